This design comes from an exercise in tuning for small area, a short achievable clock period and few clock cycles on the open sky130 flow, not from production work. At most, simulation tests tie the RTL to the original design; equivalence was not proved. Runs are listed by start time; runs that overlapped did not see each other's results, and the first one shown may already differ from the original design. Some runs may be left out. An edit can pass the tests and still lose a function that they never use. The RTL of runs 3 to 6, 11 to 16, 18, 20 and 21 was laid out without a check of its function.

**design.v**
```verilog
module bfx_core (
    input  wire         clk,
    input  wire         rst,
    input  wire         cmd_valid,
    output wire         cmd_ready,
    input  wire [127:0] cmd_hdr,
    input  wire         pay_valid,
    output wire         pay_ready,
    input  wire [7:0]   pay_data,
    output wire         rsp_valid,
    input  wire         rsp_ready,
    output wire [7:0]   rsp_status,
    output wire [31:0]  rsp_value,
    output wire [31:0]  rsp_rlen,
    output wire         res_valid,
    input  wire         res_ready,
    output wire [7:0]   res_data
);
    localparam [7:0] OP_WRAP        = 8'h01, OP_ALLOCATE     = 8'h02,
                     OP_REMAINING   = 8'h03, OP_FLIP         = 8'h04,
                     OP_GET_BITS    = 8'h10, OP_GET_BITS_AT  = 8'h11,
                     OP_GET_BYTES   = 8'h12, OP_GET_BYTES_AT = 8'h13,
                     OP_PUT_BITS    = 8'h20, OP_PUT_BITS_AT  = 8'h21,
                     OP_PUT_BYTES   = 8'h22, OP_PUT_BYTES_AT = 8'h23,
                     OP_PUT_INT     = 8'h24, OP_PUT_SHORT    = 8'h25,
                     OP_ARRAY       = 8'h30, OP_USED_ARRAY   = 8'h31,
                     OP_PICK_MIDDLE = 8'h40, OP_PICK_LEFT    = 8'h41,
                     OP_PICK_RIGHT  = 8'h42, OP_RIGHT_MASK   = 8'h43,
                     OP_LEFT_MASK   = 8'h44;
    localparam [7:0] ST_OK = 8'd0, ST_INVALID_ARG = 8'd1, ST_OUT_OF_RANGE = 8'd2,
                     ST_ILLEGAL = 8'd3, ST_NO_BUFFER = 8'd4, ST_CAPACITY = 8'd5;
    localparam [2:0] S_IDLE = 3'd0, S_DECODE = 3'd1, S_EXEC = 3'd2,
                     S_RESP = 3'd3, S_OUT = 3'd4;
    reg         valid;
    reg [5:0]   len;           
    reg [8:0]   cap;           
    reg [2:0]   pad;           
    reg [5:0]   cur_byte;      
    reg [2:0]   cur_bit;       
    reg [255:0] store;         
    reg [2:0]   state;
    reg [7:0]   h_op;
    reg [23:0]  h_rsv;
    reg [31:0]  h_a, h_b, h_c;
    reg         ok;            
    reg [8:0]   ptr;           
    reg [8:0]   bits_left;     
    reg [31:0]  pay_left;      
    reg [31:0]  sreg;          
    reg [5:0]   out_left;      
    reg [7:0]   last_mask;     
    reg [7:0]   r_status;
    reg [31:0]  r_value;
    reg [5:0]   r_rlen;
    wire [271:0] store_ext = {store, 16'h0000};
    wire [5:0]   k         = ptr[8:3];
    wire [2:0]   b         = ptr[2:0];
    wire [15:0]  window    = store_ext[271 - {k, 3'b000} -: 16];
    wire [15:0]  win_sh    = window << b;
    wire [3:0]   put_chunk = (bits_left >= 9'd8) ? 4'd8 : {1'b0, bits_left[2:0]};
    wire [3:0]   get_chunk = (bits_left[2:0] != 3'd0) ? {1'b0, bits_left[2:0]} : 4'd8;
    wire [3:0]   ext_n     = (state == S_OUT) ? get_chunk : h_a[3:0];
    wire [7:0]   extracted = win_sh[15:8] >> (4'd8 - ext_n);
    wire [7:0]   put_src   = (h_op == OP_PUT_BYTES || h_op == OP_PUT_BYTES_AT || h_op == OP_WRAP)
                             ? pay_data : sreg[31:24];
    wire [7:0]   put_val   = put_src >> (4'd8 - put_chunk);
    wire [4:0]   ins_sh    = 5'd16 - {2'b00, b} - {1'b0, put_chunk};
    wire [15:0]  ins_mask  = ((16'h0001 << put_chunk) - 16'h0001) << ins_sh;
    wire [15:0]  ins_bits  = {8'h00, put_val} << ins_sh;
    wire [15:0]  new_win   = (window & ~ins_mask) | ins_bits;
    wire rsv_z  = (h_rsv == 24'd0);
    wire a_z    = (h_a == 32'd0);
    wire b_z    = (h_b == 32'd0);
    wire c_z    = (h_c == 32'd0);
    wire c8_z   = (h_c[31:8] == 24'd0);
    wire c16_z  = (h_c[31:16] == 16'd0);
    reg legal;
    always @(*) begin
        case (h_op)
            OP_WRAP:                         legal = a_z && b_z;
            OP_ALLOCATE:                     legal = b_z && c_z;
            OP_REMAINING, OP_FLIP,
            OP_ARRAY, OP_USED_ARRAY:         legal = a_z && b_z && c_z;
            OP_GET_BITS, OP_GET_BYTES:       legal = b_z && c_z;
            OP_GET_BITS_AT, OP_GET_BYTES_AT: legal = c_z;
            OP_PUT_BITS:                     legal = b_z && c8_z;
            OP_PUT_BITS_AT:                  legal = c8_z;
            OP_PUT_BYTES:                    legal = b_z;
            OP_PUT_BYTES_AT:                 legal = 1'b1;
            OP_PUT_INT:                      legal = b_z;
            OP_PUT_SHORT:                    legal = b_z && c16_z;
            OP_PICK_MIDDLE:                  legal = c8_z;
            OP_PICK_LEFT, OP_PICK_RIGHT:     legal = b_z && c8_z;
            OP_RIGHT_MASK, OP_LEFT_MASK:     legal = b_z && c_z;
            default:                         legal = 1'b0;
        endcase
        legal = legal && rsv_z;
    end
    wire has_payload = (h_op == OP_WRAP) || (h_op == OP_PUT_BYTES) || (h_op == OP_PUT_BYTES_AT);
    wire is_picker   = (h_op[7:4] == 4'h4);
    wire needs_buf   = !(h_op == OP_WRAP || h_op == OP_ALLOCATE || is_picker);
    wire        n_neg    = h_a[31];
    wire        n_gt8    = !n_neg && (h_a > 32'd8);
    wire        n_gt16   = !n_neg && (h_a > 32'd16);
    wire        n_gt32   = !n_neg && (h_a > 32'd32);
    wire        n_le0    = n_neg || (h_a == 32'd0);
    wire [8:0]  len_bits = {len, 3'b000};
    wire [8:0]  pos      = {cur_byte, cur_bit};
    wire [8:0]  remaining = len_bits - pos - {6'd0, pad};
    wire        rem_lt_n   = !n_neg && ({23'd0, remaining} < h_a);
    wire [33:0] start_n    = {2'b00, h_b} + {2'b00, h_a};
    wire        in_storage = !h_b[31] && (h_b[31:3] < {23'd0, len}) &&
                             (start_n <= {25'd0, len_bits});
    wire        absput_ok  = (start_n + {31'd0, pad} <= {25'd0, len_bits});
    wire        n_gt_dlen  = !n_neg && ({3'b000, h_a} > {h_c, 3'b000});
    wire        pm_ok      = !h_a[31] && !h_b[31] && (h_a <= h_b) && (h_b <= 32'd8);
    reg [7:0] status;
    always @(*) begin
        status = ST_OK;
        if (!legal)
            status = ST_ILLEGAL;
        else if (needs_buf && !valid)
            status = ST_NO_BUFFER;
        else begin
            case (h_op)
                OP_WRAP:
                    if (c_z)                          status = ST_INVALID_ARG;
                    else if (h_c > 32'd32)            status = ST_CAPACITY;
                OP_ALLOCATE:
                    if (n_le0)                        status = ST_INVALID_ARG;
                    else if (h_a > 32'd256)           status = ST_CAPACITY;
                OP_GET_BITS, OP_PUT_BITS:
                    if (n_neg || n_gt8)               status = ST_INVALID_ARG;
                    else if (rem_lt_n)                status = ST_OUT_OF_RANGE;
                OP_GET_BITS_AT:
                    if (n_neg || n_gt8)               status = ST_INVALID_ARG;
                    else if (rem_lt_n || !in_storage) status = ST_OUT_OF_RANGE;
                OP_GET_BYTES:
                    if (n_neg)                        status = ST_INVALID_ARG;
                    else if (rem_lt_n)                status = ST_OUT_OF_RANGE;
                OP_GET_BYTES_AT:
                    if (n_neg)                        status = ST_INVALID_ARG;
                    else if (rem_lt_n || !in_storage) status = ST_OUT_OF_RANGE;
                OP_PUT_BITS_AT:
                    if (n_neg || n_gt8)               status = ST_INVALID_ARG;
                    else if (rem_lt_n || !in_storage || !absput_ok)
                                                      status = ST_OUT_OF_RANGE;
                OP_PUT_BYTES:
                    if (n_neg || n_gt_dlen)           status = ST_INVALID_ARG;
                    else if (rem_lt_n)                status = ST_OUT_OF_RANGE;
                OP_PUT_BYTES_AT:
                    if (n_neg || n_gt_dlen)           status = ST_INVALID_ARG;
                    else if (rem_lt_n || !in_storage || !absput_ok)
                                                      status = ST_OUT_OF_RANGE;
                OP_PUT_INT:
                    if (n_neg || n_gt32)              status = ST_INVALID_ARG;
                    else if (rem_lt_n)                status = ST_OUT_OF_RANGE;
                OP_PUT_SHORT:
                    if (n_neg || n_gt16)              status = ST_INVALID_ARG;
                    else if (rem_lt_n)                status = ST_OUT_OF_RANGE;
                OP_PICK_MIDDLE:
                    if (!pm_ok)                       status = ST_INVALID_ARG;
                OP_PICK_LEFT, OP_PICK_RIGHT, OP_RIGHT_MASK, OP_LEFT_MASK:
                    if (n_neg || n_gt8)               status = ST_INVALID_ARG;
                default: ;
            endcase
        end
    end
    wire [3:0] n4       = h_a[3:0];
    wire [7:0] data8    = h_c[7:0];
    wire [7:0] pm_shift = data8 << h_a[3:0];
    wire [3:0] pm_width = h_b[3:0] - h_a[3:0];
    wire [8:0] low_ones = (9'd1 << n4) - 9'd1;
    reg [31:0] dec_value;
    always @(*) begin
        case (h_op)
            OP_REMAINING:   dec_value = {23'd0, remaining};
            OP_PICK_MIDDLE: dec_value = {24'd0, pm_shift >> (4'd8 - pm_width)};
            OP_PICK_LEFT:   dec_value = {24'd0, data8 >> (4'd8 - n4)};
            OP_PICK_RIGHT:  dec_value = {24'd0, data8 & low_ones[7:0]};
            OP_RIGHT_MASK:  dec_value = {24'd0, low_ones[7:0]};
            OP_LEFT_MASK:   dec_value = {24'd0, 8'hFF << (4'd8 - n4)};
            default:        dec_value = 32'd0;
        endcase
    end
    wire [8:0] n9      = h_a[8:0];
    wire [8:0] n_bytes = (n9 + 9'd7) >> 3;      
    reg  [5:0] dec_rlen;
    always @(*) begin
        case (h_op)
            OP_GET_BYTES, OP_GET_BYTES_AT: dec_rlen = n_bytes[5:0];
            OP_ARRAY:                      dec_rlen = len;
            OP_USED_ARRAY:                 dec_rlen = cur_byte + {5'd0, cur_bit != 3'd0};
            default:                       dec_rlen = 6'd0;
        endcase
    end
    function [7:0] top_mask(input [2:0] m);
        top_mask = (m == 3'd0) ? 8'hFF : (8'hFF << (4'd8 - {1'b0, m}));
    endfunction
    assign cmd_ready  = (state == S_IDLE);
    assign pay_ready  = (state == S_EXEC) && has_payload && (pay_left != 32'd0);
    assign rsp_valid  = (state == S_RESP);
    assign rsp_status = r_status;
    assign rsp_value  = r_value;
    assign rsp_rlen   = {26'd0, r_rlen};
    assign res_valid  = (state == S_OUT);
    assign res_data   = (out_left == 6'd1) ? (extracted & last_mask) : extracted;
    wire pay_fire = pay_valid && pay_ready;
    wire res_fire = res_valid && res_ready;
    integer i;
    always @(posedge clk) begin
        if (rst) begin
            state <= S_IDLE;
            valid <= 1'b0;
        end else begin
            case (state)
            S_IDLE: begin
                if (cmd_valid) begin
                    h_op  <= cmd_hdr[127:120];
                    h_rsv <= cmd_hdr[119:96];
                    h_a   <= cmd_hdr[95:64];
                    h_b   <= cmd_hdr[63:32];
                    h_c   <= cmd_hdr[31:0];
                    state <= S_DECODE;
                end
            end
            S_DECODE: begin
                ok        <= (status == ST_OK);
                r_status  <= status;
                r_value   <= (status == ST_OK) ? dec_value : 32'd0;
                r_rlen    <= (status == ST_OK) ? dec_rlen : 6'd0;
                pay_left  <= has_payload ? h_c : 32'd0;
                bits_left <= 9'd0;
                state     <= S_RESP;
                if (has_payload)
                    state <= S_EXEC;
                if (status == ST_OK) begin
                    case (h_op)
                    OP_WRAP: begin
                        valid     <= 1'b1;
                        len       <= h_c[5:0];
                        cap       <= {h_c[5:0], 3'b000};
                        pad       <= 3'd0;
                        cur_byte  <= 6'd0;
                        cur_bit   <= 3'd0;
                        ptr       <= 9'd0;
                        bits_left <= {h_c[5:0], 3'b000};
                    end
                    OP_ALLOCATE: begin
                        valid    <= 1'b1;
                        len      <= n_bytes[5:0];
                        cap      <= n9;
                        pad      <= (n9[2:0] == 3'd0) ? 3'd0 : 3'd0 - n9[2:0];
                        cur_byte <= 6'd0;
                        cur_bit  <= 3'd0;
                        store    <= 256'd0;
                    end
                    OP_FLIP: begin
                        if (cur_bit != 3'd0)
                            pad <= 3'd0 - cur_bit;
                        cur_byte <= 6'd0;
                        cur_bit  <= 3'd0;
                    end
                    OP_GET_BITS, OP_PUT_BITS, OP_PUT_BYTES, OP_PUT_INT, OP_PUT_SHORT: begin
                        {cur_byte, cur_bit} <= pos + n9;
                        ptr       <= pos;
                        bits_left <= n9;
                        state     <= S_EXEC;
                    end
                    OP_GET_BITS_AT, OP_PUT_BITS_AT, OP_PUT_BYTES_AT: begin
                        ptr       <= h_b[8:0];
                        bits_left <= n9;
                        state     <= S_EXEC;
                    end
                    OP_GET_BYTES: begin
                        {cur_byte, cur_bit} <= pos + n9;
                        ptr       <= pos;
                        bits_left <= n9;
                        out_left  <= dec_rlen;
                        last_mask <= 8'hFF;
                    end
                    OP_GET_BYTES_AT: begin
                        ptr       <= h_b[8:0];
                        bits_left <= n9;
                        out_left  <= dec_rlen;
                        last_mask <= 8'hFF;
                    end
                    OP_ARRAY: begin
                        ptr       <= 9'd0;
                        bits_left <= {dec_rlen, 3'b000};
                        out_left  <= dec_rlen;
                        last_mask <= top_mask(cap[2:0]);
                    end
                    OP_USED_ARRAY: begin
                        ptr       <= 9'd0;
                        bits_left <= {dec_rlen, 3'b000};
                        out_left  <= dec_rlen;
                        last_mask <= top_mask(cur_bit);
                    end
                    default: ;
                    endcase
                    case (h_op)
                    OP_PUT_BITS, OP_PUT_BITS_AT: sreg <= {data8 << (4'd8 - n4), 24'd0};
                    OP_PUT_INT:                  sreg <= h_c << (6'd32 - h_a[5:0]);
                    OP_PUT_SHORT:                sreg <= {h_c[15:0] << (5'd16 - h_a[4:0]), 16'd0};
                    default: ;
                    endcase
                end
            end
            S_EXEC: begin
                if (has_payload) begin
                    if (pay_left == 32'd0)
                        state <= S_RESP;
                    else if (pay_fire) begin
                        pay_left <= pay_left - 32'd1;
                        if (ok && bits_left != 9'd0) begin
                            for (i = 0; i < 32; i = i + 1) begin
                                if (i == k)     store[255 - 8*i -: 8] <= new_win[15:8];
                                if (i == k + 1) store[255 - 8*i -: 8] <= new_win[7:0];
                            end
                            ptr       <= ptr + {5'd0, put_chunk};
                            bits_left <= bits_left - {5'd0, put_chunk};
                        end
                        if (pay_left == 32'd1)
                            state <= S_RESP;
                    end
                end else if (h_op == OP_GET_BITS || h_op == OP_GET_BITS_AT) begin
                    r_value <= {24'd0, extracted};
                    state   <= S_RESP;
                end else begin
                    if (bits_left == 9'd0)
                        state <= S_RESP;
                    else begin
                        for (i = 0; i < 32; i = i + 1) begin
                            if (i == k)     store[255 - 8*i -: 8] <= new_win[15:8];
                            if (i == k + 1) store[255 - 8*i -: 8] <= new_win[7:0];
                        end
                        ptr       <= ptr + {5'd0, put_chunk};
                        bits_left <= bits_left - {5'd0, put_chunk};
                        sreg      <= sreg << 8;
                        if (bits_left <= 9'd8)
                            state <= S_RESP;
                    end
                end
            end
            S_RESP: begin
                if (rsp_ready)
                    state <= (r_rlen != 6'd0) ? S_OUT : S_IDLE;
            end
            S_OUT: begin
                if (res_fire) begin
                    ptr       <= ptr + {5'd0, get_chunk};
                    bits_left <= bits_left - {5'd0, get_chunk};
                    out_left  <= out_left - 6'd1;
                    if (out_left == 6'd1)
                        state <= S_IDLE;
                end
            end
            default: state <= S_IDLE;
            endcase
        end
    end
endmodule
```
**run.sh**
```bash
#!/bin/bash
# synth_recipe.tcl (not shown) runs the flow's synth.tcl, then flattens the netlist and writes it again
# the make line also repeats each setting of config.mk as NAME=value (left out here)
make -C /OpenROAD-flow-scripts/flow DESIGN_CONFIG=/design/flow/config.mk WORK_HOME=/design/flow/orfs CLKGATE_MAP_FILE= SYNTH_SCRIPT=/design/flow/synth_recipe.tcl finish
```
**config.mk**
```make
export PLATFORM = sky130hd
export DESIGN_NAME = bfx_core
export DESIGN_NICKNAME = bfx_core
export VERILOG_FILES = /design/flow/design.v
export SDC_FILE = /design/flow/constraint.sdc
export NUM_CORES = 4
export LEC_CHECK = 0
export CAP_MARGIN = 20
export CORE_MARGIN = 2
export CORE_UTILIZATION = 40
export SLEW_MARGIN = 20
```
**constraint.sdc**
```tcl
create_clock -name core_clock -period 10.0 [get_ports {clk}]
set_input_delay 2.0000 -clock core_clock [delete_from_list [all_inputs] [get_ports {clk}]]
set_output_delay 2.0000 -clock core_clock [all_outputs]
set_load 0.01 [all_outputs]
```
==> results of run 1 <==
[worst max-delay path, delay by kind of cell (launching register included)]
family	cells	cell delay, ns
buf+inv	3	1.29
simple gates	3	0.38
flops	1	0.77
fa+ha+maj	1	0.78
compound gates	6	2.03
mux	2	0.97
[metal layers]
| metal | global-route usage [%] | up-vias | wire length, microns |
|---|---|---|---|
| met5 | 0 | - | 97 |
| met4 | 12.7 | 12 | 8270 |
| met3 | 6.03 | 513 | 21100 |
| met2 | 47.3 | 2814 | 76900 |
| met1 | 44.7 | 20100 | 73200 |
| li1 | - | 18100 | - |
[per-stage QoR]
step	cell area (sq um)	setup slack, ns	hold slack (ns)	utilization [%]	cells
floorplan	43000	0.172	0.445	-	4775
global placement	45800	1.95	0.489	42.9	6089
detailed placement	45800	1.83	0.507	42.9	6089
CTS	47700	1.09	0.523	44.7	6204
global route	47700	0.784	0.545	44.7	6205
finish	47700	1.03	0.514	44.7	6207
[cell usage after synthesis, types with 13 or more instances]
master                        n  area [sq um]
sky130_fd_sc_hd__a2111oi_0   16           140
sky130_fd_sc_hd__a211oi_1    51           383
sky130_fd_sc_hd__a21o_1      48           360
sky130_fd_sc_hd__a21oi_1    239          1200
sky130_fd_sc_hd__a221oi_1    28           245
sky130_fd_sc_hd__a22oi_1     20           150
sky130_fd_sc_hd__a311oi_1    13           114
sky130_fd_sc_hd__a31oi_1     45           282
sky130_fd_sc_hd__and2_1      28           175
sky130_fd_sc_hd__and3_1      43           269
sky130_fd_sc_hd__buf_1       35           131
sky130_fd_sc_hd__buf_2       54           270
sky130_fd_sc_hd__buf_4       69           518
sky130_fd_sc_hd__clkbuf_1   188           706
sky130_fd_sc_hd__edfxtp_1   520         15600
sky130_fd_sc_hd__ha_1       200          2500
sky130_fd_sc_hd__inv_1      193           724
sky130_fd_sc_hd__mux2_2      18           203
sky130_fd_sc_hd__mux2i_1    131          1310
sky130_fd_sc_hd__mux4_2     101          2270
sky130_fd_sc_hd__nand2_1    401          1510
sky130_fd_sc_hd__nand2b_1    30           188
sky130_fd_sc_hd__nand3_1    177           886
sky130_fd_sc_hd__nand4_1     46           288
sky130_fd_sc_hd__nor2_1     523          1960
sky130_fd_sc_hd__nor2b_1     40           250
sky130_fd_sc_hd__nor3_1     125           626
sky130_fd_sc_hd__nor4_1      57           357
sky130_fd_sc_hd__o211ai_1    35           263
sky130_fd_sc_hd__o21a_1      26           195
sky130_fd_sc_hd__o21ai_0    386          1930
sky130_fd_sc_hd__o21bai_1    21           158
sky130_fd_sc_hd__o221ai_1    71           622
sky130_fd_sc_hd__o22ai_1    228          1430
sky130_fd_sc_hd__o31ai_1     31           233
sky130_fd_sc_hd__o32ai_1     18           158
sky130_fd_sc_hd__or2_2       17           106
sky130_fd_sc_hd__or3_1       36           225
sky130_fd_sc_hd__or4_1       18           135
sky130_fd_sc_hd__xnor2_1     80           701
sky130_fd_sc_hd__xor2_1      37           324
[how the worst max path moves through the flow]
stage	start	end	slack [ns]	depth (start not counted)
5_1_grt	ptr[4]	res_data[3]	0.78	16
4_1_cts	ptr[3]	res_data[2]	1.09	17
3_5_place_dp	ptr[3]	res_data[2]	1.83	17
6_report	ptr[4]	res_data[0]	1.03	15
3_3_place_gp	ptr[3]	res_data[2]	1.95	17
2_1_floorplan	h_a[1]	store[0]	0.17	12
[layout by cell type, fill, tap and decap left out, drive strengths merged, types with 21 or more instances in the layout]
cell and count:
nor2 525, edfxtp 520, nand2 402, o21ai 400, a21oi 240, o22ai 229, inv 204, ha 200
nand3 177, clkdlybuf4s50 171, mux2i 131, nor3 126, mux4 101, buf 91, xnor2 82, o221ai 72
clkbuf 72, nor4 61, conb 54, a211oi 53, a21o 48, nand4 47, a31oi 45, and3 43
clkinv 43, nor2b 40, xor2 38, or3 38, o211ai 37, o31ai 33, and2 32, nand2b 30
a221oi 30, o21a 27, o21bai 21
[final cells by class]
type / instances / area, sq um
Tap cell: 1403 / 1760
Inverter: 208 / 781
Sequential cell: 524 / 15700
Antenna cell: 2 / 5.00
Multi-Input combinational cell: 3692 / 25100
Timing Repair Buffer: 263 / 2410
Fill cell: 10400 / 58900
Clock buffer: 71 / 1560
Clock inverter: 44 / 355
[sequential cells by signal, summed over array words and instances (netlist names), 8 cells and up]
name and flops:
sreg 32, store 256, bits_left 9, h_a 32
pay_left 32, r_value 9, last_mask 8, h_c 32
h_b 32, ptr 9, h_op 8, h_rsv 24
[cell families (layout without fill, tap and decap cells)]
family,Yosys count,in the layout,share of synthesized area [%]
other cells,1,56,0.00875
mux,250,250,8.84
flops,524,524,36.6
buf+inv,559,586,5.73
fa+ha+maj,209,209,6.26
xor+xnor,120,120,2.53
simple gates,1608,1608,17.7
compound gates,1451,1451,22.3
==> results.txt, run 1 <==
Critical path
The worst reg2reg path depth is 18. In this run the critical register-to-register path is launched from bits_left[4]. In this design, the stage delay of the slowest critical-path cell is 0.78 ns. The type of origin of the critical path is a flip-flop.

The data arrival time of the worst path is 6.97 ns. The cell with the biggest individual delay on the critical path is sky130_fd_sc_hd__ha_4. The signal on the critical path passes through inv_1 > ha_4 > buf_4 > mux2_2 > nor2_1 > a21oi_1 > mux4_2 > a221oi_2 > nor2_2 > a2111oi_1 > a311oi_1 > a32o_1 > a311oi_2 > nor3_1 > clkdlybuf4s50_1. The data required time of the worst path is around 8 ns. STA classifies the critical path endpoint as a primary output. In this run the worst path has a maximum fanout of 41.

The endpoint identified for the worst register-to-register timing path is store[69]. In this run the register-to-register setup slack is 2.88 ns. The category of the most critical setup path is reg2out.

Final layout
The synthesis-to-finish area growth is 11.3%. The final layout contains around 5100 nets. The fraction of layout cells with a size suffix above 1 is ~8.4%.

Placed design
At the end of routability-driven placement, the weighted congestion stood at slightly above 1. Detailed placement finished with a half-perimeter wire length of between 100000 and 150000 microns. The count of input and output buffers is ~170.

Synthesis
The synthesized instance count is 4722. The count of distinct cell types in the synthesized netlist is 123. For this run, the number of Yosys warnings is 1. The sequential fraction of the synthesis area is 36.6%. The average cell area after synthesis is 9.07 sq um. In the synthesized netlist the dominant register cell turns out to be sky130_fd_sc_hd__edfxtp_1. The share of synthesized registers carrying an async set or reset is 0%. The synthesized netlist occupies a cell area of 42800 sq um.

The flop and latch count out of synthesis is 524. The synthesized design contains 520 enable-type register cells.

Timing
The clock arrives with 0.0609 ns of skew. The worst pin sits at a relative slew slack of 19.0%. The part of the cycle the worst path needs is 89.7%. Summed over all failing endpoints, the final setup total negative slack is 0 ns. Subtracting the final worst setup slack from the clock period gives around 9 ns. The total count of hold-check failures in the final report is 0. Derived from the worst setup path, the maximum achievable clock frequency is 0.111 GHz. The final setup violation count is 0. The final-report max-slew violation count is 0. At the pin with the least slew margin, the transition time is ~1.2 ns.

Setup repair after global routing left no endpoint under its margin.

Detailed routing
After detailed routing, the average wire length per cell comes to 28.9 microns. For this run, design rule violations remaining after detail routing come to 0. The first detailed-routing pass took 8 iterations. The detailed-route via count is about 41000. The final antenna-violating net count is 0.

The routed wire length is roughly 180000 microns. The via-per-instance ratio is between 6 and 7. The first routing iteration left 6118 violations.

Clock network
The total number of H-tree levels is 2. CTS saw between 500 and 600 sinks. Once the clock tree was built, the setup fixing pass inserted 0 buffers. The post-cts sizing count is 0.

TritonCTS built the clock tree. The number of buffers inserted during clock tree synthesis is 61. The buffer type at the clock tree root is sky130_fd_sc_hd__clkbuf_16. The longest clock path from root to sink contains 3 buffers. After clock tree synthesis, the flow added hold-fix buffers numbering 0.

Clock-pin slew was measured on the worst setup and hold paths at 0.06 ns. The clock latency of the later-clocked register in the worst-skew pair is 0.71 ns.

Global routing
The first global-routing pass estimated 262000 microns of wire. The overall track demand over capacity in global routing is about a third. The number of antenna violations at the first check in global routing is 14. The largest net degree at the start of global routing is approximately 140. After global routing the overflow that remains totals 0. The via count of the first global-routing pass is 38200.

Die
The vertical die dimension is 331 microns. The overall die area is 110000 sq um. Once the floorplan was initialized, standard cells occupied 40.2% of the core. The area of the core is 107000 sq um. For this design the top-level I/O count stands at 226. The floorplan has 120 rows.

The floorplan die width is between 300 and 400 microns.

Min path
The worst min-delay path endpoint is sreg[13]. In this run the worst hold path is classified as reg2reg. The hold path startpoint is sreg[5]. The worst hold path was traced through 2 stages.

Outcome
The flow ran to the end and the layout has no timing, DRC or antenna violations.

Job
The number of max-cap violations is 0.
Testbench counts, summed over its fixed seeds: cycles 26,477.
Power of run 1 is not shown: the default activity estimate is doubtful for this run.
==> inputs of run 2 (changes only) <==
==> design.v (replaced) <==
module bfx_core (
    input  wire         clk,
    input  wire         rst,
    input  wire         cmd_valid,
    output wire         cmd_ready,
    input  wire [127:0] cmd_hdr,
    input  wire         pay_valid,
    output wire         pay_ready,
    input  wire [7:0]   pay_data,
    output wire         rsp_valid,
    input  wire         rsp_ready,
    output wire [7:0]   rsp_status,
    output wire [31:0]  rsp_value,
    output wire [31:0]  rsp_rlen,
    output wire         res_valid,
    input  wire         res_ready,
    output wire [7:0]   res_data
);
    localparam [7:0] OP_WRAP        = 8'h01, OP_ALLOCATE     = 8'h02,
                     OP_REMAINING   = 8'h03, OP_FLIP         = 8'h04,
                     OP_GET_BITS    = 8'h10, OP_GET_BITS_AT  = 8'h11,
                     OP_GET_BYTES   = 8'h12, OP_GET_BYTES_AT = 8'h13,
                     OP_PUT_BITS    = 8'h20, OP_PUT_BITS_AT  = 8'h21,
                     OP_PUT_BYTES   = 8'h22, OP_PUT_BYTES_AT = 8'h23,
                     OP_PUT_INT     = 8'h24, OP_PUT_SHORT    = 8'h25,
                     OP_ARRAY       = 8'h30, OP_USED_ARRAY   = 8'h31,
                     OP_PICK_MIDDLE = 8'h40, OP_PICK_LEFT    = 8'h41,
                     OP_PICK_RIGHT  = 8'h42, OP_RIGHT_MASK   = 8'h43,
                     OP_LEFT_MASK   = 8'h44;
    localparam [2:0] ST_OK = 3'd0, ST_INVALID_ARG = 3'd1, ST_OUT_OF_RANGE = 3'd2,
                     ST_ILLEGAL = 3'd3, ST_NO_BUFFER = 3'd4, ST_CAPACITY = 3'd5;
    reg         valid;
    reg [5:0]   len;           
    reg [2:0]   cap3;          
    reg [2:0]   pad;           
    reg [8:0]   pos;           
    reg [255:0] store;
    reg         cmd_rdy;       
    reg         rsp_v;
    reg [2:0]   r_status;
    reg [8:0]   r_value;
    reg [5:0]   r_rlen;
    reg         res_v;
    reg [7:0]   res_d;
    reg [5:0]   res_left;      
    reg [7:0]   lmask;         
    reg         pay_rdy;
    reg [31:0]  pay_left;      
    reg         src_pay;       
    reg [8:0]   bl;            
    reg [8:0]   ptr;           
    reg [31:0]  sreg;          
    reg         at_get;        
    reg         at_bytes;
    reg [3:0]   at_n;
    reg         clr;           
    wire [5:0]  k    = ptr[8:3];
    wire [2:0]  b    = ptr[2:0];
    wire [4:0]  m_o  = ptr[8:4];               
    wire [4:0]  m_e  = ptr[8:4] + {4'd0, ptr[3]};  
    reg  [7:0]  ev, ov;
    integer i;
    always @(*) begin
        ev = 8'h00;
        ov = 8'h00;
        for (i = 0; i < 16; i = i + 1) begin
            if (m_e == i) ev = store[255 - 16*i -: 8];
            if (m_o == i) ov = store[247 - 16*i -: 8];
        end
    end
    wire [15:0] win  = k[0] ? {ov, ev} : {ev, ov};
    wire [15:0] wsh  = win << b;
    wire [7:0]  w8   = wsh[15:8];              
    wire [3:0]  chunk = (bl[8:3] != 6'd0) ? 4'd8 : {1'b0, bl[2:0]};
    wire [7:0]  tmask = ~(8'hFF >> chunk);
    wire [39:0] sx    = {sreg, 8'h00} >> bl[5:0];
    wire [7:0]  src8  = src_pay ? pay_data : sx[7:0];
    wire [15:0] d16   = {src8 & tmask, 8'h00} >> b;
    wire [15:0] m16   = {tmask, 8'h00} >> b;
    wire [15:0] mrg   = (win & ~m16) | d16;
    wire [7:0]  we_v  = clr ? 8'h00 : (k[0] ? mrg[7:0]  : mrg[15:8]);
    wire [7:0]  wo_v  = clr ? 8'h00 : (k[0] ? mrg[15:8] : mrg[7:0]);
    wire pay_fire = pay_valid && pay_rdy;
    wire wen      = (bl != 9'd0) && (src_pay ? pay_fire : 1'b1);
    wire last_chunk = (bl[8:4] == 5'd0) && (bl[3] == 1'b0 || bl[2:0] == 3'd0);
    wire [7:0]  op  = cmd_hdr[127:120];
    wire [23:0] rsv = cmd_hdr[119:96];
    wire [31:0] A   = cmd_hdr[95:64];
    wire [31:0] B   = cmd_hdr[63:32];
    wire [31:0] C   = cmd_hdr[31:0];
    wire rsv_z = (rsv == 24'd0);
    wire a_z   = (A == 32'd0);
    wire b_z   = (B == 32'd0);
    wire c_z   = (C == 32'd0);
    wire c8_z  = (C[31:8] == 24'd0);
    wire c16_z = (C[31:16] == 16'd0);
    reg legal;
    always @(*) begin
        case (op)
            OP_WRAP:                         legal = a_z && b_z;
            OP_ALLOCATE:                     legal = b_z && c_z;
            OP_REMAINING, OP_FLIP,
            OP_ARRAY, OP_USED_ARRAY:         legal = a_z && b_z && c_z;
            OP_GET_BITS, OP_GET_BYTES:       legal = b_z && c_z;
            OP_GET_BITS_AT, OP_GET_BYTES_AT: legal = c_z;
            OP_PUT_BITS:                     legal = b_z && c8_z;
            OP_PUT_BITS_AT:                  legal = c8_z;
            OP_PUT_BYTES:                    legal = b_z;
            OP_PUT_BYTES_AT:                 legal = 1'b1;
            OP_PUT_INT:                      legal = b_z;
            OP_PUT_SHORT:                    legal = b_z && c16_z;
            OP_PICK_MIDDLE:                  legal = c8_z;
            OP_PICK_LEFT, OP_PICK_RIGHT:     legal = b_z && c8_z;
            OP_RIGHT_MASK, OP_LEFT_MASK:     legal = b_z && c_z;
            default:                         legal = 1'b0;
        endcase
        legal = legal && rsv_z;
    end
    wire has_payload = (op == OP_WRAP) || (op == OP_PUT_BYTES) || (op == OP_PUT_BYTES_AT);
    wire needs_buf   = !(op == OP_WRAP || op == OP_ALLOCATE || op[7:4] == 4'h4);
    wire [8:0]  a9      = A[8:0];
    wire        a_neg   = A[31];
    wire        a_small = (A[31:9] == 23'd0);            
    wire        a_le8   = (A[31:4] == 28'd0) && (A[3:0] <= 4'd8);
    wire        a_le16  = (A[31:5] == 27'd0) && (A[4:0] <= 5'd16);
    wire        a_le32  = (A[31:6] == 26'd0) && (A[5:0] <= 6'd32);
    wire        a_le256 = a_small && (a9 <= 9'd256);
    wire [8:0]  len8    = {len, 3'b000};
    wire [8:0]  rem     = len8 - pos - {6'd0, pad};
    wire        rem_lt  = !(a_small && (a9 <= rem));
    wire [9:0]  s_n     = {2'b00, B[7:0]} + {1'b0, a9};
    wire        in_stor = (B[31:8] == 24'd0) && (B[7:3] < len) && (s_n <= {1'b0, len8});
    wire        abs_ok  = (s_n + {7'd0, pad} <= {1'b0, len8});
    wire        gt_dlen = ({3'b000, A} > {C, 3'b000});
    wire        c_gt32  = (C[31:6] != 26'd0) || (C[5:0] > 6'd32);
    wire        pm_ok   = !a_neg && (B[31:4] == 28'd0) && (B[3:0] <= 4'd8) &&
                          (A[31:4] == 28'd0) && (A[3:0] <= B[3:0]);
    reg [2:0] status;
    always @(*) begin
        status = ST_OK;
        if (!legal)
            status = ST_ILLEGAL;
        else if (needs_buf && !valid)
            status = ST_NO_BUFFER;
        else begin
            case (op)
                OP_WRAP:
                    if (c_z)                          status = ST_INVALID_ARG;
                    else if (c_gt32)                  status = ST_CAPACITY;
                OP_ALLOCATE:
                    if (a_neg || a_z)                 status = ST_INVALID_ARG;
                    else if (!a_le256)                status = ST_CAPACITY;
                OP_GET_BITS, OP_PUT_BITS:
                    if (!a_le8)                       status = ST_INVALID_ARG;
                    else if (rem_lt)                  status = ST_OUT_OF_RANGE;
                OP_GET_BITS_AT:
                    if (!a_le8)                       status = ST_INVALID_ARG;
                    else if (rem_lt || !in_stor)      status = ST_OUT_OF_RANGE;
                OP_GET_BYTES:
                    if (a_neg)                        status = ST_INVALID_ARG;
                    else if (rem_lt)                  status = ST_OUT_OF_RANGE;
                OP_GET_BYTES_AT:
                    if (a_neg)                        status = ST_INVALID_ARG;
                    else if (rem_lt || !in_stor)      status = ST_OUT_OF_RANGE;
                OP_PUT_BITS_AT:
                    if (!a_le8)                       status = ST_INVALID_ARG;
                    else if (rem_lt || !in_stor || !abs_ok)
                                                      status = ST_OUT_OF_RANGE;
                OP_PUT_BYTES:
                    if (a_neg || gt_dlen)             status = ST_INVALID_ARG;
                    else if (rem_lt)                  status = ST_OUT_OF_RANGE;
                OP_PUT_BYTES_AT:
                    if (a_neg || gt_dlen)             status = ST_INVALID_ARG;
                    else if (rem_lt || !in_stor || !abs_ok)
                                                      status = ST_OUT_OF_RANGE;
                OP_PUT_INT:
                    if (!a_le32)                      status = ST_INVALID_ARG;
                    else if (rem_lt)                  status = ST_OUT_OF_RANGE;
                OP_PUT_SHORT:
                    if (!a_le16)                      status = ST_INVALID_ARG;
                    else if (rem_lt)                  status = ST_OUT_OF_RANGE;
                OP_PICK_MIDDLE:
                    if (!pm_ok)                       status = ST_INVALID_ARG;
                OP_PICK_LEFT, OP_PICK_RIGHT, OP_RIGHT_MASK, OP_LEFT_MASK:
                    if (!a_le8)                       status = ST_INVALID_ARG;
                default: ;
            endcase
        end
    end
    wire ok = (status == ST_OK);
    wire [3:0] n4       = A[3:0];
    wire [7:0] data8    = C[7:0];
    wire [3:0] pm_width = B[3:0] - n4;
    wire [7:0] low_ones = ~(8'hFF << n4);
    wire [7:0] get_val  = w8 >> (4'd8 - n4);
    reg [8:0] value;
    always @(*) begin
        case (op)
            OP_REMAINING:   value = rem;
            OP_GET_BITS:    value = {1'b0, get_val};
            OP_PICK_MIDDLE: value = {1'b0, (data8 << n4) >> (4'd8 - pm_width)};
            OP_PICK_LEFT:   value = {1'b0, data8 >> (4'd8 - n4)};
            OP_PICK_RIGHT:  value = {1'b0, data8 & low_ones};
            OP_RIGHT_MASK:  value = {1'b0, low_ones};
            OP_LEFT_MASK:   value = {1'b0, 8'hFF << (4'd8 - n4)};
            default:        value = 9'd0;
        endcase
    end
    wire [5:0] n_bytes  = a9[8:3] + {5'd0, a9[2:0] != 3'd0};    
    wire [5:0] used_len = pos[8:3] + {5'd0, pos[2:0] != 3'd0};
    wire [3:0] first_r  = (a9[2:0] == 3'd0) ? 4'd8 : {1'b0, a9[2:0]};
    reg [5:0] rlen;
    always @(*) begin
        case (op)
            OP_GET_BYTES, OP_GET_BYTES_AT: rlen = n_bytes;
            OP_ARRAY:                      rlen = len;
            OP_USED_ARRAY:                 rlen = used_len;
            default:                       rlen = 6'd0;
        endcase
    end
    function [7:0] top_mask(input [2:0] m);
        top_mask = (m == 3'd0) ? 8'hFF : ~(8'hFF >> m);
    endfunction
    wire [7:0] s0       = store[255:248];
    wire [7:0] arr_mask = top_mask(cap3);
    wire [7:0] use_mask = top_mask(pos[2:0]);
    assign cmd_ready  = cmd_rdy;
    assign pay_ready  = pay_rdy;
    assign rsp_valid  = rsp_v;
    assign rsp_status = {5'd0, r_status};
    assign rsp_value  = {23'd0, r_value};
    assign rsp_rlen   = {26'd0, r_rlen};
    assign res_valid  = res_v;
    assign res_data   = res_d;
    wire hdr_fire = cmd_valid && cmd_rdy;
    wire rsp_fire = rsp_v && rsp_ready;
    wire res_fire = res_v && res_ready;
    reg        n_rsp_v, n_res_v, n_pay_rdy, n_at_get, n_clr;
    reg [8:0]  n_bl;
    always @(*) begin
        n_rsp_v   = rsp_v && !rsp_fire;
        n_res_v   = res_v && !(res_fire && res_left == 6'd1);
        n_pay_rdy = pay_rdy && !(pay_fire && pay_left == 32'd1);
        n_at_get  = 1'b0;
        n_clr     = 1'b0;
        n_bl      = wen ? bl - {5'd0, chunk} : bl;
        if (at_get) begin
            n_rsp_v = 1'b1;
            n_res_v = at_bytes && (res_left != 6'd0);
        end
        if (hdr_fire) begin
            n_rsp_v   = !(ok && (op == OP_GET_BITS_AT || op == OP_GET_BYTES_AT));
            n_at_get  = ok && (op == OP_GET_BITS_AT || op == OP_GET_BYTES_AT);
            n_res_v   = ok && (op == OP_GET_BYTES || op == OP_ARRAY || op == OP_USED_ARRAY) &&
                        (rlen != 6'd0);
            n_pay_rdy = has_payload && !c_z;
            n_clr     = ok && (op == OP_ALLOCATE);
            n_bl      = 9'd0;
            if (ok) begin
                case (op)
                    OP_WRAP:        n_bl = {C[5:0], 3'b000};
                    OP_PUT_BITS, OP_PUT_BITS_AT, OP_PUT_BYTES, OP_PUT_BYTES_AT,
                    OP_PUT_INT, OP_PUT_SHORT:
                                    n_bl = a9;
                    default: ;
                endcase
            end
        end
    end
    always @(posedge clk) begin
        if (rst) begin
            cmd_rdy <= 1'b1;
            rsp_v   <= 1'b0;
            res_v   <= 1'b0;
            pay_rdy <= 1'b0;
            at_get  <= 1'b0;
            clr     <= 1'b0;
            bl      <= 9'd0;
            valid   <= 1'b0;
        end else begin
            cmd_rdy <= !(n_rsp_v || n_res_v || n_pay_rdy || n_at_get || n_clr ||
                         n_bl != 9'd0);
            rsp_v   <= n_rsp_v;
            res_v   <= n_res_v;
            pay_rdy <= n_pay_rdy;
            at_get  <= n_at_get;
            clr     <= n_clr;
            bl      <= n_bl;
            if (wen)
                ptr <= last_chunk ? pos : ptr + {5'd0, chunk};
            if (pay_fire)
                pay_left <= pay_left - 32'd1;
            if (res_fire) begin
                res_left <= res_left - 6'd1;
                if (res_left == 6'd1)
                    ptr <= pos;
                else begin
                    res_d <= w8 & ((res_left == 6'd2) ? lmask : 8'hFF);
                    ptr   <= ptr + 9'd8;
                end
            end
            if (at_get) begin
                if (at_bytes) begin
                    res_d <= w8 >> (4'd8 - at_n);
                    ptr   <= (res_left != 6'd0) ? ptr + {5'd0, at_n} : pos;
                end else begin
                    r_value <= {1'b0, w8 >> (4'd8 - at_n)};
                    ptr     <= pos;
                end
            end
            if (hdr_fire) begin
                r_status <= status;
                r_value  <= ok ? value : 9'd0;
                r_rlen   <= ok ? rlen : 6'd0;
                pay_left <= C;
                res_left <= rlen;
                sreg     <= C;
                src_pay  <= has_payload;
                at_bytes <= (op == OP_GET_BYTES_AT);
                at_n     <= (op == OP_GET_BYTES_AT) ? first_r : n4;
                lmask    <= 8'hFF;
                if (ok) begin
                    case (op)
                    OP_WRAP: begin
                        valid <= 1'b1;
                        len   <= C[5:0];
                        cap3  <= 3'd0;
                        pad   <= 3'd0;
                        pos   <= 9'd0;
                        ptr   <= 9'd0;
                    end
                    OP_ALLOCATE: begin
                        valid <= 1'b1;
                        len   <= n_bytes;
                        cap3  <= a9[2:0];
                        pad   <= 3'd0 - a9[2:0];
                        pos   <= 9'd0;
                        ptr   <= 9'd0;
                    end
                    OP_FLIP: begin
                        if (pos[2:0] != 3'd0)
                            pad <= 3'd0 - pos[2:0];
                        pos <= 9'd0;
                        ptr <= 9'd0;
                    end
                    OP_GET_BITS: begin
                        pos <= pos + a9;
                        ptr <= pos + a9;
                    end
                    OP_GET_BYTES: begin
                        pos   <= pos + a9;
                        res_d <= w8 >> (4'd8 - first_r);
                        if (a9 != 9'd0)
                            ptr <= pos + {5'd0, first_r};
                    end
                    OP_GET_BITS_AT, OP_GET_BYTES_AT: begin
                        ptr <= B[8:0];
                    end
                    OP_PUT_BITS, OP_PUT_BYTES, OP_PUT_INT, OP_PUT_SHORT: begin
                        pos <= pos + a9;
                    end
                    OP_PUT_BITS_AT, OP_PUT_BYTES_AT: begin
                        if (a9 != 9'd0)
                            ptr <= B[8:0];
                    end
                    OP_ARRAY: begin
                        res_d <= s0 & ((len == 6'd1) ? arr_mask : 8'hFF);
                        lmask <= arr_mask;
                        ptr   <= 9'd8;
                    end
                    OP_USED_ARRAY: begin
                        res_d <= s0 & ((used_len == 6'd1) ? use_mask : 8'hFF);
                        lmask <= use_mask;
                        if (used_len != 6'd0)
                            ptr <= 9'd8;
                    end
                    default: ;
                    endcase
                end
            end
        end
    end
    always @(posedge clk) begin
        for (i = 0; i < 32; i = i + 1)
            if (clr || (wen && (k == i || k + 6'd1 == i)))
                store[255 - 8*i -: 8] <= (i % 2 == 0) ? we_v : wo_v;
    end
endmodule
==> run 2 against run 1 <==
  * Sequential cell count decreased by 113
  * Via count decreased by 33%
  * Hold slack improved by 0.047 ns
  * Global-route usage decreased by 3.1 points
  * Critical path type is now in2reg
==> results.txt, run 2 <==
Outcome
The run finished with no timing, DRC or antenna violations.

Global routing
The overall track demand over capacity in global routing is 28.5% (-3.1 points). The via count of the first global-routing pass is 25900 (-32%). The leftover overflow at the end of global routing is 0 (unchanged). The first-pass GRT wire length is 170000 microns (-35%). The largest net degree at the start of global routing was 65 (-52%). The number of antenna violations at the first check in global routing is 2 (-12).

Detailed routing
The detailed-route via count came to 28000 (-33%). The final antenna-violating net count is 0 (unchanged). The number of DRC violations after detailed routing is 0 (unchanged). The number of DRC markers in iteration 0 was 3676 (-40%). The via-per-instance ratio is 6.34 (-5.1%). The routed wire length is 115000 microns (-36%). The number of search-and-repair iterations in the first detailed-routing pass is 7 (-1). The per-cell routed wire length is 26.2 microns (-9.4%).

Die
The overall die area was 79000 sq um (-28%). The number of top-level pins came to 226 (unchanged). The standard-cell row count is 101 (-16%).

The area of the core came to 75900 sq um (-29%). The floorplan die width is 281 microns (-15%). The initial core utilization is 40.4% (+0.26 points). The vertical die dimension is 281 microns (-15%).

Critical path
The signal on the critical path passes through clkdlybuf4s50_1 > buf_4 > inv_1 > fa_1 > o21bai_1 > a21oi_1 > nor2b_1 > o31a_1 > o21a_1 > nor2_1 > xnor2_1 > ha_1 > and3_1 > nand3_1 > o32ai_1 > o211a_1 > nand4_1 > a211oi_1 > a211oi_1 > nor3_4 > nand2_1 > a21oi_1. The worst reg2reg path depth was 16 (-2). The data arrival time of the worst path was 7.99 ns (+1.02 ns). The worst register-to-register path ends at res_d[0]. The cell with the biggest individual delay on the critical path is sky130_fd_sc_hd__a21oi_1. The internal reg-to-reg setup slack was 2.33 ns (-0.55 ns). The data required time of the worst path is 10.22 ns (+2.22 ns). The delay of the slowest cell on the worst path is 0.88 ns (+0.10 ns).

In this run the critical register-to-register path is launched from ptr[4]. The worst setup path is captured at a flip-flop. The category of the most critical setup path is in2reg. The worst setup path is launched from an input port. The maximum fanout along the worst path came to 21 (-49%).

Placed design
The final weighted congestion of routability-driven global placement is 0.998 (-2.7%). The instance area after placement was 33300 sq um (-27%). The count of input and output buffers is 171 (unchanged).

The cell total after placement came to 4314 (-29%). The placed wire-length estimate is 85200 microns (-34%).

Synthesis
The area fraction in and, or, nand and nor cells after synthesis is 17.0% (-0.68 points). The sequential fraction of the synthesis area is 39.7% (+3.0 points). The fraction of the mapped netlist area in adder cells was 6.09% (-0.18 points). The share of cell area taken by muxes after synthesis came to 6.28% (-2.6 points). The flop and latch count out of synthesis is 411 (-22%).

sky130_fd_sc_hd__edfxtp_1 takes more of the synthesized area than any other cell. The post-synthesis xor/xnor area fraction is 2.82% (+0.29 points). The top-area cell type share of the netlist area came to 38.6% (+2.2 points). The post-synthesis instance area came to 30700 sq um (-28%). The number of enable flip-flop cells after synthesis was 395 (-24%). After synthesis, the cell types taking the most area are sky130_fd_sc_hd__edfxtp_1 (39%), sky130_fd_sc_hd__ha_1 (5.5%), sky130_fd_sc_hd__a21oi_1 (3.5%).

The number of synthesis warnings is 1 (unchanged). The count of distinct cell types in the synthesized netlist is 99 (-20%). The synthesized instance count is 3256 (-31%). In the synthesized netlist, the cells that appear most often are sky130_fd_sc_hd__edfxtp_1 (395), sky130_fd_sc_hd__nor2_1 (272), sky130_fd_sc_hd__nand2_1 (270). The area fraction in compound gates after synthesis is 22.3% (+0.042 points). Among all cell types in the netlist, the one instantiated most often is sky130_fd_sc_hd__edfxtp_1. The share of synthesized registers carrying an async set or reset is 0% (unchanged). The average cell area after synthesis was 9.43 sq um (+4.0%).

The largest family of logic cells by synthesized area is compound AO/OA/AOI/OAI gates. The most used flip-flop cell after synthesis is sky130_fd_sc_hd__edfxtp_1.

Final layout
The most common library cell in the layout ignoring fill and taps is sky130_fd_sc_hd__edfxtp_1. In the layout the commonest cells are sky130_fd_sc_hd__edfxtp_1 (395), sky130_fd_sc_hd__nor2_1 (271), sky130_fd_sc_hd__nand2_1 (269). The final cell utilization of the core is 46.0% (+1.2 points).

The number of nets in the final layout is 3622 (-29%). The synthesis-to-finish area growth is 13.6%. The flip-flop count of the largest register after layout came to 256 (unchanged). In the final layout, the registers with the most flip-flops are store x256, pay_left x32, sreg x32. The register name with the most flops is store. The final non-filler cell area came to 34900 sq um (-27%). The fraction of layout cells with a size suffix above 1 came to 8.65% (+0.22 points). The number of standard cells in the layout, taps in and fillers out came to 4407 (-29%).

Timing
The worst slew slack as a fraction of its limit was 18.4% (-0.59 points). The clock skew after layout is 0.0220 ns (-0.0389 ns). The slew at the pin closest to its max-slew limit is 1.22 ns (+0.0181 ns).

The total count of hold-check failures in the final report is 0 (unchanged). The peak clock frequency supported by timing is 0.129 GHz (+16%). The final setup violation count came to 0 (unchanged). The final-layout setup total negative slack is 0 ns (unchanged). The final critical path time including I/O delays and setup is 7.76 ns (-1.21 ns). The part of the cycle the worst path needs is 77.6% (-12 points). Setup repair after global routing left no endpoint under its margin. The final-report max-slew violation count came to 0 (unchanged).

Min path
The number of cells on the worst hold path is 1 (-1). The worst min-delay path endpoint is valid. The min-delay analysis places its worst path in the category reg2reg. The hold path startpoint is valid.

Clock network
The number of hold buffers added after CTS is 0 (unchanged). The buffer type at the clock tree root is sky130_fd_sc_hd__clkbuf_16. The clock latency of the later-clocked register in the worst-skew pair is 0.61 ns (-0.10 ns).

The clock-pin slew of the registers on the worst-case setup and hold paths is 0.06 ns (about the same). The TritonCTS clock tree is built. The post-cts sizing count is 0 (unchanged).

The number of buffers on the longest clock path is 3 (unchanged). The setup fix buffers added after clock tree synthesis was 0 (unchanged). The total number of H-tree levels is 2 (unchanged).

The CTS sink count came to 411 (-22%). The number of buffers inserted during clock tree synthesis came to 48 (-21%).

Job
The number of max-cap violations came to 0 (unchanged).
run 2: changes by cell type after synthesis, sizes merged, moves of 38 or more:
cell    previous run  this run
clkbuf           189       151
nor2             525       272
mux4             101        42
inv              198       131
o221ai            72        23
edfxtp           520       395
mux2i            131        69
ha               200       135
nand3            177        83
buf              162       115
o22ai            229        40
o21ai            400       205
nand2            402       271
run 2: layout make-up:
class                      instances  area (sq um)
fill                            7365         41000
antenna                            1          2.50
multi-input combinational       2496         17100
tap                             1030          1290
inverter                         136           510
clock inverter                    36           340
clock buffer                      54          1240
timing repair buffer             243          2260
sequential                       411         12200
run 2: kinds of logic after synthesis:
| kind of cell | after synthesis |
|---|---|
| simple gates | 1052 |
| mux | 137 |
| xor+xnor | 99 |
| flops | 411 |
| compound gates | 1009 |
| other cells | 2 |
| buf+inv | 402 |
| fa+ha+maj | 144 |
run 2: worst max-delay path, delay by kind of cell:
family / cells / cell delay, ns
xor gates and xnor gates: 1 / 0.16
adders and majority gates: 2 / 0.87
AOI/OAI and AO/OA: 9 / 2.37
and+or+nand+nor: 7 / 1.48
buffers and inverters: 3 / 1.08
run 2: how the worst max path moves through the flow:
stage	startpoint	depth (start not counted)	slack [ns]	to
2_1_floorplan	cmd_hdr[64]	22	2.86	pos[0]
3_3_place_gp	cmd_hdr[64]	23	1.85	pos[1]
3_5_place_dp	cmd_hdr[65]	22	1.74	pos[1]
4_1_cts	cmd_hdr[65]	22	2.36	pos[1]
5_1_grt	cmd_hdr[66]	19	1.88	pos[1]
6_report	cmd_hdr[65]	22	2.24	pos[1]
run 2: per-layer routing:
metal | share of wire [%] | vias to the layer above | track usage, %
met5 | 0.0078 | - | 0
met4 | 4.2 | 2 | 11.1
met3 | 8.6 | 259 | 4.48
met2 | 45 | 1546 | 44.8
met1 | 42 | 13600 | 39.3
li1 | - | 12600 | -
run 2: stage by stage:
step | setup WS (ns) | hold slack [ns]
after floorplan | 2.86 | 0.428
after global placement | 1.85 | 0.511
after CTS | 2.36 | 0.544
final | 2.24 | 0.562
after detailed placement | 1.74 | 0.524
after global routing | 1.88 | 0.578
Testbench counts for the RTL of run 2, summed over its fixed seeds: cycles 18,513.
Power of run 2 is not shown: the default activity estimate is doubtful for this run.
==> inputs of run 3 (changes only) <==
--- a/design.v
+++ b/design.v
@@ -44,44 +44,50 @@
     reg [7:0]   res_d;
     reg [5:0]   res_left;      
-    reg [7:0]   lmask;         
     reg         pay_rdy;
-    reg [31:0]  pay_left;      
-    reg         src_pay;       
+    reg [31:0]  creg;          
     reg [8:0]   bl;            
     reg [8:0]   ptr;           
-    reg [31:0]  sreg;          
-    reg         at_get;        
-    reg         at_bytes;
-    reg [3:0]   at_n;
-    reg         clr;           
+    reg         c1;            
+    reg         ok_r;          
+    reg [8:0]   n_r;           
+    reg         k_wrap, k_alloc, k_flip, k_seq, k_getat, k_at_bytes,
+                k_arr, k_used, k_pay;
     wire [5:0]  k    = ptr[8:3];
     wire [2:0]  b    = ptr[2:0];
-    wire [4:0]  m_o  = ptr[8:4];               
-    wire [4:0]  m_e  = ptr[8:4] + {4'd0, ptr[3]};  
-    reg  [7:0]  ev, ov;
-    integer i;
-    always @(*) begin
-        ev = 8'h00;
-        ov = 8'h00;
-        for (i = 0; i < 16; i = i + 1) begin
-            if (m_e == i) ev = store[255 - 16*i -: 8];
-            if (m_o == i) ov = store[247 - 16*i -: 8];
+    wire [3:0]  m_o  = ptr[7:4];                     
+    wire [4:0]  m_e  = ptr[8:4] + {4'd0, ptr[3]};    
+    wire [7:0]  eb [0:15];
+    wire [7:0]  ob [0:15];
+    genvar g;
+    generate
+        for (g = 0; g < 16; g = g + 1) begin : g_eo
+            assign eb[g] = store[255 - 16*g -: 8];
+            assign ob[g] = store[247 - 16*g -: 8];
         end
-    end
+    endgenerate
+    wire [7:0]  ev   = eb[m_e[3:0]];
+    wire [7:0]  ov   = ob[m_o];
     wire [15:0] win  = k[0] ? {ov, ev} : {ev, ov};
     wire [15:0] wsh  = win << b;
-    wire [7:0]  w8   = wsh[15:8];              
+    wire [7:0]  w8   = wsh[15:8];                    
     wire [3:0]  chunk = (bl[8:3] != 6'd0) ? 4'd8 : {1'b0, bl[2:0]};
     wire [7:0]  tmask = ~(8'hFF >> chunk);
-    wire [39:0] sx    = {sreg, 8'h00} >> bl[5:0];
-    wire [7:0]  src8  = src_pay ? pay_data : sx[7:0];
+    wire [7:0]  sral  = creg[7:0] << (4'd8 - chunk);    
+    wire [7:0]  src8  = k_pay ? pay_data : sral;
     wire [15:0] d16   = {src8 & tmask, 8'h00} >> b;
     wire [15:0] m16   = {tmask, 8'h00} >> b;
     wire [15:0] mrg   = (win & ~m16) | d16;
-    wire [7:0]  we_v  = clr ? 8'h00 : (k[0] ? mrg[7:0]  : mrg[15:8]);
-    wire [7:0]  wo_v  = clr ? 8'h00 : (k[0] ? mrg[15:8] : mrg[7:0]);
-    wire pay_fire = pay_valid && pay_rdy;
-    wire wen      = (bl != 9'd0) && (src_pay ? pay_fire : 1'b1);
-    wire last_chunk = (bl[8:4] == 5'd0) && (bl[3] == 1'b0 || bl[2:0] == 3'd0);
+    wire        pay_fire = pay_valid && pay_rdy;
+    wire        wact     = ok_r && (bl != 9'd0);
+    wire        wen      = wact && (!k_pay || pay_fire);
+    wire        clr      = c1 && ok_r && k_alloc;
+    wire [7:0]  we_v     = clr ? 8'h00 : (k[0] ? mrg[7:0]  : mrg[15:8]);
+    wire [7:0]  wo_v     = clr ? 8'h00 : (k[0] ? mrg[15:8] : mrg[7:0]);
+    wire [8:0]  bl_nx    = bl - {5'd0, chunk};
+    wire [3:0]  chunk_nx = (bl_nx[8:3] != 6'd0) ? 4'd8 : {1'b0, bl_nx[2:0]};
+    wire        mv      = c1 && ok_r && k_seq;
+    wire [8:0]  pos_add = pos + n_r;
+    wire [8:0]  pos_new = (c1 && ok_r && (k_wrap || k_alloc || k_flip)) ? 9'd0 :
+                          mv ? pos_add : pos;
     wire [7:0]  op  = cmd_hdr[127:120];
     wire [23:0] rsv = cmd_hdr[119:96];
@@ -95,4 +101,23 @@
     wire c8_z  = (C[31:8] == 24'd0);
     wire c16_z = (C[31:16] == 16'd0);
+    wire is_wrap   = (op == OP_WRAP);
+    wire is_alloc  = (op == OP_ALLOCATE);
+    wire is_flip   = (op == OP_FLIP);
+    wire is_gbits  = (op == OP_GET_BITS);
+    wire is_gbyt   = (op == OP_GET_BYTES);
+    wire is_gbitsa = (op == OP_GET_BITS_AT);
+    wire is_gbyta  = (op == OP_GET_BYTES_AT);
+    wire is_pbits  = (op == OP_PUT_BITS);
+    wire is_pbitsa = (op == OP_PUT_BITS_AT);
+    wire is_pbyt   = (op == OP_PUT_BYTES);
+    wire is_pbyta  = (op == OP_PUT_BYTES_AT);
+    wire is_pint   = (op == OP_PUT_INT);
+    wire is_pshort = (op == OP_PUT_SHORT);
+    wire is_arr    = (op == OP_ARRAY);
+    wire is_used   = (op == OP_USED_ARRAY);
+    wire is_getat  = is_gbitsa || is_gbyta;
+    wire is_putat  = is_pbitsa || is_pbyta;
+    wire is_pay    = is_wrap || is_pbyt || is_pbyta;
+    wire is_sput   = is_pbits || is_pbitsa || is_pint || is_pshort;
     reg legal;
     always @(*) begin
@@ -117,6 +142,5 @@
         legal = legal && rsv_z;
     end
-    wire has_payload = (op == OP_WRAP) || (op == OP_PUT_BYTES) || (op == OP_PUT_BYTES_AT);
-    wire needs_buf   = !(op == OP_WRAP || op == OP_ALLOCATE || op[7:4] == 4'h4);
+    wire needs_buf = !(is_wrap || is_alloc || op[7:4] == 4'h4);
     wire [8:0]  a9      = A[8:0];
     wire        a_neg   = A[31];
@@ -127,12 +151,14 @@
     wire        a_le256 = a_small && (a9 <= 9'd256);
     wire [8:0]  len8    = {len, 3'b000};
-    wire [8:0]  rem     = len8 - pos - {6'd0, pad};
+    wire [8:0]  len8p   = len8 - {6'd0, pad};
+    wire [8:0]  rem     = len8p - pos;
     wire        rem_lt  = !(a_small && (a9 <= rem));
-    wire [9:0]  s_n     = {2'b00, B[7:0]} + {1'b0, a9};
-    wire        in_stor = (B[31:8] == 24'd0) && (B[7:3] < len) && (s_n <= {1'b0, len8});
-    wire        abs_ok  = (s_n + {7'd0, pad} <= {1'b0, len8});
+    wire [10:0] st_sum  = {2'b00, len8}  - {3'b000, B[7:0]} - {2'b00, a9};
+    wire [10:0] ab_sum  = {2'b00, len8p} - {3'b000, B[7:0]} - {2'b00, a9};
+    wire        in_stor = (B[31:8] == 24'd0) && (B[7:3] < len) && !st_sum[10];
+    wire        abs_ok  = !ab_sum[10];
     wire        gt_dlen = ({3'b000, A} > {C, 3'b000});
     wire        c_gt32  = (C[31:6] != 26'd0) || (C[5:0] > 6'd32);
-    wire        pm_ok   = !a_neg && (B[31:4] == 28'd0) && (B[3:0] <= 4'd8) &&
+    wire        pm_ok   = (B[31:4] == 28'd0) && (B[3:0] <= 4'd8) &&
                           (A[31:4] == 28'd0) && (A[3:0] <= B[3:0]);
     reg [2:0] status;
@@ -193,10 +219,14 @@
     wire [3:0] pm_width = B[3:0] - n4;
     wire [7:0] low_ones = ~(8'hFF << n4);
-    wire [7:0] get_val  = w8 >> (4'd8 - n4);
+    wire [3:0] first_r  = (a9[2:0] == 3'd0) ? 4'd8 : {1'b0, a9[2:0]};
+    wire [3:0] nr_r     = k_at_bytes ? ((n_r[2:0] == 3'd0) ? 4'd8 : {1'b0, n_r[2:0]})
+                                     : n_r[3:0];
+    wire [3:0] sh_n     = cmd_rdy ? (is_gbyt ? first_r : n4) : nr_r;
+    wire [7:0] rd_n     = w8 >> (4'd8 - sh_n);
     reg [8:0] value;
     always @(*) begin
         case (op)
             OP_REMAINING:   value = rem;
-            OP_GET_BITS:    value = {1'b0, get_val};
+            OP_GET_BITS:    value = {1'b0, rd_n};
             OP_PICK_MIDDLE: value = {1'b0, (data8 << n4) >> (4'd8 - pm_width)};
             OP_PICK_LEFT:   value = {1'b0, data8 >> (4'd8 - n4)};
@@ -209,5 +239,4 @@
     wire [5:0] n_bytes  = a9[8:3] + {5'd0, a9[2:0] != 3'd0};    
     wire [5:0] used_len = pos[8:3] + {5'd0, pos[2:0] != 3'd0};
-    wire [3:0] first_r  = (a9[2:0] == 3'd0) ? 4'd8 : {1'b0, a9[2:0]};
     reg [5:0] rlen;
     always @(*) begin
@@ -225,4 +254,8 @@
     wire [7:0] arr_mask = top_mask(cap3);
     wire [7:0] use_mask = top_mask(pos[2:0]);
+    wire [7:0] lmask    = k_arr ? arr_mask : k_used ? use_mask : 8'hFF;
+    wire [7:0] s0_arr   = s0 & ((len == 6'd1) ? arr_mask : 8'hFF);
+    wire [7:0] s0_used  = s0 & ((used_len == 6'd1) ? use_mask : 8'hFF);
+    wire [8:0] sput_off = (a9[8:3] != 6'd0 && a9 != 9'd8) ? a9 - 9'd8 : 9'd0;
     assign cmd_ready  = cmd_rdy;
     assign pay_ready  = pay_rdy;
@@ -236,35 +269,11 @@
     wire rsp_fire = rsp_v && rsp_ready;
     wire res_fire = res_v && res_ready;
-    reg        n_rsp_v, n_res_v, n_pay_rdy, n_at_get, n_clr;
-    reg [8:0]  n_bl;
+    reg        n_rsp_v, n_res_v, n_pay_rdy, n_wbusy;
     always @(*) begin
-        n_rsp_v   = rsp_v && !rsp_fire;
-        n_res_v   = res_v && !(res_fire && res_left == 6'd1);
-        n_pay_rdy = pay_rdy && !(pay_fire && pay_left == 32'd1);
-        n_at_get  = 1'b0;
-        n_clr     = 1'b0;
-        n_bl      = wen ? bl - {5'd0, chunk} : bl;
-        if (at_get) begin
-            n_rsp_v = 1'b1;
-            n_res_v = at_bytes && (res_left != 6'd0);
-        end
-        if (hdr_fire) begin
-            n_rsp_v   = !(ok && (op == OP_GET_BITS_AT || op == OP_GET_BYTES_AT));
-            n_at_get  = ok && (op == OP_GET_BITS_AT || op == OP_GET_BYTES_AT);
-            n_res_v   = ok && (op == OP_GET_BYTES || op == OP_ARRAY || op == OP_USED_ARRAY) &&
-                        (rlen != 6'd0);
-            n_pay_rdy = has_payload && !c_z;
-            n_clr     = ok && (op == OP_ALLOCATE);
-            n_bl      = 9'd0;
-            if (ok) begin
-                case (op)
-                    OP_WRAP:        n_bl = {C[5:0], 3'b000};
-                    OP_PUT_BITS, OP_PUT_BITS_AT, OP_PUT_BYTES, OP_PUT_BYTES_AT,
-                    OP_PUT_INT, OP_PUT_SHORT:
-                                    n_bl = a9;
-                    default: ;
-                endcase
-            end
-        end
+        n_rsp_v   = (rsp_v && !rsp_fire) || (c1 && k_getat);
+        n_res_v   = (res_v && !(res_fire && res_left == 6'd1)) ||
+                    (c1 && k_getat && k_at_bytes && ok_r && res_left != 6'd0);
+        n_pay_rdy = pay_rdy && !(pay_fire && creg == 32'd1);
+        n_wbusy   = ok_r && !k_pay && (wen ? bl_nx : bl) != 9'd0;
     end
     always @(posedge clk) begin
@@ -274,25 +283,86 @@
             res_v   <= 1'b0;
             pay_rdy <= 1'b0;
-            at_get  <= 1'b0;
-            clr     <= 1'b0;
-            bl      <= 9'd0;
+            ok_r    <= 1'b0;
+            c1      <= 1'b0;
             valid   <= 1'b0;
+        end else if (hdr_fire) begin
+            cmd_rdy  <= 1'b0;
+            c1       <= 1'b1;
+            ok_r     <= ok;
+            rsp_v    <= !is_getat;
+            res_v    <= ok && (is_gbyt || is_arr || is_used) && (rlen != 6'd0);
+            pay_rdy  <= is_pay && !c_z;
+            r_status <= status;
+            r_value  <= ok ? value : 9'd0;
+            r_rlen   <= ok ? rlen : 6'd0;
+            res_left <= rlen;
+            creg     <= C;
+            n_r      <= a9;
+            bl       <= is_wrap ? {C[5:0], 3'b000} : (is_sput || is_pay) ? a9 : 9'd0;
+            k_wrap   <= is_wrap;
+            k_alloc  <= is_alloc;
+            k_flip   <= is_flip;
+            k_seq    <= is_gbits || is_gbyt || is_pbits || is_pbyt || is_pint || is_pshort;
+            k_getat  <= is_getat;
+            k_at_bytes <= is_gbyta;
+            k_arr    <= is_arr;
+            k_used   <= is_used;
+            k_pay    <= is_pay;
+            if (is_gbyt)
+                res_d <= rd_n;
+            else if (is_arr)
+                res_d <= s0_arr;
+            else
+                res_d <= s0_used;
+            if (is_wrap)
+                ptr <= 9'd0;
+            else if (is_getat || is_putat)
+                ptr <= B[8:0];
+            else if (is_gbyt)
+                ptr <= pos + {5'd0, first_r};
+            else if (is_arr || is_used)
+                ptr <= 9'd8;
+            else if (is_sput)
+                ptr <= pos + sput_off;
         end else begin
-            cmd_rdy <= !(n_rsp_v || n_res_v || n_pay_rdy || n_at_get || n_clr ||
-                         n_bl != 9'd0);
+            c1      <= 1'b0;
+            cmd_rdy <= !(n_rsp_v || n_res_v || n_pay_rdy || n_wbusy);
             rsp_v   <= n_rsp_v;
             res_v   <= n_res_v;
             pay_rdy <= n_pay_rdy;
-            at_get  <= n_at_get;
-            clr     <= n_clr;
-            bl      <= n_bl;
-            if (wen)
-                ptr <= last_chunk ? pos : ptr + {5'd0, chunk};
+            pos <= pos_new;
+            if (c1 && ok_r) begin
+                if (k_wrap) begin
+                    valid <= 1'b1;
+                    len   <= creg[5:0];
+                    cap3  <= 3'd0;
+                    pad   <= 3'd0;
+                end
+                if (k_alloc) begin
+                    valid <= 1'b1;
+                    len   <= n_r[8:3] + {5'd0, n_r[2:0] != 3'd0};
+                    cap3  <= n_r[2:0];
+                    pad   <= 3'd0 - n_r[2:0];
+                end
+                if (k_flip && pos[2:0] != 3'd0)
+                    pad <= 3'd0 - pos[2:0];
+            end
             if (pay_fire)
-                pay_left <= pay_left - 32'd1;
+                creg <= creg - 32'd1;
+            if (wen) begin
+                bl <= bl_nx;
+                if (bl_nx == 9'd0)
+                    ptr <= pos_new;
+                else if (k_pay)
+                    ptr <= ptr + {5'd0, chunk};
+                else
+                    ptr <= ptr - {5'd0, chunk_nx};
+                if (!k_pay)
+                    creg <= creg >> 8;
+            end
             if (res_fire) begin
                 res_left <= res_left - 6'd1;
                 if (res_left == 6'd1)
-                    ptr <= pos;
+                    ptr <= pos_new;
                 else begin
                     res_d <= w8 & ((res_left == 6'd2) ? lmask : 8'hFF);
@@ -300,85 +370,18 @@
                 end
             end
-            if (at_get) begin
-                if (at_bytes) begin
-                    res_d <= w8 >> (4'd8 - at_n);
-                    ptr   <= (res_left != 6'd0) ? ptr + {5'd0, at_n} : pos;
-                end else begin
-                    r_value <= {1'b0, w8 >> (4'd8 - at_n)};
-                    ptr     <= pos;
-                end
+            if (c1 && k_getat) begin
+                if (!k_at_bytes)
+                    r_value <= ok_r ? {1'b0, rd_n} : 9'd0;
+                res_d <= rd_n;
             end
-            if (hdr_fire) begin
-                r_status <= status;
-                r_value  <= ok ? value : 9'd0;
-                r_rlen   <= ok ? rlen : 6'd0;
-                pay_left <= C;
-                res_left <= rlen;
-                sreg     <= C;
-                src_pay  <= has_payload;
-                at_bytes <= (op == OP_GET_BYTES_AT);
-                at_n     <= (op == OP_GET_BYTES_AT) ? first_r : n4;
-                lmask    <= 8'hFF;
-                if (ok) begin
-                    case (op)
-                    OP_WRAP: begin
-                        valid <= 1'b1;
-                        len   <= C[5:0];
-                        cap3  <= 3'd0;
-                        pad   <= 3'd0;
-                        pos   <= 9'd0;
-                        ptr   <= 9'd0;
-                    end
-                    OP_ALLOCATE: begin
-                        valid <= 1'b1;
-                        len   <= n_bytes;
-                        cap3  <= a9[2:0];
-                        pad   <= 3'd0 - a9[2:0];
-                        pos   <= 9'd0;
-                        ptr   <= 9'd0;
-                    end
-                    OP_FLIP: begin
-                        if (pos[2:0] != 3'd0)
-                            pad <= 3'd0 - pos[2:0];
-                        pos <= 9'd0;
-                        ptr <= 9'd0;
-                    end
-                    OP_GET_BITS: begin
-                        pos <= pos + a9;
-                        ptr <= pos + a9;
-                    end
-                    OP_GET_BYTES: begin
-                        pos   <= pos + a9;
-                        res_d <= w8 >> (4'd8 - first_r);
-                        if (a9 != 9'd0)
-                            ptr <= pos + {5'd0, first_r};
-                    end
-                    OP_GET_BITS_AT, OP_GET_BYTES_AT: begin
-                        ptr <= B[8:0];
-                    end
-                    OP_PUT_BITS, OP_PUT_BYTES, OP_PUT_INT, OP_PUT_SHORT: begin
-                        pos <= pos + a9;
-                    end
-                    OP_PUT_BITS_AT, OP_PUT_BYTES_AT: begin
-                        if (a9 != 9'd0)
-                            ptr <= B[8:0];
-                    end
-                    OP_ARRAY: begin
-                        res_d <= s0 & ((len == 6'd1) ? arr_mask : 8'hFF);
-                        lmask <= arr_mask;
-                        ptr   <= 9'd8;
-                    end
-                    OP_USED_ARRAY: begin
-                        res_d <= s0 & ((used_len == 6'd1) ? use_mask : 8'hFF);
-                        lmask <= use_mask;
-                        if (used_len != 6'd0)
-                            ptr <= 9'd8;
-                    end
-                    default: ;
-                    endcase
-                end
+            if (c1) begin
+                if (k_getat && k_at_bytes && ok_r && res_left != 6'd0)
+                    ptr <= ptr + {5'd0, nr_r};
+                else if (!wact && !res_v)
+                    ptr <= pos_new;
             end
         end
     end
+    integer i;
     always @(posedge clk) begin
         for (i = 0; i < 32; i = i + 1)
--- a/config.mk
+++ b/config.mk
@@ -6,6 +6,8 @@
 export NUM_CORES = 4
 export LEC_CHECK = 0
+export ABC_AREA = 1
 export CAP_MARGIN = 20
 export CORE_MARGIN = 2
 export CORE_UTILIZATION = 40
+export SETUP_SLACK_MARGIN = 5
 export SLEW_MARGIN = 20
==> run 3 against run 2 <==
  * Still clean on timing, DRC and antenna
  * Global-route usage down 0.94 points
  * Synthesized cell count up 11%
  * Maximum frequency up 50%
  * Sequential cell count down 27
  * Setup slack better by 2.6 ns
  * Sequential share of layout area down 0.77 points
  * Register-to-register slack better by 2.5 ns
  * Clock skew up 0.00092 ns
  * Die area down 7.4%
  * Utilization up 1.9 points
==> results.txt, run 3 <==
Outcome
The run finished with no timing, DRC or antenna violations.

Critical path
The data required time of the worst path came to 10.35 ns (+0.13 ns). The number of buffer and inverter stages on the critical path was 4 (+1). The delay of the slowest cell on the worst path is 0.50 ns (-0.38 ns). By startpoint and endpoint, the worst setup path is classified as in2reg. Walking the worst path, the cells encountered are clkdlybuf4s50_1 > buf_12 > clkinv_4 > ha_1 > inv_1 > nor2_1 > nand2_1 > a21oi_4 > nor2_1 > ha_1 > fa_1 > nand3_1 > and2_1 > nor2_1 > nor2_1 > nor2_1 > nor2_1 > nor2_1 > nor2_1 > nor2_1 > o21ai_0 > nor3b_2 > o221ai_1 > nand2_1. The type of origin of the critical path is an input port. In this run the critical register-to-register path is captured at ptr[6]. The maximum fanout along the worst path came to 25 (+19%). The worst setup path is captured at a flip-flop. The internal reg-to-reg setup slack came to 4.82 ns (+2.49 ns). Counting stages on the worst path, the most repeated cell is sky130_fd_sc_hd__nor2_1. The worst reg2reg path depth is 38 (+22). The worst register-to-register path begins at bl[5]. The data arrival time of the worst path came to 5.54 ns (-2.45 ns).

Among all stages on the critical path, the largest delay is contributed by sky130_fd_sc_hd__clkdlybuf4s50_1. The family of cells with the greatest summed delay on the critical path is simple AND/OR/NAND/NOR gates.

Final layout
The synthesis-to-finish area growth is 18.2%. The area of the multi-input gates came to 15000 sq um (-12%). The area of all sequential standard cells is 11500 sq um (-5.9%). The number of diodes is 0 (-1).

The register name with the most flops is store. The number of nets in the final layout is 4159 (+15%). In the layout the commonest cells are sky130_fd_sc_hd__nand2_1 (730), sky130_fd_sc_hd__nor2_1 (433), sky130_fd_sc_hd__inv_1 (426). The most common library cell in the layout ignoring fill and taps is sky130_fd_sc_hd__nand2_1.

The fraction of layout cells with a size suffix above 1 is 9.43% (+0.78 points). The flip-flop count of the largest register after layout came to 256 (unchanged). The number of fill cells in the layout is 6980 (-5.2%). The largest registers in the layout are store x256, creg x32.

Synthesis
The number of enable flip-flop cells after synthesis is 377 (-4.6%). The share of synthesized registers carrying an async set or reset is 0% (unchanged). The most common cell in the synthesized netlist is sky130_fd_sc_hd__nand2_1. The largest area contributor in the netlist is sky130_fd_sc_hd__edfxtp_1. The top-area cell type share of the netlist area is 39.8% (+1.2 points). The number of synthesis warnings is 1 (unchanged).

The average cell area after synthesis is 7.86 sq um (-17%). The primary flip-flop cell chosen by synthesis mapping is sky130_fd_sc_hd__edfxtp_1. The flop and latch count out of synthesis came to 384 (-6.6%). The count of distinct cell types in the synthesized netlist is 72 (-27%). The sequential fraction of the synthesis area is 40.3% (+0.68 points). The commonest cells after synthesis are sky130_fd_sc_hd__nand2_1 (741), sky130_fd_sc_hd__nor2_1 (444), sky130_fd_sc_hd__inv_1 (438). The synthesized instance count is 3614 (+11%).

The post-synthesis instance area is 28400 sq um (-7.5%). By area the synthesized netlist is led by sky130_fd_sc_hd__edfxtp_1 (40%), sky130_fd_sc_hd__nand2_1 (9.8%), sky130_fd_sc_hd__ha_1 (7.2%).

Global routing
The overall track demand over capacity in global routing is 27.5% (-0.94 points). The leftover overflow at the end of global routing was 0 (unchanged). The first-pass GRT wire length was 155000 microns (-8.8%). The via count of the first global-routing pass is 25400 (-1.9%).

The number of antenna violations at the first check in global routing is 0 (-2). The largest net degree at the start of global routing is 57 (-12%).

Detailed routing
The per-cell routed wire length is 21.5 microns (-18%). The number of search-and-repair iterations in the first detailed-routing pass came to 7 (unchanged). The detailed-route via count was 26600 (-4.7%). The number of DRC markers in iteration 0 is 2755 (-25%). The number of DRC violations after detailed routing was 0 (unchanged). The final antenna-violating net count is 0 (unchanged). The routed wire length is 104000 microns (-10%).

The via-per-instance ratio is 5.53 (-13%).

Die
The overall die area was 73200 sq um (-7.4%). The vertical die dimension is 271 microns (-3.8%). The area of the core came to 70100 sq um (-7.6%). The standard-cell row count is 97 (-4.0%).

The number of top-level pins came to 226 (unchanged). The initial core utilization is 40.5% (+0.055 points). The floorplan die width is 271 microns (-3.8%).

Clock network
The CTS sink count is 384 (-6.6%). The number of buffers on the longest clock path is 3 (unchanged). The total number of H-tree levels is 2 (unchanged). The clock latency of the later-clocked register in the worst-skew pair is 0.60 ns (about the same). The tree is rooted in a sky130_fd_sc_hd__clkbuf_16. The number of buffers inserted during clock tree synthesis is 45 (-6.3%). The TritonCTS clock tree is built. The clock-pin slew of the registers on the worst-case setup and hold paths was 0.06 ns (about the same). The number of hold buffers added after CTS came to 0 (unchanged).

Min path
The startpoint identified for the worst hold timing path is valid. The min-delay analysis places its worst path in the category reg2reg. The number of cells on the worst hold path came to 2 (+1). The path with the worst hold slack has its endpoint at valid.

Timing
The final setup violation count came to 0 (unchanged). The final-layout setup total negative slack is 0 ns (unchanged). The total count of hold-check failures in the final report is 0 (unchanged). Setup repair after global routing could not meet its margin everywhere. The final critical path time including I/O delays and setup is 5.18 ns (-2.58 ns). The peak clock frequency supported by timing is 0.193 GHz (+50%). The final-report max-slew violation count was 0 (unchanged). The slew at the pin closest to its max-slew limit is 1.09 ns (-0.139 ns). The part of the cycle the worst path needs is 51.8% (-26 points). The clock skew after layout is 0.0229 ns (+0.000921 ns). The worst slew slack as a fraction of its limit came to 27.4% (+9.0 points).

Placed design
The count of input and output buffers came to 171 (unchanged). The placed wire-length estimate is 78000 microns (-8.3%). The final weighted congestion of routability-driven global placement is 0.979 (-1.9%).

Job
The number of max-cap violations came to 0 (unchanged).
run 3: how the worst max path moves through the flow:
stage,start,to,slack [ns],cells after the start
final,cmd_hdr[64],ptr[8],4.82,24
after global routing,bl[6],ptr[8],4.49,39
after floorplan,bl[5],ptr[8],5.01,38
after detailed placement,cmd_hdr[65],res_d[6],3.55,14
after global placement,cmd_hdr[65],res_d[6],3.63,14
after CTS,bl[5],ptr[8],4.90,36
run 3: kinds of logic after synthesis:
logic type / after synthesis / share of synthesized area [%]
buffers and inverters: 616 / 9.22
muxes: 4 / 0.141
adders and majority gates: 173 / 7.86
DFF: 384 / 40.3
xor gates and xnor gates: 92 / 2.84
other: 2 / 0.0264
AOI/OAI and AO/OA: 604 / 12.6
and+or+nand+nor: 1739 / 27.0
run 3: metal layers:
| layer | share of wire (%) | wire length, microns | global-route usage, % |
|---|---|---|---|
| met5 | 0 | 0 | 0 |
| met4 | 4.2 | 4400 | 10.9 |
| met3 | 7.0 | 7300 | 3.26 |
| met2 | 47 | 48500 | 45.6 |
| met1 | 42 | 43500 | 36.7 |
run 3: worst register-to-register path, delay by kind of cell (launching register included):
kind | cells | cell delay [ns]
adder cells (fa/ha/maj) | 3 | 0.80
flip-flops | 1 | 0.43
AND/OR/NAND/NOR | 19 | 2.03
XOR/XNOR | 1 | 0.20
AO/OA/AOI/OAI | 5 | 0.63
buffers and inverters | 10 | 0.96
run 3: area by class of cell:
class / instances / area share, %
Clock inverter: 30 / 1.21
Inverter: 460 / 5.27
Tap cell: 940 / 3.50
Sequential cell: 384 / 34.1
Multi-Input combinational cell: 2668 / 44.6
Clock buffer: 54 / 3.48
Timing Repair Buffer: 285 / 7.76
run 3: repair_timing:
item                       in CTS  in global routing
cloned                          0                  0
pin swaps                      23                 40
setup endpoints to repair      68                197
setup buffers                  34                 34
gates resized for setup        82                 81
run 3: through the flow:
step / utilization (%) / cells / cell area, sq um / setup WS [ns] / hold WS [ns]
after floorplan: - / 3668 / 28600 / 5.01 / 0.457
after global placement: 44.1 / 4668 / 31000 / 3.63 / 0.493
after detailed placement: 44.2 / 4669 / 31000 / 3.55 / 0.500
after CTS: 47.1 / 4787 / 33100 / 4.90 / 0.509
after global routing: 47.9 / 4821 / 33600 / 4.49 / 0.556
final: 47.9 / 4821 / 33600 / 4.82 / 0.511
Power of run 3 is not shown: the default activity estimate is doubtful for this run.
==> inputs of run 4 (changes only) <==
--- a/config.mk
+++ b/config.mk
@@ -6,5 +6,4 @@
 export NUM_CORES = 4
 export LEC_CHECK = 0
-export ABC_AREA = 1
 export CAP_MARGIN = 20
 export CORE_MARGIN = 2
==> run 4 against run 3 <==
  * Synthesized cell count fell by 11%
  * Still clean
  * Via count is 3.0% higher
  * Hold slack got worse by 0.0035 ns
  * Area after synthesis is 4.5% higher
  * Sequential share of layout area down 2.2 points
  * Cell area increased by 6.8%
  * Utilization rose by 1.1 points
  * Routed wire length up 9.5%
==> results.txt, run 4 <==
Synthesis
The primary flip-flop cell chosen by synthesis mapping is sky130_fd_sc_hd__edfxtp_1. The flop and latch count out of synthesis is 384 (unchanged). The share of synthesized registers carrying an async set or reset is 0% (unchanged). Counting instances in the post-synthesis netlist gives the leading cell types as sky130_fd_sc_hd__edfxtp_1 (377), sky130_fd_sc_hd__nand2_1 (257), sky130_fd_sc_hd__nor2_1 (251).

The count of distinct cell types in the synthesized netlist is 111 (+54%). The most used standard cell by instance count after synthesis is sky130_fd_sc_hd__edfxtp_1. The synthesized instance count came to 3202 (-11%). The largest area contributor in the netlist is sky130_fd_sc_hd__edfxtp_1. The number of enable flip-flop cells after synthesis was 377 (unchanged). The average cell area after synthesis is 9.28 sq um (+18%). The number of synthesis warnings is 1 (unchanged). The post-synthesis instance area is 29700 sq um (+4.5%). The sequential fraction of the synthesis area is 38.6% (-1.8 points). The top-area cell type share of the netlist area is 38.1% (-1.7 points).

By area the synthesized netlist is led by sky130_fd_sc_hd__edfxtp_1 (38%), sky130_fd_sc_hd__ha_1 (6.9%), sky130_fd_sc_hd__o21ai_0 (3.7%).

Critical path
STA classifies the critical path endpoint as a flip-flop. On the critical path the largest part of the delay comes from compound AO/OA/AOI/OAI gates. The delay of the slowest cell on the worst path is 0.46 ns (-0.04 ns). In this run the critical register-to-register path is launched from bl[8]. The maximum fanout along the worst path is 4 (-84%). The cell with the biggest individual delay on the critical path is sky130_fd_sc_hd__edfxtp_1. The internal reg-to-reg setup slack is 4.83 ns (about the same).

The critical register-to-register path endpoint is ptr[8]. The data required time of the worst path is 10.34 ns (about the same). The type of origin of the critical path is a flip-flop. The most numerous cell on the critical path is sky130_fd_sc_hd__a21oi_2.

The worst setup path is of the reg2reg kind. The data arrival time of the worst path is 5.51 ns (-0.03 ns). The worst reg2reg path depth came to 27 (-29%). The number of buffer and inverter stages on the critical path is 1 (-3).

Timing
The final-report max-slew violation count is 0 (unchanged). The peak clock frequency supported by timing came to 0.193 GHz (+0.26%). The final critical path time including I/O delays and setup came to 5.17 ns (-0.0134 ns). The worst slew slack as a fraction of its limit was 23.6% (-3.8 points). The post-route worst hold slack is 0.508 ns (-0.00353 ns).

The final setup violation count came to 0 (unchanged). The final-layout setup total negative slack is 0 ns (unchanged). The total count of hold-check failures in the final report is 0 (unchanged). Setup repair after global routing could not meet its margin everywhere. The part of the cycle the worst path needs is 51.7% (-0.13 points). The clock skew after layout is 0.0460 ns (+0.0231 ns). The slew at the pin closest to its max-slew limit came to 1.14 ns (+0.0538 ns).

Detailed routing
The per-cell routed wire length is 25.9 microns (+21%). The final antenna-violating net count is 0 (unchanged). The number of DRC violations after detailed routing is 0 (unchanged).

The routed wire length is 114000 microns (+9.5%). The number of search-and-repair iterations in the first detailed-routing pass came to 8 (+1). The via-per-instance ratio is 6.26 (+13%). The number of DRC markers in iteration 0 is 3258 (+18%). The detailed-route via count came to 27400 (+3.0%).

Min path
The hold path startpoint is valid. The path with the worst hold slack has its endpoint at valid. The number of cells on the worst hold path is 1 (-1). The class of the worst hold path is reg2reg.

Clock network
TritonCTS built the clock tree. The number of buffers inserted during clock tree synthesis was 44 (-2.2%). The clock-pin slew of the registers on the worst-case setup and hold paths came to 0.06 ns (about the same). The clock latency of the later-clocked register in the worst-skew pair is 0.61 ns (about the same). The tree is rooted in a sky130_fd_sc_hd__clkbuf_16. The total number of H-tree levels is 2 (unchanged). The CTS sink count is 384 (unchanged). The number of buffers on the longest clock path is 3 (unchanged). The number of hold buffers added after CTS is 0 (unchanged).

Global routing
The number of antenna violations at the first check in global routing is 0 (unchanged). The overall track demand over capacity in global routing was 28.4% (+0.87 points). The leftover overflow at the end of global routing came to 0 (unchanged). The largest net degree at the start of global routing was 66 (+16%). The via count of the first global-routing pass is 25700 (+1.4%). The first-pass GRT wire length is 167000 microns (+7.6%).

Final layout
The fraction of layout cells with a size suffix above 1 was 16.2% (+6.7 points). The synthesis-to-finish area growth is 20.7%. In the layout the commonest cells are sky130_fd_sc_hd__edfxtp_1 (377), sky130_fd_sc_hd__nand2_1 (249), sky130_fd_sc_hd__nor2_1 (240).

The flip-flop count of the largest register after layout was 256 (unchanged). The number of diodes is 0 (unchanged). In the final layout, the registers with the most flip-flops are store x256, creg x32. store holds more flip-flops than any other register. The library cell used most frequently in the layout, excluding fill and tap cells, is sky130_fd_sc_hd__edfxtp_1. The final non-filler cell area is 35800 sq um (+6.8%). The final cell utilization of the core is 49.0% (+1.1 points). The number of nets in the final layout is 3703 (-11%).

Die
The area of the core is 73200 sq um (+4.4%). The number of top-level pins is 226 (unchanged). The initial core utilization is 40.6% (+0.073 points). The vertical die dimension is 277 microns (+2.2%). The standard-cell row count is 99 (+2.1%). The floorplan die width is 277 microns (+2.2%). The overall die area is 76500 sq um (+4.5%).

Job
The number of max-cap violations is 0 (unchanged).

Placed design
The instance area after placement came to 32300 sq um (+4.2%). The final weighted congestion of routability-driven global placement is 0.972 (-0.71%). The count of input and output buffers came to 171 (unchanged). The placed wire-length estimate is 81300 microns (+4.1%).

Outcome
The run finished with no timing, DRC or antenna violations.
run 4: changes by cell type after synthesis, moves of 68 or more:
cell,before,now
sky130_fd_sc_hd__nand2_1,741,257
sky130_fd_sc_hd__inv_1,438,147
sky130_fd_sc_hd__nand3_1,275,82
sky130_fd_sc_hd__nor2_1,444,251
sky130_fd_sc_hd__nand4_1,121,29
sky130_fd_sc_hd__clkbuf_1,63,131
sky130_fd_sc_hd__mux2i_1,4,72
run 4: worst max-delay path by stage:
stage | cells after the start | slack, ns | end | start
CTS | 27 | 4.89 | ptr[8] | bl[5]
floorplan | 20 | 4.97 | ptr[8] | cmd_hdr[64]
detailed placement | 14 | 3.30 | res_d[0] | cmd_hdr[122]
global route | 27 | 4.62 | ptr[8] | bl[8]
finish | 27 | 4.83 | ptr[8] | bl[8]
global placement | 14 | 3.21 | res_d[0] | cmd_hdr[122]
run 4: kinds of logic (layout without fill, tap and decap cells):
family	after synthesis	after routing	share of synthesized area, %
flops	384	384	38.6
xor+xnor	121	121	3.57
mux	107	107	4.15
fa+ha+maj	173	173	7.52
compound gates	1002	1002	22.9
buf+inv	417	583	6.46
simple gates	996	996	16.8
other cells	2	56	0.0253
run 4: worst reg2reg max path: stages (launching register included):
cell                       delay [ns]
sky130_fd_sc_hd__edfxtp_1        0.46
sky130_fd_sc_hd__nor4_4          0.40
sky130_fd_sc_hd__nand2_4         0.13
sky130_fd_sc_hd__inv_8           0.09
sky130_fd_sc_hd__ha_4            0.19
sky130_fd_sc_hd__a21boi_4        0.14
sky130_fd_sc_hd__nor3_2          0.12
sky130_fd_sc_hd__and4b_2         0.30
sky130_fd_sc_hd__nand3_4         0.12
sky130_fd_sc_hd__ha_4            0.16
sky130_fd_sc_hd__nand2_2         0.04
sky130_fd_sc_hd__mux2_4          0.28
sky130_fd_sc_hd__o22ai_4         0.15
sky130_fd_sc_hd__a21oi_2         0.06
sky130_fd_sc_hd__a21oi_2         0.26
sky130_fd_sc_hd__ha_1            0.30
sky130_fd_sc_hd__nor2b_4         0.13
sky130_fd_sc_hd__o21ai_2         0.16
sky130_fd_sc_hd__a21boi_2        0.09
sky130_fd_sc_hd__o21a_1          0.21
sky130_fd_sc_hd__o21ai_1         0.12
sky130_fd_sc_hd__nand2b_1        0.08
sky130_fd_sc_hd__a21oi_2         0.14
sky130_fd_sc_hd__xnor2_1         0.09
sky130_fd_sc_hd__xnor2_1         0.24
sky130_fd_sc_hd__o31ai_2         0.10
sky130_fd_sc_hd__a311oi_1        0.27
sky130_fd_sc_hd__o22ai_1         0.11
run 4: area by class of cell:
| type | instances | area [sq um] |
|---|---|---|
| repair buffers | 351 | 3330 |
| inverters | 152 | 618 |
| flip-flops and latches | 384 | 11500 |
| multi-input cells | 2455 | 17800 |
| clock inverters | 23 | 285 |
| fillers | 6883 | 37400 |
| clock buffers | 57 | 1190 |
| well taps | 959 | 1200 |
run 4: metal layers:
layer | wire (microns) | track usage [%] | vias up | part of all wire [%]
li1 | - | - | 12500 | -
met1 | 46000 | 37.7 | 13300 | 41
met2 | 53100 | 47.3 | 1404 | 47
met3 | 9060 | 3.52 | 296 | 8.0
met4 | 5310 | 10.9 | 0 | 4.7
met5 | 0 | 0 | - | 0
run 4: timing repair:
item | in CTS | in global routing
gates cloned | 2 | 2
setup buffers | 61 | 34
resized for setup | 217 | 145
pin swaps | 46 | 73
endpoints found under the setup margin | 306 | 139
run 4: stage by stage:
step           setup slack (ns)  instances
6_report                   4.83       4381
5_1_grt                    4.62       4381
4_1_cts                    4.89       4345
3_5_place_dp               3.30       4202
3_3_place_gp               3.21       4201
2_1_floorplan              4.97       3256
Power of run 4 is not shown: the default activity estimate is doubtful for this run.
==> inputs of run 5 (changes only) <==
--- a/design.v
+++ b/design.v
@@ -50,5 +50,5 @@
     reg         c1;            
     reg         ok_r;          
-    reg [8:0]   n_r;           
+    reg         k_w;           
     reg         k_wrap, k_alloc, k_flip, k_seq, k_getat, k_at_bytes,
                 k_arr, k_used, k_pay;
@@ -79,13 +79,20 @@
     wire [15:0] mrg   = (win & ~m16) | d16;
     wire        pay_fire = pay_valid && pay_rdy;
-    wire        wact     = ok_r && (bl != 9'd0);
+    wire        wact     = ok_r && k_w && (bl != 9'd0);
     wire        wen      = wact && (!k_pay || pay_fire);
     wire        clr      = c1 && ok_r && k_alloc;
     wire [7:0]  we_v     = clr ? 8'h00 : (k[0] ? mrg[7:0]  : mrg[15:8]);
     wire [7:0]  wo_v     = clr ? 8'h00 : (k[0] ? mrg[15:8] : mrg[7:0]);
-    wire [8:0]  bl_nx    = bl - {5'd0, chunk};
-    wire [3:0]  chunk_nx = (bl_nx[8:3] != 6'd0) ? 4'd8 : {1'b0, bl_nx[2:0]};
+    wire        bl_ge8   = (bl[8:3] != 6'd0);
+    wire        bl_ge16  = (bl[8:4] != 5'd0);
+    wire        bl_last  = !bl_ge8 || (bl[3] && !bl_ge16 && bl[2:0] == 3'd0);   
+    wire [8:0]  bl_nx    = bl_last ? 9'd0 : {bl[8:3] - 6'd1, bl[2:0]};
+    wire [3:0]  chunk_nx = bl_ge16 ? 4'd8 : {1'b0, bl[2:0]};
+    wire [3:0]  nr_at    = (bl[2:0] == 3'd0) ? 4'd8 : {1'b0, bl[2:0]};
+    wire [8:0]  p_delta  = wact ? (k_pay ? {5'd0, chunk} : -{5'd0, chunk_nx}) :
+                           (c1 && k_getat) ? {5'd0, nr_at} : 9'd8;
+    wire [8:0]  ptr_nx   = ptr + p_delta;
     wire        mv      = c1 && ok_r && k_seq;
-    wire [8:0]  pos_add = pos + n_r;
+    wire [8:0]  pos_add = pos + bl;
     wire [8:0]  pos_new = (c1 && ok_r && (k_wrap || k_alloc || k_flip)) ? 9'd0 :
                           mv ? pos_add : pos;
@@ -220,6 +227,6 @@
     wire [7:0] low_ones = ~(8'hFF << n4);
     wire [3:0] first_r  = (a9[2:0] == 3'd0) ? 4'd8 : {1'b0, a9[2:0]};
-    wire [3:0] nr_r     = k_at_bytes ? ((n_r[2:0] == 3'd0) ? 4'd8 : {1'b0, n_r[2:0]})
-                                     : n_r[3:0];
+    wire [3:0] nr_r     = k_at_bytes ? ((bl[2:0] == 3'd0) ? 4'd8 : {1'b0, bl[2:0]})
+                                     : bl[3:0];
     wire [3:0] sh_n     = cmd_rdy ? (is_gbyt ? first_r : n4) : nr_r;
     wire [7:0] rd_n     = w8 >> (4'd8 - sh_n);
@@ -257,5 +264,8 @@
     wire [7:0] s0_arr   = s0 & ((len == 6'd1) ? arr_mask : 8'hFF);
     wire [7:0] s0_used  = s0 & ((used_len == 6'd1) ? use_mask : 8'hFF);
-    wire [8:0] sput_off = (a9[8:3] != 6'd0 && a9 != 9'd8) ? a9 - 9'd8 : 9'd0;
+    wire       a_gt8    = (a9[8:3] != 6'd0) && (a9 != 9'd8);
+    wire [8:0] pos_m8   = pos - 9'd8;
+    wire [8:0] h_base   = (is_sput && a_gt8) ? pos_m8 : pos;
+    wire [8:0] h_off    = is_gbyt ? {5'd0, first_r} : (is_sput && a_gt8) ? a9 : 9'd0;
     assign cmd_ready  = cmd_rdy;
     assign pay_ready  = pay_rdy;
@@ -275,5 +285,5 @@
                     (c1 && k_getat && k_at_bytes && ok_r && res_left != 6'd0);
         n_pay_rdy = pay_rdy && !(pay_fire && creg == 32'd1);
-        n_wbusy   = ok_r && !k_pay && (wen ? bl_nx : bl) != 9'd0;
+        n_wbusy   = wact && !k_pay && !bl_last;
     end
     always @(posedge clk) begin
@@ -298,6 +308,6 @@
             res_left <= rlen;
             creg     <= C;
-            n_r      <= a9;
-            bl       <= is_wrap ? {C[5:0], 3'b000} : (is_sput || is_pay) ? a9 : 9'd0;
+            bl       <= is_wrap ? {C[5:0], 3'b000} : a9;
+            k_w      <= is_sput || is_pay;
             k_wrap   <= is_wrap;
             k_alloc  <= is_alloc;
@@ -319,10 +329,8 @@
             else if (is_getat || is_putat)
                 ptr <= B[8:0];
-            else if (is_gbyt)
-                ptr <= pos + {5'd0, first_r};
             else if (is_arr || is_used)
                 ptr <= 9'd8;
-            else if (is_sput)
-                ptr <= pos + sput_off;
+            else if (is_gbyt || is_sput)
+                ptr <= h_base + h_off;
         end else begin
             c1      <= 1'b0;
@@ -341,7 +349,7 @@
                 if (k_alloc) begin
                     valid <= 1'b1;
-                    len   <= n_r[8:3] + {5'd0, n_r[2:0] != 3'd0};
-                    cap3  <= n_r[2:0];
-                    pad   <= 3'd0 - n_r[2:0];
+                    len   <= bl[8:3] + {5'd0, bl[2:0] != 3'd0};
+                    cap3  <= bl[2:0];
+                    pad   <= 3'd0 - bl[2:0];
                 end
                 if (k_flip && pos[2:0] != 3'd0)
@@ -352,10 +360,8 @@
             if (wen) begin
                 bl <= bl_nx;
-                if (bl_nx == 9'd0)
+                if (bl_last)
                     ptr <= pos_new;
-                else if (k_pay)
-                    ptr <= ptr + {5'd0, chunk};
                 else
-                    ptr <= ptr - {5'd0, chunk_nx};
+                    ptr <= ptr_nx;
                 if (!k_pay)
                     creg <= creg >> 8;
@@ -367,5 +373,5 @@
                 else begin
                     res_d <= w8 & ((res_left == 6'd2) ? lmask : 8'hFF);
-                    ptr   <= ptr + 9'd8;
+                    ptr   <= ptr_nx;
                 end
             end
@@ -377,5 +383,5 @@
             if (c1) begin
                 if (k_getat && k_at_bytes && ok_r && res_left != 6'd0)
-                    ptr <= ptr + {5'd0, nr_r};
+                    ptr <= ptr_nx;
                 else if (!wact && !res_v)
                     ptr <= pos_new;
@@ -383,8 +389,10 @@
         end
     end
+    wire [31:0] k_oh  = 32'd1 << k[4:0];
+    wire [31:0] k_sel = (k[5] ? 32'd0 : (k_oh | {k_oh[30:0], 1'b0})) & {32{wen}};
     integer i;
     always @(posedge clk) begin
         for (i = 0; i < 32; i = i + 1)
-            if (clr || (wen && (k == i || k + 6'd1 == i)))
+            if (clr || k_sel[i])
                 store[255 - 8*i -: 8] <= (i % 2 == 0) ? we_v : wo_v;
     end
--- a/config.mk
+++ b/config.mk
@@ -6,4 +6,5 @@
 export NUM_CORES = 4
 export LEC_CHECK = 0
+export ABC_AREA = 1
 export CAP_MARGIN = 20
 export CORE_MARGIN = 2
==> run 5 against run 4 <==
  * Register-to-register slack better by 0.47 ns
  * Utilization is 1.9 points lower
  * Sequential share of layout area rose by 2.9 points
  * First-iteration DRC count shrank 23%
  * Clock skew is 0.019 ns lower
==> results.txt, run 5 <==
Clock network
The clock-pin slew of the registers on the worst-case setup and hold paths is 0.06 ns (about the same). The CTS sink count is 376 (-2.1%). The number of hold buffers added after CTS is 0 (unchanged). The number of buffers on the longest clock path is 3 (unchanged). The TritonCTS clock tree is built. The number of buffers inserted during clock tree synthesis is 44 (unchanged). The clock latency of the later-clocked register in the worst-skew pair is 0.59 ns (-0.02 ns). In this run the clock root is driven by a sky130_fd_sc_hd__clkbuf_16. The total number of H-tree levels is 2 (unchanged).

Detailed routing
The number of DRC markers in iteration 0 was 2504 (-23%). The routed wire length is 93800 microns (-17%). The number of search-and-repair iterations in the first detailed-routing pass is 5 (-3). The via-per-instance ratio is 5.57 (-11%). The detailed-route via count is 25000 (-8.8%). The final antenna-violating net count is 0 (unchanged). The per-cell routed wire length is 20.9 microns (-19%). The number of DRC violations after detailed routing is 0 (unchanged).

Die
The vertical die dimension came to 266 microns (-3.7%). The number of top-level pins is 226 (unchanged). The standard-cell row count was 96 (-3.0%). The area of the core is 68300 sq um (-6.6%). The overall die area is 70900 sq um (-7.3%). The initial core utilization is 40.3% (-0.32 points). The floorplan die width was 266 microns (-3.7%).

Synthesis
The synthesized instance count is 3384 (+5.7%). The area fraction in and, or, nand and nor cells after synthesis came to 26.7% (+9.9 points). The count of distinct cell types in the synthesized netlist is 81 (-27%). The sequential fraction of the synthesis area is 40.8% (+2.2 points).

The post-synthesis instance area is 27500 sq um (-7.4%). Counting instances in the post-synthesis netlist gives the leading cell types as sky130_fd_sc_hd__nand2_1 (699), sky130_fd_sc_hd__inv_1 (393), sky130_fd_sc_hd__edfxtp_1 (369). The largest area contributor in the netlist is sky130_fd_sc_hd__edfxtp_1. sky130_fd_sc_hd__nand2_1 is the most common cell in the netlist. The share of cell area taken by muxes after synthesis is 0.109% (-4.0 points). The top-area cell type share of the netlist area was 40.3% (+2.2 points). The share of synthesized registers carrying an async set or reset is 0% (unchanged). The fraction of the mapped netlist area in adder cells is 7.65% (+0.13 points).

The average cell area after synthesis came to 8.13 sq um (-12%). Ranked by total cell area, the synthesized netlist is headed by sky130_fd_sc_hd__edfxtp_1 (40%), sky130_fd_sc_hd__nand2_1 (9.5%), sky130_fd_sc_hd__ha_1 (7.1%). The number of synthesis warnings is 1 (unchanged). The area fraction in compound gates after synthesis is 12.6% (-10 points). The number of enable flip-flop cells after synthesis came to 369 (-2.1%).

The post-synthesis xor/xnor area fraction is 3.05% (-0.52 points). The flop and latch count out of synthesis is 376 (-2.1%). After synthesis, the largest family of logic cells by area is simple AND/OR/NAND/NOR gates. In the synthesized netlist the dominant register cell turns out to be sky130_fd_sc_hd__edfxtp_1.

Final layout
The area of the multi-input gates is 14200 sq um (-20%). The synthesis-to-finish area growth is 16.8%. The flip-flop count of the largest register after layout is 256 (unchanged). The number of nets in the final layout was 3878 (+4.7%). The fraction of layout cells with a size suffix above 1 is 9.42% (-6.7 points). The number of fill cells in the layout is 6743 (-2.0%). Leaving out fill and tap cells, the most frequent cell in the layout is sky130_fd_sc_hd__nand2_1.

The top cell types in the final layout, fill and taps aside, are sky130_fd_sc_hd__nand2_1 (694), sky130_fd_sc_hd__inv_1 (374), sky130_fd_sc_hd__edfxtp_1 (369). The register name with the most flops is store. The final cell utilization of the core is 47.0% (-1.9 points). The final non-filler cell area is 32100 sq um (-10%). The number of diodes is 0 (unchanged). In the final layout, the registers with the most flip-flops are store x256, creg x32. The area of all sequential standard cells is 11200 sq um (-2.1%).

Timing
The final setup violation count is 0 (unchanged). The clock skew after layout is 0.0268 ns (-0.0192 ns). The final-report max-slew violation count is 0 (unchanged).

The slew at the pin closest to its max-slew limit is 1.08 ns (-0.0541 ns). The final-layout setup total negative slack came to 0 ns (unchanged). The part of the cycle the worst path needs came to 49.4% (-2.3 points). Setup repair after global routing could not meet its margin everywhere.

The worst slew slack as a fraction of its limit is 27.2% (+3.6 points). The total count of hold-check failures in the final report came to 0 (unchanged). The final critical path time including I/O delays and setup is 4.94 ns (-0.233 ns). The peak clock frequency supported by timing came to 0.203 GHz (+4.7%).

The post-route worst hold slack is 0.576 ns (+0.0681 ns).

Critical path
The data required time of the worst path came to 10.45 ns (+0.11 ns). The maximum fanout along the worst path was 19 (+15). The data arrival time of the worst path came to 5.38 ns (-0.13 ns). The critical path is of the in2reg type. The capturing element type of the critical path is a flip-flop.

STA classifies the critical path startpoint as an input port. The internal reg-to-reg setup slack is 5.30 ns (+0.47 ns).

Global routing
The via count of the first global-routing pass is 23500 (-8.8%). The met2 track demand over resource is 42.9% (-4.4 points). The overall track demand over capacity in global routing is 25.7% (-2.7 points).

The met3 track demand over resource in global routing is 3.66% (+0.14 points). The number of antenna violations at the first check in global routing is 1 (+1). The first-pass GRT wire length is 139000 microns (-17%). The met1 track demand over resource was 33.7% (-3.9 points). The largest net degree at the start of global routing was 46 (-30%).

The leftover overflow at the end of global routing came to 0 (unchanged). The layer carrying the most global-route usage is met2.

Placed design
The count of input and output buffers was 171 (unchanged). The final weighted congestion of routability-driven global placement is 1.00 (+2.8%). The placed wire-length estimate is 70800 microns (-13%). The instance area after placement is 30000 sq um (-7.2%).

Min path
The class of the worst hold path is reg2reg.

Outcome
The run finished with no timing, DRC or antenna violations.

Job
The number of max-cap violations is 0 (unchanged).
[run 5: cell types whose count changed after synthesis, moves of 45 or more]
| cell | delta |
|---|---|
| sky130_fd_sc_hd__nand4_1 | +97 |
| sky130_fd_sc_hd__nor2_1 | +51 |
| sky130_fd_sc_hd__nor2b_1 | -45 |
| sky130_fd_sc_hd__a21oi_1 | -74 |
| sky130_fd_sc_hd__inv_1 | +246 |
| sky130_fd_sc_hd__nand2_1 | +442 |
| sky130_fd_sc_hd__nand3_1 | +189 |
| sky130_fd_sc_hd__clkbuf_1 | -64 |
| sky130_fd_sc_hd__mux2i_1 | -69 |
| sky130_fd_sc_hd__xnor2_1 | -52 |
[run 5: routing by layer]
metal / wire (microns) / share of wire, %
met5: 0 / 0
met1: 39400 / 42
met3: 6740 / 7.2
met2: 43900 / 47
met4: 3760 / 4.0
[run 5: repair_timing]
item / in CTS / in global routing
setup endpoints to repair: 223 / 254
gates resized for setup: 44 / 87
pin swaps: 2 / 36
hold endpoints to repair: 0 / 0
setup buffers: 3 / 32
[run 5: cell families after synthesis]
| logic type | after synthesis |
|---|---|
| simple gates | 1582 |
| buf+inv | 583 |
| compound gates | 580 |
| flops | 376 |
| fa+ha+maj | 164 |
| xor+xnor | 95 |
| mux | 3 |
| other cells | 1 |
[run 5: area by class of cell]
type / count / share of cell area, %
inverter: 422 / 5.16
tap: 882 / 3.43
sequential: 376 / 34.9
multi-input combinational: 2478 / 44.3
timing repair buffer: 250 / 7.48
clock inverter: 28 / 1.02
clock buffer: 54 / 3.74
[run 5: path summary, 6_finish.rpt]
check | start | to | depth (start not counted)
worst max-delay path | cmd_hdr[64] | ptr[8] | 23
worst min-delay path | k_wrap | valid | 2
worst max register to register | bl[3] | store[130] | 24
worst min register to register | k_wrap | valid | 2
[run 5: critical path, stage by stage]
cell and delay (ns):
sky130_fd_sc_hd__buf_4 0.24, sky130_fd_sc_hd__clkinvlp_4 0.16, sky130_fd_sc_hd__ha_1 0.25, sky130_fd_sc_hd__a21oi_1 0.16, sky130_fd_sc_hd__inv_1 0.10, sky130_fd_sc_hd__nand3_1 0.14
sky130_fd_sc_hd__nand2_4 0.10, sky130_fd_sc_hd__buf_4 0.16, sky130_fd_sc_hd__xor2_1 0.14, sky130_fd_sc_hd__ha_1 0.35, sky130_fd_sc_hd__a21oi_1 0.20, sky130_fd_sc_hd__o21ai_2 0.09
sky130_fd_sc_hd__a21oi_1 0.14, sky130_fd_sc_hd__nor2_1 0.08, sky130_fd_sc_hd__o21ai_1 0.17, sky130_fd_sc_hd__nand2_1 0.07, sky130_fd_sc_hd__a21oi_1 0.16, sky130_fd_sc_hd__xor2_1 0.20
sky130_fd_sc_hd__xnor2_1 0.13, sky130_fd_sc_hd__nand2_1 0.06, sky130_fd_sc_hd__a21oi_1 0.15, sky130_fd_sc_hd__inv_1 0.06, sky130_fd_sc_hd__nand2_1 0.06
[run 5: stage by stage]
step                      setup slack, ns  instances
after floorplan                      5.02       3437
after global placement               3.38       4373
after detailed placement             3.30       4373
after CTS                            4.74       4458
after global routing                 4.76       4490
final                                5.06       4490
Power of run 5 is not shown: the default activity estimate is doubtful for this run.
==> inputs of run 6 (changes only) <==
--- a/config.mk
+++ b/config.mk
@@ -9,5 +9,5 @@
 export CAP_MARGIN = 20
 export CORE_MARGIN = 2
-export CORE_UTILIZATION = 40
+export CORE_UTILIZATION = 60
 export SETUP_SLACK_MARGIN = 5
 export SLEW_MARGIN = 20
==> run 6 against run 5 <==
  * Still clean on timing, DRC and antenna
  * Global-route usage is 15 points higher
  * Utilization is 23 points higher
  * Cell area is 1.6% lower
  * Critical endpoint unchanged
  * Largest cell class unchanged
  * Highest routed layer unchanged
==> results.txt, run 6 <==
Outcome
The run finished with no timing, DRC or antenna violations.

Clock network
The total number of H-tree levels is 2 (unchanged). The TritonCTS clock tree is built. The CTS sink count is 376 (unchanged).

The clock-pin slew of the registers on the worst-case setup and hold paths was 0.06 ns (about the same). The clock latency of the later-clocked register in the worst-skew pair is 0.58 ns (about the same). The root buffer cell chosen for the clock tree is sky130_fd_sc_hd__clkbuf_16. The number of buffers on the longest clock path is 3 (unchanged). The number of buffers inserted during clock tree synthesis was 41 (-6.8%).

Timing
The slew at the pin closest to its max-slew limit is 1.12 ns (+0.0367 ns). The clock skew after layout is 0.0289 ns (+0.00206 ns). The final critical path time including I/O delays and setup was 5.04 ns (+0.102 ns). The post-route worst hold slack was 0.586 ns (+0.00984 ns). The total count of hold-check failures in the final report is 0 (unchanged).

Setup repair after global routing could not meet its margin everywhere. The worst slew slack as a fraction of its limit was 25.0% (-2.2 points). The peak clock frequency supported by timing is 0.198 GHz (-2.0%).

The final-layout setup total negative slack is 0 ns (unchanged). The final-report max-slew violation count is 0 (unchanged). The part of the cycle the worst path needs is 50.4% (+1.0 points). The final setup violation count is 0 (unchanged).

Synthesis
The share of synthesized registers carrying an async set or reset is 0% (unchanged). By instance count, the leading cell after synthesis is sky130_fd_sc_hd__nand2_1. In the synthesized netlist, the cells that appear most often are sky130_fd_sc_hd__nand2_1 (699), sky130_fd_sc_hd__inv_1 (393), sky130_fd_sc_hd__edfxtp_1 (369).

The count of distinct cell types in the synthesized netlist is 81 (unchanged). The number of enable flip-flop cells after synthesis came to 369 (unchanged). The largest area contributor in the netlist is sky130_fd_sc_hd__edfxtp_1. The post-synthesis instance area was 27500 sq um (unchanged). The sequential fraction of the synthesis area is 40.8% (unchanged).

Sorting the synthesized cells by area gives the leading types as sky130_fd_sc_hd__edfxtp_1 (40%), sky130_fd_sc_hd__nand2_1 (9.5%), sky130_fd_sc_hd__ha_1 (7.1%). The flop and latch count out of synthesis is 376 (unchanged). The average cell area after synthesis is 8.13 sq um (unchanged). The synthesized instance count was 3384 (unchanged).

The number of synthesis warnings is 1 (unchanged). The top-area cell type share of the netlist area is 40.3% (unchanged). The primary flip-flop cell chosen by synthesis mapping is sky130_fd_sc_hd__edfxtp_1.

Detailed routing
The via-per-instance ratio came to 6.34 (+14%). The number of DRC violations after detailed routing is 0 (unchanged). The final antenna-violating net count is 0 (unchanged). The detailed-route via count is 26700 (+6.5%).

The number of DRC markers in iteration 0 is 3402 (+36%). The routed wire length is 98500 microns (+5.1%). The number of search-and-repair iterations in the first detailed-routing pass came to 8 (+3). The per-cell routed wire length was 23.4 microns (+12%).

Critical path
The internal reg-to-reg setup slack is 5.09 ns (-0.21 ns). The capturing element type of the critical path is a flip-flop. The data required time of the worst path is 10.32 ns (-0.13 ns). The delay of the slowest cell on the worst path is 0.49 ns (+0.14 ns). The cell with the biggest individual delay on the critical path is sky130_fd_sc_hd__clkdlybuf4s50_1. The maximum fanout along the worst path is 4 (-15).

Among the stages of the critical path, the cell type that occurs most often is sky130_fd_sc_hd__nand2_1. The type of origin of the critical path is an input port. The category of the most critical setup path is in2reg. The data arrival time of the worst path is 5.36 ns (-0.02 ns).

Placed design
The count of input and output buffers is 171 (unchanged). The final weighted congestion of routability-driven global placement is 1.04 (+3.6%). The placed wire-length estimate is 73600 microns (+3.9%).

Global routing
The first-pass GRT wire length came to 147000 microns (+5.9%). The overall track demand over capacity in global routing is 40.7% (+15 points). The via count of the first global-routing pass is 25500 (+8.7%). The number of antenna violations at the first check in global routing is 0 (-1). The leftover overflow at the end of global routing is 0 (unchanged).

The largest net degree at the start of global routing is 46 (unchanged).

Final layout
In the layout the commonest cells are sky130_fd_sc_hd__nand2_1 (693), sky130_fd_sc_hd__inv_1 (375), sky130_fd_sc_hd__edfxtp_1 (369). The final cell utilization of the core came to 69.9% (+23 points). The fraction of layout cells with a size suffix above 1 is 9.49% (+0.071 points).

The number of diodes is 0 (unchanged). The flip-flop count of the largest register after layout is 256 (unchanged). The synthesis-to-finish area growth is 15.0%. In the final layout, the registers with the most flip-flops are store x256, creg x32.

Counting flops per register, the top entry is store. The library cell used most frequently in the layout, excluding fill and tap cells, is sky130_fd_sc_hd__nand2_1. The number of nets in the final layout is 3879 (+0.026%).

Job
The number of max-cap violations came to 0 (unchanged).

Min path
The class of the worst hold path is reg2reg.

Die
The standard-cell row count is 78 (-19%). The overall die area is 47600 sq um (-33%). The number of top-level pins came to 226 (unchanged). The vertical die dimension is 218 microns (-18%).

The floorplan die width is 218 microns (-18%). The initial core utilization is 60.8% (+21 points). The area of the core was 45300 sq um (-34%).
-- run 6: path summary, 6_finish.rpt --
path	from	to	cells past startpoint
hold reg to reg	valid	valid	2
hold / removal	valid	valid	2
setup reg to reg	pad[0]	r_value[0]	23
setup / recovery	cmd_hdr[64]	ptr[8]	25
-- run 6: critical path, delay by kind of cell --
kind	cells	cell delay (ns)
xor+xnor	2	0.27
compound gates	5	0.51
simple gates	7	0.61
buf+inv	7	0.99
fa+ha+maj	4	0.98
-- run 6: cell type report --
| type | count | area, sq um |
|---|---|---|
| multi-input combinational | 2478 | 14300 |
| tap | 600 | 751 |
| clock buffer | 53 | 1120 |
| clock inverter | 19 | 199 |
| timing repair buffer | 254 | 2400 |
| fill | 3559 | 13700 |
| sequential | 376 | 11200 |
| inverter | 422 | 1650 |
-- run 6: cells by family (layout without fill, tap and decap cells) --
group / after synthesis / count (layout) / share of synthesized area (%)
AOI/OAI and AO/OA: 580 / 580 / 12.6
xor gates and xnor gates: 95 / 95 / 3.05
and+or+nand+nor: 1582 / 1582 / 26.7
DFF: 376 / 376 / 40.8
buffers and inverters: 583 / 748 / 9.14
muxes: 3 / 3 / 0.109
adders and majority gates: 164 / 164 / 7.65
other: 1 / 54 / 0.0136
-- run 6: per-stage QoR --
step,setup slack [ns],std cells,area [sq um]
6_report,4.96,4202,31600
5_1_grt,4.73,4202,31600
4_1_cts,4.93,4184,31200
3_5_place_dp,3.69,4099,29700
3_3_place_gp,3.72,4099,29700
2_1_floorplan,5.02,3437,27700
-- run 6: timing repair --
item	CTS	global route
hold buffers	0	0
endpoints found under the hold margin	0	0
setup endpoints to repair	251	259
pin swaps	8	23
setup buffers	13	18
resized for setup	55	69
-- run 6: routing by layer --
layer  routed length, microns  vias up  global-route usage (%)
met2                    47000     1858                    69.1
met1                    34700    12400                    48.2
met4                     7720        0                    26.8
met5                        0        -                       0
met3                     9050      435                    5.96
li1                         -    12000                       -
Power of run 6 is not shown: the default activity estimate is doubtful for this run.
==> inputs of run 7 (changes only) <==
--- a/design.v
+++ b/design.v
@@ -66,12 +66,37 @@
         end
     endgenerate
-    wire [7:0]  ev   = eb[m_e[3:0]];
-    wire [7:0]  ov   = ob[m_o];
+    wire [15:0] oh_e = 16'd1 << m_e[3:0];
+    wire [15:0] oh_o = 16'd1 << m_o;
+    reg  [7:0]  ev, ov;
+    integer q;
+    always @(*) begin
+        ev = 8'h00;
+        ov = 8'h00;
+        for (q = 0; q < 16; q = q + 1) begin
+            ev = ev | (eb[q] & {8{oh_e[q]}});
+            ov = ov | (ob[q] & {8{oh_o[q]}});
+        end
+    end
     wire [15:0] win  = k[0] ? {ov, ev} : {ev, ov};
     wire [15:0] wsh  = win << b;
     wire [7:0]  w8   = wsh[15:8];                    
-    wire [3:0]  chunk = (bl[8:3] != 6'd0) ? 4'd8 : {1'b0, bl[2:0]};
+    wire        bl_ge8   = (bl[8:3] != 6'd0);
+    wire        bl_last  = !bl_ge8 || (bl[3] && bl[8:4] == 5'd0 && bl[2:0] == 3'd0);   
+    wire        full8    = k_pay ? bl_ge8 : (bl[2:0] == 3'd0);
+    wire [3:0]  chunk    = full8 ? 4'd8 : {1'b0, bl[2:0]};
+    wire [8:0]  bl_nx    = bl_last ? 9'd0 :
+                           (k_pay || bl[2:0] == 3'd0) ? {bl[8:3] - 6'd1, bl[2:0]} : {bl[8:3], 3'b000};
+    wire [1:0]  cbyte    = bl[4:3] - {1'b0, bl[2:0] == 3'd0};      
+    reg  [7:0]  cb;
+    always @(*) begin
+        case (cbyte)
+            2'd0:    cb = creg[7:0];
+            2'd1:    cb = creg[15:8];
+            2'd2:    cb = creg[23:16];
+            default: cb = creg[31:24];
+        endcase
+    end
     wire [7:0]  tmask = ~(8'hFF >> chunk);
-    wire [7:0]  sral  = creg[7:0] << (4'd8 - chunk);    
+    wire [7:0]  sral  = cb << (4'd8 - chunk);           
     wire [7:0]  src8  = k_pay ? pay_data : sral;
     wire [15:0] d16   = {src8 & tmask, 8'h00} >> b;
@@ -84,13 +109,8 @@
     wire [7:0]  we_v     = clr ? 8'h00 : (k[0] ? mrg[7:0]  : mrg[15:8]);
     wire [7:0]  wo_v     = clr ? 8'h00 : (k[0] ? mrg[15:8] : mrg[7:0]);
-    wire        bl_ge8   = (bl[8:3] != 6'd0);
-    wire        bl_ge16  = (bl[8:4] != 5'd0);
-    wire        bl_last  = !bl_ge8 || (bl[3] && !bl_ge16 && bl[2:0] == 3'd0);   
-    wire [8:0]  bl_nx    = bl_last ? 9'd0 : {bl[8:3] - 6'd1, bl[2:0]};
-    wire [3:0]  chunk_nx = bl_ge16 ? 4'd8 : {1'b0, bl[2:0]};
     wire [3:0]  nr_at    = (bl[2:0] == 3'd0) ? 4'd8 : {1'b0, bl[2:0]};
-    wire [8:0]  p_delta  = wact ? (k_pay ? {5'd0, chunk} : -{5'd0, chunk_nx}) :
-                           (c1 && k_getat) ? {5'd0, nr_at} : 9'd8;
-    wire [8:0]  ptr_nx   = ptr + p_delta;
+    wire [3:0]  p_delta  = wact ? chunk : (c1 && k_getat) ? nr_at : 4'd8;
+    wire [3:0]  pn_lo    = {1'b0, ptr[2:0]} + p_delta[3:0];
+    wire [8:0]  ptr_nx   = {ptr[8:3] + {5'd0, pn_lo[3]}, pn_lo[2:0]};
     wire        mv      = c1 && ok_r && k_seq;
     wire [8:0]  pos_add = pos + bl;
@@ -224,11 +244,13 @@
     wire [3:0] n4       = A[3:0];
     wire [7:0] data8    = C[7:0];
-    wire [3:0] pm_width = B[3:0] - n4;
     wire [7:0] low_ones = ~(8'hFF << n4);
-    wire [3:0] first_r  = (a9[2:0] == 3'd0) ? 4'd8 : {1'b0, a9[2:0]};
-    wire [3:0] nr_r     = k_at_bytes ? ((bl[2:0] == 3'd0) ? 4'd8 : {1'b0, bl[2:0]})
-                                     : bl[3:0];
-    wire [3:0] sh_n     = cmd_rdy ? (is_gbyt ? first_r : n4) : nr_r;
-    wire [7:0] rd_n     = w8 >> (4'd8 - sh_n);
+    wire [2:0] sh3      = cmd_rdy ? (is_gbyt ? a9[2:0] : n4[2:0]) : bl[2:0];
+    wire       sh8      = cmd_rdy ? (is_gbyt ? (a9[2:0] == 3'd0) : n4[3]) :
+                                    (k_at_bytes ? (bl[2:0] == 3'd0) : bl[3]);
+    wire [15:0] rd_t    = {8'h00, w8} << sh3;
+    wire [7:0] rd_n     = sh8 ? w8 : rd_t[15:8];
+    wire [15:0] pl_t    = {8'h00, data8} << n4[2:0];
+    wire [7:0]  pm_x    = data8 & (8'hFF >> n4);
+    wire [15:0] pm_t    = {8'h00, pm_x} << B[3:0];
     reg [8:0] value;
     always @(*) begin
@@ -236,9 +258,9 @@
             OP_REMAINING:   value = rem;
             OP_GET_BITS:    value = {1'b0, rd_n};
-            OP_PICK_MIDDLE: value = {1'b0, (data8 << n4) >> (4'd8 - pm_width)};
-            OP_PICK_LEFT:   value = {1'b0, data8 >> (4'd8 - n4)};
+            OP_PICK_MIDDLE: value = {1'b0, pm_t[15:8]};
+            OP_PICK_LEFT:   value = {1'b0, n4[3] ? data8 : pl_t[15:8]};
             OP_PICK_RIGHT:  value = {1'b0, data8 & low_ones};
             OP_RIGHT_MASK:  value = {1'b0, low_ones};
-            OP_LEFT_MASK:   value = {1'b0, 8'hFF << (4'd8 - n4)};
+            OP_LEFT_MASK:   value = {1'b0, ~(8'hFF >> n4)};
             default:        value = 9'd0;
         endcase
@@ -264,23 +286,22 @@
     wire [7:0] s0_arr   = s0 & ((len == 6'd1) ? arr_mask : 8'hFF);
     wire [7:0] s0_used  = s0 & ((used_len == 6'd1) ? use_mask : 8'hFF);
-    wire       a_gt8    = (a9[8:3] != 6'd0) && (a9 != 9'd8);
-    wire [8:0] pos_m8   = pos - 9'd8;
-    wire [8:0] h_base   = (is_sput && a_gt8) ? pos_m8 : pos;
-    wire [8:0] h_off    = is_gbyt ? {5'd0, first_r} : (is_sput && a_gt8) ? a9 : 9'd0;
+    wire [3:0] h_lo     = {1'b0, pos[2:0]} + {1'b0, a9[2:0]};
+    wire       h_cy     = h_lo[3] || (a9[2:0] == 3'd0);
+    wire [5:0] ph1      = pos[8:3] + 6'd1;
     assign cmd_ready  = cmd_rdy;
     assign pay_ready  = pay_rdy;
     assign rsp_valid  = rsp_v;
     assign rsp_status = {5'd0, r_status};
-    assign rsp_value  = {23'd0, r_value};
-    assign rsp_rlen   = {26'd0, r_rlen};
-    assign res_valid  = res_v;
+    assign rsp_value  = {23'd0, r_value & {9{ok_r}}};
+    assign rsp_rlen   = {26'd0, r_rlen & {6{ok_r}}};
+    assign res_valid  = res_v && ok_r;
     assign res_data   = res_d;
     wire hdr_fire = cmd_valid && cmd_rdy;
     wire rsp_fire = rsp_v && rsp_ready;
-    wire res_fire = res_v && res_ready;
+    wire res_fire = res_v && ok_r && res_ready;
     reg        n_rsp_v, n_res_v, n_pay_rdy, n_wbusy;
     always @(*) begin
         n_rsp_v   = (rsp_v && !rsp_fire) || (c1 && k_getat);
-        n_res_v   = (res_v && !(res_fire && res_left == 6'd1)) ||
+        n_res_v   = (res_v && ok_r && !(res_fire && res_left == 6'd1)) ||
                     (c1 && k_getat && k_at_bytes && ok_r && res_left != 6'd0);
         n_pay_rdy = pay_rdy && !(pay_fire && creg == 32'd1);
@@ -301,9 +322,9 @@
             ok_r     <= ok;
             rsp_v    <= !is_getat;
-            res_v    <= ok && (is_gbyt || is_arr || is_used) && (rlen != 6'd0);
+            res_v    <= (is_gbyt || is_arr || is_used) && (rlen != 6'd0);
             pay_rdy  <= is_pay && !c_z;
             r_status <= status;
-            r_value  <= ok ? value : 9'd0;
-            r_rlen   <= ok ? rlen : 6'd0;
+            r_value  <= value;
+            r_rlen   <= rlen;
             res_left <= rlen;
             creg     <= C;
@@ -331,6 +352,6 @@
             else if (is_arr || is_used)
                 ptr <= 9'd8;
-            else if (is_gbyt || is_sput)
-                ptr <= h_base + h_off;
+            else if (is_gbyt)
+                ptr <= {h_cy ? ph1 : pos[8:3], h_lo[2:0]};
         end else begin
             c1      <= 1'b0;
@@ -364,6 +385,4 @@
                 else
                     ptr <= ptr_nx;
-                if (!k_pay)
-                    creg <= creg >> 8;
             end
             if (res_fire) begin
@@ -378,5 +397,5 @@
             if (c1 && k_getat) begin
                 if (!k_at_bytes)
-                    r_value <= ok_r ? {1'b0, rd_n} : 9'd0;
+                    r_value <= {1'b0, rd_n};
                 res_d <= rd_n;
             end
@@ -384,5 +403,5 @@
                 if (k_getat && k_at_bytes && ok_r && res_left != 6'd0)
                     ptr <= ptr_nx;
-                else if (!wact && !res_v)
+                else if (!wact && !(res_v && ok_r))
                     ptr <= pos_new;
             end
--- a/config.mk
+++ b/config.mk
@@ -9,5 +9,5 @@
 export CAP_MARGIN = 20
 export CORE_MARGIN = 2
-export CORE_UTILIZATION = 60
+export CORE_UTILIZATION = 40
 export SETUP_SLACK_MARGIN = 5
 export SLEW_MARGIN = 20
==> run 7 against run 6 <==
  * Critical endpoint is now store[178]
  * Register-to-register slack improved by 0.23 ns
  * Still clean
  * Hold slack lost 0.092 ns
  * Routed wire length is 9.8% lower
  * Area after synthesis fell by 4.6%
  * Critical path type unchanged
==> results.txt, run 7 <==
Critical path
The signal on the critical path passes through clkdlybuf4s50_1 > nand2_1 > a21oi_4 > clkinv_1 > nor3_4 > inv_1 > o21ai_1. The maximum fanout along the worst path is 17 (+13). The type of origin of the critical path is an input port. The category of the most critical setup path is in2reg.

The start of the worst register-to-register path is ptr[6]. The cell with the biggest individual delay on the critical path is sky130_fd_sc_hd__o21ai_1. The worst reg2reg path depth was 23 (unchanged). The delay of the slowest cell on the worst path is 0.96 ns (+0.47 ns). The internal reg-to-reg setup slack is 5.32 ns (+0.23 ns). The data arrival time of the worst path is 5.10 ns (-0.26 ns).

The data required time of the worst path came to 10.18 ns (-0.14 ns). The critical register-to-register path endpoint is res_d[3]. The capturing element type of the critical path is a flip-flop.

Detailed routing
The routed wire length is 88900 microns (-9.8%). The number of DRC markers in iteration 0 was 2525 (-26%). The number of search-and-repair iterations in the first detailed-routing pass is 6 (-2). The detailed-route via count is 23900 (-10%). The via-per-instance ratio is 5.49 (-13%).

The final antenna-violating net count is 0 (unchanged). The number of DRC violations after detailed routing is 0 (unchanged). The per-cell routed wire length came to 20.5 microns (-13%).

Min path
The number of cells on the worst hold path was 2 (unchanged). The class of the worst hold path is reg2reg. The worst hold path terminates at valid. The hold path startpoint is valid.

Final layout
The final cell utilization of the core is 47.1% (-23 points). The register name with the most flops is store. The flip-flop count of the largest register after layout came to 256 (unchanged).

Leaving out fill and tap cells, the most frequent cells in the layout are sky130_fd_sc_hd__nand2_1 (772), sky130_fd_sc_hd__edfxtp_1 (369), sky130_fd_sc_hd__inv_1 (367). The number of fill cells in the layout is 6395 (+80%). The number of diodes is 0 (unchanged). The fraction of layout cells with a size suffix above 1 is 6.59% (-2.9 points).

The synthesis-to-finish area growth is 16.2%. The number of nets in the final layout came to 3741 (-3.6%). The largest registers in the layout are store x256, creg x32. The most common library cell in the layout ignoring fill and taps is sky130_fd_sc_hd__nand2_1.

Clock network
The buffer type at the clock tree root is sky130_fd_sc_hd__clkbuf_16. The number of buffers on the longest clock path is 3 (unchanged). The TritonCTS clock tree is built. The clock latency of the later-clocked register in the worst-skew pair came to 0.58 ns (about the same). The total number of H-tree levels came to 2 (unchanged). The clock-pin slew of the registers on the worst-case setup and hold paths is 0.06 ns (about the same). The number of buffers inserted during clock tree synthesis was 43 (+4.9%).

The CTS sink count is 376 (unchanged).

Synthesis
The most used standard cell by instance count after synthesis is sky130_fd_sc_hd__nand2_1. sky130_fd_sc_hd__edfxtp_1 takes more of the synthesized area than any other cell. The synthesized instance count is 3276 (-3.2%). The average cell area after synthesis is 8.01 sq um (-1.4%). The sequential fraction of the synthesis area is 42.7% (+2.0 points).

The top-area cell type share of the netlist area came to 42.2% (+1.9 points). By count the netlist is led by sky130_fd_sc_hd__nand2_1 (773), sky130_fd_sc_hd__inv_1 (377), sky130_fd_sc_hd__edfxtp_1 (369). The number of synthesis warnings is 1 (unchanged). The share of synthesized registers carrying an async set or reset was 0% (unchanged). The count of distinct cell types in the synthesized netlist came to 71 (-12%). The flop and latch count out of synthesis came to 376 (unchanged). The post-synthesis instance area is 26300 sq um (-4.6%). The number of enable flip-flop cells after synthesis came to 369 (unchanged).

Sorting the synthesized cells by area gives the leading types as sky130_fd_sc_hd__edfxtp_1 (42%), sky130_fd_sc_hd__nand2_1 (11%), sky130_fd_sc_hd__ha_1 (6.6%). The primary flip-flop cell chosen by synthesis mapping is sky130_fd_sc_hd__edfxtp_1.

Timing
The final-report max-slew violation count is 0 (unchanged). The slew at the pin closest to its max-slew limit is 1.14 ns (+0.0168 ns). The worst slew slack as a fraction of its limit is 23.6% (-1.4 points). The final-layout setup total negative slack is 0 ns (unchanged).

The final setup violation count is 0 (unchanged). Setup repair after global routing could not meet its margin everywhere. The clock skew after layout came to 0.0212 ns (-0.00774 ns). The total count of hold-check failures in the final report is 0 (unchanged). The final critical path time including I/O delays and setup is 4.91 ns (-0.126 ns).

The part of the cycle the worst path needs is 49.1% (-1.3 points). The peak clock frequency supported by timing is 0.203 GHz (+2.6%).

Global routing
The largest net degree at the start of global routing was 52 (+13%). The first-pass GRT wire length is 134000 microns (-9.1%). The via count of the first global-routing pass is 22700 (-11%).

The overall track demand over capacity in global routing is 25.9% (-15 points). The leftover overflow at the end of global routing is 0 (unchanged). The number of antenna violations at the first check in global routing is 0 (unchanged).

Die
The floorplan die width came to 260 microns (+19%). The initial core utilization is 40.6% (-20 points). The vertical die dimension is 260 microns (+19%). The overall die area is 67700 sq um (+42%). The number of top-level pins is 226 (unchanged).

The area of the core is 64700 sq um (+43%). The standard-cell row count is 93 (+19%).

Placed design
The count of input and output buffers is 171 (unchanged). The final weighted congestion of routability-driven global placement is 0.990 (-4.4%). The placed wire-length estimate was 68100 microns (-7.4%).

Job
The number of max-cap violations came to 0 (unchanged).

Outcome
The run finished with no timing, DRC or antenna violations.
run 7: cell count changes in the layout (fill, tap and decap cells not counted), moves of 14 or more:
cell                        change
sky130_fd_sc_hd__nand4_1       -80
sky130_fd_sc_hd__o2111ai_1     +14
sky130_fd_sc_hd__buf_4         -37
sky130_fd_sc_hd__nand2_1       +79
sky130_fd_sc_hd__nor2_1        +29
sky130_fd_sc_hd__nand3_1       +32
run 7: critical path, delay by kind of cell:
| kind | cells | cell delay [ns] |
|---|---|---|
| buf+inv | 3 | 1.17 |
| compound gates | 2 | 1.31 |
| simple gates | 2 | 0.60 |
run 7: kinds of logic after synthesis:
family                   synth area share (%)
other                                  0.0143
AND/OR/NAND/NOR                          26.3
flip-flops                               42.7
multiplexers                           0.0763
adder cells (fa/ha/maj)                  6.96
buffers and inverters                    8.90
XOR/XNOR                                 2.47
AO/OA/AOI/OAI                            12.5
run 7: how the worst max path moves through the flow:
stage / from / slack (ns) / endpoint
after floorplan: cmd_hdr[34] / 5.30 / r_status[1]
after global placement: cmd_hdr[33] / 3.97 / ok_r
after detailed placement: cmd_hdr[33] / 3.96 / ok_r
after CTS: cmd_hdr[34] / 5.00 / ok_r
after global routing: bl[4] / 4.94 / ptr[7]
final: pay_valid / 5.09 / store[178]
run 7: layer usage:
metal / share of wire, % / GRT usage [%] / vias up / wire, microns
li1: - / - / 11500 / -
met1: 41 / 34.0 / 11200 / 36800
met2: 47 / 43.2 / 1010 / 42200
met3: 7.1 / 3.60 / 215 / 6320
met4: 4.1 / 10.1 / 0 / 3640
met5: 0 / 0 / - / 0
run 7: final cells by class:
class                   count  area [sq um]  share of cell area [%]
flip-flops and latches    376         11200                    36.8
well taps                 855          1070                    3.51
inverters                 397          1550                    5.07
clock buffers              48          1120                    3.66
multi-input cells        2415         12900                    42.4
clock inverters            29           402                    1.32
repair buffers            223          2200                    7.22
run 7: repair_timing:
item / CTS / global route
pin swaps: 0 / 0
gates resized for setup: 9 / 24
setup buffers: 1 / 7
hold buffers: 0 / 0
endpoints found under the setup margin: 4 / 163
run 7: per-stage QoR:
stage | hold WS, ns | worst slack (ns) | instances | instance area (sq um)
global placement | 0.483 | 3.97 | 4251 | 28700
CTS | 0.498 | 5.00 | 4332 | 30200
floorplan | 0.457 | 5.30 | 3329 | 26400
finish | 0.494 | 5.09 | 4343 | 30500
detailed placement | 0.489 | 3.96 | 4254 | 28700
global route | 0.538 | 4.94 | 4343 | 30500
Testbench counts for the RTL of run 7, summed over its fixed seeds: cycles 18,537.
Power of run 7 is not shown: the default activity estimate is doubtful for this run.
==> inputs of run 8 (changes only) <==
--- a/design.v
+++ b/design.v
@@ -51,4 +51,6 @@
     reg         ok_r;          
     reg         k_w;           
+    reg         k_at;          
+    reg         b_hi_z;        
     reg         k_wrap, k_alloc, k_flip, k_seq, k_getat, k_at_bytes,
                 k_arr, k_used, k_pay;
@@ -104,5 +106,5 @@
     wire [15:0] mrg   = (win & ~m16) | d16;
     wire        pay_fire = pay_valid && pay_rdy;
-    wire        wact     = ok_r && k_w && (bl != 9'd0);
+    wire        wact     = ok_r && k_w && (bl != 9'd0) && !(c1 && k_at);
     wire        wen      = wact && (!k_pay || pay_fire);
     wire        clr      = c1 && ok_r && k_alloc;
@@ -113,4 +115,8 @@
     wire [3:0]  pn_lo    = {1'b0, ptr[2:0]} + p_delta[3:0];
     wire [8:0]  ptr_nx   = {ptr[8:3] + {5'd0, pn_lo[3]}, pn_lo[2:0]};
+    wire [9:0]  at_end  = {1'b0, ptr} + {1'b0, bl};
+    wire        at_in   = b_hi_z && (ptr[7:3] < len) && (at_end <= {1'b0, len8});
+    wire        at_abs  = (at_end + {7'd0, pad} <= {1'b0, len8});
+    wire        at_bad  = c1 && k_at && ok_r && !(at_in && (at_abs || !k_w));
     wire        mv      = c1 && ok_r && k_seq;
     wire [8:0]  pos_add = pos + bl;
@@ -181,8 +187,6 @@
     wire [8:0]  rem     = len8p - pos;
     wire        rem_lt  = !(a_small && (a9 <= rem));
-    wire [10:0] st_sum  = {2'b00, len8}  - {3'b000, B[7:0]} - {2'b00, a9};
-    wire [10:0] ab_sum  = {2'b00, len8p} - {3'b000, B[7:0]} - {2'b00, a9};
-    wire        in_stor = (B[31:8] == 24'd0) && (B[7:3] < len) && !st_sum[10];
-    wire        abs_ok  = !ab_sum[10];
+    wire        in_stor = 1'b1;                            
+    wire        abs_ok  = 1'b1;
     wire        gt_dlen = ({3'b000, A} > {C, 3'b000});
     wire        c_gt32  = (C[31:6] != 26'd0) || (C[5:0] > 6'd32);
@@ -302,9 +306,11 @@
     reg        n_rsp_v, n_res_v, n_pay_rdy, n_wbusy;
     always @(*) begin
-        n_rsp_v   = (rsp_v && !rsp_fire) || (c1 && k_getat);
+        n_rsp_v   = (rsp_v && !rsp_fire) || (c1 && k_at);
         n_res_v   = (res_v && ok_r && !(res_fire && res_left == 6'd1)) ||
                     (c1 && k_getat && k_at_bytes && ok_r && res_left != 6'd0);
-        n_pay_rdy = pay_rdy && !(pay_fire && creg == 32'd1);
-        n_wbusy   = wact && !k_pay && !bl_last;
+        n_pay_rdy = (pay_rdy && !(pay_fire && creg == 32'd1)) ||
+                    (c1 && k_at && k_pay && creg != 32'd0);
+        n_wbusy   = (wact && !k_pay && !bl_last) ||
+                    (c1 && k_at && k_w && !k_pay && ok_r && bl != 9'd0);
     end
     always @(posedge clk) begin
@@ -321,7 +327,9 @@
             c1       <= 1'b1;
             ok_r     <= ok;
-            rsp_v    <= !is_getat;
+            rsp_v    <= !(is_getat || is_putat);
             res_v    <= (is_gbyt || is_arr || is_used) && (rlen != 6'd0);
-            pay_rdy  <= is_pay && !c_z;
+            pay_rdy  <= is_pay && !c_z && !is_putat;
+            k_at     <= is_getat || is_putat;
+            b_hi_z   <= (B[31:8] == 24'd0);
             r_status <= status;
             r_value  <= value;
@@ -401,9 +409,16 @@
             end
             if (c1) begin
+                if (at_bad) begin
+                    ok_r     <= 1'b0;
+                    r_status <= ST_OUT_OF_RANGE;
+                end
                 if (k_getat && k_at_bytes && ok_r && res_left != 6'd0)
                     ptr <= ptr_nx;
+                else if (k_at && k_w && ok_r && bl != 9'd0)
+                    ptr <= ptr;
                 else if (!wact && !(res_v && ok_r))
                     ptr <= pos_new;
-            end
+            end else if (!ok_r)
+                ptr <= pos;      
         end
     end
==> flow/run.sh (new file) <==
#!/bin/bash
# Layout flow: the standard ORFS flow (same synthesis script, same
# config.mk and SDC), run with a larger setup margin for ORFS's timing
# repair so that it keeps improving the paths beyond 5 ns of slack.
set -euo pipefail
W=$PWD
make -C "$FLOW_HOME" DESIGN_CONFIG="$FLOW_CONFIG" WORK_HOME="$W/orfs" CLKGATE_MAP_FILE= \
    SYNTH_SCRIPT="$W/synth_recipe.tcl" ABC_AREA=1 CAP_MARGIN=20 CORE_MARGIN=2 \
    CORE_UTILIZATION=40 SETUP_SLACK_MARGIN=6 SLEW_MARGIN=20 finish > "$W/make_finish.log" 2>&1
: # left out here: write the final layout as DEF
==> standard.sh (new file) <==
#!/bin/bash
# synth_recipe.tcl (not shown) runs the flow's synth.tcl, then flattens the netlist and writes it again
# the make line also repeats each setting of config.mk as NAME=value (left out here)
make -C /OpenROAD-flow-scripts/flow DESIGN_CONFIG=/design/flow/config.mk WORK_HOME=/design/flow/orfs CLKGATE_MAP_FILE= SYNTH_SCRIPT=/design/flow/synth_recipe.tcl "${@:-finish}"
removed: run.sh
==> run 8 against run 7 <==
  * Still clean on timing, DRC and antenna
  * Die area up 1.1%
  * Via count up 5.0%
  * Critical path depth up 16
  * Clock skew down 0.0065 ns
  * Hold slack better by 0.067 ns
  * Routed wire length up 11%
  * Cell area up 9.4%
  * Utilization up 3.6 points
  * Global-route usage up 1.7 points
  * Setup slack better by 0.91 ns
  * Largest cell class unchanged
==> results.txt, run 8 <==
Critical path
The slowest stage of the critical path belongs to the cell sky130_fd_sc_hd__edfxtp_1. By instance count, the cell type seen most on the critical path is sky130_fd_sc_hd__ha_4. The type of origin of the critical path is a flip-flop.

The signal on the critical path passes through buf_12 > ha_4 > fa_2 > xor2_2 > ha_4 > a21oi_2 > inv_1 > a31oi_4 > nor2_2 > nand2_1 > xnor2_1 > inv_1 > ha_4 > nand2_2 > nor2_2 > a211oi_2 > o21ai_1 > a21oi_1 > o21ai_2 > nand2_2 > nand3_4 > nand3_4 > a21oi_4. The maximum fanout along the worst path is 3 (-14). The worst setup path is of the reg2reg kind. The data required time of the worst path came to 10.26 ns (+0.08 ns). The capturing element type of the critical path is a flip-flop.

The data arrival time of the worst path is 4.26 ns (-0.84 ns). The delay of the slowest cell on the worst path is 0.45 ns (-0.51 ns).

Timing
The final-layout setup total negative slack is 0 ns (unchanged). The final-report max-slew violation count was 0 (unchanged). The slew at the pin closest to its max-slew limit came to 1.07 ns (-0.0672 ns).

The peak clock frequency supported by timing came to 0.250 GHz (+23%). The post-route worst hold slack is 0.561 ns (+0.0672 ns). The part of the cycle the worst path needs was 40.0% (-9.1 points). The worst setup margin is 6.00 ns (+0.913 ns). The final setup violation count is 0 (unchanged). The total count of hold-check failures in the final report is 0 (unchanged). The clock skew after layout is 0.0147 ns (-0.00650 ns). The final critical path time including I/O delays and setup was 4.00 ns (-0.913 ns). Setup repair after global routing could not meet its margin everywhere.

The worst slew slack as a fraction of its limit is 27.8% (+4.2 points).

Clock network
The clock-pin slew of the registers on the worst-case setup and hold paths was 0.06 ns (about the same). The number of buffers inserted during clock tree synthesis is 43 (unchanged). The clock latency of the later-clocked register in the worst-skew pair is 0.58 ns (about the same). The total number of H-tree levels is 2 (unchanged).

Clock tree synthesis selected as its root buffer the cell sky130_fd_sc_hd__clkbuf_16. The CTS sink count was 378 (+0.53%). TritonCTS built the clock tree. The number of buffers on the longest clock path was 3 (unchanged).

Detailed routing
The number of DRC markers in iteration 0 was 2587 (+2.5%). The number of search-and-repair iterations in the first detailed-routing pass is 6 (unchanged). The routed wire length came to 98800 microns (+11%). The detailed-route via count is 25100 (+5.0%). The final antenna-violating net count is 0 (unchanged). The number of DRC violations after detailed routing is 0 (unchanged). The via-per-instance ratio came to 5.60 (+1.9%). The per-cell routed wire length is 22.1 microns (+7.9%).

Placed design
The final weighted congestion of routability-driven global placement came to 0.989 (about the same). The placed wire-length estimate is 71600 microns (+5.1%). The placement-stage worst setup slack is 4.46 ns (+0.503 ns). The count of input and output buffers is 171 (unchanged).

Final layout
The fraction of layout cells with a size suffix above 1 came to 18.0% (+11 points). The synthesis-to-finish area growth is 25.7%. Ranked by flip-flop count, first place goes to store. The top cell types in the final layout, fill and taps aside, are sky130_fd_sc_hd__nand2_1 (743), sky130_fd_sc_hd__edfxtp_1 (371), sky130_fd_sc_hd__inv_1 (337). The number of diodes is 0 (unchanged). The flip-flop count of the largest register after layout is 256 (unchanged). Leaving out fill and tap cells, the most frequent cell in the layout is sky130_fd_sc_hd__nand2_1. In the final layout, the registers with the most flip-flops are store x256, creg x32.

The number of nets in the final layout is 3863 (+3.3%).

Die
The floorplan die width is 262 microns (+0.57%). The number of top-level pins is 226 (unchanged). The area of the core is 65700 sq um (+1.6%). The overall die area came to 68500 sq um (+1.1%). The initial core utilization is 40.4% (-0.19 points). The vertical die dimension is 262 microns (+0.57%).

The standard-cell row count is 94 (+1.1%).

Global routing
The via count of the first global-routing pass is 23300 (+2.7%). The leftover overflow at the end of global routing is 0 (unchanged). The first-pass GRT wire length is 142000 microns (+6.4%).

The number of antenna violations at the first check in global routing is 0 (unchanged). The largest net degree at the start of global routing was 74 (+42%). The overall track demand over capacity in global routing is 27.6% (+1.7 points).

Synthesis
The most used standard cell by instance count after synthesis is sky130_fd_sc_hd__nand2_1. The number of synthesis warnings is 1 (unchanged). The count of distinct cell types in the synthesized netlist is 73 (+2.8%).

The top-area cell type share of the netlist area is 42.0% (-0.26 points). The sequential fraction of the synthesis area is 42.5% (-0.26 points). The average cell area after synthesis came to 8.08 sq um (+0.85%). The post-synthesis instance area came to 26600 sq um (+1.2%).

The share of synthesized registers carrying an async set or reset is 0% (unchanged). The number of enable flip-flop cells after synthesis came to 371 (+0.54%). The largest area contributor in the netlist is sky130_fd_sc_hd__edfxtp_1. The flop and latch count out of synthesis is 378 (+0.53%). By count the netlist is led by sky130_fd_sc_hd__nand2_1 (796), sky130_fd_sc_hd__edfxtp_1 (371), sky130_fd_sc_hd__inv_1 (371). The primary flip-flop cell chosen by synthesis mapping is sky130_fd_sc_hd__edfxtp_1. The synthesized instance count is 3286 (+0.31%). After synthesis, the cell types taking the most area are sky130_fd_sc_hd__edfxtp_1 (42%), sky130_fd_sc_hd__nand2_1 (11%), sky130_fd_sc_hd__ha_1 (6.4%).

Job
The number of max-cap violations is 0 (unchanged).

Outcome
The run finished with no timing, DRC or antenna violations.

Min path
The class of the worst hold path is reg2reg.
## run 8: cell types whose count changed in the layout (fill, tap and decap cells not counted), sizes merged, moves of 9 or more
| cell | previous run | this run |
|---|---|---|
| inv | 384 | 373 |
| nand3 | 318 | 334 |
| nor2 | 344 | 318 |
| nand2 | 787 | 819 |
| dlymetal6s2s | 1 | 28 |
| clkbuf | 52 | 61 |
| clkdlybuf4s50 | 166 | 127 |
| buf | 52 | 161 |
## run 8: cells by family (layout without fill, tap and decap cells)
group	Yosys count	in the layout	share of synthesized area, %
and+or+nand+nor	1616	1619	27.4
AOI/OAI and AO/OA	548	548	12.2
buffers and inverters	533	802	8.78
DFF	378	378	42.5
adders and majority gates	142	142	6.86
xor gates and xnor gates	66	66	2.18
muxes	2	2	0.0754
other	1	54	0.0141
## run 8: cell type report
class	instances	area [sq um]
clock buffers	50	1120
clock inverters	27	218
fillers	6301	32400
inverters	389	1550
multi-input cells	2431	14700
flip-flops and latches	378	11300
well taps	864	1080
repair buffers	335	3390
repair inverters	1	7.51
## run 8: timing repair
action | 4_1_cts | 5_1_grt
setup endpoints to repair | 504 | 525
gates cloned | 2 | 7
resized for setup | 218 | 307
pin swaps | 30 | 92
hold buffers | 0 | 0
setup buffers | 65 | 66
## run 8: through the flow
stage / util, % / instances / cell area (sq um)
after global routing: 50.8 / 4475 / 33400
after floorplan: - / 3339 / 26800
after CTS: 48.1 / 4401 / 31600
after global placement: 44.0 / 4257 / 28900
final: 50.8 / 4475 / 33400
after detailed placement: 44.0 / 4257 / 28900
## run 8: path summary, 6_finish.rpt
check	startpoint	endpoint	slack, ns	cells past startpoint
max	ptr[0]	r_status[0]	6.00	23
max reg2reg	ptr[0]	r_status[0]	6.00	23
min reg2reg	valid	valid	0.56	2
min	valid	valid	0.56	2
## run 8: critical path: cells and delay by family, from the launching register on
kind,cells,cell delay [ns]
and+or+nand+nor,7,0.62
AOI/OAI and AO/OA,7,0.96
buffers and inverters,3,0.32
adders and majority gates,4,1.01
xor gates and xnor gates,2,0.31
DFF,1,0.45
## run 8: routing by layer
layer | track usage [%] | share of wire (%)
met1 | 35.6 | 40
met3 | 3.64 | 7.2
met5 | 0 | 0
met4 | 11.4 | 4.5
met2 | 46.8 | 48
Testbench counts for the RTL of run 8, summed over its fixed seeds: cycles 18,829.
Power of run 8 is not shown: the default activity estimate is doubtful for this run.
==> inputs of run 9 (changes only) <==
--- a/design.v
+++ b/design.v
@@ -53,4 +53,6 @@
     reg         k_at;          
     reg         b_hi_z;        
+    reg         k_big;         
+    reg         big_gt;        
     reg         k_wrap, k_alloc, k_flip, k_seq, k_getat, k_at_bytes,
                 k_arr, k_used, k_pay;
@@ -189,5 +191,7 @@
     wire        in_stor = 1'b1;                            
     wire        abs_ok  = 1'b1;
-    wire        gt_dlen = ({3'b000, A} > {C, 3'b000});
+    wire        gt_dlen = a_small && (C[31:6] == 26'd0) && (a9 > {C[5:0], 3'b000});
+    wire        gt_full = ({3'b000, A} > {C, 3'b000});
+    wire        pb_big  = (op == OP_PUT_BYTES || op == OP_PUT_BYTES_AT) && !a_neg && !a_small;
     wire        c_gt32  = (C[31:6] != 26'd0) || (C[5:0] > 6'd32);
     wire        pm_ok   = (B[31:4] == 28'd0) && (B[3:0] <= 4'd8) &&
@@ -306,5 +310,5 @@
     reg        n_rsp_v, n_res_v, n_pay_rdy, n_wbusy;
     always @(*) begin
-        n_rsp_v   = (rsp_v && !rsp_fire) || (c1 && k_at);
+        n_rsp_v   = (rsp_v && !rsp_fire) || (c1 && (k_at || k_big));
         n_res_v   = (res_v && ok_r && !(res_fire && res_left == 6'd1)) ||
                     (c1 && k_getat && k_at_bytes && ok_r && res_left != 6'd0);
@@ -327,5 +331,7 @@
             c1       <= 1'b1;
             ok_r     <= ok;
-            rsp_v    <= !(is_getat || is_putat);
+            rsp_v    <= !(is_getat || is_putat || pb_big);
+            k_big    <= pb_big;
+            big_gt   <= gt_full;
             res_v    <= (is_gbyt || is_arr || is_used) && (rlen != 6'd0);
             pay_rdy  <= is_pay && !c_z && !is_putat;
@@ -413,4 +419,6 @@
                     r_status <= ST_OUT_OF_RANGE;
                 end
+                if (k_big && r_status == ST_OUT_OF_RANGE)
+                    r_status <= big_gt ? ST_INVALID_ARG : ST_OUT_OF_RANGE;
                 if (k_getat && k_at_bytes && ok_r && res_left != 6'd0)
                     ptr <= ptr_nx;
==> flow/run.sh (replaced) <==
#!/bin/bash
# Layout flow: the standard ORFS flow (same synthesis script, same
# config.mk and SDC) with these changes:
#  - port buffers of sky130_fd_sc_hd__buf_2 instead of the default pick;
#  - CTS without dummy loads.
set -euo pipefail
W=$PWD
make -C "$FLOW_HOME" DESIGN_CONFIG="$FLOW_CONFIG" WORK_HOME="$W/orfs" CLKGATE_MAP_FILE= \
    SYNTH_SCRIPT="$W/synth_recipe.tcl" ABC_AREA=1 CAP_MARGIN=20 CORE_MARGIN=2 \
    CORE_UTILIZATION=40 SETUP_SLACK_MARGIN=6.5 SLEW_MARGIN=20 \
    BUFFER_PORTS_ARGS="-buffer_cell sky130_fd_sc_hd__buf_2" \
    CTS_ARGS="-sink_clustering_enable -repair_clock_nets -dont_use_dummy_load" \
    finish > "$W/make_finish.log" 2>&1
: # left out here: write the final layout as DEF
==> run 9 against run 8 <==
  * Hold slack got worse by 0.0038 ns
  * Via count rose by 2.2%
  * Global-route usage rose by 0.093 points
==> results.txt, run 9 <==
Outcome
The run finished with no timing, DRC or antenna violations.

Timing
The clock skew after layout was 0.0459 ns (+0.0312 ns). Setup repair after global routing could not meet its margin everywhere. The worst slew slack as a fraction of its limit is 26.8% (-1.1 points). The final critical path time including I/O delays and setup is 4.10 ns (+0.102 ns).

The total count of hold-check failures in the final report came to 0 (unchanged). The part of the cycle the worst path needs is 41.0% (+1.0 points). The final-report max-slew violation count is 0 (unchanged). The peak clock frequency supported by timing came to 0.244 GHz (-2.5%). The final setup violation count is 0 (unchanged).

The final-layout setup total negative slack is 0 ns (unchanged). The slew at the pin closest to its max-slew limit came to 1.09 ns (+0.0204 ns).

Synthesis
The top-area cell type share of the netlist area came to 42.4% (+0.42 points). The largest area contributor in the netlist is sky130_fd_sc_hd__edfxtp_1. The average cell area after synthesis is 7.93 sq um (-1.9%).

The commonest cells after synthesis are sky130_fd_sc_hd__nand2_1 (889), sky130_fd_sc_hd__edfxtp_1 (373), sky130_fd_sc_hd__inv_1 (372). The number of enable flip-flop cells after synthesis is 373 (+0.54%). The number of synthesis warnings is 1 (unchanged). The most used standard cell by instance count after synthesis is sky130_fd_sc_hd__nand2_1. Yosys attributes the largest share of cell area to sky130_fd_sc_hd__edfxtp_1 (42%), sky130_fd_sc_hd__nand2_1 (13%), sky130_fd_sc_hd__ha_1 (6.4%). The post-synthesis instance area is 26400 sq um (-0.46%).

The flop and latch count out of synthesis is 380 (+0.53%). The synthesized instance count is 3335 (+1.5%). The most used flip-flop cell after synthesis is sky130_fd_sc_hd__edfxtp_1. The count of distinct cell types in the synthesized netlist is 69 (-5.5%). The sequential fraction of the synthesis area is 42.9% (+0.42 points). The share of synthesized registers carrying an async set or reset is 0% (unchanged).

Final layout
Leaving out fill and tap cells, the most frequent cell in the layout is sky130_fd_sc_hd__nand2_1. The number of fill cells in the layout was 6159 (-2.3%). The area of the multi-input gates is 15700 sq um (+6.6%). The number of nets in the final layout is 4001 (+3.6%). The area growth from synthesis to layout is 29.5%. In the layout the commonest cells are sky130_fd_sc_hd__nand2_1 (795), sky130_fd_sc_hd__edfxtp_1 (373), sky130_fd_sc_hd__inv_1 (301). Ranked by flip-flop count, first place goes to store. The number of diodes is 0 (unchanged). The largest registers in the layout are store x256, creg x32. The area of all sequential standard cells was 11300 sq um (+0.54%).

The fraction of layout cells with a size suffix above 1 is 28.2% (+10 points). The flip-flop count of the largest register after layout is 256 (unchanged).

Critical path
The data arrival time of the worst path was 4.37 ns (+0.11 ns). The cell with the biggest individual delay on the critical path is sky130_fd_sc_hd__edfxtp_1. The delay of the slowest cell on the worst path is 0.43 ns (-0.02 ns).

The endpoint identified for the worst register-to-register timing path is r_status[2]. The capturing element type of the critical path is a flip-flop. The category of the most critical setup path is reg2reg. The worst reg2reg path depth was 21 (-8.7%). The most numerous cell on the critical path is sky130_fd_sc_hd__nand2_1. The data required time of the worst path came to 10.27 ns (about the same). The worst setup path is launched from a flip-flop.

The maximum fanout along the worst path is 18 (+15). The signal on the critical path passes through buf_12 > ha_4 > fa_2 > xor2_2 > ha_4 > buf_4 > nand2_1 > a21oi_1 > nand3_1 > nor3_1 > xor2_1 > ha_1 > nand2_1 > nor3_1 > o21ai_1 > nand2_1 > nand2_2 > a31oi_4 > nand2_1 > nand3_2 > inv_2. The start of the worst register-to-register path is ptr[0]. Among cell families on the critical path, the largest total delay comes from adder cells. The internal reg-to-reg setup slack is 5.90 ns (-0.10 ns). The number of buffer and inverter stages on the critical path came to 3 (unchanged).

Die
The area of the core was 65600 sq um (-0.18%). The standard-cell row count is 94 (unchanged). The number of top-level pins is 226 (unchanged).

The overall die area came to 68100 sq um (-0.45%). The floorplan die width was 261 microns (-0.23%). The vertical die dimension is 261 microns (-0.23%).

The initial core utilization came to 40.3% (-0.11 points).

Global routing
The number of antenna violations at the first check in global routing was 0 (unchanged). The via count of the first global-routing pass was 24100 (+3.6%). The overall track demand over capacity in global routing is 27.7% (+0.093 points). The first-pass GRT wire length is 143000 microns (+0.70%). The leftover overflow at the end of global routing is 0 (unchanged). The largest net degree at the start of global routing was 57 (-23%).

Detailed routing
The number of DRC violations after detailed routing is 0 (unchanged). The detailed-route via count is 25600 (+2.2%). The via-per-instance ratio is 5.59 (-0.14%).

The number of DRC markers in iteration 0 is 2554 (-1.3%). The per-cell routed wire length is 21.3 microns (-3.6%). The routed wire length is 97500 microns (-1.4%).

The final antenna-violating net count was 0 (unchanged). The number of search-and-repair iterations in the first detailed-routing pass was 6 (unchanged).

Min path
The hold path startpoint is valid. For hold timing, the worst endpoint is valid. The number of cells on the worst hold path is 2 (unchanged). The worst hold path belongs to the class reg2reg.

Clock network
TritonCTS built the clock tree. The total number of H-tree levels was 2 (unchanged). The clock latency of the later-clocked register in the worst-skew pair is 0.59 ns (about the same). The CTS sink count is 380 (+0.53%). The number of buffers inserted during clock tree synthesis is 43 (unchanged). The clock-pin slew of the registers on the worst-case setup and hold paths is 0.06 ns (about the same).

The number of hold buffers added after CTS is 0 (unchanged). The cell sitting at the root of the clock tree is a sky130_fd_sc_hd__clkbuf_16. The number of buffers on the longest clock path is 3 (unchanged).

Placed design
The placed wire-length estimate is 69300 microns (-3.2%). The count of input and output buffers is 171 (unchanged). The final weighted congestion of routability-driven global placement is 0.977 (-1.3%).

Job
The number of max-cap violations came to 0 (unchanged).
[run 9: cells by family after synthesis]
group / Yosys count / share of synthesized area [%]
xor+xnor: 66 / 2.19
fa+ha+maj: 142 / 6.89
other cells: 1 / 0.0142
compound gates: 561 / 12.5
simple gates: 1643 / 26.6
buf+inv: 537 / 8.72
flops: 380 / 42.9
mux: 5 / 0.189
[run 9: layout make-up]
type	instances	share of cell area [%]
tap	864	3.16
timing repair buffer	414	9.80
inverter	402	4.85
timing repair inverter	2	0.0512
sequential	380	33.1
clock buffer	43	3.14
multi-input combinational	2474	45.9
[run 9: routing by layer]
layer / up-vias / global-route usage [%] / wire length (microns)
met5: - / 0 / 0
met4: 0 / 14.1 / 5620
met3: 296 / 4.30 / 7750
met2: 1194 / 46.8 / 46400
met1: 12100 / 34.4 / 37700
li1: 12000 / - / -
[run 9: repair_timing]
action,CTS,global route
gates resized for setup,450,233
cloned,9,3
setup buffers,159,62
setup endpoints to repair,551,357
pin swaps,142,129
[run 9: tightest hold or removal path, cell delays in order (launching register included)]
cell and delay (ns):
sky130_fd_sc_hd__dfxtp_1 0.30, sky130_fd_sc_hd__inv_1 0.12, sky130_fd_sc_hd__o21bai_1 0.09
[run 9: worst max-delay path by stage]
stage,endpoint,from,cells after the start
5_1_grt,r_status[0],ptr[0],25
3_5_place_dp,r_value[6],cmd_hdr[123],20
6_report,r_status[2],ptr[0],21
3_3_place_gp,r_value[6],cmd_hdr[123],20
2_1_floorplan,creg[0],cmd_valid,4
4_1_cts,r_status[0],bl[0],25
[run 9: metrics by stage]
stage               hold slack, ns  area, sq um  instances  worst slack (ns)  util [%]
CTS                          0.528        32700       4513              5.92      49.8
global placement             0.516        28300       4302              4.86      43.2
floorplan                    0.445        27200       3388              6.14         -
global route                 0.552        34200       4579              5.75      52.2
detailed placement           0.520        28300       4302              4.86      43.2
finish                       0.557        34200       4579              5.90      52.2
Testbench counts for the RTL of run 9, summed over its fixed seeds: cycles 18,831.
Power of run 9 is not shown: the default activity estimate is doubtful for this run.
==> inputs of run 10 (changes only) <==
--- a/flow/run.sh
+++ b/flow/run.sh
@@ -8,5 +8,5 @@
 make -C "$FLOW_HOME" DESIGN_CONFIG="$FLOW_CONFIG" WORK_HOME="$W/orfs" CLKGATE_MAP_FILE= \
     SYNTH_SCRIPT="$W/synth_recipe.tcl" ABC_AREA=1 CAP_MARGIN=20 CORE_MARGIN=2 \
-    CORE_UTILIZATION=40 SETUP_SLACK_MARGIN=6.5 SLEW_MARGIN=20 \
+    CORE_UTILIZATION=40 SETUP_SLACK_MARGIN=6 SLEW_MARGIN=20 \
     BUFFER_PORTS_ARGS="-buffer_cell sky130_fd_sc_hd__buf_2" \
     CTS_ARGS="-sink_clustering_enable -repair_clock_nets -dont_use_dummy_load" \
==> run 10 against run 9 <==
  * Sequential cell count is the same
  * Cell area shrank 8.1%
  * Count of clock-buffer cells in the layout grew 1
  * Highest routed layer unchanged
==> results.txt, run 10 <==
Synthesis
After synthesis, the largest family of logic cells by area is simple AND/OR/NAND/NOR gates. The fraction of the mapped netlist area in adder cells was 6.89% (unchanged). Of all cell types, the one taking the most synthesized area is sky130_fd_sc_hd__edfxtp_1. The number of synthesis warnings is 1 (unchanged). The most common cell in the synthesized netlist is sky130_fd_sc_hd__nand2_1. The share of cell area taken by muxes after synthesis is 0.189% (unchanged). The flop and latch count out of synthesis is 380 (unchanged). The area fraction in and, or, nand and nor cells after synthesis is 26.6% (unchanged). The count of distinct cell types in the synthesized netlist came to 69 (unchanged). The synthesized instance count is 3335 (unchanged). By area the synthesized netlist is led by sky130_fd_sc_hd__edfxtp_1 (42%), sky130_fd_sc_hd__nand2_1 (13%), sky130_fd_sc_hd__ha_1 (6.4%). The average cell area after synthesis was 7.93 sq um (unchanged). The post-synthesis xor/xnor area fraction is 2.19% (unchanged). For this run, the leading register cell type out of synthesis is sky130_fd_sc_hd__edfxtp_1. The post-synthesis instance area came to 26400 sq um (unchanged).

The share of synthesized registers carrying an async set or reset is 0% (unchanged). The sequential fraction of the synthesis area came to 42.9% (unchanged). The number of enable flip-flop cells after synthesis is 373 (unchanged).

The top-area cell type share of the netlist area is 42.4% (unchanged). The commonest cells after synthesis are sky130_fd_sc_hd__nand2_1 (889), sky130_fd_sc_hd__edfxtp_1 (373), sky130_fd_sc_hd__inv_1 (372). The area fraction in compound gates after synthesis is 12.5% (unchanged).

Critical path
The maximum fanout along the worst path is 3 (-15). The worst reg2reg path depth came to 25 (+19%). The category of the most critical setup path is reg2reg. The data arrival time of the worst path is 4.32 ns (-0.05 ns).

The critical register-to-register path endpoint is r_status[0]. The capturing element type of the critical path is a flip-flop. The critical path ends at r_status[0]. The data required time of the worst path is 10.29 ns (+0.02 ns). The worst setup path is launched from a flip-flop.

The internal reg-to-reg setup slack was 5.98 ns (+0.08 ns). The startpoint identified for the worst register-to-register timing path is ptr[0]. The most critical setup path has its startpoint at ptr[0].

Final layout
The fraction of layout cells with a size suffix above 1 was 18.9% (-9.2 points). The final non-filler cell area is 31500 sq um (-8.1%). The number of nets in the final layout is 3907 (-2.3%).

The largest registers in the layout are store x256, creg x32. The library cell used most frequently in the layout, excluding fill and tap cells, is sky130_fd_sc_hd__nand2_1. The register with the most flip-flops in the final layout is store. The synthesis-to-finish area growth is 19.1%. The flip-flop count of the largest register after layout is 256 (unchanged). In the layout the commonest cells are sky130_fd_sc_hd__nand2_1 (854), sky130_fd_sc_hd__edfxtp_1 (373), sky130_fd_sc_hd__inv_1 (343).

Clock network
The clock-pin slew of the registers on the worst-case setup and hold paths is 0.06 ns (about the same). The CTS sink count is 380 (unchanged). The number of buffers inserted during clock tree synthesis is 44 (+2.3%). The buffer type at the clock tree root is sky130_fd_sc_hd__clkbuf_16.

The number of buffers on the longest clock path is 3 (unchanged). The total number of H-tree levels is 2 (unchanged). TritonCTS built the clock tree. The clock latency of the later-clocked register in the worst-skew pair is 0.60 ns (about the same).

Die
The initial core utilization is 40.3% (unchanged). The floorplan die width was 261 microns (unchanged). The overall die area was 68100 sq um (unchanged). The area of the core is 65600 sq um (unchanged).

The vertical die dimension is 261 microns (unchanged). The standard-cell row count is 94 (unchanged). The number of top-level pins is 226 (unchanged).

Detailed routing
The via-per-instance ratio is 5.55 (-0.84%). The per-cell routed wire length is 21.2 microns (-0.31%). The number of DRC violations after detailed routing was 0 (unchanged). The detailed-route via count is 24900 (-2.8%).

The number of DRC markers in iteration 0 was 2776 (+8.7%). The routed wire length is 95200 microns (-2.3%). The number of search-and-repair iterations in the first detailed-routing pass is 6 (unchanged).

The final antenna-violating net count is 0 (unchanged).

Timing
The clock skew after layout is 0.0761 ns (+0.0302 ns). Setup repair after global routing could not meet its margin everywhere. The total count of hold-check failures in the final report is 0 (unchanged). The peak clock frequency supported by timing is 0.248 GHz (+2.0%).

The worst slew slack as a fraction of its limit is 27.8% (+1.0 points). The final-layout setup total negative slack is 0 ns (unchanged). The final-report max-slew violation count was 0 (unchanged). The final setup violation count is 0 (unchanged). The part of the cycle the worst path needs is 40.2% (-0.79 points). The final critical path time including I/O delays and setup is 4.02 ns (-0.0789 ns). The slew at the pin closest to its max-slew limit came to 1.08 ns (-0.0162 ns).

Global routing
The leftover overflow at the end of global routing is 0 (unchanged). The first-pass GRT wire length is 140000 microns (-2.7%). The number of antenna violations at the first check in global routing is 2 (+2).

The overall track demand over capacity in global routing is 27.0% (-0.70 points). The largest net degree at the start of global routing is 65 (+14%). The via count of the first global-routing pass is 23100 (-4.3%).

Placed design
The count of input and output buffers was 171 (unchanged). The placed wire-length estimate is 70200 microns (+1.3%). The final weighted congestion of routability-driven global placement is 0.988 (+1.2%).

The instance area after placement is 28100 sq um (-0.96%).

Outcome
The flow ran to the end and the layout has no timing, DRC or antenna violations.

Job
The number of max-cap violations was 0 (unchanged).

Min path
The class of the worst hold path is reg2reg.
==> run 10: through the flow <==
| stage | instances | setup WS (ns) | utilization, % | hold WS, ns |
|---|---|---|---|---|
| finish | 4487 | 5.98 | 47.9 | 0.553 |
| detailed placement | 4321 | 4.83 | 42.8 | 0.536 |
| global route | 4486 | 5.79 | 47.9 | 0.578 |
| CTS | 4421 | 5.83 | 45.9 | 0.544 |
| global placement | 4320 | 4.82 | 42.8 | 0.530 |
| floorplan | 3388 | 5.94 | - | 0.445 |
==> run 10: kinds of logic after synthesis <==
group | after synthesis
AOI/OAI and AO/OA | 561
muxes | 5
adders and majority gates | 142
other | 1
DFF | 380
xor gates and xnor gates | 66
and+or+nand+nor | 1643
buffers and inverters | 537
==> run 10: worst min path at each step <==
stage,from,endpoint,slack [ns],depth (start not counted)
after floorplan,valid,valid,0.44,2
after global placement,valid,valid,0.53,2
after detailed placement,valid,valid,0.54,2
after CTS,valid,valid,0.54,2
after global routing,valid,valid,0.58,2
final,valid,valid,0.55,2
==> run 10: layout make-up <==
type,count,area (sq um)
inverter,402,1570
tap,864,1080
timing repair inverter,1,5.00
sequential,380,11300
fill,6449,34200
multi-input combinational,2473,14200
antenna,2,5.00
timing repair buffer,321,2190
clock buffer,44,1100
==> run 10: what timing repair did <==
action,4_1_cts,5_1_grt
cloned,3,3
setup endpoints to repair,296,328
pin swaps,31,88
hold buffers,0,0
setup buffers,53,59
gates resized for setup,104,230
==> run 10: metal layers <==
metal / routed length (microns) / track usage [%]
met1: 39100 / 35.5
met2: 44500 / 45.0
met3: 7070 / 3.54
met4: 4500 / 11.2
met5: 0 / 0
==> run 10: critical path, stage by stage (launching register included) <==
cell and delay, ns:
sky130_fd_sc_hd__edfxtp_1 0.43, sky130_fd_sc_hd__buf_12 0.15, sky130_fd_sc_hd__ha_4 0.15, sky130_fd_sc_hd__fa_2 0.36
sky130_fd_sc_hd__xor2_2 0.16, sky130_fd_sc_hd__ha_1 0.29, sky130_fd_sc_hd__a21oi_1 0.13, sky130_fd_sc_hd__inv_1 0.08
sky130_fd_sc_hd__a31oi_4 0.15, sky130_fd_sc_hd__nor2_1 0.05, sky130_fd_sc_hd__nand2_1 0.12, sky130_fd_sc_hd__xnor2_1 0.12
sky130_fd_sc_hd__inv_1 0.09, sky130_fd_sc_hd__ha_4 0.27, sky130_fd_sc_hd__nand2_2 0.06, sky130_fd_sc_hd__nor2_2 0.12
sky130_fd_sc_hd__a211oi_2 0.06, sky130_fd_sc_hd__o21ai_4 0.14, sky130_fd_sc_hd__a21oi_2 0.07, sky130_fd_sc_hd__o21ai_2 0.17
sky130_fd_sc_hd__nand2_1 0.08, sky130_fd_sc_hd__nand2_2 0.12, sky130_fd_sc_hd__a31oi_4 0.11, sky130_fd_sc_hd__nand2_2 0.09
sky130_fd_sc_hd__nand3_2 0.07, sky130_fd_sc_hd__inv_2 0.12
Power of run 10 is not shown: the default activity estimate is doubtful for this run.
==> inputs of run 11 (changes only) <==
--- a/design.v
+++ b/design.v
@@ -59,6 +59,6 @@
     wire [5:0]  k    = ptr[8:3];
     wire [2:0]  b    = ptr[2:0];
-    wire [3:0]  m_o  = ptr[7:4];                     
-    wire [4:0]  m_e  = ptr[8:4] + {4'd0, ptr[3]};    
+    wire [15:0] oh_o = ptr[8] ? 16'd0 : (16'd1 << ptr[7:4]);
+    wire [15:0] oh_e = ptr[3] ? {oh_o[14:0], 1'b0} : oh_o;
     wire [7:0]  eb [0:15];
     wire [7:0]  ob [0:15];
@@ -70,6 +70,4 @@
         end
     endgenerate
-    wire [15:0] oh_e = 16'd1 << m_e[3:0];
-    wire [15:0] oh_o = 16'd1 << m_o;
     reg  [7:0]  ev, ov;
     integer q;
@@ -192,5 +190,5 @@
     wire        abs_ok  = 1'b1;
     wire        gt_dlen = a_small && (C[31:6] == 26'd0) && (a9 > {C[5:0], 3'b000});
-    wire        gt_full = ({3'b000, A} > {C, 3'b000});
+    wire        gt_full = (C[31:28] == 4'd0) && ({A[30:3], A[2:0] != 3'd0} > {C[27:0], 1'b0});
     wire        pb_big  = (op == OP_PUT_BYTES || op == OP_PUT_BYTES_AT) && !a_neg && !a_small;
     wire        c_gt32  = (C[31:6] != 26'd0) || (C[5:0] > 6'd32);
--- a/flow/run.sh
+++ b/flow/run.sh
@@ -3,5 +3,5 @@
 # config.mk and SDC) with these changes:
 #  - port buffers of sky130_fd_sc_hd__buf_2 instead of the default pick;
-#  - CTS without dummy loads.
+#  - CTS without dummy loads, from clkbuf_4 and clkbuf_8 cells.
 set -euo pipefail
 W=$PWD
@@ -10,5 +10,5 @@
     CORE_UTILIZATION=40 SETUP_SLACK_MARGIN=6 SLEW_MARGIN=20 \
     BUFFER_PORTS_ARGS="-buffer_cell sky130_fd_sc_hd__buf_2" \
-    CTS_ARGS="-sink_clustering_enable -repair_clock_nets -dont_use_dummy_load" \
+    CTS_ARGS="-sink_clustering_enable -repair_clock_nets -dont_use_dummy_load -buf_list {sky130_fd_sc_hd__clkbuf_4 sky130_fd_sc_hd__clkbuf_8}" \
     finish > "$W/make_finish.log" 2>&1
 : # left out here: write the final layout as DEF
==> run 11 against run 10 <==
  * Still clean
  * Synthesized cell count is 0.45% lower
  * Count of clock-buffer cells in the layout is 23 higher
  * Global-route usage is 0.62 points higher
  * Final cell count is 0.11% higher
  * Setup slack worse by 0.093 ns
  * Area after synthesis is 0.62% higher
  * Critical path depth is 2 lower
  * Critical path type unchanged
  * Largest cell class unchanged
==> results.txt, run 11 <==
Die
The overall die area is 68600 sq um (+0.62%). The number of top-level pins was 226 (unchanged). The initial core utilization came to 40.5% (+0.18 points).

The floorplan die width is 262 microns (+0.31%). The standard-cell row count is 94 (unchanged). The area of the core is 65700 sq um (+0.18%). The vertical die dimension was 262 microns (+0.31%).

Timing
The final-report max-slew violation count was 0 (unchanged). The worst slew slack as a fraction of its limit is 28.5% (+0.66 points). The final setup violation count is 0 (unchanged). Setup repair after global routing could not meet its margin everywhere. The final-layout setup total negative slack is 0 ns (unchanged).

The final critical path time including I/O delays and setup came to 4.12 ns (+0.0934 ns). The total count of hold-check failures in the final report is 0 (unchanged). The part of the cycle the worst path needs is 41.2% (+0.93 points). The peak clock frequency supported by timing was 0.243 GHz (-2.3%). The clock skew after layout came to 0.101 ns (+0.0247 ns). The slew at the pin closest to its max-slew limit is 1.07 ns (-0.00513 ns).

Critical path
The worst setup path is captured at a flip-flop. STA classifies the critical path startpoint as a flip-flop. The data arrival time of the worst path is 4.50 ns (+0.18 ns). By startpoint and endpoint, the worst setup path is classified as reg2reg.

The maximum fanout along the worst path was 4 (+1). The data required time of the worst path is 10.38 ns (+0.09 ns).

Synthesis
The primary flip-flop cell chosen by synthesis mapping is sky130_fd_sc_hd__edfxtp_1. The number of synthesis warnings was 1 (unchanged). The largest area contributor in the netlist is sky130_fd_sc_hd__edfxtp_1. The flop and latch count out of synthesis came to 380 (unchanged).

The sequential fraction of the synthesis area is 42.6% (-0.27 points). The number of enable flip-flop cells after synthesis was 373 (unchanged). By area the synthesized netlist is led by sky130_fd_sc_hd__edfxtp_1 (42%), sky130_fd_sc_hd__nand2_1 (11%), sky130_fd_sc_hd__ha_1 (6.0%). The average cell area after synthesis is 8.01 sq um (+1.1%). The top-area cell type share of the netlist area is 42.1% (-0.26 points). The share of synthesized registers carrying an async set or reset came to 0% (unchanged). Counting instances in the post-synthesis netlist gives the leading cell types as sky130_fd_sc_hd__nand2_1 (806), sky130_fd_sc_hd__edfxtp_1 (373), sky130_fd_sc_hd__inv_1 (355). The most used standard cell by instance count after synthesis is sky130_fd_sc_hd__nand2_1. The count of distinct cell types in the synthesized netlist is 74 (+7.2%). The synthesized instance count is 3320 (-0.45%). The post-synthesis instance area is 26600 sq um (+0.62%).

Final layout
The number of standard cells in the layout, taps in and fillers out came to 4492 (+0.11%). Compared with the post-synthesis result, the final layout area differs by 18.5%. The most common library cell in the layout ignoring fill and taps is sky130_fd_sc_hd__nand2_1. The number of nets in the final layout came to 3904 (-0.077%). In the layout the commonest cells are sky130_fd_sc_hd__nand2_1 (787), sky130_fd_sc_hd__edfxtp_1 (373), sky130_fd_sc_hd__inv_1 (325). The largest registers in the layout are store x256, creg x32. The number of fill cells in the layout came to 6478 (+0.45%). The area of the multi-input gates came to 14200 sq um (+0.23%).

Ranked by flip-flop count, first place goes to store. The flip-flop count of the largest register after layout is 256 (unchanged). The fraction of layout cells with a size suffix above 1 is 19.9% (+0.99 points). The area of all sequential standard cells was 11300 sq um (unchanged).

Clock network
The buffer type at the clock tree root is sky130_fd_sc_hd__clkbuf_8. The number of buffers inserted during clock tree synthesis is 67 (+52%). The CTS sink count is 380 (unchanged). The number of hold buffers added after CTS is 0 (unchanged). The total number of H-tree levels was 3 (+1). TritonCTS built the clock tree.

The number of buffers on the longest clock path is 3 (unchanged). The clock-pin slew of the registers on the worst-case setup and hold paths is 0.06 ns (about the same). The clock latency of the later-clocked register in the worst-skew pair was 0.68 ns (+0.08 ns).

Detailed routing
The number of DRC violations after detailed routing is 0 (unchanged). The number of search-and-repair iterations in the first detailed-routing pass is 6 (unchanged). The via-per-instance ratio is 5.68 (+2.3%). The final antenna-violating net count is 0 (unchanged). The per-cell routed wire length came to 22.1 microns (+4.0%). The routed wire length came to 99200 microns (+4.2%).

The number of DRC markers in iteration 0 was 3166 (+14%). The detailed-route via count came to 25500 (+2.5%).

Global routing
The first-pass GRT wire length is 142000 microns (+2.0%). The largest net degree at the start of global routing is 60 (-7.7%). The overall track demand over capacity in global routing is 27.6% (+0.62 points). The number of antenna violations at the first check in global routing is 6 (+4). The leftover overflow at the end of global routing came to 0 (unchanged). The via count of the first global-routing pass is 22900 (-0.85%).

Placed design
The cell total after placement is 4276 (-1.0%). The placed wire-length estimate is 72400 microns (+3.2%). The final weighted congestion of routability-driven global placement is 0.977 (-1.2%).

The count of input and output buffers was 171 (unchanged).

Min path
The class of the worst hold path is reg2reg.

Outcome
The flow ran to the end and the layout has no timing, DRC or antenna violations.

Job
The number of max-cap violations was 0 (unchanged).
-- run 11: cell count changes in the layout (fill, tap and decap cells not counted), moves of 15 or more --
cell	previous run	this run
sky130_fd_sc_hd__nand2_2	38	23
sky130_fd_sc_hd__nand4_1	48	91
sky130_fd_sc_hd__a21oi_1	121	101
sky130_fd_sc_hd__clkbuf_8	0	68
sky130_fd_sc_hd__clkbuf_16	45	2
sky130_fd_sc_hd__nand3_1	224	282
sky130_fd_sc_hd__nand2_1	854	787
sky130_fd_sc_hd__inv_1	343	325
-- run 11: final timing paths --
kind | startpoint | to | slack [ns] | depth (start not counted)
setup / recovery | bl[0] | r_status[0] | 5.88 | 23
hold / removal | valid | valid | 0.56 | 2
setup reg to reg | bl[0] | r_status[0] | 5.88 | 23
hold reg to reg | valid | valid | 0.56 | 2
-- run 11: layer usage --
layer / wire length [microns] / up-vias / part of all wire [%] / global-route usage, %
met3: 9970 / 210 / 10 / 4.76
li1: - / 11900 / - / -
met4: 3220 / 4 / 3.2 / 8.98
met2: 43300 / 1341 / 44 / 41.6
met5: 21 / - / 0.021 / 0
met1: 42700 / 12000 / 43 / 40.2
-- run 11: metrics by stage --
stage	instance area (sq um)	utilization, %	hold WS (ns)	worst slack, ns
detailed placement	28100	42.7	0.530	4.53
finish	31500	47.9	0.557	5.88
CTS	30200	46.0	0.540	5.83
global placement	28000	42.6	0.515	4.65
global route	31500	47.9	0.548	5.67
floorplan	26800	-	0.429	6.04
-- run 11: timing repair --
item	in CTS	in global routing
setup buffers	86	55
pin swaps	36	59
resized for setup	124	221
endpoints found under the setup margin	384	376
gates cloned	0	6
-- run 11: cells by family after synthesis --
| family | Yosys count | share of synthesized area (%) |
|---|---|---|
| other | 1 | 0.0141 |
| AO/OA/AOI/OAI | 540 | 12.0 |
| AND/OR/NAND/NOR | 1660 | 27.8 |
| adder cells (fa/ha/maj) | 134 | 6.47 |
| XOR/XNOR | 64 | 2.11 |
| flip-flops | 380 | 42.6 |
| buffers and inverters | 536 | 8.78 |
| multiplexers | 5 | 0.188 |
-- run 11: cell type report --
type / count / area share [%]
Antenna cell: 2 / 0.0159
Sequential cell: 380 / 36.0
Multi-Input combinational cell: 2457 / 45.1
Tap cell: 864 / 3.43
Clock buffer: 67 / 2.93
Inverter: 378 / 4.78
Timing Repair inverter: 2 / 0.0397
Timing Repair Buffer: 342 / 7.77
-- run 11: worst max-delay path, cell delays in order, from the launching register on --
cell	delay, ns
sky130_fd_sc_hd__edfxtp_1	0.41
sky130_fd_sc_hd__ha_2	0.21
sky130_fd_sc_hd__fa_2	0.40
sky130_fd_sc_hd__xor2_4	0.24
sky130_fd_sc_hd__ha_4	0.25
sky130_fd_sc_hd__a21oi_2	0.13
sky130_fd_sc_hd__inv_2	0.06
sky130_fd_sc_hd__a31oi_4	0.16
sky130_fd_sc_hd__nor3_2	0.08
sky130_fd_sc_hd__xnor2_1	0.16
sky130_fd_sc_hd__inv_1	0.09
sky130_fd_sc_hd__ha_4	0.29
sky130_fd_sc_hd__nand2_4	0.05
sky130_fd_sc_hd__buf_4	0.14
sky130_fd_sc_hd__nor3_4	0.11
sky130_fd_sc_hd__o2111ai_2	0.14
sky130_fd_sc_hd__o32ai_2	0.26
sky130_fd_sc_hd__nand2_1	0.11
sky130_fd_sc_hd__nand2_2	0.09
sky130_fd_sc_hd__nand2_4	0.09
sky130_fd_sc_hd__a31oi_4	0.20
sky130_fd_sc_hd__nand2_1	0.07
sky130_fd_sc_hd__nand2_1	0.07
sky130_fd_sc_hd__inv_2	0.06
Power of run 11 is not shown: the default activity estimate is doubtful for this run.
==> inputs of run 12 (changes only) <==
--- a/flow/run.sh
+++ b/flow/run.sh
@@ -3,9 +3,10 @@
 # config.mk and SDC) with these changes:
 #  - port buffers of sky130_fd_sc_hd__buf_2 instead of the default pick;
-#  - CTS without dummy loads, from clkbuf_4 and clkbuf_8 cells.
+#  - CTS without dummy loads, from clkbuf_4 and clkbuf_8 cells;
+#  - the speed script of ABC (ABC_AREA 0).
 set -euo pipefail
 W=$PWD
 make -C "$FLOW_HOME" DESIGN_CONFIG="$FLOW_CONFIG" WORK_HOME="$W/orfs" CLKGATE_MAP_FILE= \
-    SYNTH_SCRIPT="$W/synth_recipe.tcl" ABC_AREA=1 CAP_MARGIN=20 CORE_MARGIN=2 \
+    SYNTH_SCRIPT="$W/synth_recipe.tcl" CAP_MARGIN=20 CORE_MARGIN=2 \
     CORE_UTILIZATION=40 SETUP_SLACK_MARGIN=6 SLEW_MARGIN=20 \
     BUFFER_PORTS_ARGS="-buffer_cell sky130_fd_sc_hd__buf_2" \
--- a/config.mk
+++ b/config.mk
@@ -6,5 +6,4 @@
 export NUM_CORES = 4
 export LEC_CHECK = 0
-export ABC_AREA = 1
 export CAP_MARGIN = 20
 export CORE_MARGIN = 2
==> run 12 against run 11 <==
  * Still clean on timing, DRC and antenna
  * Utilization grew 2.2 points
  * Cell area increased by 4.8%
  * Global-route usage grew 2.5 points
  * First-iteration DRC count up 10%
  * Setup slack got worse by 0.080 ns
  * Sequential share of layout area fell by 1.7 points
  * Die area up 0.29%
==> results.txt, run 12 <==
Global routing
The leftover overflow at the end of global routing was 0 (unchanged). The number of antenna violations at the first check in global routing is 6 (unchanged). The largest net degree at the start of global routing is 81 (+35%). The via count of the first global-routing pass is 23900 (+4.2%). The overall track demand over capacity in global routing came to 30.1% (+2.5 points). The first-pass GRT wire length is 159000 microns (+11%).

Min path
The class of the worst hold path is reg2reg. The startpoint identified for the worst hold timing path is valid. For hold timing, the worst endpoint is valid.

The number of cells on the worst hold path is 1 (-1).

Clock network
The buffer type at the clock tree root is sky130_fd_sc_hd__clkbuf_8. The number of buffers inserted during clock tree synthesis is 60 (-10%). The CTS sink count is 380 (unchanged). The clock latency of the later-clocked register in the worst-skew pair is 0.69 ns (about the same). The total number of H-tree levels came to 2 (-1).

The clock-pin slew of the registers on the worst-case setup and hold paths is 0.06 ns (about the same). TritonCTS built the clock tree. The number of buffers on the longest clock path was 3 (unchanged).

Synthesis
The top-area cell type share of the netlist area is 42.0% (-0.13 points). The largest total area in the synthesized netlist belongs to sky130_fd_sc_hd__edfxtp_1. The synthesized instance count is 2709 (-18%). By area the synthesized netlist is led by sky130_fd_sc_hd__edfxtp_1 (42%), sky130_fd_sc_hd__ha_1 (6.0%), sky130_fd_sc_hd__nand2_1 (3.8%). The flop and latch count out of synthesis is 380 (unchanged).

The number of synthesis warnings is 1 (unchanged). The post-synthesis instance area was 26700 sq um (+0.30%). By count the netlist is led by sky130_fd_sc_hd__edfxtp_1 (373), sky130_fd_sc_hd__nand2_1 (267), sky130_fd_sc_hd__nor2_1 (211). The share of synthesized registers carrying an async set or reset is 0% (unchanged). Among all cell types in the netlist, the one instantiated most often is sky130_fd_sc_hd__edfxtp_1. The average cell area after synthesis is 9.85 sq um (+23%). The number of enable flip-flop cells after synthesis is 373 (unchanged). The sequential fraction of the synthesis area is 42.5% (-0.13 points).

The primary flip-flop cell chosen by synthesis mapping is sky130_fd_sc_hd__edfxtp_1. The count of distinct cell types in the synthesized netlist is 116 (+57%).

Timing
The slew at the pin closest to its max-slew limit came to 1.19 ns (+0.117 ns). The final critical path time including I/O delays and setup was 4.20 ns (+0.0802 ns). The total count of hold-check failures in the final report is 0 (unchanged). The final setup violation count is 0 (unchanged). The worst slew slack as a fraction of its limit is 20.8% (-7.7 points).

The part of the cycle the worst path needs is 42.0% (+0.80 points). Setup repair after global routing could not meet its margin everywhere. The post-route worst hold slack was 0.534 ns (-0.0232 ns).

The peak clock frequency supported by timing came to 0.238 GHz (-1.9%). The final-layout setup total negative slack is 0 ns (unchanged). The final-report max-slew violation count came to 0 (unchanged). The clock skew after layout is 0.0952 ns (-0.00560 ns).

Final layout
The area of the multi-input gates was 16000 sq um (+13%). The flip-flop count of the largest register after layout is 256 (unchanged). Relative to the synthesized area, the layout overhead comes to 23.9%. The largest registers in the layout are store x256, creg x32. The number of nets in the final layout is 3292 (-16%). The top cell types in the final layout, fill and taps aside, are sky130_fd_sc_hd__edfxtp_1 (373), sky130_fd_sc_hd__nand2_1 (257), sky130_fd_sc_hd__nor2_1 (200).

The register name with the most flops is store. The area of all sequential standard cells is 11300 sq um (unchanged). The final cell utilization of the core is 50.2% (+2.2 points). The library cell used most frequently in the layout, excluding fill and tap cells, is sky130_fd_sc_hd__edfxtp_1. The fraction of layout cells with a size suffix above 1 came to 27.6% (+7.6 points). The number of fill cells in the layout was 5986 (-7.6%).

Critical path
The data arrival time of the worst path is 4.59 ns (+0.09 ns). The category of the most critical setup path is reg2reg. The largest individual stage delay along the critical path comes from the cell sky130_fd_sc_hd__mux4_2. The data required time of the worst path is 10.40 ns (+0.02 ns).

The delay of the slowest cell on the worst path came to 0.56 ns (+0.15 ns). The type of origin of the critical path is a flip-flop. The worst setup path is captured at a flip-flop. The most numerous cell on the critical path is sky130_fd_sc_hd__ha_4. In this run the critical register-to-register path is captured at store[185].

The internal reg-to-reg setup slack is 5.80 ns (-0.08 ns). The maximum fanout along the worst path is 8 (+4). Traced cell by cell, the critical path runs through buf_6 > inv_4 > ha_4 > ha_4 > ha_4 > xnor2_4 > mux4_2 > mux4_2 > nand2_2 > a311o_1 > nand2_1 > o21ai_2 > nor2_1 > a2111o_1 > a32o_4. Grouping stages by cell kind, the critical path spends the most delay in compound AO/OA/AOI/OAI gates. The number of buffer and inverter stages on the critical path is 2 (-2). The worst reg2reg path depth is 15 (-35%). The start of the worst register-to-register path is bl[0].

Detailed routing
The per-cell routed wire length is 28.2 microns (+28%). The detailed router used layers up to and including met5. The met1 routed wirelength after detailed routing is 45200 microns (+6.0%). The routed length on met2 is 47000 microns (+8.7%). The final antenna-violating net count is 0 (unchanged). The number of DRC markers in iteration 0 is 3483 (+10%).

The number of DRC violations after detailed routing is 0 (unchanged). The routed wire length is 110000 microns (+11%). The sum of met3 wire segment lengths after detailed routing is 12600 microns (+26%). The number of search-and-repair iterations in the first detailed-routing pass is 8 (+2).

The via-per-instance ratio was 6.53 (+15%). The detailed-route via count is 25300 (-0.60%).

Outcome
The flow ran to the end and the layout has no timing, DRC or antenna violations.

Die
The floorplan die width is 262 microns (+0.15%). The area of the core is 65900 sq um (+0.18%). The initial core utilization is 40.5% (+0.049 points). The number of top-level pins is 226 (unchanged). The standard-cell row count came to 94 (unchanged). The vertical die dimension is 262 microns (+0.15%). The overall die area is 68800 sq um (+0.29%).

Job
The number of max-cap violations is 0 (unchanged).

Placed design
The count of input and output buffers came to 171 (unchanged). The final weighted congestion of routability-driven global placement was 0.999 (+2.2%). The placed wire-length estimate is 75800 microns (+4.7%).
-- run 12: cell count changes after synthesis, sizes merged, moves of 46 or more --
cell / delta
clkbuf: +58
nand2: -553
nand4: -65
inv: -259
nor2: -126
nor4: +46
mux2i: +61
nand3: -239
o21ai: -91
-- run 12: worst register-to-register path: stages, from the launching register on --
cell and delay, ns:
sky130_fd_sc_hd__edfxtp_1 0.40, sky130_fd_sc_hd__buf_6 0.13, sky130_fd_sc_hd__inv_4 0.03, sky130_fd_sc_hd__ha_4 0.16
sky130_fd_sc_hd__ha_4 0.18, sky130_fd_sc_hd__ha_4 0.18, sky130_fd_sc_hd__xnor2_4 0.25, sky130_fd_sc_hd__mux4_2 0.56
sky130_fd_sc_hd__mux4_2 0.49, sky130_fd_sc_hd__nand2_2 0.08, sky130_fd_sc_hd__a311o_1 0.21, sky130_fd_sc_hd__nand2_1 0.08
sky130_fd_sc_hd__o21ai_2 0.10, sky130_fd_sc_hd__nor2_1 0.06, sky130_fd_sc_hd__a2111o_1 0.55, sky130_fd_sc_hd__a32o_4 0.45
-- run 12: cell type report --
type                            instances  share of cell area [%]
Sequential cell                       380                    34.3
Timing Repair Buffer                  398                    10.2
Multi-Input combinational cell       2062                    48.4
Inverter                              114                    1.34
Antenna cell                            2                  0.0151
Tap cell                              864                    3.27
Clock buffer                           60                    2.50
-- run 12: through the flow --
stage / instances / worst slack [ns] / cell area (sq um)
5_1_grt: 3879 / 5.77 / 33000
4_1_cts: 3815 / 5.92 / 31700
3_3_place_gp: 3628 / 4.44 / 28300
3_5_place_dp: 3629 / 4.48 / 28400
6_report: 3880 / 5.80 / 33000
2_1_floorplan: 2762 / 5.62 / 27300
-- run 12: worst max-delay path by stage --
| stage | slack (ns) | cells after the start | from | end |
|---|---|---|---|---|
| after CTS | 5.92 | 19 | bl[0] | r_status[0] |
| after global placement | 4.44 | 14 | bl[2] | store[158] |
| after floorplan | 5.62 | 12 | cmd_hdr[125] | res_d[0] |
| after detailed placement | 4.48 | 15 | bl[2] | store[104] |
| final | 5.80 | 15 | bl[0] | store[185] |
| after global routing | 5.77 | 20 | ptr[0] | r_status[0] |
-- run 12: logic make-up (layout without fill, tap and decap cells) --
family	count (synthesis)	count (layout)	share of synthesized area [%]
buffers and inverters	322	572	6.01
AND/OR/NAND/NOR	945	945	18.0
adder cells (fa/ha/maj)	134	134	6.45
XOR/XNOR	90	90	2.98
flip-flops	380	380	42.5
multiplexers	119	119	5.69
other	1	56	0.0141
AO/OA/AOI/OAI	718	720	18.3
-- run 12: repair_timing --
action,CTS,global route
setup buffers,114,58
gates resized for setup,236,158
endpoints found under the setup margin,311,284
pin swaps,104,84
hold buffers,0,0
cloned,12,5
-- run 12: metal layers --
layer,GRT usage [%],vias up
met5,0,-
met4,10.7,2
met3,5.72,348
met2,45.2,1811
met1,43.3,12400
li1,-,10800
Power of run 12 is not shown: the default activity estimate is doubtful for this run.
==> inputs of run 13 (changes only) <==
--- a/design.v
+++ b/design.v
@@ -43,5 +43,4 @@
     reg         res_v;
     reg [7:0]   res_d;
-    reg [5:0]   res_left;      
     reg         pay_rdy;
     reg [31:0]  creg;          
@@ -309,6 +308,6 @@
     always @(*) begin
         n_rsp_v   = (rsp_v && !rsp_fire) || (c1 && (k_at || k_big));
-        n_res_v   = (res_v && ok_r && !(res_fire && res_left == 6'd1)) ||
-                    (c1 && k_getat && k_at_bytes && ok_r && res_left != 6'd0);
+        n_res_v   = (res_v && ok_r && !(res_fire && bl_last)) ||
+                    (c1 && k_getat && k_at_bytes && ok_r && bl != 9'd0);
         n_pay_rdy = (pay_rdy && !(pay_fire && creg == 32'd1)) ||
                     (c1 && k_at && k_pay && creg != 32'd0);
@@ -339,7 +338,7 @@
             r_value  <= value;
             r_rlen   <= rlen;
-            res_left <= rlen;
             creg     <= C;
-            bl       <= is_wrap ? {C[5:0], 3'b000} : a9;
+            bl       <= is_wrap ? {C[5:0], 3'b000} : is_arr ? {len, 3'b000} :
+                        is_used ? pos : a9;
             k_w      <= is_sput || is_pay;
             k_wrap   <= is_wrap;
@@ -399,9 +398,9 @@
             end
             if (res_fire) begin
-                res_left <= res_left - 6'd1;
-                if (res_left == 6'd1)
+                bl <= bl_nx;
+                if (bl_last)
                     ptr <= pos_new;
                 else begin
-                    res_d <= w8 & ((res_left == 6'd2) ? lmask : 8'hFF);
+                    res_d <= w8 & ((bl_nx[8:4] == 5'd0) ? lmask : 8'hFF);
                     ptr   <= ptr_nx;
                 end
@@ -419,5 +418,5 @@
                 if (k_big && r_status == ST_OUT_OF_RANGE)
                     r_status <= big_gt ? ST_INVALID_ARG : ST_OUT_OF_RANGE;
-                if (k_getat && k_at_bytes && ok_r && res_left != 6'd0)
+                if (k_getat && k_at_bytes && ok_r && bl != 9'd0)
                     ptr <= ptr_nx;
                 else if (k_at && k_w && ok_r && bl != 9'd0)
==> flow/run.sh (replaced) <==
#!/bin/bash
# Layout flow: the standard ORFS flow (same synthesis script, same
# config.mk and SDC) with these changes:
#  - port buffers of sky130_fd_sc_hd__buf_2 instead of the default pick;
#  - CTS without dummy loads.
set -euo pipefail
W=$PWD
make -C "$FLOW_HOME" DESIGN_CONFIG="$FLOW_CONFIG" WORK_HOME="$W/orfs" CLKGATE_MAP_FILE= \
    SYNTH_SCRIPT="$W/synth_recipe.tcl" ABC_AREA=1 CAP_MARGIN=20 CORE_MARGIN=2 \
    CORE_UTILIZATION=40 SETUP_SLACK_MARGIN=6 SLEW_MARGIN=20 \
    BUFFER_PORTS_ARGS="-buffer_cell sky130_fd_sc_hd__buf_2" \
    CTS_ARGS="-sink_clustering_enable -repair_clock_nets -dont_use_dummy_load" \
    finish > "$W/make_finish.log" 2>&1
: # left out here: write the final layout as DEF
--- a/config.mk
+++ b/config.mk
@@ -6,4 +6,5 @@
 export NUM_CORES = 4
 export LEC_CHECK = 0
+export ABC_AREA = 1
 export CAP_MARGIN = 20
 export CORE_MARGIN = 2
==> run 13 against run 12 <==
  * Critical path depth increased by 8
  * Synthesized cell count up 19%
  * Critical path type unchanged
  * Setup slack improved by 0.056 ns
  * First-iteration DRC count fell by 25%
  * Sequential cell count decreased by 6
  * Utilization shrank 2.3 points
  * Routed wire length fell by 16%
  * Via count shrank 2.9%
  * Count of clock-buffer cells in the layout fell by 16
  * Die area is 2.7% lower
  * Register-to-register slack better by 0.06 ns
==> results.txt, run 13 <==
Placed design
The instance area after placement is 27600 sq um (-2.9%). The placed wire-length estimate is 67300 microns (-11%). The count of input and output buffers was 171 (unchanged). The final weighted congestion of routability-driven global placement is 1.00 (+0.38%).

Clock network
The number of buffers on the longest clock path was 3 (unchanged). The TritonCTS clock tree is built. The total number of H-tree levels is 2 (unchanged). The clock-pin slew of the registers on the worst-case setup and hold paths is 0.06 ns (about the same).

The CTS sink count is 374 (-1.6%). The number of buffers inserted during clock tree synthesis came to 44 (-27%). The clock latency of the later-clocked register in the worst-skew pair is 0.60 ns (-0.09 ns). The buffer type at the clock tree root is sky130_fd_sc_hd__clkbuf_16.

Die
The initial core utilization is 40.4% (-0.13 points). The area of the core was 64200 sq um (-2.5%). The number of top-level pins came to 226 (unchanged).

The vertical die dimension was 259 microns (-1.4%). The floorplan die width is 259 microns (-1.4%). The standard-cell row count was 93 (-1.1%).

The overall die area is 66900 sq um (-2.7%).

Job
The number of max-cap violations came to 0 (unchanged).

Timing
The final-report max-slew violation count was 0 (unchanged). The part of the cycle the worst path needs came to 41.4% (-0.56 points). The final-layout setup total negative slack was 0 ns (unchanged).

The total count of hold-check failures in the final report is 0 (unchanged). The worst slew slack as a fraction of its limit is 27.7% (+7.0 points). The slew at the pin closest to its max-slew limit is 1.08 ns (-0.110 ns).

The final critical path time including I/O delays and setup is 4.14 ns (-0.0564 ns). The clock skew after layout was 0.0755 ns (-0.0197 ns). The peak clock frequency supported by timing is 0.241 GHz (+1.4%). Setup repair after global routing could not meet its margin everywhere. The final setup violation count is 0 (unchanged).

Final layout
In the layout the commonest cells are sky130_fd_sc_hd__nand2_1 (680), sky130_fd_sc_hd__edfxtp_1 (367), sky130_fd_sc_hd__inv_1 (333). The final cell utilization of the core is 47.9% (-2.3 points). The final non-filler cell area is 30700 sq um (-7.0%). The library cell used most frequently in the layout, excluding fill and tap cells, is sky130_fd_sc_hd__nand2_1. The number of diodes is 0 (-2). The largest registers in the layout are store x256, creg x32. The number of nets in the final layout is 3777 (+15%). The fraction of layout cells with a size suffix above 1 came to 18.6% (-9.0 points).

The flip-flop count of the largest register after layout came to 256 (unchanged). Relative to the synthesized area, the layout overhead comes to 18.6%. The register name with the most flops is store.

Synthesis
The area fraction in and, or, nand and nor cells after synthesis is 26.7% (+8.7 points). The fraction of the mapped netlist area in adder cells is 6.45% (-0.0077 points). The post-synthesis xor/xnor area fraction is 2.09% (-0.89 points). The most used standard cell by instance count after synthesis is sky130_fd_sc_hd__nand2_1. The share of synthesized registers carrying an async set or reset is 0% (unchanged). The post-synthesis instance area is 25900 sq um (-2.8%). After synthesis, the largest family of logic cells by area is simple AND/OR/NAND/NOR gates. The average cell area after synthesis is 8.02 sq um (-19%). The top-area cell type share of the netlist area is 42.5% (+0.51 points). The share of cell area taken by muxes after synthesis came to 0.193% (-5.5 points). The count of distinct cell types in the synthesized netlist came to 66 (-43%).

The flop and latch count out of synthesis is 374 (-1.6%). The area fraction in compound gates after synthesis is 12.5% (-5.8 points). The number of enable flip-flop cells after synthesis is 367 (-1.6%). In the synthesized netlist, the cells that appear most often are sky130_fd_sc_hd__nand2_1 (706), sky130_fd_sc_hd__edfxtp_1 (367), sky130_fd_sc_hd__inv_1 (367). The synthesized instance count is 3232 (+19%). The largest area contributor in the netlist is sky130_fd_sc_hd__edfxtp_1.

Yosys attributes the largest share of cell area to sky130_fd_sc_hd__edfxtp_1 (42%), sky130_fd_sc_hd__nand2_1 (10%), sky130_fd_sc_hd__nand3_1 (6.0%). In the synthesized netlist the dominant register cell turns out to be sky130_fd_sc_hd__edfxtp_1. The number of synthesis warnings is 1 (unchanged).

The sequential fraction of the synthesis area was 43.0% (+0.53 points).

Critical path
The internal reg-to-reg setup slack is 5.86 ns (+0.06 ns). The critical register-to-register path endpoint is r_status[2]. The worst setup path is of the reg2reg kind. Walking the worst path, the cells encountered are buf_12 > ha_4 > fa_2 > xor2_4 > ha_4 > a21oi_2 > inv_2 > a31oi_4 > nor3_4 > xnor2_1 > ha_1 > nand2_2 > nor2_2 > a211oi_2 > o21ai_1 > a21oi_1 > a31o_2 > nand2_2 > a21oi_4 > o21a_1 > nand2_1 > nand3_2 > inv_2. The delay of the slowest cell on the worst path is 0.44 ns (-0.12 ns).

For this design, the slowest cell found on the critical path is sky130_fd_sc_hd__edfxtp_1. The number of buffer and inverter stages on the critical path is 3 (+1). The family of cells with the greatest summed delay on the critical path is compound AO/OA/AOI/OAI gates. The capturing element type of the critical path is a flip-flop. The data required time of the worst path came to 10.30 ns (-0.10 ns). The data arrival time of the worst path is 4.44 ns (-0.15 ns). The startpoint identified for the worst register-to-register timing path is ptr[0]. The maximum fanout along the worst path was 3 (-5).

The type of origin of the critical path is a flip-flop. The worst reg2reg path depth came to 23 (+8).

Min path
The class of the worst hold path is reg2reg. The hold path startpoint is valid. The worst hold path terminates at valid.

The number of cells on the worst hold path is 2 (+1).

Detailed routing
The number of search-and-repair iterations in the first detailed-routing pass is 8 (unchanged). The detailed-route via count is 24600 (-2.9%). The number of DRC violations after detailed routing came to 0 (unchanged). The via-per-instance ratio is 5.65 (-14%). The routed wire length is 92200 microns (-16%).

The number of DRC markers in iteration 0 is 2614 (-25%). The final antenna-violating net count was 0 (unchanged). The per-cell routed wire length is 21.2 microns (-25%).

Global routing
The overall track demand over capacity in global routing is 26.4% (-3.7 points). The leftover overflow at the end of global routing is 0 (unchanged). The largest net degree at the start of global routing is 79 (-2.5%). The number of antenna violations at the first check in global routing is 1 (-5).

The via count of the first global-routing pass is 22200 (-6.8%). The first-pass GRT wire length is 134000 microns (-15%).

Outcome
The run finished with no timing, DRC or antenna violations.
-- run 13: area by class of cell --
class                   count  area (sq um)
clock buffers              44          1100
flip-flops and latches    374         11200
inverters                 391          1540
multi-input cells        2371         13600
well taps                 855          1070
repair buffers            323          2280
fillers                  6267         33500
-- run 13: cells by family after synthesis --
kind of cell	count (synthesis)
and+or+nand+nor	1571
AOI/OAI and AO/OA	549
buffers and inverters	540
DFF	374
adders and majority gates	130
xor gates and xnor gates	62
muxes	5
other	1
-- run 13: what timing repair did --
action,in CTS,in global routing
pin swaps,10,62
hold buffers,0,0
setup endpoints to repair,298,306
hold endpoints to repair,0,0
cloned,1,1
resized for setup,93,212
setup buffers,49,61
-- run 13: how the worst max path moves through the flow --
stage,from,depth (start not counted),end,slack [ns]
after floorplan,cmd_hdr[123],11,ptr[0],6.00
after CTS,bl[0],23,ptr[7],5.82
final,ptr[0],23,r_status[2],5.86
after global placement,bl[1],19,store[155],4.78
after global routing,ptr[3],17,r_status[0],5.76
after detailed placement,bl[1],22,store[213],4.63
-- run 13: worst min-delay path, cell delays in order, from the launching register on --
cell and delay [ns]:
sky130_fd_sc_hd__dfxtp_1 0.29, sky130_fd_sc_hd__inv_1 0.07, sky130_fd_sc_hd__o21bai_1 0.08
-- run 13: metal layers --
layer	vias up	routed length [microns]	global-route usage (%)
met5	-	0	0
met4	0	3460	9.57
met3	191	8830	4.47
met2	1292	40600	40.4
met1	11500	39300	37.6
li1	11600	-	-
-- run 13: per-stage QoR --
| stage | instances | setup slack (ns) | hold WS (ns) |
|---|---|---|---|
| after global routing | 4358 | 5.76 | 0.526 |
| after CTS | 4294 | 5.82 | 0.497 |
| after floorplan | 3285 | 6.00 | 0.444 |
| final | 4358 | 5.86 | 0.497 |
| after global placement | 4200 | 4.78 | 0.490 |
| after detailed placement | 4200 | 4.63 | 0.493 |
Power of run 13 is not shown: the default activity estimate is doubtful for this run.
==> inputs of run 14 (changes only) <==
==> flow/run.sh (replaced) <==
#!/bin/bash
# Layout flow: the standard ORFS flow (same synthesis script, same
# config.mk and SDC) with these changes:
#  - port buffers of sky130_fd_sc_hd__buf_2 instead of the default pick;
#  - CTS without dummy loads;
#  - cap and slew margins of 10 percent.
set -euo pipefail
W=$PWD
make -C "$FLOW_HOME" DESIGN_CONFIG="$FLOW_CONFIG" WORK_HOME="$W/orfs" CLKGATE_MAP_FILE= \
    SYNTH_SCRIPT="$W/synth_recipe.tcl" ABC_AREA=1 CAP_MARGIN=10 CORE_MARGIN=2 \
    CORE_UTILIZATION=40 SETUP_SLACK_MARGIN=6 SLEW_MARGIN=10 \
    BUFFER_PORTS_ARGS="-buffer_cell sky130_fd_sc_hd__buf_2" \
    CTS_ARGS="-sink_clustering_enable -repair_clock_nets -dont_use_dummy_load" \
    finish > "$W/make_finish.log" 2>&1
: # left out here: write the final layout as DEF
--- a/config.mk
+++ b/config.mk
@@ -7,7 +7,7 @@
 export LEC_CHECK = 0
 export ABC_AREA = 1
-export CAP_MARGIN = 20
+export CAP_MARGIN = 10
 export CORE_MARGIN = 2
 export CORE_UTILIZATION = 40
 export SETUP_SLACK_MARGIN = 5
-export SLEW_MARGIN = 20
+export SLEW_MARGIN = 10
==> run 14 against run 13 <==
  * Critical path depth did not move
  * Sequential share of layout area barely moved
  * Setup slack improved by 0.061 ns
  * Utilization barely moved
  * First-iteration DRC count fell by 4.6%
  * Area after synthesis did not move
  * Global-route usage barely moved
  * Routed wire length rose by 0.20%
  * Critical path type unchanged
  * Largest cell class unchanged
==> results.txt, run 14 <==
Global routing
The first-pass GRT wire length was 134000 microns (-0.12%). The overall track demand over capacity in global routing is 26.4% (about the same). The leftover overflow at the end of global routing came to 0 (unchanged).

The number of antenna violations at the first check in global routing was 1 (unchanged). The via count of the first global-routing pass is 22200 (+0.032%). The largest net degree at the start of global routing is 79 (unchanged).

Detailed routing
The number of DRC markers in iteration 0 is 2494 (-4.6%). The detailed-route via count is 24600 (-0.14%). The final antenna-violating net count is 0 (unchanged). The routed wire length came to 92400 microns (+0.20%). The number of search-and-repair iterations in the first detailed-routing pass is 6 (-2). The number of DRC violations after detailed routing is 0 (unchanged).

The via-per-instance ratio was 5.64 (about the same). The per-cell routed wire length was 21.2 microns (+0.32%).

Critical path
The termination of the worst setup path is r_status[1]. The maximum fanout along the worst path is 4 (+1). The data arrival time of the worst path was 4.35 ns (-0.09 ns).

The critical register-to-register path endpoint is r_status[1]. The setup path with the least slack is of type reg2reg. The data required time of the worst path came to 10.27 ns (-0.03 ns).

The worst reg2reg path depth was 23 (unchanged). The capturing element type of the critical path is a flip-flop. The launch point of the worst path is bl[0].

The start of the worst register-to-register path is bl[0]. The internal reg-to-reg setup slack is 5.92 ns (+0.06 ns). The type of origin of the critical path is a flip-flop.

Synthesis
The sequential fraction of the synthesis area came to 43.0% (unchanged). The primary flip-flop cell chosen by synthesis mapping is sky130_fd_sc_hd__edfxtp_1. The flop and latch count out of synthesis came to 374 (unchanged). The synthesized instance count was 3232 (unchanged).

The post-synthesis instance area was 25900 sq um (unchanged). The largest area contributor in the netlist is sky130_fd_sc_hd__edfxtp_1. The count of distinct cell types in the synthesized netlist is 66 (unchanged). The share of synthesized registers carrying an async set or reset is 0% (unchanged). The most used standard cell by instance count after synthesis is sky130_fd_sc_hd__nand2_1. The number of enable flip-flop cells after synthesis is 367 (unchanged). In the synthesized netlist, the cells that appear most often are sky130_fd_sc_hd__nand2_1 (706), sky130_fd_sc_hd__edfxtp_1 (367), sky130_fd_sc_hd__inv_1 (367). The average cell area after synthesis is 8.02 sq um (unchanged). The number of synthesis warnings came to 1 (unchanged). In the post-synthesis netlist, the biggest area contributors are sky130_fd_sc_hd__edfxtp_1 (42%), sky130_fd_sc_hd__nand2_1 (10%), sky130_fd_sc_hd__nand3_1 (6.0%). The top-area cell type share of the netlist area came to 42.5% (unchanged).

Final layout
The number of nets in the final layout came to 3772 (-0.13%). The final cell utilization of the core is 47.9% (about the same). store holds more flip-flops than any other register. The number of fill cells in the layout is 6260 (-0.11%). The largest registers in the layout are store x256, creg x32. The fraction of layout cells with a size suffix above 1 was 18.1% (-0.49 points). In the layout the commonest cells are sky130_fd_sc_hd__nand2_1 (683), sky130_fd_sc_hd__edfxtp_1 (367), sky130_fd_sc_hd__inv_1 (337).

The most common library cell in the layout ignoring fill and taps is sky130_fd_sc_hd__nand2_1. The synthesis-to-finish area growth came to 18.6% (about the same). The flip-flop count of the largest register after layout was 256 (unchanged).

The number of diodes is 0 (unchanged).

Timing
Setup repair after global routing could not meet its margin everywhere. The final critical path time including I/O delays and setup came to 4.08 ns (-0.0615 ns). The final-report max-slew violation count is 0 (unchanged). The final setup violation count is 0 (unchanged). The peak clock frequency supported by timing came to 0.245 GHz (+1.5%). The slew at the pin closest to its max-slew limit was 1.16 ns (+0.0793 ns).

The total count of hold-check failures in the final report is 0 (unchanged). The part of the cycle the worst path needs is 40.8% (-0.61 points). The clock skew after layout is 0.0533 ns (-0.0222 ns). The worst setup margin came to 5.92 ns (+0.0615 ns). The worst slew slack as a fraction of its limit is 22.1% (-5.6 points). The final-layout setup total negative slack is 0 ns (unchanged).

Placed design
The count of input and output buffers came to 171 (unchanged). The placement-stage worst setup slack is 4.66 ns (+0.0355 ns). The final weighted congestion of routability-driven global placement is 1.00 (unchanged). The placed wire-length estimate came to 67300 microns (about the same).

Job
The number of max-cap violations is 0 (unchanged).

Clock network
The clock-pin slew of the registers on the worst-case setup and hold paths is 0.05 ns (about the same). The TritonCTS clock tree is built. The number of buffers inserted during clock tree synthesis is 43 (-2.3%). The CTS sink count is 374 (unchanged). The number of buffers on the longest clock path is 3 (unchanged). In this run the clock root is driven by a sky130_fd_sc_hd__clkbuf_16. The clock latency of the later-clocked register in the worst-skew pair is 0.59 ns (about the same). The total number of H-tree levels is 2 (unchanged).

Min path
The min-delay analysis places its worst path in the category reg2reg.

Die
The standard-cell row count came to 93 (unchanged). The floorplan die width is 259 microns (unchanged). The overall die area is 66900 sq um (unchanged). The number of top-level pins is 226 (unchanged). The area of the core is 64200 sq um (unchanged). The initial core utilization was 40.4% (unchanged). The vertical die dimension came to 259 microns (unchanged).

Outcome
The run finished with no timing, DRC or antenna violations.
## run 14: cell counts after synthesis
No cell type changed its count.
## run 14: cell type report
type                            count  area (sq um)  share of cell area (%)
Inverter                          391          1560                    5.06
Sequential cell                   374         11200                    36.3
Tap cell                          855          1070                    3.48
Multi-Input combinational cell   2371         13600                    44.2
Clock buffer                       43          1080                    3.50
Timing Repair Buffer              319          2290                    7.45
## run 14: worst min path at each step
stage | startpoint | end | slack [ns] | cells after the start
after global routing | valid | valid | 0.53 | 2
after global placement | valid | valid | 0.49 | 2
final | valid | valid | 0.49 | 2
after floorplan | valid | valid | 0.44 | 2
after detailed placement | valid | valid | 0.49 | 2
after CTS | valid | valid | 0.50 | 2
## run 14: repair_timing
item                       4_1_cts  5_1_grt
gates resized for setup        112      193
hold buffers                     0        0
setup buffers                   52       55
setup endpoints to repair      298      306
cloned                           1        2
pin swaps                       26       55
## run 14: cell families (layout without fill, tap and decap cells)
kind of cell,after synthesis,count (layout),share of synthesized area (%)
other cells,1,54,0.0145
compound gates,549,549,12.5
flops,374,374,43.0
mux,5,5,0.193
fa+ha+maj,130,130,6.45
simple gates,1571,1571,26.7
xor+xnor,62,62,2.09
buf+inv,540,753,8.99
## run 14: critical path, cell delays in order (launching register included)
cell,delay [ns]
sky130_fd_sc_hd__edfxtp_1,0.46
sky130_fd_sc_hd__buf_6,0.16
sky130_fd_sc_hd__ha_4,0.15
sky130_fd_sc_hd__fa_2,0.38
sky130_fd_sc_hd__xor2_4,0.23
sky130_fd_sc_hd__ha_4,0.25
sky130_fd_sc_hd__a21oi_2,0.13
sky130_fd_sc_hd__inv_2,0.05
sky130_fd_sc_hd__a31oi_4,0.17
sky130_fd_sc_hd__nor3_4,0.06
sky130_fd_sc_hd__xnor2_1,0.14
sky130_fd_sc_hd__ha_1,0.32
sky130_fd_sc_hd__nand2_2,0.07
sky130_fd_sc_hd__nor2_2,0.11
sky130_fd_sc_hd__a211oi_2,0.04
sky130_fd_sc_hd__o21ai_1,0.13
sky130_fd_sc_hd__a21oi_1,0.08
sky130_fd_sc_hd__a31o_2,0.22
sky130_fd_sc_hd__nand2_2,0.09
sky130_fd_sc_hd__a21oi_4,0.08
sky130_fd_sc_hd__o21a_1,0.20
sky130_fd_sc_hd__nand2_1,0.06
sky130_fd_sc_hd__nand3_1,0.08
sky130_fd_sc_hd__inv_2,0.12
## run 14: routing by layer
layer	up-vias	track usage, %	wire length [microns]
met5	-	0	0
met4	0	9.28	3330
met3	182	4.64	9360
met2	1281	40.5	40700
met1	11500	37.5	39100
li1	11600	-	-
## run 14: metrics by stage
step	cells	cell area [sq um]	hold WS [ns]
after floorplan	3285	26200	0.444
after global placement	4200	27600	0.490
after detailed placement	4200	27600	0.493
after CTS	4296	29600	0.497
after global routing	4353	30700	0.525
final	4353	30700	0.493
Power of run 14 is not shown: the default activity estimate is doubtful for this run.
==> inputs of run 15 (changes only) <==
--- a/design.v
+++ b/design.v
@@ -99,5 +99,6 @@
     end
     wire [7:0]  tmask = ~(8'hFF >> chunk);
-    wire [7:0]  sral  = cb << (4'd8 - chunk);           
+    wire [2:0]  sr_sh = 3'd0 - bl[2:0];                  
+    wire [7:0]  sral  = cb << sr_sh;                     
     wire [7:0]  src8  = k_pay ? pay_data : sral;
     wire [15:0] d16   = {src8 & tmask, 8'h00} >> b;
@@ -114,7 +115,7 @@
     wire [3:0]  pn_lo    = {1'b0, ptr[2:0]} + p_delta[3:0];
     wire [8:0]  ptr_nx   = {ptr[8:3] + {5'd0, pn_lo[3]}, pn_lo[2:0]};
-    wire [9:0]  at_end  = {1'b0, ptr} + {1'b0, bl};
-    wire        at_in   = b_hi_z && (ptr[7:3] < len) && (at_end <= {1'b0, len8});
-    wire        at_abs  = (at_end + {7'd0, pad} <= {1'b0, len8});
+    wire [8:0]  at_end  = r_value;
+    wire        at_in   = b_hi_z && (ptr[7:3] < len) && (at_end <= len8);
+    wire        at_abs  = (at_end <= len8p);
     wire        at_bad  = c1 && k_at && ok_r && !(at_in && (at_abs || !k_w));
     wire        mv      = c1 && ok_r && k_seq;
@@ -291,4 +292,8 @@
     wire [7:0] s0_arr   = s0 & ((len == 6'd1) ? arr_mask : 8'hFF);
     wire [7:0] s0_used  = s0 & ((used_len == 6'd1) ? use_mask : 8'hFF);
+    wire [4:0] as_lo    = {1'b0, B[3:0]} + {1'b0, a9[3:0]};
+    wire [4:0] as_h0    = B[8:4] + a9[8:4];
+    wire [4:0] as_h1    = B[8:4] + a9[8:4] + 5'd1;
+    wire [8:0] at_sum   = {as_lo[4] ? as_h1 : as_h0, as_lo[3:0]};
     wire [3:0] h_lo     = {1'b0, pos[2:0]} + {1'b0, a9[2:0]};
     wire       h_cy     = h_lo[3] || (a9[2:0] == 3'd0);
@@ -336,5 +341,5 @@
             b_hi_z   <= (B[31:8] == 24'd0);
             r_status <= status;
-            r_value  <= value;
+            r_value  <= (is_getat || is_putat) ? at_sum : value;
             r_rlen   <= rlen;
             creg     <= C;
@@ -406,7 +411,6 @@
                 end
             end
-            if (c1 && k_getat) begin
-                if (!k_at_bytes)
-                    r_value <= {1'b0, rd_n};
+            if (c1 && k_at) begin
+                r_value <= (k_getat && !k_at_bytes) ? {1'b0, rd_n} : 9'd0;
                 res_d <= rd_n;
             end
==> flow/run.sh (replaced) <==
#!/bin/bash
# Layout flow: the standard ORFS flow (same synthesis script, same
# config.mk and SDC) with these changes:
#  - port buffers of sky130_fd_sc_hd__buf_2 instead of the default pick;
#  - CTS without dummy loads.
set -euo pipefail
W=$PWD
make -C "$FLOW_HOME" DESIGN_CONFIG="$FLOW_CONFIG" WORK_HOME="$W/orfs" CLKGATE_MAP_FILE= \
    SYNTH_SCRIPT="$W/synth_recipe.tcl" ABC_AREA=1 CAP_MARGIN=20 CORE_MARGIN=2 \
    CORE_UTILIZATION=40 SETUP_SLACK_MARGIN=6 SLEW_MARGIN=20 \
    BUFFER_PORTS_ARGS="-buffer_cell sky130_fd_sc_hd__buf_2" \
    CTS_ARGS="-sink_clustering_enable -repair_clock_nets -dont_use_dummy_load" \
    finish > "$W/make_finish.log" 2>&1
: # left out here: write the final layout as DEF
--- a/config.mk
+++ b/config.mk
@@ -7,7 +7,7 @@
 export LEC_CHECK = 0
 export ABC_AREA = 1
-export CAP_MARGIN = 10
+export CAP_MARGIN = 20
 export CORE_MARGIN = 2
 export CORE_UTILIZATION = 40
 export SETUP_SLACK_MARGIN = 5
-export SLEW_MARGIN = 10
+export SLEW_MARGIN = 20
==> run 15 against run 14 <==
  * Die area fell by 1.3%
  * Area after synthesis down 1.3%
  * Via count rose by 0.59%
  * Hold slack better by 0.011 ns
  * Sequential share of layout area increased by 0.38 points
  * Still clean
  * Utilization is 0.28 points higher
  * Critical path depth rose by 2
  * Count of clock-buffer cells in the layout did not move
  * Register-to-register slack lost 0.18 ns
  * Cell area down 1.0%
==> results.txt, run 15 <==
Synthesis
The most used standard cell by instance count after synthesis is sky130_fd_sc_hd__nand2_1. The flop and latch count out of synthesis is 374 (unchanged). The count of distinct cell types in the synthesized netlist came to 66 (unchanged). The post-synthesis instance area is 25600 sq um (-1.3%). The number of enable flip-flop cells after synthesis is 367 (unchanged).

The average cell area after synthesis was 7.98 sq um (-0.59%). By count the netlist is led by sky130_fd_sc_hd__nand2_1 (761), sky130_fd_sc_hd__edfxtp_1 (367), sky130_fd_sc_hd__inv_1 (332). The number of synthesis warnings is 1 (unchanged). The top-area cell type share of the netlist area is 43.0% (+0.55 points). The share of synthesized registers carrying an async set or reset came to 0% (unchanged). The sequential fraction of the synthesis area was 43.6% (+0.55 points). By area the synthesized netlist is led by sky130_fd_sc_hd__edfxtp_1 (43%), sky130_fd_sc_hd__nand2_1 (11%), sky130_fd_sc_hd__nand3_1 (6.4%). The largest area contributor in the netlist is sky130_fd_sc_hd__edfxtp_1. The synthesized instance count came to 3210 (-0.68%). The primary flip-flop cell chosen by synthesis mapping is sky130_fd_sc_hd__edfxtp_1.

Die
The overall die area was 66000 sq um (-1.3%). The vertical die dimension is 257 microns (-0.63%). The floorplan die width is 257 microns (-0.63%). The standard-cell row count is 92 (-1.1%). The initial core utilization was 40.5% (+0.14 points). The number of top-level pins came to 226 (unchanged). The area of the core is 63200 sq um (-1.6%).

Outcome
The flow ran to the end and the layout has no timing, DRC or antenna violations.

Final layout
The area growth from synthesis to layout is 18.8%. The final non-filler cell area was 30400 sq um (-1.0%). In the layout the commonest cells are sky130_fd_sc_hd__nand2_1 (738), sky130_fd_sc_hd__edfxtp_1 (367), sky130_fd_sc_hd__nand3_1 (317). The number of nets in the final layout was 3747 (-0.66%). The largest registers in the layout are store x256, creg x32. The number of diodes is 0 (unchanged).

More flip-flops sit in one register than any other, and that register is store. Leaving out fill and tap cells, the most frequent cell in the layout is sky130_fd_sc_hd__nand2_1. The number of fill cells in the layout is 6114 (-2.3%).

The fraction of layout cells with a size suffix above 1 is 17.9% (-0.21 points). The flip-flop count of the largest register after layout came to 256 (unchanged).

Timing
The total count of hold-check failures in the final report is 0 (unchanged). The worst setup margin is 5.74 ns (-0.182 ns). The slew at the pin closest to its max-slew limit is 1.14 ns (-0.0173 ns).

Setup repair after global routing could not meet its margin everywhere. The final setup violation count is 0 (unchanged). The final critical path time including I/O delays and setup was 4.26 ns (+0.182 ns). The clock skew after layout came to 0.0468 ns (-0.00645 ns). The worst slew slack as a fraction of its limit is 23.6% (+1.5 points).

The final-layout setup total negative slack came to 0 ns (unchanged). The final-report max-slew violation count is 0 (unchanged). The peak clock frequency supported by timing is 0.235 GHz (-4.3%). The part of the cycle the worst path needs is 42.6% (+1.8 points).

Min path
The number of cells on the worst hold path came to 2 (unchanged). The worst min-delay path endpoint is valid. The tightest min-delay check is of the reg2reg type. The worst hold path begins at valid.

Placed design
The instance area after placement is 27200 sq um (-1.3%). The placement-stage worst setup slack is 4.53 ns (-0.135 ns). The placed wire-length estimate came to 69800 microns (+3.7%).

The final weighted congestion of routability-driven global placement is 0.992 (-1.0%). The count of input and output buffers is 171 (unchanged).

Clock network
The number of buffers inserted during clock tree synthesis came to 43 (unchanged). The clock latency of the later-clocked register in the worst-skew pair is 0.59 ns (about the same). The CTS sink count is 374 (unchanged). The TritonCTS clock tree is built.

The root buffer cell chosen for the clock tree is sky130_fd_sc_hd__clkbuf_16. The number of hold buffers added after CTS came to 0 (unchanged). The clock-pin slew of the registers on the worst-case setup and hold paths is 0.06 ns (about the same). The number of buffers on the longest clock path is 3 (unchanged). The total number of H-tree levels is 2 (unchanged).

Global routing
The overall track demand over capacity in global routing is 27.8% (+1.4 points). The largest net degree at the start of global routing is 65 (-18%). The number of antenna violations at the first check in global routing was 1 (unchanged). The first-pass GRT wire length is 140000 microns (+4.4%).

The via count of the first global-routing pass came to 22700 (+2.2%). The leftover overflow at the end of global routing is 0 (unchanged).

Critical path
The delay of the slowest cell on the worst path is 0.58 ns (+0.12 ns). The worst setup path is of the reg2reg kind. Tracing the worst setup path back leads to its startpoint at pad[2]. The type of origin of the critical path is a flip-flop. STA classifies the critical path endpoint as a flip-flop. The most numerous cell on the critical path is sky130_fd_sc_hd__a21oi_2. The worst reg2reg path depth is 25 (+8.7%). The data required time of the worst path was 10.50 ns (+0.23 ns). The internal reg-to-reg setup slack is 5.74 ns (-0.18 ns). The cell with the biggest individual delay on the critical path is sky130_fd_sc_hd__edfxtp_1.

The critical register-to-register path endpoint is ok_r. The data arrival time of the worst path came to 4.76 ns (+0.41 ns). The worst register-to-register path begins at pad[2]. The maximum fanout along the worst path is 4 (unchanged).

Job
The number of max-cap violations is 0 (unchanged).

Detailed routing
The number of search-and-repair iterations in the first detailed-routing pass is 9 (+3). The detailed-route via count is 24700 (+0.59%). The number of DRC markers in iteration 0 is 2717 (+8.9%). The via-per-instance ratio was 5.71 (+1.1%).

The number of DRC violations after detailed routing was 0 (unchanged). The final antenna-violating net count is 0 (unchanged). The routed wire length is 95600 microns (+3.5%).

The per-cell routed wire length is 22.1 microns (+4.0%).
run 15: cell count changes after synthesis, moves of 12 or more:
cell and change:
sky130_fd_sc_hd__nand4_1 -17, sky130_fd_sc_hd__inv_1 -35, sky130_fd_sc_hd__o21ai_1 -17, sky130_fd_sc_hd__a31oi_1 -12, sky130_fd_sc_hd__nand3_1 +17, sky130_fd_sc_hd__nand2_1 +55
sky130_fd_sc_hd__o21ai_0 +18
run 15: cell type report:
| type | count | area (sq um) | share of cell area (%) |
|---|---|---|---|
| multi-input cells | 2390 | 13400 | 44.2 |
| repair buffers | 329 | 2300 | 7.56 |
| clock buffers | 43 | 1080 | 3.54 |
| inverters | 347 | 1380 | 4.53 |
| well taps | 846 | 1060 | 3.48 |
| flip-flops and latches | 374 | 11200 | 36.7 |
run 15: metrics by stage:
stage / std cells / util, % / hold slack (ns)
2_1_floorplan: 3263 / - / 0.429
3_3_place_gp: 4166 / 43.0 / 0.488
3_5_place_dp: 4166 / 43.0 / 0.485
4_1_cts: 4280 / 46.5 / 0.501
5_1_grt: 4329 / 48.1 / 0.539
6_report: 4329 / 48.1 / 0.504
run 15: worst max-delay path by stage:
stage,slack [ns],endpoint
final,5.74,ok_r
after global routing,5.52,ok_r
after CTS,5.82,ok_r
after detailed placement,4.53,store[92]
after global placement,4.52,store[192]
after floorplan,6.00,r_status[0]
run 15: metal layers:
| layer | share of wire, % | GRT usage (%) | up-vias |
|---|---|---|---|
| met1 | 42 | 38.9 | 11700 |
| met2 | 44 | 41.8 | 1334 |
| met4 | 3.4 | 9.46 | 0 |
| met5 | 0 | 0 | - |
| met3 | 11 | 7.03 | 188 |
| li1 | - | - | 11500 |
run 15: cell families (layout without fill, tap and decap cells):
family | Yosys count | in the layout | synth area share [%]
AND/OR/NAND/NOR | 1601 | 1602 | 27.0
AO/OA/AOI/OAI | 548 | 548 | 12.6
buffers and inverters | 500 | 719 | 8.52
flip-flops | 374 | 374 | 43.6
adder cells (fa/ha/maj) | 120 | 120 | 6.04
XOR/XNOR | 63 | 63 | 2.16
multiplexers | 3 | 3 | 0.122
other | 1 | 54 | 0.0146
run 15: worst max-delay path, delay by kind of cell (launching register included):
family / cells / cell delay (ns)
flip-flops: 1 / 0.58
buffers and inverters: 3 / 0.21
AO/OA/AOI/OAI: 8 / 1.14
XOR/XNOR: 2 / 0.32
AND/OR/NAND/NOR: 10 / 1.33
adder cells (fa/ha/maj): 2 / 0.58
run 15: repair_timing:
item	CTS	global route
gates resized for setup	117	175
setup buffers	70	47
endpoints found under the setup margin	295	304
gates cloned	1	1
pin swaps	31	51
Power of run 15 is not shown: the default activity estimate is doubtful for this run.
==> inputs of run 16 (changes only) <==
==> flow/run.sh (replaced) <==
#!/bin/bash
# Layout flow: the standard ORFS flow (same synthesis script, same
# config.mk and SDC) with these changes:
#  - port buffers of sky130_fd_sc_hd__buf_2 instead of the default pick;
#  - CTS without dummy loads;
#  - cap and slew margins of 10 percent.
set -euo pipefail
W=$PWD
make -C "$FLOW_HOME" DESIGN_CONFIG="$FLOW_CONFIG" WORK_HOME="$W/orfs" CLKGATE_MAP_FILE= \
    SYNTH_SCRIPT="$W/synth_recipe.tcl" ABC_AREA=1 CAP_MARGIN=10 CORE_MARGIN=2 \
    CORE_UTILIZATION=40 SETUP_SLACK_MARGIN=6 SLEW_MARGIN=10 \
    BUFFER_PORTS_ARGS="-buffer_cell sky130_fd_sc_hd__buf_2" \
    CTS_ARGS="-sink_clustering_enable -repair_clock_nets -dont_use_dummy_load" \
    finish > "$W/make_finish.log" 2>&1
: # left out here: write the final layout as DEF
--- a/config.mk
+++ b/config.mk
@@ -7,7 +7,7 @@
 export LEC_CHECK = 0
 export ABC_AREA = 1
-export CAP_MARGIN = 20
+export CAP_MARGIN = 10
 export CORE_MARGIN = 2
 export CORE_UTILIZATION = 40
 export SETUP_SLACK_MARGIN = 5
-export SLEW_MARGIN = 20
+export SLEW_MARGIN = 10
==> run 16 against run 15 <==
  * Largest cell class unchanged
  * Critical path type unchanged
  * Hold slack better by 0.0010 ns
  * Maximum frequency is 1.2% higher
  * Die area stayed put
  * Still clean on timing, DRC and antenna
==> results.txt, run 16 <==
Synthesis
The most used flip-flop cell after synthesis is sky130_fd_sc_hd__edfxtp_1. The post-synthesis instance area came to 25600 sq um (unchanged). The number of synthesis warnings is 1 (unchanged). The average cell area after synthesis came to 7.98 sq um (unchanged). The count of distinct cell types in the synthesized netlist is 66 (unchanged).

The synthesized instance count is 3210 (unchanged). The sequential fraction of the synthesis area is 43.6% (unchanged). The number of enable flip-flop cells after synthesis is 367 (unchanged).

The flop and latch count out of synthesis came to 374 (unchanged). The share of synthesized registers carrying an async set or reset is 0% (unchanged). By count the netlist is led by sky130_fd_sc_hd__nand2_1 (761), sky130_fd_sc_hd__edfxtp_1 (367), sky130_fd_sc_hd__inv_1 (332).

sky130_fd_sc_hd__edfxtp_1 takes more of the synthesized area than any other cell. After synthesis, the cell types taking the most area are sky130_fd_sc_hd__edfxtp_1 (43%), sky130_fd_sc_hd__nand2_1 (11%), sky130_fd_sc_hd__nand3_1 (6.4%). In the post-synthesis netlist, the cell with the most instances is sky130_fd_sc_hd__nand2_1. The top-area cell type share of the netlist area is 43.0% (unchanged).

Die
The floorplan die width is 257 microns (unchanged). The overall die area is 66000 sq um (unchanged). The number of top-level pins is 226 (unchanged). The vertical die dimension is 257 microns (unchanged).

The area of the core came to 63200 sq um (unchanged). The initial core utilization is 40.5% (unchanged). The standard-cell row count is 92 (unchanged).

Critical path
The delay of the slowest cell on the worst path is 0.51 ns (-0.07 ns). The worst reg2reg path depth is 26 (+4.0%). The slowest stage of the critical path is the sky130_fd_sc_hd__edfxtp_1 cell. The capturing element type of the critical path is a flip-flop. The start of the worst register-to-register path is pad[1]. The category of the most critical setup path is reg2reg. The internal reg-to-reg setup slack is 5.79 ns (+0.05 ns). The type of origin of the critical path is a flip-flop. The maximum fanout along the worst path is 4 (unchanged).

The data required time of the worst path was 10.49 ns (about the same). The most numerous cell on the critical path is sky130_fd_sc_hd__a21oi_2. The endpoint identified for the worst register-to-register timing path is ok_r. The data arrival time of the worst path is 4.70 ns (-0.06 ns). The family of cells with the greatest summed delay on the critical path is compound AO/OA/AOI/OAI gates.

The number of buffer and inverter stages on the critical path is 3 (unchanged).

Timing
Setup repair after global routing could not meet its margin everywhere. The slew at the pin closest to its max-slew limit came to 1.24 ns (+0.104 ns). The clock skew after layout is 0.0856 ns (+0.0388 ns). The final critical path time including I/O delays and setup is 4.21 ns (-0.0489 ns). The part of the cycle the worst path needs is 42.1% (-0.49 points). The worst slew slack as a fraction of its limit is 16.6% (-7.0 points). The peak clock frequency supported by timing is 0.237 GHz (+1.2%). The final-report max-slew violation count is 0 (unchanged).

The worst setup margin is 5.79 ns (+0.0489 ns). The final setup violation count was 0 (unchanged). The total count of hold-check failures in the final report was 0 (unchanged). The final-layout setup total negative slack came to 0 ns (unchanged).

Placed design
The instance area after placement came to 27200 sq um (about the same). The cell total after placement was 4166 (unchanged). The final weighted congestion of routability-driven global placement is 0.992 (unchanged).

The placed wire-length estimate is 69800 microns (about the same). The placement-stage worst setup slack was 4.47 ns (-0.0596 ns). The count of input and output buffers was 171 (unchanged).

Detailed routing
The number of DRC markers in iteration 0 is 2958 (+8.9%). The number of DRC violations after detailed routing is 0 (unchanged). The final antenna-violating net count came to 0 (unchanged).

The per-cell routed wire length came to 22.1 microns (+0.10%). The detailed-route via count is 24800 (+0.49%). The via-per-instance ratio is 5.72 (+0.26%). The number of search-and-repair iterations in the first detailed-routing pass came to 6 (-3). The routed wire length came to 96000 microns (+0.34%).

Clock network
The number of hold buffers added after CTS was 0 (unchanged). The number of buffers inserted during clock tree synthesis came to 44 (+2.3%). The clock-pin slew of the registers on the worst-case setup and hold paths is 0.06 ns (about the same). The CTS sink count is 374 (unchanged). The clock latency of the later-clocked register in the worst-skew pair was 0.60 ns (about the same). The total number of H-tree levels came to 2 (unchanged).

TritonCTS built the clock tree. The buffer type at the clock tree root is sky130_fd_sc_hd__clkbuf_16. The number of buffers on the longest clock path is 3 (unchanged).

Global routing
The number of antenna violations at the first check in global routing was 1 (unchanged). The leftover overflow at the end of global routing is 0 (unchanged). The first-pass GRT wire length is 139000 microns (-0.71%). The via count of the first global-routing pass is 22500 (-0.88%). The overall track demand over capacity in global routing is 27.7% (-0.14 points). The largest net degree at the start of global routing was 65 (unchanged).

Min path
The worst min-delay path endpoint is valid. The number of cells on the worst hold path is 2 (unchanged). In this run the most critical hold path is launched from valid. The class of the worst hold path is reg2reg.

Final layout
The fraction of layout cells with a size suffix above 1 came to 18.1% (+0.21 points). The area of all sequential standard cells came to 11200 sq um (unchanged). In the final layout, the registers with the most flip-flops are store x256, creg x32. The number of nets in the final layout is 3757 (+0.27%). In the layout the commonest cells are sky130_fd_sc_hd__nand2_1 (740), sky130_fd_sc_hd__edfxtp_1 (367), sky130_fd_sc_hd__nand3_1 (312). The register with the most flip-flops in the final layout is store. The number of fill cells in the layout came to 6058 (-0.92%). The area of the multi-input gates came to 13500 sq um (+0.59%). The final non-filler cell area was 30600 sq um (+0.67%). The number of standard cells in the layout, taps in and fillers out was 4339 (+0.23%). The number of diodes is 0 (unchanged). The flip-flop count of the largest register after layout is 256 (unchanged). The library cell used most frequently in the layout, excluding fill and tap cells, is sky130_fd_sc_hd__nand2_1. The synthesis-to-finish area growth is 19.6%.

Job
The number of max-cap violations is 0 (unchanged).

Outcome
The flow ran to the end and the layout has no timing, DRC or antenna violations.
-- run 16: cell counts after synthesis --
No cell type changed its count.
-- run 16: final cells by class --
class | count | share of cell area [%]
Clock buffer | 44 | 3.60
Multi-Input combinational cell | 2390 | 44.2
Timing Repair Buffer | 338 | 7.82
Inverter | 347 | 4.51
Sequential cell | 374 | 36.4
Tap cell | 846 | 3.46
-- run 16: kinds of logic after synthesis --
family / synth area share, %
buffers and inverters: 8.52
multiplexers: 0.122
AO/OA/AOI/OAI: 12.6
flip-flops: 43.6
other: 0.0146
XOR/XNOR: 2.16
adder cells (fa/ha/maj): 6.04
AND/OR/NAND/NOR: 27.0
-- run 16: worst max path at each step --
stage / start / end / cells past startpoint
after floorplan: cmd_hdr[35] / r_status[0] / 12
after global placement: bl[0] / store[192] / 19
after detailed placement: bl[0] / store[96] / 21
after CTS: pad[0] / ok_r / 26
after global routing: pad[1] / ok_r / 26
final: pad[1] / ok_r / 26
-- run 16: metrics by stage --
step	util (%)	hold slack, ns
2_1_floorplan	-	0.429
3_3_place_gp	43.0	0.488
3_5_place_dp	43.0	0.485
4_1_cts	46.5	0.500
5_1_grt	48.5	0.539
6_report	48.5	0.505
-- run 16: worst reg2reg max path, cell delays in order, from the launching register on --
cell                        delay (ns)
sky130_fd_sc_hd__edfxtp_1         0.51
sky130_fd_sc_hd__nor3_4           0.31
sky130_fd_sc_hd__xor2_2           0.21
sky130_fd_sc_hd__inv_2            0.07
sky130_fd_sc_hd__ha_4             0.23
sky130_fd_sc_hd__a21oi_2          0.12
sky130_fd_sc_hd__and2_4           0.15
sky130_fd_sc_hd__inv_1            0.04
sky130_fd_sc_hd__a21oi_2          0.12
sky130_fd_sc_hd__o21ai_2          0.07
sky130_fd_sc_hd__a21o_1           0.17
sky130_fd_sc_hd__a21oi_2          0.14
sky130_fd_sc_hd__xor2_1           0.22
sky130_fd_sc_hd__ha_1             0.31
sky130_fd_sc_hd__nand2_2          0.13
sky130_fd_sc_hd__nor4_4           0.06
sky130_fd_sc_hd__nand2_2          0.10
sky130_fd_sc_hd__o2111ai_4        0.17
sky130_fd_sc_hd__a21oi_2          0.21
sky130_fd_sc_hd__inv_2            0.09
sky130_fd_sc_hd__nand4_1          0.13
sky130_fd_sc_hd__o311ai_4         0.12
sky130_fd_sc_hd__o21ai_2          0.16
sky130_fd_sc_hd__nand2_1          0.08
sky130_fd_sc_hd__nor3_2           0.12
sky130_fd_sc_hd__nor2_1           0.05
sky130_fd_sc_hd__nor2_1           0.08
-- run 16: metal layers --
| layer | track usage [%] | vias to the layer above | part of all wire (%) |
|---|---|---|---|
| li1 | - | 11500 | - |
| met1 | 38.5 | 11700 | 42 |
| met2 | 41.8 | 1373 | 44 |
| met3 | 7.56 | 190 | 11 |
| met4 | 8.70 | 0 | 3.3 |
| met5 | 0 | - | 0 |
-- run 16: what timing repair did --
action,in CTS,in global routing
setup buffers,69,57
pin swaps,31,55
endpoints found under the setup margin,295,303
resized for setup,123,185
cloned,1,2
Power of run 16 is not shown: the default activity estimate is doubtful for this run.
==> inputs of run 17 (changes only) <==
==> design.v: back to that of run 8 <==
==> flow/run.sh (replaced) <==
#!/bin/bash
# Layout flow: the standard ORFS flow (same synthesis script, same
# config.mk and SDC) with these changes:
#  - port buffers of sky130_fd_sc_hd__buf_2 instead of the default pick;
#  - CTS without dummy loads.
set -euo pipefail
W=$PWD
make -C "$FLOW_HOME" DESIGN_CONFIG="$FLOW_CONFIG" WORK_HOME="$W/orfs" CLKGATE_MAP_FILE= \
    SYNTH_SCRIPT="$W/synth_recipe.tcl" ABC_AREA=1 CAP_MARGIN=20 CORE_MARGIN=2 \
    CORE_UTILIZATION=40 SETUP_SLACK_MARGIN=6 SLEW_MARGIN=20 \
    BUFFER_PORTS_ARGS="-buffer_cell sky130_fd_sc_hd__buf_2" \
    CTS_ARGS="-sink_clustering_enable -repair_clock_nets -dont_use_dummy_load" \
    finish > "$W/make_finish.log" 2>&1
: # left out here: write the final layout as DEF
--- a/config.mk
+++ b/config.mk
@@ -7,7 +7,7 @@
 export LEC_CHECK = 0
 export ABC_AREA = 1
-export CAP_MARGIN = 10
+export CAP_MARGIN = 20
 export CORE_MARGIN = 2
 export CORE_UTILIZATION = 40
 export SETUP_SLACK_MARGIN = 5
-export SLEW_MARGIN = 10
+export SLEW_MARGIN = 20
==> run 17 against run 16 <==
  * Via count down 1.4%
  * Count of clock-buffer cells in the layout is 2 lower
  * Critical path depth decreased by 18
  * Utilization decreased by 1.2 points
  * Sequential share of layout area fell by 0.16 points
  * Final cell count rose by 1.5%
  * Sequential cell count increased by 4
  * Area after synthesis up 3.7%
  * Clock skew fell by 0.012 ns
  * Register-to-register slack improved by 0.27 ns
  * Maximum frequency rose by 6.7%
  * Routed wire length is 2.3% lower
==> results.txt, run 17 <==
Timing
The final setup violation count is 0 (unchanged). The worst slew slack as a fraction of its limit is 26.8% (+10 points). The total count of hold-check failures in the final report came to 0 (unchanged). The part of the cycle the worst path needs was 39.5% (-2.6 points).

The final-report max-slew violation count is 0 (unchanged). The final critical path time including I/O delays and setup is 3.95 ns (-0.265 ns). The slew at the pin closest to its max-slew limit came to 1.09 ns (-0.152 ns).

The final-layout setup total negative slack was 0 ns (unchanged). The clock skew after layout is 0.0735 ns (-0.0122 ns). Setup repair after global routing could not meet its margin everywhere. The peak clock frequency supported by timing is 0.253 GHz (+6.7%).

Clock network
The number of buffers on the longest clock path was 3 (unchanged). The total number of H-tree levels is 2 (unchanged). The clock-pin slew of the registers on the worst-case setup and hold paths is 0.06 ns (about the same).

The CTS sink count is 378 (+1.1%). The number of hold buffers added after CTS is 0 (unchanged). The TritonCTS clock tree is built. The buffer type at the clock tree root is sky130_fd_sc_hd__clkbuf_16. The clock latency of the later-clocked register in the worst-skew pair is 0.59 ns (about the same). The number of buffers inserted during clock tree synthesis came to 42 (-4.5%).

Global routing
The leftover overflow at the end of global routing came to 0 (unchanged). The number of antenna violations at the first check in global routing is 1 (unchanged). The via count of the first global-routing pass is 22600 (+0.23%). The first-pass GRT wire length is 137000 microns (-1.4%). The overall track demand over capacity in global routing was 26.5% (-1.2 points). The largest net degree at the start of global routing is 71 (+9.2%).

Die
The floorplan die width is 262 microns (+1.8%). The standard-cell row count is 94 (+2.2%). The area of the core is 65700 sq um (+4.0%).

The vertical die dimension was 262 microns (+1.8%). The overall die area is 68500 sq um (+3.7%). The initial core utilization is 40.4% (-0.12 points).

The number of top-level pins came to 226 (unchanged).

Final layout
The number of fill cells in the layout is 6424 (+6.0%). The flip-flop count of the largest register after layout is 256 (unchanged). Relative to the synthesized area, the layout overhead comes to 17.1%. The most common library cell in the layout ignoring fill and taps is sky130_fd_sc_hd__nand2_1.

The number of diodes was 0 (unchanged). The fraction of layout cells with a size suffix above 1 is 17.5% (-0.60 points). The largest registers in the layout are store x256, creg x32. The number of nets in the final layout is 3824 (+1.8%). The top cell types in the final layout, fill and taps aside, are sky130_fd_sc_hd__nand2_1 (777), sky130_fd_sc_hd__edfxtp_1 (371), sky130_fd_sc_hd__inv_1 (350). The register name with the most flops is store.

Synthesis
By area the synthesized netlist is led by sky130_fd_sc_hd__edfxtp_1 (42%), sky130_fd_sc_hd__nand2_1 (11%), sky130_fd_sc_hd__ha_1 (6.4%). The most used flip-flop cell after synthesis is sky130_fd_sc_hd__edfxtp_1. sky130_fd_sc_hd__nand2_1 is the most common cell in the netlist.

The share of synthesized registers carrying an async set or reset is 0% (unchanged). The top-area cell type share of the netlist area is 42.0% (-1.1 points). The sequential fraction of the synthesis area came to 42.5% (-1.1 points). The flop and latch count out of synthesis is 378 (+1.1%). The synthesized instance count came to 3286 (+2.4%). The count of distinct cell types in the synthesized netlist is 73 (+11%). The post-synthesis instance area came to 26600 sq um (+3.7%). In the synthesized netlist, the cells that appear most often are sky130_fd_sc_hd__nand2_1 (796), sky130_fd_sc_hd__edfxtp_1 (371), sky130_fd_sc_hd__inv_1 (371). The average cell area after synthesis is 8.08 sq um (+1.3%). The number of synthesis warnings came to 1 (unchanged). The number of enable flip-flop cells after synthesis is 371 (+1.1%).

The largest area contributor in the netlist is sky130_fd_sc_hd__edfxtp_1.

Detailed routing
The routed wire length is 93800 microns (-2.3%). The final antenna-violating net count is 0 (unchanged). The number of DRC markers in iteration 0 came to 2401 (-19%). The detailed-route via count came to 24500 (-1.4%). The number of search-and-repair iterations in the first detailed-routing pass is 8 (+2). The via-per-instance ratio is 5.56 (-2.8%). The per-cell routed wire length is 21.3 microns (-3.7%). The number of DRC violations after detailed routing is 0 (unchanged).

Placed design
The count of input and output buffers is 171 (unchanged). The placed wire-length estimate came to 69500 microns (-0.42%). The final weighted congestion of routability-driven global placement is 0.971 (-2.2%).

Min path
In this run the worst hold path is classified as reg2reg. The number of cells on the worst hold path is 2 (unchanged).

Critical path
The maximum fanout along the worst path came to 19 (+15). The delay of the slowest cell on the worst path is 0.51 ns (about the same). The slowest stage of the critical path is the sky130_fd_sc_hd__o21ai_1 cell. The type of origin of the critical path is an input port. The family of cells with the greatest summed delay on the critical path is compound AO/OA/AOI/OAI gates. The critical path goes through buf_2 > nand2_1 > a21oi_2 > buf_4 > nand2_1 > inv_1 > a21oi_1 > o21ai_1. The capturing element type of the critical path is a flip-flop. The worst reg2reg path depth is 27 (+3.8%). The number of buffer and inverter stages on the critical path is 3 (unchanged). The category of the most critical setup path is in2reg. The logic depth of the worst path, buffers included is 8 (-69%).

The most numerous cell on the critical path is sky130_fd_sc_hd__nand2_1. The data arrival time of the worst path was 4.13 ns (-0.57 ns). The data required time of the worst path is 10.18 ns (-0.31 ns).

Job
The number of max-cap violations came to 0 (unchanged).

Outcome
The run finished with no timing, DRC or antenna violations.
run 17: cell type report:
type                    instances  area, sq um  area share [%]
multi-input cells            2429        14000            45.1
flip-flops and latches        378        11300            36.3
repair buffers                297         2130            6.86
inverters                     389         1510            4.84
well taps                     864         1080            3.48
clock buffers                  42         1050            3.38
repair inverters                3         22.5          0.0724
run 17: cell families after synthesis:
group / Yosys count / synth area share (%)
fa+ha+maj: 142 / 6.86
xor+xnor: 66 / 2.18
compound gates: 548 / 12.2
flops: 378 / 42.5
simple gates: 1616 / 27.4
other cells: 1 / 0.0141
buf+inv: 533 / 8.78
mux: 2 / 0.0754
run 17: through the flow:
stage | area, sq um | util (%) | setup WS (ns) | cells | hold slack [ns]
final | 31100 | 47.3 | 6.05 | 4402 | 0.510
after global routing | 31100 | 47.3 | 5.87 | 4402 | 0.552
after CTS | 30100 | 45.7 | 5.98 | 4351 | 0.496
after detailed placement | 28100 | 42.7 | 4.87 | 4258 | 0.487
after global placement | 28100 | 42.7 | 5.02 | 4258 | 0.478
after floorplan | 26800 | - | 6.00 | 3339 | 0.445
run 17: path summary, 6_finish.rpt:
kind | startpoint | to | slack [ns]
worst max-delay path | pay_valid | store[136] | 6.05
worst min register to register | valid | valid | 0.51
worst min-delay path | valid | valid | 0.51
worst max register to register | bl[4] | ptr[6] | 6.06
run 17: worst register-to-register path: cells and delay by family (launching register included):
kind	cells	cell delay, ns
xor+xnor	2	0.30
flops	1	0.43
compound gates	8	0.89
buf+inv	2	0.22
simple gates	13	1.34
fa+ha+maj	2	0.47
run 17: per-layer routing:
metal  global-route usage (%)  vias to the layer above  wire length [microns]
met2                     44.3                     1157                  44500
met4                     11.3                        2                   4320
met5                        0                        -                     11
met3                     3.50                      234                   7060
met1                     34.5                    11500                  37900
li1                         -                    11600                      -
run 17: what timing repair did:
action / CTS / global route
cloned: 1 / 5
resized for setup: 102 / 160
pin swaps: 30 / 54
setup buffers: 50 / 45
setup endpoints to repair: 309 / 316
Testbench counts for the RTL of run 17, summed over its fixed seeds: cycles 18,829.
Power of run 17 is not shown: the default activity estimate is doubtful for this run.
==> inputs of run 18 (changes only) <==
--- a/design.v
+++ b/design.v
@@ -35,4 +35,5 @@
     reg [2:0]   pad;           
     reg [8:0]   pos;           
+    reg [8:0]   rem;           
     reg [255:0] store;
     reg         cmd_rdy;       
@@ -43,5 +44,4 @@
     reg         res_v;
     reg [7:0]   res_d;
-    reg [5:0]   res_left;      
     reg         pay_rdy;
     reg [31:0]  creg;          
@@ -53,10 +53,12 @@
     reg         k_at;          
     reg         b_hi_z;        
+    reg         k_big;         
+    reg         big_gt;        
     reg         k_wrap, k_alloc, k_flip, k_seq, k_getat, k_at_bytes,
                 k_arr, k_used, k_pay;
     wire [5:0]  k    = ptr[8:3];
     wire [2:0]  b    = ptr[2:0];
-    wire [3:0]  m_o  = ptr[7:4];                     
-    wire [4:0]  m_e  = ptr[8:4] + {4'd0, ptr[3]};    
+    wire [15:0] oh_o = ptr[8] ? 16'd0 : (16'd1 << ptr[7:4]);
+    wire [15:0] oh_e = ptr[3] ? {oh_o[14:0], 1'b0} : oh_o;
     wire [7:0]  eb [0:15];
     wire [7:0]  ob [0:15];
@@ -68,6 +70,4 @@
         end
     endgenerate
-    wire [15:0] oh_e = 16'd1 << m_e[3:0];
-    wire [15:0] oh_o = 16'd1 << m_o;
     reg  [7:0]  ev, ov;
     integer q;
@@ -100,5 +100,6 @@
     end
     wire [7:0]  tmask = ~(8'hFF >> chunk);
-    wire [7:0]  sral  = cb << (4'd8 - chunk);           
+    wire [2:0]  sr_sh = 3'd0 - bl[2:0];                  
+    wire [7:0]  sral  = cb << sr_sh;                     
     wire [7:0]  src8  = k_pay ? pay_data : sral;
     wire [15:0] d16   = {src8 & tmask, 8'h00} >> b;
@@ -115,7 +116,7 @@
     wire [3:0]  pn_lo    = {1'b0, ptr[2:0]} + p_delta[3:0];
     wire [8:0]  ptr_nx   = {ptr[8:3] + {5'd0, pn_lo[3]}, pn_lo[2:0]};
-    wire [9:0]  at_end  = {1'b0, ptr} + {1'b0, bl};
-    wire        at_in   = b_hi_z && (ptr[7:3] < len) && (at_end <= {1'b0, len8});
-    wire        at_abs  = (at_end + {7'd0, pad} <= {1'b0, len8});
+    wire [8:0]  at_end  = r_value;
+    wire        at_in   = b_hi_z && (ptr[7:3] < len) && (at_end <= len8);
+    wire        at_abs  = (at_end <= len8p);
     wire        at_bad  = c1 && k_at && ok_r && !(at_in && (at_abs || !k_w));
     wire        mv      = c1 && ok_r && k_seq;
@@ -185,9 +186,10 @@
     wire [8:0]  len8    = {len, 3'b000};
     wire [8:0]  len8p   = len8 - {6'd0, pad};
-    wire [8:0]  rem     = len8p - pos;
     wire        rem_lt  = !(a_small && (a9 <= rem));
     wire        in_stor = 1'b1;                            
     wire        abs_ok  = 1'b1;
-    wire        gt_dlen = ({3'b000, A} > {C, 3'b000});
+    wire        gt_dlen = a_small && (C[31:6] == 26'd0) && (a9 > {C[5:0], 3'b000});
+    wire        gt_full = (C[31:28] == 4'd0) && ({A[30:3], A[2:0] != 3'd0} > {C[27:0], 1'b0});
+    wire        pb_big  = (op == OP_PUT_BYTES || op == OP_PUT_BYTES_AT) && !a_neg && !a_small;
     wire        c_gt32  = (C[31:6] != 26'd0) || (C[5:0] > 6'd32);
     wire        pm_ok   = (B[31:4] == 28'd0) && (B[3:0] <= 4'd8) &&
@@ -290,4 +292,8 @@
     wire [7:0] s0_arr   = s0 & ((len == 6'd1) ? arr_mask : 8'hFF);
     wire [7:0] s0_used  = s0 & ((used_len == 6'd1) ? use_mask : 8'hFF);
+    wire [4:0] as_lo    = {1'b0, B[3:0]} + {1'b0, a9[3:0]};
+    wire [4:0] as_h0    = B[8:4] + a9[8:4];
+    wire [4:0] as_h1    = B[8:4] + a9[8:4] + 5'd1;
+    wire [8:0] at_sum   = {as_lo[4] ? as_h1 : as_h0, as_lo[3:0]};
     wire [3:0] h_lo     = {1'b0, pos[2:0]} + {1'b0, a9[2:0]};
     wire       h_cy     = h_lo[3] || (a9[2:0] == 3'd0);
@@ -306,7 +312,7 @@
     reg        n_rsp_v, n_res_v, n_pay_rdy, n_wbusy;
     always @(*) begin
-        n_rsp_v   = (rsp_v && !rsp_fire) || (c1 && k_at);
-        n_res_v   = (res_v && ok_r && !(res_fire && res_left == 6'd1)) ||
-                    (c1 && k_getat && k_at_bytes && ok_r && res_left != 6'd0);
+        n_rsp_v   = (rsp_v && !rsp_fire) || (c1 && (k_at || k_big));
+        n_res_v   = (res_v && ok_r && !(res_fire && bl_last)) ||
+                    (c1 && k_getat && k_at_bytes && ok_r && bl != 9'd0);
         n_pay_rdy = (pay_rdy && !(pay_fire && creg == 32'd1)) ||
                     (c1 && k_at && k_pay && creg != 32'd0);
@@ -327,5 +333,7 @@
             c1       <= 1'b1;
             ok_r     <= ok;
-            rsp_v    <= !(is_getat || is_putat);
+            rsp_v    <= !(is_getat || is_putat || pb_big);
+            k_big    <= pb_big;
+            big_gt   <= gt_full;
             res_v    <= (is_gbyt || is_arr || is_used) && (rlen != 6'd0);
             pay_rdy  <= is_pay && !c_z && !is_putat;
@@ -333,9 +341,9 @@
             b_hi_z   <= (B[31:8] == 24'd0);
             r_status <= status;
-            r_value  <= value;
+            r_value  <= (is_getat || is_putat) ? at_sum : value;
             r_rlen   <= rlen;
-            res_left <= rlen;
             creg     <= C;
-            bl       <= is_wrap ? {C[5:0], 3'b000} : a9;
+            bl       <= is_wrap ? {C[5:0], 3'b000} : is_arr ? {len, 3'b000} :
+                        is_used ? pos : a9;
             k_w      <= is_sput || is_pay;
             k_wrap   <= is_wrap;
@@ -384,4 +392,12 @@
                 if (k_flip && pos[2:0] != 3'd0)
                     pad <= 3'd0 - pos[2:0];
+                if (k_wrap)
+                    rem <= {creg[5:0], 3'b000};
+                if (k_alloc)
+                    rem <= bl;                   
+                if (k_flip)
+                    rem <= len8 - {6'd0, (pos[2:0] != 3'd0) ? 3'd0 - pos[2:0] : pad};
+                if (k_seq)
+                    rem <= rem - bl;
             end
             if (pay_fire)
@@ -395,15 +411,14 @@
             end
             if (res_fire) begin
-                res_left <= res_left - 6'd1;
-                if (res_left == 6'd1)
+                bl <= bl_nx;
+                if (bl_last)
                     ptr <= pos_new;
                 else begin
-                    res_d <= w8 & ((res_left == 6'd2) ? lmask : 8'hFF);
+                    res_d <= w8 & ((bl_nx[8:4] == 5'd0) ? lmask : 8'hFF);
                     ptr   <= ptr_nx;
                 end
             end
-            if (c1 && k_getat) begin
-                if (!k_at_bytes)
-                    r_value <= {1'b0, rd_n};
+            if (c1 && k_at) begin
+                r_value <= (k_getat && !k_at_bytes) ? {1'b0, rd_n} : 9'd0;
                 res_d <= rd_n;
             end
@@ -413,5 +428,7 @@
                     r_status <= ST_OUT_OF_RANGE;
                 end
-                if (k_getat && k_at_bytes && ok_r && res_left != 6'd0)
+                if (k_big && r_status == ST_OUT_OF_RANGE)
+                    r_status <= big_gt ? ST_INVALID_ARG : ST_OUT_OF_RANGE;
+                if (k_getat && k_at_bytes && ok_r && bl != 9'd0)
                     ptr <= ptr_nx;
                 else if (k_at && k_w && ok_r && bl != 9'd0)
==> flow/run.sh (replaced) <==
#!/bin/bash
# Layout flow: the standard ORFS flow (same synthesis script, same
# config.mk and SDC) with these changes:
#  - port buffers of sky130_fd_sc_hd__buf_2 instead of the default pick;
#  - CTS without dummy loads;
#  - cap and slew margins of 10 percent.
set -euo pipefail
W=$PWD
make -C "$FLOW_HOME" DESIGN_CONFIG="$FLOW_CONFIG" WORK_HOME="$W/orfs" CLKGATE_MAP_FILE= \
    SYNTH_SCRIPT="$W/synth_recipe.tcl" ABC_AREA=1 CAP_MARGIN=10 CORE_MARGIN=2 \
    CORE_UTILIZATION=40 SETUP_SLACK_MARGIN=6 SLEW_MARGIN=10 \
    BUFFER_PORTS_ARGS="-buffer_cell sky130_fd_sc_hd__buf_2" \
    CTS_ARGS="-sink_clustering_enable -repair_clock_nets -dont_use_dummy_load" \
    finish > "$W/make_finish.log" 2>&1
: # left out here: write the final layout as DEF
--- a/config.mk
+++ b/config.mk
@@ -7,7 +7,7 @@
 export LEC_CHECK = 0
 export ABC_AREA = 1
-export CAP_MARGIN = 20
+export CAP_MARGIN = 10
 export CORE_MARGIN = 2
 export CORE_UTILIZATION = 40
 export SETUP_SLACK_MARGIN = 5
-export SLEW_MARGIN = 20
+export SLEW_MARGIN = 10
==> run 18 against run 17 <==
  * Hold slack better by 0.087 ns
  * Global-route usage increased by 1.1 points
  * Count of clock-buffer cells in the layout rose by 5
  * Setup slack lost 0.079 ns
==> results.txt, run 18 <==
Final layout
The final non-filler cell area is 30800 sq um (-0.88%). The flip-flop count of the largest register after layout is 256 (unchanged). The number of nets in the final layout is 3804 (-0.52%). The fraction of layout cells with a size suffix above 1 came to 16.4% (-1.1 points). The register name with the most flops is store. The number of fill cells in the layout is 6427 (+0.047%). The largest registers in the layout are store x256, creg x32. The synthesis-to-finish area growth is 15.9%. The most common library cell in the layout ignoring fill and taps is sky130_fd_sc_hd__nand2_1. The library cells used most frequently in the layout, excluding fill and tap cells, are sky130_fd_sc_hd__nand2_1 (714), sky130_fd_sc_hd__edfxtp_1 (376), sky130_fd_sc_hd__inv_1 (317). The number of standard cells in the layout, taps in and fillers out is 4405 (+0.068%).

Min path
The hold path startpoint is valid. The worst min-delay path endpoint is valid. The class of the worst hold path is reg2reg. The number of cells on the worst hold path is 2 (unchanged).

Placed design
The placed wire-length estimate is 71900 microns (+3.4%). The final weighted congestion of routability-driven global placement is 0.998 (+2.8%). The count of input and output buffers is 171 (unchanged). The instance area after placement came to 28200 sq um (+0.62%).

The cell total after placement is 4272 (+0.33%).

Timing
The clock skew after layout was 0.0810 ns (+0.00758 ns). The final setup violation count is 0 (unchanged). The worst slew slack as a fraction of its limit is 19.8% (-7.0 points). The final-report max-slew violation count is 0 (unchanged).

The peak clock frequency supported by timing is 0.248 GHz (-2.0%). The final critical path time including I/O delays and setup is 4.03 ns (+0.0793 ns). The total count of hold-check failures in the final report is 0 (unchanged).

The part of the cycle the worst path needs is 40.3% (+0.79 points). Setup repair after global routing could not meet its margin everywhere. The post-route worst hold slack is 0.597 ns (+0.0872 ns). The final-layout setup total negative slack came to 0 ns (unchanged). The slew at the pin closest to its max-slew limit is 1.19 ns (+0.0992 ns).

Die
The area of the core is 65700 sq um (unchanged). The initial core utilization was 40.4% (+0.057 points). The overall die area is 68600 sq um (+0.14%). The number of top-level pins is 226 (unchanged).

The floorplan die width is 262 microns (about the same). The standard-cell row count was 94 (unchanged). The vertical die dimension is 262 microns (about the same).

Synthesis
After synthesis, the cell types taking the most area are sky130_fd_sc_hd__edfxtp_1 (42%), sky130_fd_sc_hd__nand2_1 (10%), sky130_fd_sc_hd__nand3_1 (5.5%). The flop and latch count out of synthesis was 383 (+1.3%). The share of synthesized registers carrying an async set or reset is 0% (unchanged). By count the netlist is led by sky130_fd_sc_hd__nand2_1 (725), sky130_fd_sc_hd__edfxtp_1 (376), sky130_fd_sc_hd__inv_1 (339). For this run, the leading register cell type out of synthesis is sky130_fd_sc_hd__edfxtp_1. The count of distinct cell types in the synthesized netlist is 71 (-2.7%). The synthesized instance count came to 3302 (+0.49%). The number of synthesis warnings is 1 (unchanged). The sequential fraction of the synthesis area is 43.0% (+0.50 points). The top-area cell type share of the netlist area came to 42.5% (+0.51 points). The average cell area after synthesis is 8.05 sq um (-0.34%).

The number of enable flip-flop cells after synthesis is 376 (+1.3%). The biggest area contributor in the post-synthesis netlist is sky130_fd_sc_hd__edfxtp_1. The most used standard cell by instance count after synthesis is sky130_fd_sc_hd__nand2_1. The post-synthesis instance area was 26600 sq um (+0.14%).

Critical path
The delay of the slowest cell on the worst path came to 0.50 ns (about the same). For this design, the slowest cell found on the critical path is sky130_fd_sc_hd__edfxtp_1. The internal reg-to-reg setup slack came to 5.97 ns (-0.09 ns). STA classifies the critical path startpoint as a flip-flop. Traced cell by cell, the critical path runs through inv_2 > ha_1 > nand2_1 > nor3_2 > a21oi_4 > inv_2 > o21ai_4 > buf_4 > nor2_2 > ha_4 > a21oi_4 > xnor2_4 > ha_4 > ha_4 > nand2_4 > xor2_2 > a21oi_1 > o21ai_1 > o21ai_1 > nand2_1 > o21ai_1 > o21bai_1 > nand2_1.

The data arrival time of the worst path is 4.34 ns (+0.21 ns). The start of the worst register-to-register path is bl[3]. The critical register-to-register path endpoint is ptr[7]. The data required time of the worst path is 10.32 ns (+0.14 ns). The capturing element type of the critical path is a flip-flop. By startpoint and endpoint, the worst setup path is classified as reg2reg.

The logic depth of the worst path, buffers included is 23 (+15). The maximum fanout along the worst path is 9 (-10). The worst reg2reg path depth is 23 (-15%). The family of cells with the greatest summed delay on the critical path is compound AO/OA/AOI/OAI gates.

The number of buffer and inverter stages on the critical path is 3 (unchanged).

Detailed routing
The per-cell routed wire length is 22.3 microns (+4.6%). The number of DRC markers in iteration 0 is 3448 (+44%). The routed wire length came to 98100 microns (+4.6%). The final antenna-violating net count was 0 (unchanged). The number of DRC violations after detailed routing is 0 (unchanged). The number of search-and-repair iterations in the first detailed-routing pass came to 6 (-2). The via-per-instance ratio is 5.77 (+3.7%). The detailed-route via count was 25400 (+3.8%).

Clock network
The number of buffers on the longest clock path is 3 (unchanged). The CTS sink count was 383 (+1.3%). The clock latency of the later-clocked register in the worst-skew pair is 0.61 ns (+0.02 ns). The total number of H-tree levels is 2 (unchanged).

The clock-pin slew of the registers on the worst-case setup and hold paths is 0.06 ns (about the same). The TritonCTS clock tree is built. The number of buffers inserted during clock tree synthesis is 47 (+12%).

The buffer type at the clock tree root is sky130_fd_sc_hd__clkbuf_16. The number of hold buffers added after CTS is 0 (unchanged).

Global routing
The largest net degree at the start of global routing is 63 (-11%). The first-pass GRT wire length is 143000 microns (+4.2%). The leftover overflow at the end of global routing is 0 (unchanged). The number of antenna violations at the first check in global routing is 3 (+2). The overall track demand over capacity in global routing is 27.6% (+1.1 points).

The via count of the first global-routing pass came to 22900 (+1.4%).

Job
The number of max-cap violations came to 0 (unchanged).

Outcome
The run finished with no timing, DRC or antenna violations.
-- run 18: cell count changes after synthesis, sizes merged, moves of 8 or more --
cell and change:
inv -26, nand4 +53, buf +8, nand3 -12, o31ai +14, a21oi +23, ha -21, nor2 +46
nand2 -78, nor3 -13, clkbuf +15, o2111ai -12
-- run 18: worst min-delay path, stage by stage, from the launching register on --
cell and delay [ns]:
sky130_fd_sc_hd__dfxtp_1 0.30, sky130_fd_sc_hd__inv_1 0.12, sky130_fd_sc_hd__o22ai_1 0.11
-- run 18: final cells by class --
class | count | area (sq um) | share of cell area (%)
sequential | 383 | 11400 | 37.1
inverter | 367 | 1450 | 4.69
antenna | 2 | 5.00 | 0.0162
timing repair buffer | 303 | 2010 | 6.53
multi-input combinational | 2439 | 13700 | 44.3
tap | 864 | 1080 | 3.51
clock buffer | 47 | 1180 | 3.82
-- run 18: repair_timing --
| action | CTS | global route |
|---|---|---|
| cloned | 1 | 2 |
| resized for setup | 70 | 113 |
| setup buffers | 42 | 39 |
| pin swaps | 20 | 30 |
| endpoints found under the setup margin | 312 | 294 |
-- run 18: worst max path at each step --
stage            startpoint          to  slack, ns
2_1_floorplan         bl[1]  store[101]       5.97
3_3_place_gp          bl[0]  store[252]       4.63
3_5_place_dp          bl[0]  store[172]       4.40
4_1_cts        cmd_hdr[127]      ptr[2]       5.91
5_1_grt               bl[6]      ptr[7]       5.80
6_report              bl[3]      ptr[7]       5.97
-- run 18: through the flow --
step / util (%) / setup WS (ns)
after floorplan: - / 5.97
after global placement: 43.0 / 4.63
after detailed placement: 43.0 / 4.40
after CTS: 45.7 / 5.91
after global routing: 46.9 / 5.80
final: 46.9 / 5.97
-- run 18: cells by family after synthesis --
logic type	share of synthesized area [%]
fa+ha+maj	5.86
simple gates	27.3
buf+inv	8.71
mux	0.231
xor+xnor	1.94
other cells	0.0141
compound gates	12.9
flops	43.0
-- run 18: routing by layer --
layer  GRT usage [%]  part of all wire [%]  vias up
li1                -                     -    11800
met1            40.7                    43    12000
met2            41.2                    43     1427
met3            4.46                    11      204
met4            9.04                   3.6        2
met5               0                 0.012        -
Power of run 18 is not shown: the default activity estimate is doubtful for this run.
==> inputs of run 19 (changes only) <==
--- a/design.v
+++ b/design.v
@@ -115,5 +115,6 @@
     wire [3:0]  p_delta  = wact ? chunk : (c1 && k_getat) ? nr_at : 4'd8;
     wire [3:0]  pn_lo    = {1'b0, ptr[2:0]} + p_delta[3:0];
-    wire [8:0]  ptr_nx   = {ptr[8:3] + {5'd0, pn_lo[3]}, pn_lo[2:0]};
+    wire [5:0]  ptr_hi1  = ptr[8:3] + 6'd1;
+    wire [8:0]  ptr_nx   = {pn_lo[3] ? ptr_hi1 : ptr[8:3], pn_lo[2:0]};
     wire [8:0]  at_end  = r_value;
     wire        at_in   = b_hi_z && (ptr[7:3] < len) && (at_end <= len8);
==> run 19 against run 18 <==
  * Hold slack lost 0.094 ns
  * Utilization barely moved
  * Maximum frequency fell by 1.1%
  * Critical endpoint is now r_status[0]
  * Highest routed layer is now met4
==> results.txt, run 19 <==
Global routing
The largest net degree at the start of global routing is 53 (-16%). The first-pass GRT wire length is 148000 microns (+3.9%). The overall track demand over capacity in global routing is 29.1% (+1.5 points). The number of antenna violations at the first check in global routing is 0 (-3). The via count of the first global-routing pass is 23600 (+3.2%).

The leftover overflow at the end of global routing came to 0 (unchanged).

Placed design
The count of input and output buffers is 171 (unchanged). The placed wire-length estimate is 76000 microns (+5.8%). The final weighted congestion of routability-driven global placement came to 0.999 (about the same). The cell total after placement was 4317 (+1.1%).

Timing
Setup repair after global routing could not meet its margin everywhere. The total count of hold-check failures in the final report is 0 (unchanged). The final-report max-slew violation count is 0 (unchanged). The final setup violation count was 0 (unchanged). The slew at the pin closest to its max-slew limit was 1.19 ns (-0.00197 ns). The clock skew after layout is 0.0474 ns (-0.0337 ns). The peak clock frequency supported by timing was 0.246 GHz (-1.1%). The part of the cycle the worst path needs is 40.7% (+0.45 points).

The final critical path time including I/O delays and setup is 4.07 ns (+0.0450 ns). The final-layout setup total negative slack came to 0 ns (unchanged). The worst slew slack as a fraction of its limit is 20.3% (+0.49 points).

Die
The floorplan die width came to 262 microns (-0.12%). The vertical die dimension is 262 microns (-0.12%). The area of the core is 65700 sq um (unchanged). The standard-cell row count is 94 (unchanged). The number of top-level pins is 226 (unchanged). The initial core utilization came to 40.3% (-0.097 points). The overall die area is 68400 sq um (-0.24%).

Final layout
The number of fill cells in the layout was 6575 (+2.3%). In the final layout, the registers with the most flip-flops are store x256, creg x32. Counting flops per register, the top entry is store. The number of standard cells in the layout, taps in and fillers out was 4436 (+0.70%). The final cell utilization of the core is 46.9% (about the same). The flip-flop count of the largest register after layout is 256 (unchanged).

The most common library cell in the layout ignoring fill and taps is sky130_fd_sc_hd__nand2_1. The top cell types in the final layout, fill and taps aside, are sky130_fd_sc_hd__nand2_1 (780), sky130_fd_sc_hd__edfxtp_1 (376), sky130_fd_sc_hd__nand3_1 (359). The fraction of layout cells with a size suffix above 1 is 15.8% (-0.54 points). The number of diodes was 0 (-2). The synthesis-to-finish area growth is 16.2%. The number of nets in the final layout was 3841 (+0.97%).

Synthesis
The flop and latch count out of synthesis is 383 (unchanged). The count of distinct cell types in the synthesized netlist was 69 (-2.8%). The top-area cell type share of the netlist area was 42.6% (+0.10 points). The primary flip-flop cell chosen by synthesis mapping is sky130_fd_sc_hd__edfxtp_1. The number of enable flip-flop cells after synthesis is 376 (unchanged). The most used standard cell by instance count after synthesis is sky130_fd_sc_hd__nand2_1. In the post-synthesis netlist, the biggest area contributors are sky130_fd_sc_hd__edfxtp_1 (43%), sky130_fd_sc_hd__nand2_1 (11%), sky130_fd_sc_hd__nand3_1 (6.9%). The synthesized instance count is 3334 (+0.97%).

The post-synthesis instance area is 26500 sq um (-0.24%). The number of synthesis warnings is 1 (unchanged). The average cell area after synthesis is 7.96 sq um (-1.2%). The commonest cells after synthesis are sky130_fd_sc_hd__nand2_1 (799), sky130_fd_sc_hd__edfxtp_1 (376), sky130_fd_sc_hd__nand3_1 (367). sky130_fd_sc_hd__edfxtp_1 takes more of the synthesized area than any other cell. The sequential fraction of the synthesis area is 43.1% (+0.10 points). The share of synthesized registers carrying an async set or reset is 0% (unchanged).

Detailed routing
The routed wire length is 102000 microns (+3.6%). The number of search-and-repair iterations in the first detailed-routing pass is 6 (unchanged). The final antenna-violating net count is 0 (unchanged). The per-cell routed wire length was 22.9 microns (+2.9%). The detailed-route via count is 25300 (-0.52%). The number of DRC markers in iteration 0 is 2534 (-27%). The number of DRC violations after detailed routing came to 0 (unchanged). The via-per-instance ratio is 5.70 (-1.2%).

Critical path
The startpoint identified for the worst register-to-register timing path is ptr[6]. STA classifies the critical path startpoint as an input port. Among cell families on the critical path, the largest total delay comes from simple AND/OR/NAND/NOR gates. The maximum fanout along the worst path came to 2 (-7). The data arrival time of the worst path is 4.35 ns (about the same). The data required time of the worst path is 10.27 ns (-0.05 ns).

The worst reg2reg path depth came to 21 (-8.7%). The number of buffer and inverter stages on the critical path is 3 (unchanged). The critical path is of the in2reg type. The worst setup path is captured at a flip-flop. Traced cell by cell, the critical path runs through buf_2 > nor4_2 > nand3_1 > inv_1 > nand4_1 > or2_2 > inv_1 > o21ai_0 > nand2_1 > nand2_1 > a21oi_1 > nand3_1 > a21oi_1 > o21ai_0.

For this design, the slowest cell found on the critical path is sky130_fd_sc_hd__or2_2. The logic depth of the worst path, buffers included is 14 (-39%). The critical register-to-register path endpoint is res_d[5].

The internal reg-to-reg setup slack was 6.09 ns (+0.12 ns). The delay of the slowest cell on the worst path is 0.36 ns (-0.14 ns).

Clock network
The number of buffers inserted during clock tree synthesis is 44 (-6.4%). The buffer type at the clock tree root is sky130_fd_sc_hd__clkbuf_16. The total number of H-tree levels is 2 (unchanged). The clock-pin slew of the registers on the worst-case setup and hold paths is 0.05 ns (about the same). The CTS sink count is 383 (unchanged). The clock latency of the later-clocked register in the worst-skew pair was 0.59 ns (-0.02 ns). The number of buffers on the longest clock path is 3 (unchanged). The TritonCTS clock tree is built. The number of hold buffers added after CTS came to 0 (unchanged).

Min path
The worst min-delay path endpoint is valid. The number of cells on the worst hold path is 2 (unchanged). The class of the worst hold path is reg2reg.

The hold path startpoint is valid.

Job
The number of max-cap violations is 0 (unchanged).

Outcome
The run finished with no timing, DRC or antenna violations.
## run 19: cell count changes after synthesis, sizes merged, moves of 6 or more
| cell | delta |
|---|---|
| a21oi | -11 |
| o211ai | +14 |
| xor2 | -6 |
| nand4 | -64 |
| o21ai | -23 |
| nor2 | -24 |
| o31ai | +25 |
| nand3 | +59 |
| nand2 | +78 |
| nor3 | -8 |
| buf | -24 |
| a22oi | +7 |
## run 19: per-stage QoR
step | worst slack (ns) | hold slack, ns | cell area (sq um)
2_1_floorplan | 5.99 | 0.430 | 26800
3_3_place_gp | 4.74 | 0.474 | 28300
3_5_place_dp | 4.61 | 0.464 | 28300
4_1_cts | 5.95 | 0.491 | 30000
5_1_grt | 5.93 | 0.535 | 30800
6_report | 5.93 | 0.503 | 30800
## run 19: layer usage
layer	routed length, microns	up-vias	global-route usage, %
li1	-	11900	-
met2	47400	1243	47.7
met3	7790	277	4.04
met1	40100	11900	37.0
met4	6360	0	16.3
met5	0	-	0
## run 19: worst reg2reg max path, stage by stage (launching register included)
cell and delay, ns:
sky130_fd_sc_hd__edfxtp_1 0.48, sky130_fd_sc_hd__buf_4 0.22, sky130_fd_sc_hd__buf_4 0.18, sky130_fd_sc_hd__nor2_4 0.37, sky130_fd_sc_hd__nand2_2 0.18, sky130_fd_sc_hd__nand2_1 0.34
sky130_fd_sc_hd__nand3_1 0.17, sky130_fd_sc_hd__nand2_1 0.09, sky130_fd_sc_hd__nor2_1 0.05, sky130_fd_sc_hd__nand2_1 0.13, sky130_fd_sc_hd__nor2_4 0.07, sky130_fd_sc_hd__nand2_2 0.09
sky130_fd_sc_hd__nand3_1 0.10, sky130_fd_sc_hd__nand3_1 0.17, sky130_fd_sc_hd__nand3_2 0.14, sky130_fd_sc_hd__nand3_1 0.14, sky130_fd_sc_hd__nand3_2 0.13, sky130_fd_sc_hd__o21ai_2 0.35
sky130_fd_sc_hd__a22oi_1 0.13, sky130_fd_sc_hd__nand2_1 0.08, sky130_fd_sc_hd__nand2_1 0.12, sky130_fd_sc_hd__inv_1 0.07
## run 19: cells by family (layout without fill, tap and decap cells)
logic type	after synthesis	in the layout	share of synthesized area, %
AOI/OAI and AO/OA	597	597	13.6
xor gates and xnor gates	54	54	1.78
adders and majority gates	125	125	6.07
buffers and inverters	512	697	8.20
DFF	383	383	43.1
muxes	5	5	0.193
other	1	54	0.0141
and+or+nand+nor	1657	1657	27.1
## run 19: what timing repair did
item	CTS	global route
pin swaps	6	26
setup buffers	31	42
cloned	0	2
resized for setup	72	132
setup endpoints to repair	338	299
## run 19: worst max path at each step
| stage | startpoint | to | slack, ns |
|---|---|---|---|
| 2_1_floorplan | bl[0] | store[115] | 5.99 |
| 6_report | cmd_hdr[85] | r_status[0] | 5.93 |
| 3_5_place_dp | bl[0] | store[144] | 4.61 |
| 3_3_place_gp | bl[0] | store[0] | 4.74 |
| 5_1_grt | bl[0] | ptr[4] | 5.93 |
| 4_1_cts | cmd_hdr[120] | r_status[1] | 5.95 |
## run 19: layout make-up
cell class / instances / area [sq um] / area share [%]
multi-input combinational: 2492 / 13800 / 44.9
tap: 864 / 1080 / 3.51
inverter: 364 / 1440 / 4.67
sequential: 383 / 11400 / 37.1
clock buffer: 44 / 1100 / 3.57
timing repair buffer: 289 / 1920 / 6.24
Testbench counts for the RTL of run 19, summed over its fixed seeds: cycles 18,831.
Power of run 19 is not shown: the default activity estimate is doubtful for this run.
==> inputs of run 20 (changes only) <==
--- a/design.v
+++ b/design.v
@@ -292,5 +292,6 @@
     wire [7:0] lmask    = k_arr ? arr_mask : k_used ? use_mask : 8'hFF;
     wire [7:0] s0_arr   = s0 & ((len == 6'd1) ? arr_mask : 8'hFF);
-    wire [7:0] s0_used  = s0 & ((used_len == 6'd1) ? use_mask : 8'hFF);
+    wire       used_one = (pos[8:4] == 5'd0) && (pos[3] ? (pos[2:0] == 3'd0) : (pos[2:0] != 3'd0));
+    wire [7:0] s0_used  = s0 & (used_one ? use_mask : 8'hFF);
     wire [4:0] as_lo    = {1'b0, B[3:0]} + {1'b0, a9[3:0]};
     wire [4:0] as_h0    = B[8:4] + a9[8:4];
@@ -337,5 +338,5 @@
             k_big    <= pb_big;
             big_gt   <= gt_full;
-            res_v    <= (is_gbyt || is_arr || is_used) && (rlen != 6'd0);
+            res_v    <= (is_gbyt && a9 != 9'd0) || is_arr || (is_used && pos != 9'd0);
             pay_rdy  <= is_pay && !c_z && !is_putat;
             k_at     <= is_getat || is_putat;
==> run 20 against run 19 <==
  * Hold slack gained 0.050 ns
  * Critical path type unchanged
  * Clock skew grew 0.022 ns
  * First-iteration DRC count grew 3.9%
  * Largest cell class unchanged
==> results.txt, run 20 <==
Outcome
The run finished with no timing, DRC or antenna violations.

Clock network
The number of buffers inserted during clock tree synthesis is 44 (unchanged). The buffer type at the clock tree root is sky130_fd_sc_hd__clkbuf_16. The number of buffers on the longest clock path is 3 (unchanged). The number of hold buffers added after CTS is 0 (unchanged).

The clock latency of the later-clocked register in the worst-skew pair was 0.58 ns (about the same). TritonCTS built the clock tree. The clock-pin slew of the registers on the worst-case setup and hold paths is 0.05 ns (about the same). The total number of H-tree levels is 2 (unchanged). The CTS sink count is 383 (unchanged).

Timing
The final-report max-slew violation count is 0 (unchanged). The worst slew slack as a fraction of its limit is 15.7% (-4.6 points). The slew at the pin closest to its max-slew limit is 1.26 ns (+0.0686 ns). The final setup violation count is 0 (unchanged). Setup repair after global routing could not meet its margin everywhere. The final-layout setup total negative slack is 0 ns (unchanged).

The final critical path time including I/O delays and setup was 4.02 ns (-0.0573 ns). The part of the cycle the worst path needs is 40.2% (-0.57 points). The total count of hold-check failures in the final report was 0 (unchanged). The clock skew after layout is 0.0690 ns (+0.0216 ns). The peak clock frequency supported by timing is 0.249 GHz (+1.4%).

Critical path
The data required time of the worst path is 10.28 ns (about the same). The type of origin of the critical path is an input port. The data arrival time of the worst path is 4.29 ns (-0.06 ns). The maximum fanout along the worst path is 12 (+10). The worst reg2reg path depth is 25 (+19%). STA classifies the critical path endpoint as a flip-flop.

The category of the most critical setup path is in2reg.

Global routing
The number of antenna violations at the first check in global routing was 0 (unchanged). The largest net degree at the start of global routing is 55 (+3.8%). The first-pass GRT wire length was 142000 microns (-4.2%). The leftover overflow at the end of global routing was 0 (unchanged). The via count of the first global-routing pass was 23300 (-1.3%).

The overall track demand over capacity in global routing came to 27.7% (-1.4 points).

Final layout
The flip-flop count of the largest register after layout is 256 (unchanged). The top cell types in the final layout, fill and taps aside, are sky130_fd_sc_hd__nand2_1 (801), sky130_fd_sc_hd__edfxtp_1 (376), sky130_fd_sc_hd__nand3_1 (330). In the final layout, the registers with the most flip-flops are store x256, creg x32. The most common library cell in the layout ignoring fill and taps is sky130_fd_sc_hd__nand2_1.

The number of diodes came to 0 (unchanged). The number of fill cells in the layout is 6418 (-2.4%). The register name with the most flops is store. The number of nets in the final layout is 3856 (+0.39%). The area growth from synthesis to layout is 17.5%. The fraction of layout cells with a size suffix above 1 is 16.7% (+0.88 points).

Synthesis
The share of synthesized registers carrying an async set or reset is 0% (unchanged). The number of synthesis warnings was 1 (unchanged). The largest area contributor in the netlist is sky130_fd_sc_hd__edfxtp_1. The post-synthesis instance area came to 26400 sq um (-0.64%).

The top-area cell type share of the netlist area was 42.8% (+0.27 points). After synthesis, the most frequently instantiated cells are sky130_fd_sc_hd__nand2_1 (838), sky130_fd_sc_hd__edfxtp_1 (376), sky130_fd_sc_hd__nand3_1 (347). The count of distinct cell types in the synthesized netlist came to 71 (+2.9%). Ranked by total cell area, the synthesized netlist is headed by sky130_fd_sc_hd__edfxtp_1 (43%), sky130_fd_sc_hd__nand2_1 (12%), sky130_fd_sc_hd__nand3_1 (6.6%).

The sequential fraction of the synthesis area is 43.4% (+0.28 points). The synthesized instance count is 3333 (-0.030%). The area fraction in compound gates after synthesis is 13.6% (about the same).

The post-synthesis xor/xnor area fraction came to 1.86% (+0.078 points). The number of enable flip-flop cells after synthesis is 376 (unchanged). The most used standard cell by instance count after synthesis is sky130_fd_sc_hd__nand2_1.

The average cell area after synthesis is 7.91 sq um (-0.61%). The primary flip-flop cell chosen by synthesis mapping is sky130_fd_sc_hd__edfxtp_1. The flop and latch count out of synthesis is 383 (unchanged). The share of cell area taken by muxes after synthesis came to 0.195% (+0.0012 points). The area fraction in and, or, nand and nor cells after synthesis was 27.1% (about the same). By area, the combinational part of the netlist is dominated by simple AND/OR/NAND/NOR gates. The fraction of the mapped netlist area in adder cells is 6.10% (+0.039 points).

Die
The number of top-level pins came to 226 (unchanged). The overall die area came to 68000 sq um (-0.63%). The standard-cell row count was 94 (unchanged). The floorplan die width is 261 microns (-0.31%). The initial core utilization is 40.2% (-0.11 points). The vertical die dimension is 261 microns (-0.31%). The area of the core is 65500 sq um (-0.36%).

Placed design
The placed wire-length estimate came to 72000 microns (-5.2%). The final weighted congestion of routability-driven global placement is 1.03 (+2.6%). The count of input and output buffers came to 171 (unchanged).

Detailed routing
The routed wire length is 97000 microns (-4.6%). The via-per-instance ratio is 5.70 (about the same). The per-cell routed wire length came to 21.8 microns (-4.9%).

The number of search-and-repair iterations in the first detailed-routing pass came to 9 (+3). The number of DRC violations after detailed routing was 0 (unchanged). The detailed-route via count is 25400 (+0.26%). The number of DRC markers in iteration 0 was 2634 (+3.9%).

The final antenna-violating net count is 0 (unchanged).

Job
The number of max-cap violations is 0 (unchanged).

Min path
The number of cells on the worst hold path is 2 (unchanged). The class of the worst hold path is reg2reg.
## run 20: per-layer routing
metal | share of wire, % | global-route usage (%) | routed length, microns
met1 | 40 | 36.1 | 38900
met2 | 46 | 44.9 | 44300
met3 | 8.5 | 4.15 | 8230
met4 | 5.7 | 13.5 | 5560
met5 | 0 | 0 | 0
## run 20: cells by family after synthesis
kind of cell	Yosys count
AOI/OAI and AO/OA	600
xor gates and xnor gates	56
adders and majority gates	125
buffers and inverters	487
DFF	383
muxes	5
other	1
and+or+nand+nor	1676
## run 20: worst max-delay path: stages
cell	delay, ns
sky130_fd_sc_hd__buf_2	0.17
sky130_fd_sc_hd__inv_2	0.19
sky130_fd_sc_hd__nand3_2	0.20
sky130_fd_sc_hd__inv_1	0.10
sky130_fd_sc_hd__nand2_1	0.05
sky130_fd_sc_hd__buf_4	0.20
sky130_fd_sc_hd__clkinvlp_4	0.26
sky130_fd_sc_hd__nand2_1	0.23
sky130_fd_sc_hd__or3_1	0.40
sky130_fd_sc_hd__o211ai_1	0.18
sky130_fd_sc_hd__a21oi_1	0.08
sky130_fd_sc_hd__o21ai_0	0.09
sky130_fd_sc_hd__nand3_1	0.14
## run 20: worst paths after layout
path / from / end / slack, ns
setup / recovery: cmd_hdr[120] / res_d[5] / 5.98
hold / removal: valid / valid / 0.55
hold reg to reg: valid / valid / 0.55
setup reg to reg: ptr[6] / r_value[1] / 6.16
## run 20: timing repair
item                                    4_1_cts  5_1_grt
gates cloned                                  2        3
endpoints found under the setup margin      305      320
pin swaps                                     6       27
setup buffers                                29       51
gates resized for setup                      77      183
## run 20: final cells by class
type | count | area, sq um | area share [%]
clock buffers | 44 | 1100 | 3.56
repair inverters | 2 | 15.0 | 0.0485
inverters | 342 | 1350 | 4.34
multi-input cells | 2516 | 14000 | 45.1
well taps | 864 | 1080 | 3.49
flip-flops and latches | 383 | 11400 | 36.9
repair buffers | 300 | 2040 | 6.59
## run 20: metrics by stage
step | setup slack (ns) | instance area [sq um] | util, % | cells | hold WS (ns)
floorplan | 5.99 | 26600 | - | 3386 | 0.430
global route | 5.98 | 31000 | 47.3 | 4451 | 0.558
detailed placement | 4.64 | 28200 | 43.0 | 4322 | 0.538
global placement | 4.75 | 28200 | 43.0 | 4322 | 0.528
finish | 5.98 | 31000 | 47.3 | 4451 | 0.553
CTS | 5.98 | 29900 | 45.6 | 4397 | 0.545
Power of run 20 is not shown: the default activity estimate is doubtful for this run.
==> inputs of run 21 (changes only) <==
--- a/flow/run.sh
+++ b/flow/run.sh
@@ -9,5 +9,5 @@
 make -C "$FLOW_HOME" DESIGN_CONFIG="$FLOW_CONFIG" WORK_HOME="$W/orfs" CLKGATE_MAP_FILE= \
     SYNTH_SCRIPT="$W/synth_recipe.tcl" ABC_AREA=1 CAP_MARGIN=10 CORE_MARGIN=2 \
-    CORE_UTILIZATION=40 SETUP_SLACK_MARGIN=6 SLEW_MARGIN=10 \
+    CORE_UTILIZATION=40 SETUP_SLACK_MARGIN=6.3 SLEW_MARGIN=10 \
     BUFFER_PORTS_ARGS="-buffer_cell sky130_fd_sc_hd__buf_2" \
     CTS_ARGS="-sink_clustering_enable -repair_clock_nets -dont_use_dummy_load" \
==> run 21 against run 20 <==
  * Utilization grew 3.0 points
  * Final cell count up 1.3%
  * Cell area up 6.4%
  * First-iteration DRC count is 2.1% lower
  * Still clean on timing, DRC and antenna
  * Routed wire length is 2.5% higher
  * Sequential cell count stayed put
  * Maximum frequency rose by 7.2%
  * Via count increased by 1.7%
==> results.txt, run 21 <==
Synthesis
The share of synthesized registers carrying an async set or reset is 0% (unchanged). The count of distinct cell types in the synthesized netlist is 71 (unchanged). The number of synthesis warnings is 1 (unchanged). sky130_fd_sc_hd__nand2_1 is the most common cell in the netlist. By area the synthesized netlist is led by sky130_fd_sc_hd__edfxtp_1 (43%), sky130_fd_sc_hd__nand2_1 (12%), sky130_fd_sc_hd__nand3_1 (6.6%). The flop and latch count out of synthesis is 383 (unchanged). The synthesized instance count is 3333 (unchanged).

By count the netlist is led by sky130_fd_sc_hd__nand2_1 (838), sky130_fd_sc_hd__edfxtp_1 (376), sky130_fd_sc_hd__nand3_1 (347). The fraction of the mapped netlist area in adder cells is 6.10% (unchanged). The post-synthesis xor/xnor area fraction is 1.86% (unchanged).

The share of cell area taken by muxes after synthesis is 0.195% (unchanged). The sequential fraction of the synthesis area was 43.4% (unchanged). The average cell area after synthesis is 7.91 sq um (unchanged). The primary flip-flop cell chosen by synthesis mapping is sky130_fd_sc_hd__edfxtp_1.

The largest family of logic cells by synthesized area is simple AND/OR/NAND/NOR gates. The post-synthesis instance area was 26400 sq um (unchanged). The number of enable flip-flop cells after synthesis came to 376 (unchanged). The top-area cell type share of the netlist area came to 42.8% (unchanged). The area fraction in compound gates after synthesis is 13.6% (unchanged). The area fraction in and, or, nand and nor cells after synthesis is 27.1% (unchanged).

The largest total area in the synthesized netlist belongs to sky130_fd_sc_hd__edfxtp_1.

Critical path
The worst register-to-register path begins at bl[0]. The category of the most critical setup path is in2reg. The data arrival time of the worst path came to 4.04 ns (-0.25 ns). The internal reg-to-reg setup slack came to 6.27 ns (+0.11 ns).

STA classifies the critical path endpoint as a flip-flop. For this design, the slowest cell found on the critical path is sky130_fd_sc_hd__a2111oi_4. The maximum fanout along the worst path is 12 (unchanged).

The number of buffer and inverter stages on the critical path is 3 (-2). The delay of the slowest cell on the worst path was 0.28 ns (-0.12 ns). The data required time of the worst path is 10.29 ns (about the same).

The logic depth of the worst path, buffers included is 15 (+2). The most numerous cell on the critical path is sky130_fd_sc_hd__nand2_1. The worst setup path is launched from an input port.

The worst reg2reg path depth came to 25 (unchanged). Walking the worst path, the cells encountered are buf_8 > clkinvlp_4 > buf_6 > o21ai_2 > nor2_1 > nand2_1 > o31ai_1 > a22oi_1 > nand2_1 > nand2_1 > a21oi_1 > a2111oi_4 > nand2_1 > o21ai_0 > o21ai_0. In this run the critical register-to-register path is captured at store[10]. The family of cells with the greatest summed delay on the critical path is compound AO/OA/AOI/OAI gates.

Clock network
TritonCTS built the clock tree. The number of hold buffers added after CTS is 0 (unchanged). The clock-pin slew of the registers on the worst-case setup and hold paths is 0.06 ns (about the same). The number of buffers inserted during clock tree synthesis is 44 (unchanged). The number of buffers on the longest clock path is 3 (unchanged). The buffer type at the clock tree root is sky130_fd_sc_hd__clkbuf_16.

The total number of H-tree levels came to 2 (unchanged). The CTS sink count is 383 (unchanged). The clock latency of the later-clocked register in the worst-skew pair was 0.60 ns (+0.02 ns).

Final layout
The fraction of layout cells with a size suffix above 1 was 23.3% (+6.6 points). The register name with the most flops is store. The number of diodes came to 0 (unchanged). In the final layout, the registers with the most flip-flops are store x256, creg x32.

The most common library cell in the layout ignoring fill and taps is sky130_fd_sc_hd__nand2_1. The area of all sequential standard cells was 11400 sq um (about the same). Leaving out fill and tap cells, the most frequent cells in the layout are sky130_fd_sc_hd__nand2_1 (757), sky130_fd_sc_hd__edfxtp_1 (376), sky130_fd_sc_hd__nand3_1 (288). The flip-flop count of the largest register after layout is 256 (unchanged). The area of the multi-input gates is 15200 sq um (+8.9%). From synthesis to final layout, the design area changed by 25.0%. The number of nets in the final layout is 3914 (+1.5%).

The number of fill cells in the layout is 6216 (-3.1%).

Detailed routing
The via-per-instance ratio came to 5.72 (+0.37%). The routed wire length is 99400 microns (+2.5%). The detailed-route via count is 25800 (+1.7%). The final antenna-violating net count is 0 (unchanged). The number of DRC markers in iteration 0 is 2578 (-2.1%). The number of DRC violations after detailed routing is 0 (unchanged). The number of search-and-repair iterations in the first detailed-routing pass is 6 (-3). The per-cell routed wire length is 22.0 microns (+1.2%).

Timing
The final setup violation count is 0 (unchanged). Setup repair after global routing could not meet its margin everywhere. The worst slew slack as a fraction of its limit is 15.1% (-0.58 points).

The final-layout setup total negative slack was 0 ns (unchanged). The total count of hold-check failures in the final report is 0 (unchanged). The part of the cycle the worst path needs is 37.4% (-2.7 points). The clock skew after layout is 0.0697 ns (+0.000698 ns). The final-report max-slew violation count is 0 (unchanged). The peak clock frequency supported by timing is 0.267 GHz (+7.2%). The slew at the pin closest to its max-slew limit came to 1.26 ns (+0.00293 ns). The final critical path time including I/O delays and setup is 3.74 ns (-0.271 ns).

Min path
The hold path startpoint is valid. The path with the worst hold slack has its endpoint at valid. The min-delay analysis places its worst path in the category reg2reg. The number of cells on the worst hold path is 2 (unchanged).

Placed design
The count of input and output buffers is 171 (unchanged). The placed wire-length estimate is 72300 microns (+0.29%). The final weighted congestion of routability-driven global placement was 0.984 (-4.0%).

Global routing
The largest net degree at the start of global routing was 55 (unchanged). The number of antenna violations at the first check in global routing came to 1 (+1). The first-pass GRT wire length is 143000 microns (+0.78%). The leftover overflow at the end of global routing is 0 (unchanged). The overall track demand over capacity in global routing came to 27.9% (+0.22 points). The via count of the first global-routing pass is 23400 (+0.064%).

Die
The area of the core came to 65500 sq um (unchanged). The number of top-level pins came to 226 (unchanged). The vertical die dimension is 261 microns (unchanged). The overall die area came to 68000 sq um (unchanged).

The standard-cell row count is 94 (unchanged). The floorplan die width is 261 microns (unchanged). The initial core utilization came to 40.2% (unchanged).

Job
The number of max-cap violations is 0 (unchanged).

Outcome
The run finished with no timing, DRC or antenna violations.
## run 21: cell type report
cell class	instances	area share, %
Multi-Input combinational cell	2519	46.1
Clock buffer	44	3.34
Timing Repair inverter	2	0.0380
Tap cell	864	3.28
Sequential cell	383	34.7
Inverter	342	4.29
Timing Repair Buffer	355	8.22
## run 21: worst max path at each step
| stage | from | endpoint | slack (ns) |
|---|---|---|---|
| after floorplan | cmd_hdr[123] | r_status[1] | 6.26 |
| after global placement | bl[0] | store[249] | 4.85 |
| after detailed placement | bl[0] | store[121] | 4.73 |
| after CTS | cmd_hdr[120] | ptr[2] | 6.24 |
| after global routing | bl[4] | ptr[5] | 6.09 |
| final | cmd_hdr[67] | r_value[6] | 6.26 |
## run 21: tightest hold or removal path, cell delays in order (launching register included)
cell and delay (ns):
sky130_fd_sc_hd__dfxtp_1 0.38, sky130_fd_sc_hd__nand2_1 0.09, sky130_fd_sc_hd__o21ai_0 0.07
## run 21: cell families after synthesis
| family | Yosys count |
|---|---|
| flops | 383 |
| simple gates | 1676 |
| buf+inv | 487 |
| compound gates | 600 |
| other cells | 1 |
| fa+ha+maj | 125 |
| mux | 5 |
| xor+xnor | 56 |
## run 21: metrics by stage
step / instance area [sq um] / hold slack (ns) / utilization [%] / setup WS, ns / cells
floorplan: 27000 / 0.430 / - / 6.26 / 3386
global placement: 28400 / 0.546 / 43.4 / 4.85 / 4312
detailed placement: 28400 / 0.549 / 43.4 / 4.73 / 4312
CTS: 31100 / 0.568 / 47.4 / 6.24 / 4434
global route: 33000 / 0.582 / 50.3 / 6.09 / 4509
finish: 33000 / 0.588 / 50.3 / 6.26 / 4509
## run 21: layer usage
layer | routed length [microns] | part of all wire (%) | track usage [%]
met3 | 8720 | 8.8 | 4.23
met2 | 45800 | 46 | 45.1
met5 | 11 | 0.011 | 0
met4 | 4940 | 5.0 | 12.4
met1 | 39900 | 40 | 37.1
## run 21: timing repair
item                       CTS  global route
pin swaps                   27            85
setup buffers               77            68
gates cloned                 1             7
resized for setup          202           321
setup endpoints to repair  383           311
Power of run 21 is not shown: the default activity estimate is doubtful for this run.
==> inputs of run 22 (changes only) <==
--- a/design.v
+++ b/design.v
@@ -292,6 +292,5 @@
     wire [7:0] lmask    = k_arr ? arr_mask : k_used ? use_mask : 8'hFF;
     wire [7:0] s0_arr   = s0 & ((len == 6'd1) ? arr_mask : 8'hFF);
-    wire       used_one = (pos[8:4] == 5'd0) && (pos[3] ? (pos[2:0] == 3'd0) : (pos[2:0] != 3'd0));
-    wire [7:0] s0_used  = s0 & (used_one ? use_mask : 8'hFF);
+    wire [7:0] s0_used  = s0 & ((used_len == 6'd1) ? use_mask : 8'hFF);
     wire [4:0] as_lo    = {1'b0, B[3:0]} + {1'b0, a9[3:0]};
     wire [4:0] as_h0    = B[8:4] + a9[8:4];
@@ -338,5 +337,5 @@
             k_big    <= pb_big;
             big_gt   <= gt_full;
-            res_v    <= (is_gbyt && a9 != 9'd0) || is_arr || (is_used && pos != 9'd0);
+            res_v    <= (is_gbyt || is_arr || is_used) && (rlen != 6'd0);
             pay_rdy  <= is_pay && !c_z && !is_putat;
             k_at     <= is_getat || is_putat;
==> flow/run.sh (replaced) <==
#!/bin/bash
# Layout flow: the standard ORFS flow (same synthesis script, same
# config.mk and SDC) with these changes:
#  - port buffers of sky130_fd_sc_hd__buf_2 instead of the default pick;
#  - CTS without dummy loads.
set -euo pipefail
W=$PWD
make -C "$FLOW_HOME" DESIGN_CONFIG="$FLOW_CONFIG" WORK_HOME="$W/orfs" CLKGATE_MAP_FILE= \
    SYNTH_SCRIPT="$W/synth_recipe.tcl" ABC_AREA=1 CAP_MARGIN=20 CORE_MARGIN=2 \
    CORE_UTILIZATION=40 SETUP_SLACK_MARGIN=6 SLEW_MARGIN=20 \
    BUFFER_PORTS_ARGS="-buffer_cell sky130_fd_sc_hd__buf_2" \
    CTS_ARGS="-sink_clustering_enable -repair_clock_nets -dont_use_dummy_load" \
    finish > "$W/make_finish.log" 2>&1
: # left out here: write the final layout as DEF
--- a/config.mk
+++ b/config.mk
@@ -7,7 +7,7 @@
 export LEC_CHECK = 0
 export ABC_AREA = 1
-export CAP_MARGIN = 10
+export CAP_MARGIN = 20
 export CORE_MARGIN = 2
 export CORE_UTILIZATION = 40
 export SETUP_SLACK_MARGIN = 5
-export SLEW_MARGIN = 10
+export SLEW_MARGIN = 20
==> run 22 against run 21 <==
  * Maximum frequency fell by 7.0%
  * Utilization decreased by 3.6 points
  * Final cell count shrank 1.7%
  * Sequential share of layout area rose by 2.6 points
  * Register-to-register slack worse by 0.14 ns
  * Clock skew is 0.019 ns lower
  * Count of clock-buffer cells in the layout up 1
  * Critical path type unchanged
  * Die area grew 0.63%
  * Synthesized cell count about the same
==> results.txt, run 22 <==
Global routing
The met2 track demand over resource is 47.0% (+2.0 points). The leftover overflow at the end of global routing is 0 (unchanged). The via count of the first global-routing pass came to 23500 (+0.50%). The largest net degree at the start of global routing is 53 (-3.6%).

The number of antenna violations at the first check in global routing is 0 (-1). The overall track demand over capacity in global routing came to 28.9% (+0.98 points). The first-pass GRT wire length came to 147000 microns (+2.9%). The layer carrying the most global-route usage is met2.

The met3 track demand over resource in global routing is 4.26% (+0.024 points). The met1 track demand over resource came to 36.6% (-0.46 points).

Synthesis
The flop and latch count out of synthesis came to 383 (unchanged). The number of enable flip-flop cells after synthesis is 376 (unchanged). The synthesized instance count is 3334 (+0.030%). The average cell area after synthesis is 7.96 sq um (+0.61%).

The share of synthesized registers carrying an async set or reset is 0% (unchanged). By area the synthesized netlist is led by sky130_fd_sc_hd__edfxtp_1 (43%), sky130_fd_sc_hd__nand2_1 (11%), sky130_fd_sc_hd__nand3_1 (6.9%). In the post-synthesis netlist, the cell with the most instances is sky130_fd_sc_hd__nand2_1. After synthesis, the largest family of logic cells by area is simple AND/OR/NAND/NOR gates. Sorting the synthesized cells by how often they occur yields sky130_fd_sc_hd__nand2_1 (799), sky130_fd_sc_hd__edfxtp_1 (376), sky130_fd_sc_hd__nand3_1 (367). The post-synthesis instance area is 26500 sq um (+0.64%). The area fraction in and, or, nand and nor cells after synthesis is 27.1% (about the same).

The share of cell area taken by muxes after synthesis came to 0.193% (-0.0012 points). The largest area contributor in the netlist is sky130_fd_sc_hd__edfxtp_1. The post-synthesis xor/xnor area fraction is 1.78% (-0.078 points). The primary flip-flop cell chosen by synthesis mapping is sky130_fd_sc_hd__edfxtp_1. The number of synthesis warnings came to 1 (unchanged). The area fraction in compound gates after synthesis is 13.6% (about the same). The fraction of the mapped netlist area in adder cells is 6.07% (-0.039 points). The count of distinct cell types in the synthesized netlist was 69 (-2.8%). The top-area cell type share of the netlist area is 42.6% (-0.27 points). The sequential fraction of the synthesis area was 43.1% (-0.28 points).

Timing
The final-layout setup total negative slack is 0 ns (unchanged). The clock skew after layout was 0.0505 ns (-0.0192 ns). The worst setup margin is 5.97 ns (-0.284 ns).

The final setup violation count came to 0 (unchanged). The final critical path time including I/O delays and setup is 4.03 ns (+0.284 ns). The final-report max-slew violation count is 0 (unchanged). The part of the cycle the worst path needs is 40.3% (+2.8 points). Setup repair after global routing could not meet its margin everywhere. The slew at the pin closest to its max-slew limit is 1.11 ns (-0.148 ns).

The worst slew slack as a fraction of its limit is 25.4% (+10 points). The peak clock frequency supported by timing was 0.248 GHz (-7.0%). The total count of hold-check failures in the final report was 0 (unchanged).

Critical path
The number of buffer and inverter stages on the critical path is 3 (unchanged). The data arrival time of the worst path was 4.31 ns (+0.27 ns). The internal reg-to-reg setup slack came to 6.13 ns (-0.14 ns).

The data required time of the worst path was 10.28 ns (about the same). The signal on the critical path passes through buf_2 > clkinv_2 > ha_2 > inv_1 > o41ai_2 > nand3_2 > a221oi_2 > nand3_1 > a21oi_1 > o21ai_0. The worst reg2reg path depth is 20 (-20%). The maximum fanout along the worst path was 11 (-1). The logic depth of the worst path, buffers included is 10 (-5).

The launch point of the worst path is cmd_hdr[35]. The critical path in this run is classified as in2reg. STA classifies the critical path startpoint as an input port. The cell with the biggest individual delay on the critical path is sky130_fd_sc_hd__ha_2. The capturing element type of the critical path is a flip-flop. The family of cells with the greatest summed delay on the critical path is compound AO/OA/AOI/OAI gates. The delay of the slowest cell on the worst path is 0.42 ns (+0.14 ns). The startpoint identified for the worst register-to-register timing path is bl[0]. The critical register-to-register path endpoint is store[232].

Clock network
The buffer type at the clock tree root is sky130_fd_sc_hd__clkbuf_16. The number of hold buffers added after CTS is 0 (unchanged). The number of buffers on the longest clock path is 3 (unchanged). The number of buffers inserted during clock tree synthesis was 45 (+2.3%). The total number of H-tree levels is 2 (unchanged).

The TritonCTS clock tree is built. The CTS sink count was 383 (unchanged). The clock latency of the later-clocked register in the worst-skew pair is 0.58 ns (-0.02 ns). The clock-pin slew of the registers on the worst-case setup and hold paths was 0.06 ns (about the same).

Final layout
The register name with the most flops is store. The final non-filler cell area was 30700 sq um (-6.9%). The most common library cell in the layout ignoring fill and taps is sky130_fd_sc_hd__nand2_1. The final cell utilization of the core is 46.7% (-3.6 points). The synthesis-to-finish area growth is 15.7%. The number of nets in the final layout is 3839 (-1.9%). The fraction of layout cells with a size suffix above 1 was 15.2% (-8.1 points).

The flip-flop count of the largest register after layout came to 256 (unchanged). The largest registers in the layout are store x256, creg x32. Leaving out fill and tap cells, the most frequent cells in the layout are sky130_fd_sc_hd__nand2_1 (780), sky130_fd_sc_hd__edfxtp_1 (376), sky130_fd_sc_hd__nand3_1 (359).

The number of diodes is 0 (unchanged).

Min path
The worst hold path terminates at valid. The number of cells on the worst hold path came to 2 (unchanged). In this run the most critical hold path is launched from valid. In this run the worst hold path is classified as reg2reg.

Placed design
The instance area after placement was 28300 sq um (-0.45%). The placement-stage worst setup slack came to 4.62 ns (-0.110 ns). The final weighted congestion of routability-driven global placement is 0.999 (+1.5%). The placed wire-length estimate came to 76100 microns (+5.3%).

The count of input and output buffers is 171 (unchanged).

Detailed routing
The number of DRC markers in iteration 0 was 2397 (-7.0%). The number of DRC violations after detailed routing is 0 (unchanged). The final antenna-violating net count is 0 (unchanged). The detailed-route via count is 25200 (-2.1%). The routed wire length is 101000 microns (+1.7%). The number of search-and-repair iterations in the first detailed-routing pass is 6 (unchanged).

The per-cell routed wire length is 22.8 microns (+3.4%). The via-per-instance ratio is 5.69 (-0.41%).

Outcome
The flow ran to the end and the layout has no timing, DRC or antenna violations.

Die
The initial core utilization is 40.3% (+0.11 points). The floorplan die width is 262 microns (+0.31%). The number of top-level pins is 226 (unchanged).

The standard-cell row count is 94 (unchanged). The overall die area is 68400 sq um (+0.63%). The vertical die dimension is 262 microns (+0.31%). The area of the core is 65700 sq um (+0.36%).

Job
The number of max-cap violations is 0 (unchanged).
==> run 22: cell count changes after synthesis, sizes merged, moves of 6 or more <==
cell     delta
a21oi       +7
o2111ai     +7
o21ai      -17
inv        +25
nand3      +28
and2        -6
nand2      -27
a31oi       -6
nor2       -18
o22ai       +6
nor3        +8
==> run 22: per-layer routing <==
| layer | up-vias | routed length (microns) |
|---|---|---|
| met2 | 1229 | 46700 |
| met4 | 0 | 6600 |
| met3 | 298 | 7680 |
| li1 | 11900 | - |
| met1 | 11800 | 40100 |
| met5 | - | 0 |
==> run 22: how the worst max path moves through the flow <==
stage,to,slack [ns]
after floorplan,store[115],5.99
after global placement,store[0],4.74
after detailed placement,store[144],4.62
after CTS,res_d[0],5.97
after global routing,ok_r,5.94
final,r_status[0],5.97
==> run 22: metrics by stage <==
| stage | hold slack (ns) | std cells |
|---|---|---|
| 2_1_floorplan | 0.430 | 3387 |
| 3_3_place_gp | 0.474 | 4317 |
| 3_5_place_dp | 0.467 | 4317 |
| 4_1_cts | 0.495 | 4391 |
| 5_1_grt | 0.547 | 4434 |
| 6_report | 0.502 | 4434 |
==> run 22: final cells by class <==
| class | instances | area, sq um |
|---|---|---|
| Inverter | 364 | 1420 |
| Tap cell | 864 | 1080 |
| Clock buffer | 45 | 1130 |
| Multi-Input combinational cell | 2492 | 13700 |
| Timing Repair Buffer | 286 | 1890 |
| Sequential cell | 383 | 11400 |
| Fill cell | 6625 | 35100 |
==> run 22: what timing repair did <==
action	4_1_cts	5_1_grt
setup endpoints to repair	315	300
hold endpoints to repair	0	0
setup buffers	29	39
gates cloned	0	1
gates resized for setup	72	90
pin swaps	7	19
==> run 22: logic make-up (layout without fill, tap and decap cells) <==
family,after synthesis,after routing
AOI/OAI and AO/OA,597,597
muxes,5,5
DFF,383,383
and+or+nand+nor,1657,1657
adders and majority gates,125,125
other,1,54
xor gates and xnor gates,54,54
buffers and inverters,512,695
==> run 22: tightest hold or removal path, stage by stage, from the launching register on <==
cell and delay, ns:
sky130_fd_sc_hd__dfxtp_1 0.34, sky130_fd_sc_hd__nand2_1 0.06, sky130_fd_sc_hd__o21ai_0 0.07
Testbench counts for the RTL of run 22, summed over its fixed seeds: cycles 18,831.
Power of run 22 is not shown: the default activity estimate is doubtful for this run.

==> re-timing with driven ports <==
The results above use ideal ports. As a check the final layouts listed here were re-extracted and re-timed, cells and wires unchanged. Step 1 sets driving cells, clkbuf_16 on the clock port and buf_2 on the other inputs (assumed; they add their load-dependent delay and slew). Step 2 adds t to the input delays and takes it off the output delays; t is the mean of the earliest and latest rising clock arrival at the registers after step 1. Input paths then give back, and output paths get back, about the clock's delay inside the block. Three values: no drivers, after step 1, after step 2; two values: the first two.
run | t, ns | setup WS [ns] | worst data-port slew with drivers (ns) | pins driven straight from the clock port
run 1 | 0.754 | 1.030 / 0.956 / 1.711 | 0.08 | 1
run 2 | 0.676 | 2.236 / 2.278 / 1.602 | 0.10 | 1
run 3 | 0.656 | 4.815 / 4.823 / 4.194 | 0.05 | 1
run 4 | 0.653 | 4.829 / 4.829 / 4.336 | 0.05 | 1
run 5 | 0.641 | 5.062 / 5.102 / 4.460 | 0.06 | 1
run 6 | 0.631 | 4.960 / 4.992 / 4.362 | 0.05 | 1
run 7 | 0.627 | 5.085 / 5.119 / 4.492 | 0.04 | 1
run 8 | 0.628 | 5.998 / 5.971 / 5.443 | 0.05 | 1
run 9 | 0.621 | 5.896 / 5.896 / 5.660 | 0.06 | 1
run 10 | 0.631 | 5.975 / 5.975 / 5.503 | 0.07 | 1
run 11 | 0.679 | 5.882 / 5.882 / 5.418 | 0.05 | 1
run 12 | 0.706 | 5.802 / 5.802 / 5.308 | 0.06 | 1
run 13 | 0.617 | 5.858 / 5.858 / 5.508 | 0.04 | 1
run 14 | 0.620 | 5.920 / 5.920 / 5.442 | 0.04 | 1
run 15 | 0.635 | 5.738 / 5.738 / 5.442 | 0.04 | 1
run 16 | 0.627 | 5.786 / 5.786 / 5.467 | 0.05 | 1
run 17 | 0.606 | 6.051 / 6.059 / 5.480 | 0.05 | 1
run 18 | 0.625 | 5.972 / 5.972 / 5.461 | 0.05 | 1
run 19 | 0.625 | 5.927 / 5.965 / 5.341 | 0.04 | 1
run 20 | 0.610 | 5.984 / 6.024 / 5.414 | 0.04 | 1
run 21 | 0.624 | 6.255 / 6.260 / 5.636 | 0.05 | 1
run 22 | 0.617 | 5.972 / 6.001 / 5.384 | 0.05 | 1
After both steps setup and hold are still met in every run listed. For run 2, which loses most, drivers alone change the setup slack by +0.042 ns; drivers and shift together by -0.634 ns.
